What follows belongs to an exercise in optimizing a design on an open flow for small area, a short achievable clock period and few clock cycles per item; a production flow would make more cautious choices. At most, simulation tests tie the RTL to the original design; equivalence was not proved. Runs are listed by start time; runs that overlapped did not see each other's results, and the first one shown may already differ from the original design. The series may have gaps, and a smaller design here may also do less where the tests do not look. No functional check of the RTL was part of runs 2 to 13, 21, 22 and 30 to 33. Power and IR drop assume default switching activity.

## design.v

```verilog
module smlb_compositor #(
    parameter H = 64                       
) (
    input  wire        clk,
    input  wire        rst,                
    input  wire        in_valid,
    output wire        in_ready,
    input  wire [47:0] in_src,
    input  wire [47:0] in_row,
    input  wire        in_last,
    input  wire [15:0] in_hwy,
    input  wire [2:0]  in_shift,
    input  wire [7:0]  in_bright,
    input  wire        in_ck_en,
    input  wire [47:0] in_ck_key,
    input  wire [15:0] in_ck_first,
    input  wire [15:0] in_ck_last,
    output reg         out_valid,
    input  wire        out_ready,
    output reg  [47:0] out_row,
    output reg         out_last,
    output reg  [1:0]  out_status
);
    localparam [1:0] ST_OK = 2'd0, ST_SATURATED = 2'd1, ST_RANGE = 2'd2;
    reg        s1_valid;
    reg [47:0] s1_src, s1_row, s1_key;
    reg        s1_last, s1_ck_en;
    reg [15:0] s1_hwy, s1_first, s1_lastline;
    reg [2:0]  s1_shift;
    reg [7:0]  s1_bright;
    wire out_free = !out_valid || out_ready;
    wire s1_move  = s1_valid && out_free;
    assign in_ready = !s1_valid || out_free;
    always @(posedge clk) begin
        if (rst) begin
            s1_valid <= 1'b0;
        end else if (in_ready) begin
            s1_valid <= in_valid;
        end
    end
    always @(posedge clk) begin
        if (in_ready && in_valid) begin
            s1_src      <= in_src;
            s1_row      <= in_row;
            s1_last     <= in_last;
            s1_hwy      <= in_hwy;
            s1_shift    <= in_shift;
            s1_bright   <= in_bright;
            s1_ck_en    <= in_ck_en;
            s1_key      <= in_ck_key;
            s1_first    <= in_ck_first;
            s1_lastline <= in_ck_last;
        end
    end
    wire range_err = (s1_shift > 3'd4) || (s1_hwy >= H);
    wire transparent = (s1_bright == 8'd0);
    wire off_lines = s1_ck_en && ((s1_hwy < s1_first) || (s1_hwy > s1_lastline));
    wire row_noop = range_err || transparent || off_lines;
    wire keyed = s1_ck_en && (s1_src == s1_key);
    wire skip  = row_noop || keyed;
    function [16:0] correct_raw;           
        input [15:0] v;
        input [2:0]  s;
        reg   [19:0] t;
        begin
            t = {4'd0, v} << s;
            if (t > 20'hFFFF)
                correct_raw = {1'b1, 16'hFFFF};
            else
                correct_raw = {1'b0, t[15:0]};
        end
    endfunction
    function [15:0] blend;
        input [15:0] o;
        input [15:0] v;
        input [7:0]  br;
        reg   [24:0] sum;
        reg   [24:0] q;
        begin
            if (br == 8'd255) begin
                blend = v;
            end else begin
                sum   = o * (8'd255 - br) + v * br;
                q     = sum / 25'd255;
                blend = q[15:0];
            end
        end
    endfunction
    wire [16:0] cr = correct_raw(s1_src[47:32], s1_shift);
    wire [16:0] cg = correct_raw(s1_src[31:16], s1_shift);
    wire [16:0] cb = correct_raw(s1_src[15:0],  s1_shift);
    wire [47:0] blended = {blend(s1_row[47:32], cr[15:0], s1_bright),
                           blend(s1_row[31:16], cg[15:0], s1_bright),
                           blend(s1_row[15:0],  cb[15:0], s1_bright)};
    wire pix_sat = !skip && (cr[16] || cg[16] || cb[16]);
    reg row_sat;
    wire [1:0] status = range_err           ? ST_RANGE :
                        (row_sat || pix_sat) ? ST_SATURATED : ST_OK;
    always @(posedge clk) begin
        if (rst) begin
            out_valid <= 1'b0;
            row_sat   <= 1'b0;
        end else begin
            if (out_free)
                out_valid <= s1_valid;
            if (s1_move)
                row_sat <= s1_last ? 1'b0 : (row_sat || pix_sat);
        end
    end
    always @(posedge clk) begin
        if (s1_move) begin
            out_row    <= skip ? s1_row : blended;
            out_last   <= s1_last;
            out_status <= s1_last ? status : ST_OK;
        end
    end
endmodule
```

## run.sh

```bash
#!/bin/bash
# synth_recipe.tcl (not shown) runs the flow's synth.tcl, then flattens the netlist and writes it again
# the make line also repeats each setting of config.mk as NAME=value (left out here)
make -C /OpenROAD-flow-scripts/flow DESIGN_CONFIG=/design/flow/config.mk WORK_HOME=/design/flow/orfs CLKGATE_MAP_FILE= SYNTH_SCRIPT=/design/flow/synth_recipe.tcl finish
```

## config.mk

```make
export PLATFORM = sky130hd
export DESIGN_NAME = smlb_compositor
export DESIGN_NICKNAME = smlb_compositor
export VERILOG_FILES = /design/flow/design.v
export SDC_FILE = /design/flow/constraint.sdc
export NUM_CORES = 4
export LEC_CHECK = 0
export CAP_MARGIN = 20
export CORE_MARGIN = 2
export CORE_UTILIZATION = 40
export PLACE_DENSITY = 0.6
export SLEW_MARGIN = 20
```

## constraint.sdc

```tcl
create_clock -name core_clock -period 24.0 [get_ports {clk}]
set_input_delay 4.8000 -clock core_clock [delete_from_list [all_inputs] [get_ports {clk}]]
set_output_delay 4.8000 -clock core_clock [all_outputs]
set_load 0.01 [all_outputs]
```

==> results of run 1 <==
==> logic make-up (layout without fill, tap and decap cells) <==
| kind of cell | after synthesis | in the layout | share of synthesized area, % |
|---|---|---|---|
| flip-flops | 259 | 259 | 14.4 |
| multiplexers | 107 | 107 | 2.24 |
| buffers and inverters | 1118 | 1286 | 8.04 |
| other | 1 | 5 | 0.00695 |
| AND/OR/NAND/NOR | 2127 | 2127 | 21.7 |
| adder cells (fa/ha/maj) | 1028 | 1028 | 32.5 |
| XOR/XNOR | 204 | 204 | 3.43 |
| AO/OA/AOI/OAI | 1303 | 1303 | 17.7 |
==> per-layer routing <==
metal / vias up / GRT usage, % / part of all wire, %
met3: 150 / 3.04 / 5.5
met5: - / 0 / 0.0081
met1: 22800 / 31.6 / 45
met2: 1263 / 40.2 / 48
li1: 21400 / - / -
met4: 2 / 3.92 / 1.6
==> flip-flops by register name, summed over array words and instances, names as in the netlist <==
name and cells:
out_row 48, out_last 1, s1_src 48, row_sat 1, s1_first 16, out_status 2, out_valid 1, s1_shift 3
s1_lastline 16, s1_hwy 16, s1_valid 1, s1_ck_en 1, s1_last 1, s1_key 48, s1_row 48, s1_bright 8
==> cells in the mapped netlist, types with 48 or more instances <==
cell type	count
xnor2_1	141
a21oi_1	236
o211ai_1	83
xor2_1	54
ha_1	394
nand2b_1	244
clkbuf_1	146
o21ai_1	49
nor3_1	117
edfxtp_1	256
nor2b_1	249
fa_1	627
o31ai_1	48
a21o_1	75
nand3_1	122
o21ai_0	216
inv_1	908
nor2_1	306
nand2_1	442
and2_1	280
mux2i_1	58
a211oi_1	62
nand4_1	61
==> path summary, 6_finish.rpt <==
kind | startpoint | endpoint | cells after the start
worst max-delay path | s1_shift[1] | out_row[32] | 66
worst min-delay path | s1_valid | out_valid | 2
worst max register to register | s1_shift[1] | out_row[32] | 66
worst min register to register | s1_valid | out_valid | 2
==> metrics by stage <==
stage	cell area (sq um)	hold WS, ns
final	59600	0.527
after global placement	58300	0.494
after CTS	59500	0.526
after detailed placement	58300	0.512
after floorplan	54000	0.452
after global routing	59600	0.551
==> timing repair <==
action,CTS,global route
endpoints found under the setup margin,0,3
gates resized for setup,0,2
hold buffers,0,0
setup buffers,0,1
==> worst max-delay path, delay by kind of cell (launching register included) <==
| kind | cells | cell delay, ns |
|---|---|---|
| AO/OA/AOI/OAI | 24 | 7.19 |
| XOR/XNOR | 5 | 1.31 |
| adder cells (fa/ha/maj) | 9 | 4.29 |
| buffers and inverters | 7 | 1.51 |
| flip-flops | 1 | 0.32 |
| multiplexers | 3 | 1.04 |
| AND/OR/NAND/NOR | 18 | 6.28 |
==> layout make-up <==
type,count,area (sq um),area share (%)
inverters,909,3410,5.73
multi-input cells,4772,42000,70.5
repair buffers,311,3030,5.09
well taps,1768,2210,3.71
flip-flops and latches,259,7750,13.0
diodes,2,5.00,0.00840
clock inverters,20,211,0.355
clock buffers,46,980,1.64
==> impl_metrics.yaml, run 1 <==
outcome:
  outcome: "finished clean"
setup_path:
  cpPeakStageDelay_ns: 0.86
  cp_slowest_cell: "o41ai_2"
  arrival_ns: 22.63
  cp_max_fo: 59
  worstSetupPathType: "reg -> reg"
  worst_setup_path_start_kind: "register"
  crit_path_frequent_cell: "fa_1"
  crit_path_end_kind: "register"
  crit_required_ns: 24.37
  r2r_slack_ns: 1.73
placed_design:
  placed_cells: 8017
  place_hpwl_um: 127000
  port_buffers: 261
  dp_slack_ns: 1.14
  gp_congestion: 0.910
synthesis:
  synth_cell_types: 157
  syn_area_sq_mm: 0.0540
  avgSynthCellArea_sq_um: 8.78
  synth_seq_cells: 259
  synthFlopType: "edfxtp_1"
  yosys_warnings: 1
  synth_edf_count: 256
  ys_seq_area_share_pct: 14.4
  netlist_top_cells_area: "fa_1 23%, edfxtp_1 14%, ha_1 9.1%, inv_1 6.3%, and2_1 3.2%"
  synth.largest_area_cell: "fa_1"
  synth_top_area_share_pct: 23.3
  synth_cells: 6147
  postSynth.asyncResetShare_pct: 0
floorplan:
  die_area_sq_mm: 0.138
  rows: 134
  ioPinCount: 262
  core-area_sq_mm: 0.134
  die_w_um: 371
  start_util_pct: 40.4
  die_h_um: 371
job:
  drv_cap: 0
sta:
  rsz0062_at_grt: "no"
  fin_crit_sh_pct: 92.8
  maxSlewHeadroom_pct: 22.8
  maxSlewViolCount: 0
  skew_ns: 0.0618
  tightest_slew_ns: 1.15
  period_needed_ns: 22.27
  max_freq_mhz: 44.9
  setup_tns_ns: 0
  setup_ws_ns: 1.73
  hold_violations: 0
  setup_viol: 0
routing:
  avgRoutedWirePerCell_um: 20.0
  dr.pass1.iters: 6
  via_count: 45600
  drc: 0
  routed_wl_um: 161000
  drt_iter0_drc: 3321
  drtAntennaViolNets: 0
  vias_per_cell: 5.64
grt:
  grt_start_max_net_pins: 154
  grt_pass1_wl_um: 258000
  grt-ovfl-total: 0
  grt_pass1_vias: 46100
  grt_use_total_pct: 23.3
  antenna_found_initial: 5
clock_network:
  cts_tree: "done"
  clock_path_buffers: 3
  insertion_delay_ns: 0.64
  cts_buffers: 37
  htreeDepth: 2
  clock-sinks: 259
  path_clk_slew_ns: 0.06
  cts_root_buf: "clkbuf_16"
final_layout:
  mostFrequentLayoutCells: "908 x inv_1, 627 x fa_1, 442 x nand2_1"
  final_common_cell: "inv_1"
  final_core_util_pct: 44.6
  instances_no_fill: 8087
  area_delta_synth_final_pct: 10.3
  layout-drive-gt1-share_pct: 6.19
  fill_cells: 13100
  nNetsFinal: 7520
min_path:
  min_path_type: "reg -> reg"
Testbench counts, summed over its fixed seeds: cycles 12,304, items 12,288.
Power of run 1 is left out: the tool's default activity adds up to more than one toggle a clock period on the data nets, which glitch-free logic cannot reach.
==> run 2, diff against run 1 <==
==> design.v (replaced) <==
module smlb_compositor #(
    parameter H = 64                       
) (
    input  wire        clk,
    input  wire        rst,                
    input  wire        in_valid,
    output wire        in_ready,
    input  wire [47:0] in_src,
    input  wire [47:0] in_row,
    input  wire        in_last,
    input  wire [15:0] in_hwy,
    input  wire [2:0]  in_shift,
    input  wire [7:0]  in_bright,
    input  wire        in_ck_en,
    input  wire [47:0] in_ck_key,
    input  wire [15:0] in_ck_first,
    input  wire [15:0] in_ck_last,
    output reg         out_valid,
    input  wire        out_ready,
    output wire [47:0] out_row,
    output wire        out_last,
    output wire [1:0]  out_status
);
    localparam [1:0] ST_OK = 2'd0, ST_SATURATED = 2'd1, ST_RANGE = 2'd2;
    reg adv;
    assign in_ready = adv;
    wire       in_range = (in_shift > 3'd4) || (in_hwy >= H);
    wire [5:0] hwy_lo   = in_hwy[5:0];
    wire       below    = (in_ck_first[15:6] != 10'd0) || (hwy_lo < in_ck_first[5:0]);
    wire       above    = (in_ck_last[15:6] == 10'd0) && (hwy_lo > in_ck_last[5:0]);
    wire       in_keyed = in_src == in_ck_key;
    wire       in_skip  = in_range || (in_bright == 8'd0) ||
                          (in_ck_en && (below || above || in_keyed));
    reg        s1_valid;
    reg [47:0] s1_src, s1_row;
    reg [2:0]  s1_shift;
    reg [7:0]  s1_bright;
    reg        s1_skip, s1_range, s1_last;
    always @(posedge clk) begin
        if (rst)
            s1_valid <= 1'b0;
        else if (adv)
            s1_valid <= in_valid;
    end
    always @(posedge clk) begin
        if (adv && in_valid) begin
            s1_src    <= in_src;
            s1_row    <= in_row;
            s1_shift  <= in_shift;
            s1_bright <= in_bright;
            s1_skip   <= in_skip;
            s1_range  <= in_range;
            s1_last   <= in_last;
        end
    end
    function [16:0] correct_raw;           
        input [15:0] v;
        input [2:0]  s;
        reg   [19:0] t;
        begin
            t = {4'd0, v} << s;
            if (t[19:16] != 4'd0)
                correct_raw = {1'b1, 16'hFFFF};
            else
                correct_raw = {1'b0, t[15:0]};
        end
    endfunction
    function [23:0] numer;
        input [15:0] o;
        input [15:0] t;
        input [7:0]  br;
        reg signed [16:0] d;
        reg signed [26:0] n;
        begin
            d = $signed({1'b0, t}) - $signed({1'b0, o});
            n = $signed({11'd0, o, 8'd0}) - $signed({11'd0, o}) +
                $signed({1'b0, br}) * d;
            numer = n[23:0];
        end
    endfunction
    wire [16:0] cr = correct_raw(s1_src[47:32], s1_shift);
    wire [16:0] cg = correct_raw(s1_src[31:16], s1_shift);
    wire [16:0] cb = correct_raw(s1_src[15:0],  s1_shift);
    wire [7:0]  br_eff = s1_skip ? 8'd0 : s1_bright;
    wire [23:0] nr = numer(s1_row[47:32], cr[15:0], br_eff);
    wire [23:0] ng = numer(s1_row[31:16], cg[15:0], br_eff);
    wire [23:0] nb = numer(s1_row[15:0],  cb[15:0], br_eff);
    wire pix_sat = !s1_skip && (cr[16] || cg[16] || cb[16]);
    reg row_sat;
    wire [1:0] status = s1_range             ? ST_RANGE :
                        (row_sat || pix_sat) ? ST_SATURATED : ST_OK;
    reg        s2_valid;
    reg [23:0] s2_nr, s2_ng, s2_nb;
    reg [1:0]  s2_status;
    reg        s2_last;
    always @(posedge clk) begin
        if (rst) begin
            s2_valid <= 1'b0;
            row_sat  <= 1'b0;
        end else if (adv) begin
            s2_valid <= s1_valid;
            if (s1_valid)
                row_sat <= s1_last ? 1'b0 : (row_sat || pix_sat);
        end
    end
    always @(posedge clk) begin
        if (adv && s1_valid) begin
            s2_nr     <= nr;
            s2_ng     <= ng;
            s2_nb     <= nb;
            s2_status <= s1_last ? status : ST_OK;
            s2_last   <= s1_last;
        end
    end
    function [15:0] div255;
        input [23:0] n;
        reg   [40:0] s;
        begin
            s = {1'b0, n, 16'd0} + {9'd0, n, 8'd0} + {17'd0, n} + 41'h10000;
            div255 = s[39:24];
        end
    endfunction
    wire [50:0] wdata = {div255(s2_nr), div255(s2_ng), div255(s2_nb),
                         s2_last, s2_status};
    reg  [50:0] fifo0, fifo1;
    reg         wr_ptr, rd_ptr;
    reg  [1:0]  count;
    wire wr = adv && s2_valid;
    wire rd = out_valid && out_ready;
    wire [1:0] count_nx = count + {1'b0, wr} - {1'b0, rd};
    always @(posedge clk) begin
        if (rst) begin
            wr_ptr    <= 1'b0;
            rd_ptr    <= 1'b0;
            count     <= 2'd0;
            out_valid <= 1'b0;
            adv       <= 1'b1;
        end else begin
            if (wr) wr_ptr <= !wr_ptr;
            if (rd) rd_ptr <= !rd_ptr;
            count     <= count_nx;
            out_valid <= count_nx != 2'd0;
            adv       <= count_nx != 2'd2;
        end
    end
    always @(posedge clk) begin
        if (wr && !wr_ptr) fifo0 <= wdata;
        if (wr &&  wr_ptr) fifo1 <= wdata;
    end
    wire [50:0] head = rd_ptr ? fifo1 : fifo0;
    assign out_row    = head[50:3];
    assign out_last   = head[2];
    assign out_status = head[1:0];
endmodule
==> impl_metrics.yaml, run 2 <==
synthesis:
  postSynth.asyncResetShare_pct: 0
  synth_fa_ha_area_share_pct: 39.6
  synth_comb_area_leader: "adder cells"
  yosysMostFrequentCell: "inv_1"
  syn_area_sq_mm: 0.0354
  synth.largest_area_cell: "fa_1"
  yosys-top-cells-count: "611 x inv_1, 447 x fa_1, 403 x ha_1"
  synth_cells: 3461
  ys_seq_area_share_pct: 24.9
  synthFlopType: "edfxtp_1"
  synth_simple_gate_area_share_pct: 11.1
  netlist_top_cells_area: "fa_1 25%, edfxtp_1 24%, ha_1 14%, inv_1 6.5%, xnor2_1 4.4%"
  synth_top_area_share_pct: 25.3
  synth_cell_types: 74
  synth_xor_area_share_pct: 5.86
  avgSynthCellArea_sq_um: 10.2
  synth_compound_area_share_pct: 8.10
  synth_edf_count: 287
  synth_seq_cells: 296
  yosys_warnings: 1
  synthMuxAreaShare_pct: 3.06
final_layout:
  area_delta_synth_final_pct: 14.9
  final_area_sq_mm: 0.0406
  diodes: 0
  final_core_util_pct: 46.2
  layout-drive-gt1-share_pct: 5.51
  mostFrequentLayoutCells: "611 x inv_1, 447 x fa_1, 403 x ha_1"
  nNetsFinal: 4755
  largest_registers: "fifo0 (51), fifo1 (51)"
  final_common_cell: "inv_1"
routing:
  vias_per_cell: 5.03
  routed_wl_um: 88300
  dr.pass1.iters: 5
  drtAntennaViolNets: 0
  drt_iter0_drc: 1442
  avgRoutedWirePerCell_um: 18.1
  via_count: 24600
  drc: 0
clock_network:
  clock-sinks: 296
  cts_buffers: 38
  htreeDepth: 2
  hold_buffers: 0
  post-cts-setup-buffers: 0
  cts_root_buf: "clkbuf_16"
  path_clk_slew_ns: 0.06
  cts_resized: 0
  cts_tree: "done"
  insertion_delay_ns: 0.59
  clock_path_buffers: 3
sta:
  period_needed_ns: 9.95
  max_freq_mhz: 101
  setup_tns_ns: 0
  fin_crit_sh_pct: 41.5
  skew_ns: 0.0218
  maxSlewHeadroom_pct: 32.5
  tightest_slew_ns: 1.01
  hold_violations: 0
  setup_viol: 0
  rsz0062_at_grt: "no"
  maxSlewViolCount: 0
floorplan:
  core-area_sq_mm: 0.0880
  start_util_pct: 40.2
  rows: 109
  die_w_um: 301
  ioPinCount: 262
  die_h_um: 301
  die_area_sq_mm: 0.0908
setup_path:
  cpPeakStageDelay_ns: 0.59
  arrival_ns: 10.26
  cp_max_fo: 76
  worst_setup_path_start_kind: "register"
  crit_path_end_kind: "register"
  worstSetupPathType: "reg -> reg"
  crit_required_ns: 24.31
  reg2reg_depth: 35
  crit_path_frequent_cell: "fa_1"
  cp_slowest_cell: "inv_1"
power_and_ir_drop:
  p_leak_nw: 18.4
  combinationalPowerShare_pct: 52.1
  finalPower_mw: 2.95
  internal_power_mw: 1.75
  vdd_drop_max_v: 0.0000482
  sw_frac_of_total_pct: 40.7
  seq_power_share_pct: 27.6
  p_switching_mw: 1.20
  clockPowerShare_pct: 20.3
  p_per_area_mw_per_mm2: 72.6
grt:
  antenna_found_initial: 1
  grt_start_max_net_pins: 77
  grt_use_total_pct: 20.0
  grt-ovfl-total: 0
  grt_pass1_vias: 25500
  grt_pass1_wl_um: 140000
placed_design:
  post_dp_cell_area_sq_mm: 0.0393
  gp_congestion: 0.864
  port_buffers: 261
  place_hpwl_um: 72600
outcome:
  outcome: "finished clean"
min_path:
  hold_depth: 0
  min_path_type: "reg -> reg"
job:
  drv_cap: 0
==> run 2: cell types whose count changed after synthesis, moves of 102 or more <==
cell,previous run,this run
a21oi_1,236,89
nor2b_1,249,25
nand2_1,442,340
fa_1,627,447
and2_1,280,62
inv_1,908,611
o21ai_0,216,68
nand2b_1,244,29
==> run 2: power groups by stage <==
stage | registers, mW | clock network (mW) | logic, mW
after global routing | 0.825 | 0.637 | 1.74
after floorplan | 0.795 | 0 | 1.10
after global placement | 0.824 | 0 | 1.51
after CTS | 0.816 | 0.619 | 1.54
after detailed placement | 0.826 | 0 | 1.53
final | 0.813 | 0.599 | 1.54
==> run 2: final timing paths <==
path	from	endpoint	slack, ns
min reg2reg	s2_status[1]	fifo1[1]	0.44
max	s1_shift[1]	s2_nr[22]	14.05
min	s2_status[1]	fifo1[1]	0.44
max reg2reg	s1_shift[1]	s2_nr[22]	14.05
==> run 2: worst max-delay path, delay by kind of cell (launching register included) <==
family	cells	cell delay [ns]
AND/OR/NAND/NOR	4	0.79
adder cells (fa/ha/maj)	8	3.46
XOR/XNOR	2	0.39
AO/OA/AOI/OAI	14	3.12
flip-flops	1	0.32
buffers and inverters	7	1.58
==> run 2: layout make-up <==
type | instances | area [sq um]
Inverter | 611 | 2290
Tap cell | 1165 | 1460
Clock inverter | 24 | 315
Fill cell | 8344 | 47400
Multi-Input combinational cell | 2466 | 24000
Clock buffer | 42 | 987
Timing Repair Buffer | 283 | 2780
Sequential cell | 296 | 8800
==> run 2: cells by family (layout without fill, tap and decap cells) <==
family	after synthesis	count (layout)
simple gates	870	870
buf+inv	699	960
compound gates	412	412
mux	99	99
fa+ha+maj	850	850
flops	296	296
xor+xnor	235	235
==> run 2: metrics by stage <==
stage | cells | hold WS [ns] | worst slack, ns
final | 4887 | 0.444 | 14.05
after floorplan | 3461 | 0.421 | 15.60
after global placement | 4821 | 0.425 | 14.28
after CTS | 4887 | 0.439 | 14.18
after global routing | 4887 | 0.462 | 13.35
after detailed placement | 4821 | 0.432 | 14.19
==> run 2: metal layers <==
layer / vias to the layer above / global-route usage [%] / wire [um]
met5: - / 0 / 13
met4: 2 / 5.97 / 2730
met3: 118 / 4.12 / 5950
met2: 717 / 31.8 / 39700
met1: 11800 / 27.4 / 39900
li1: 11900 / - / -
==> run 3, diff against run 2 <==
--- a/design.v
+++ b/design.v
@@ -70,11 +70,11 @@
         input [15:0] t;
         input [7:0]  br;
-        reg signed [16:0] d;
-        reg signed [26:0] n;
+        integer i;
+        reg [23:0] n;
         begin
-            d = $signed({1'b0, t}) - $signed({1'b0, o});
-            n = $signed({11'd0, o, 8'd0}) - $signed({11'd0, o}) +
-                $signed({1'b0, br}) * d;
-            numer = n[23:0];
+            n = 24'd0;
+            for (i = 0; i < 8; i = i + 1)
+                n = n + ({8'd0, (br[i] ? t : o)} << i);
+            numer = n;
         end
     endfunction
==> impl_metrics.yaml, run 3 <==
placed_design:
  port_buffers: 261
  post_dp_cell_area_sq_mm: 0.0336
  gp_congestion: 0.856
  place_hpwl_um: 58100
  dp_slack_ns: 16.30
floorplan:
  core-area_sq_mm: 0.0747
  die_area_sq_mm: 0.0778
  ioPinCount: 262
  die_w_um: 279
  start_util_pct: 40.5
  rows: 100
  die_h_um: 279
clock_network:
  clock_path_buffers: 3
  cts_buffers: 36
  cts_root_buf: "clkbuf_16"
  clock-sinks: 296
  path_clk_slew_ns: 0.06
  post-cts-setup-buffers: 0
  hold_buffers: 0
  insertion_delay_ns: 0.57
  htreeDepth: 2
  cts_resized: 0
  cts_tree: "done"
setup_path:
  crit_path_end_kind: "register"
  crit_required_ns: 24.29
  cp_max_fo: 55
  arrival_ns: 8.00
  worst_setup_path_start_kind: "register"
  worstSetupPathType: "reg -> reg"
sta:
  setup_viol: 0
  tightest_slew_ns: 0.994
  skew_ns: 0.0255
  rsz0062_at_grt: "no"
  max_freq_mhz: 130
  hold_violations: 0
  maxSlewViolCount: 0
  fin_crit_sh_pct: 32.1
  hold_slack_ns: 0.463
  maxSlewHeadroom_pct: 33.8
  setup_ws_ns: 16.29
  period_needed_ns: 7.71
  setup_tns_ns: 0
routing:
  routed_wl_um: 73800
  via_count: 21600
  vias_per_cell: 5.14
  dr.pass1.iters: 6
  drc: 0
  avgRoutedWirePerCell_um: 17.5
  drt_iter0_drc: 1403
  drtAntennaViolNets: 0
synthesis:
  synth_simple_gate_area_share_pct: 10.7
  syn_area_sq_mm: 0.0302
  synth_xor_area_share_pct: 3.91
  synth_cells: 3061
  synth_comb_area_leader: "adder cells"
  ys_seq_area_share_pct: 29.1
  synthFlopType: "edfxtp_1"
  yosysMostFrequentCell: "inv_1"
  synth_fa_ha_area_share_pct: 31.7
  synth_edf_count: 287
  yosys_warnings: 1
  avgSynthCellArea_sq_um: 9.88
  synth_cell_types: 70
  synthMuxAreaShare_pct: 3.83
  postSynth.asyncResetShare_pct: 0
  synth_seq_cells: 296
  netlist_top_cells_area: "edfxtp_1 29%, fa_1 19%, ha_1 13%, o21ai_0 4.8%, inv_1 4.1%"
  synth.largest_area_cell: "edfxtp_1"
  synth_compound_area_share_pct: 14.4
  synth_top_area_share_pct: 28.5
  yosys-top-cells-count: "333 x inv_1, 316 x ha_1, 295 x nand2_1"
final_layout:
  layout-drive-gt1-share_pct: 6.89
  final_area_sq_mm: 0.0347
  largest_registers: "fifo0 (51), fifo1 (51)"
  mostFrequentLayoutCells: "333 x inv_1, 316 x ha_1, 295 x nand2_1"
  nNetsFinal: 4020
  fill_cells: 7025
  area_delta_synth_final_pct: 14.9
  final_common_cell: "inv_1"
grt:
  antenna_found_initial: 6
  grt_pass1_vias: 21600
  grt_start_max_net_pins: 84
  grt-ovfl-total: 0
  grt_pass1_wl_um: 119000
  grt_use_total_pct: 19.2
min_path:
  min_path_type: "reg -> reg"
outcome:
  outcome: "finished clean"
job:
  drv_cap: 0
## run 3: cell count changes in the layout (fill, tap and decap cells not counted), moves of 41 or more
cell,previous run,this run
inv_1,611,333
o21ai_0,68,291
fa_1,447,282
a21oi_1,89,226
ha_1,403,316
xnor2_1,179,101
nand2_1,340,295
o211ai_1,51,9
and2_1,60,19
## run 3: stage by stage
| stage | util, % | std cells |
|---|---|---|
| 2_1_floorplan | - | 3061 |
| 3_3_place_gp | 45.0 | 4144 |
| 3_5_place_dp | 45.0 | 4144 |
| 4_1_cts | 46.5 | 4207 |
| 5_1_grt | 46.5 | 4208 |
| 6_report | 46.5 | 4210 |
## run 3: worst paths after layout
path,from,endpoint,slack (ns),depth (start not counted)
worst max-delay path,s1_shift[0],s2_nb[23],16.29,22
worst min-delay path,s2_status[1],fifo0[1],0.46,0
worst max register to register,s1_shift[0],s2_nb[23],16.29,22
worst min register to register,s2_status[1],fifo0[1],0.46,0
## run 3: area by class of cell
class                      instances  area, sq um  share of cell area [%]
multi-input combinational       2263        19500                    56.3
sequential                       296         8800                    25.3
timing repair buffer             282         2770                    7.98
inverter                         334         1250                    3.61
tap                              969         1210                    3.49
clock buffer                      43          967                    2.78
clock inverter                    20          173                   0.497
antenna                            3         7.51                  0.0216
## run 3: cell families (layout without fill, tap and decap cells)
| family | after synthesis | in the layout |
|---|---|---|
| AOI/OAI and AO/OA | 701 | 701 |
| xor gates and xnor gates | 135 | 135 |
| adders and majority gates | 598 | 598 |
| buffers and inverters | 502 | 679 |
| DFF | 296 | 296 |
| muxes | 93 | 93 |
| other | 0 | 3 |
| and+or+nand+nor | 736 | 736 |
## run 3: metal layers
metal / share of wire [%] / up-vias / GRT usage (%)
met3: 6.1 / 97 / 3.46
met2: 43 / 627 / 29.8
met1: 48 / 10100 / 27.7
met5: 0.077 / - / 0
met4: 2.5 / 8 / 5.22
li1: - / 10800 / -
## run 3: worst max-delay path: stages (launching register included)
cell and delay (ns):
edfxtp_1 0.33, buf_4 0.55, mux4_2 0.63, nor4_2 0.26
o21ai_2 0.19, buf_4 0.26, a211oi_2 0.55, o21ai_0 0.24
fa_1 0.55, fa_1 0.52, fa_1 0.55, inv_1 0.06
fa_1 0.52, inv_1 0.04, ha_1 0.33, o21ai_0 0.32
o21ai_1 0.10, a31oi_1 0.31, o21ai_1 0.16, o41a_1 0.35
a41o_1 0.28, o41ai_2 0.24, xnor2_1 0.10
Power of run 3 is not shown: the default activity estimate is doubtful for this run.
==> run 4, diff against run 3 <==
--- a/config.mk
+++ b/config.mk
@@ -6,4 +6,5 @@
 export NUM_CORES = 4
 export LEC_CHECK = 0
+export ABC_CLOCK_PERIOD_IN_PS = 4000
 export CAP_MARGIN = 20
 export CORE_MARGIN = 2
==> impl_metrics.yaml, run 4 <==
clock_network:
  cts_buffers: 36
  cts_resized: 0
  cts_root_buf: "clkbuf_16"
  htreeDepth: 2
  clock_path_buffers: 3
  hold_buffers: 0
  clock-sinks: 296
  path_clk_slew_ns: 0.06
  insertion_delay_ns: 0.57
  post-cts-setup-buffers: 0
  cts_tree: "done"
setup_path:
  worst_setup_path_start_kind: "register"
  worst_r2r_endpoint: "s2_nb[23]"
  worstSetupPathType: "reg -> reg"
  cp-endpoint: "s2_nb[23]"
  arrival_ns: 8.00
  cp_max_fo: 55
  crit_required_ns: 24.29
  reg2reg_depth: 22
  r2r-start: "s1_shift[0]"
  r2r_slack_ns: 16.29
  crit_path_end_kind: "register"
  startpoint: "s1_shift[0]"
placed_design:
  gp_congestion: 0.856
  dp_slack_ns: 16.30
  post_dp_cell_area_sq_mm: 0.0336
  place_hpwl_um: 58100
  port_buffers: 261
sta:
  setup_tns_ns: 0
  hold_slack_ns: 0.463
  setup_ws_ns: 16.29
  maxSlewViolCount: 0
  max_freq_mhz: 130
  fin_crit_sh_pct: 32.1
  period_needed_ns: 7.71
  tightest_slew_ns: 0.994
  maxSlewHeadroom_pct: 33.8
  skew_ns: 0.0255
  hold_violations: 0
  setup_viol: 0
  rsz0062_at_grt: "no"
routing:
  avgRoutedWirePerCell_um: 17.5
  drtAntennaViolNets: 0
  via_count: 21600
  drc: 0
  drt_iter0_drc: 1403
  routed_wl_um: 73800
  vias_per_cell: 5.14
  dr.pass1.iters: 6
synthesis:
  avgSynthCellArea_sq_um: 9.88
  synthFlopType: "edfxtp_1"
  synth_cell_types: 70
  synth_top_area_share_pct: 28.5
  syn_area_sq_mm: 0.0302
  postSynth.asyncResetShare_pct: 0
  yosys-top-cells-count: "333 x inv_1, 316 x ha_1, 295 x nand2_1"
  synth.largest_area_cell: "edfxtp_1"
  yosysMostFrequentCell: "inv_1"
  synth_seq_cells: 296
  synth_edf_count: 287
  yosys_warnings: 1
  netlist_top_cells_area: "edfxtp_1 29%, fa_1 19%, ha_1 13%, o21ai_0 4.8%, inv_1 4.1%"
  ys_seq_area_share_pct: 29.1
  synth_cells: 3061
final_layout:
  layout-drive-gt1-share_pct: 6.89
  final_area_sq_mm: 0.0347
  mostFrequentLayoutCells: "333 x inv_1, 316 x ha_1, 295 x nand2_1"
  nNetsFinal: 4020
  largest_registers: "fifo0 (51), fifo1 (51)"
  area_delta_synth_final_pct: 14.9
  final_common_cell: "inv_1"
outcome:
  outcome: "finished clean"
floorplan:
  die_w_um: 279
  die_h_um: 279
  ioPinCount: 262
  core-area_sq_mm: 0.0747
  start_util_pct: 40.5
  die_area_sq_mm: 0.0778
  rows: 100
job:
  drv_cap: 0
grt:
  grt-ovfl-total: 0
  grt_pass1_vias: 21600
  antenna_found_initial: 6
  grt_use_total_pct: 19.2
  grt_start_max_net_pins: 84
  grt_pass1_wl_um: 119000
min_path:
  min_path_type: "reg -> reg"
-- run 4: logic make-up after synthesis --
| family | count (synthesis) | share of synthesized area, % |
|---|---|---|
| AND/OR/NAND/NOR | 736 | 10.7 |
| flip-flops | 296 | 29.1 |
| AO/OA/AOI/OAI | 701 | 14.4 |
| buffers and inverters | 502 | 6.36 |
| XOR/XNOR | 135 | 3.91 |
| multiplexers | 93 | 3.83 |
| adder cells (fa/ha/maj) | 598 | 31.7 |
-- run 4: worst max-delay path, cell delays in order, from the launching register on --
cell and delay, ns:
edfxtp_1 0.33, buf_4 0.55, mux4_2 0.63, nor4_2 0.26, o21ai_2 0.19, buf_4 0.26, a211oi_2 0.55, o21ai_0 0.24
fa_1 0.55, fa_1 0.52, fa_1 0.55, inv_1 0.06, fa_1 0.52, inv_1 0.04, ha_1 0.33, o21ai_0 0.32
o21ai_1 0.10, a31oi_1 0.31, o21ai_1 0.16, o41a_1 0.35, a41o_1 0.28, o41ai_2 0.24, xnor2_1 0.10
-- run 4: area by class of cell --
| class | count | area [sq um] |
|---|---|---|
| Fill cell | 7025 | 40000 |
| Multi-Input combinational cell | 2263 | 19500 |
| Sequential cell | 296 | 8800 |
| Timing Repair Buffer | 282 | 2770 |
| Inverter | 334 | 1250 |
| Tap cell | 969 | 1210 |
| Clock buffer | 43 | 967 |
| Clock inverter | 20 | 173 |
| Antenna cell | 3 | 7.51 |
-- run 4: worst min-delay path by stage --
| stage | from | endpoint | slack (ns) | depth (start not counted) |
|---|---|---|---|---|
| finish | s2_status[1] | fifo0[1] | 0.46 | 0 |
| global route | s2_status[0] | fifo0[0] | 0.48 | 0 |
| CTS | s2_status[0] | fifo0[0] | 0.46 | 0 |
| detailed placement | s2_status[0] | fifo1[0] | 0.45 | 0 |
| global placement | s2_status[0] | fifo0[0] | 0.43 | 0 |
| floorplan | s2_status[0] | fifo0[0] | 0.42 | 0 |
-- run 4: metrics by stage --
stage,instances,utilization (%)
floorplan,3061,-
global route,4208,46.5
CTS,4207,46.5
global placement,4144,45.0
detailed placement,4144,45.0
finish,4210,46.5
-- run 4: per-layer routing --
| layer | routed length (um) | global-route usage, % |
|---|---|---|
| met2 | 32100 | 29.8 |
| met4 | 1860 | 5.22 |
| met5 | 57 | 0 |
| met3 | 4500 | 3.46 |
| met1 | 35300 | 27.7 |
Power of run 4 is not shown: the default activity estimate is doubtful for this run.
==> run 5, diff against run 4 <==
==> design.v (replaced) <==
module smlb_compositor #(
    parameter H = 64                       
) (
    input  wire        clk,
    input  wire        rst,                
    input  wire        in_valid,
    output wire        in_ready,
    input  wire [47:0] in_src,
    input  wire [47:0] in_row,
    input  wire        in_last,
    input  wire [15:0] in_hwy,
    input  wire [2:0]  in_shift,
    input  wire [7:0]  in_bright,
    input  wire        in_ck_en,
    input  wire [47:0] in_ck_key,
    input  wire [15:0] in_ck_first,
    input  wire [15:0] in_ck_last,
    output reg         out_valid,
    input  wire        out_ready,
    output reg  [47:0] out_row,
    output reg         out_last,
    output reg  [1:0]  out_status
);
    localparam [1:0] ST_OK = 2'd0, ST_SATURATED = 2'd1, ST_RANGE = 2'd2;
    reg  k_valid;
    wire adv = !k_valid;
    assign in_ready = adv;
    wire       in_range = (in_shift > 3'd4) || (in_hwy >= H);
    wire [5:0] hwy_lo   = in_hwy[5:0];
    wire       below    = (in_ck_first[15:6] != 10'd0) || (hwy_lo < in_ck_first[5:0]);
    wire       above    = (in_ck_last[15:6] == 10'd0) && (hwy_lo > in_ck_last[5:0]);
    wire       in_keyed = in_src == in_ck_key;
    wire       in_skip  = in_range || (in_bright == 8'd0) ||
                          (in_ck_en && (below || above || in_keyed));
    function [16:0] correct_raw;           
        input [15:0] v;
        input [2:0]  s;
        reg   [19:0] t;
        begin
            t = {4'd0, v} << s;
            if (t[19:16] != 4'd0)
                correct_raw = {1'b1, 16'hFFFF};
            else
                correct_raw = {1'b0, t[15:0]};
        end
    endfunction
    wire [16:0] in_cr = correct_raw(in_src[47:32], in_shift);
    wire [16:0] in_cg = correct_raw(in_src[31:16], in_shift);
    wire [16:0] in_cb = correct_raw(in_src[15:0],  in_shift);
    reg        s1_valid;
    reg [47:0] s1_t, s1_row;
    reg [7:0]  s1_bright;
    reg        s1_skip, s1_clamp, s1_range, s1_last;
    always @(posedge clk) begin
        if (rst)
            s1_valid <= 1'b0;
        else if (adv)
            s1_valid <= in_valid;
    end
    always @(posedge clk) begin
        if (adv) begin
            s1_t      <= {in_cr[15:0], in_cg[15:0], in_cb[15:0]};
            s1_row    <= in_row;
            s1_bright <= in_bright;
            s1_skip   <= in_skip;
            s1_clamp  <= in_cr[16] || in_cg[16] || in_cb[16];
            s1_range  <= in_range;
            s1_last   <= in_last;
        end
    end
    wire [7:0]  br_eff = s1_skip ? 8'd0 : s1_bright;
    wire [23:0] nr, ng, nb;
    smlb_numer u_nr (.o(s1_row[47:32]), .t(s1_t[47:32]), .br(br_eff), .n(nr));
    smlb_numer u_ng (.o(s1_row[31:16]), .t(s1_t[31:16]), .br(br_eff), .n(ng));
    smlb_numer u_nb (.o(s1_row[15:0]),  .t(s1_t[15:0]),  .br(br_eff), .n(nb));
    wire pix_sat = !s1_skip && s1_clamp;
    reg row_sat;
    wire [1:0] status = s1_range             ? ST_RANGE :
                        (row_sat || pix_sat) ? ST_SATURATED : ST_OK;
    reg        s2_valid;
    reg [23:0] s2_nr, s2_ng, s2_nb;
    reg [1:0]  s2_status;
    reg        s2_last;
    always @(posedge clk) begin
        if (rst) begin
            s2_valid <= 1'b0;
            row_sat  <= 1'b0;
        end else if (adv) begin
            s2_valid <= s1_valid;
            if (s1_valid)
                row_sat <= s1_last ? 1'b0 : (row_sat || pix_sat);
        end
    end
    always @(posedge clk) begin
        if (adv) begin
            s2_nr     <= nr;
            s2_ng     <= ng;
            s2_nb     <= nb;
            s2_status <= s1_last ? status : ST_OK;
            s2_last   <= s1_last;
        end
    end
    wire [15:0] qr, qg, qb;
    smlb_div255 u_qr (.n(s2_nr), .q(qr));
    smlb_div255 u_qg (.n(s2_ng), .q(qg));
    smlb_div255 u_qb (.n(s2_nb), .q(qb));
    wire [50:0] res = {qr, qg, qb, s2_last, s2_status};
    reg  [50:0] k_data;
    wire        o_free = !out_valid || out_ready;
    always @(posedge clk) begin
        if (rst) begin
            out_valid <= 1'b0;
            k_valid   <= 1'b0;
        end else if (o_free) begin
            out_valid <= k_valid || s2_valid;
            k_valid   <= 1'b0;
        end else if (!k_valid) begin
            k_valid   <= s2_valid;
        end
    end
    always @(posedge clk) begin
        if (!k_valid)
            k_data <= res;
        if (o_free)
            {out_row, out_last, out_status} <= k_valid ? k_data : res;
    end
endmodule
module smlb_div255 (
    input  wire [23:0] n,
    output wire [15:0] q
);
    wire [7:0]  a  = n[23:16];
    wire [16:0] m1 = {1'b0, n[15:0]} + {9'd0, a} + 17'd1;
    wire [9:0]  lo = {2'b0, m1[7:0]} + {1'b0, m1[16:8]};
    assign q = {a, a} + {7'd0, m1[16:8]} + {15'd0, lo[8]};
endmodule
module smlb_numer (
    input  wire [15:0] o,
    input  wire [15:0] t,
    input  wire [7:0]  br,
    output wire [23:0] n
);
    wire r0_0 = br[0] ? t[0] : o[0];
    wire r0_1 = br[0] ? t[1] : o[1];
    wire r0_2 = br[0] ? t[2] : o[2];
    wire r0_3 = br[0] ? t[3] : o[3];
    wire r0_4 = br[0] ? t[4] : o[4];
    wire r0_5 = br[0] ? t[5] : o[5];
    wire r0_6 = br[0] ? t[6] : o[6];
    wire r0_7 = br[0] ? t[7] : o[7];
    wire r0_8 = br[0] ? t[8] : o[8];
    wire r0_9 = br[0] ? t[9] : o[9];
    wire r0_10 = br[0] ? t[10] : o[10];
    wire r0_11 = br[0] ? t[11] : o[11];
    wire r0_12 = br[0] ? t[12] : o[12];
    wire r0_13 = br[0] ? t[13] : o[13];
    wire r0_14 = br[0] ? t[14] : o[14];
    wire r0_15 = br[0] ? t[15] : o[15];
    wire r1_0 = br[1] ? t[0] : o[0];
    wire r1_1 = br[1] ? t[1] : o[1];
    wire r1_2 = br[1] ? t[2] : o[2];
    wire r1_3 = br[1] ? t[3] : o[3];
    wire r1_4 = br[1] ? t[4] : o[4];
    wire r1_5 = br[1] ? t[5] : o[5];
    wire r1_6 = br[1] ? t[6] : o[6];
    wire r1_7 = br[1] ? t[7] : o[7];
    wire r1_8 = br[1] ? t[8] : o[8];
    wire r1_9 = br[1] ? t[9] : o[9];
    wire r1_10 = br[1] ? t[10] : o[10];
    wire r1_11 = br[1] ? t[11] : o[11];
    wire r1_12 = br[1] ? t[12] : o[12];
    wire r1_13 = br[1] ? t[13] : o[13];
    wire r1_14 = br[1] ? t[14] : o[14];
    wire r1_15 = br[1] ? t[15] : o[15];
    wire r2_0 = br[2] ? t[0] : o[0];
    wire r2_1 = br[2] ? t[1] : o[1];
    wire r2_2 = br[2] ? t[2] : o[2];
    wire r2_3 = br[2] ? t[3] : o[3];
    wire r2_4 = br[2] ? t[4] : o[4];
    wire r2_5 = br[2] ? t[5] : o[5];
    wire r2_6 = br[2] ? t[6] : o[6];
    wire r2_7 = br[2] ? t[7] : o[7];
    wire r2_8 = br[2] ? t[8] : o[8];
    wire r2_9 = br[2] ? t[9] : o[9];
    wire r2_10 = br[2] ? t[10] : o[10];
    wire r2_11 = br[2] ? t[11] : o[11];
    wire r2_12 = br[2] ? t[12] : o[12];
    wire r2_13 = br[2] ? t[13] : o[13];
    wire r2_14 = br[2] ? t[14] : o[14];
    wire r2_15 = br[2] ? t[15] : o[15];
    wire r3_0 = br[3] ? t[0] : o[0];
    wire r3_1 = br[3] ? t[1] : o[1];
    wire r3_2 = br[3] ? t[2] : o[2];
    wire r3_3 = br[3] ? t[3] : o[3];
    wire r3_4 = br[3] ? t[4] : o[4];
    wire r3_5 = br[3] ? t[5] : o[5];
    wire r3_6 = br[3] ? t[6] : o[6];
    wire r3_7 = br[3] ? t[7] : o[7];
    wire r3_8 = br[3] ? t[8] : o[8];
    wire r3_9 = br[3] ? t[9] : o[9];
    wire r3_10 = br[3] ? t[10] : o[10];
    wire r3_11 = br[3] ? t[11] : o[11];
    wire r3_12 = br[3] ? t[12] : o[12];
    wire r3_13 = br[3] ? t[13] : o[13];
    wire r3_14 = br[3] ? t[14] : o[14];
    wire r3_15 = br[3] ? t[15] : o[15];
    wire r4_0 = br[4] ? t[0] : o[0];
    wire r4_1 = br[4] ? t[1] : o[1];
    wire r4_2 = br[4] ? t[2] : o[2];
    wire r4_3 = br[4] ? t[3] : o[3];
    wire r4_4 = br[4] ? t[4] : o[4];
    wire r4_5 = br[4] ? t[5] : o[5];
    wire r4_6 = br[4] ? t[6] : o[6];
    wire r4_7 = br[4] ? t[7] : o[7];
    wire r4_8 = br[4] ? t[8] : o[8];
    wire r4_9 = br[4] ? t[9] : o[9];
    wire r4_10 = br[4] ? t[10] : o[10];
    wire r4_11 = br[4] ? t[11] : o[11];
    wire r4_12 = br[4] ? t[12] : o[12];
    wire r4_13 = br[4] ? t[13] : o[13];
    wire r4_14 = br[4] ? t[14] : o[14];
    wire r4_15 = br[4] ? t[15] : o[15];
    wire r5_0 = br[5] ? t[0] : o[0];
    wire r5_1 = br[5] ? t[1] : o[1];
    wire r5_2 = br[5] ? t[2] : o[2];
    wire r5_3 = br[5] ? t[3] : o[3];
    wire r5_4 = br[5] ? t[4] : o[4];
    wire r5_5 = br[5] ? t[5] : o[5];
    wire r5_6 = br[5] ? t[6] : o[6];
    wire r5_7 = br[5] ? t[7] : o[7];
    wire r5_8 = br[5] ? t[8] : o[8];
    wire r5_9 = br[5] ? t[9] : o[9];
    wire r5_10 = br[5] ? t[10] : o[10];
    wire r5_11 = br[5] ? t[11] : o[11];
    wire r5_12 = br[5] ? t[12] : o[12];
    wire r5_13 = br[5] ? t[13] : o[13];
    wire r5_14 = br[5] ? t[14] : o[14];
    wire r5_15 = br[5] ? t[15] : o[15];
    wire r6_0 = br[6] ? t[0] : o[0];
    wire r6_1 = br[6] ? t[1] : o[1];
    wire r6_2 = br[6] ? t[2] : o[2];
    wire r6_3 = br[6] ? t[3] : o[3];
    wire r6_4 = br[6] ? t[4] : o[4];
    wire r6_5 = br[6] ? t[5] : o[5];
    wire r6_6 = br[6] ? t[6] : o[6];
    wire r6_7 = br[6] ? t[7] : o[7];
    wire r6_8 = br[6] ? t[8] : o[8];
    wire r6_9 = br[6] ? t[9] : o[9];
    wire r6_10 = br[6] ? t[10] : o[10];
    wire r6_11 = br[6] ? t[11] : o[11];
    wire r6_12 = br[6] ? t[12] : o[12];
    wire r6_13 = br[6] ? t[13] : o[13];
    wire r6_14 = br[6] ? t[14] : o[14];
    wire r6_15 = br[6] ? t[15] : o[15];
    wire r7_0 = br[7] ? t[0] : o[0];
    wire r7_1 = br[7] ? t[1] : o[1];
    wire r7_2 = br[7] ? t[2] : o[2];
    wire r7_3 = br[7] ? t[3] : o[3];
    wire r7_4 = br[7] ? t[4] : o[4];
    wire r7_5 = br[7] ? t[5] : o[5];
    wire r7_6 = br[7] ? t[6] : o[6];
    wire r7_7 = br[7] ? t[7] : o[7];
    wire r7_8 = br[7] ? t[8] : o[8];
    wire r7_9 = br[7] ? t[9] : o[9];
    wire r7_10 = br[7] ? t[10] : o[10];
    wire r7_11 = br[7] ? t[11] : o[11];
    wire r7_12 = br[7] ? t[12] : o[12];
    wire r7_13 = br[7] ? t[13] : o[13];
    wire r7_14 = br[7] ? t[14] : o[14];
    wire r7_15 = br[7] ? t[15] : o[15];
    wire w1;
    wire w2;
    wire w3;
    wire w4;
    wire w5;
    wire w6;
    wire w7;
    wire w8;
    wire w9;
    wire w10;
    wire w11;
    wire w12;
    wire w13;
    wire w14;
    wire w15;
    wire w16;
    wire w17;
    wire w18;
    wire w19;
    wire w20;
    wire w21;
    wire w22;
    wire w23;
    wire w24;
    wire w25;
    wire w26;
    wire w27;
    wire w28;
    wire w29;
    wire w30;
    wire w31;
    wire w32;
    wire w33;
    wire w34;
    wire w35;
    wire w36;
    wire w37;
    wire w38;
    wire w39;
    wire w40;
    wire w41;
    wire w42;
    wire w43;
    wire w44;
    wire w45;
    wire w46;
    wire w47;
    wire w48;
    wire w49;
    wire w50;
    wire w51;
    wire w52;
    wire w53;
    wire w54;
    wire w55;
    wire w56;
    wire w57;
    wire w58;
    wire w59;
    wire w60;
    wire w61;
    wire w62;
    wire w63;
    wire w64;
    wire w65;
    wire w66;
    wire w67;
    wire w68;
    wire w69;
    wire w70;
    wire w71;
    wire w72;
    wire w73;
    wire w74;
    wire w75;
    wire w76;
    wire w77;
    wire w78;
    wire w79;
    wire w80;
    wire w81;
    wire w82;
    wire w83;
    wire w84;
    wire w85;
    wire w86;
    wire w87;
    wire w88;
    wire w89;
    wire w90;
    wire w91;
    wire w92;
    wire w93;
    wire w94;
    wire w95;
    wire w96;
    wire w97;
    wire w98;
    wire w99;
    wire w100;
    wire w101;
    wire w102;
    wire w103;
    wire w104;
    wire w105;
    wire w106;
    wire w107;
    wire w108;
    wire w109;
    wire w110;
    wire w111;
    wire w112;
    wire w113;
    wire w114;
    wire w115;
    wire w116;
    wire w117;
    wire w118;
    wire w119;
    wire w120;
    wire w121;
    wire w122;
    wire w123;
    wire w124;
    wire w125;
    wire w126;
    wire w127;
    wire w128;
    wire w129;
    wire w130;
    wire w131;
    wire w132;
    wire w133;
    wire w134;
    wire w135;
    wire w136;
    wire w137;
    wire w138;
    wire w139;
    wire w140;
    wire w141;
    wire w142;
    wire w143;
    wire w144;
    wire w145;
    wire w146;
    wire w147;
    wire w148;
    wire w149;
    wire w150;
    wire w151;
    wire w152;
    wire w153;
    wire w154;
    wire w155;
    wire w156;
    wire w157;
    wire w158;
    wire w159;
    wire w160;
    wire w161;
    wire w162;
    wire w163;
    wire w164;
    wire w165;
    wire w166;
    wire w167;
    wire w168;
    wire w169;
    wire w170;
    wire w171;
    wire w172;
    wire w173;
    wire w174;
    wire w175;
    wire w176;
    wire w177;
    wire w178;
    wire w179;
    wire w180;
    wire w181;
    wire w182;
    wire w183;
    wire w184;
    wire w185;
    wire w186;
    wire w187;
    wire w188;
    wire w189;
    wire w190;
    wire w191;
    wire w192;
    wire w193;
    wire w194;
    wire w195;
    wire w196;
    wire w197;
    wire w198;
    wire w199;
    wire w200;
    wire w201;
    wire w202;
    wire w203;
    wire w204;
    wire w205;
    wire w206;
    wire w207;
    wire w208;
    wire w209;
    wire w210;
    wire w211;
    wire w212;
    wire w213;
    wire w214;
    wire w215;
    wire w216;
    wire w217;
    wire w218;
    wire w219;
    wire w220;
    wire w221;
    wire w222;
    wire w223;
    wire w224;
    wire w225;
    wire w226;
    wire w227;
    wire w228;
    wire w229;
    wire w230;
    wire w231;
    wire w232;
    wire w233;
    wire w234;
    wire w235;
    wire w236;
    wire w237;
    wire w238;
    wire w239;
    wire w240;
    wire w241;
    wire w242;
    wire w243;
    wire w244;
    wire w245;
    wire w246;
    wire w247;
    wire w248;
    wire w249;
    wire w250;
    wire w251;
    wire w252;
    wire w253;
    wire w254;
    wire w255;
    wire w256;
    wire w257;
    wire w258;
    wire w259;
    wire w260;
    wire w261;
    wire w262;
    wire w263;
    wire w264;
    wire w265;
    wire w266;
    wire w267;
    wire w268;
    wire w269;
    wire w270;
    wire w271;
    wire w272;
    wire w273;
    wire w274;
    wire w275;
    wire w276;
    wire w277;
    wire w278;
    wire w279;
    wire w280;
    wire w281;
    wire w282;
    wire w283;
    wire w284;
    wire w285;
    wire w286;
    wire w287;
    wire w288;
    wire w289;
    wire w290;
    wire w291;
    wire w292;
    wire w293;
    wire w294;
    wire w295;
    wire w296;
    wire w297;
    wire w298;
    wire w299;
    wire w300;
    wire w301;
    wire w302;
    wire w303;
    wire w304;
    wire w305;
    wire w306;
    wire w307;
    wire w308;
    wire w309;
    wire w310;
    wire w311;
    wire w312;
    wire w313;
    wire w314;
    wire w315;
    wire w316;
    wire w317;
    wire w318;
    wire w319;
    wire w320;
    wire w321;
    wire w322;
    wire w323;
    wire w324;
    wire w325;
    wire w326;
    wire w327;
    wire w328;
    wire w329;
    wire w330;
    wire w331;
    wire w332;
    wire w333;
    wire w334;
    wire w335;
    wire w336;
    wire w337;
    wire w338;
    wire w339;
    wire w340;
    assign w1 = r0_6 ^ r1_5;
    assign w2 = r0_6 & r1_5;
    assign w3 = r0_7 ^ r1_6 ^ r2_5;
    assign w4 = (r0_7 & r1_6) | (r0_7 & r2_5) | (r1_6 & r2_5);
    assign w5 = r3_4 ^ r4_3;
    assign w6 = r3_4 & r4_3;
    assign w7 = r0_8 ^ r1_7 ^ r2_6;
    assign w8 = (r0_8 & r1_7) | (r0_8 & r2_6) | (r1_7 & r2_6);
    assign w9 = r3_5 ^ r4_4 ^ r5_3;
    assign w10 = (r3_5 & r4_4) | (r3_5 & r5_3) | (r4_4 & r5_3);
    assign w11 = r0_9 ^ r1_8 ^ r2_7;
    assign w12 = (r0_9 & r1_8) | (r0_9 & r2_7) | (r1_8 & r2_7);
    assign w13 = r3_6 ^ r4_5 ^ r5_4;
    assign w14 = (r3_6 & r4_5) | (r3_6 & r5_4) | (r4_5 & r5_4);
    assign w15 = r0_10 ^ r1_9 ^ r2_8;
    assign w16 = (r0_10 & r1_9) | (r0_10 & r2_8) | (r1_9 & r2_8);
    assign w17 = r3_7 ^ r4_6 ^ r5_5;
    assign w18 = (r3_7 & r4_6) | (r3_7 & r5_5) | (r4_6 & r5_5);
    assign w19 = r0_11 ^ r1_10 ^ r2_9;
    assign w20 = (r0_11 & r1_10) | (r0_11 & r2_9) | (r1_10 & r2_9);
    assign w21 = r3_8 ^ r4_7 ^ r5_6;
    assign w22 = (r3_8 & r4_7) | (r3_8 & r5_6) | (r4_7 & r5_6);
    assign w23 = r0_12 ^ r1_11 ^ r2_10;
    assign w24 = (r0_12 & r1_11) | (r0_12 & r2_10) | (r1_11 & r2_10);
    assign w25 = r3_9 ^ r4_8 ^ r5_7;
    assign w26 = (r3_9 & r4_8) | (r3_9 & r5_7) | (r4_8 & r5_7);
    assign w27 = r0_13 ^ r1_12 ^ r2_11;
    assign w28 = (r0_13 & r1_12) | (r0_13 & r2_11) | (r1_12 & r2_11);
    assign w29 = r3_10 ^ r4_9 ^ r5_8;
    assign w30 = (r3_10 & r4_9) | (r3_10 & r5_8) | (r4_9 & r5_8);
    assign w31 = r0_14 ^ r1_13 ^ r2_12;
    assign w32 = (r0_14 & r1_13) | (r0_14 & r2_12) | (r1_13 & r2_12);
    assign w33 = r3_11 ^ r4_10 ^ r5_9;
    assign w34 = (r3_11 & r4_10) | (r3_11 & r5_9) | (r4_10 & r5_9);
    assign w35 = r0_15 ^ r1_14 ^ r2_13;
    assign w36 = (r0_15 & r1_14) | (r0_15 & r2_13) | (r1_14 & r2_13);
    assign w37 = r3_12 ^ r4_11 ^ r5_10;
    assign w38 = (r3_12 & r4_11) | (r3_12 & r5_10) | (r4_11 & r5_10);
    assign w39 = r1_15 ^ r2_14 ^ r3_13;
    assign w40 = (r1_15 & r2_14) | (r1_15 & r3_13) | (r2_14 & r3_13);
    assign w41 = r4_12 ^ r5_11;
    assign w42 = r4_12 & r5_11;
    assign w43 = r2_15 ^ r3_14 ^ r4_13;
    assign w44 = (r2_15 & r3_14) | (r2_15 & r4_13) | (r3_14 & r4_13);
    assign w45 = r0_4 ^ r1_3;
    assign w46 = r0_4 & r1_3;
    assign w47 = r0_5 ^ r1_4 ^ r2_3;
    assign w48 = (r0_5 & r1_4) | (r0_5 & r2_3) | (r1_4 & r2_3);
    assign w49 = r3_2 ^ r4_1;
    assign w50 = r3_2 & r4_1;
    assign w51 = w1 ^ r2_4 ^ r3_3;
    assign w52 = (w1 & r2_4) | (w1 & r3_3) | (r2_4 & r3_3);
    assign w53 = r4_2 ^ r5_1 ^ r6_0;
    assign w54 = (r4_2 & r5_1) | (r4_2 & r6_0) | (r5_1 & r6_0);
    assign w55 = w2 ^ w3 ^ w5;
    assign w56 = (w2 & w3) | (w2 & w5) | (w3 & w5);
    assign w57 = r5_2 ^ r6_1 ^ r7_0;
    assign w58 = (r5_2 & r6_1) | (r5_2 & r7_0) | (r6_1 & r7_0);
    assign w59 = w4 ^ w6 ^ w7;
    assign w60 = (w4 & w6) | (w4 & w7) | (w6 & w7);
    assign w61 = w9 ^ r6_2 ^ r7_1;
    assign w62 = (w9 & r6_2) | (w9 & r7_1) | (r6_2 & r7_1);
    assign w63 = w8 ^ w10 ^ w11;
    assign w64 = (w8 & w10) | (w8 & w11) | (w10 & w11);
    assign w65 = w13 ^ r6_3 ^ r7_2;
    assign w66 = (w13 & r6_3) | (w13 & r7_2) | (r6_3 & r7_2);
    assign w67 = w12 ^ w14 ^ w15;
    assign w68 = (w12 & w14) | (w12 & w15) | (w14 & w15);
    assign w69 = w17 ^ r6_4 ^ r7_3;
    assign w70 = (w17 & r6_4) | (w17 & r7_3) | (r6_4 & r7_3);
    assign w71 = w16 ^ w18 ^ w19;
    assign w72 = (w16 & w18) | (w16 & w19) | (w18 & w19);
    assign w73 = w21 ^ r6_5 ^ r7_4;
    assign w74 = (w21 & r6_5) | (w21 & r7_4) | (r6_5 & r7_4);
    assign w75 = w20 ^ w22 ^ w23;
    assign w76 = (w20 & w22) | (w20 & w23) | (w22 & w23);
    assign w77 = w25 ^ r6_6 ^ r7_5;
    assign w78 = (w25 & r6_6) | (w25 & r7_5) | (r6_6 & r7_5);
    assign w79 = w24 ^ w26 ^ w27;
    assign w80 = (w24 & w26) | (w24 & w27) | (w26 & w27);
    assign w81 = w29 ^ r6_7 ^ r7_6;
    assign w82 = (w29 & r6_7) | (w29 & r7_6) | (r6_7 & r7_6);
    assign w83 = w28 ^ w30 ^ w31;
    assign w84 = (w28 & w30) | (w28 & w31) | (w30 & w31);
    assign w85 = w33 ^ r6_8 ^ r7_7;
    assign w86 = (w33 & r6_8) | (w33 & r7_7) | (r6_8 & r7_7);
    assign w87 = w32 ^ w34 ^ w35;
    assign w88 = (w32 & w34) | (w32 & w35) | (w34 & w35);
    assign w89 = w37 ^ r6_9 ^ r7_8;
    assign w90 = (w37 & r6_9) | (w37 & r7_8) | (r6_9 & r7_8);
    assign w91 = w36 ^ w38 ^ w39;
    assign w92 = (w36 & w38) | (w36 & w39) | (w38 & w39);
    assign w93 = w41 ^ r6_10 ^ r7_9;
    assign w94 = (w41 & r6_10) | (w41 & r7_9) | (r6_10 & r7_9);
    assign w95 = w40 ^ w42 ^ w43;
    assign w96 = (w40 & w42) | (w40 & w43) | (w42 & w43);
    assign w97 = r5_12 ^ r6_11 ^ r7_10;
    assign w98 = (r5_12 & r6_11) | (r5_12 & r7_10) | (r6_11 & r7_10);
    assign w99 = w44 ^ r3_15 ^ r4_14;
    assign w100 = (w44 & r3_15) | (w44 & r4_14) | (r3_15 & r4_14);
    assign w101 = r5_13 ^ r6_12 ^ r7_11;
    assign w102 = (r5_13 & r6_12) | (r5_13 & r7_11) | (r6_12 & r7_11);
    assign w103 = r4_15 ^ r5_14 ^ r6_13;
    assign w104 = (r4_15 & r5_14) | (r4_15 & r6_13) | (r5_14 & r6_13);
    assign w105 = r0_3 ^ r1_2;
    assign w106 = r0_3 & r1_2;
    assign w107 = w45 ^ r2_2 ^ r3_1;
    assign w108 = (w45 & r2_2) | (w45 & r3_1) | (r2_2 & r3_1);
    assign w109 = w46 ^ w47 ^ w49;
    assign w110 = (w46 & w47) | (w46 & w49) | (w47 & w49);
    assign w111 = w48 ^ w50 ^ w51;
    assign w112 = (w48 & w50) | (w48 & w51) | (w50 & w51);
    assign w113 = w52 ^ w54 ^ w55;
    assign w114 = (w52 & w54) | (w52 & w55) | (w54 & w55);
    assign w115 = w56 ^ w58 ^ w59;
    assign w116 = (w56 & w58) | (w56 & w59) | (w58 & w59);
    assign w117 = w60 ^ w62 ^ w63;
    assign w118 = (w60 & w62) | (w60 & w63) | (w62 & w63);
    assign w119 = w64 ^ w66 ^ w67;
    assign w120 = (w64 & w66) | (w64 & w67) | (w66 & w67);
    assign w121 = w68 ^ w70 ^ w71;
    assign w122 = (w68 & w70) | (w68 & w71) | (w70 & w71);
    assign w123 = w72 ^ w74 ^ w75;
    assign w124 = (w72 & w74) | (w72 & w75) | (w74 & w75);
    assign w125 = w76 ^ w78 ^ w79;
    assign w126 = (w76 & w78) | (w76 & w79) | (w78 & w79);
    assign w127 = w80 ^ w82 ^ w83;
    assign w128 = (w80 & w82) | (w80 & w83) | (w82 & w83);
    assign w129 = w84 ^ w86 ^ w87;
    assign w130 = (w84 & w86) | (w84 & w87) | (w86 & w87);
    assign w131 = w88 ^ w90 ^ w91;
    assign w132 = (w88 & w90) | (w88 & w91) | (w90 & w91);
    assign w133 = w92 ^ w94 ^ w95;
    assign w134 = (w92 & w94) | (w92 & w95) | (w94 & w95);
    assign w135 = w96 ^ w98 ^ w99;
    assign w136 = (w96 & w98) | (w96 & w99) | (w98 & w99);
    assign w137 = w100 ^ w102 ^ w103;
    assign w138 = (w100 & w102) | (w100 & w103) | (w102 & w103);
    assign w139 = w104 ^ r5_15 ^ r6_14;
    assign w140 = (w104 & r5_15) | (w104 & r6_14) | (r5_15 & r6_14);
    assign w141 = r0_2 ^ r1_1;
    assign w142 = r0_2 & r1_1;
    assign w143 = w105 ^ r2_1 ^ r3_0;
    assign w144 = (w105 & r2_1) | (w105 & r3_0) | (r2_1 & r3_0);
    assign w145 = w106 ^ w107 ^ r4_0;
    assign w146 = (w106 & w107) | (w106 & r4_0) | (w107 & r4_0);
    assign w147 = w108 ^ w109 ^ r5_0;
    assign w148 = (w108 & w109) | (w108 & r5_0) | (w109 & r5_0);
    assign w149 = w110 ^ w111 ^ w53;
    assign w150 = (w110 & w111) | (w110 & w53) | (w111 & w53);
    assign w151 = w112 ^ w113 ^ w57;
    assign w152 = (w112 & w113) | (w112 & w57) | (w113 & w57);
    assign w153 = w114 ^ w115 ^ w61;
    assign w154 = (w114 & w115) | (w114 & w61) | (w115 & w61);
    assign w155 = w116 ^ w117 ^ w65;
    assign w156 = (w116 & w117) | (w116 & w65) | (w117 & w65);
    assign w157 = w118 ^ w119 ^ w69;
    assign w158 = (w118 & w119) | (w118 & w69) | (w119 & w69);
    assign w159 = w120 ^ w121 ^ w73;
    assign w160 = (w120 & w121) | (w120 & w73) | (w121 & w73);
    assign w161 = w122 ^ w123 ^ w77;
    assign w162 = (w122 & w123) | (w122 & w77) | (w123 & w77);
    assign w163 = w124 ^ w125 ^ w81;
    assign w164 = (w124 & w125) | (w124 & w81) | (w125 & w81);
    assign w165 = w126 ^ w127 ^ w85;
    assign w166 = (w126 & w127) | (w126 & w85) | (w127 & w85);
    assign w167 = w128 ^ w129 ^ w89;
    assign w168 = (w128 & w129) | (w128 & w89) | (w129 & w89);
    assign w169 = w130 ^ w131 ^ w93;
    assign w170 = (w130 & w131) | (w130 & w93) | (w131 & w93);
    assign w171 = w132 ^ w133 ^ w97;
    assign w172 = (w132 & w133) | (w132 & w97) | (w133 & w97);
    assign w173 = w134 ^ w135 ^ w101;
    assign w174 = (w134 & w135) | (w134 & w101) | (w135 & w101);
    assign w175 = w136 ^ w137 ^ r7_12;
    assign w176 = (w136 & w137) | (w136 & r7_12) | (w137 & r7_12);
    assign w177 = w138 ^ w139 ^ r7_13;
    assign w178 = (w138 & w139) | (w138 & r7_13) | (w139 & r7_13);
    assign w179 = w140 ^ r6_15 ^ r7_14;
    assign w180 = (w140 & r6_15) | (w140 & r7_14) | (r6_15 & r7_14);
    assign w181 = r0_1 & r1_0;
    assign w182 = r0_1 ^ r1_0;
    assign w183 = w141 & r2_0;
    assign w184 = w141 ^ r2_0;
    assign w185 = w142 & w143;
    assign w186 = w142 ^ w143;
    assign w187 = w144 & w145;
    assign w188 = w144 ^ w145;
    assign w189 = w146 & w147;
    assign w190 = w146 ^ w147;
    assign w191 = w148 & w149;
    assign w192 = w148 ^ w149;
    assign w193 = w150 & w151;
    assign w194 = w150 ^ w151;
    assign w195 = w152 & w153;
    assign w196 = w152 ^ w153;
    assign w197 = w154 & w155;
    assign w198 = w154 ^ w155;
    assign w199 = w156 & w157;
    assign w200 = w156 ^ w157;
    assign w201 = w158 & w159;
    assign w202 = w158 ^ w159;
    assign w203 = w160 & w161;
    assign w204 = w160 ^ w161;
    assign w205 = w162 & w163;
    assign w206 = w162 ^ w163;
    assign w207 = w164 & w165;
    assign w208 = w164 ^ w165;
    assign w209 = w166 & w167;
    assign w210 = w166 ^ w167;
    assign w211 = w168 & w169;
    assign w212 = w168 ^ w169;
    assign w213 = w170 & w171;
    assign w214 = w170 ^ w171;
    assign w215 = w172 & w173;
    assign w216 = w172 ^ w173;
    assign w217 = w174 & w175;
    assign w218 = w174 ^ w175;
    assign w219 = w176 & w177;
    assign w220 = w176 ^ w177;
    assign w221 = w178 & w179;
    assign w222 = w178 ^ w179;
    assign w223 = w180 & r7_15;
    assign w224 = w180 ^ r7_15;
    assign w225 = w182 & r0_0;
    assign w226 = w185 | (w186 & w183);
    assign w227 = w186 & w184;
    assign w228 = w189 | (w190 & w187);
    assign w229 = w190 & w188;
    assign w230 = w193 | (w194 & w191);
    assign w231 = w194 & w192;
    assign w232 = w197 | (w198 & w195);
    assign w233 = w198 & w196;
    assign w234 = w201 | (w202 & w199);
    assign w235 = w202 & w200;
    assign w236 = w205 | (w206 & w203);
    assign w237 = w206 & w204;
    assign w238 = w209 | (w210 & w207);
    assign w239 = w210 & w208;
    assign w240 = w213 | (w214 & w211);
    assign w241 = w214 & w212;
    assign w242 = w217 | (w218 & w215);
    assign w243 = w218 & w216;
    assign w244 = w221 | (w222 & w219);
    assign w245 = w222 & w220;
    assign w246 = w183 | (w184 & w181);
    assign w247 = w184 & w225;
    assign w248 = w226 | (w227 & w181);
    assign w249 = w227 & w225;
    assign w250 = w191 | (w192 & w228);
    assign w251 = w192 & w229;
    assign w252 = w230 | (w231 & w228);
    assign w253 = w231 & w229;
    assign w254 = w199 | (w200 & w232);
    assign w255 = w200 & w233;
    assign w256 = w234 | (w235 & w232);
    assign w257 = w235 & w233;
    assign w258 = w207 | (w208 & w236);
    assign w259 = w208 & w237;
    assign w260 = w238 | (w239 & w236);
    assign w261 = w239 & w237;
    assign w262 = w215 | (w216 & w240);
    assign w263 = w216 & w241;
    assign w264 = w242 | (w243 & w240);
    assign w265 = w243 & w241;
    assign w266 = w223 | (w224 & w244);
    assign w267 = w224 & w245;
    assign w268 = w187 | (w188 & w248);
    assign w269 = w188 & w249;
    assign w270 = w228 | (w229 & w248);
    assign w271 = w229 & w249;
    assign w272 = w250 | (w251 & w248);
    assign w273 = w251 & w249;
    assign w274 = w252 | (w253 & w248);
    assign w275 = w253 & w249;
    assign w276 = w203 | (w204 & w256);
    assign w277 = w204 & w257;
    assign w278 = w236 | (w237 & w256);
    assign w279 = w237 & w257;
    assign w280 = w258 | (w259 & w256);
    assign w281 = w259 & w257;
    assign w282 = w260 | (w261 & w256);
    assign w283 = w261 & w257;
    assign w284 = w219 | (w220 & w264);
    assign w285 = w220 & w265;
    assign w286 = w244 | (w245 & w264);
    assign w287 = w245 & w265;
    assign w288 = w266 | (w267 & w264);
    assign w289 = w267 & w265;
    assign w290 = w195 | (w196 & w274);
    assign w291 = w196 & w275;
    assign w292 = w232 | (w233 & w274);
    assign w293 = w233 & w275;
    assign w294 = w254 | (w255 & w274);
    assign w295 = w255 & w275;
    assign w296 = w256 | (w257 & w274);
    assign w297 = w257 & w275;
    assign w298 = w276 | (w277 & w274);
    assign w299 = w277 & w275;
    assign w300 = w278 | (w279 & w274);
    assign w301 = w279 & w275;
    assign w302 = w280 | (w281 & w274);
    assign w303 = w281 & w275;
    assign w304 = w282 | (w283 & w274);
    assign w305 = w283 & w275;
    assign w306 = w211 | (w212 & w304);
    assign w307 = w212 & w305;
    assign w308 = w240 | (w241 & w304);
    assign w309 = w241 & w305;
    assign w310 = w262 | (w263 & w304);
    assign w311 = w263 & w305;
    assign w312 = w264 | (w265 & w304);
    assign w313 = w265 & w305;
    assign w314 = w284 | (w285 & w304);
    assign w315 = w285 & w305;
    assign w316 = w286 | (w287 & w304);
    assign w317 = w287 & w305;
    assign w318 = w288 | (w289 & w304);
    assign w319 = w289 & w305;
    assign w320 = w184 ^ w181;
    assign w321 = w186 ^ w246;
    assign w322 = w188 ^ w248;
    assign w323 = w190 ^ w268;
    assign w324 = w192 ^ w270;
    assign w325 = w194 ^ w272;
    assign w326 = w196 ^ w274;
    assign w327 = w198 ^ w290;
    assign w328 = w200 ^ w292;
    assign w329 = w202 ^ w294;
    assign w330 = w204 ^ w296;
    assign w331 = w206 ^ w298;
    assign w332 = w208 ^ w300;
    assign w333 = w210 ^ w302;
    assign w334 = w212 ^ w304;
    assign w335 = w214 ^ w306;
    assign w336 = w216 ^ w308;
    assign w337 = w218 ^ w310;
    assign w338 = w220 ^ w312;
    assign w339 = w222 ^ w314;
    assign w340 = w224 ^ w316;
    assign n = {w318, w340, w339, w338, w337, w336, w335, w334, w333, w332, w331, w330, w329, w328, w327, w326, w325, w324, w323, w322, w321, w320, w182, r0_0};
endmodule
--- a/config.mk
+++ b/config.mk
@@ -6,5 +6,4 @@
 export NUM_CORES = 4
 export LEC_CHECK = 0
-export ABC_CLOCK_PERIOD_IN_PS = 4000
 export CAP_MARGIN = 20
 export CORE_MARGIN = 2
==> impl_metrics.yaml, run 5 <==
outcome:
  outcome: "finished clean"
grt:
  grt_use_total_pct: 19.8
  grt_pass1_vias: 20800
  grt_pass1_wl_um: 113000
  grt_start_max_net_pins: 74
  grt-ovfl-total: 0
  antenna_found_initial: 1
setup_path:
  reg2reg_depth: 22
  arrival_ns: 2.08
  cp_max_fo: 58
  crit_required_ns: 19.20
  crit_path_end_kind: "output pin"
  worstSetupPathType: "reg -> out"
  worst_setup_path_start_kind: "register"
routing:
  dr.pass1.iters: 5
  avgRoutedWirePerCell_um: 19.0
  drc: 0
  drtAntennaViolNets: 0
  vias_per_cell: 5.32
  routed_wl_um: 70200
  drt_iter0_drc: 1288
  via_count: 19700
synthesis:
  ys_seq_area_share_pct: 29.1
  synth.largest_area_cell: "edfxtp_1"
  synth_fa_ha_area_share_pct: 26.9
  yosys_warnings: 1
  synth_edf_count: 234
  netlist_top_cells_area: "edfxtp_1 25%, fa_1 19%, mux2i_1 10%, ha_1 7.5%, mux2_2 6.7%"
  synth_compound_area_share_pct: 9.79
  synth_comb_area_leader: "adder cells"
  synth_cells: 2536
  yosysMostFrequentCell: "inv_1"
  avgSynthCellArea_sq_um: 11.0
  yosys-top-cells-count: "288 x inv_1, 283 x mux2i_1, 270 x fa_1"
  postSynth.asyncResetShare_pct: 0
  synth_seq_cells: 290
  synth_simple_gate_area_share_pct: 6.85
  synth_top_area_share_pct: 25.1
  synthFlopType: "edfxtp_1"
  syn_area_sq_mm: 0.0280
  synth_xor_area_share_pct: 4.92
  synthMuxAreaShare_pct: 16.9
  synth_cell_types: 65
final_layout:
  layout-drive-gt1-share_pct: 9.99
  mostFrequentLayoutCells: "288 x inv_1, 283 x mux2i_1, 270 x fa_1"
  largest_reg_flops: 51
  regMostFlops: "k_data"
  multiInputGateArea_sq_mm: 0.0183
  final_common_cell: "inv_1"
  final-seq-area_sq_mm: 0.00815
  area_delta_synth_final_pct: 16.6
  fill_cells: 6294
  nNetsFinal: 3391
placed_design:
  gp_congestion: 0.964
  place_hpwl_um: 55200
  port_buffers: 261
sta:
  setup_tns_ns: 0
  hold_violations: 0
  hold_slack_ns: 0.452
  maxSlewViolCount: 0
  max_freq_mhz: 145
  maxSlewHeadroom_pct: 34.7
  skew_ns: 0.0196
  period_needed_ns: 6.88
  fin_crit_sh_pct: 28.7
  rsz0062_at_grt: "no"
  setup_viol: 0
  tightest_slew_ns: 0.979
clock_network:
  clock-sinks: 290
  clock_path_buffers: 3
  post-cts-setup-buffers: 0
  hold_buffers: 0
  cts_tree: "done"
  htreeDepth: 2
  cts_buffers: 35
  cts_root_buf: "clkbuf_16"
  insertion_delay_ns: 0.56
  cts_resized: 0
  path_clk_slew_ns: 0.06
floorplan:
  die_w_um: 268
  rows: 96
  core-area_sq_mm: 0.0689
  die_area_sq_mm: 0.0721
  ioPinCount: 262
  start_util_pct: 40.6
  die_h_um: 268
min_path:
  hold_depth: 1
  min_path_type: "reg -> reg"
power_and_ir_drop:
  p_leak_nw: 12.5
  vdd_drop_max_v: 0.0000651
  p_per_area_mw_per_mm2: 125
job:
  drv_cap: 0
-- run 5: cell types whose count changed after synthesis, moves of 45 or more --
cell and delta:
a21oi_1 -129, xor2_1 +45, mux2i_1 +263, dfxtp_1 +47, ha_1 -149, inv_1 -45, clkbuf_1 -72, o21ai_0 -193
mux2_2 +105, nor2_1 -171, edfxtp_1 -53, nand2_1 -176
-- run 5: worst paths after layout --
path / start / end / slack, ns
max: k_valid / in_ready / 17.12
min: k_data[23] / k_data[23] / 0.45
max reg2reg: s2_nr[17] / out_row[42] / 17.13
min reg2reg: k_data[23] / k_data[23] / 0.45
-- run 5: metal layers --
| metal | part of all wire, % | track usage (%) | vias to the layer above |
|---|---|---|---|
| li1 | - | - | 9398 |
| met1 | 46 | 27.4 | 9692 |
| met2 | 47 | 32.6 | 519 |
| met3 | 4.7 | 2.37 | 101 |
| met4 | 2.7 | 6.13 | 2 |
| met5 | 0.019 | 0 | - |
-- run 5: layout make-up --
class / count / area share [%]
clock buffers: 45 / 2.99
well taps: 931 / 3.57
flip-flops and latches: 290 / 25.0
inverters: 289 / 3.35
multi-input cells: 1852 / 56.2
diodes: 1 / 0.00768
clock inverters: 19 / 0.491
repair buffers: 277 / 8.35
-- run 5: cell families after synthesis --
| group | Yosys count |
|---|---|
| compound gates | 417 |
| xor+xnor | 157 |
| fa+ha+maj | 439 |
| buf+inv | 394 |
| flops | 290 |
| mux | 450 |
| simple gates | 389 |
-- run 5: report_power, final --
| group | switching [mW] | leakage, nW | internal [mW] |
|---|---|---|---|
| Sequential | 0.142 | 2.87 | 0.859 |
| Clock | 0.219 | 0.546 | 0.303 |
| Combinational | 1.39 | 9.07 | 1.14 |
| Total | 1.75 | 12.5 | 2.31 |
-- run 5: through the flow --
step,std cells,util (%),worst slack [ns],power (mW),cell area (sq um)
final,3704,47.3,17.12,4.06,32600
after global routing,3703,47.3,16.80,4.47,32600
after CTS,3703,47.3,17.04,4.10,32600
after detailed placement,3639,45.6,16.60,3.55,31500
after global placement,3639,45.6,16.70,3.46,31500
after floorplan,2536,-,13.36,2.84,28000
-- run 5: critical path, stage by stage (launching register included) --
cell,delay (ns)
dfxtp_4,0.47
inv_8,0.36
clkdlybuf4s50_1,0.62
==> run 6, diff against run 5 <==
==> flow/run.sh (new file) <==
#!/bin/bash
# Standard layout, with the timing repair asked to leave a setup margin so
# that it works on the paths that set the achieved period.
set -e
bash standard.sh SETUP_SLACK_MARGIN=17.5 finish > standard.log 2>&1
==> standard.sh (new file) <==
#!/bin/bash
# synth_recipe.tcl (not shown) runs the flow's synth.tcl, then flattens the netlist and writes it again
# the make line also repeats each setting of config.mk as NAME=value (left out here)
make -C /OpenROAD-flow-scripts/flow DESIGN_CONFIG=/design/flow/config.mk WORK_HOME=/design/flow/orfs CLKGATE_MAP_FILE= SYNTH_SCRIPT=/design/flow/synth_recipe.tcl "${@:-finish}"
removed: run.sh
==> impl_metrics.yaml, run 6 <==
grt:
  grt_use_total_pct: 20.4
  use_met2_pct: 33.1
  grt-busiest-layer: "met2"
  met1_usage_pct: 28.3
  antenna_found_initial: 2
  grt_pass1_wl_um: 116000
  met3_usage_pct: 3.03
  grt_start_max_net_pins: 76
  grt-ovfl-total: 0
  grt_pass1_vias: 20800
setup_path:
  worst_r2r_endpoint: "out_row[42]"
  crit_required_ns: 24.29
  worst_setup_path_start_kind: "primary input"
  path_buf_inv: 2
  cp_top_family: "compound AO/OA/AOI/OAI gates"
  reg2reg_depth: 22
  arrival_ns: 6.70
  r2r_slack_ns: 17.84
  cpPeakStageDelay_ns: 0.47
  worstSetupPathType: "in -> reg"
  cp_max_fo: 1
  r2r-start: "s2_nr[17]"
  cp_slowest_cell: "clkdlybuf4s50_1"
  worstPathCellList: "clkdlybuf4s50_1 > ha_1 > inv_1 > a21o_1 > a221oi_4 > o2111ai_2 > a211o_1 > a221o_1"
  crit_path_end_kind: "register"
placed_design:
  dp_slack_ns: 16.58
  placed_cells: 3640
  gp_congestion: 0.905
  port_buffers: 261
  place_hpwl_um: 56500
  post_dp_cell_area_sq_mm: 0.0315
final_layout:
  area_delta_synth_final_pct: 18.1
  diodes: 0
  final_area_sq_mm: 0.0330
  mostFrequentLayoutCells: "285 x inv_1, 283 x mux2i_1, 270 x fa_1"
  nNetsFinal: 3405
  multiInputGateArea_sq_mm: 0.0184
  largest_reg_flops: 51
  regMostFlops: "k_data"
  layout-drive-gt1-share_pct: 11.1
  final_common_cell: "inv_1"
  fill_cells: 6302
  final-seq-area_sq_mm: 0.00815
  instances_no_fill: 3717
power_and_ir_drop:
  combinationalPowerShare_pct: 61.9
  p_leak_nw: 12.7
  p_switching_mw: 1.77
  seq_power_share_pct: 24.3
  internal_power_mw: 2.36
  clockPowerShare_pct: 13.8
  p_per_area_mw_per_mm2: 125
  vdd_drop_max_v: 0.0000766
  sw_frac_of_total_pct: 42.9
outcome:
  outcome: "finished clean"
synthesis:
  synth_top_area_share_pct: 25.1
  yosys-top-cells-count: "288 x inv_1, 283 x mux2i_1, 270 x fa_1"
  syn_area_sq_mm: 0.0280
  synth_seq_cells: 290
  yosysMostFrequentCell: "inv_1"
  synth_cell_types: 65
  avgSynthCellArea_sq_um: 11.0
  synthFlopType: "edfxtp_1"
  postSynth.asyncResetShare_pct: 0
  netlist_top_cells_area: "edfxtp_1 25%, fa_1 19%, mux2i_1 10%, ha_1 7.5%, mux2_2 6.7%"
  synth_cells: 2536
  yosys_warnings: 1
  synth.largest_area_cell: "edfxtp_1"
  synth_edf_count: 234
  ys_seq_area_share_pct: 29.1
min_path:
  hold_path_end: "k_data[23]"
  min_path_type: "reg -> reg"
  hold_depth: 1
  hold_start: "k_data[23]"
floorplan:
  die_area_sq_mm: 0.0721
  start_util_pct: 40.6
  core-area_sq_mm: 0.0689
  die_w_um: 268
  ioPinCount: 262
  die_h_um: 268
  rows: 96
sta:
  maxSlewViolCount: 0
  tightest_slew_ns: 1.05
  setup_ws_ns: 17.59
  maxSlewHeadroom_pct: 30.3
  fin_crit_sh_pct: 26.7
  setup_viol: 0
  hold_violations: 0
  max_freq_mhz: 156
  setup_tns_ns: 0
  rsz0062_at_grt: "yes"
  period_needed_ns: 6.41
  skew_ns: 0.0257
clock_network:
  htreeDepth: 2
  hold_buffers: 0
  clock-sinks: 290
  clock_path_buffers: 3
  insertion_delay_ns: 0.56
  cts_root_buf: "clkbuf_16"
  path_clk_slew_ns: 0.06
  cts_buffers: 36
  cts_tree: "done"
routing:
  via_count: 19900
  drtAntennaViolNets: 0
  routed_wl_um: 73100
  drc: 0
  vias_per_cell: 5.34
  dr.pass1.iters: 7
  drt_iter0_drc: 1155
  avgRoutedWirePerCell_um: 19.7
job:
  drv_cap: 0
## run 6: per-stage QoR
step           total power [mW]  hold slack, ns  util, %
2_1_floorplan              2.84           0.423        -
3_3_place_gp               3.48           0.432     45.7
3_5_place_dp               3.55           0.443     45.7
4_1_cts                    4.15           0.457     47.7
5_1_grt                    4.54           0.464     47.9
6_report                   4.13           0.452     47.9
## run 6: worst max-delay path by stage
stage	startpoint	cells after the start	end
after floorplan	in_ck_last[3]	8	s1_skip
after global placement	in_ck_last[3]	9	s1_skip
after detailed placement	in_shift[0]	7	s1_t[43]
after CTS	k_valid	2	in_ready
after global routing	s2_nr[16]	23	out_row[46]
final	in_ck_last[0]	8	s1_skip
## run 6: routing by layer
layer | wire length, um | up-vias | part of all wire [%]
met2 | 33800 | 518 | 46
met1 | 33900 | 9789 | 46
met3 | 3350 | 108 | 4.6
met4 | 1960 | 4 | 2.7
li1 | - | 9431 | -
met5 | 26 | - | 0.036
## run 6: worst register-to-register path, stage by stage (launching register included)
cell and delay (ns):
edfxtp_1 0.58, ha_1 0.35, nor2b_1 0.13, o21a_1 0.17, o21ai_0 0.34, a21o_1 0.24, nand2_1 0.19, o311ai_2 0.42
ha_1 0.33, a21o_1 0.18, a21o_1 0.18, a21oi_1 0.13, o21ai_0 0.09, a21o_1 0.17, xor2_1 0.15, fa_1 0.45
fa_1 0.49, a21oi_1 0.26, o211ai_1 0.21, a2111oi_2 0.45, nor3b_1 0.13, xnor2_1 0.17, o21ai_0 0.12
## run 6: repair_timing
item | in CTS | in global routing
setup buffers | 6 | 5
pin swaps | 8 | 7
gates resized for setup | 23 | 24
endpoints found under the setup margin | 57 | 52
cloned | 1 | 0
## run 6: cell type report
class	count	area share, %
Clock inverter	21	0.811
Timing Repair Buffer	289	8.75
Tap cell	931	3.53
Clock buffer	44	2.97
Multi-Input combinational cell	1852	55.9
Timing Repair inverter	1	0.0265
Sequential cell	290	24.7
Inverter	289	3.37
## run 6: cells by family (layout without fill, tap and decap cells)
group	after synthesis	count (layout)	synth area share, %
multiplexers	450	450	16.9
adder cells (fa/ha/maj)	439	439	26.9
AO/OA/AOI/OAI	417	417	9.79
buffers and inverters	394	644	5.55
AND/OR/NAND/NOR	389	389	6.85
flip-flops	290	290	29.1
XOR/XNOR	157	157	4.92
## run 6: power groups by stage
stage	clock network (mW)	logic, mW	registers, mW
after detailed placement	0	2.54	1.01
after global placement	0	2.48	1.01
after CTS	0.587	2.56	1.00
after floorplan	0	1.87	0.965
after global routing	0.607	2.91	1.02
final	0.570	2.55	1.00
==> run 7, diff against run 6 <==
==> flow/run.sh (replaced) <==
#!/bin/bash
# Standard layout, with the timing repair asked to leave a setup margin so
# that it works on the paths that set the achieved period.
set -e
bash standard.sh SETUP_SLACK_MARGIN=19.5 finish > standard.log 2>&1
==> impl_metrics.yaml, run 7 <==
placed_design:
  dp_slack_ns: 16.51
  gp_congestion: 0.902
  placed_cells: 3639
  place_hpwl_um: 57200
  port_buffers: 261
final_layout:
  final_common_cell: "inv_1"
  final-seq-area_sq_mm: 0.00816
  diodes: 0
  instances_no_fill: 4046
  largest_reg_flops: 51
  regMostFlops: "k_data"
  area_delta_synth_final_pct: 44.2
  nNetsFinal: 3735
  multiInputGateArea_sq_mm: 0.0219
  fill_cells: 5479
  mostFrequentLayoutCells: "251 x inv_1, 234 x edfxtp_1, 206 x fa_1"
  layout-drive-gt1-share_pct: 40.2
grt:
  grt_start_max_net_pins: 89
  antenna_found_initial: 0
  grt_use_total_pct: 24.6
  grt_pass1_wl_um: 136000
  grt_pass1_vias: 23200
  grt-ovfl-total: 0
floorplan:
  die_w_um: 268
  rows: 96
  start_util_pct: 40.6
  core-area_sq_mm: 0.0689
  die_area_sq_mm: 0.0721
  ioPinCount: 262
  die_h_um: 268
synthesis:
  yosysMostFrequentCell: "inv_1"
  syn_area_sq_mm: 0.0280
  netlist_top_cells_area: "edfxtp_1 25%, fa_1 19%, mux2i_1 10%, ha_1 7.5%, mux2_2 6.7%"
  synth_edf_count: 234
  synth_cells: 2536
  synth_cell_types: 65
  postSynth.asyncResetShare_pct: 0
  synth_top_area_share_pct: 25.1
  ys_seq_area_share_pct: 29.1
  synth_seq_cells: 290
  synthFlopType: "edfxtp_1"
  yosys-top-cells-count: "288 x inv_1, 283 x mux2i_1, 270 x fa_1"
  synth.largest_area_cell: "edfxtp_1"
  yosys_warnings: 1
  avgSynthCellArea_sq_um: 11.0
sta:
  maxSlewViolCount: 0
  rsz0062_at_grt: "yes"
  max_freq_mhz: 163
  setup_tns_ns: 0
  hold_slack_ns: 0.451
  maxSlewHeadroom_pct: 28.7
  skew_ns: 0.0128
  setup_ws_ns: 17.85
  period_needed_ns: 6.15
  tightest_slew_ns: 1.07
  setup_viol: 0
  hold_violations: 0
  fin_crit_sh_pct: 25.6
clock_network:
  hold_buffers: 0
  clock_path_buffers: 3
  cts_buffers: 36
  cts_tree: "done"
  cts_root_buf: "clkbuf_16"
  clock-sinks: 290
  path_clk_slew_ns: 0.06
  insertion_delay_ns: 0.56
  htreeDepth: 2
setup_path:
  cp_max_fo: 2
  path_buf_inv: 2
  arrival_ns: 6.45
  worst_setup_path_start_kind: "primary input"
  worstPathCellList: "buf_8 > inv_12 > ha_4 > a21o_1 > a21o_1 > a221oi_2 > o2111ai_1 > a211o_1 > a221o_1"
  crit_required_ns: 24.30
  crit_path_frequent_cell: "a21o_1"
  cpPeakStageDelay_ns: 0.28
  cp_slowest_cell: "a221o_1"
  cp_top_family: "compound AO/OA/AOI/OAI gates"
  crit_path_end_kind: "register"
  worstSetupPathType: "in -> reg"
min_path:
  min_path_type: "reg -> reg"
power_and_ir_drop:
  seq_power_share_pct: 17.0
  p_per_area_mw_per_mm2: 145
  sw_frac_of_total_pct: 42.0
  p_switching_mw: 2.45
  combinationalPowerShare_pct: 73.5
  finalPower_mw: 5.84
  internal_power_mw: 3.39
  vdd_drop_max_v: 0.0000979
  clockPowerShare_pct: 9.4
  p_leak_nw: 15.7
routing:
  drc: 0
  via_count: 22100
  dr.pass1.iters: 5
  drtAntennaViolNets: 0
  routed_wl_um: 91800
  avgRoutedWirePerCell_um: 22.7
  drt_iter0_drc: 1442
  vias_per_cell: 5.47
outcome:
  outcome: "finished clean"
job:
  drv_cap: 0
run 7: tightest hold or removal path: cells and delay by family (launching register included):
kind / cells / cell delay (ns)
compound gates: 1 / 0.06
flops: 1 / 0.31
simple gates: 1 / 0.06
run 7: through the flow:
stage | cell area (sq um) | util, %
after global placement | 32300 | 46.8
after CTS | 38300 | 55.5
final | 40300 | 58.5
after global routing | 40300 | 58.5
after detailed placement | 32300 | 46.8
after floorplan | 29100 | -
run 7: metal layers:
| metal | part of all wire [%] | vias up | GRT usage [%] |
|---|---|---|---|
| met5 | 0 | - | 0 |
| met4 | 3.1 | 0 | 7.10 |
| met3 | 5.2 | 152 | 3.37 |
| met2 | 50 | 695 | 42.9 |
| met1 | 42 | 11200 | 31.7 |
| li1 | - | 10100 | - |
run 7: layout make-up:
| class | instances | share of cell area (%) |
|---|---|---|
| clock buffers | 42 | 2.31 |
| clock inverters | 22 | 0.611 |
| inverters | 289 | 2.78 |
| multi-input cells | 1858 | 54.3 |
| flip-flops and latches | 290 | 20.2 |
| well taps | 931 | 2.89 |
| repair buffers | 612 | 16.8 |
| repair inverters | 2 | 0.0403 |
run 7: worst paths after layout:
| path | start | end | slack (ns) | cells past startpoint |
|---|---|---|---|---|
| max | in_ck_last[3] | s1_skip | 17.85 | 9 |
| min | k_data[6] | k_data[6] | 0.45 | 2 |
| max reg2reg | s1_skip | s2_nr[16] | 18.67 | 22 |
| min reg2reg | k_data[6] | k_data[6] | 0.45 | 2 |
run 7: cell families after synthesis:
logic type | Yosys count | synth area share [%]
compound gates | 417 | 9.79
xor+xnor | 157 | 4.92
fa+ha+maj | 439 | 26.9
buf+inv | 394 | 5.55
flops | 290 | 29.1
mux | 450 | 16.9
simple gates | 389 | 6.85
run 7: power groups by stage:
stage	combinational [mW]	clock [mW]	sequential [mW]
floorplan	2.08	0	0.966
global placement	2.68	0	1.01
detailed placement	2.76	0	1.01
CTS	3.59	0.566	0.990
global route	4.65	0.584	1.01
finish	4.29	0.552	0.995
run 7: timing repair:
item / CTS / global route
cloned: 39 / 4
pin swaps: 247 / 215
setup endpoints to repair: 362 / 356
resized for setup: 1087 / 238
setup buffers: 217 / 83
==> run 8, diff against run 7 <==
==> flow/run.sh (replaced) <==
#!/bin/bash
# Standard layout, with the timing repair asked to leave a setup margin so
# that it works on the paths that set the achieved period.
set -e
bash standard.sh SETUP_SLACK_MARGIN=18.5 finish > standard.log 2>&1
==> impl_metrics.yaml, run 8 <==
outcome:
  outcome: "finished clean"
routing:
  avgRoutedWirePerCell_um: 20.8
  drtAntennaViolNets: 0
  vias_per_cell: 5.41
  drc: 0
  dr.pass1.iters: 5
  via_count: 21000
  routed_wl_um: 80600
  drt_iter0_drc: 1383
grt:
  met1_usage_pct: 28.6
  met3_usage_pct: 3.28
  grt-busiest-layer: "met2"
  grt_pass1_vias: 21700
  use_met2_pct: 38.1
  grt_pass1_wl_um: 124000
  grt-ovfl-total: 0
  grt_start_max_net_pins: 132
  grt_use_total_pct: 22.1
  antenna_found_initial: 3
clock_network:
  insertion_delay_ns: 0.55
  cts_root_buf: "clkbuf_16"
  cts_tree: "done"
  hold_buffers: 0
  path_clk_slew_ns: 0.06
  clock_path_buffers: 3
  cts_buffers: 36
  clock-sinks: 290
  htreeDepth: 2
final_layout:
  nNetsFinal: 3563
  final_core_util_pct: 52.0
  fill_cells: 6074
  final_area_sq_mm: 0.0358
  final-seq-area_sq_mm: 0.00816
  final_common_cell: "inv_1"
  diodes: 0
  area_delta_synth_final_pct: 28.2
  layout-drive-gt1-share_pct: 23.8
  mostFrequentLayoutCells: "278 x inv_1, 261 x fa_1, 256 x mux2i_1"
  multiInputGateArea_sq_mm: 0.0196
  largest_reg_flops: 51
  regMostFlops: "k_data"
synthesis:
  yosys-top-cells-count: "288 x inv_1, 283 x mux2i_1, 270 x fa_1"
  synth_edf_count: 234
  yosys_warnings: 1
  synth_top_area_share_pct: 25.1
  postSynth.asyncResetShare_pct: 0
  synthFlopType: "edfxtp_1"
  synth.largest_area_cell: "edfxtp_1"
  netlist_top_cells_area: "edfxtp_1 25%, fa_1 19%, mux2i_1 10%, ha_1 7.5%, mux2_2 6.7%"
  synth_cell_types: 65
  yosysMostFrequentCell: "inv_1"
  synth_cells: 2536
  syn_area_sq_mm: 0.0280
  ys_seq_area_share_pct: 29.1
  avgSynthCellArea_sq_um: 11.0
  synth_seq_cells: 290
floorplan:
  ioPinCount: 262
  start_util_pct: 40.6
  core-area_sq_mm: 0.0689
  die_h_um: 268
  die_area_sq_mm: 0.0721
  die_w_um: 268
  rows: 96
sta:
  skew_ns: 0.0146
  hold_violations: 0
  maxSlewViolCount: 0
  setup_viol: 0
  fin_crit_sh_pct: 25.9
  rsz0062_at_grt: "yes"
  maxSlewHeadroom_pct: 35.7
  hold_slack_ns: 0.449
  setup_tns_ns: 0
  period_needed_ns: 6.22
  tightest_slew_ns: 0.965
  max_freq_mhz: 161
power_and_ir_drop:
  p_per_area_mw_per_mm2: 127
  p_leak_nw: 14.0
  clockPowerShare_pct: 12.1
  combinationalPowerShare_pct: 66.2
  internal_power_mw: 2.61
  seq_power_share_pct: 21.8
  sw_frac_of_total_pct: 42.8
  vdd_drop_max_v: 0.0000702
  p_switching_mw: 1.95
setup_path:
  r2r_slack_ns: 18.60
  worstSetupPathType: "in -> reg"
  cp_slowest_cell: "clkdlybuf4s50_1"
  crit_path_end_kind: "register"
  path_buf_inv: 1
  arrival_ns: 6.52
  startpoint: "in_src[1]"
  cp_top_family: "buffers and inverters"
  worstPathCellList: "clkdlybuf4s50_1 > xor2_1 > nor4_1 > nand4_1 > nor3_2 > a211o_1 > a221o_1"
  cp-endpoint: "s1_skip"
  cpPeakStageDelay_ns: 0.61
  cp.depth: 7
  r2r-start: "s2_nb[16]"
  crit_required_ns: 24.30
  reg2reg_depth: 24
  worst_r2r_endpoint: "out_row[12]"
  worst_setup_path_start_kind: "primary input"
  cp_max_fo: 3
placed_design:
  place_hpwl_um: 55200
  port_buffers: 261
  gp_congestion: 0.962
  post_dp_cell_area_sq_mm: 0.0316
min_path:
  min_path_type: "reg -> reg"
job:
  drv_cap: 0
-- run 8: cell counts after synthesis --
No cell type changed its count.
-- run 8: cell families after synthesis --
| family | share of synthesized area, % |
|---|---|
| adder cells (fa/ha/maj) | 26.9 |
| multiplexers | 16.9 |
| AO/OA/AOI/OAI | 9.79 |
| XOR/XNOR | 4.92 |
| flip-flops | 29.1 |
| buffers and inverters | 5.55 |
| AND/OR/NAND/NOR | 6.85 |
-- run 8: repair_timing --
item	CTS	global route
cloned	31	1
setup endpoints to repair	230	168
resized for setup	460	149
setup buffers	76	65
pin swaps	40	90
-- run 8: how the worst min path moves through the flow --
| stage | startpoint | end | slack (ns) | cells past startpoint |
|---|---|---|---|---|
| final | k_data[23] | k_data[23] | 0.45 | 1 |
| after global routing | k_data[38] | k_data[38] | 0.48 | 2 |
| after CTS | k_data[23] | k_data[23] | 0.45 | 1 |
| after detailed placement | k_data[23] | k_data[23] | 0.44 | 1 |
| after global placement | k_data[7] | k_data[7] | 0.43 | 1 |
| after floorplan | k_data[11] | k_data[11] | 0.42 | 2 |
-- run 8: power groups by stage --
stage               clock, mW  combinational [mW]  sequential (mW)
floorplan                   0                1.88            0.965
global placement            0                2.44             1.01
detailed placement          0                2.52             1.01
CTS                     0.568                2.64            0.994
global route            0.584                3.35             1.01
finish                  0.550                3.01            0.993
-- run 8: layout make-up --
cell class	instances	area share, %
inverters	289	3.13
multi-input cells	1856	54.8
clock inverters	24	0.681
repair buffers	439	12.7
clock buffers	40	2.61
repair inverters	5	0.112
flip-flops and latches	290	22.7
well taps	931	3.25
-- run 8: worst register-to-register path, stage by stage, from the launching register on --
cell,delay (ns)
edfxtp_1,0.46
inv_2,0.09
ha_4,0.17
inv_2,0.05
fa_2,0.20
a21oi_2,0.07
nand4b_1,0.21
and3_4,0.20
nor3b_4,0.25
nand2_2,0.10
xnor2_2,0.23
ha_1,0.29
a21o_1,0.21
a21oi_2,0.13
o211ai_1,0.13
xnor2_1,0.21
o22ai_2,0.10
fa_2,0.42
fa_2,0.44
nor2b_2,0.14
o31a_1,0.21
o31a_1,0.20
o21a_1,0.19
nor3_2,0.04
or3_1,0.39
-- run 8: through the flow --
step                power, mW  worst slack, ns  std cells
floorplan                2.84            17.49       2536
global placement         3.45            16.35       3637
detailed placement       3.53            16.25       3637
CTS                      4.21            17.81       3808
global route             4.94            17.74       3874
finish                   4.56            17.78       3874
-- run 8: layer usage --
| metal | part of all wire [%] | up-vias |
|---|---|---|
| li1 | - | 9785 |
| met3 | 4.9 | 142 |
| met5 | 0.046 | - |
| met2 | 49 | 626 |
| met4 | 3.3 | 6 |
| met1 | 43 | 10400 |
==> run 9, diff against run 8 <==
--- a/design.v
+++ b/design.v
@@ -33,23 +33,9 @@
     wire       in_skip  = in_range || (in_bright == 8'd0) ||
                           (in_ck_en && (below || above || in_keyed));
-    function [16:0] correct_raw;           
-        input [15:0] v;
-        input [2:0]  s;
-        reg   [19:0] t;
-        begin
-            t = {4'd0, v} << s;
-            if (t[19:16] != 4'd0)
-                correct_raw = {1'b1, 16'hFFFF};
-            else
-                correct_raw = {1'b0, t[15:0]};
-        end
-    endfunction
-    wire [16:0] in_cr = correct_raw(in_src[47:32], in_shift);
-    wire [16:0] in_cg = correct_raw(in_src[31:16], in_shift);
-    wire [16:0] in_cb = correct_raw(in_src[15:0],  in_shift);
     reg        s1_valid;
-    reg [47:0] s1_t, s1_row;
-    reg [7:0]  s1_bright;
-    reg        s1_skip, s1_clamp, s1_range, s1_last;
+    reg [47:0] s1_src, s1_row;
+    reg [2:0]  s1_shift;
+    reg [7:0]  s1_br;                      
+    reg        s1_skip, s1_range, s1_last;
     always @(posedge clk) begin
         if (rst)
@@ -60,24 +46,40 @@
     always @(posedge clk) begin
         if (adv) begin
-            s1_t      <= {in_cr[15:0], in_cg[15:0], in_cb[15:0]};
+            s1_src    <= in_src;
             s1_row    <= in_row;
-            s1_bright <= in_bright;
+            s1_shift  <= in_shift;
+            s1_br     <= in_skip ? 8'd0 : in_bright;
             s1_skip   <= in_skip;
-            s1_clamp  <= in_cr[16] || in_cg[16] || in_cb[16];
             s1_range  <= in_range;
             s1_last   <= in_last;
         end
     end
-    wire [7:0]  br_eff = s1_skip ? 8'd0 : s1_bright;
-    wire [23:0] nr, ng, nb;
-    smlb_numer u_nr (.o(s1_row[47:32]), .t(s1_t[47:32]), .br(br_eff), .n(nr));
-    smlb_numer u_ng (.o(s1_row[31:16]), .t(s1_t[31:16]), .br(br_eff), .n(ng));
-    smlb_numer u_nb (.o(s1_row[15:0]),  .t(s1_t[15:0]),  .br(br_eff), .n(nb));
-    wire pix_sat = !s1_skip && s1_clamp;
+    function [16:0] correct_raw;           
+        input [15:0] v;
+        input [2:0]  s;
+        reg   [19:0] t;
+        begin
+            t = {4'd0, v} << s;
+            if (t[19:16] != 4'd0)
+                correct_raw = {1'b1, 16'hFFFF};
+            else
+                correct_raw = {1'b0, t[15:0]};
+        end
+    endfunction
+    wire [16:0] cr = correct_raw(s1_src[47:32], s1_shift);
+    wire [16:0] cg = correct_raw(s1_src[31:16], s1_shift);
+    wire [16:0] cb = correct_raw(s1_src[15:0],  s1_shift);
+    wire [22:0] nr_a, ng_a, nb_a;
+    wire [22:1] nr_b, ng_b, nb_b;
+    smlb_numer_cs u_nr (.o(s1_row[47:32]), .t(cr[15:0]), .br(s1_br), .a(nr_a), .b(nr_b));
+    smlb_numer_cs u_ng (.o(s1_row[31:16]), .t(cg[15:0]), .br(s1_br), .a(ng_a), .b(ng_b));
+    smlb_numer_cs u_nb (.o(s1_row[15:0]),  .t(cb[15:0]), .br(s1_br), .a(nb_a), .b(nb_b));
+    wire pix_sat = !s1_skip && (cr[16] || cg[16] || cb[16]);
     reg row_sat;
     wire [1:0] status = s1_range             ? ST_RANGE :
                         (row_sat || pix_sat) ? ST_SATURATED : ST_OK;
     reg        s2_valid;
-    reg [23:0] s2_nr, s2_ng, s2_nb;
+    reg [22:0] s2_nr_a, s2_ng_a, s2_nb_a;
+    reg [22:1] s2_nr_b, s2_ng_b, s2_nb_b;
     reg [1:0]  s2_status;
     reg        s2_last;
@@ -94,7 +96,10 @@
     always @(posedge clk) begin
         if (adv) begin
-            s2_nr     <= nr;
-            s2_ng     <= ng;
-            s2_nb     <= nb;
+            s2_nr_a   <= nr_a;
+            s2_nr_b   <= nr_b;
+            s2_ng_a   <= ng_a;
+            s2_ng_b   <= ng_b;
+            s2_nb_a   <= nb_a;
+            s2_nb_b   <= nb_b;
             s2_status <= s1_last ? status : ST_OK;
             s2_last   <= s1_last;
@@ -102,7 +107,7 @@
     end
     wire [15:0] qr, qg, qb;
-    smlb_div255 u_qr (.n(s2_nr), .q(qr));
-    smlb_div255 u_qg (.n(s2_ng), .q(qg));
-    smlb_div255 u_qb (.n(s2_nb), .q(qb));
+    smlb_div255_cs u_qr (.a(s2_nr_a), .b(s2_nr_b), .q(qr));
+    smlb_div255_cs u_qg (.a(s2_ng_a), .b(s2_ng_b), .q(qg));
+    smlb_div255_cs u_qb (.a(s2_nb_a), .b(s2_nb_b), .q(qb));
     wire [50:0] res = {qr, qg, qb, s2_last, s2_status};
     reg  [50:0] k_data;
@@ -126,18 +131,10 @@
     end
 endmodule
-module smlb_div255 (
-    input  wire [23:0] n,
-    output wire [15:0] q
-);
-    wire [7:0]  a  = n[23:16];
-    wire [16:0] m1 = {1'b0, n[15:0]} + {9'd0, a} + 17'd1;
-    wire [9:0]  lo = {2'b0, m1[7:0]} + {1'b0, m1[16:8]};
-    assign q = {a, a} + {7'd0, m1[16:8]} + {15'd0, lo[8]};
-endmodule
-module smlb_numer (
+module smlb_numer_cs (
     input  wire [15:0] o,
     input  wire [15:0] t,
     input  wire [7:0]  br,
-    output wire [23:0] n
+    output wire [22:0] a,
+    output wire [22:1] b
 );
     wire r0_0 = br[0] ? t[0] : o[0];
@@ -449,164 +446,4 @@
     wire w179;
     wire w180;
-    wire w181;
-    wire w182;
-    wire w183;
-    wire w184;
-    wire w185;
-    wire w186;
-    wire w187;
-    wire w188;
-    wire w189;
-    wire w190;
-    wire w191;
-    wire w192;
-    wire w193;
-    wire w194;
-    wire w195;
-    wire w196;
-    wire w197;
-    wire w198;
-    wire w199;
-    wire w200;
-    wire w201;
-    wire w202;
-    wire w203;
-    wire w204;
-    wire w205;
-    wire w206;
-    wire w207;
-    wire w208;
-    wire w209;
-    wire w210;
-    wire w211;
-    wire w212;
-    wire w213;
-    wire w214;
-    wire w215;
-    wire w216;
-    wire w217;
-    wire w218;
-    wire w219;
-    wire w220;
-    wire w221;
-    wire w222;
-    wire w223;
-    wire w224;
-    wire w225;
-    wire w226;
-    wire w227;
-    wire w228;
-    wire w229;
-    wire w230;
-    wire w231;
-    wire w232;
-    wire w233;
-    wire w234;
-    wire w235;
-    wire w236;
-    wire w237;
-    wire w238;
-    wire w239;
-    wire w240;
-    wire w241;
-    wire w242;
-    wire w243;
-    wire w244;
-    wire w245;
-    wire w246;
-    wire w247;
-    wire w248;
-    wire w249;
-    wire w250;
-    wire w251;
-    wire w252;
-    wire w253;
-    wire w254;
-    wire w255;
-    wire w256;
-    wire w257;
-    wire w258;
-    wire w259;
-    wire w260;
-    wire w261;
-    wire w262;
-    wire w263;
-    wire w264;
-    wire w265;
-    wire w266;
-    wire w267;
-    wire w268;
-    wire w269;
-    wire w270;
-    wire w271;
-    wire w272;
-    wire w273;
-    wire w274;
-    wire w275;
-    wire w276;
-    wire w277;
-    wire w278;
-    wire w279;
-    wire w280;
-    wire w281;
-    wire w282;
-    wire w283;
-    wire w284;
-    wire w285;
-    wire w286;
-    wire w287;
-    wire w288;
-    wire w289;
-    wire w290;
-    wire w291;
-    wire w292;
-    wire w293;
-    wire w294;
-    wire w295;
-    wire w296;
-    wire w297;
-    wire w298;
-    wire w299;
-    wire w300;
-    wire w301;
-    wire w302;
-    wire w303;
-    wire w304;
-    wire w305;
-    wire w306;
-    wire w307;
-    wire w308;
-    wire w309;
-    wire w310;
-    wire w311;
-    wire w312;
-    wire w313;
-    wire w314;
-    wire w315;
-    wire w316;
-    wire w317;
-    wire w318;
-    wire w319;
-    wire w320;
-    wire w321;
-    wire w322;
-    wire w323;
-    wire w324;
-    wire w325;
-    wire w326;
-    wire w327;
-    wire w328;
-    wire w329;
-    wire w330;
-    wire w331;
-    wire w332;
-    wire w333;
-    wire w334;
-    wire w335;
-    wire w336;
-    wire w337;
-    wire w338;
-    wire w339;
-    wire w340;
     assign w1 = r0_6 ^ r1_5;
     assign w2 = r0_6 & r1_5;
@@ -789,164 +626,938 @@
     assign w179 = w140 ^ r6_15 ^ r7_14;
     assign w180 = (w140 & r6_15) | (w140 & r7_14) | (r6_15 & r7_14);
-    assign w181 = r0_1 & r1_0;
-    assign w182 = r0_1 ^ r1_0;
-    assign w183 = w141 & r2_0;
-    assign w184 = w141 ^ r2_0;
-    assign w185 = w142 & w143;
-    assign w186 = w142 ^ w143;
-    assign w187 = w144 & w145;
-    assign w188 = w144 ^ w145;
-    assign w189 = w146 & w147;
-    assign w190 = w146 ^ w147;
-    assign w191 = w148 & w149;
-    assign w192 = w148 ^ w149;
-    assign w193 = w150 & w151;
-    assign w194 = w150 ^ w151;
-    assign w195 = w152 & w153;
-    assign w196 = w152 ^ w153;
-    assign w197 = w154 & w155;
-    assign w198 = w154 ^ w155;
-    assign w199 = w156 & w157;
-    assign w200 = w156 ^ w157;
-    assign w201 = w158 & w159;
-    assign w202 = w158 ^ w159;
-    assign w203 = w160 & w161;
-    assign w204 = w160 ^ w161;
-    assign w205 = w162 & w163;
-    assign w206 = w162 ^ w163;
-    assign w207 = w164 & w165;
-    assign w208 = w164 ^ w165;
-    assign w209 = w166 & w167;
-    assign w210 = w166 ^ w167;
-    assign w211 = w168 & w169;
-    assign w212 = w168 ^ w169;
-    assign w213 = w170 & w171;
-    assign w214 = w170 ^ w171;
-    assign w215 = w172 & w173;
-    assign w216 = w172 ^ w173;
-    assign w217 = w174 & w175;
-    assign w218 = w174 ^ w175;
-    assign w219 = w176 & w177;
-    assign w220 = w176 ^ w177;
-    assign w221 = w178 & w179;
-    assign w222 = w178 ^ w179;
-    assign w223 = w180 & r7_15;
-    assign w224 = w180 ^ r7_15;
-    assign w225 = w182 & r0_0;
-    assign w226 = w185 | (w186 & w183);
-    assign w227 = w186 & w184;
-    assign w228 = w189 | (w190 & w187);
-    assign w229 = w190 & w188;
-    assign w230 = w193 | (w194 & w191);
-    assign w231 = w194 & w192;
-    assign w232 = w197 | (w198 & w195);
-    assign w233 = w198 & w196;
-    assign w234 = w201 | (w202 & w199);
-    assign w235 = w202 & w200;
-    assign w236 = w205 | (w206 & w203);
-    assign w237 = w206 & w204;
-    assign w238 = w209 | (w210 & w207);
-    assign w239 = w210 & w208;
-    assign w240 = w213 | (w214 & w211);
-    assign w241 = w214 & w212;
-    assign w242 = w217 | (w218 & w215);
-    assign w243 = w218 & w216;
-    assign w244 = w221 | (w222 & w219);
-    assign w245 = w222 & w220;
-    assign w246 = w183 | (w184 & w181);
-    assign w247 = w184 & w225;
-    assign w248 = w226 | (w227 & w181);
-    assign w249 = w227 & w225;
-    assign w250 = w191 | (w192 & w228);
-    assign w251 = w192 & w229;
-    assign w252 = w230 | (w231 & w228);
-    assign w253 = w231 & w229;
-    assign w254 = w199 | (w200 & w232);
-    assign w255 = w200 & w233;
-    assign w256 = w234 | (w235 & w232);
-    assign w257 = w235 & w233;
-    assign w258 = w207 | (w208 & w236);
-    assign w259 = w208 & w237;
-    assign w260 = w238 | (w239 & w236);
-    assign w261 = w239 & w237;
-    assign w262 = w215 | (w216 & w240);
-    assign w263 = w216 & w241;
-    assign w264 = w242 | (w243 & w240);
-    assign w265 = w243 & w241;
-    assign w266 = w223 | (w224 & w244);
-    assign w267 = w224 & w245;
-    assign w268 = w187 | (w188 & w248);
-    assign w269 = w188 & w249;
-    assign w270 = w228 | (w229 & w248);
-    assign w271 = w229 & w249;
-    assign w272 = w250 | (w251 & w248);
-    assign w273 = w251 & w249;
-    assign w274 = w252 | (w253 & w248);
-    assign w275 = w253 & w249;
-    assign w276 = w203 | (w204 & w256);
-    assign w277 = w204 & w257;
-    assign w278 = w236 | (w237 & w256);
-    assign w279 = w237 & w257;
-    assign w280 = w258 | (w259 & w256);
-    assign w281 = w259 & w257;
-    assign w282 = w260 | (w261 & w256);
-    assign w283 = w261 & w257;
-    assign w284 = w219 | (w220 & w264);
-    assign w285 = w220 & w265;
-    assign w286 = w244 | (w245 & w264);
-    assign w287 = w245 & w265;
-    assign w288 = w266 | (w267 & w264);
-    assign w289 = w267 & w265;
-    assign w290 = w195 | (w196 & w274);
-    assign w291 = w196 & w275;
-    assign w292 = w232 | (w233 & w274);
-    assign w293 = w233 & w275;
-    assign w294 = w254 | (w255 & w274);
-    assign w295 = w255 & w275;
-    assign w296 = w256 | (w257 & w274);
-    assign w297 = w257 & w275;
-    assign w298 = w276 | (w277 & w274);
-    assign w299 = w277 & w275;
-    assign w300 = w278 | (w279 & w274);
-    assign w301 = w279 & w275;
-    assign w302 = w280 | (w281 & w274);
-    assign w303 = w281 & w275;
-    assign w304 = w282 | (w283 & w274);
-    assign w305 = w283 & w275;
-    assign w306 = w211 | (w212 & w304);
-    assign w307 = w212 & w305;
-    assign w308 = w240 | (w241 & w304);
-    assign w309 = w241 & w305;
-    assign w310 = w262 | (w263 & w304);
-    assign w311 = w263 & w305;
-    assign w312 = w264 | (w265 & w304);
-    assign w313 = w265 & w305;
-    assign w314 = w284 | (w285 & w304);
-    assign w315 = w285 & w305;
-    assign w316 = w286 | (w287 & w304);
-    assign w317 = w287 & w305;
-    assign w318 = w288 | (w289 & w304);
-    assign w319 = w289 & w305;
-    assign w320 = w184 ^ w181;
-    assign w321 = w186 ^ w246;
-    assign w322 = w188 ^ w248;
-    assign w323 = w190 ^ w268;
-    assign w324 = w192 ^ w270;
-    assign w325 = w194 ^ w272;
-    assign w326 = w196 ^ w274;
-    assign w327 = w198 ^ w290;
-    assign w328 = w200 ^ w292;
-    assign w329 = w202 ^ w294;
-    assign w330 = w204 ^ w296;
-    assign w331 = w206 ^ w298;
-    assign w332 = w208 ^ w300;
-    assign w333 = w210 ^ w302;
-    assign w334 = w212 ^ w304;
-    assign w335 = w214 ^ w306;
-    assign w336 = w216 ^ w308;
-    assign w337 = w218 ^ w310;
-    assign w338 = w220 ^ w312;
-    assign w339 = w222 ^ w314;
-    assign w340 = w224 ^ w316;
-    assign n = {w318, w340, w339, w338, w337, w336, w335, w334, w333, w332, w331, w330, w329, w328, w327, w326, w325, w324, w323, w322, w321, w320, w182, r0_0};
+    assign a = {w180, w178, w176, w174, w172, w170, w168, w166, w164, w162, w160, w158, w156, w154, w152, w150, w148, w146, w144, w142, w141, r0_1, r0_0};
+    assign b = {r7_15, w179, w177, w175, w173, w171, w169, w167, w165, w163, w161, w159, w157, w155, w153, w151, w149, w147, w145, w143, r2_0, r1_0};
+endmodule
+module smlb_div255_cs (
+    input  wire [22:0] a,
+    input  wire [22:1] b,
+    output wire [15:0] q
+);
+    wire d1;
+    wire d2;
+    wire d3;
+    wire d4;
+    wire d5;
+    wire d6;
+    wire d7;
+    wire d8;
+    wire d9;
+    wire d10;
+    wire d11;
+    wire d12;
+    wire d13;
+    wire d14;
+    wire d15;
+    wire d16;
+    wire d17;
+    wire d18;
+    wire d19;
+    wire d20;
+    wire d21;
+    wire d22;
+    wire d23;
+    wire d24;
+    wire d25;
+    wire d26;
+    wire d27;
+    wire d28;
+    wire d29;
+    wire d30;
+    wire d31;
+    wire d32;
+    wire d33;
+    wire d34;
+    wire d35;
+    wire d36;
+    wire d37;
+    wire d38;
+    wire d39;
+    wire d40;
+    wire d41;
+    wire d42;
+    wire d43;
+    wire d44;
+    wire d45;
+    wire d46;
+    wire d47;
+    wire d48;
+    wire d49;
+    wire d50;
+    wire d51;
+    wire d52;
+    wire d53;
+    wire d54;
+    wire d55;
+    wire d56;
+    wire d57;
+    wire d58;
+    wire d59;
+    wire d60;
+    wire d61;
+    wire d62;
+    wire d63;
+    wire d64;
+    wire d65;
+    wire d66;
+    wire d67;
+    wire d68;
+    wire d69;
+    wire d70;
+    wire d71;
+    wire d72;
+    wire d73;
+    wire d74;
+    wire d75;
+    wire d76;
+    wire d77;
+    wire d78;
+    wire d79;
+    wire d80;
+    wire d81;
+    wire d82;
+    wire d83;
+    wire d84;
+    wire d85;
+    wire d86;
+    wire d87;
+    wire d88;
+    wire d89;
+    wire d90;
+    wire d91;
+    wire d92;
+    wire d93;
+    wire d94;
+    wire d95;
+    wire d96;
+    wire d97;
+    wire d98;
+    wire d99;
+    wire d100;
+    wire d101;
+    wire d102;
+    wire d103;
+    wire d104;
+    wire d105;
+    wire d106;
+    wire d107;
+    wire d108;
+    wire d109;
+    wire d110;
+    wire d111;
+    wire d112;
+    wire d113;
+    wire d114;
+    wire d115;
+    wire d116;
+    wire d117;
+    wire d118;
+    wire d119;
+    wire d120;
+    wire d121;
+    wire d122;
+    wire d123;
+    wire d124;
+    wire d125;
+    wire d126;
+    wire d127;
+    wire d128;
+    wire d129;
+    wire d130;
+    wire d131;
+    wire d132;
+    wire d133;
+    wire d134;
+    wire d135;
+    wire d136;
+    wire d137;
+    wire d138;
+    wire d139;
+    wire d140;
+    wire d141;
+    wire d142;
+    wire d143;
+    wire d144;
+    wire d145;
+    wire d146;
+    wire d147;
+    wire d148;
+    wire d149;
+    wire d150;
+    wire d151;
+    wire d152;
+    wire d153;
+    wire d154;
+    wire d155;
+    wire d156;
+    wire d157;
+    wire d158;
+    wire d159;
+    wire d160;
+    wire d161;
+    wire d162;
+    wire d163;
+    wire d164;
+    wire d165;
+    wire d166;
+    wire d167;
+    wire d168;
+    wire d169;
+    wire d170;
+    wire d171;
+    wire d172;
+    wire d173;
+    wire d174;
+    wire d175;
+    wire d176;
+    wire d177;
+    wire d178;
+    wire d179;
+    wire d180;
+    wire d181;
+    wire d182;
+    wire d183;
+    wire d184;
+    wire d185;
+    wire d186;
+    wire d187;
+    wire d188;
+    wire d189;
+    wire d190;
+    wire d191;
+    wire d192;
+    wire d193;
+    wire d194;
+    wire d195;
+    wire d196;
+    wire d197;
+    wire d198;
+    wire d199;
+    wire d200;
+    wire d201;
+    wire d202;
+    wire d203;
+    wire d204;
+    wire d205;
+    wire d206;
+    wire d207;
+    wire d208;
+    wire d209;
+    wire d210;
+    wire d211;
+    wire d212;
+    wire d213;
+    wire d214;
+    wire d215;
+    wire d216;
+    wire d217;
+    wire d218;
+    wire d219;
+    wire d220;
+    wire d221;
+    wire d222;
+    wire d223;
+    wire d224;
+    wire d225;
+    wire d226;
+    wire d227;
+    wire d228;
+    wire d229;
+    wire d230;
+    wire d231;
+    wire d232;
+    wire d233;
+    wire d234;
+    wire d235;
+    wire d236;
+    wire d237;
+    wire d238;
+    wire d239;
+    wire d240;
+    wire d241;
+    wire d242;
+    wire d243;
+    wire d244;
+    wire d245;
+    wire d246;
+    wire d247;
+    wire d248;
+    wire d249;
+    wire d250;
+    wire d251;
+    wire d252;
+    wire d253;
+    wire d254;
+    wire d255;
+    wire d256;
+    wire d257;
+    wire d258;
+    wire d259;
+    wire d260;
+    wire d261;
+    wire d262;
+    wire d263;
+    wire d264;
+    wire d265;
+    wire d266;
+    wire d267;
+    wire d268;
+    wire d269;
+    wire d270;
+    wire d271;
+    wire d272;
+    wire d273;
+    wire d274;
+    wire d275;
+    wire d276;
+    wire d277;
+    wire d278;
+    wire d279;
+    wire d280;
+    wire d281;
+    wire d282;
+    wire d283;
+    wire d284;
+    wire d285;
+    wire d286;
+    wire d287;
+    wire d288;
+    wire d289;
+    wire d290;
+    wire d291;
+    wire d292;
+    wire d293;
+    wire d294;
+    wire d295;
+    wire d296;
+    wire d297;
+    wire d298;
+    wire d299;
+    wire d300;
+    wire d301;
+    wire d302;
+    wire d303;
+    wire d304;
+    wire d305;
+    wire d306;
+    wire d307;
+    wire d308;
+    wire d309;
+    wire d310;
+    wire d311;
+    wire d312;
+    wire d313;
+    wire d314;
+    wire d315;
+    wire d316;
+    wire d317;
+    wire d318;
+    wire d319;
+    wire d320;
+    wire d321;
+    wire d322;
+    wire d323;
+    wire d324;
+    wire d325;
+    wire d326;
+    wire d327;
+    wire d328;
+    wire d329;
+    wire d330;
+    wire d331;
+    wire d332;
+    wire d333;
+    wire d334;
+    wire d335;
+    wire d336;
+    wire d337;
+    wire d338;
+    wire d339;
+    wire d340;
+    wire d341;
+    wire d342;
+    wire d343;
+    wire d344;
+    wire d345;
+    wire d346;
+    wire d347;
+    wire d348;
+    wire d349;
+    wire d350;
+    wire d351;
+    wire d352;
+    wire d353;
+    wire d354;
+    wire d355;
+    wire d356;
+    wire d357;
+    wire d358;
+    wire d359;
+    wire d360;
+    wire d361;
+    wire d362;
+    wire d363;
+    wire d364;
+    wire d365;
+    wire d366;
+    wire d367;
+    wire d368;
+    wire d369;
+    wire d370;
+    wire d371;
+    wire d372;
+    wire d373;
+    wire d374;
+    wire d375;
+    wire d376;
+    wire d377;
+    wire d378;
+    wire d379;
+    wire d380;
+    wire d381;
+    wire d382;
+    wire d383;
+    wire d384;
+    wire d385;
+    wire d386;
+    wire d387;
+    wire d388;
+    wire d389;
+    wire d390;
+    wire d391;
+    wire d392;
+    wire d393;
+    wire d394;
+    wire d395;
+    wire d396;
+    wire d397;
+    wire d398;
+    wire d399;
+    wire d400;
+    wire d401;
+    wire d402;
+    wire d403;
+    wire d404;
+    wire d405;
+    wire d406;
+    wire d407;
+    wire d408;
+    wire d409;
+    wire d410;
+    wire d411;
+    wire d412;
+    wire d413;
+    wire d414;
+    wire d415;
+    wire d416;
+    wire d417;
+    wire d418;
+    wire d419;
+    wire d420;
+    wire d421;
+    wire d422;
+    wire d423;
+    wire d424;
+    wire d425;
+    wire d426;
+    wire d427;
+    wire d428;
+    wire d429;
+    wire d430;
+    wire d431;
+    wire d432;
+    wire d433;
+    wire d434;
+    wire d435;
+    wire d436;
+    wire d437;
+    wire d438;
+    wire d439;
+    wire d440;
+    wire d441;
+    wire d442;
+    wire d443;
+    wire d444;
+    wire d445;
+    wire d446;
+    wire d447;
+    wire d448;
+    wire d449;
+    wire d450;
+    wire d451;
+    wire d452;
+    wire d453;
+    wire d454;
+    wire d455;
+    wire d456;
+    wire d457;
+    wire d458;
+    wire d459;
+    wire d460;
+    wire d461;
+    wire d462;
+    wire d463;
+    assign d1 = a[16] ^ b[16] ^ a[8];
+    assign d2 = (a[16] & b[16]) | (a[16] & a[8]) | (b[16] & a[8]);
+    assign d3 = a[17] ^ b[17] ^ a[9];
+    assign d4 = (a[17] & b[17]) | (a[17] & a[9]) | (b[17] & a[9]);
+    assign d5 = b[9] ^ a[1];
+    assign d6 = b[9] & a[1];
+    assign d7 = a[18] ^ b[18] ^ a[10];
+    assign d8 = (a[18] & b[18]) | (a[18] & a[10]) | (b[18] & a[10]);
+    assign d9 = b[10] ^ a[2] ^ b[2];
+    assign d10 = (b[10] & a[2]) | (b[10] & b[2]) | (a[2] & b[2]);
+    assign d11 = a[19] ^ b[19] ^ a[11];
+    assign d12 = (a[19] & b[19]) | (a[19] & a[11]) | (b[19] & a[11]);
+    assign d13 = b[11] ^ a[3] ^ b[3];
+    assign d14 = (b[11] & a[3]) | (b[11] & b[3]) | (a[3] & b[3]);
+    assign d15 = a[20] ^ b[20] ^ a[12];
+    assign d16 = (a[20] & b[20]) | (a[20] & a[12]) | (b[20] & a[12]);
+    assign d17 = b[12] ^ a[4] ^ b[4];
+    assign d18 = (b[12] & a[4]) | (b[12] & b[4]) | (a[4] & b[4]);
+    assign d19 = a[21] ^ b[21] ^ a[13];
+    assign d20 = (a[21] & b[21]) | (a[21] & a[13]) | (b[21] & a[13]);
+    assign d21 = b[13] ^ a[5] ^ b[5];
+    assign d22 = (b[13] & a[5]) | (b[13] & b[5]) | (a[5] & b[5]);
+    assign d23 = a[22] ^ b[22] ^ a[14];
+    assign d24 = (a[22] & b[22]) | (a[22] & a[14]) | (b[22] & a[14]);
+    assign d25 = b[14] ^ a[6] ^ b[6];
+    assign d26 = (b[14] & a[6]) | (b[14] & b[6]) | (a[6] & b[6]);
+    assign d27 = a[15] ^ b[15] ^ a[7];
+    assign d28 = (a[15] & b[15]) | (a[15] & a[7]) | (b[15] & a[7]);
+    assign d29 = a[16] ^ b[16];
+    assign d30 = a[16] & b[16];
+    assign d31 = a[17] ^ b[17];
+    assign d32 = a[17] & b[17];
+    assign d33 = a[18] ^ b[18];
+    assign d34 = a[18] & b[18];
+    assign d35 = a[19] ^ b[19];
+    assign d36 = a[19] & b[19];
+    assign d37 = a[20] ^ b[20];
+    assign d38 = a[20] & b[20];
+    assign d39 = a[21] ^ b[21];
+    assign d40 = a[21] & b[21];
+    assign d41 = a[22] ^ b[22];
+    assign d42 = a[22] & b[22];
+    assign d43 = a[9] ^ b[9];
+    assign d44 = a[9] & b[9];
+    assign d45 = a[10] ^ b[10] ^ a[2];
+    assign d46 = (a[10] & b[10]) | (a[10] & a[2]) | (b[10] & a[2]);
+    assign d47 = a[11] ^ b[11] ^ a[3];
+    assign d48 = (a[11] & b[11]) | (a[11] & a[3]) | (b[11] & a[3]);
+    assign d49 = a[12] ^ b[12] ^ a[4];
+    assign d50 = (a[12] & b[12]) | (a[12] & a[4]) | (b[12] & a[4]);
+    assign d51 = a[13] ^ b[13] ^ a[5];
+    assign d52 = (a[13] & b[13]) | (a[13] & a[5]) | (b[13] & a[5]);
+    assign d53 = a[14] ^ b[14] ^ a[6];
+    assign d54 = (a[14] & b[14]) | (a[14] & a[6]) | (b[14] & a[6]);
+    assign d55 = a[15] ^ b[15] ^ a[7];
+    assign d56 = (a[15] & b[15]) | (a[15] & a[7]) | (b[15] & a[7]);
+    assign d57 = d1 ^ b[8] ^ a[0];
+    assign d58 = (d1 & b[8]) | (d1 & a[0]) | (b[8] & a[0]);
+    assign d59 = d2 ^ d3 ^ d5;
+    assign d60 = (d2 & d3) | (d2 & d5) | (d3 & d5);
+    assign d61 = d4 ^ d6 ^ d7;
+    assign d62 = (d4 & d6) | (d4 & d7) | (d6 & d7);
+    assign d63 = d8 ^ d10 ^ d11;
+    assign d64 = (d8 & d10) | (d8 & d11) | (d10 & d11);
+    assign d65 = d12 ^ d14 ^ d15;
+    assign d66 = (d12 & d14) | (d12 & d15) | (d14 & d15);
+    assign d67 = d16 ^ d18 ^ d19;
+    assign d68 = (d16 & d18) | (d16 & d19) | (d18 & d19);
+    assign d69 = d20 ^ d22 ^ d23;
+    assign d70 = (d20 & d22) | (d20 & d23) | (d22 & d23);
+    assign d71 = d24 ^ d26 ^ d27;
+    assign d72 = (d24 & d26) | (d24 & d27) | (d26 & d27);
+    assign d73 = d28 ^ d29 ^ a[8];
+    assign d74 = (d28 & d29) | (d28 & a[8]) | (d29 & a[8]);
+    assign d75 = d30 ^ d31 ^ a[9];
+    assign d76 = (d30 & d31) | (d30 & a[9]) | (d31 & a[9]);
+    assign d77 = d32 ^ d33 ^ a[10];
+    assign d78 = (d32 & d33) | (d32 & a[10]) | (d33 & a[10]);
+    assign d79 = d34 ^ d35 ^ a[11];
+    assign d80 = (d34 & d35) | (d34 & a[11]) | (d35 & a[11]);
+    assign d81 = d36 ^ d37 ^ a[12];
+    assign d82 = (d36 & d37) | (d36 & a[12]) | (d37 & a[12]);
+    assign d83 = d38 ^ d39 ^ a[13];
+    assign d84 = (d38 & d39) | (d38 & a[13]) | (d39 & a[13]);
+    assign d85 = d40 ^ d41 ^ a[14];
+    assign d86 = (d40 & d41) | (d40 & a[14]) | (d41 & a[14]);
+    assign d87 = d42 ^ a[15];
+    assign d88 = d42 & a[15];
+    assign d89 = a[8] ^ b[8];
+    assign d90 = a[8] & b[8];
+    assign d91 = d43 ^ a[1] ^ b[1];
+    assign d92 = (d43 & a[1]) | (d43 & b[1]) | (a[1] & b[1]);
+    assign d93 = d44 ^ d45 ^ b[2];
+    assign d94 = (d44 & d45) | (d44 & b[2]) | (d45 & b[2]);
+    assign d95 = d46 ^ d47 ^ b[3];
+    assign d96 = (d46 & d47) | (d46 & b[3]) | (d47 & b[3]);
+    assign d97 = d48 ^ d49 ^ b[4];
+    assign d98 = (d48 & d49) | (d48 & b[4]) | (d49 & b[4]);
+    assign d99 = d50 ^ d51 ^ b[5];
+    assign d100 = (d50 & d51) | (d50 & b[5]) | (d51 & b[5]);
+    assign d101 = d52 ^ d53 ^ b[6];
+    assign d102 = (d52 & d53) | (d52 & b[6]) | (d53 & b[6]);
+    assign d103 = d54 ^ d55 ^ b[7];
+    assign d104 = (d54 & d55) | (d54 & b[7]) | (d55 & b[7]);
+    assign d105 = d56 ^ d57 ^ 1'b1;
+    assign d106 = (d56 & d57) | (d56 & 1'b1) | (d57 & 1'b1);
+    assign d107 = d58 ^ d59 ^ b[1];
+    assign d108 = (d58 & d59) | (d58 & b[1]) | (d59 & b[1]);
+    assign d109 = d60 ^ d61 ^ d9;
+    assign d110 = (d60 & d61) | (d60 & d9) | (d61 & d9);
+    assign d111 = d62 ^ d63 ^ d13;
+    assign d112 = (d62 & d63) | (d62 & d13) | (d63 & d13);
+    assign d113 = d64 ^ d65 ^ d17;
+    assign d114 = (d64 & d65) | (d64 & d17) | (d65 & d17);
+    assign d115 = d66 ^ d67 ^ d21;
+    assign d116 = (d66 & d67) | (d66 & d21) | (d67 & d21);
+    assign d117 = d68 ^ d69 ^ d25;
+    assign d118 = (d68 & d69) | (d68 & d25) | (d69 & d25);
+    assign d119 = d70 ^ d71 ^ b[7];
+    assign d120 = (d70 & d71) | (d70 & b[7]) | (d71 & b[7]);
+    assign d121 = d72 ^ d73 ^ b[8];
+    assign d122 = (d72 & d73) | (d72 & b[8]) | (d73 & b[8]);
+    assign d123 = d74 ^ d75 ^ b[9];
+    assign d124 = (d74 & d75) | (d74 & b[9]) | (d75 & b[9]);
+    assign d125 = d76 ^ d77 ^ b[10];
+    assign d126 = (d76 & d77) | (d76 & b[10]) | (d77 & b[10]);
+    assign d127 = d78 ^ d79 ^ b[11];
+    assign d128 = (d78 & d79) | (d78 & b[11]) | (d79 & b[11]);
+    assign d129 = d80 ^ d81 ^ b[12];
+    assign d130 = (d80 & d81) | (d80 & b[12]) | (d81 & b[12]);
+    assign d131 = d82 ^ d83 ^ b[13];
+    assign d132 = (d82 & d83) | (d82 & b[13]) | (d83 & b[13]);
+    assign d133 = d84 ^ d85 ^ b[14];
+    assign d134 = (d84 & d85) | (d84 & b[14]) | (d85 & b[14]);
+    assign d135 = d86 ^ d87 ^ b[15];
+    assign d136 = (d86 & d87) | (d86 & b[15]) | (d87 & b[15]);
+    assign d137 = d88 ^ a[16] ^ b[16];
+    assign d138 = (d88 & a[16]) | (d88 & b[16]) | (a[16] & b[16]);
+    assign d139 = a[17] ^ b[17];
+    assign d140 = a[17] & b[17];
+    assign d141 = a[18] ^ b[18];
+    assign d142 = a[18] & b[18];
+    assign d143 = a[19] ^ b[19];
+    assign d144 = a[19] & b[19];
+    assign d145 = a[20] ^ b[20];
+    assign d146 = a[20] & b[20];
+    assign d147 = a[21] ^ b[21];
+    assign d148 = a[21] & b[21];
+    assign d149 = a[22] ^ b[22];
+    assign d150 = a[22] & b[22];
+    assign d151 = a[1] & b[1];
+    assign d152 = a[1] ^ b[1];
+    assign d153 = a[2] & b[2];
+    assign d154 = a[2] ^ b[2];
+    assign d155 = a[3] & b[3];
+    assign d156 = a[3] ^ b[3];
+    assign d157 = a[4] & b[4];
+    assign d158 = a[4] ^ b[4];
+    assign d159 = a[5] & b[5];
+    assign d160 = a[5] ^ b[5];
+    assign d161 = a[6] & b[6];
+    assign d162 = a[6] ^ b[6];
+    assign d163 = a[7] & b[7];
+    assign d164 = a[7] ^ b[7];
+    assign d165 = d89 & a[0];
+    assign d166 = d89 ^ a[0];
+    assign d167 = d90 & d91;
+    assign d168 = d90 ^ d91;
+    assign d169 = d92 & d93;
+    assign d170 = d92 ^ d93;
+    assign d171 = d94 & d95;
+    assign d172 = d94 ^ d95;
+    assign d173 = d96 & d97;
+    assign d174 = d96 ^ d97;
+    assign d175 = d98 & d99;
+    assign d176 = d98 ^ d99;
+    assign d177 = d100 & d101;
+    assign d178 = d100 ^ d101;
+    assign d179 = d102 & d103;
+    assign d180 = d102 ^ d103;
+    assign d181 = d104 & d105;
+    assign d182 = d104 ^ d105;
+    assign d183 = d106 & d107;
+    assign d184 = d106 ^ d107;
+    assign d185 = d108 & d109;
+    assign d186 = d108 ^ d109;
+    assign d187 = d110 & d111;
+    assign d188 = d110 ^ d111;
+    assign d189 = d112 & d113;
+    assign d190 = d112 ^ d113;
+    assign d191 = d114 & d115;
+    assign d192 = d114 ^ d115;
+    assign d193 = d116 & d117;
+    assign d194 = d116 ^ d117;
+    assign d195 = d118 & d119;
+    assign d196 = d118 ^ d119;
+    assign d197 = d120 & d121;
+    assign d198 = d120 ^ d121;
+    assign d199 = d122 & d123;
+    assign d200 = d122 ^ d123;
+    assign d201 = d124 & d125;
+    assign d202 = d124 ^ d125;
+    assign d203 = d126 & d127;
+    assign d204 = d126 ^ d127;
+    assign d205 = d128 & d129;
+    assign d206 = d128 ^ d129;
+    assign d207 = d130 & d131;
+    assign d208 = d130 ^ d131;
+    assign d209 = d132 & d133;
+    assign d210 = d132 ^ d133;
+    assign d211 = d134 & d135;
+    assign d212 = d134 ^ d135;
+    assign d213 = d136 & d137;
+    assign d214 = d136 ^ d137;
+    assign d215 = d138 & d139;
+    assign d216 = d138 ^ d139;
+    assign d217 = d140 & d141;
+    assign d218 = d140 ^ d141;
+    assign d219 = d142 & d143;
+    assign d220 = d142 ^ d143;
+    assign d221 = d144 & d145;
+    assign d222 = d144 ^ d145;
+    assign d223 = d146 & d147;
+    assign d224 = d146 ^ d147;
+    assign d225 = d148 & d149;
+    assign d226 = d148 ^ d149;
+    assign d227 = d152 & a[0];
+    assign d228 = d155 | (d156 & d153);
+    assign d229 = d156 & d154;
+    assign d230 = d159 | (d160 & d157);
+    assign d231 = d160 & d158;
+    assign d232 = d163 | (d164 & d161);
+    assign d233 = d164 & d162;
+    assign d234 = d167 | (d168 & d165);
+    assign d235 = d168 & d166;
+    assign d236 = d171 | (d172 & d169);
+    assign d237 = d172 & d170;
+    assign d238 = d175 | (d176 & d173);
+    assign d239 = d176 & d174;
+    assign d240 = d179 | (d180 & d177);
+    assign d241 = d180 & d178;
+    assign d242 = d183 | (d184 & d181);
+    assign d243 = d184 & d182;
+    assign d244 = d187 | (d188 & d185);
+    assign d245 = d188 & d186;
+    assign d246 = d191 | (d192 & d189);
+    assign d247 = d192 & d190;
+    assign d248 = d195 | (d196 & d193);
+    assign d249 = d196 & d194;
+    assign d250 = d199 | (d200 & d197);
+    assign d251 = d200 & d198;
+    assign d252 = d203 | (d204 & d201);
+    assign d253 = d204 & d202;
+    assign d254 = d207 | (d208 & d205);
+    assign d255 = d208 & d206;
+    assign d256 = d211 | (d212 & d209);
+    assign d257 = d212 & d210;
+    assign d258 = d215 | (d216 & d213);
+    assign d259 = d216 & d214;
+    assign d260 = d219 | (d220 & d217);
+    assign d261 = d220 & d218;
+    assign d262 = d223 | (d224 & d221);
+    assign d263 = d224 & d222;
+    assign d264 = d150 & d225;
+    assign d265 = d150 & d226;
+    assign d266 = d153 | (d154 & d151);
+    assign d267 = d154 & d227;
+    assign d268 = d228 | (d229 & d151);
+    assign d269 = d229 & d227;
+    assign d270 = d161 | (d162 & d230);
+    assign d271 = d162 & d231;
+    assign d272 = d232 | (d233 & d230);
+    assign d273 = d233 & d231;
+    assign d274 = d169 | (d170 & d234);
+    assign d275 = d170 & d235;
+    assign d276 = d236 | (d237 & d234);
+    assign d277 = d237 & d235;
+    assign d278 = d177 | (d178 & d238);
+    assign d279 = d178 & d239;
+    assign d280 = d240 | (d241 & d238);
+    assign d281 = d241 & d239;
+    assign d282 = d185 | (d186 & d242);
+    assign d283 = d186 & d243;
+    assign d284 = d244 | (d245 & d242);
+    assign d285 = d245 & d243;
+    assign d286 = d193 | (d194 & d246);
+    assign d287 = d194 & d247;
+    assign d288 = d248 | (d249 & d246);
+    assign d289 = d249 & d247;
+    assign d290 = d201 | (d202 & d250);
+    assign d291 = d202 & d251;
+    assign d292 = d252 | (d253 & d250);
+    assign d293 = d253 & d251;
+    assign d294 = d209 | (d210 & d254);
+    assign d295 = d210 & d255;
+    assign d296 = d256 | (d257 & d254);
+    assign d297 = d257 & d255;
+    assign d298 = d217 | (d218 & d258);
+    assign d299 = d218 & d259;
+    assign d300 = d260 | (d261 & d258);
+    assign d301 = d261 & d259;
+    assign d302 = d225 | (d226 & d262);
+    assign d303 = d226 & d263;
+    assign d304 = d264 | (d265 & d262);
+    assign d305 = d265 & d263;
+    assign d306 = d157 | (d158 & d268);
+    assign d307 = d158 & d269;
+    assign d308 = d230 | (d231 & d268);
+    assign d309 = d231 & d269;
+    assign d310 = d270 | (d271 & d268);
+    assign d311 = d271 & d269;
+    assign d312 = d272 | (d273 & d268);
+    assign d313 = d273 & d269;
+    assign d314 = d173 | (d174 & d276);
+    assign d315 = d174 & d277;
+    assign d316 = d238 | (d239 & d276);
+    assign d317 = d239 & d277;
+    assign d318 = d278 | (d279 & d276);
+    assign d319 = d279 & d277;
+    assign d320 = d280 | (d281 & d276);
+    assign d321 = d281 & d277;
+    assign d322 = d189 | (d190 & d284);
+    assign d323 = d190 & d285;
+    assign d324 = d246 | (d247 & d284);
+    assign d325 = d247 & d285;
+    assign d326 = d286 | (d287 & d284);
+    assign d327 = d287 & d285;
+    assign d328 = d288 | (d289 & d284);
+    assign d329 = d289 & d285;
+    assign d330 = d205 | (d206 & d292);
+    assign d331 = d206 & d293;
+    assign d332 = d254 | (d255 & d292);
+    assign d333 = d255 & d293;
+    assign d334 = d294 | (d295 & d292);
+    assign d335 = d295 & d293;
+    assign d336 = d296 | (d297 & d292);
+    assign d337 = d297 & d293;
+    assign d338 = d221 | (d222 & d300);
+    assign d339 = d222 & d301;
+    assign d340 = d262 | (d263 & d300);
+    assign d341 = d263 & d301;
+    assign d342 = d302 | (d303 & d300);
+    assign d343 = d303 & d301;
+    assign d344 = d304 | (d305 & d300);
+    assign d345 = d305 & d301;
+    assign d346 = d165 | (d166 & d312);
+    assign d347 = d166 & d313;
+    assign d348 = d234 | (d235 & d312);
+    assign d349 = d235 & d313;
+    assign d350 = d274 | (d275 & d312);
+    assign d351 = d275 & d313;
+    assign d352 = d276 | (d277 & d312);
+    assign d353 = d277 & d313;
+    assign d354 = d314 | (d315 & d312);
+    assign d355 = d315 & d313;
+    assign d356 = d316 | (d317 & d312);
+    assign d357 = d317 & d313;
+    assign d358 = d318 | (d319 & d312);
+    assign d359 = d319 & d313;
+    assign d360 = d320 | (d321 & d312);
+    assign d361 = d321 & d313;
+    assign d362 = d197 | (d198 & d328);
+    assign d363 = d198 & d329;
+    assign d364 = d250 | (d251 & d328);
+    assign d365 = d251 & d329;
+    assign d366 = d290 | (d291 & d328);
+    assign d367 = d291 & d329;
+    assign d368 = d292 | (d293 & d328);
+    assign d369 = d293 & d329;
+    assign d370 = d330 | (d331 & d328);
+    assign d371 = d331 & d329;
+    assign d372 = d332 | (d333 & d328);
+    assign d373 = d333 & d329;
+    assign d374 = d334 | (d335 & d328);
+    assign d375 = d335 & d329;
+    assign d376 = d336 | (d337 & d328);
+    assign d377 = d337 & d329;
+    assign d378 = d181 | (d182 & d360);
+    assign d379 = d182 & d361;
+    assign d380 = d242 | (d243 & d360);
+    assign d381 = d243 & d361;
+    assign d382 = d282 | (d283 & d360);
+    assign d383 = d283 & d361;
+    assign d384 = d284 | (d285 & d360);
+    assign d385 = d285 & d361;
+    assign d386 = d322 | (d323 & d360);
+    assign d387 = d323 & d361;
+    assign d388 = d324 | (d325 & d360);
+    assign d389 = d325 & d361;
+    assign d390 = d326 | (d327 & d360);
+    assign d391 = d327 & d361;
+    assign d392 = d328 | (d329 & d360);
+    assign d393 = d329 & d361;
+    assign d394 = d362 | (d363 & d360);
+    assign d395 = d363 & d361;
+    assign d396 = d364 | (d365 & d360);
+    assign d397 = d365 & d361;
+    assign d398 = d366 | (d367 & d360);
+    assign d399 = d367 & d361;
+    assign d400 = d368 | (d369 & d360);
+    assign d401 = d369 & d361;
+    assign d402 = d370 | (d371 & d360);
+    assign d403 = d371 & d361;
+    assign d404 = d372 | (d373 & d360);
+    assign d405 = d373 & d361;
+    assign d406 = d374 | (d375 & d360);
+    assign d407 = d375 & d361;
+    assign d408 = d376 | (d377 & d360);
+    assign d409 = d377 & d361;
+    assign d410 = d213 | (d214 & d408);
+    assign d411 = d214 & d409;
+    assign d412 = d258 | (d259 & d408);
+    assign d413 = d259 & d409;
+    assign d414 = d298 | (d299 & d408);
+    assign d415 = d299 & d409;
+    assign d416 = d300 | (d301 & d408);
+    assign d417 = d301 & d409;
+    assign d418 = d338 | (d339 & d408);
+    assign d419 = d339 & d409;
+    assign d420 = d340 | (d341 & d408);
+    assign d421 = d341 & d409;
+    assign d422 = d342 | (d343 & d408);
+    assign d423 = d343 & d409;
+    assign d424 = d344 | (d345 & d408);
+    assign d425 = d345 & d409;
+    assign d426 = d154 ^ d151;
+    assign d427 = d156 ^ d266;
+    assign d428 = d158 ^ d268;
+    assign d429 = d160 ^ d306;
+    assign d430 = d162 ^ d308;
+    assign d431 = d164 ^ d310;
+    assign d432 = d166 ^ d312;
+    assign d433 = d168 ^ d346;
+    assign d434 = d170 ^ d348;
+    assign d435 = d172 ^ d350;
+    assign d436 = d174 ^ d352;
+    assign d437 = d176 ^ d354;
+    assign d438 = d178 ^ d356;
+    assign d439 = d180 ^ d358;
+    assign d440 = d182 ^ d360;
+    assign d441 = d184 ^ d378;
+    assign d442 = d186 ^ d380;
+    assign d443 = d188 ^ d382;
+    assign d444 = d190 ^ d384;
+    assign d445 = d192 ^ d386;
+    assign d446 = d194 ^ d388;
+    assign d447 = d196 ^ d390;
+    assign d448 = d198 ^ d392;
+    assign d449 = d200 ^ d394;
+    assign d450 = d202 ^ d396;
+    assign d451 = d204 ^ d398;
+    assign d452 = d206 ^ d400;
+    assign d453 = d208 ^ d402;
+    assign d454 = d210 ^ d404;
+    assign d455 = d212 ^ d406;
+    assign d456 = d214 ^ d408;
+    assign d457 = d216 ^ d410;
+    assign d458 = d218 ^ d412;
+    assign d459 = d220 ^ d414;
+    assign d460 = d222 ^ d416;
+    assign d461 = d224 ^ d418;
+    assign d462 = d226 ^ d420;
+    assign d463 = d150 ^ d422;
+    assign q = {d463, d462, d461, d460, d459, d458, d457, d456, d455, d454, d453, d452, d451, d450, d449, d448};
 endmodule
==> flow/run.sh (replaced) <==
#!/bin/bash
# Standard layout, with the timing repair asked to leave a setup margin so
# that it works on the paths that set the achieved period.
set -e
bash standard.sh SETUP_SLACK_MARGIN=17.5 finish > standard.log 2>&1
==> impl_metrics.yaml, run 9 <==
outcome:
  outcome: "finished clean"
sta:
  fin_crit_sh_pct: 26.7
  hold_violations: 0
  rsz0062_at_grt: "yes"
  maxSlewViolCount: 0
  setup_tns_ns: 0
  max_freq_mhz: 156
  setup_viol: 0
  skew_ns: 0.0239
  maxSlewHeadroom_pct: 28.5
  period_needed_ns: 6.42
  tightest_slew_ns: 1.05
grt:
  grt_use_total_pct: 19.7
  antenna_found_initial: 5
  grt-ovfl-total: 0
  grt_pass1_vias: 21900
  grt_start_max_net_pins: 149
  grt_pass1_wl_um: 125000
synthesis:
  synth_edf_count: 299
  yosys-top-cells-count: "575 x inv_1, 420 x fa_1, 322 x a21oi_1"
  synthFlopType: "edfxtp_1"
  synth_xor_area_share_pct: 2.16
  ys_seq_area_share_pct: 31.9
  synth_comb_area_leader: "adder cells"
  synth_top_area_share_pct: 28.4
  yosysMostFrequentCell: "inv_1"
  synth_compound_area_share_pct: 12.2
  synth_seq_cells: 355
  synthMuxAreaShare_pct: 2.16
  netlist_top_cells_area: "edfxtp_1 28%, fa_1 27%, ha_1 7.1%, inv_1 6.8%, a21oi_1 5.1%"
  yosys_warnings: 1
  synth_cells: 3163
  avgSynthCellArea_sq_um: 10.0
  synth.largest_area_cell: "edfxtp_1"
  synth_simple_gate_area_share_pct: 9.14
  postSynth.asyncResetShare_pct: 0
  synth_cell_types: 77
  synth_fa_ha_area_share_pct: 33.6
  syn_area_sq_mm: 0.0316
clock_network:
  cts_root_buf: "clkbuf_16"
  htreeDepth: 2
  cts_tree: "done"
  cts_buffers: 45
  path_clk_slew_ns: 0.06
  clock-sinks: 355
  clock_path_buffers: 3
  insertion_delay_ns: 0.61
routing:
  avgRoutedWirePerCell_um: 17.8
  vias_per_cell: 4.94
  dr.pass1.iters: 7
  routed_wl_um: 78800
  via_count: 21900
  drtAntennaViolNets: 0
  drc: 0
  drt_iter0_drc: 1332
final_layout:
  final-seq-area_sq_mm: 0.0101
  multiInputGateArea_sq_mm: 0.0189
  fill_cells: 7464
  mostFrequentLayoutCells: "568 x inv_1, 420 x fa_1, 320 x a21oi_1"
  regMostFlops: "k_data"
  area_delta_synth_final_pct: 16.3
  largest_reg_flops: 51
  layout-drive-gt1-share_pct: 6.52
  nNetsFinal: 4147
  final_common_cell: "inv_1"
placed_design:
  port_buffers: 261
  gp_congestion: 0.846
  place_hpwl_um: 62100
min_path:
  hold_start: "k_data[16]"
  min_path_type: "reg -> reg"
setup_path:
  r2r-start: "s1_shift[0]"
  crit_path_end_kind: "register"
  crit_required_ns: 24.35
  worstSetupPathType: "in -> reg"
  r2r_slack_ns: 18.48
  startpoint: "in_ck_first[7]"
  worst_setup_path_start_kind: "primary input"
  arrival_ns: 6.76
  cp_max_fo: 5
floorplan:
  ioPinCount: 262
  die_h_um: 285
  die_w_um: 285
  rows: 103
  die_area_sq_mm: 0.0814
  start_util_pct: 40.3
  core-area_sq_mm: 0.0786
job:
  drv_cap: 0
==> run 9: cell count changes after synthesis, sizes merged, moves of 138 or more <==
cell   change
nor2     +231
mux2i    -248
mux2     -138
a21oi    +226
inv      +287
fa       +150
==> run 9: final cells by class <==
type                       instances  area share (%)
multi-input combinational       2079            51.4
sequential                       355            27.5
timing repair buffer             283            7.54
inverter                         575            5.91
tap                             1050            3.57
clock buffer                      52            3.19
clock inverter                    31           0.949
antenna                            1         0.00680
==> run 9: worst paths after layout <==
| check | endpoint | cells after the start |
|---|---|---|
| worst min register to register | k_data[16] | 2 |
| worst max register to register | s2_ng_b[16] | 13 |
| worst max-delay path | s1_skip | 6 |
| worst min-delay path | k_data[16] | 2 |
==> run 9: metal layers <==
layer	global-route usage (%)	wire, um	part of all wire [%]
met4	5.89	2370	3.0
met3	3.51	4800	6.1
met2	29.9	34000	43
met1	28.8	37600	48
met5	0	68	0.086
==> run 9: kinds of logic after synthesis <==
logic type      count (synthesis)
flops                         355
fa+ha+maj                     599
xor+xnor                       78
simple gates                  684
buf+inv                       730
mux                            64
compound gates                653
==> run 9: worst max-delay path, cell delays in order <==
cell	delay, ns
clkdlybuf4s50_1	0.42
nor4_1	0.46
o2111ai_2	0.22
a311o_2	0.43
a221oi_4	0.35
inv_1	0.07
==> run 9: repair_timing <==
action / CTS / global route
cloned: 1 / 0
hold buffers: 0 / 0
setup endpoints to repair: 10 / 9
setup buffers: 2 / 0
gates resized for setup: 32 / 22
pin swaps: 15 / 14
==> run 9: stage by stage <==
step | hold WS (ns) | util [%] | instances | instance area [sq um] | setup slack [ns]
floorplan | 0.412 | - | 3163 | 31700 | 15.92
global placement | 0.432 | 44.7 | 4339 | 35200 | 16.37
detailed placement | 0.442 | 44.7 | 4339 | 35200 | 16.38
CTS | 0.459 | 46.8 | 4425 | 36800 | 17.50
global route | 0.482 | 46.8 | 4425 | 36800 | 17.48
finish | 0.450 | 46.8 | 4426 | 36800 | 17.58
Power of run 9 is not shown: the default activity estimate is doubtful for this run.
==> run 10, diff against run 9 <==
==> run.sh (new file) <==
#!/bin/bash
# synth_recipe.tcl (not shown) runs the flow's synth.tcl, then flattens the netlist and writes it again
# the make line also repeats each setting of config.mk as NAME=value (left out here)
make -C /OpenROAD-flow-scripts/flow DESIGN_CONFIG=/design/flow/config.mk WORK_HOME=/design/flow/orfs CLKGATE_MAP_FILE= SYNTH_SCRIPT=/design/flow/synth_recipe.tcl finish
removed: flow/run.sh
removed: standard.sh
==> impl_metrics.yaml, run 10 <==
sta:
  max_freq_mhz: 135
  rsz0062_at_grt: "no"
  maxSlewViolCount: 0
  period_needed_ns: 7.43
  setup_viol: 0
  hold_violations: 0
  hold_slack_ns: 0.441
  setup_tns_ns: 0
  fin_crit_sh_pct: 31.0
  tightest_slew_ns: 1.09
  skew_ns: 0.0180
  maxSlewHeadroom_pct: 27.7
clock_network:
  cts_tree: "done"
  insertion_delay_ns: 0.58
  path_clk_slew_ns: 0.06
  htreeDepth: 2
  cts_resized: 0
  clock-sinks: 355
  clock_path_buffers: 3
  cts_root_buf: "clkbuf_16"
  cts_buffers: 44
  hold_buffers: 0
  post-cts-setup-buffers: 0
final_layout:
  largest_reg_flops: 51
  mostFrequentLayoutCells: "574 x inv_1, 420 x fa_1, 322 x a21oi_1"
  final_core_util_pct: 46.7
  nNetsFinal: 4144
  layout-drive-gt1-share_pct: 5.55
  instances_no_fill: 4418
  regMostFlops: "k_data"
  fill_cells: 7432
  final_common_cell: "inv_1"
  diodes: 0
  area_delta_synth_final_pct: 15.9
synthesis:
  yosysMostFrequentCell: "inv_1"
  netlist_top_cells_area: "edfxtp_1 28%, fa_1 27%, ha_1 7.1%, inv_1 6.8%, a21oi_1 5.1%"
  synth_cells: 3163
  yosys-top-cells-count: "575 x inv_1, 420 x fa_1, 322 x a21oi_1"
  syn_area_sq_mm: 0.0316
  postSynth.asyncResetShare_pct: 0
  synth.largest_area_cell: "edfxtp_1"
  synth_top_area_share_pct: 28.4
  synth_seq_cells: 355
  synth_cell_types: 77
  yosys_warnings: 1
  avgSynthCellArea_sq_um: 10.0
  synthFlopType: "edfxtp_1"
  synth_edf_count: 299
  ys_seq_area_share_pct: 31.9
floorplan:
  die_w_um: 285
  start_util_pct: 40.3
  die_area_sq_mm: 0.0814
  core-area_sq_mm: 0.0786
  ioPinCount: 262
  rows: 103
  die_h_um: 285
routing:
  drtAntennaViolNets: 0
  routed_wl_um: 79400
  drt_iter0_drc: 1523
  avgRoutedWirePerCell_um: 18.0
  via_count: 21900
  dr.pass1.iters: 6
  drc: 0
  vias_per_cell: 4.96
grt:
  grt-ovfl-total: 0
  grt-busiest-layer: "met2"
  grt_pass1_vias: 22300
  grt_pass1_wl_um: 127000
  grt_use_total_pct: 19.9
  met3_usage_pct: 3.64
  antenna_found_initial: 1
  use_met2_pct: 30.9
  grt_start_max_net_pins: 99
  met1_usage_pct: 28.4
outcome:
  outcome: "finished clean"
placed_design:
  placed_cells: 4338
  gp_congestion: 0.865
  place_hpwl_um: 62800
  port_buffers: 261
setup_path:
  cp-endpoint: "s1_skip"
  worst_r2r_endpoint: "s2_nr_b[8]"
  r2r_slack_ns: 18.47
  arrival_ns: 7.74
  crit_required_ns: 24.31
  r2r-start: "s1_shift[0]"
  worstSetupPathType: "in -> reg"
  reg2reg_depth: 13
  worst_setup_path_start_kind: "primary input"
  crit_path_end_kind: "register"
  startpoint: "in_hwy[3]"
  cp_max_fo: 9
min_path:
  min_path_type: "reg -> reg"
  hold_start: "k_data[49]"
job:
  drv_cap: 0
## run 10: cell counts after synthesis
No cell type changed its count.
## run 10: kinds of logic after synthesis
group / after synthesis / share of synthesized area, %
mux: 64 / 2.16
compound gates: 653 / 12.2
simple gates: 684 / 9.14
fa+ha+maj: 599 / 33.6
flops: 355 / 31.9
xor+xnor: 78 / 2.16
buf+inv: 730 / 8.81
## run 10: cell type report
| cell class | count | area (sq um) | share of cell area [%] |
|---|---|---|---|
| inverter | 575 | 2170 | 5.90 |
| clock inverter | 26 | 363 | 0.989 |
| multi-input combinational | 2078 | 18800 | 51.2 |
| clock buffer | 52 | 1170 | 3.20 |
| tap | 1050 | 1310 | 3.58 |
| sequential | 355 | 10100 | 27.5 |
| timing repair buffer | 282 | 2790 | 7.61 |
## run 10: worst min path at each step
stage,to,slack (ns),cells after the start
after detailed placement,k_data[49],0.43,2
after floorplan,k_data[16],0.41,2
after CTS,k_data[49],0.44,2
after global placement,k_data[16],0.43,2
after global routing,k_data[49],0.46,2
final,k_data[49],0.44,2
## run 10: through the flow
stage / cell area [sq um] / worst slack [ns]
floorplan: 31600 / 13.83
global placement: 35100 / 15.97
detailed placement: 35100 / 15.96
CTS: 36600 / 16.57
global route: 36700 / 16.50
finish: 36700 / 16.57
## run 10: per-layer routing
layer	share of wire (%)	routed length, um	up-vias
met1	46	36700	10500
met2	44	34800	693
met4	2.9	2280	2
met3	7.1	5630	106
li1	-	-	10700
met5	0.016	13	-
## run 10: worst max-delay path, cell delays in order
cell,delay [ns]
clkdlybuf4s50_1,0.51
ha_1,0.37
a21o_1,0.16
a21o_1,0.17
a211oi_1,0.43
o2111ai_1,0.27
a311o_1,0.46
a221oi_2,0.49
inv_1,0.07
Power of run 10 is not shown: the default activity estimate is doubtful for this run.
==> run 11, diff against run 10 <==
==> design.v: back to that of run 5 <==
==> flow/run.sh (new file) <==
#!/bin/bash
# The standard layout, with two changes: the ports get buf_2 buffers instead
# of the delay buffers buffer_ports picks by default, and the timing repair
# is asked to leave a setup margin, so that it works on the paths that set
# the achieved period. Each tool's log is in orfs/logs; make's output is in
# standard.log.
set -e
bash standard.sh SETUP_SLACK_MARGIN=18.0 "BUFFER_PORTS_ARGS=-buffer_cell sky130_fd_sc_hd__buf_2" finish > standard.log 2>&1
==> standard.sh (new file) <==
#!/bin/bash
# synth_recipe.tcl (not shown) runs the flow's synth.tcl, then flattens the netlist and writes it again
# the make line also repeats each setting of config.mk as NAME=value (left out here)
make -C /OpenROAD-flow-scripts/flow DESIGN_CONFIG=/design/flow/config.mk WORK_HOME=/design/flow/orfs CLKGATE_MAP_FILE= SYNTH_SCRIPT=/design/flow/synth_recipe.tcl "${@:-finish}"
removed: run.sh
==> impl_metrics.yaml, run 11 <==
power_and_ir_drop:
  p_per_area_mw_per_mm2: 126
  vdd_drop_max_v: 0.0000724
  p_leak_nw: 13.0
setup_path:
  worstSetupPathType: "in -> reg"
  crit_path_end_kind: "register"
  arrival_ns: 6.46
  crit_required_ns: 24.30
  cp_max_fo: 2
  worst_setup_path_start_kind: "primary input"
clock_network:
  htreeDepth: 2
  cts_buffers: 35
  clock_path_buffers: 3
  cts_root_buf: "clkbuf_16"
  clock-sinks: 290
  cts_tree: "done"
  path_clk_slew_ns: 0.06
  insertion_delay_ns: 0.56
sta:
  fin_crit_sh_pct: 25.7
  hold_slack_ns: 0.452
  period_needed_ns: 6.16
  max_freq_mhz: 162
  skew_ns: 0.0268
  rsz0062_at_grt: "yes"
  maxSlewHeadroom_pct: 35.1
  setup_viol: 0
  setup_ws_ns: 17.84
  maxSlewViolCount: 0
  hold_violations: 0
  tightest_slew_ns: 0.973
  setup_tns_ns: 0
synthesis:
  synth_fa_ha_area_share_pct: 26.9
  synth_top_area_share_pct: 25.1
  syn_area_sq_mm: 0.0280
  synth_comb_area_leader: "adder cells"
  synth_simple_gate_area_share_pct: 6.85
  yosys-top-cells-count: "288 x inv_1, 283 x mux2i_1, 270 x fa_1"
  yosysMostFrequentCell: "inv_1"
  synth_seq_cells: 290
  avgSynthCellArea_sq_um: 11.0
  synthMuxAreaShare_pct: 16.9
  synthFlopType: "edfxtp_1"
  ys_seq_area_share_pct: 29.1
  synth_edf_count: 234
  synth_compound_area_share_pct: 9.79
  netlist_top_cells_area: "edfxtp_1 25%, fa_1 19%, mux2i_1 10%, ha_1 7.5%, mux2_2 6.7%"
  synth.largest_area_cell: "edfxtp_1"
  yosys_warnings: 1
  synth_xor_area_share_pct: 4.92
  postSynth.asyncResetShare_pct: 0
  synth_cell_types: 65
  synth_cells: 2536
floorplan:
  ioPinCount: 262
  start_util_pct: 40.6
  core-area_sq_mm: 0.0689
  die_area_sq_mm: 0.0721
  rows: 96
  die_w_um: 268
  die_h_um: 268
final_layout:
  mostFrequentLayoutCells: "287 x inv_1, 277 x mux2i_1, 270 x fa_1"
  nNetsFinal: 3439
  area_delta_synth_final_pct: 16.1
  largest_reg_flops: 51
  final_area_sq_mm: 0.0325
  regMostFlops: "k_data"
  final_common_cell: "inv_1"
  fill_cells: 6432
  layout-drive-gt1-share_pct: 22.6
placed_design:
  place_hpwl_um: 54900
  port_buffers: 261
  post_dp_cell_area_sq_mm: 0.0302
  dp_slack_ns: 16.57
  gp_congestion: 0.974
grt:
  grt_pass1_vias: 21100
  grt_start_max_net_pins: 72
  grt-ovfl-total: 0
  antenna_found_initial: 1
  grt_use_total_pct: 20.6
  grt_pass1_wl_um: 117000
routing:
  dr.pass1.iters: 5
  drtAntennaViolNets: 0
  via_count: 20100
  routed_wl_um: 73700
  drc: 0
  avgRoutedWirePerCell_um: 19.7
  vias_per_cell: 5.37
  drt_iter0_drc: 1317
min_path:
  min_path_type: "reg -> reg"
outcome:
  outcome: "finished clean"
job:
  drv_cap: 0
==> run 11: metrics by stage <==
step | util [%] | total power [mW] | cells
5_1_grt | 47.1 | 4.50 | 3751
4_1_cts | 46.5 | 4.09 | 3732
3_3_place_gp | 43.9 | 3.41 | 3639
3_5_place_dp | 43.9 | 3.49 | 3639
2_1_floorplan | - | 2.84 | 2536
6_report | 47.1 | 4.10 | 3751
==> run 11: per-layer routing <==
metal  up-vias  global-route usage (%)  routed length, um
met2       544                    33.4              34300
met3       117                    3.11               3830
li1       9493                       -                  -
met4         0                    7.43               2560
met5         -                       0                  0
met1      9977                    28.0              33000
==> run 11: cells by family after synthesis <==
logic type,Yosys count
compound gates,417
xor+xnor,157
fa+ha+maj,439
buf+inv,394
flops,290
mux,450
simple gates,389
==> run 11: worst paths after layout <==
kind | cells after the start | slack, ns | endpoint | from
min reg2reg | 1 | 0.45 | k_data[23] | k_data[23]
min | 1 | 0.45 | k_data[23] | k_data[23]
max reg2reg | 25 | 18.20 | out_row[42] | s2_nr[16]
max | 9 | 17.84 | s1_skip | in_ck_last[3]
==> run 11: cell type report <==
type                            count  area [sq um]  area share, %
Timing Repair inverter              2          17.5         0.0539
Tap cell                          931          1160           3.59
Antenna cell                        1          2.50        0.00770
Clock inverter                     22           238          0.732
Multi-Input combinational cell   1852         18700           57.7
Inverter                          289          1110           3.43
Timing Repair Buffer              323          2090           6.44
Sequential cell                   290          8150           25.1
Clock buffer                       41           962           2.96
==> run 11: power by group <==
part / total, mW / internal, mW / switching, mW
clock network: 0.554 / 0.332 / 0.222
registers: 0.999 / 0.859 / 0.140
logic: 2.55 / 1.12 / 1.43
total: 4.10 / 2.31 / 1.79
==> run 11: timing repair <==
item                                    4_1_cts  5_1_grt
setup buffers                                24       18
pin swaps                                     9        9
endpoints found under the setup margin       70       71
endpoints found under the hold margin         0        0
gates cloned                                  6        0
hold buffers                                  0        0
resized for setup                            56       57
==> run 11: critical path, stage by stage <==
cell and delay (ns):
buf_8 0.11, inv_12 0.04, ha_4 0.18, a21o_1 0.15, a21o_1 0.20, a221oi_4 0.33, o2111ai_2 0.13, a211o_1 0.24
a221o_1 0.28
==> run 12, diff against run 11 <==
==> flow/run.sh (replaced) <==
#!/bin/bash
# The standard layout, with two changes: the ports get buf_1 buffers instead
# of the delay buffers buffer_ports picks by default, and the timing repair
# is asked to leave a setup margin, so that it works on the paths that set
# the achieved period. Each tool's log is in orfs/logs; make's output is in
# standard.log.
set -e
bash standard.sh SETUP_SLACK_MARGIN=17.5 "BUFFER_PORTS_ARGS=-buffer_cell sky130_fd_sc_hd__buf_1" finish > standard.log 2>&1
==> impl_metrics.yaml, run 12 <==
floorplan:
  die_area_sq_mm: 0.0721
  die_w_um: 268
  ioPinCount: 262
  start_util_pct: 40.6
  die_h_um: 268
  rows: 96
  core-area_sq_mm: 0.0689
final_layout:
  final_core_util_pct: 45.2
  diodes: 0
  final_common_cell: "inv_1"
  regMostFlops: "k_data"
  largest_reg_flops: 51
  nNetsFinal: 3399
  area_delta_synth_final_pct: 11.4
  mostFrequentLayoutCells: "287 x inv_1, 283 x mux2i_1, 270 x fa_1"
  layout-drive-gt1-share_pct: 10.4
grt:
  grt_start_max_net_pins: 79
  grt-ovfl-total: 0
  met3_usage_pct: 2.36
  antenna_found_initial: 0
  met1_usage_pct: 27.7
  grt_pass1_vias: 20200
  grt_use_total_pct: 19.8
  use_met2_pct: 32.5
  grt_pass1_wl_um: 113000
  grt-busiest-layer: "met2"
sta:
  rsz0062_at_grt: "yes"
  setup_tns_ns: 0
  skew_ns: 0.0159
  tightest_slew_ns: 1.05
  hold_violations: 0
  period_needed_ns: 6.41
  maxSlewViolCount: 0
  maxSlewHeadroom_pct: 29.7
  fin_crit_sh_pct: 26.7
  max_freq_mhz: 156
  setup_viol: 0
clock_network:
  clock_path_buffers: 3
  cts_tree: "done"
  cts_buffers: 35
  cts_root_buf: "clkbuf_16"
  insertion_delay_ns: 0.56
  path_clk_slew_ns: 0.06
  htreeDepth: 2
  clock-sinks: 290
synthesis:
  synth_cells: 2536
  postSynth.asyncResetShare_pct: 0
  synth_cell_types: 65
  synthFlopType: "edfxtp_1"
  synth_edf_count: 234
  synth_top_area_share_pct: 25.1
  synth_seq_cells: 290
  ys_seq_area_share_pct: 29.1
  yosysMostFrequentCell: "inv_1"
  yosys-top-cells-count: "288 x inv_1, 283 x mux2i_1, 270 x fa_1"
  synth.largest_area_cell: "edfxtp_1"
  syn_area_sq_mm: 0.0280
  avgSynthCellArea_sq_um: 11.0
  yosys_warnings: 1
  netlist_top_cells_area: "edfxtp_1 25%, fa_1 19%, mux2i_1 10%, ha_1 7.5%, mux2_2 6.7%"
power_and_ir_drop:
  p_per_area_mw_per_mm2: 129
  vdd_drop_max_v: 0.0000659
  p_leak_nw: 11.9
setup_path:
  worst_r2r_endpoint: "s2_nb[17]"
  cpPeakStageDelay_ns: 0.43
  r2r-start: "s1_skip"
  crit_path_end_kind: "output pin"
  worst_setup_path_start_kind: "register"
  cp_max_fo: 59
  r2r_slack_ns: 17.76
  worstSetupPathType: "reg -> out"
  path_buf_inv: 2
  cp_slowest_cell: "dfxtp_4"
  crit_required_ns: 19.20
  worstPathCellList: "inv_8 > buf_1"
  reg2reg_depth: 16
  cp_top_family: "buffers and inverters"
  arrival_ns: 1.61
placed_design:
  place_hpwl_um: 55300
  port_buffers: 261
  gp_congestion: 0.963
routing:
  drc: 0
  drt_iter0_drc: 1101
  avgRoutedWirePerCell_um: 19.2
  routed_wl_um: 71300
  dr.pass1.iters: 5
  drtAntennaViolNets: 0
  via_count: 19800
  vias_per_cell: 5.34
outcome:
  outcome: "finished clean"
min_path:
  min_path_type: "reg -> reg"
  hold_start: "k_data[23]"
  hold_depth: 1
  hold_path_end: "k_data[23]"
job:
  drv_cap: 0
[run 12: area by class of cell]
type / instances / area [sq um]
Clock buffer: 42 / 933
Fill cell: 6530 / 37800
Inverter: 289 / 1100
Clock inverter: 21 / 211
Sequential cell: 290 / 8150
Tap cell: 931 / 1160
Multi-Input combinational cell: 1852 / 18400
Timing Repair Buffer: 285 / 1220
[run 12: stage by stage]
| stage | hold WS (ns) | instances | cell area [sq um] | setup slack [ns] | power, mW |
|---|---|---|---|---|---|
| 6_report | 0.451 | 3710 | 31200 | 17.59 | 4.03 |
| 5_1_grt | 0.476 | 3710 | 31200 | 17.45 | 4.42 |
| 2_1_floorplan | 0.423 | 2536 | 28000 | 17.49 | 2.84 |
| 3_3_place_gp | 0.436 | 3640 | 29900 | 16.66 | 3.43 |
| 3_5_place_dp | 0.442 | 3640 | 29900 | 16.57 | 3.50 |
| 4_1_cts | 0.455 | 3706 | 31100 | 17.51 | 4.06 |
[run 12: metal layers]
layer	vias to the layer above	share of wire, %	routed length, um
met5	-	0	0
met1	9752	46	32900
met4	0	2.2	1590
met3	88	4.6	3290
li1	9432	-	-
met2	532	47	33500
[run 12: timing repair]
action | in CTS | in global routing
resized for setup | 6 | 12
endpoints found under the setup margin | 56 | 45
hold buffers | 0 | 0
setup buffers | 3 | 4
[run 12: cell families (layout without fill, tap and decap cells)]
group	Yosys count	after routing	share of synthesized area [%]
AO/OA/AOI/OAI	417	417	9.79
XOR/XNOR	157	157	4.92
adder cells (fa/ha/maj)	439	439	26.9
buffers and inverters	394	637	5.55
flip-flops	290	290	29.1
multiplexers	450	450	16.9
AND/OR/NAND/NOR	389	389	6.85
[run 12: power by group]
part	switching, mW	total, mW	leakage (nW)	internal [mW]
combinational	1.42	2.50	8.44	1.08
sequential	0.144	1.00	2.87	0.859
clock	0.218	0.531	0.552	0.313
[run 12: how the worst max path moves through the flow]
| stage | start | cells after the start | endpoint | slack (ns) |
|---|---|---|---|---|
| 6_report | k_valid | 2 | in_ready | 17.59 |
| 4_1_cts | s2_nr[17] | 22 | out_row[46] | 17.51 |
| 5_1_grt | s2_nr[17] | 21 | out_row[44] | 17.45 |
| 2_1_floorplan | in_ck_last[3] | 8 | s1_skip | 17.49 |
| 3_3_place_gp | in_shift[0] | 7 | s1_t[43] | 16.66 |
| 3_5_place_dp | in_shift[0] | 7 | s1_t[43] | 16.57 |
==> run 13, diff against run 12 <==
--- a/design.v
+++ b/design.v
@@ -24,6 +24,7 @@
     localparam [1:0] ST_OK = 2'd0, ST_SATURATED = 2'd1, ST_RANGE = 2'd2;
     reg  k_valid;
+    reg  in_ready_q;
     wire adv = !k_valid;
-    assign in_ready = adv;
+    assign in_ready = in_ready_q;
     wire       in_range = (in_shift > 3'd4) || (in_hwy >= H);
     wire [5:0] hwy_lo   = in_hwy[5:0];
@@ -33,23 +34,9 @@
     wire       in_skip  = in_range || (in_bright == 8'd0) ||
                           (in_ck_en && (below || above || in_keyed));
-    function [16:0] correct_raw;           
-        input [15:0] v;
-        input [2:0]  s;
-        reg   [19:0] t;
-        begin
-            t = {4'd0, v} << s;
-            if (t[19:16] != 4'd0)
-                correct_raw = {1'b1, 16'hFFFF};
-            else
-                correct_raw = {1'b0, t[15:0]};
-        end
-    endfunction
-    wire [16:0] in_cr = correct_raw(in_src[47:32], in_shift);
-    wire [16:0] in_cg = correct_raw(in_src[31:16], in_shift);
-    wire [16:0] in_cb = correct_raw(in_src[15:0],  in_shift);
     reg        s1_valid;
-    reg [47:0] s1_t, s1_row;
-    reg [7:0]  s1_bright;
-    reg        s1_skip, s1_clamp, s1_range, s1_last;
+    reg [47:0] s1_src, s1_row;
+    reg [2:0]  s1_shift;
+    reg [7:0]  s1_br;                      
+    reg        s1_skip, s1_range, s1_last;
     always @(posedge clk) begin
         if (rst)
@@ -60,19 +47,34 @@
     always @(posedge clk) begin
         if (adv) begin
-            s1_t      <= {in_cr[15:0], in_cg[15:0], in_cb[15:0]};
+            s1_src    <= in_src;
             s1_row    <= in_row;
-            s1_bright <= in_bright;
+            s1_shift  <= in_shift;
+            s1_br     <= in_skip ? 8'd0 : in_bright;
             s1_skip   <= in_skip;
-            s1_clamp  <= in_cr[16] || in_cg[16] || in_cb[16];
             s1_range  <= in_range;
             s1_last   <= in_last;
         end
     end
-    wire [7:0]  br_eff = s1_skip ? 8'd0 : s1_bright;
+    function [16:0] correct_raw;           
+        input [15:0] v;
+        input [2:0]  s;
+        reg   [19:0] t;
+        begin
+            t = {4'd0, v} << s;
+            if (t[19:16] != 4'd0)
+                correct_raw = {1'b1, 16'hFFFF};
+            else
+                correct_raw = {1'b0, t[15:0]};
+        end
+    endfunction
+    wire [16:0] cr = correct_raw(s1_src[47:32], s1_shift);
+    wire [16:0] cg = correct_raw(s1_src[31:16], s1_shift);
+    wire [16:0] cb = correct_raw(s1_src[15:0],  s1_shift);
+    wire [7:0]  br_eff = s1_br;
     wire [23:0] nr, ng, nb;
-    smlb_numer u_nr (.o(s1_row[47:32]), .t(s1_t[47:32]), .br(br_eff), .n(nr));
-    smlb_numer u_ng (.o(s1_row[31:16]), .t(s1_t[31:16]), .br(br_eff), .n(ng));
-    smlb_numer u_nb (.o(s1_row[15:0]),  .t(s1_t[15:0]),  .br(br_eff), .n(nb));
-    wire pix_sat = !s1_skip && s1_clamp;
+    smlb_numer u_nr (.o(s1_row[47:32]), .t(cr[15:0]), .br(br_eff), .n(nr));
+    smlb_numer u_ng (.o(s1_row[31:16]), .t(cg[15:0]), .br(br_eff), .n(ng));
+    smlb_numer u_nb (.o(s1_row[15:0]),  .t(cb[15:0]),   .br(br_eff), .n(nb));
+    wire pix_sat = !s1_skip && (cr[16] || cg[16] || cb[16]);
     reg row_sat;
     wire [1:0] status = s1_range             ? ST_RANGE :
@@ -120,4 +122,10 @@
     end
     always @(posedge clk) begin
+        if (rst)
+            in_ready_q <= 1'b1;
+        else
+            in_ready_q <= o_free || (!k_valid && !s2_valid);
+    end
+    always @(posedge clk) begin
         if (!k_valid)
             k_data <= res;
@@ -130,8 +138,11 @@
     output wire [15:0] q
 );
-    wire [7:0]  a  = n[23:16];
-    wire [16:0] m1 = {1'b0, n[15:0]} + {9'd0, a} + 17'd1;
-    wire [9:0]  lo = {2'b0, m1[7:0]} + {1'b0, m1[16:8]};
-    assign q = {a, a} + {7'd0, m1[16:8]} + {15'd0, lo[8]};
+    wire [7:0] h1 = n[23:16], h0 = n[15:8], l = n[7:0];
+    wire [9:0] s3 = {2'd0, h1} + {2'd0, h0} + {2'd0, l};
+    wire       c1 = s3 >= 10'd255;
+    wire       c2 = s3 >= 10'd510;
+    wire [8:0] lo0 = {1'b0, h0} + {1'b0, h1};
+    wire [8:0] lo  = lo0 + {7'd0, c2, c1 & ~c2};
+    assign q = {lo[8] ? h1 + 8'd1 : h1, lo[7:0]};
 endmodule
 module smlb_numer (
--- a/flow/run.sh
+++ b/flow/run.sh
@@ -6,3 +6,3 @@
 # standard.log.
 set -e
-bash standard.sh SETUP_SLACK_MARGIN=17.5 "BUFFER_PORTS_ARGS=-buffer_cell sky130_fd_sc_hd__buf_1" finish > standard.log 2>&1
+bash standard.sh SETUP_SLACK_MARGIN=17.7 "BUFFER_PORTS_ARGS=-buffer_cell sky130_fd_sc_hd__buf_1" finish > standard.log 2>&1
==> impl_metrics.yaml, run 13 <==
min_path:
  hold_depth: 2
  hold_start: "k_data[9]"
  min_path_type: "reg -> reg"
floorplan:
  core-area_sq_mm: 0.0699
  rows: 97
  die_area_sq_mm: 0.0726
  start_util_pct: 40.3
  die_w_um: 269
  ioPinCount: 262
  die_h_um: 269
grt:
  antenna_found_initial: 4
  grt_start_max_net_pins: 129
  grt_pass1_vias: 20200
  grt_use_total_pct: 19.2
  grt_pass1_wl_um: 112000
  grt-ovfl-total: 0
power_and_ir_drop:
  vdd_drop_max_v: 0.0000757
  p_per_area_mw_per_mm2: 141
  p_leak_nw: 13.2
  finalPower_mw: 4.53
synthesis:
  synth_cell_types: 79
  synth_top_area_share_pct: 25.2
  synth_cells: 2959
  yosysMostFrequentCell: "inv_1"
  syn_area_sq_mm: 0.0282
  synth_edf_count: 236
  yosys-top-cells-count: "351 x inv_1, 294 x nand2_1, 291 x fa_1"
  yosys_warnings: 1
  postSynth.asyncResetShare_pct: 0
  avgSynthCellArea_sq_um: 9.52
  synthFlopType: "edfxtp_1"
  ys_seq_area_share_pct: 29.2
  netlist_top_cells_area: "edfxtp_1 25%, fa_1 21%, ha_1 7.7%, a21oi_1 4.9%, inv_1 4.7%"
  synth_seq_cells: 293
  synth.largest_area_cell: "edfxtp_1"
clock_network:
  clock-sinks: 293
  hold_buffers: 0
  cts_root_buf: "clkbuf_16"
  insertion_delay_ns: 0.57
  path_clk_slew_ns: 0.06
  cts_buffers: 37
  htreeDepth: 2
  cts_tree: "done"
  clock_path_buffers: 3
final_layout:
  largest_reg_flops: 51
  regMostFlops: "k_data"
  area_delta_synth_final_pct: 14.0
  layout-drive-gt1-share_pct: 9.67
  final_area_sq_mm: 0.0321
  final_common_cell: "inv_1"
  final_core_util_pct: 45.9
  nNetsFinal: 3839
  mostFrequentLayoutCells: "349 x inv_1, 293 x nand2_1, 290 x fa_1"
placed_design:
  gp_congestion: 0.851
  post_dp_cell_area_sq_mm: 0.0298
  place_hpwl_um: 54000
  port_buffers: 261
setup_path:
  reg2reg_depth: 24
  crit_required_ns: 24.29
  arrival_ns: 6.53
  r2r-start: "s1_shift[0]"
  startpoint: "in_src[37]"
  crit_path_end_kind: "register"
  r2r_slack_ns: 17.81
  cp_max_fo: 9
  worstSetupPathType: "in -> reg"
  worst_r2r_endpoint: "s2_nb[22]"
  worst_setup_path_start_kind: "primary input"
  cp-endpoint: "s1_br[3]"
sta:
  fin_crit_sh_pct: 26.0
  setup_tns_ns: 0
  setup_viol: 0
  rsz0062_at_grt: "yes"
  max_freq_mhz: 160
  period_needed_ns: 6.24
  maxSlewHeadroom_pct: 27.3
  maxSlewViolCount: 0
  hold_violations: 0
  tightest_slew_ns: 1.09
  skew_ns: 0.0116
routing:
  vias_per_cell: 5.08
  via_count: 21000
  dr.pass1.iters: 5
  routed_wl_um: 71500
  avgRoutedWirePerCell_um: 17.3
  drc: 0
  drt_iter0_drc: 1443
  drtAntennaViolNets: 0
outcome:
  outcome: "finished clean"
job:
  drv_cap: 0
==> run 13: changes by cell type after synthesis, sizes merged, moves of 66 or more <==
cell / before / now
inv: 288 / 354
a21oi: 99 / 278
o21ai: 100 / 260
nand2: 119 / 294
mux2i: 284 / 38
nor2: 76 / 285
mux2: 166 / 34
==> run 13: cells by family (layout without fill, tap and decap cells) <==
| logic type | Yosys count | after routing | synth area share, % |
|---|---|---|---|
| compound gates | 726 | 726 | 16.1 |
| buf+inv | 507 | 743 | 7.38 |
| xor+xnor | 157 | 157 | 4.96 |
| simple gates | 740 | 740 | 11.3 |
| mux | 72 | 72 | 2.72 |
| fa+ha+maj | 464 | 464 | 28.4 |
| flops | 293 | 293 | 29.2 |
| other cells | 0 | 3 | 0 |
==> run 13: metrics by stage <==
| step | std cells | setup WS [ns] | hold slack, ns |
|---|---|---|---|
| floorplan | 2959 | 17.53 | 0.431 |
| global placement | 4027 | 16.67 | 0.449 |
| detailed placement | 4027 | 16.65 | 0.454 |
| CTS | 4106 | 17.70 | 0.471 |
| global route | 4135 | 17.59 | 0.480 |
| finish | 4138 | 17.76 | 0.466 |
==> run 13: per-layer routing <==
layer  up-vias  wire length [um]  GRT usage [%]  part of all wire, %
li1      10400                 -              -                    -
met1      9925             33800           27.7                   47
met2       591             32000           30.1                   45
met3        88              4010           3.01                  5.6
met4         2              1630           4.68                  2.3
met5         -                16              0                0.022
==> run 13: worst max-delay path: stages <==
cell and delay [ns]:
buf_1 0.11, xor2_1 0.15, nor4_1 0.39, nand4_1 0.21, nor3_2 0.39, o31a_2 0.39, nor3b_2 0.09
==> run 13: area by class of cell <==
cell class	instances	area [sq um]
antenna	3	7.51
clock buffer	42	966
clock inverter	26	343
fill	6753	37800
inverter	356	1370
multi-input combinational	2159	18400
sequential	293	8230
tap	940	1180
timing repair buffer	319	1600
==> run 13: how the worst min path moves through the flow <==
stage                  to  slack (ns)
4_1_cts        k_data[42]        0.47
3_3_place_gp    k_data[9]        0.45
2_1_floorplan  k_data[10]        0.43
3_5_place_dp   k_data[46]        0.45
6_report        k_data[9]        0.47
5_1_grt          s2_valid        0.48
==> run 13: repair_timing <==
item,CTS,global route
endpoints found under the setup margin,53,51
setup buffers,10,24
pin swaps,2,38
gates resized for setup,21,119
cloned,1,3
==> run 13: report_power, final <==
| group | internal [mW] | switching, mW |
|---|---|---|
| logic | 1.29 | 1.65 |
| clock network | 0.360 | 0.240 |
| registers | 0.876 | 0.104 |
==> run 14, diff against run 13 <==
--- a/design.v
+++ b/design.v
@@ -34,9 +34,23 @@
     wire       in_skip  = in_range || (in_bright == 8'd0) ||
                           (in_ck_en && (below || above || in_keyed));
+    function [16:0] correct_raw;           
+        input [15:0] v;
+        input [2:0]  s;
+        reg   [19:0] t;
+        begin
+            t = {4'd0, v} << s;
+            if (t[19:16] != 4'd0)
+                correct_raw = {1'b1, 16'hFFFF};
+            else
+                correct_raw = {1'b0, t[15:0]};
+        end
+    endfunction
+    wire [16:0] in_cr = correct_raw(in_src[47:32], in_shift);
+    wire [16:0] in_cg = correct_raw(in_src[31:16], in_shift);
+    wire [16:0] in_cb = correct_raw(in_src[15:0],  in_shift);
     reg        s1_valid;
-    reg [47:0] s1_src, s1_row;
-    reg [2:0]  s1_shift;
-    reg [7:0]  s1_br;                      
-    reg        s1_skip, s1_range, s1_last;
+    reg [47:0] s1_t, s1_row;
+    reg [7:0]  s1_bright;
+    reg        s1_skip, s1_clamp, s1_range, s1_last;
     always @(posedge clk) begin
         if (rst)
@@ -47,34 +61,19 @@
     always @(posedge clk) begin
         if (adv) begin
-            s1_src    <= in_src;
+            s1_t      <= {in_cr[15:0], in_cg[15:0], in_cb[15:0]};
             s1_row    <= in_row;
-            s1_shift  <= in_shift;
-            s1_br     <= in_skip ? 8'd0 : in_bright;
+            s1_bright <= in_bright;
             s1_skip   <= in_skip;
+            s1_clamp  <= in_cr[16] || in_cg[16] || in_cb[16];
             s1_range  <= in_range;
             s1_last   <= in_last;
         end
     end
-    function [16:0] correct_raw;           
-        input [15:0] v;
-        input [2:0]  s;
-        reg   [19:0] t;
-        begin
-            t = {4'd0, v} << s;
-            if (t[19:16] != 4'd0)
-                correct_raw = {1'b1, 16'hFFFF};
-            else
-                correct_raw = {1'b0, t[15:0]};
-        end
-    endfunction
-    wire [16:0] cr = correct_raw(s1_src[47:32], s1_shift);
-    wire [16:0] cg = correct_raw(s1_src[31:16], s1_shift);
-    wire [16:0] cb = correct_raw(s1_src[15:0],  s1_shift);
-    wire [7:0]  br_eff = s1_br;
+    wire [7:0]  br_eff = s1_skip ? 8'd0 : s1_bright;
     wire [23:0] nr, ng, nb;
-    smlb_numer u_nr (.o(s1_row[47:32]), .t(cr[15:0]), .br(br_eff), .n(nr));
-    smlb_numer u_ng (.o(s1_row[31:16]), .t(cg[15:0]), .br(br_eff), .n(ng));
-    smlb_numer u_nb (.o(s1_row[15:0]),  .t(cb[15:0]),   .br(br_eff), .n(nb));
-    wire pix_sat = !s1_skip && (cr[16] || cg[16] || cb[16]);
+    smlb_numer u_nr (.o(s1_row[47:32]), .t(s1_t[47:32]), .br(br_eff), .n(nr));
+    smlb_numer u_ng (.o(s1_row[31:16]), .t(s1_t[31:16]), .br(br_eff), .n(ng));
+    smlb_numer u_nb (.o(s1_row[15:0]),  .t(s1_t[15:0]),  .br(br_eff), .n(nb));
+    wire pix_sat = !s1_skip && s1_clamp;
     reg row_sat;
     wire [1:0] status = s1_range             ? ST_RANGE :
==> impl_metrics.yaml, run 14 <==
outcome:
  outcome: "finished clean"
final_layout:
  mostFrequentLayoutCells: "352 x mux2i_1, 298 x inv_1, 290 x fa_1"
  final_area_sq_mm: 0.0313
  diodes: 0
  nNetsFinal: 3375
  final_common_cell: "mux2i_1"
  largest_reg_flops: 51
  area_delta_synth_final_pct: 12.3
  regMostFlops: "k_data"
  layout-drive-gt1-share_pct: 9.38
synthesis:
  synth_cells: 2505
  synth_edf_count: 234
  synth_seq_cells: 291
  yosys-top-cells-count: "353 x mux2i_1, 299 x inv_1, 291 x fa_1"
  avgSynthCellArea_sq_um: 11.1
  yosysMostFrequentCell: "mux2i_1"
  syn_area_sq_mm: 0.0278
  ys_seq_area_share_pct: 29.3
  synth.largest_area_cell: "edfxtp_1"
  postSynth.asyncResetShare_pct: 0
  synth_cell_types: 69
  synthFlopType: "edfxtp_1"
  yosys_warnings: 1
  synth_top_area_share_pct: 25.2
  netlist_top_cells_area: "edfxtp_1 25%, fa_1 21%, mux2i_1 13%, ha_1 7.8%, dfxtp_1 4.1%"
clock_network:
  cts_tree: "done"
  insertion_delay_ns: 0.56
  clock_path_buffers: 3
  cts_buffers: 37
  htreeDepth: 2
  hold_buffers: 0
  clock-sinks: 291
  cts_root_buf: "clkbuf_16"
  path_clk_slew_ns: 0.06
power_and_ir_drop:
  p_leak_nw: 12.0
  p_per_area_mw_per_mm2: 140
  vdd_drop_max_v: 0.0000783
job:
  drv_cap: 0
sta:
  max_freq_mhz: 160
  setup_viol: 0
  maxSlewViolCount: 0
  hold_violations: 0
  maxSlewHeadroom_pct: 26.1
  period_needed_ns: 6.25
  hold_slack_ns: 0.467
  tightest_slew_ns: 1.11
  rsz0062_at_grt: "yes"
  setup_tns_ns: 0
  skew_ns: 0.0195
  fin_crit_sh_pct: 26.1
routing:
  avgRoutedWirePerCell_um: 19.2
  drc: 0
  vias_per_cell: 5.20
  drtAntennaViolNets: 0
  dr.pass1.iters: 6
  drt_iter0_drc: 1124
  via_count: 19000
  routed_wl_um: 70200
grt:
  grt_pass1_wl_um: 112000
  grt-ovfl-total: 0
  grt_use_total_pct: 19.8
  grt_pass1_vias: 20200
  grt_start_max_net_pins: 136
  antenna_found_initial: 7
placed_design:
  post_dp_cell_area_sq_mm: 0.0298
  port_buffers: 261
  place_hpwl_um: 54900
  gp_congestion: 0.983
setup_path:
  crit_path_end_kind: "register"
  worst_setup_path_start_kind: "primary input"
  cp_max_fo: 49
  crit_required_ns: 24.27
  worstSetupPathType: "in -> reg"
  reg2reg_depth: 17
  arrival_ns: 6.52
min_path:
  min_path_type: "reg -> reg"
  hold_depth: 2
floorplan:
  die_w_um: 268
  ioPinCount: 262
  die_h_um: 268
  core-area_sq_mm: 0.0687
  rows: 96
  start_util_pct: 40.5
  die_area_sq_mm: 0.0717
## run 14: changes by cell type after synthesis, moves of 11 or more
cell,previous run,this run
o211a_4,19,0
o21ai_0,225,87
mux2_2,31,99
clkbuf_1,91,38
a21oi_1,274,74
nand2_1,294,119
nor2b_1,5,16
o211ai_1,33,49
nor2_1,285,93
o21ai_1,35,10
mux2i_1,37,353
inv_1,351,299
buf_6,15,0
buf_1,19,72
## run 14: cell type report
cell class	instances	area, sq um
multi-input cells	1783	18300
inverters	301	1150
clock inverters	21	224
repair buffers	288	1280
fillers	6506	37400
flip-flops and latches	291	8170
clock buffers	45	997
well taps	931	1160
## run 14: worst max-delay path, cell delays in order
cell      delay, ns
clkbuf_2       0.11
buf_12         0.26
mux2_2         0.40
a21oi_1        0.25
a41oi_2        0.19
a21oi_4        0.17
buf_12         0.16
o221ai_1       0.11
## run 14: logic make-up (layout without fill, tap and decap cells)
family | Yosys count | count (layout) | share of synthesized area, %
xor gates and xnor gates | 161 | 161 | 5.14
muxes | 453 | 453 | 16.8
adders and majority gates | 464 | 464 | 28.7
and+or+nand+nor | 357 | 357 | 5.98
buffers and inverters | 431 | 655 | 5.91
AOI/OAI and AO/OA | 348 | 348 | 8.18
DFF | 291 | 291 | 29.3
## run 14: layer usage
layer  vias up  wire (um)  GRT usage, %
met4        14       1820          5.53
met5         -         95             0
met3        98       3240          3.16
li1       9072          -             -
met2       489      32200          32.3
met1      9361      32800          27.2
## run 14: through the flow
step	instances	util [%]	setup WS, ns	power [mW]
floorplan	2505	-	17.58	3.06
global placement	3581	43.3	16.51	3.67
detailed placement	3581	43.3	16.48	3.76
CTS	3650	45.3	17.72	4.36
global route	3660	45.5	17.65	4.81
finish	3660	45.5	17.75	4.37
## run 14: timing repair
action,CTS,global route
endpoints found under the setup margin,62,86
setup buffers,3,10
pin swaps,0,6
resized for setup,19,23
## run 14: path summary, 6_finish.rpt
| path | endpoint | slack, ns | startpoint |
|---|---|---|---|
| worst min-delay path | k_data[42] | 0.47 | k_data[42] |
| worst max-delay path | s1_t[37] | 17.75 | in_shift[0] |
| worst max register to register | s2_nb[17] | 17.96 | s1_skip |
| worst min register to register | k_data[42] | 0.47 | k_data[42] |
## run 14: power breakdown
group          switching [mW]  total [mW]  internal, mW  leakage (nW)
Sequential              0.121       0.994         0.873          2.89
Clock                   0.224       0.564         0.340         0.595
Combinational            1.59        2.81          1.22          8.55
Testbench counts for the RTL of run 14, summed over its fixed seeds: cycles 12,312, items 12,288.
==> run 15, diff against run 14 <==
--- a/config.mk
+++ b/config.mk
@@ -8,5 +8,6 @@
 export CAP_MARGIN = 20
 export CORE_MARGIN = 2
-export CORE_UTILIZATION = 40
-export PLACE_DENSITY = 0.6
+export CORE_UTILIZATION = 55
+export CTS_BUF_LIST = sky130_fd_sc_hd__clkbuf_8
+export PLACE_DENSITY = 0.7
 export SLEW_MARGIN = 20
==> impl_metrics.yaml, run 15 <==
floorplan:
  rows: 82
  ioPinCount: 262
  die_area_sq_mm: 0.0524
  die_h_um: 229
  start_util_pct: 55.6
  die_w_um: 229
  core-area_sq_mm: 0.0501
routing:
  vias_per_cell: 5.64
  avgRoutedWirePerCell_um: 19.6
  drtAntennaViolNets: 0
  routed_wl_um: 67400
  drt_iter0_drc: 1214
  via_count: 19400
  drc: 0
  dr.pass1.iters: 5
min_path:
  min_path_type: "reg -> reg"
power_and_ir_drop:
  p_per_area_mw_per_mm2: 138
  vdd_drop_max_v: 0.0000819
  p_leak_nw: 12.1
synthesis:
  syn_area_sq_mm: 0.0278
  synth.largest_area_cell: "edfxtp_1"
  synthFlopType: "edfxtp_1"
  avgSynthCellArea_sq_um: 11.1
  netlist_top_cells_area: "edfxtp_1 25%, fa_1 21%, mux2i_1 13%, ha_1 7.8%, dfxtp_1 4.1%"
  ys_seq_area_share_pct: 29.3
  synth_cells: 2505
  synth_cell_types: 69
  synth_top_area_share_pct: 25.2
  synth_edf_count: 234
  yosysMostFrequentCell: "mux2i_1"
  postSynth.asyncResetShare_pct: 0
  yosys_warnings: 1
  synth_seq_cells: 291
  yosys-top-cells-count: "353 x mux2i_1, 299 x inv_1, 291 x fa_1"
final_layout:
  final_common_cell: "mux2i_1"
  mostFrequentLayoutCells: "352 x mux2i_1, 310 x inv_1, 289 x fa_1"
  instances_no_fill: 3436
  layout-drive-gt1-share_pct: 10.2
  nNetsFinal: 3397
  largest_reg_flops: 51
  multiInputGateArea_sq_mm: 0.0183
  final-seq-area_sq_mm: 0.00817
  area_delta_synth_final_pct: 11.0
  regMostFlops: "k_data"
  fill_cells: 4096
setup_path:
  cp_max_fo: 4
  crit_path_end_kind: "register"
  worst_setup_path_start_kind: "primary input"
  arrival_ns: 6.70
  worstSetupPathType: "in -> reg"
  crit_required_ns: 24.49
sta:
  tightest_slew_ns: 1.08
  setup_tns_ns: 0
  skew_ns: 0.0264
  hold_violations: 0
  fin_crit_sh_pct: 25.8
  maxSlewViolCount: 0
  period_needed_ns: 6.20
  max_freq_mhz: 161
  setup_viol: 0
  rsz0062_at_grt: "no"
  hold_slack_ns: 0.466
  maxSlewHeadroom_pct: 28.2
  setup_ws_ns: 17.80
clock_network:
  path_clk_slew_ns: 0.07
  insertion_delay_ns: 0.62
  htreeDepth: 2
  cts_buffers: 49
  cts_root_buf: "clkbuf_8"
  clock_path_buffers: 3
  clock-sinks: 291
  cts_tree: "done"
outcome:
  outcome: "finished clean"
grt:
  antenna_found_initial: 6
  grt_pass1_wl_um: 108000
  grt_start_max_net_pins: 143
  grt_pass1_vias: 20200
  grt-ovfl-total: 0
  grt_use_total_pct: 25.8
placed_design:
  port_buffers: 261
  gp_congestion: 1.08
  place_hpwl_um: 52700
  placed_cells: 3324
  dp_slack_ns: 16.54
job:
  drv_cap: 0
[run 15: timing repair]
action / 4_1_cts / 5_1_grt
hold buffers: 0 / 0
gates resized for setup: 9 / 39
setup endpoints to repair: 68 / 82
pin swaps: 0 / 14
setup buffers: 3 / 18
[run 15: final cells by class]
class	count	share of cell area [%]
diodes	2	0.0162
clock buffers	57	2.54
clock inverters	32	0.947
inverters	301	3.73
multi-input cells	1783	59.2
flip-flops and latches	291	26.4
well taps	672	2.72
repair buffers	298	4.41
[run 15: cell families after synthesis]
| logic type | after synthesis | share of synthesized area, % |
|---|---|---|
| buffers and inverters | 431 | 5.91 |
| DFF | 291 | 29.3 |
| adders and majority gates | 464 | 28.7 |
| AOI/OAI and AO/OA | 348 | 8.18 |
| muxes | 453 | 16.8 |
| xor gates and xnor gates | 161 | 5.14 |
| and+or+nand+nor | 357 | 5.98 |
[run 15: worst max-delay path, cell delays in order]
cell     delay, ns
buf_1         0.30
xor2_1        0.12
nor4_1        0.58
nand4_1       0.17
nor3_1        0.52
o41ai_2       0.14
nand2_1       0.07
[run 15: worst paths after layout]
check              from     endpoint  slack (ns)  cells after the start
max          in_src[47]      s1_skip       17.80                      7
min           k_data[7]    k_data[7]        0.47                      2
max reg2reg   s2_nr[16]  out_row[39]       17.93                     27
min reg2reg   k_data[7]    k_data[7]        0.47                      2
[run 15: through the flow]
stage	area [sq um]	power, mW	util, %
final	30900	4.26	61.7
after global routing	30900	4.68	61.7
after CTS	30600	4.22	61.2
after detailed placement	29500	3.71	58.8
after global placement	29500	3.60	58.8
after floorplan	28000	3.06	-
[run 15: layer usage]
layer,track usage [%],part of all wire (%),wire (um),vias to the layer above
li1,-,-,-,9124
met1,35.2,44,29800,9533
met2,42.2,47,31500,589
met3,3.66,5.2,3520,133
met4,9.50,3.7,2470,8
met5,0,0.079,53,-
[run 15: where the power goes]
group | internal (mW) | total, mW | leakage (nW) | switching, mW
registers | 0.873 | 0.990 | 2.89 | 0.117
logic | 1.22 | 2.78 | 8.60 | 1.56
clock network | 0.281 | 0.484 | 0.594 | 0.203
total | 2.37 | 4.26 | 12.1 | 1.88
==> run 16, diff against run 15 <==
--- a/config.mk
+++ b/config.mk
@@ -9,5 +9,7 @@
 export CORE_MARGIN = 2
 export CORE_UTILIZATION = 55
-export CTS_BUF_LIST = sky130_fd_sc_hd__clkbuf_8
+export CTS_BUF_LIST = sky130_fd_sc_hd__clkbuf_4 sky130_fd_sc_hd__clkbuf_8
+export CTS_CLUSTER_DIAMETER = 60
+export CTS_CLUSTER_SIZE = 20
 export PLACE_DENSITY = 0.7
 export SLEW_MARGIN = 20
==> impl_metrics.yaml, run 16 <==
outcome:
  outcome: "finished clean"
routing:
  drt_iter0_drc: 1237
  vias_per_cell: 5.66
  via_count: 19200
  drtAntennaViolNets: 0
  avgRoutedWirePerCell_um: 19.8
  routed_wl_um: 67100
  dr.pass1.iters: 5
  drc: 0
setup_path:
  worstSetupPathType: "in -> reg"
  crit_path_frequent_cell: "buf_12"
  cp_slowest_cell: "mux2_2"
  crit_path_end_kind: "register"
  arrival_ns: 6.53
  crit_required_ns: 24.34
  cp_max_fo: 49
  cpPeakStageDelay_ns: 0.39
  worstPathCellList: "clkbuf_2 > buf_12 > mux2_2 > o21ai_0 > a41oi_2 > a21oi_4 > buf_12 > o211ai_1"
  worst_setup_path_start_kind: "primary input"
final_layout:
  mostFrequentLayoutCells: "352 x mux2i_1, 298 x inv_1, 289 x fa_1"
  regMostFlops: "k_data"
  nNetsFinal: 3374
  area_delta_synth_final_pct: 9.42
  layout-drive-gt1-share_pct: 9.48
  final_common_cell: "mux2i_1"
  final_area_sq_mm: 0.0305
  largest_reg_flops: 51
clock_network:
  hold_buffers: 0
  cts_root_buf: "clkbuf_8"
  path_clk_slew_ns: 0.11
  htreeDepth: 1
  cts_tree: "done"
  cts_buffers: 26
  clock-sinks: 291
  insertion_delay_ns: 0.64
  clock_path_buffers: 3
sta:
  tightest_slew_ns: 1.09
  max_freq_mhz: 162
  maxSlewViolCount: 0
  period_needed_ns: 6.19
  setup_viol: 0
  maxSlewHeadroom_pct: 27.2
  hold_violations: 0
  fin_crit_sh_pct: 25.8
  setup_tns_ns: 0
  rsz0062_at_grt: "no"
  skew_ns: 0.0397
synthesis:
  synthFlopType: "edfxtp_1"
  postSynth.asyncResetShare_pct: 0
  yosys_warnings: 1
  ys_seq_area_share_pct: 29.3
  syn_area_sq_mm: 0.0278
  synth_seq_cells: 291
  avgSynthCellArea_sq_um: 11.1
  yosys-top-cells-count: "353 x mux2i_1, 299 x inv_1, 291 x fa_1"
  synth_cell_types: 69
  synth_top_area_share_pct: 25.2
  yosysMostFrequentCell: "mux2i_1"
  synth_cells: 2505
  synth_edf_count: 234
  synth.largest_area_cell: "edfxtp_1"
  netlist_top_cells_area: "edfxtp_1 25%, fa_1 21%, mux2i_1 13%, ha_1 7.8%, dfxtp_1 4.1%"
power_and_ir_drop:
  vdd_drop_max_v: 0.0000749
  p_per_area_mw_per_mm2: 135
  p_leak_nw: 11.8
floorplan:
  die_h_um: 229
  rows: 82
  ioPinCount: 262
  die_w_um: 229
  start_util_pct: 55.6
  core-area_sq_mm: 0.0501
  die_area_sq_mm: 0.0524
grt:
  grt_use_total_pct: 25.5
  grt-ovfl-total: 0
  grt_start_max_net_pins: 143
  grt_pass1_vias: 19900
  grt_pass1_wl_um: 107000
  antenna_found_initial: 6
placed_design:
  place_hpwl_um: 52700
  port_buffers: 261
  gp_congestion: 1.08
  post_dp_cell_area_sq_mm: 0.0295
job:
  drv_cap: 0
min_path:
  min_path_type: "reg -> reg"
## run 16: cell counts after synthesis
No cell type changed its count.
## run 16: final cells by class
type	instances	area [sq um]
fill	4126	19600
sequential	291	8170
clock buffer	31	408
multi-input combinational	1783	18300
timing repair buffer	298	1350
antenna	2	5.00
clock inverter	17	259
inverter	301	1150
tap	672	841
## run 16: worst max-delay path, delay by kind of cell
kind,cells,cell delay [ns]
compound gates,4,0.76
mux,1,0.39
buf+inv,3,0.54
## run 16: timing repair
| item | in CTS | in global routing |
|---|---|---|
| setup endpoints to repair | 69 | 83 |
| setup buffers | 2 | 19 |
| resized for setup | 8 | 36 |
| pin swaps | 0 | 11 |
| endpoints found under the hold margin | 0 | 0 |
## run 16: kinds of logic after synthesis
family,synth area share [%]
compound gates,8.18
buf+inv,5.91
simple gates,5.98
flops,29.3
mux,16.8
xor+xnor,5.14
fa+ha+maj,28.7
## run 16: final timing paths
path | startpoint | to | slack [ns] | cells past startpoint
worst max-delay path | in_shift[0] | s1_t[10] | 17.81 | 8
worst min-delay path | k_data[7] | k_data[7] | 0.48 | 2
worst max register to register | s2_nr[16] | out_row[39] | 17.96 | 27
worst min register to register | k_data[7] | k_data[7] | 0.48 | 2
## run 16: routing by layer
| layer | up-vias | wire length (um) | global-route usage (%) |
|---|---|---|---|
| met2 | 566 | 31500 | 42.1 |
| li1 | 9061 | - | - |
| met3 | 111 | 3300 | 3.03 |
| met1 | 9455 | 29900 | 35.2 |
| met5 | - | 56 | 0 |
| met4 | 8 | 2300 | 8.30 |
## run 16: metrics by stage
stage	utilization, %	total power [mW]	hold WS [ns]	worst slack (ns)	cells
after CTS	60.3	4.08	0.484	17.66	3374
after detailed placement	58.8	3.71	0.455	16.54	3324
after global placement	58.8	3.60	0.446	16.60	3324
final	60.9	4.12	0.477	17.81	3395
after floorplan	-	3.06	0.431	17.58	2505
after global routing	60.9	4.54	0.507	17.71	3395
## run 16: report_power, final
| group | internal [mW] | switching, mW | total [mW] |
|---|---|---|---|
| registers | 0.871 | 0.116 | 0.987 |
| clock network | 0.151 | 0.200 | 0.351 |
| logic | 1.22 | 1.56 | 2.78 |
==> run 17, diff against run 16 <==
--- a/design.v
+++ b/design.v
@@ -37,11 +37,19 @@
         input [15:0] v;
         input [2:0]  s;
-        reg   [19:0] t;
+        reg   [15:0] t;
+        reg          c;
         begin
-            t = {4'd0, v} << s;
-            if (t[19:16] != 4'd0)
-                correct_raw = {1'b1, 16'hFFFF};
-            else
-                correct_raw = {1'b0, t[15:0]};
+            if (s[2]) begin
+                t = {v[11:0], 4'd0};
+                c = v[15:12] != 4'd0;
+            end else begin
+                case (s[1:0])
+                    2'd0: begin t = v;                c = 1'b0;              end
+                    2'd1: begin t = {v[14:0], 1'd0};  c = v[15];             end
+                    2'd2: begin t = {v[13:0], 2'd0};  c = v[15:14] != 2'd0;  end
+                    default: begin t = {v[12:0], 3'd0}; c = v[15:13] != 3'd0; end
+                endcase
+            end
+            correct_raw = c ? 17'h1FFFF : {1'b0, t};
         end
     endfunction
--- a/config.mk
+++ b/config.mk
@@ -9,5 +9,5 @@
 export CORE_MARGIN = 2
 export CORE_UTILIZATION = 55
-export CTS_BUF_LIST = sky130_fd_sc_hd__clkbuf_4 sky130_fd_sc_hd__clkbuf_8
+export CTS_BUF_LIST = sky130_fd_sc_hd__clkbuf_8
 export CTS_CLUSTER_DIAMETER = 60
 export CTS_CLUSTER_SIZE = 20
==> impl_metrics.yaml, run 17 <==
outcome:
  outcome: "finished clean"
clock_network:
  insertion_delay_ns: 0.66
  path_clk_slew_ns: 0.09
  htreeDepth: 1
  clock_path_buffers: 3
  cts_buffers: 28
  clock-sinks: 291
  cts_root_buf: "clkbuf_8"
  cts_tree: "done"
synthesis:
  synth_top_area_share_pct: 25.3
  syn_area_sq_mm: 0.0278
  postSynth.asyncResetShare_pct: 0
  ys_seq_area_share_pct: 29.4
  synth_cells: 2487
  synth.largest_area_cell: "edfxtp_1"
  synth_edf_count: 234
  yosysMostFrequentCell: "mux2i_1"
  yosys-top-cells-count: "364 x mux2i_1, 292 x inv_1, 291 x fa_1"
  synthFlopType: "edfxtp_1"
  yosys_warnings: 1
  avgSynthCellArea_sq_um: 11.2
  netlist_top_cells_area: "edfxtp_1 25%, fa_1 21%, mux2i_1 13%, ha_1 7.8%, dfxtp_1 4.1%"
  synth_cell_types: 64
  synth_seq_cells: 291
setup_path:
  path_buf_inv: 3
  worstSetupPathType: "in -> reg"
  cp_top_family: "buffers and inverters"
  worst_setup_path_start_kind: "primary input"
  cp_max_fo: 61
  cpPeakStageDelay_ns: 0.50
  arrival_ns: 6.47
  cp_slowest_cell: "buf_4"
  crit_required_ns: 24.38
  crit_path_end_kind: "register"
  worstPathCellList: "clkbuf_2 > buf_4 > inv_1 > a211oi_1 > a21oi_1 > mux2i_1 > nand2_1"
power_and_ir_drop:
  finalPower_mw: 4.03
  p_leak_nw: 11.7
  p_per_area_mw_per_mm2: 134
  vdd_drop_max_v: 0.0000749
  sw_frac_of_total_pct: 45.4
  combinationalPowerShare_pct: 66.8
  p_switching_mw: 1.83
  internal_power_mw: 2.20
  clockPowerShare_pct: 8.9
  seq_power_share_pct: 24.3
placed_design:
  port_buffers: 261
  gp_congestion: 0.936
  place_hpwl_um: 51100
  dp_slack_ns: 17.10
  placed_cells: 3306
final_layout:
  largest_reg_flops: 51
  final_common_cell: "mux2i_1"
  instances_no_fill: 3372
  mostFrequentLayoutCells: "364 x mux2i_1, 293 x inv_1, 291 x fa_1"
  regMostFlops: "k_data"
  layout-drive-gt1-share_pct: 7.68
  nNetsFinal: 3346
  area_delta_synth_final_pct: 8.42
routing:
  drt_iter0_drc: 961
  dr.pass1.iters: 5
  via_count: 18900
  drtAntennaViolNets: 0
  routed_wl_um: 65400
  vias_per_cell: 5.59
  avgRoutedWirePerCell_um: 19.4
  drc: 0
sta:
  skew_ns: 0.0273
  maxSlewHeadroom_pct: 25.8
  setup_viol: 0
  hold_violations: 0
  fin_crit_sh_pct: 25.4
  setup_tns_ns: 0
  max_freq_mhz: 164
  setup_ws_ns: 17.91
  tightest_slew_ns: 1.11
  period_needed_ns: 6.09
  maxSlewViolCount: 0
  rsz0062_at_grt: "yes"
  hold_slack_ns: 0.477
job:
  drv_cap: 0
floorplan:
  die_w_um: 229
  start_util_pct: 55.5
  die_h_um: 229
  core-area_sq_mm: 0.0501
  die_area_sq_mm: 0.0524
  ioPinCount: 262
  rows: 82
grt:
  grt_start_max_net_pins: 141
  grt_use_total_pct: 25.1
  antenna_found_initial: 5
  grt_pass1_vias: 19800
  grt_pass1_wl_um: 106000
  grt-ovfl-total: 0
min_path:
  min_path_type: "reg -> reg"
## run 17: cell count changes in the layout (fill, tap and decap cells not counted), moves of 9 or more
cell / before / now
a211oi_1: 5 / 24
a21oi_1: 67 / 92
mux2_2: 95 / 83
mux2i_1: 352 / 364
mux4_2: 1 / 13
nand2_1: 118 / 129
nor2_1: 93 / 102
nor2b_1: 7 / 21
o211ai_1: 49 / 14
## run 17: worst reg2reg max path: stages, from the launching register on
cell	delay, ns
edfxtp_1	0.61
nor2b_4	0.17
buf_4	0.67
mux2i_1	0.44
fa_1	0.48
fa_1	0.49
fa_1	0.55
inv_1	0.06
fa_1	0.45
ha_1	0.23
or3_1	0.39
a211oi_2	0.31
nor4_1	0.10
o21ai_1	0.18
nand2b_1	0.13
fa_1	0.45
xor2_1	0.15
## run 17: repair_timing
action | in CTS | in global routing
hold buffers | 0 | 0
cloned | 1 | 0
resized for setup | 1 | 17
endpoints found under the setup margin | 12 | 57
pin swaps | 0 | 3
setup buffers | 0 | 8
## run 17: metrics by stage
stage               instance area [sq um]  util, %
floorplan                           27800        -
global placement                    29300     58.5
detailed placement                  29300     58.5
CTS                                 30000     59.9
global route                        30100     60.2
finish                              30100     60.2
## run 17: path summary, 6_finish.rpt
path / endpoint / depth (start not counted) / slack [ns] / startpoint
max: s1_t[43] / 7 / 17.91 / in_shift[1]
min: k_data[15] / 2 / 0.48 / k_data[15]
max reg2reg: s2_nb[17] / 16 / 17.93 / s1_skip
min reg2reg: k_data[15] / 2 / 0.48 / k_data[15]
## run 17: power groups by stage
stage	Clock, mW	Sequential [mW]	Combinational (mW)
CTS	0.372	0.982	2.67
finish	0.359	0.980	2.69
global placement	0	0.989	2.56
global route	0.388	0.998	3.07
floorplan	0	0.965	2.03
detailed placement	0	0.993	2.65
## run 17: area by class of cell
| cell class | count | area, sq um |
|---|---|---|
| clock inverters | 22 | 274 |
| repair buffers | 284 | 1170 |
| fillers | 4244 | 19900 |
| well taps | 672 | 841 |
| flip-flops and latches | 291 | 8170 |
| diodes | 5 | 12.5 |
| inverters | 292 | 1100 |
| clock buffers | 30 | 413 |
| multi-input cells | 1776 | 18100 |
## run 17: logic make-up after synthesis
logic type	share of synthesized area, %
xor gates and xnor gates	5.23
adders and majority gates	28.7
and+or+nand+nor	6.21
AOI/OAI and AO/OA	7.14
buffers and inverters	5.76
muxes	17.5
DFF	29.4
## run 17: routing by layer
metal  routed length [um]  global-route usage [%]  vias up
met3                 3120                    3.14       90
met4                 1780                    7.08        0
li1                     -                       -     8954
met5                    0                       0        -
met2                31000                    42.0      516
met1                29500                    34.6     9299
Testbench counts for the RTL of run 17, summed over its fixed seeds: cycles 12,312, items 12,288.
==> run 18, diff against run 17 <==
--- a/config.mk
+++ b/config.mk
@@ -10,6 +10,6 @@
 export CORE_UTILIZATION = 55
 export CTS_BUF_LIST = sky130_fd_sc_hd__clkbuf_8
-export CTS_CLUSTER_DIAMETER = 60
-export CTS_CLUSTER_SIZE = 20
+export CTS_CLUSTER_DIAMETER = 50
+export CTS_CLUSTER_SIZE = 15
 export PLACE_DENSITY = 0.7
 export SLEW_MARGIN = 20
==> impl_metrics.yaml, run 18 <==
outcome:
  outcome: "finished clean"
routing:
  dr.pass1.iters: 5
  drt_iter0_drc: 1109
  routed_wl_um: 65400
  drtAntennaViolNets: 0
  avgRoutedWirePerCell_um: 19.3
  vias_per_cell: 5.56
  drc: 0
  via_count: 18800
synthesis:
  synth_seq_cells: 291
  synthFlopType: "edfxtp_1"
  ys_seq_area_share_pct: 29.4
  synth_xor_area_share_pct: 5.23
  synth_edf_count: 234
  synth_comb_area_leader: "adder cells"
  yosys-top-cells-count: "364 x mux2i_1, 292 x inv_1, 291 x fa_1"
  netlist_top_cells_area: "edfxtp_1 25%, fa_1 21%, mux2i_1 13%, ha_1 7.8%, dfxtp_1 4.1%"
  syn_area_sq_mm: 0.0278
  synth_cells: 2487
  avgSynthCellArea_sq_um: 11.2
  synth_cell_types: 64
  synthMuxAreaShare_pct: 17.5
  synth_fa_ha_area_share_pct: 28.7
  synth_compound_area_share_pct: 7.14
  yosysMostFrequentCell: "mux2i_1"
  synth_top_area_share_pct: 25.3
  postSynth.asyncResetShare_pct: 0
  yosys_warnings: 1
  synth.largest_area_cell: "edfxtp_1"
  synth_simple_gate_area_share_pct: 6.21
clock_network:
  clock_path_buffers: 3
  htreeDepth: 2
  path_clk_slew_ns: 0.08
  clock-sinks: 291
  cts_root_buf: "clkbuf_8"
  hold_buffers: 0
  cts_tree: "done"
  cts_buffers: 36
  insertion_delay_ns: 0.62
floorplan:
  die_area_sq_mm: 0.0524
  rows: 82
  ioPinCount: 262
  start_util_pct: 55.5
  die_h_um: 229
  die_w_um: 229
  core-area_sq_mm: 0.0501
placed_design:
  place_hpwl_um: 51100
  port_buffers: 261
  dp_slack_ns: 17.10
  gp_congestion: 0.936
final_layout:
  largest_reg_flops: 51
  mostFrequentLayoutCells: "364 x mux2i_1, 295 x inv_1, 291 x fa_1"
  final_common_cell: "mux2i_1"
  layout-drive-gt1-share_pct: 8.01
  area_delta_synth_final_pct: 8.84
  regMostFlops: "k_data"
  nNetsFinal: 3354
setup_path:
  worstSetupPathType: "in -> reg"
  arrival_ns: 6.46
  worst_setup_path_start_kind: "primary input"
  cpPeakStageDelay_ns: 0.71
  crit_path_end_kind: "register"
  crit_required_ns: 24.36
  worstPathCellList: "buf_2 > buf_4 > mux4_2 > mux2i_1 > nand2_1"
  cp_max_fo: 71
  cp_slowest_cell: "buf_4"
power_and_ir_drop:
  internal_power_mw: 2.23
  p_per_area_mw_per_mm2: 134
  p_switching_mw: 1.83
  p_leak_nw: 11.8
  combinationalPowerShare_pct: 66.3
  vdd_drop_max_v: 0.0000771
  sw_frac_of_total_pct: 45.1
  seq_power_share_pct: 24.2
  clockPowerShare_pct: 9.5
sta:
  rsz0062_at_grt: "no"
  period_needed_ns: 6.10
  hold_violations: 0
  maxSlewHeadroom_pct: 25.3
  setup_viol: 0
  tightest_slew_ns: 1.12
  max_freq_mhz: 164
  setup_tns_ns: 0
  fin_crit_sh_pct: 25.4
  setup_ws_ns: 17.90
  maxSlewViolCount: 0
  skew_ns: 0.0428
grt:
  grt_pass1_vias: 19800
  antenna_found_initial: 4
  grt-ovfl-total: 0
  grt_use_total_pct: 25.3
  grt_start_max_net_pins: 141
  grt_pass1_wl_um: 106000
job:
  drv_cap: 0
min_path:
  min_path_type: "reg -> reg"
## run 18: kinds of logic (layout without fill, tap and decap cells)
kind of cell	count (synthesis)	after routing
compound gates	313	313
xor+xnor	165	165
fa+ha+maj	464	464
buf+inv	421	641
flops	291	291
mux	460	460
other cells	0	4
simple gates	373	374
## run 18: area by class of cell
class                           instances  area (sq um)
Antenna cell                            4          10.0
Tap cell                              672           841
Inverter                              292          1100
Fill cell                            4240         19800
Timing Repair Buffer                  284          1180
Clock inverter                         26           265
Multi-Input combinational cell       1776         18100
Clock buffer                           39           537
Sequential cell                       291          8170
## run 18: per-stage QoR
step / hold WS [ns] / cell area, sq um / utilization (%) / instances / power (mW)
after floorplan: 0.423 / 27800 / - / 2487 / 3.00
after global placement: 0.446 / 29300 / 58.5 / 3305 / 3.54
after detailed placement: 0.456 / 29300 / 58.5 / 3306 / 3.64
after CTS: 0.477 / 30100 / 60.2 / 3372 / 4.05
after global routing: 0.492 / 30300 / 60.4 / 3384 / 4.48
final: 0.474 / 30300 / 60.4 / 3384 / 4.06
## run 18: worst paths after layout
| kind | startpoint | to | slack, ns | depth (start not counted) |
|---|---|---|---|---|
| setup / recovery | in_shift[0] | s1_t[6] | 17.90 | 5 |
| hold / removal | k_data[15] | k_data[15] | 0.47 | 2 |
| setup reg to reg | s1_skip | s2_nb[17] | 17.92 | 18 |
| hold reg to reg | k_data[15] | k_data[15] | 0.47 | 2 |
## run 18: metal layers
metal	part of all wire, %	track usage, %	wire length (um)
met2	48	42.0	31100
met1	45	34.6	29200
met3	5.2	3.92	3410
met4	2.6	7.45	1690
met5	0	0	0
## run 18: timing repair
action	in CTS	in global routing
gates cloned	1	0
hold endpoints to repair	0	0
setup buffers	0	8
resized for setup	2	17
pin swaps	0	2
endpoints found under the setup margin	16	67
## run 18: power groups by stage
stage / clock network, mW / registers, mW / logic, mW
floorplan: 0 / 0.965 / 2.03
global placement: 0 / 0.989 / 2.56
detailed placement: 0 / 0.993 / 2.65
CTS: 0.402 / 0.982 / 2.67
global route: 0.419 / 0.998 / 3.07
finish: 0.386 / 0.980 / 2.69
## run 18: critical path: cells and delay by family
family | cells | cell delay [ns]
multiplexers | 2 | 0.77
buffers and inverters | 2 | 0.78
AND/OR/NAND/NOR | 1 | 0.07
==> run 19, diff against run 18 <==
--- a/flow/run.sh
+++ b/flow/run.sh
@@ -6,3 +6,3 @@
 # standard.log.
 set -e
-bash standard.sh SETUP_SLACK_MARGIN=17.7 "BUFFER_PORTS_ARGS=-buffer_cell sky130_fd_sc_hd__buf_1" finish > standard.log 2>&1
+bash standard.sh SETUP_SLACK_MARGIN=18.0 "BUFFER_PORTS_ARGS=-buffer_cell sky130_fd_sc_hd__buf_1" finish > standard.log 2>&1
==> impl_metrics.yaml, run 19 <==
grt:
  grt-ovfl-total: 0
  grt_use_total_pct: 25.5
  antenna_found_initial: 5
  grt_start_max_net_pins: 93
  grt_pass1_vias: 19800
  grt_pass1_wl_um: 107000
final_layout:
  instances_no_fill: 3401
  regMostFlops: "k_data"
  final-seq-area_sq_mm: 0.00817
  area_delta_synth_final_pct: 10.1
  final_core_util_pct: 61.1
  layout-drive-gt1-share_pct: 9.65
  final_area_sq_mm: 0.0306
  mostFrequentLayoutCells: "363 x mux2i_1, 293 x inv_1, 289 x fa_1"
  nNetsFinal: 3372
  largest_reg_flops: 51
  fill_cells: 4189
  multiInputGateArea_sq_mm: 0.0183
  final_common_cell: "mux2i_1"
setup_path:
  cp_top_family: "flip-flops"
  crit_path_end_kind: "output pin"
  path_buf_inv: 1
  crit_required_ns: 19.20
  cp_max_fo: 1
  worstSetupPathType: "reg -> out"
  worstPathCellList: "clkbuf_2"
  arrival_ns: 1.15
  cp_slowest_cell: "edfxtp_1"
  worst_setup_path_start_kind: "register"
  cpPeakStageDelay_ns: 0.39
placed_design:
  post_dp_cell_area_sq_mm: 0.0294
  gp_congestion: 0.950
  placed_cells: 3306
  port_buffers: 261
  dp_slack_ns: 17.17
  place_hpwl_um: 51100
floorplan:
  core-area_sq_mm: 0.0501
  ioPinCount: 262
  rows: 82
  die_w_um: 229
  die_h_um: 229
  die_area_sq_mm: 0.0524
  start_util_pct: 55.5
routing:
  avgRoutedWirePerCell_um: 19.6
  vias_per_cell: 5.64
  via_count: 19200
  drt_iter0_drc: 1120
  drc: 0
  drtAntennaViolNets: 0
  dr.pass1.iters: 5
  routed_wl_um: 66500
synthesis:
  yosys-top-cells-count: "364 x mux2i_1, 292 x inv_1, 291 x fa_1"
  synth.largest_area_cell: "edfxtp_1"
  postSynth.asyncResetShare_pct: 0
  synth_cells: 2487
  synth_comb_area_leader: "adder cells"
  ys_seq_area_share_pct: 29.4
  yosysMostFrequentCell: "mux2i_1"
  synth_edf_count: 234
  netlist_top_cells_area: "edfxtp_1 25%, fa_1 21%, mux2i_1 13%, ha_1 7.8%, dfxtp_1 4.1%"
  synth_simple_gate_area_share_pct: 6.21
  yosys_warnings: 1
  synth_top_area_share_pct: 25.3
  syn_area_sq_mm: 0.0278
  synth_compound_area_share_pct: 7.14
  synth_cell_types: 64
  synthMuxAreaShare_pct: 17.5
  synthFlopType: "edfxtp_1"
  avgSynthCellArea_sq_um: 11.2
  synth_xor_area_share_pct: 5.23
  synth_fa_ha_area_share_pct: 28.7
  synth_seq_cells: 291
sta:
  maxSlewHeadroom_pct: 41.0
  tightest_slew_ns: 0.885
  hold_slack_ns: 0.466
  max_freq_mhz: 168
  rsz0062_at_grt: "yes"
  period_needed_ns: 5.95
  setup_viol: 0
  hold_violations: 0
  maxSlewViolCount: 0
  setup_ws_ns: 18.05
  setup_tns_ns: 0
  fin_crit_sh_pct: 24.8
  skew_ns: 0.0566
clock_network:
  htreeDepth: 2
  cts_buffers: 37
  insertion_delay_ns: 0.62
  clock-sinks: 291
  cts_root_buf: "clkbuf_8"
  cts_tree: "done"
  clock_path_buffers: 3
  path_clk_slew_ns: 0.09
power_and_ir_drop:
  p_leak_nw: 11.9
  finalPower_mw: 4.18
  p_per_area_mw_per_mm2: 137
  vdd_drop_max_v: 0.0000759
job:
  drv_cap: 0
outcome:
  outcome: "finished clean"
min_path:
  min_path_type: "reg -> reg"
-- run 19: cell counts after synthesis --
Identical to the previous run, type by type.
-- run 19: power by group --
group / switching, mW / leakage [nW] / internal [mW] / total, mW
clock: 0.218 / 0.423 / 0.183 / 0.401
sequential: 0.107 / 2.87 / 0.871 / 0.978
combinational: 1.57 / 8.65 / 1.22 / 2.80
-- run 19: timing repair --
action	CTS	global route
endpoints found under the setup margin	80	85
pin swaps	1	13
gates resized for setup	17	44
gates cloned	1	0
hold buffers	0	0
setup buffers	14	11
-- run 19: path summary, 6_finish.rpt --
kind	slack (ns)	to	cells past startpoint	startpoint
worst max register to register	18.15	out_row[9]	23	s2_nb[16]
worst min-delay path	0.47	k_data[12]	2	k_data[12]
worst max-delay path	18.05	out_row[25]	1	out_row[25]
worst min register to register	0.47	k_data[12]	2	k_data[12]
-- run 19: final cells by class --
cell class,instances,area share [%]
timing repair buffer,301,4.47
clock inverter,28,1.02
multi-input combinational,1776,59.7
tap,672,2.75
clock buffer,37,1.66
sequential,291,26.7
inverter,292,3.66
antenna,4,0.0327
-- run 19: per-layer routing --
layer / global-route usage [%] / wire length, um / vias to the layer above / share of wire [%]
li1: - / - / 8987 / -
met3: 3.51 / 3420 / 103 / 5.1
met5: 0 / 13 / - / 0.020
met1: 35.3 / 29700 / 9479 / 45
met4: 8.30 / 1960 / 2 / 2.9
met2: 41.6 / 31400 / 596 / 47
-- run 19: cells by family (layout without fill, tap and decap cells) --
group / after synthesis / in the layout
XOR/XNOR: 165 / 165
multiplexers: 460 / 460
adder cells (fa/ha/maj): 464 / 464
AO/OA/AOI/OAI: 313 / 313
flip-flops: 291 / 291
other: 0 / 4
buffers and inverters: 421 / 658
AND/OR/NAND/NOR: 373 / 374
==> run 20, diff against run 19 <==
--- a/flow/run.sh
+++ b/flow/run.sh
@@ -6,3 +6,3 @@
 # standard.log.
 set -e
-bash standard.sh SETUP_SLACK_MARGIN=18.0 "BUFFER_PORTS_ARGS=-buffer_cell sky130_fd_sc_hd__buf_1" finish > standard.log 2>&1
+bash standard.sh SETUP_SLACK_MARGIN=18.3 "BUFFER_PORTS_ARGS=-buffer_cell sky130_fd_sc_hd__buf_1" finish > standard.log 2>&1
==> impl_metrics.yaml, run 20 <==
outcome:
  outcome: "finished clean"
grt:
  grt_pass1_wl_um: 107000
  grt_use_total_pct: 25.6
  grt_start_max_net_pins: 93
  met1_usage_pct: 34.8
  use_met2_pct: 42.1
  grt-ovfl-total: 0
  antenna_found_initial: 6
  met3_usage_pct: 3.48
  grt-busiest-layer: "met2"
  grt_pass1_vias: 20000
setup_path:
  r2r-start: "s2_nb[19]"
  worstPathCellList: "clkbuf_2"
  cp_max_fo: 1
  reg2reg_depth: 24
  r2r_slack_ns: 18.15
  cpPeakStageDelay_ns: 0.42
  worst_setup_path_start_kind: "register"
  cp-endpoint: "out_row[32]"
  crit_required_ns: 19.20
  cp_top_family: "flip-flops"
  worst_r2r_endpoint: "out_row[7]"
  startpoint: "out_row[32]"
  path_buf_inv: 1
  cp_slowest_cell: "edfxtp_1"
  arrival_ns: 1.17
  crit_path_end_kind: "output pin"
  cp.depth: 1
  worstSetupPathType: "reg -> out"
power_and_ir_drop:
  seq_power_share_pct: 22.4
  vdd_drop_max_v: 0.0000964
  p_switching_mw: 1.97
  p_per_area_mw_per_mm2: 137
  sw_frac_of_total_pct: 45.4
  combinationalPowerShare_pct: 68.7
  p_leak_nw: 12.5
  internal_power_mw: 2.37
  clockPowerShare_pct: 8.8
synthesis:
  synth_seq_cells: 291
  synth.largest_area_cell: "edfxtp_1"
  synth_top_area_share_pct: 25.3
  ys_seq_area_share_pct: 29.4
  synth_cells: 2487
  syn_area_sq_mm: 0.0278
  synth_edf_count: 234
  synth_cell_types: 64
  yosys_warnings: 1
  avgSynthCellArea_sq_um: 11.2
  yosysMostFrequentCell: "mux2i_1"
  postSynth.asyncResetShare_pct: 0
  yosys-top-cells-count: "364 x mux2i_1, 292 x inv_1, 291 x fa_1"
  synthFlopType: "edfxtp_1"
  netlist_top_cells_area: "edfxtp_1 25%, fa_1 21%, mux2i_1 13%, ha_1 7.8%, dfxtp_1 4.1%"
floorplan:
  die_h_um: 229
  rows: 82
  start_util_pct: 55.5
  core-area_sq_mm: 0.0501
  die_w_um: 229
  ioPinCount: 262
  die_area_sq_mm: 0.0524
sta:
  tightest_slew_ns: 0.867
  maxSlewViolCount: 0
  skew_ns: 0.0365
  setup_tns_ns: 0
  fin_crit_sh_pct: 24.9
  period_needed_ns: 5.97
  max_freq_mhz: 168
  hold_violations: 0
  setup_viol: 0
  maxSlewHeadroom_pct: 42.2
  rsz0062_at_grt: "yes"
final_layout:
  fill_cells: 4030
  layout-drive-gt1-share_pct: 15.4
  area_delta_synth_final_pct: 14.0
  final_common_cell: "mux2i_1"
  largest_reg_flops: 51
  mostFrequentLayoutCells: "349 x mux2i_1, 290 x inv_1, 288 x fa_1"
  instances_no_fill: 3450
  nNetsFinal: 3420
  final_area_sq_mm: 0.0317
  regMostFlops: "k_data"
  final_core_util_pct: 63.3
routing:
  avgRoutedWirePerCell_um: 20.9
  drtAntennaViolNets: 0
  vias_per_cell: 5.70
  routed_wl_um: 72100
  dr.pass1.iters: 6
  drt_iter0_drc: 1222
  via_count: 19700
  drc: 0
clock_network:
  path_clk_slew_ns: 0.08
  insertion_delay_ns: 0.62
  htreeDepth: 2
  clock_path_buffers: 3
  cts_tree: "done"
  clock-sinks: 291
  cts_root_buf: "clkbuf_8"
  cts_buffers: 35
job:
  drv_cap: 0
placed_design:
  post_dp_cell_area_sq_mm: 0.0294
  port_buffers: 261
  placed_cells: 3304
  gp_congestion: 1.04
  place_hpwl_um: 51500
min_path:
  min_path_type: "reg -> reg"
[run 20: kinds of logic after synthesis]
logic type               Yosys count  share of synthesized area (%)
adder cells (fa/ha/maj)          464                           28.7
multiplexers                     460                           17.5
buffers and inverters            421                           5.76
AND/OR/NAND/NOR                  373                           6.21
AO/OA/AOI/OAI                    313                           7.14
flip-flops                       291                           29.4
XOR/XNOR                         165                           5.23
[run 20: what timing repair did]
action	4_1_cts	5_1_grt
resized for setup	56	151
hold buffers	0	0
endpoints found under the setup margin	170	163
cloned	0	17
setup buffers	22	39
pin swaps	10	49
[run 20: final cells by class]
class                   instances  area, sq um  share of cell area (%)
inverters                     292         1120                    3.54
well taps                     672          841                    2.65
clock buffers                  38          523                    1.65
repair buffers                351         2190                    6.93
clock inverters                25          260                   0.822
flip-flops and latches        291         8170                    25.8
diodes                          5         12.5                  0.0395
multi-input cells            1776        18600                    58.6
[run 20: power groups by stage]
stage	logic, mW	clock network (mW)	registers, mW
after floorplan	2.04	0	0.965
after global placement	2.57	0	0.990
after detailed placement	2.67	0	0.993
after CTS	2.76	0.398	0.977
after global routing	3.34	0.414	0.993
final	2.99	0.383	0.975
[run 20: how the worst min path moves through the flow]
stage	from	to	slack, ns	cells past startpoint
floorplan	k_data[15]	k_data[15]	0.42	2
global placement	k_data[41]	k_data[41]	0.45	2
detailed placement	k_data[12]	k_data[12]	0.46	2
CTS	k_data[12]	k_data[12]	0.48	2
global route	k_data[4]	k_data[4]	0.50	1
finish	k_data[12]	k_data[12]	0.46	2
[run 20: metrics by stage]
stage          hold slack [ns]  worst slack (ns)  power (mW)
2_1_floorplan            0.423             17.89        3.00
3_3_place_gp             0.446             17.18        3.56
3_5_place_dp             0.457             17.10        3.66
4_1_cts                  0.478             17.96        4.14
5_1_grt                  0.498             17.89        4.75
6_report                 0.465             18.03        4.35
[run 20: per-layer routing]
| metal | up-vias | routed length, um |
|---|---|---|
| met1 | 9670 | 30300 |
| met3 | 152 | 4370 |
| met2 | 743 | 34400 |
| met5 | - | 13 |
| met4 | 2 | 3040 |
| li1 | 9094 | - |
==> run 21, diff against run 20 <==
--- a/design.v
+++ b/design.v
@@ -51,5 +51,5 @@
                 endcase
             end
-            correct_raw = c ? 17'h1FFFF : {1'b0, t};
+            correct_raw = {c, t};
         end
     endfunction
@@ -58,7 +58,8 @@
     wire [16:0] in_cb = correct_raw(in_src[15:0],  in_shift);
     reg        s1_valid;
-    reg [47:0] s1_t, s1_row;
-    reg [7:0]  s1_bright;
-    reg        s1_skip, s1_clamp, s1_range, s1_last;
+    reg [47:0] s1_u, s1_row;               
+    reg [2:0]  s1_clamp;                   
+    reg [7:0]  s1_br;                      
+    reg        s1_skip, s1_range, s1_last;
     always @(posedge clk) begin
         if (rst)
@@ -69,19 +70,20 @@
     always @(posedge clk) begin
         if (adv) begin
-            s1_t      <= {in_cr[15:0], in_cg[15:0], in_cb[15:0]};
+            s1_u      <= {in_cr[15:0], in_cg[15:0], in_cb[15:0]};
+            s1_clamp  <= {in_cr[16], in_cg[16], in_cb[16]};
             s1_row    <= in_row;
-            s1_bright <= in_bright;
+            s1_br     <= in_skip ? 8'd0 : in_bright;
             s1_skip   <= in_skip;
-            s1_clamp  <= in_cr[16] || in_cg[16] || in_cb[16];
             s1_range  <= in_range;
             s1_last   <= in_last;
         end
     end
-    wire [7:0]  br_eff = s1_skip ? 8'd0 : s1_bright;
+    wire [7:0]  br_eff = s1_br;
+    wire [47:0] s1_t = s1_u | {{16{s1_clamp[2]}}, {16{s1_clamp[1]}}, {16{s1_clamp[0]}}};
     wire [23:0] nr, ng, nb;
     smlb_numer u_nr (.o(s1_row[47:32]), .t(s1_t[47:32]), .br(br_eff), .n(nr));
     smlb_numer u_ng (.o(s1_row[31:16]), .t(s1_t[31:16]), .br(br_eff), .n(ng));
     smlb_numer u_nb (.o(s1_row[15:0]),  .t(s1_t[15:0]),  .br(br_eff), .n(nb));
-    wire pix_sat = !s1_skip && s1_clamp;
+    wire pix_sat = !s1_skip && (s1_clamp != 3'd0);
     reg row_sat;
     wire [1:0] status = s1_range             ? ST_RANGE :
--- a/flow/run.sh
+++ b/flow/run.sh
@@ -6,3 +6,3 @@
 # standard.log.
 set -e
-bash standard.sh SETUP_SLACK_MARGIN=18.3 "BUFFER_PORTS_ARGS=-buffer_cell sky130_fd_sc_hd__buf_1" finish > standard.log 2>&1
+bash standard.sh SETUP_SLACK_MARGIN=18.0 "BUFFER_PORTS_ARGS=-buffer_cell sky130_fd_sc_hd__buf_1" finish > standard.log 2>&1
==> impl_metrics.yaml, run 21 <==
sta:
  maxSlewHeadroom_pct: 28.0
  period_needed_ns: 6.04
  setup_viol: 0
  rsz0062_at_grt: "yes"
  setup_tns_ns: 0
  hold_slack_ns: 0.464
  maxSlewViolCount: 0
  skew_ns: 0.0455
  max_freq_mhz: 165
  tightest_slew_ns: 1.08
  hold_violations: 0
  fin_crit_sh_pct: 25.2
setup_path:
  worst_setup_path_start_kind: "primary input"
  worstSetupPathType: "in -> reg"
  crit_path_end_kind: "register"
  crit_required_ns: 24.49
  cp_max_fo: 5
  arrival_ns: 6.53
final_layout:
  mostFrequentLayoutCells: "437 x nand2_1, 378 x o21ai_0, 295 x inv_1"
  layout-drive-gt1-share_pct: 6.40
  regMostFlops: "k_data"
  nNetsFinal: 3756
  fill_cells: 4291
  final_area_sq_mm: 0.0298
  area_delta_synth_final_pct: 9.75
  instances_no_fill: 3779
  largest_reg_flops: 51
  final_common_cell: "nand2_1"
  final_core_util_pct: 60.9
grt:
  antenna_found_initial: 6
  grt_start_max_net_pins: 112
  grt-ovfl-total: 0
  grt_pass1_vias: 21000
  grt_pass1_wl_um: 110000
  grt_use_total_pct: 27.5
routing:
  via_count: 21300
  vias_per_cell: 5.63
  drt_iter0_drc: 1534
  dr.pass1.iters: 6
  drtAntennaViolNets: 0
  routed_wl_um: 69200
  avgRoutedWirePerCell_um: 18.3
  drc: 0
clock_network:
  cts_buffers: 36
  cts_root_buf: "clkbuf_8"
  htreeDepth: 2
  insertion_delay_ns: 0.63
  hold_buffers: 0
  clock-sinks: 293
  cts_tree: "done"
  clock_path_buffers: 3
  path_clk_slew_ns: 0.09
power_and_ir_drop:
  combinationalPowerShare_pct: 67.6
  p_switching_mw: 1.92
  vdd_drop_max_v: 0.0000888
  p_leak_nw: 11.9
  p_per_area_mw_per_mm2: 142
  clockPowerShare_pct: 9.4
  sw_frac_of_total_pct: 45.5
  internal_power_mw: 2.30
  seq_power_share_pct: 23.0
synthesis:
  yosysMostFrequentCell: "nand2_1"
  syn_area_sq_mm: 0.0271
  ys_seq_area_share_pct: 30.3
  yosys_warnings: 1
  yosys-top-cells-count: "437 x nand2_1, 380 x o21ai_0, 292 x inv_1"
  avgSynthCellArea_sq_um: 9.41
  netlist_top_cells_area: "edfxtp_1 26%, fa_1 21%, ha_1 8.0%, o21ai_0 7.0%, nand2_1 6.0%"
  synth_seq_cells: 293
  postSynth.asyncResetShare_pct: 0
  synthFlopType: "edfxtp_1"
  synth_edf_count: 236
  synth_cells: 2883
  synth.largest_area_cell: "edfxtp_1"
  synth_cell_types: 67
  synth_top_area_share_pct: 26.1
placed_design:
  place_hpwl_um: 53300
  gp_congestion: 1.02
  port_buffers: 261
  placed_cells: 3699
  post_dp_cell_area_sq_mm: 0.0286
floorplan:
  die_w_um: 226
  core-area_sq_mm: 0.0488
  rows: 81
  die_area_sq_mm: 0.0511
  start_util_pct: 55.5
  die_h_um: 226
  ioPinCount: 262
min_path:
  min_path_type: "reg -> reg"
outcome:
  outcome: "finished clean"
job:
  drv_cap: 0
## run 21: changes by cell type after synthesis, sizes merged, moves of 15 or more
cell	before	now
o21ai	82	414
mux2i	364	40
nand2	129	437
nor2	102	197
buf	88	20
a21oi	93	156
clkbuf	41	103
mux2	83	31
xnor2	69	117
xor2	96	53
a211oi	26	11
nand4	11	26
## run 21: critical path: stages
cell	delay [ns]
buf_6	0.10
ha_4	0.23
nor2b_1	0.12
o21a_1	0.17
o21ai_2	0.11
a211o_1	0.18
nand4_1	0.21
a221oi_4	0.41
and2_4	0.20
## run 21: repair_timing
item / CTS / global route
endpoints found under the setup margin: 53 / 95
setup buffers: 0 / 8
gates cloned: 1 / 1
pin swaps: 11 / 19
endpoints found under the hold margin: 0 / 0
resized for setup: 13 / 60
## run 21: worst paths after layout
kind                                   from          to  slack (ns)  depth (start not counted)
worst max-delay path              in_hwy[1]    s1_br[5]       17.96                          9
worst min-delay path             k_data[50]  k_data[50]        0.46                          2
worst max register to register  s1_clamp[1]   s2_ng[23]       18.28                         17
worst min register to register   k_data[50]  k_data[50]        0.46                          2
## run 21: cells by family after synthesis
| family | synth area share [%] |
|---|---|
| buffers and inverters | 5.81 |
| flip-flops | 30.3 |
| adder cells (fa/ha/maj) | 29.5 |
| AO/OA/AOI/OAI | 13.7 |
| multiplexers | 3.09 |
| XOR/XNOR | 5.49 |
| AND/OR/NAND/NOR | 12.1 |
## run 21: area by class of cell
cell class	instances	area [sq um]	share of cell area, %
Antenna cell	5	12.5	0.0420
Clock buffer	38	523	1.76
Clock inverter	27	267	0.895
Inverter	296	1120	3.77
Multi-Input combinational cell	2173	17600	59.0
Sequential cell	293	8230	27.6
Tap cell	664	831	2.79
Timing Repair Buffer	283	1240	4.15
## run 21: power groups by stage
stage          logic (mW)  clock network [mW]  registers (mW)
3_5_place_dp         2.73                   0           0.986
3_3_place_gp         2.61                   0           0.981
2_1_floorplan        2.08                   0           0.970
5_1_grt              3.23               0.426           0.991
4_1_cts              2.76               0.408           0.976
6_report             2.86               0.396           0.973
## run 21: layer usage
| metal | vias to the layer above | GRT usage [%] | share of wire (%) |
|---|---|---|---|
| li1 | 10100 | - | - |
| met1 | 10100 | 37.3 | 42 |
| met2 | 915 | 45.0 | 47 |
| met3 | 148 | 4.57 | 7.5 |
| met5 | - | 0 | 0.019 |
| met4 | 2 | 8.85 | 3.5 |
## run 21: stage by stage
step                total power [mW]  worst slack [ns]
finish                          4.22             17.96
global route                    4.65             17.87
floorplan                       3.05             17.64
detailed placement              3.72             17.04
global placement                3.59             17.16
CTS                             4.14             17.93
==> run 22, diff against run 21 <==
--- a/design.v
+++ b/design.v
@@ -51,5 +51,5 @@
                 endcase
             end
-            correct_raw = {c, t};
+            correct_raw = c ? 17'h1FFFF : {1'b0, t};
         end
     endfunction
@@ -58,8 +58,7 @@
     wire [16:0] in_cb = correct_raw(in_src[15:0],  in_shift);
     reg        s1_valid;
-    reg [47:0] s1_u, s1_row;               
-    reg [2:0]  s1_clamp;                   
-    reg [7:0]  s1_br;                      
-    reg        s1_skip, s1_range, s1_last;
+    reg [47:0] s1_t, s1_row;
+    reg [7:0]  s1_bright;
+    reg        s1_skip, s1_clamp, s1_range, s1_last;
     always @(posedge clk) begin
         if (rst)
@@ -70,25 +69,35 @@
     always @(posedge clk) begin
         if (adv) begin
-            s1_u      <= {in_cr[15:0], in_cg[15:0], in_cb[15:0]};
-            s1_clamp  <= {in_cr[16], in_cg[16], in_cb[16]};
+            s1_t      <= {in_cr[15:0], in_cg[15:0], in_cb[15:0]};
             s1_row    <= in_row;
-            s1_br     <= in_skip ? 8'd0 : in_bright;
+            s1_bright <= in_bright;
             s1_skip   <= in_skip;
+            s1_clamp  <= in_cr[16] || in_cg[16] || in_cb[16];
             s1_range  <= in_range;
             s1_last   <= in_last;
         end
     end
-    wire [7:0]  br_eff = s1_br;
-    wire [47:0] s1_t = s1_u | {{16{s1_clamp[2]}}, {16{s1_clamp[1]}}, {16{s1_clamp[0]}}};
+    wire [7:0]  br_eff = s1_skip ? 8'd0 : s1_bright;
     wire [23:0] nr, ng, nb;
     smlb_numer u_nr (.o(s1_row[47:32]), .t(s1_t[47:32]), .br(br_eff), .n(nr));
     smlb_numer u_ng (.o(s1_row[31:16]), .t(s1_t[31:16]), .br(br_eff), .n(ng));
     smlb_numer u_nb (.o(s1_row[15:0]),  .t(s1_t[15:0]),  .br(br_eff), .n(nb));
-    wire pix_sat = !s1_skip && (s1_clamp != 3'd0);
+    function [17:0] div_part;              
+        input [23:0] n;
+        reg   [9:0]  s3;
+        begin
+            s3 = {2'd0, n[23:16]} + {2'd0, n[15:8]} + {2'd0, n[7:0]};
+            div_part = {s3 >= 10'd510, s3 >= 10'd255 && s3 < 10'd510, n[23:8]};
+        end
+    endfunction
+    wire [17:0] dr = div_part(nr);
+    wire [17:0] dg = div_part(ng);
+    wire [17:0] db = div_part(nb);
+    wire pix_sat = !s1_skip && s1_clamp;
     reg row_sat;
     wire [1:0] status = s1_range             ? ST_RANGE :
                         (row_sat || pix_sat) ? ST_SATURATED : ST_OK;
     reg        s2_valid;
-    reg [23:0] s2_nr, s2_ng, s2_nb;
+    reg [17:0] s2_dr, s2_dg, s2_db;        
     reg [1:0]  s2_status;
     reg        s2_last;
@@ -105,7 +114,7 @@
     always @(posedge clk) begin
         if (adv) begin
-            s2_nr     <= nr;
-            s2_ng     <= ng;
-            s2_nb     <= nb;
+            s2_dr     <= dr;
+            s2_dg     <= dg;
+            s2_db     <= db;
             s2_status <= s1_last ? status : ST_OK;
             s2_last   <= s1_last;
@@ -113,7 +122,7 @@
     end
     wire [15:0] qr, qg, qb;
-    smlb_div255 u_qr (.n(s2_nr), .q(qr));
-    smlb_div255 u_qg (.n(s2_ng), .q(qg));
-    smlb_div255 u_qb (.n(s2_nb), .q(qb));
+    smlb_div255_end u_qr (.hc(s2_dr), .q(qr));
+    smlb_div255_end u_qg (.hc(s2_dg), .q(qg));
+    smlb_div255_end u_qb (.hc(s2_db), .q(qb));
     wire [50:0] res = {qr, qg, qb, s2_last, s2_status};
     reg  [50:0] k_data;
@@ -143,14 +152,10 @@
     end
 endmodule
-module smlb_div255 (
-    input  wire [23:0] n,
+module smlb_div255_end (
+    input  wire [17:0] hc,
     output wire [15:0] q
 );
-    wire [7:0] h1 = n[23:16], h0 = n[15:8], l = n[7:0];
-    wire [9:0] s3 = {2'd0, h1} + {2'd0, h0} + {2'd0, l};
-    wire       c1 = s3 >= 10'd255;
-    wire       c2 = s3 >= 10'd510;
-    wire [8:0] lo0 = {1'b0, h0} + {1'b0, h1};
-    wire [8:0] lo  = lo0 + {7'd0, c2, c1 & ~c2};
+    wire [7:0] h1 = hc[15:8], h0 = hc[7:0];
+    wire [8:0] lo = {1'b0, h0} + {1'b0, h1} + {7'd0, hc[17:16]};
     assign q = {lo[8] ? h1 + 8'd1 : h1, lo[7:0]};
 endmodule
==> impl_metrics.yaml, run 22 <==
synthesis:
  yosys_warnings: 1
  avgSynthCellArea_sq_um: 11.2
  postSynth.asyncResetShare_pct: 0
  yosysMostFrequentCell: "inv_1"
  synth_cell_types: 62
  synth_top_area_share_pct: 23.9
  netlist_top_cells_area: "edfxtp_1 24%, fa_1 22%, mux2_2 9.6%, mux2i_1 9.5%, ha_1 7.4%"
  yosys-top-cells-count: "395 x inv_1, 297 x fa_1, 256 x mux2i_1"
  syn_area_sq_mm: 0.0271
  synth_edf_count: 216
  synthFlopType: "edfxtp_1"
  synth_cells: 2419
  synth_seq_cells: 273
  ys_seq_area_share_pct: 28.2
  synth.largest_area_cell: "edfxtp_1"
clock_network:
  cts_buffers: 34
  cts_root_buf: "clkbuf_8"
  clock_path_buffers: 3
  htreeDepth: 2
  clock-sinks: 273
  hold_buffers: 0
  path_clk_slew_ns: 0.09
  insertion_delay_ns: 0.61
  cts_tree: "done"
final_layout:
  final_common_cell: "inv_1"
  nNetsFinal: 3389
  layout-drive-gt1-share_pct: 17.2
  regMostFlops: "k_data"
  fill_cells: 3853
  mostFrequentLayoutCells: "395 x inv_1, 289 x fa_1, 253 x buf_1"
  largest_reg_flops: 51
  final_area_sq_mm: 0.0309
  area_delta_synth_final_pct: 14.1
setup_path:
  crit_path_frequent_cell: "inv_1"
  cp_slowest_cell: "fa_1"
  cpPeakStageDelay_ns: 0.52
  cp_max_fo: 9
  crit_required_ns: 24.44
  arrival_ns: 8.08
  worstSetupPathType: "reg -> reg"
  worst_setup_path_start_kind: "register"
  crit_path_end_kind: "register"
sta:
  setup_viol: 0
  setup_tns_ns: 0
  maxSlewViolCount: 0
  tightest_slew_ns: 1.07
  period_needed_ns: 7.64
  rsz0062_at_grt: "yes"
  fin_crit_sh_pct: 31.8
  setup_ws_ns: 16.36
  maxSlewHeadroom_pct: 28.7
  hold_violations: 0
  max_freq_mhz: 131
  skew_ns: 0.0304
routing:
  vias_per_cell: 5.57
  via_count: 19000
  drtAntennaViolNets: 0
  dr.pass1.iters: 5
  routed_wl_um: 68200
  drc: 0
  drt_iter0_drc: 1257
  avgRoutedWirePerCell_um: 20.0
min_path:
  min_path_type: "reg -> reg"
outcome:
  outcome: "finished clean"
floorplan:
  die_area_sq_mm: 0.0511
  start_util_pct: 55.6
  die_h_um: 226
  ioPinCount: 262
  rows: 81
  core-area_sq_mm: 0.0487
  die_w_um: 226
placed_design:
  dp_slack_ns: 15.65
  place_hpwl_um: 50000
  gp_congestion: 0.947
  post_dp_cell_area_sq_mm: 0.0290
  port_buffers: 261
grt:
  grt_start_max_net_pins: 99
  grt_use_total_pct: 27.3
  grt_pass1_vias: 19800
  grt-ovfl-total: 0
  antenna_found_initial: 2
  grt_pass1_wl_um: 107000
job:
  drv_cap: 0
run 22: cell count changes after synthesis, sizes merged, moves of 81 or more:
cell,before,now
inv,295,396
nand2,437,114
nor2,197,61
a21oi,156,75
mux2i,40,256
mux2,31,230
o21ai,414,85
run 22: path summary, 6_finish.rpt:
| kind | slack, ns | to | from | depth (start not counted) |
|---|---|---|---|---|
| worst max-delay path | 16.36 | s2_dr[16] | s1_skip | 34 |
| worst min-delay path | 0.47 | k_data[12] | k_data[12] | 2 |
| worst max register to register | 16.36 | s2_dr[16] | s1_skip | 34 |
| worst min register to register | 0.47 | k_data[12] | k_data[12] | 2 |
run 22: metrics by stage:
| step | hold slack, ns | cells | utilization (%) |
|---|---|---|---|
| 3_3_place_gp | 0.441 | 3284 | 59.5 |
| 2_1_floorplan | 0.423 | 2419 | - |
| 6_report | 0.474 | 3414 | 63.4 |
| 5_1_grt | 0.493 | 3414 | 63.4 |
| 3_5_place_dp | 0.455 | 3284 | 59.5 |
| 4_1_cts | 0.476 | 3395 | 62.9 |
run 22: kinds of logic after synthesis:
family	synth area share, %
DFF	28.2
buffers and inverters	6.53
AOI/OAI and AO/OA	6.37
adders and majority gates	29.4
muxes	19.0
xor gates and xnor gates	5.10
and+or+nand+nor	5.45
run 22: metal layers:
layer	vias up	part of all wire [%]	routed length [um]	global-route usage, %
met5	-	0	0	0
met1	9345	43	29200	37.3
li1	8848	-	-	-
met4	0	3.4	2330	10.9
met3	124	6.9	4720	3.45
met2	693	47	32000	44.3
run 22: layout make-up:
type                    instances  area (sq um)  share of cell area [%]
diodes                          2          5.00                  0.0162
flip-flops and latches        273          7630                    24.7
inverters                     396          1510                    4.87
well taps                     664           831                    2.69
clock buffers                  34           468                    1.51
clock inverters                28           269                   0.870
repair buffers                341          2030                    6.55
multi-input cells            1676         18200                    58.8
run 22: worst max-delay path, delay by kind of cell, from the launching register on:
| kind | cells | cell delay [ns] |
|---|---|---|
| AO/OA/AOI/OAI | 9 | 1.28 |
| XOR/XNOR | 2 | 0.26 |
| adder cells (fa/ha/maj) | 9 | 3.42 |
| buffers and inverters | 8 | 0.75 |
| flip-flops | 1 | 0.39 |
| multiplexers | 1 | 0.34 |
| AND/OR/NAND/NOR | 5 | 1.02 |
run 22: timing repair:
item                       in CTS  in global routing
resized for setup              55                 27
gates cloned                   13                  0
setup endpoints to repair      64                 34
pin swaps                      13                  8
hold endpoints to repair        0                  0
setup buffers                  36                 17
Power of run 22 is not shown: default switching activity piles up to over one toggle a cycle in this logic, so the estimate is an artifact.
==> run 23, diff against run 22 <==
--- a/design.v
+++ b/design.v
@@ -51,5 +51,5 @@
                 endcase
             end
-            correct_raw = c ? 17'h1FFFF : {1'b0, t};
+            correct_raw = {c, t};
         end
     endfunction
@@ -58,7 +58,8 @@
     wire [16:0] in_cb = correct_raw(in_src[15:0],  in_shift);
     reg        s1_valid;
-    reg [47:0] s1_t, s1_row;
+    reg [47:0] s1_u, s1_row;               
+    reg [2:0]  s1_clamp;                   
     reg [7:0]  s1_bright;
-    reg        s1_skip, s1_clamp, s1_range, s1_last;
+    reg        s1_skip, s1_range, s1_last;
     always @(posedge clk) begin
         if (rst)
@@ -69,9 +70,9 @@
     always @(posedge clk) begin
         if (adv) begin
-            s1_t      <= {in_cr[15:0], in_cg[15:0], in_cb[15:0]};
+            s1_u      <= {in_cr[15:0], in_cg[15:0], in_cb[15:0]};
+            s1_clamp  <= {in_cr[16], in_cg[16], in_cb[16]};
             s1_row    <= in_row;
             s1_bright <= in_bright;
             s1_skip   <= in_skip;
-            s1_clamp  <= in_cr[16] || in_cg[16] || in_cb[16];
             s1_range  <= in_range;
             s1_last   <= in_last;
@@ -79,25 +80,15 @@
     end
     wire [7:0]  br_eff = s1_skip ? 8'd0 : s1_bright;
+    wire [47:0] s1_t = s1_u | {{16{s1_clamp[2]}}, {16{s1_clamp[1]}}, {16{s1_clamp[0]}}};
     wire [23:0] nr, ng, nb;
     smlb_numer u_nr (.o(s1_row[47:32]), .t(s1_t[47:32]), .br(br_eff), .n(nr));
     smlb_numer u_ng (.o(s1_row[31:16]), .t(s1_t[31:16]), .br(br_eff), .n(ng));
     smlb_numer u_nb (.o(s1_row[15:0]),  .t(s1_t[15:0]),  .br(br_eff), .n(nb));
-    function [17:0] div_part;              
-        input [23:0] n;
-        reg   [9:0]  s3;
-        begin
-            s3 = {2'd0, n[23:16]} + {2'd0, n[15:8]} + {2'd0, n[7:0]};
-            div_part = {s3 >= 10'd510, s3 >= 10'd255 && s3 < 10'd510, n[23:8]};
-        end
-    endfunction
-    wire [17:0] dr = div_part(nr);
-    wire [17:0] dg = div_part(ng);
-    wire [17:0] db = div_part(nb);
-    wire pix_sat = !s1_skip && s1_clamp;
+    wire pix_sat = !s1_skip && (s1_clamp != 3'd0);
     reg row_sat;
     wire [1:0] status = s1_range             ? ST_RANGE :
                         (row_sat || pix_sat) ? ST_SATURATED : ST_OK;
     reg        s2_valid;
-    reg [17:0] s2_dr, s2_dg, s2_db;        
+    reg [23:0] s2_nr, s2_ng, s2_nb;
     reg [1:0]  s2_status;
     reg        s2_last;
@@ -114,7 +105,7 @@
     always @(posedge clk) begin
         if (adv) begin
-            s2_dr     <= dr;
-            s2_dg     <= dg;
-            s2_db     <= db;
+            s2_nr     <= nr;
+            s2_ng     <= ng;
+            s2_nb     <= nb;
             s2_status <= s1_last ? status : ST_OK;
             s2_last   <= s1_last;
@@ -122,7 +113,7 @@
     end
     wire [15:0] qr, qg, qb;
-    smlb_div255_end u_qr (.hc(s2_dr), .q(qr));
-    smlb_div255_end u_qg (.hc(s2_dg), .q(qg));
-    smlb_div255_end u_qb (.hc(s2_db), .q(qb));
+    smlb_div255 u_qr (.n(s2_nr), .q(qr));
+    smlb_div255 u_qg (.n(s2_ng), .q(qg));
+    smlb_div255 u_qb (.n(s2_nb), .q(qb));
     wire [50:0] res = {qr, qg, qb, s2_last, s2_status};
     reg  [50:0] k_data;
@@ -152,10 +143,14 @@
     end
 endmodule
-module smlb_div255_end (
-    input  wire [17:0] hc,
+module smlb_div255 (
+    input  wire [23:0] n,
     output wire [15:0] q
 );
-    wire [7:0] h1 = hc[15:8], h0 = hc[7:0];
-    wire [8:0] lo = {1'b0, h0} + {1'b0, h1} + {7'd0, hc[17:16]};
+    wire [7:0] h1 = n[23:16], h0 = n[15:8], l = n[7:0];
+    wire [9:0] s3 = {2'd0, h1} + {2'd0, h0} + {2'd0, l};
+    wire       c1 = s3 >= 10'd255;
+    wire       c2 = s3 >= 10'd510;
+    wire [8:0] lo0 = {1'b0, h0} + {1'b0, h1};
+    wire [8:0] lo  = lo0 + {7'd0, c2, c1 & ~c2};
     assign q = {lo[8] ? h1 + 8'd1 : h1, lo[7:0]};
 endmodule
--- a/config.mk
+++ b/config.mk
@@ -8,8 +8,8 @@
 export CAP_MARGIN = 20
 export CORE_MARGIN = 2
-export CORE_UTILIZATION = 55
+export CORE_UTILIZATION = 65
 export CTS_BUF_LIST = sky130_fd_sc_hd__clkbuf_8
 export CTS_CLUSTER_DIAMETER = 50
 export CTS_CLUSTER_SIZE = 15
-export PLACE_DENSITY = 0.7
+export PLACE_DENSITY = 0.8
 export SLEW_MARGIN = 20
==> impl_metrics.yaml, run 23 <==
sta:
  setup_tns_ns: 0
  maxSlewHeadroom_pct: 34.4
  period_needed_ns: 5.99
  max_freq_mhz: 167
  rsz0062_at_grt: "yes"
  skew_ns: 0.0358
  hold_violations: 0
  tightest_slew_ns: 0.984
  fin_crit_sh_pct: 24.9
  hold_slack_ns: 0.469
  setup_viol: 0
  setup_ws_ns: 18.01
  maxSlewViolCount: 0
routing:
  drtAntennaViolNets: 0
  dr.pass1.iters: 6
  avgRoutedWirePerCell_um: 19.1
  vias_per_cell: 5.96
  drt_iter0_drc: 2224
  routed_wl_um: 70600
  via_count: 22100
  drc: 0
setup_path:
  worstSetupPathType: "reg -> reg"
  crit_required_ns: 24.34
  r2r_slack_ns: 18.01
  arrival_ns: 6.32
  crit_path_end_kind: "register"
  cp_slowest_cell: "or4b_4"
  worstPathCellList: "ha_2 > inv_2 > fa_2 > o31a_1 > o21ai_2 > xor2_2 > ha_4 > a21oi_4 > xnor2_2 > nand3_1 > nor4_2 > nand3_2 > o21ai_2 > o21ai_2 > fa_2 > inv_2 > ha_4 > a21oi_4 > o21ai_4 > a2111oi_4 > nor3_2 > or4b_4 > xnor2_2 > o21ai_2"
  cp_max_fo: 5
  path_buf_inv: 2
  cpPeakStageDelay_ns: 0.58
  crit_path_frequent_cell: "o21ai_2"
  cp_top_family: "compound AO/OA/AOI/OAI gates"
  worst_setup_path_start_kind: "register"
clock_network:
  cts_buffers: 36
  clock-sinks: 293
  insertion_delay_ns: 0.62
  path_clk_slew_ns: 0.09
  cts_tree: "done"
  clock_path_buffers: 3
  cts_root_buf: "clkbuf_8"
  htreeDepth: 2
synthesis:
  avgSynthCellArea_sq_um: 9.39
  synth_comb_area_leader: "adder cells"
  yosys-top-cells-count: "448 x nor2_1, 393 x a21oi_1, 307 x inv_1"
  syn_area_sq_mm: 0.0279
  synth_cells: 2969
  synthMuxAreaShare_pct: 3.77
  netlist_top_cells_area: "edfxtp_1 25%, fa_1 21%, ha_1 7.8%, a21oi_1 7.1%, nor2_1 6.0%"
  synthFlopType: "edfxtp_1"
  synth_xor_area_share_pct: 4.90
  ys_seq_area_share_pct: 29.5
  synth_top_area_share_pct: 25.4
  synth_edf_count: 236
  synth_seq_cells: 293
  yosysMostFrequentCell: "nor2_1"
  synth_cell_types: 78
  synth.largest_area_cell: "edfxtp_1"
  synth_fa_ha_area_share_pct: 28.7
  postSynth.asyncResetShare_pct: 0
  yosys_warnings: 1
  synth_compound_area_share_pct: 14.5
  synth_simple_gate_area_share_pct: 12.1
power_and_ir_drop:
  p_leak_nw: 13.0
  vdd_drop_max_v: 0.000109
  p_per_area_mw_per_mm2: 147
placed_design:
  gp_congestion: 0.973
  placed_cells: 3608
  place_hpwl_um: 54300
  port_buffers: 261
  dp_slack_ns: 17.21
grt:
  grt-ovfl-total: 0
  grt_start_max_net_pins: 121
  antenna_found_initial: 11
  grt_pass1_wl_um: 113000
  grt_use_total_pct: 32.2
  grt_pass1_vias: 22300
min_path:
  min_path_type: "reg -> reg"
floorplan:
  die_area_sq_mm: 0.0446
  start_util_pct: 66.2
  rows: 75
  core-area_sq_mm: 0.0421
  ioPinCount: 262
  die_w_um: 211
  die_h_um: 211
final_layout:
  instances_no_fill: 3703
  largest_reg_flops: 51
  area_delta_synth_final_pct: 9.16
  regMostFlops: "k_data"
  final_common_cell: "nor2_1"
  layout-drive-gt1-share_pct: 7.47
  final_core_util_pct: 72.2
  nNetsFinal: 3805
  mostFrequentLayoutCells: "444 x nor2_1, 389 x a21oi_1, 305 x inv_1"
outcome:
  outcome: "finished clean"
job:
  drv_cap: 0
==> run 23: path summary, 6_finish.rpt <==
kind,start,endpoint,depth (start not counted)
worst max-delay path,s2_ng[16],out_row[29],24
worst min-delay path,k_data[11],k_data[11],2
worst max register to register,s2_ng[16],out_row[29],24
worst min register to register,k_data[11],k_data[11],2
==> run 23: cells by family (layout without fill, tap and decap cells) <==
family,count (synthesis),in the layout
buf+inv,482,672
compound gates,709,709
mux,83,83
flops,293,293
fa+ha+maj,464,464
xor+xnor,155,155
other cells,0,5
simple gates,783,783
==> run 23: layout make-up <==
cell class	count	area (sq um)
antenna	5	12.5
clock buffer	37	509
clock inverter	28	359
fill	3075	11700
inverter	307	1180
multi-input combinational	2194	18100
sequential	293	8230
tap	539	674
timing repair buffer	300	1350
==> run 23: per-layer routing <==
metal / share of wire, % / track usage (%) / vias to the layer above
li1: - / - / 10300
met1: 40 / 42.5 / 10600
met2: 48 / 53.4 / 982
met3: 8.0 / 6.05 / 176
met4: 3.9 / 11.9 / 12
met5: 0.12 / 0 / -
==> run 23: where the power goes <==
group	internal (mW)	switching [mW]
sequential	0.874	0.0985
clock	0.212	0.212
combinational	1.36	1.73
total	2.45	2.04
==> run 23: per-stage QoR <==
stage / area [sq um] / power [mW]
floorplan: 27900 / 3.15
global placement: 29000 / 3.65
detailed placement: 29000 / 3.80
CTS: 30000 / 4.27
global route: 30400 / 4.89
finish: 30400 / 4.49
==> run 23: repair_timing <==
action	4_1_cts	5_1_grt
pin swaps	5	29
resized for setup	10	73
setup endpoints to repair	49	81
setup buffers	5	20
hold buffers	0	0
==> run 23: tightest hold or removal path, delay by kind of cell (launching register included) <==
family | cells | cell delay [ns]
and+or+nand+nor | 1 | 0.04
DFF | 1 | 0.31
AOI/OAI and AO/OA | 1 | 0.08
Testbench counts for the RTL of run 23, summed over its fixed seeds: cycles 12,312, items 12,288.
==> run 24, diff against run 23 <==
--- a/config.mk
+++ b/config.mk
@@ -8,8 +8,8 @@
 export CAP_MARGIN = 20
 export CORE_MARGIN = 2
-export CORE_UTILIZATION = 65
-export CTS_BUF_LIST = sky130_fd_sc_hd__clkbuf_8
-export CTS_CLUSTER_DIAMETER = 50
-export CTS_CLUSTER_SIZE = 15
-export PLACE_DENSITY = 0.8
+export CORE_UTILIZATION = 55
+export CTS_BUF_LIST = sky130_fd_sc_hd__clkbuf_16
+export CTS_CLUSTER_DIAMETER = 60
+export CTS_CLUSTER_SIZE = 30
+export PLACE_DENSITY = 0.7
 export SLEW_MARGIN = 20
==> impl_metrics.yaml, run 24 <==
power_and_ir_drop:
  seq_power_share_pct: 21.6
  p_switching_mw: 2.05
  sw_frac_of_total_pct: 45.5
  clockPowerShare_pct: 10.1
  p_per_area_mw_per_mm2: 146
  vdd_drop_max_v: 0.0000866
  p_leak_nw: 13.1
  internal_power_mw: 2.46
  combinationalPowerShare_pct: 68.3
clock_network:
  clock_path_buffers: 3
  clock-sinks: 293
  cts_tree: "done"
  path_clk_slew_ns: 0.08
  insertion_delay_ns: 0.58
  cts_root_buf: "clkbuf_16"
  htreeDepth: 1
  hold_buffers: 0
  cts_buffers: 27
setup_path:
  worstSetupPathType: "reg -> out"
  arrival_ns: 1.12
  cp_max_fo: 1
  r2r-start: "s2_nb[16]"
  cp_top_family: "flip-flops"
  crit_path_end_kind: "output pin"
  cp_slowest_cell: "edfxtp_1"
  cp.depth: 1
  worstPathCellList: "buf_1"
  cp-endpoint: "out_row[45]"
  startpoint: "out_row[45]"
  path_buf_inv: 1
  worst_r2r_endpoint: "out_row[13]"
  worst_setup_path_start_kind: "register"
  reg2reg_depth: 23
  r2r_slack_ns: 18.10
  cpPeakStageDelay_ns: 0.39
  crit_required_ns: 19.20
routing:
  routed_wl_um: 72000
  drt_iter0_drc: 1900
  drc: 0
  drtAntennaViolNets: 0
  avgRoutedWirePerCell_um: 18.8
  vias_per_cell: 5.73
  dr.pass1.iters: 6
  via_count: 21900
synthesis:
  synth_edf_count: 236
  ys_seq_area_share_pct: 29.5
  synth.largest_area_cell: "edfxtp_1"
  syn_area_sq_mm: 0.0279
  postSynth.asyncResetShare_pct: 0
  synth_cell_types: 78
  yosysMostFrequentCell: "nor2_1"
  yosys-top-cells-count: "448 x nor2_1, 393 x a21oi_1, 307 x inv_1"
  synthFlopType: "edfxtp_1"
  netlist_top_cells_area: "edfxtp_1 25%, fa_1 21%, ha_1 7.8%, a21oi_1 7.1%, nor2_1 6.0%"
  avgSynthCellArea_sq_um: 9.39
  synth_seq_cells: 293
  synth_top_area_share_pct: 25.4
  yosys_warnings: 1
  synth_cells: 2969
placed_design:
  place_hpwl_um: 54000
  dp_slack_ns: 17.18
  port_buffers: 261
  gp_congestion: 0.976
floorplan:
  start_util_pct: 55.7
  core-area_sq_mm: 0.0501
  die_area_sq_mm: 0.0525
  die_h_um: 229
  ioPinCount: 262
  die_w_um: 229
  rows: 82
grt:
  met1_usage_pct: 35.9
  grt-busiest-layer: "met2"
  met3_usage_pct: 3.86
  grt_pass1_wl_um: 114000
  grt_use_total_pct: 26.8
  grt-ovfl-total: 0
  grt_start_max_net_pins: 128
  grt_pass1_vias: 22100
  use_met2_pct: 44.8
  antenna_found_initial: 7
sta:
  max_freq_mhz: 169
  hold_violations: 0
  setup_ws_ns: 18.08
  fin_crit_sh_pct: 24.7
  skew_ns: 0.0226
  setup_viol: 0
  period_needed_ns: 5.92
  tightest_slew_ns: 1.02
  rsz0062_at_grt: "no"
  maxSlewHeadroom_pct: 31.7
  maxSlewViolCount: 0
  setup_tns_ns: 0
outcome:
  outcome: "finished clean"
min_path:
  hold_depth: 2
  min_path_type: "reg -> reg"
final_layout:
  largest_reg_flops: 51
  final_common_cell: "nor2_1"
  final-seq-area_sq_mm: 0.00823
  area_delta_synth_final_pct: 10.5
  multiInputGateArea_sq_mm: 0.0181
  nNetsFinal: 3803
  regMostFlops: "k_data"
  layout-drive-gt1-share_pct: 7.49
  mostFrequentLayoutCells: "437 x nor2_1, 389 x a21oi_1, 305 x inv_1"
  fill_cells: 4302
job:
  drv_cap: 0
-- run 24: how the worst min path moves through the flow --
stage                          start    endpoint
after floorplan           k_data[10]  k_data[10]
after global placement     k_data[7]   k_data[7]
final                     k_data[32]  k_data[32]
after detailed placement  k_data[22]  k_data[22]
after CTS                 k_data[22]  k_data[22]
after global routing       k_data[2]   k_data[2]
-- run 24: what timing repair did --
action | in CTS | in global routing
endpoints found under the setup margin | 51 | 74
setup buffers | 11 | 20
gates cloned | 0 | 1
gates resized for setup | 14 | 82
pin swaps | 1 | 37
hold endpoints to repair | 0 | 0
-- run 24: area by class of cell --
cell class                 count  area share [%]
antenna                        6          0.0488
sequential                   293            26.7
tap                          672            2.73
timing repair buffer         307            4.67
multi-input combinational   2194            58.9
clock buffer                  28            2.28
inverter                     307            3.82
clock inverter                21           0.833
-- run 24: worst register-to-register path: cells and delay by family (launching register included) --
family                   cells  cell delay [ns]
AO/OA/AOI/OAI                8             1.88
XOR/XNOR                     2             0.28
adder cells (fa/ha/maj)      5             1.55
buffers and inverters        4             0.45
flip-flops                   1             0.45
multiplexers                 1             0.17
AND/OR/NAND/NOR              3             0.80
-- run 24: cells by family (layout without fill, tap and decap cells) --
logic type,after synthesis,in the layout,synth area share (%)
and+or+nand+nor,783,783,12.1
AOI/OAI and AO/OA,709,709,14.5
buffers and inverters,482,663,6.52
adders and majority gates,464,464,28.7
DFF,293,293,29.5
xor gates and xnor gates,155,155,4.90
muxes,83,83,3.77
other,0,6,0
-- run 24: stage by stage --
stage	hold slack, ns	instance area (sq um)	instances	power, mW	util [%]
5_1_grt	0.490	30800	3828	4.92	61.5
4_1_cts	0.474	30300	3801	4.32	60.5
6_report	0.466	30800	3828	4.51	61.5
3_3_place_gp	0.446	29200	3741	3.69	58.3
3_5_place_dp	0.454	29200	3741	3.82	58.3
2_1_floorplan	0.431	27900	2969	3.15	-
-- run 24: per-layer routing --
metal	wire, um	up-vias
met5	14	-
met4	2290	2
met3	5740	136
met2	34200	974
met1	29700	10500
li1	-	10300
-- run 24: power groups by stage --
stage | logic, mW | registers [mW] | clock network, mW
floorplan | 2.19 | 0.964 | 0
global placement | 2.71 | 0.982 | 0
detailed placement | 2.84 | 0.986 | 0
CTS | 2.88 | 0.972 | 0.468
global route | 3.44 | 0.990 | 0.483
finish | 3.08 | 0.973 | 0.457
==> run 25, diff against run 24 <==
--- a/flow/run.sh
+++ b/flow/run.sh
@@ -6,3 +6,3 @@
 # standard.log.
 set -e
-bash standard.sh SETUP_SLACK_MARGIN=18.0 "BUFFER_PORTS_ARGS=-buffer_cell sky130_fd_sc_hd__buf_1" finish > standard.log 2>&1
+bash standard.sh SETUP_SLACK_MARGIN=17.85 "BUFFER_PORTS_ARGS=-buffer_cell sky130_fd_sc_hd__buf_1" finish > standard.log 2>&1
--- a/config.mk
+++ b/config.mk
@@ -9,7 +9,7 @@
 export CORE_MARGIN = 2
 export CORE_UTILIZATION = 55
-export CTS_BUF_LIST = sky130_fd_sc_hd__clkbuf_16
-export CTS_CLUSTER_DIAMETER = 60
-export CTS_CLUSTER_SIZE = 30
+export CTS_BUF_LIST = sky130_fd_sc_hd__clkbuf_8
+export CTS_CLUSTER_DIAMETER = 50
+export CTS_CLUSTER_SIZE = 15
 export PLACE_DENSITY = 0.7
 export SLEW_MARGIN = 20
==> impl_metrics.yaml, run 25 <==
final_layout:
  final_core_util_pct: 60.8
  final_area_sq_mm: 0.0304
  area_delta_synth_final_pct: 9.19
  final_common_cell: "nor2_1"
  largest_reg_flops: 51
  mostFrequentLayoutCells: "443 x nor2_1, 391 x a21oi_1, 308 x inv_1"
  fill_cells: 4319
  layout-drive-gt1-share_pct: 6.54
  regMostFlops: "k_data"
  nNetsFinal: 3794
sta:
  rsz0062_at_grt: "yes"
  fin_crit_sh_pct: 25.3
  maxSlewHeadroom_pct: 29.7
  period_needed_ns: 6.06
  tightest_slew_ns: 1.06
  setup_viol: 0
  skew_ns: 0.0307
  maxSlewViolCount: 0
  hold_violations: 0
  max_freq_mhz: 165
  setup_tns_ns: 0
synthesis:
  synth.largest_area_cell: "edfxtp_1"
  synth_cells: 2969
  syn_area_sq_mm: 0.0279
  avgSynthCellArea_sq_um: 9.39
  synth_seq_cells: 293
  synth_cell_types: 78
  postSynth.asyncResetShare_pct: 0
  synthFlopType: "edfxtp_1"
  netlist_top_cells_area: "edfxtp_1 25%, fa_1 21%, ha_1 7.8%, a21oi_1 7.1%, nor2_1 6.0%"
  synth_edf_count: 236
  yosys_warnings: 1
  yosysMostFrequentCell: "nor2_1"
  yosys-top-cells-count: "448 x nor2_1, 393 x a21oi_1, 307 x inv_1"
  synth_top_area_share_pct: 25.4
  ys_seq_area_share_pct: 29.5
grt:
  grt-ovfl-total: 0
  grt_use_total_pct: 26.8
  antenna_found_initial: 7
  grt_pass1_vias: 21700
  grt_pass1_wl_um: 113000
  grt_start_max_net_pins: 132
min_path:
  hold_depth: 2
  hold_path_end: "k_data[6]"
  min_path_type: "reg -> reg"
  hold_start: "k_data[6]"
setup_path:
  cpPeakStageDelay_ns: 0.64
  r2r-start: "s2_nb[16]"
  cp_slowest_cell: "buf_4"
  worst_setup_path_start_kind: "primary input"
  crit_path_end_kind: "register"
  cp_max_fo: 65
  crit_required_ns: 24.37
  worstPathCellList: "buf_2 > buf_4 > mux4_2 > mux2_2"
  worst_r2r_endpoint: "out_row[13]"
  arrival_ns: 6.43
  worstSetupPathType: "in -> reg"
  reg2reg_depth: 22
  r2r_slack_ns: 18.07
clock_network:
  htreeDepth: 2
  cts_buffers: 38
  path_clk_slew_ns: 0.08
  clock-sinks: 293
  clock_path_buffers: 3
  cts_root_buf: "clkbuf_8"
  cts_tree: "done"
  insertion_delay_ns: 0.64
floorplan:
  ioPinCount: 262
  core-area_sq_mm: 0.0501
  die_area_sq_mm: 0.0525
  die_w_um: 229
  die_h_um: 229
  start_util_pct: 55.7
  rows: 82
outcome:
  outcome: "finished clean"
power_and_ir_drop:
  p_per_area_mw_per_mm2: 145
  vdd_drop_max_v: 0.0000727
  p_leak_nw: 12.9
placed_design:
  gp_congestion: 0.996
  port_buffers: 261
  place_hpwl_um: 53200
  post_dp_cell_area_sq_mm: 0.0292
job:
  drv_cap: 0
routing:
  avgRoutedWirePerCell_um: 18.4
  vias_per_cell: 5.71
  drtAntennaViolNets: 0
  via_count: 21900
  drc: 0
  drt_iter0_drc: 1755
  dr.pass1.iters: 6
  routed_wl_um: 70300
==> run 25: changes by cell type in the layout (fill, tap and decap cells not counted), moves of 6 or more <==
cell	previous run	this run
buf_4	37	19
nor2_4	7	1
clkbuf_8	1	40
clkbuf_16	29	0
nor2_1	437	443
==> run 25: cells by family (layout without fill, tap and decap cells) <==
group	after synthesis	after routing	share of synthesized area, %
buf+inv	482	663	6.52
compound gates	709	709	14.5
mux	83	83	3.77
xor+xnor	155	155	4.90
other cells	0	5	0
fa+ha+maj	464	464	28.7
flops	293	293	29.5
simple gates	783	783	12.1
==> run 25: final cells by class <==
class / count / area, sq um / area share [%]
Antenna cell: 5 / 12.5 / 0.0411
Clock buffer: 40 / 551 / 1.81
Clock inverter: 29 / 384 / 1.26
Inverter: 307 / 1170 / 3.85
Multi-Input combinational cell: 2194 / 18000 / 59.1
Sequential cell: 293 / 8230 / 27.0
Tap cell: 672 / 841 / 2.76
Timing Repair Buffer: 287 / 1250 / 4.10
==> run 25: repair_timing <==
item                       4_1_cts  5_1_grt
setup endpoints to repair        9       69
pin swaps                        0       10
gates resized for setup          7       45
hold buffers                     0        0
setup buffers                    3        9
==> run 25: worst max path at each step <==
stage / start / endpoint / slack (ns) / cells past startpoint
CTS: s2_ng[16] / out_row[29] / 17.88 / 24
finish: in_shift[0] / s1_u[37] / 17.94 / 4
floorplan: in_ck_last[1] / s1_skip / 17.80 / 8
global route: s2_ng[16] / out_row[29] / 17.76 / 24
detailed placement: in_shift[1] / s1_u[10] / 17.24 / 5
global placement: in_shift[1] / s1_u[10] / 17.29 / 5
==> run 25: critical path, delay by kind of cell <==
family | cells | cell delay [ns]
muxes | 2 | 0.86
buffers and inverters | 2 | 0.71
==> run 25: metrics by stage <==
step                total power [mW]  worst slack, ns  instances  hold WS (ns)
floorplan                       3.15            17.80       2969         0.431
global placement                3.69            17.29       3741         0.448
detailed placement              3.82            17.24       3741         0.455
CTS                             4.30            17.88       3813         0.469
global route                    4.83            17.76       3827         0.499
finish                          4.41            17.94       3827         0.474
==> run 25: per-layer routing <==
layer	vias to the layer above	share of wire [%]	GRT usage, %
li1	10300	-	-
met1	10500	42	35.8
met2	901	47	43.6
met3	137	8.0	5.38
met4	4	2.9	9.17
met5	-	0.031	0
==> run 25: power by group <==
part	switching (mW)	internal [mW]	total [mW]
sequential	0.101	0.874	0.975
combinational	1.69	1.30	2.99
clock	0.227	0.226	0.452
total	2.02	2.40	4.41
==> run 26, diff against run 25 <==
--- a/flow/run.sh
+++ b/flow/run.sh
@@ -6,3 +6,3 @@
 # standard.log.
 set -e
-bash standard.sh SETUP_SLACK_MARGIN=17.85 "BUFFER_PORTS_ARGS=-buffer_cell sky130_fd_sc_hd__buf_1" finish > standard.log 2>&1
+bash standard.sh SETUP_SLACK_MARGIN=18.15 "BUFFER_PORTS_ARGS=-buffer_cell sky130_fd_sc_hd__buf_1" finish > standard.log 2>&1
==> impl_metrics.yaml, run 26 <==
final_layout:
  area_delta_synth_final_pct: 11.6
  instances_no_fill: 3851
  mostFrequentLayoutCells: "429 x nor2_1, 386 x a21oi_1, 304 x inv_1"
  fill_cells: 4318
  layout-drive-gt1-share_pct: 10.8
  regMostFlops: "k_data"
  nNetsFinal: 3823
  final_common_cell: "nor2_1"
  largest_reg_flops: 51
grt:
  grt_use_total_pct: 26.4
  grt-ovfl-total: 0
  grt_pass1_wl_um: 111000
  antenna_found_initial: 6
  grt_start_max_net_pins: 97
  grt_pass1_vias: 21500
sta:
  maxSlewHeadroom_pct: 33.2
  fin_crit_sh_pct: 25.0
  maxSlewViolCount: 0
  setup_tns_ns: 0
  hold_slack_ns: 0.452
  hold_violations: 0
  setup_viol: 0
  max_freq_mhz: 166
  setup_ws_ns: 17.99
  period_needed_ns: 6.01
  tightest_slew_ns: 1.00
  skew_ns: 0.0504
  rsz0062_at_grt: "yes"
floorplan:
  die_h_um: 229
  start_util_pct: 55.7
  ioPinCount: 262
  die_area_sq_mm: 0.0525
  die_w_um: 229
  core-area_sq_mm: 0.0501
  rows: 82
synthesis:
  synth_cell_types: 78
  postSynth.asyncResetShare_pct: 0
  synth_top_area_share_pct: 25.4
  synth_edf_count: 236
  synth.largest_area_cell: "edfxtp_1"
  synth_cells: 2969
  yosysMostFrequentCell: "nor2_1"
  yosys_warnings: 1
  yosys-top-cells-count: "448 x nor2_1, 393 x a21oi_1, 307 x inv_1"
  synth_seq_cells: 293
  synthFlopType: "edfxtp_1"
  syn_area_sq_mm: 0.0279
  netlist_top_cells_area: "edfxtp_1 25%, fa_1 21%, ha_1 7.8%, a21oi_1 7.1%, nor2_1 6.0%"
  avgSynthCellArea_sq_um: 9.39
  ys_seq_area_share_pct: 29.5
clock_network:
  path_clk_slew_ns: 0.09
  clock-sinks: 293
  htreeDepth: 2
  insertion_delay_ns: 0.63
  cts_tree: "done"
  cts_buffers: 36
  cts_root_buf: "clkbuf_8"
  clock_path_buffers: 3
job:
  drv_cap: 0
power_and_ir_drop:
  seq_power_share_pct: 21.4
  clockPowerShare_pct: 8.5
  combinationalPowerShare_pct: 70.0
  finalPower_mw: 4.56
  p_switching_mw: 2.09
  vdd_drop_max_v: 0.0000941
  p_per_area_mw_per_mm2: 146
  internal_power_mw: 2.47
  p_leak_nw: 13.3
  sw_frac_of_total_pct: 45.8
setup_path:
  path_buf_inv: 1
  cp_top_family: "flip-flops"
  worst_setup_path_start_kind: "register"
  arrival_ns: 1.21
  crit_path_end_kind: "output pin"
  worstSetupPathType: "reg -> out"
  worstPathCellList: "clkbuf_2"
  cpPeakStageDelay_ns: 0.42
  cp_max_fo: 1
  r2r_slack_ns: 18.16
  cp_slowest_cell: "edfxtp_1"
  crit_required_ns: 19.20
placed_design:
  gp_congestion: 0.990
  dp_slack_ns: 17.14
  placed_cells: 3741
  place_hpwl_um: 53100
  port_buffers: 261
routing:
  drtAntennaViolNets: 0
  vias_per_cell: 5.74
  dr.pass1.iters: 22
  drc: 0
  via_count: 22100
  avgRoutedWirePerCell_um: 18.9
  routed_wl_um: 72900
  drt_iter0_drc: 1821
min_path:
  min_path_type: "reg -> reg"
outcome:
  outcome: "finished clean"
run 26: path summary, 6_finish.rpt:
kind | end | cells past startpoint | from
max | out_row[35] | 1 | out_row[35]
min | k_data[32] | 2 | k_data[32]
max reg2reg | out_row[13] | 24 | s2_nb[16]
min reg2reg | k_data[32] | 2 | k_data[32]
run 26: layout make-up:
type                            instances  area (sq um)  area share [%]
Multi-Input combinational cell       2195         18400            59.0
Sequential cell                       293          8230            26.5
Timing Repair Buffer                  317          1710            5.50
Inverter                              307          1180            3.78
Tap cell                              672           841            2.70
Clock buffer                           38           523            1.68
Clock inverter                         26           262           0.841
Antenna cell                            3          7.51          0.0241
run 26: repair_timing:
action	4_1_cts	5_1_grt
hold buffers	0	0
setup buffers	11	26
resized for setup	33	164
gates cloned	0	6
pin swaps	8	55
setup endpoints to repair	140	138
run 26: logic make-up after synthesis:
family,share of synthesized area (%)
simple gates,12.1
compound gates,14.5
buf+inv,6.52
fa+ha+maj,28.7
flops,29.5
xor+xnor,4.90
mux,3.77
run 26: stage by stage:
step	util, %	instance area (sq um)
floorplan	-	28100
global placement	58.4	29200
detailed placement	58.4	29200
CTS	60.4	30200
global route	62.1	31100
finish	62.1	31100
run 26: power groups by stage:
stage          clock (mW)  combinational (mW)  sequential [mW]
2_1_floorplan           0                2.19            0.964
6_report            0.389                3.19            0.976
4_1_cts             0.403                2.90            0.975
5_1_grt             0.421                3.55            0.993
3_3_place_gp            0                2.71            0.985
3_5_place_dp            0                2.83            0.988
run 26: per-layer routing:
| layer | GRT usage, % | vias up | part of all wire [%] |
|---|---|---|---|
| met2 | 42.8 | 1017 | 47 |
| met4 | 9.35 | 6 | 3.7 |
| met3 | 3.97 | 160 | 7.8 |
| met1 | 36.3 | 10600 | 42 |
| met5 | 0 | - | 0.060 |
| li1 | - | 10400 | - |
==> run 27, diff against run 26 <==
--- a/flow/run.sh
+++ b/flow/run.sh
@@ -6,3 +6,3 @@
 # standard.log.
 set -e
-bash standard.sh SETUP_SLACK_MARGIN=18.15 "BUFFER_PORTS_ARGS=-buffer_cell sky130_fd_sc_hd__buf_1" finish > standard.log 2>&1
+bash standard.sh SETUP_SLACK_MARGIN=18.0 "BUFFER_PORTS_ARGS=-buffer_cell sky130_fd_sc_hd__buf_1" finish > standard.log 2>&1
==> impl_metrics.yaml, run 27 <==
outcome:
  outcome: "finished clean"
sta:
  maxSlewHeadroom_pct: 32.0
  max_freq_mhz: 168
  rsz0062_at_grt: "yes"
  maxSlewViolCount: 0
  skew_ns: 0.0231
  tightest_slew_ns: 1.02
  setup_tns_ns: 0
  hold_violations: 0
  setup_viol: 0
  fin_crit_sh_pct: 24.9
  period_needed_ns: 5.97
placed_design:
  port_buffers: 261
  gp_congestion: 0.976
  place_hpwl_um: 54000
  placed_cells: 3741
synthesis:
  synth_compound_area_share_pct: 14.5
  synthFlopType: "edfxtp_1"
  synth.largest_area_cell: "edfxtp_1"
  yosys-top-cells-count: "448 x nor2_1, 393 x a21oi_1, 307 x inv_1"
  synth_simple_gate_area_share_pct: 12.1
  postSynth.asyncResetShare_pct: 0
  synth_comb_area_leader: "adder cells"
  synth_edf_count: 236
  synth_seq_cells: 293
  avgSynthCellArea_sq_um: 9.39
  synthMuxAreaShare_pct: 3.77
  synth_cell_types: 78
  synth_fa_ha_area_share_pct: 28.7
  synth_cells: 2969
  yosys_warnings: 1
  synth_top_area_share_pct: 25.4
  synth_xor_area_share_pct: 4.90
  yosysMostFrequentCell: "nor2_1"
  syn_area_sq_mm: 0.0279
  ys_seq_area_share_pct: 29.5
  netlist_top_cells_area: "edfxtp_1 25%, fa_1 21%, ha_1 7.8%, a21oi_1 7.1%, nor2_1 6.0%"
final_layout:
  nNetsFinal: 3802
  largest_reg_flops: 51
  mostFrequentLayoutCells: "440 x nor2_1, 389 x a21oi_1, 306 x inv_1"
  final_common_cell: "nor2_1"
  instances_no_fill: 3833
  regMostFlops: "k_data"
  layout-drive-gt1-share_pct: 7.93
  area_delta_synth_final_pct: 9.32
min_path:
  hold_depth: 2
  min_path_type: "reg -> reg"
setup_path:
  cp_slowest_cell: "edfxtp_1"
  path_buf_inv: 1
  worstPathCellList: "clkbuf_2"
  crit_required_ns: 19.20
  reg2reg_depth: 24
  cp_max_fo: 1
  arrival_ns: 1.17
  crit_path_end_kind: "output pin"
  cp.depth: 1
  cp_top_family: "flip-flops"
  worst_setup_path_start_kind: "register"
  worstSetupPathType: "reg -> out"
  cpPeakStageDelay_ns: 0.40
grt:
  met3_usage_pct: 4.52
  grt_pass1_vias: 21900
  met1_usage_pct: 35.9
  grt_use_total_pct: 26.9
  grt-ovfl-total: 0
  antenna_found_initial: 8
  grt_start_max_net_pins: 128
  grt_pass1_wl_um: 113000
  use_met2_pct: 44.2
  grt-busiest-layer: "met2"
power_and_ir_drop:
  vdd_drop_max_v: 0.0000930
  p_leak_nw: 12.9
  p_per_area_mw_per_mm2: 144
routing:
  drc: 0
  via_count: 21900
  dr.pass1.iters: 5
  drtAntennaViolNets: 0
  avgRoutedWirePerCell_um: 18.7
  vias_per_cell: 5.71
  routed_wl_um: 71700
  drt_iter0_drc: 1771
clock_network:
  cts_root_buf: "clkbuf_8"
  hold_buffers: 0
  htreeDepth: 2
  insertion_delay_ns: 0.62
  clock-sinks: 293
  cts_tree: "done"
  cts_buffers: 35
  path_clk_slew_ns: 0.09
  clock_path_buffers: 3
job:
  drv_cap: 0
floorplan:
  ioPinCount: 262
  core-area_sq_mm: 0.0501
  die_area_sq_mm: 0.0525
  rows: 82
  start_util_pct: 55.7
  die_h_um: 229
  die_w_um: 229
run 27: layer usage:
| metal | wire length (um) | vias to the layer above |
|---|---|---|
| met5 | 13 | - |
| li1 | - | 10300 |
| met3 | 5400 | 151 |
| met4 | 2470 | 2 |
| met1 | 30000 | 10500 |
| met2 | 33800 | 942 |
run 27: through the flow:
| stage | worst slack (ns) | hold slack, ns | cell area, sq um | util (%) | power, mW |
|---|---|---|---|---|---|
| after floorplan | 17.80 | 0.431 | 27900 | - | 3.15 |
| final | 18.03 | 0.465 | 30500 | 60.9 | 4.39 |
| after global routing | 17.91 | 0.494 | 30500 | 60.9 | 4.80 |
| after CTS | 17.90 | 0.477 | 30000 | 60.0 | 4.24 |
| after detailed placement | 17.18 | 0.454 | 29200 | 58.3 | 3.82 |
| after global placement | 17.26 | 0.446 | 29200 | 58.3 | 3.69 |
run 27: power by group:
group	internal (mW)	switching, mW	total (mW)
logic	1.33	1.70	3.04
registers	0.874	0.0996	0.974
clock network	0.168	0.213	0.381
total	2.37	2.02	4.39
run 27: final cells by class:
cell class / instances / area (sq um)
diodes: 7 / 17.5
clock buffers: 37 / 509
clock inverters: 25 / 250
fillers: 4373 / 19600
inverters: 307 / 1180
multi-input cells: 2194 / 18100
flip-flops and latches: 293 / 8230
well taps: 672 / 841
repair buffers: 298 / 1380
run 27: what timing repair did:
action                     in CTS  in global routing
setup endpoints to repair      45                 89
setup buffers                   3                 19
gates cloned                    0                  1
pin swaps                       1                 35
gates resized for setup        14                 81
run 27: logic make-up after synthesis:
kind of cell | Yosys count
fa+ha+maj | 464
buf+inv | 482
compound gates | 709
simple gates | 783
mux | 83
flops | 293
xor+xnor | 155
run 27: path summary, 6_finish.rpt:
check / startpoint / endpoint / slack [ns]
worst min register to register: k_data[32] / k_data[32] / 0.46
worst max register to register: s2_nb[18] / out_row[13] / 18.17
worst max-delay path: out_row[42] / out_row[42] / 18.03
worst min-delay path: k_data[32] / k_data[32] / 0.46
==> run 28, diff against run 27 <==
--- a/config.mk
+++ b/config.mk
@@ -9,5 +9,5 @@
 export CORE_MARGIN = 2
 export CORE_UTILIZATION = 55
-export CTS_BUF_LIST = sky130_fd_sc_hd__clkbuf_8
+export CTS_BUF_LIST = sky130_fd_sc_hd__clkbuf_8 sky130_fd_sc_hd__clkbuf_16
 export CTS_CLUSTER_DIAMETER = 50
 export CTS_CLUSTER_SIZE = 15
==> impl_metrics.yaml, run 28 <==
synthesis:
  synth_cell_types: 78
  postSynth.asyncResetShare_pct: 0
  synth_edf_count: 236
  synth_seq_cells: 293
  netlist_top_cells_area: "edfxtp_1 25%, fa_1 21%, ha_1 7.8%, a21oi_1 7.1%, nor2_1 6.0%"
  yosysMostFrequentCell: "nor2_1"
  ys_seq_area_share_pct: 29.5
  synth.largest_area_cell: "edfxtp_1"
  synth_top_area_share_pct: 25.4
  synth_cells: 2969
  yosys-top-cells-count: "448 x nor2_1, 393 x a21oi_1, 307 x inv_1"
  avgSynthCellArea_sq_um: 9.39
  yosys_warnings: 1
  synthFlopType: "edfxtp_1"
  syn_area_sq_mm: 0.0279
floorplan:
  rows: 82
  die_h_um: 229
  start_util_pct: 55.7
  die_area_sq_mm: 0.0525
  die_w_um: 229
  core-area_sq_mm: 0.0501
  ioPinCount: 262
sta:
  setup_viol: 0
  fin_crit_sh_pct: 24.7
  skew_ns: 0.0165
  maxSlewViolCount: 0
  hold_violations: 0
  rsz0062_at_grt: "yes"
  max_freq_mhz: 168
  maxSlewHeadroom_pct: 31.4
  tightest_slew_ns: 1.03
  period_needed_ns: 5.94
  setup_tns_ns: 0
power_and_ir_drop:
  vdd_drop_max_v: 0.0000900
  p_per_area_mw_per_mm2: 147
  p_leak_nw: 13.1
setup_path:
  reg2reg_depth: 24
  startpoint: "in_shift[0]"
  cp_max_fo: 65
  worstSetupPathType: "in -> reg"
  worst_r2r_endpoint: "out_row[13]"
  crit_path_end_kind: "register"
  arrival_ns: 6.25
  r2r-start: "s2_nb[18]"
  r2r_slack_ns: 18.17
  worst_setup_path_start_kind: "primary input"
  crit_required_ns: 24.31
clock_network:
  cts_tree: "done"
  htreeDepth: 2
  clock-sinks: 293
  cts_root_buf: "clkbuf_16"
  cts_buffers: 35
  insertion_delay_ns: 0.56
  hold_buffers: 0
  clock_path_buffers: 3
  path_clk_slew_ns: 0.06
final_layout:
  largest_reg_flops: 51
  nNetsFinal: 3806
  mostFrequentLayoutCells: "440 x nor2_1, 389 x a21oi_1, 306 x inv_1"
  final_core_util_pct: 61.7
  layout-drive-gt1-share_pct: 7.57
  regMostFlops: "k_data"
  area_delta_synth_final_pct: 10.8
  final_common_cell: "nor2_1"
  fill_cells: 4309
min_path:
  min_path_type: "reg -> reg"
  hold_start: "k_data[7]"
  hold_depth: 2
  hold_path_end: "k_data[7]"
grt:
  grt_start_max_net_pins: 128
  grt-ovfl-total: 0
  antenna_found_initial: 7
  grt_pass1_wl_um: 114000
  grt_use_total_pct: 27.0
  grt_pass1_vias: 22100
job:
  drv_cap: 0
routing:
  vias_per_cell: 5.71
  routed_wl_um: 71700
  avgRoutedWirePerCell_um: 18.7
  drc: 0
  drt_iter0_drc: 1710
  drtAntennaViolNets: 0
  via_count: 21900
  dr.pass1.iters: 6
placed_design:
  gp_congestion: 0.976
  port_buffers: 261
  place_hpwl_um: 54000
outcome:
  outcome: "finished clean"
==> run 28: area by class of cell <==
cell class | count | area, sq um | share of cell area, %
multi-input combinational | 2194 | 18100 | 58.5
clock buffer | 37 | 915 | 2.96
antenna | 6 | 15.0 | 0.0486
clock inverter | 25 | 259 | 0.838
tap | 672 | 841 | 2.72
timing repair buffer | 302 | 1400 | 4.53
sequential | 293 | 8230 | 26.6
inverter | 307 | 1180 | 3.81
==> run 28: through the flow <==
step	instances	setup slack, ns	cell area [sq um]	power (mW)	hold WS [ns]
after floorplan	2969	17.80	27900	3.15	0.431
after CTS	3811	17.90	30500	4.40	0.471
final	3836	18.06	30900	4.54	0.464
after global routing	3836	17.91	30900	4.96	0.487
after global placement	3741	17.26	29200	3.69	0.446
after detailed placement	3741	17.18	29200	3.82	0.454
==> run 28: cells by family (layout without fill, tap and decap cells) <==
kind of cell	after synthesis	after routing	synth area share, %
AND/OR/NAND/NOR	783	783	12.1
AO/OA/AOI/OAI	709	709	14.5
buffers and inverters	482	671	6.52
adder cells (fa/ha/maj)	464	464	28.7
flip-flops	293	293	29.5
XOR/XNOR	155	155	4.90
multiplexers	83	83	3.77
other	0	6	0
==> run 28: report_power, final <==
part	internal, mW	switching (mW)	total (mW)
logic	1.33	1.71	3.04
clock network	0.299	0.233	0.532
registers	0.875	0.0996	0.975
total	2.50	2.04	4.54
==> run 28: how the worst max path moves through the flow <==
stage,endpoint,slack (ns),cells past startpoint
after global placement,s1_u[26],17.26,6
after floorplan,s1_skip,17.80,8
after detailed placement,s1_u[10],17.18,5
final,s1_u[38],18.06,4
after global routing,out_row[10],17.91,24
after CTS,out_row[29],17.90,23
==> run 28: routing by layer <==
layer / wire (um) / global-route usage [%] / vias to the layer above
met2: 33800 / 44.6 / 974
met5: 13 / 0 / -
met4: 2420 / 9.70 / 2
met1: 29800 / 36.0 / 10400
met3: 5650 / 4.69 / 144
li1: - / - / 10300
==> run 28: repair_timing <==
| action | 4_1_cts | 5_1_grt |
|---|---|---|
| setup buffers | 8 | 18 |
| gates cloned | 0 | 1 |
| gates resized for setup | 12 | 70 |
| pin swaps | 1 | 34 |
| endpoints found under the setup margin | 43 | 76 |
==> run 28: critical path, stage by stage <==
cell	delay (ns)
buf_2	0.08
clkbuf_8	0.44
mux4_2	0.58
mux2_2	0.28
==> run 29, diff against run 28 <==
--- a/config.mk
+++ b/config.mk
@@ -8,8 +8,8 @@
 export CAP_MARGIN = 20
 export CORE_MARGIN = 2
-export CORE_UTILIZATION = 55
-export CTS_BUF_LIST = sky130_fd_sc_hd__clkbuf_8 sky130_fd_sc_hd__clkbuf_16
+export CORE_UTILIZATION = 50
+export CTS_BUF_LIST = sky130_fd_sc_hd__clkbuf_8
 export CTS_CLUSTER_DIAMETER = 50
 export CTS_CLUSTER_SIZE = 15
-export PLACE_DENSITY = 0.7
+export PLACE_DENSITY = 0.65
 export SLEW_MARGIN = 20
==> impl_metrics.yaml, run 29 <==
synthesis:
  yosysMostFrequentCell: "nor2_1"
  yosys-top-cells-count: "448 x nor2_1, 393 x a21oi_1, 307 x inv_1"
  ys_seq_area_share_pct: 29.5
  synth_cell_types: 78
  synthFlopType: "edfxtp_1"
  synth.largest_area_cell: "edfxtp_1"
  yosys_warnings: 1
  syn_area_sq_mm: 0.0279
  avgSynthCellArea_sq_um: 9.39
  synth_edf_count: 236
  synth_seq_cells: 293
  synth_cells: 2969
  postSynth.asyncResetShare_pct: 0
  netlist_top_cells_area: "edfxtp_1 25%, fa_1 21%, ha_1 7.8%, a21oi_1 7.1%, nor2_1 6.0%"
  synth_top_area_share_pct: 25.4
floorplan:
  die_area_sq_mm: 0.0577
  core-area_sq_mm: 0.0551
  die_h_um: 240
  start_util_pct: 50.6
  rows: 86
  die_w_um: 240
  ioPinCount: 262
final_layout:
  regMostFlops: "k_data"
  largest_reg_flops: 51
  nNetsFinal: 3799
  fill_cells: 5051
  instances_no_fill: 3905
  layout-drive-gt1-share_pct: 7.99
  final_common_cell: "nor2_1"
  mostFrequentLayoutCells: "442 x nor2_1, 388 x a21oi_1, 307 x inv_1"
  area_delta_synth_final_pct: 9.70
routing:
  routed_wl_um: 70100
  drc: 0
  vias_per_cell: 5.47
  dr.pass1.iters: 6
  drtAntennaViolNets: 0
  drt_iter0_drc: 1603
  via_count: 21400
  avgRoutedWirePerCell_um: 17.9
clock_network:
  htreeDepth: 2
  cts_buffers: 38
  cts_root_buf: "clkbuf_8"
  cts_tree: "done"
  path_clk_slew_ns: 0.09
  insertion_delay_ns: 0.64
  clock-sinks: 293
  clock_path_buffers: 3
  hold_buffers: 0
power_and_ir_drop:
  clockPowerShare_pct: 9.9
  vdd_drop_max_v: 0.0000938
  p_leak_nw: 13.0
  internal_power_mw: 2.38
  finalPower_mw: 4.37
  p_per_area_mw_per_mm2: 143
  sw_frac_of_total_pct: 45.4
  p_switching_mw: 1.98
  combinationalPowerShare_pct: 67.8
  seq_power_share_pct: 22.3
outcome:
  outcome: "finished clean"
placed_design:
  gp_congestion: 0.967
  port_buffers: 261
  placed_cells: 3817
  place_hpwl_um: 53600
setup_path:
  worstPathCellList: "clkbuf_2"
  cp_top_family: "flip-flops"
  worst_setup_path_start_kind: "register"
  cp_slowest_cell: "edfxtp_1"
  arrival_ns: 1.20
  crit_required_ns: 19.20
  cpPeakStageDelay_ns: 0.43
  crit_path_end_kind: "output pin"
  cp_max_fo: 1
  path_buf_inv: 1
  worstSetupPathType: "reg -> out"
grt:
  grt-busiest-layer: "met2"
  use_met2_pct: 39.3
  antenna_found_initial: 2
  grt_pass1_wl_um: 111000
  met3_usage_pct: 3.86
  met1_usage_pct: 34.1
  grt-ovfl-total: 0
  grt_pass1_vias: 21100
  grt_use_total_pct: 24.4
  grt_start_max_net_pins: 119
sta:
  hold_violations: 0
  setup_tns_ns: 0
  setup_viol: 0
  hold_slack_ns: 0.473
  max_freq_mhz: 167
  period_needed_ns: 6.00
  maxSlewHeadroom_pct: 33.7
  rsz0062_at_grt: "yes"
  skew_ns: 0.0208
  tightest_slew_ns: 0.995
  fin_crit_sh_pct: 25.0
  maxSlewViolCount: 0
min_path:
  min_path_type: "reg -> reg"
job:
  drv_cap: 0
[run 29: final timing paths]
kind | startpoint | endpoint | slack (ns) | cells past startpoint
max | out_row[16] | out_row[16] | 18.00 | 1
min | k_data[44] | k_data[44] | 0.47 | 2
max reg2reg | s2_ng[16] | out_row[29] | 18.26 | 24
min reg2reg | k_data[44] | k_data[44] | 0.47 | 2
[run 29: kinds of logic (layout without fill, tap and decap cells)]
| kind of cell | Yosys count | count (layout) | share of synthesized area, % |
|---|---|---|---|
| other | 0 | 2 | 0 |
| xor gates and xnor gates | 155 | 155 | 4.90 |
| muxes | 83 | 83 | 3.77 |
| buffers and inverters | 482 | 667 | 6.52 |
| and+or+nand+nor | 783 | 784 | 12.1 |
| AOI/OAI and AO/OA | 709 | 709 | 14.5 |
| DFF | 293 | 293 | 29.5 |
| adders and majority gates | 464 | 464 | 28.7 |
[run 29: final cells by class]
cell class | count | area [sq um] | share of cell area, %
clock inverters | 30 | 349 | 1.14
inverters | 307 | 1180 | 3.85
clock buffers | 39 | 537 | 1.76
well taps | 748 | 936 | 3.06
multi-input cells | 2195 | 18000 | 59.0
repair buffers | 291 | 1300 | 4.25
flip-flops and latches | 293 | 8230 | 26.9
diodes | 2 | 5.00 | 0.0164
[run 29: repair_timing]
item	in CTS	in global routing
setup buffers	4	12
gates cloned	0	1
pin swaps	1	23
endpoints found under the setup margin	75	103
resized for setup	15	79
[run 29: power groups by stage]
stage	Clock [mW]	Combinational (mW)	Sequential [mW]
after floorplan	0	2.19	0.964
after global placement	0	2.73	0.983
after detailed placement	0	2.83	0.987
after CTS	0.446	2.88	0.974
after global routing	0.465	3.35	0.991
final	0.431	2.96	0.974
[run 29: tightest hold or removal path: stages, from the launching register on]
cell     delay [ns]
dfxtp_1        0.31
nand2_1        0.05
o21ai_1        0.07
[run 29: metrics by stage]
step / instance area (sq um) / worst slack (ns) / util (%)
2_1_floorplan: 27900 / 17.80 / -
3_3_place_gp: 29300 / 17.24 / 53.2
3_5_place_dp: 29300 / 17.24 / 53.2
4_1_cts: 30300 / 17.92 / 54.9
5_1_grt: 30600 / 17.94 / 55.5
6_report: 30600 / 18.00 / 55.5
[run 29: layer usage]
| layer | share of wire [%] | vias up | wire, um |
|---|---|---|---|
| met5 | 0 | - | 0 |
| met4 | 2.9 | 0 | 2030 |
| met3 | 6.7 | 111 | 4710 |
| met2 | 46 | 772 | 32100 |
| met1 | 45 | 10200 | 31300 |
| li1 | - | 10300 | - |
==> run 30, diff against run 29 <==
--- a/design.v
+++ b/design.v
@@ -32,6 +32,6 @@
     wire       above    = (in_ck_last[15:6] == 10'd0) && (hwy_lo > in_ck_last[5:0]);
     wire       in_keyed = in_src == in_ck_key;
-    wire       in_skip  = in_range || (in_bright == 8'd0) ||
-                          (in_ck_en && (below || above || in_keyed));
+    wire       in_rskip = in_range || (in_bright == 8'd0) ||
+                          (in_ck_en && (below || above));
     function [16:0] correct_raw;           
         input [15:0] v;
@@ -61,5 +61,5 @@
     reg [2:0]  s1_clamp;                   
     reg [7:0]  s1_bright;
-    reg        s1_skip, s1_range, s1_last;
+    reg        s1_rskip, s1_ck_en, s1_keyed, s1_range, s1_last;
     always @(posedge clk) begin
         if (rst)
@@ -74,9 +74,12 @@
             s1_row    <= in_row;
             s1_bright <= in_bright;
-            s1_skip   <= in_skip;
+            s1_rskip  <= in_rskip;
+            s1_ck_en  <= in_ck_en;
+            s1_keyed  <= in_keyed;
             s1_range  <= in_range;
             s1_last   <= in_last;
         end
     end
+    wire        s1_skip = s1_rskip || (s1_ck_en && s1_keyed);
     wire [7:0]  br_eff = s1_skip ? 8'd0 : s1_bright;
     wire [47:0] s1_t = s1_u | {{16{s1_clamp[2]}}, {16{s1_clamp[1]}}, {16{s1_clamp[0]}}};
--- a/config.mk
+++ b/config.mk
@@ -8,8 +8,8 @@
 export CAP_MARGIN = 20
 export CORE_MARGIN = 2
-export CORE_UTILIZATION = 50
+export CORE_UTILIZATION = 55
 export CTS_BUF_LIST = sky130_fd_sc_hd__clkbuf_8
 export CTS_CLUSTER_DIAMETER = 50
 export CTS_CLUSTER_SIZE = 15
-export PLACE_DENSITY = 0.65
+export PLACE_DENSITY = 0.7
 export SLEW_MARGIN = 20
==> impl_metrics.yaml, run 30 <==
setup_path:
  worst_r2r_endpoint: "out_row[47]"
  worstPathCellList: "buf_1 > xor2_1 > nor4_1 > nand4_1 > nor3_1"
  cp.depth: 5
  cp-endpoint: "s1_keyed"
  crit_path_end_kind: "register"
  cpPeakStageDelay_ns: 0.57
  cp_max_fo: 5
  cp_slowest_cell: "nor4_1"
  startpoint: "in_src[32]"
  worst_setup_path_start_kind: "primary input"
  cp_top_family: "simple AND/OR/NAND/NOR gates"
  arrival_ns: 6.47
  crit_required_ns: 24.39
  worstSetupPathType: "in -> reg"
  r2r_slack_ns: 18.23
  r2r-start: "s2_nr[16]"
  reg2reg_depth: 24
  path_buf_inv: 1
sta:
  maxSlewHeadroom_pct: 29.0
  setup_tns_ns: 0
  period_needed_ns: 6.08
  setup_ws_ns: 17.92
  rsz0062_at_grt: "yes"
  setup_viol: 0
  max_freq_mhz: 164
  tightest_slew_ns: 1.06
  skew_ns: 0.0299
  hold_violations: 0
  fin_crit_sh_pct: 25.3
  maxSlewViolCount: 0
  hold_slack_ns: 0.471
clock_network:
  cts_tree: "done"
  clock_path_buffers: 3
  hold_buffers: 0
  path_clk_slew_ns: 0.09
  cts_root_buf: "clkbuf_8"
  htreeDepth: 2
  insertion_delay_ns: 0.64
  clock-sinks: 295
  cts_buffers: 38
power_and_ir_drop:
  vdd_drop_max_v: 0.0000863
  p_leak_nw: 13.1
  finalPower_mw: 4.45
  p_per_area_mw_per_mm2: 145
synthesis:
  yosysMostFrequentCell: "nor2_1"
  postSynth.asyncResetShare_pct: 0
  syn_area_sq_mm: 0.0278
  ys_seq_area_share_pct: 29.8
  avgSynthCellArea_sq_um: 9.39
  netlist_top_cells_area: "edfxtp_1 26%, fa_1 21%, ha_1 7.8%, a21oi_1 7.2%, nor2_1 6.1%"
  synth_edf_count: 238
  synth_cells: 2960
  synth_seq_cells: 295
  synth_top_area_share_pct: 25.7
  synth_cell_types: 67
  synth.largest_area_cell: "edfxtp_1"
  synthFlopType: "edfxtp_1"
  yosys_warnings: 1
  yosys-top-cells-count: "451 x nor2_1, 401 x a21oi_1, 305 x inv_1"
final_layout:
  final_area_sq_mm: 0.0307
  mostFrequentLayoutCells: "444 x nor2_1, 394 x a21oi_1, 306 x inv_1"
  fill_cells: 4231
  final_common_cell: "nor2_1"
  final-seq-area_sq_mm: 0.00829
  largest_reg_flops: 51
  multiInputGateArea_sq_mm: 0.0180
  layout-drive-gt1-share_pct: 7.58
  area_delta_synth_final_pct: 10.5
  regMostFlops: "k_data"
  nNetsFinal: 3809
grt:
  met3_usage_pct: 3.94
  grt_pass1_vias: 21500
  antenna_found_initial: 4
  grt-ovfl-total: 0
  grt_pass1_wl_um: 113000
  grt_use_total_pct: 26.9
  grt_start_max_net_pins: 137
  met1_usage_pct: 37.3
  grt-busiest-layer: "met2"
  use_met2_pct: 43.6
routing:
  vias_per_cell: 5.70
  avgRoutedWirePerCell_um: 18.9
  drtAntennaViolNets: 0
  dr.pass1.iters: 6
  via_count: 21900
  drt_iter0_drc: 2027
  drc: 0
  routed_wl_um: 72400
outcome:
  outcome: "finished clean"
floorplan:
  ioPinCount: 262
  rows: 82
  core-area_sq_mm: 0.0500
  die_area_sq_mm: 0.0523
  start_util_pct: 55.6
  die_h_um: 229
  die_w_um: 229
placed_design:
  port_buffers: 261
  gp_congestion: 0.999
  post_dp_cell_area_sq_mm: 0.0291
  dp_slack_ns: 17.23
  place_hpwl_um: 54600
min_path:
  min_path_type: "reg -> reg"
job:
  drv_cap: 0
-- run 30: changes by cell type after synthesis, sizes merged, moves of 6 or more --
cell	before	now
o21ai	170	164
xor2	39	90
nand3	27	18
xnor2	116	62
nor4	12	25
a211o	6	0
buf	65	58
o31ai	2	8
nand2b	22	14
a21o	25	19
a31oi	11	19
a21oi	397	406
mux2i	33	26
-- run 30: repair_timing --
action                     in CTS  in global routing
pin swaps                       0                 15
setup buffers                   1                 22
setup endpoints to repair      46                 80
gates cloned                    0                  5
resized for setup              17                 82
-- run 30: final cells by class --
type	count	share of cell area, %
multi-input combinational	2192	58.5
sequential	295	27.0
timing repair buffer	304	4.96
inverter	305	3.77
tap	672	2.74
clock buffer	38	1.70
clock inverter	31	1.28
antenna	3	0.0245
-- run 30: worst register-to-register path, cell delays in order, from the launching register on --
cell,delay (ns)
edfxtp_1,0.52
ha_1,0.23
inv_1,0.05
fa_1,0.39
nand3b_1,0.22
nand2_1,0.13
xor2_1,0.08
ha_1,0.36
o21ai_0,0.10
o21bai_1,0.25
nor2_1,0.09
xnor2_1,0.14
a31oi_1,0.12
nor4_2,0.28
a21boi_1,0.15
fa_2,0.54
inv_1,0.04
ha_1,0.20
a21oi_2,0.18
o21ai_2,0.10
a2111oi_4,0.33
o21a_2,0.23
o2111ai_1,0.23
o21a_1,0.27
o31a_1,0.30
-- run 30: where the power goes --
| group | leakage (nW) | switching [mW] | internal, mW |
|---|---|---|---|
| combinational | 9.63 | 1.73 | 1.31 |
| sequential | 3.01 | 0.0988 | 0.880 |
| clock | 0.463 | 0.225 | 0.218 |
| total | 13.1 | 2.05 | 2.41 |
-- run 30: worst min-delay path by stage --
stage | from | end | slack [ns] | depth (start not counted)
3_5_place_dp | k_data[6] | k_data[6] | 0.46 | 2
3_3_place_gp | k_data[44] | k_data[44] | 0.44 | 2
4_1_cts | s2_valid | s2_valid | 0.47 | 2
5_1_grt | k_data[0] | k_data[0] | 0.49 | 1
2_1_floorplan | k_data[10] | k_data[10] | 0.43 | 2
6_report | k_data[6] | k_data[6] | 0.47 | 2
-- run 30: through the flow --
step / util, % / std cells
final: 61.4 / 3840
after global routing: 61.4 / 3840
after CTS: 60.2 / 3810
after detailed placement: 58.3 / 3740
after global placement: 58.3 / 3740
after floorplan: - / 2960
-- run 30: cell families after synthesis --
group | count (synthesis) | share of synthesized area (%)
muxes | 77 | 3.61
AOI/OAI and AO/OA | 724 | 14.8
DFF | 295 | 29.8
xor gates and xnor gates | 152 | 4.79
adders and majority gates | 464 | 28.8
buffers and inverters | 473 | 6.46
and+or+nand+nor | 775 | 11.7
-- run 30: per-layer routing --
layer  share of wire, %  vias up
met5              0.022        -
met4                3.3        2
met3                7.4      157
met2                 47      952
met1                 42    10400
li1                   -    10400
==> run 31, diff against run 30 <==
--- a/design.v
+++ b/design.v
@@ -32,6 +32,6 @@
     wire       above    = (in_ck_last[15:6] == 10'd0) && (hwy_lo > in_ck_last[5:0]);
     wire       in_keyed = in_src == in_ck_key;
-    wire       in_rskip = in_range || (in_bright == 8'd0) ||
-                          (in_ck_en && (below || above));
+    wire       in_skip  = in_range || (in_bright == 8'd0) ||
+                          (in_ck_en && (below || above || in_keyed));
     function [16:0] correct_raw;           
         input [15:0] v;
@@ -61,5 +61,5 @@
     reg [2:0]  s1_clamp;                   
     reg [7:0]  s1_bright;
-    reg        s1_rskip, s1_ck_en, s1_keyed, s1_range, s1_last;
+    reg        s1_skip, s1_range, s1_last;
     always @(posedge clk) begin
         if (rst)
@@ -74,12 +74,9 @@
             s1_row    <= in_row;
             s1_bright <= in_bright;
-            s1_rskip  <= in_rskip;
-            s1_ck_en  <= in_ck_en;
-            s1_keyed  <= in_keyed;
+            s1_skip   <= in_skip;
             s1_range  <= in_range;
             s1_last   <= in_last;
         end
     end
-    wire        s1_skip = s1_rskip || (s1_ck_en && s1_keyed);
     wire [7:0]  br_eff = s1_skip ? 8'd0 : s1_bright;
     wire [47:0] s1_t = s1_u | {{16{s1_clamp[2]}}, {16{s1_clamp[1]}}, {16{s1_clamp[0]}}};
@@ -610,26 +607,4 @@
     wire w317;
     wire w318;
-    wire w319;
-    wire w320;
-    wire w321;
-    wire w322;
-    wire w323;
-    wire w324;
-    wire w325;
-    wire w326;
-    wire w327;
-    wire w328;
-    wire w329;
-    wire w330;
-    wire w331;
-    wire w332;
-    wire w333;
-    wire w334;
-    wire w335;
-    wire w336;
-    wire w337;
-    wire w338;
-    wire w339;
-    wire w340;
     assign w1 = r0_6 ^ r1_5;
     assign w2 = r0_6 & r1_5;
@@ -877,99 +852,77 @@
     assign w244 = w221 | (w222 & w219);
     assign w245 = w222 & w220;
-    assign w246 = w183 | (w184 & w181);
-    assign w247 = w184 & w225;
-    assign w248 = w226 | (w227 & w181);
-    assign w249 = w227 & w225;
-    assign w250 = w191 | (w192 & w228);
-    assign w251 = w192 & w229;
-    assign w252 = w230 | (w231 & w228);
-    assign w253 = w231 & w229;
-    assign w254 = w199 | (w200 & w232);
-    assign w255 = w200 & w233;
-    assign w256 = w234 | (w235 & w232);
-    assign w257 = w235 & w233;
-    assign w258 = w207 | (w208 & w236);
-    assign w259 = w208 & w237;
-    assign w260 = w238 | (w239 & w236);
-    assign w261 = w239 & w237;
-    assign w262 = w215 | (w216 & w240);
-    assign w263 = w216 & w241;
-    assign w264 = w242 | (w243 & w240);
-    assign w265 = w243 & w241;
-    assign w266 = w223 | (w224 & w244);
-    assign w267 = w224 & w245;
-    assign w268 = w187 | (w188 & w248);
-    assign w269 = w188 & w249;
-    assign w270 = w228 | (w229 & w248);
-    assign w271 = w229 & w249;
-    assign w272 = w250 | (w251 & w248);
-    assign w273 = w251 & w249;
-    assign w274 = w252 | (w253 & w248);
-    assign w275 = w253 & w249;
-    assign w276 = w203 | (w204 & w256);
-    assign w277 = w204 & w257;
-    assign w278 = w236 | (w237 & w256);
-    assign w279 = w237 & w257;
-    assign w280 = w258 | (w259 & w256);
-    assign w281 = w259 & w257;
-    assign w282 = w260 | (w261 & w256);
-    assign w283 = w261 & w257;
-    assign w284 = w219 | (w220 & w264);
-    assign w285 = w220 & w265;
-    assign w286 = w244 | (w245 & w264);
-    assign w287 = w245 & w265;
-    assign w288 = w266 | (w267 & w264);
-    assign w289 = w267 & w265;
-    assign w290 = w195 | (w196 & w274);
-    assign w291 = w196 & w275;
-    assign w292 = w232 | (w233 & w274);
-    assign w293 = w233 & w275;
-    assign w294 = w254 | (w255 & w274);
-    assign w295 = w255 & w275;
-    assign w296 = w256 | (w257 & w274);
-    assign w297 = w257 & w275;
-    assign w298 = w276 | (w277 & w274);
-    assign w299 = w277 & w275;
-    assign w300 = w278 | (w279 & w274);
-    assign w301 = w279 & w275;
-    assign w302 = w280 | (w281 & w274);
-    assign w303 = w281 & w275;
-    assign w304 = w282 | (w283 & w274);
-    assign w305 = w283 & w275;
-    assign w306 = w211 | (w212 & w304);
-    assign w307 = w212 & w305;
-    assign w308 = w240 | (w241 & w304);
-    assign w309 = w241 & w305;
-    assign w310 = w262 | (w263 & w304);
-    assign w311 = w263 & w305;
-    assign w312 = w264 | (w265 & w304);
-    assign w313 = w265 & w305;
-    assign w314 = w284 | (w285 & w304);
-    assign w315 = w285 & w305;
-    assign w316 = w286 | (w287 & w304);
-    assign w317 = w287 & w305;
-    assign w318 = w288 | (w289 & w304);
-    assign w319 = w289 & w305;
-    assign w320 = w184 ^ w181;
-    assign w321 = w186 ^ w246;
-    assign w322 = w188 ^ w248;
-    assign w323 = w190 ^ w268;
-    assign w324 = w192 ^ w270;
-    assign w325 = w194 ^ w272;
-    assign w326 = w196 ^ w274;
-    assign w327 = w198 ^ w290;
-    assign w328 = w200 ^ w292;
-    assign w329 = w202 ^ w294;
-    assign w330 = w204 ^ w296;
-    assign w331 = w206 ^ w298;
-    assign w332 = w208 ^ w300;
-    assign w333 = w210 ^ w302;
-    assign w334 = w212 ^ w304;
-    assign w335 = w214 ^ w306;
-    assign w336 = w216 ^ w308;
-    assign w337 = w218 ^ w310;
-    assign w338 = w220 ^ w312;
-    assign w339 = w222 ^ w314;
-    assign w340 = w224 ^ w316;
-    assign n = {w318, w340, w339, w338, w337, w336, w335, w334, w333, w332, w331, w330, w329, w328, w327, w326, w325, w324, w323, w322, w321, w320, w182, r0_0};
+    assign w246 = w226 | (w227 & w181);
+    assign w247 = w227 & w225;
+    assign w248 = w230 | (w231 & w228);
+    assign w249 = w231 & w229;
+    assign w250 = w234 | (w235 & w232);
+    assign w251 = w235 & w233;
+    assign w252 = w238 | (w239 & w236);
+    assign w253 = w239 & w237;
+    assign w254 = w242 | (w243 & w240);
+    assign w255 = w243 & w241;
+    assign w256 = w248 | (w249 & w246);
+    assign w257 = w249 & w247;
+    assign w258 = w252 | (w253 & w250);
+    assign w259 = w253 & w251;
+    assign w260 = w258 | (w259 & w256);
+    assign w261 = w259 & w257;
+    assign w262 = w250 | (w251 & w256);
+    assign w263 = w251 & w257;
+    assign w264 = w254 | (w255 & w260);
+    assign w265 = w255 & w261;
+    assign w266 = w228 | (w229 & w246);
+    assign w267 = w229 & w247;
+    assign w268 = w232 | (w233 & w256);
+    assign w269 = w233 & w257;
+    assign w270 = w236 | (w237 & w262);
+    assign w271 = w237 & w263;
+    assign w272 = w240 | (w241 & w260);
+    assign w273 = w241 & w261;
+    assign w274 = w244 | (w245 & w264);
+    assign w275 = w245 & w265;
+    assign w276 = w183 | (w184 & w181);
+    assign w277 = w184 & w225;
+    assign w278 = w187 | (w188 & w246);
+    assign w279 = w188 & w247;
+    assign w280 = w191 | (w192 & w266);
+    assign w281 = w192 & w267;
+    assign w282 = w195 | (w196 & w256);
+    assign w283 = w196 & w257;
+    assign w284 = w199 | (w200 & w268);
+    assign w285 = w200 & w269;
+    assign w286 = w203 | (w204 & w262);
+    assign w287 = w204 & w263;
+    assign w288 = w207 | (w208 & w270);
+    assign w289 = w208 & w271;
+    assign w290 = w211 | (w212 & w260);
+    assign w291 = w212 & w261;
+    assign w292 = w215 | (w216 & w272);
+    assign w293 = w216 & w273;
+    assign w294 = w219 | (w220 & w264);
+    assign w295 = w220 & w265;
+    assign w296 = w223 | (w224 & w274);
+    assign w297 = w224 & w275;
+    assign w298 = w184 ^ w181;
+    assign w299 = w186 ^ w276;
+    assign w300 = w188 ^ w246;
+    assign w301 = w190 ^ w278;
+    assign w302 = w192 ^ w266;
+    assign w303 = w194 ^ w280;
+    assign w304 = w196 ^ w256;
+    assign w305 = w198 ^ w282;
+    assign w306 = w200 ^ w268;
+    assign w307 = w202 ^ w284;
+    assign w308 = w204 ^ w262;
+    assign w309 = w206 ^ w286;
+    assign w310 = w208 ^ w270;
+    assign w311 = w210 ^ w288;
+    assign w312 = w212 ^ w260;
+    assign w313 = w214 ^ w290;
+    assign w314 = w216 ^ w272;
+    assign w315 = w218 ^ w292;
+    assign w316 = w220 ^ w264;
+    assign w317 = w222 ^ w294;
+    assign w318 = w224 ^ w274;
+    assign n = {w296, w318, w317, w316, w315, w314, w313, w312, w311, w310, w309, w308, w307, w306, w305, w304, w303, w302, w301, w300, w299, w298, w182, r0_0};
 endmodule
==> impl_metrics.yaml, run 31 <==
grt:
  grt_pass1_wl_um: 115000
  grt_pass1_vias: 22000
  antenna_found_initial: 4
  grt-busiest-layer: "met2"
  use_met2_pct: 43.4
  grt-ovfl-total: 0
  met3_usage_pct: 4.46
  grt_use_total_pct: 27.2
  grt_start_max_net_pins: 105
  met1_usage_pct: 37.4
floorplan:
  ioPinCount: 262
  core-area_sq_mm: 0.0510
  start_util_pct: 55.3
  rows: 83
  die_area_sq_mm: 0.0531
  die_w_um: 231
  die_h_um: 231
synthesis:
  netlist_top_cells_area: "edfxtp_1 25%, fa_1 22%, ha_1 7.5%, a21oi_1 6.6%, nor2_1 5.7%"
  ys_seq_area_share_pct: 29.2
  yosysMostFrequentCell: "nor2_1"
  avgSynthCellArea_sq_um: 9.37
  yosys-top-cells-count: "430 x nor2_1, 373 x a21oi_1, 354 x inv_1"
  synth_cells: 3010
  synthFlopType: "edfxtp_1"
  synth_edf_count: 236
  postSynth.asyncResetShare_pct: 0
  synth_seq_cells: 293
  synth_top_area_share_pct: 25.1
  synth.largest_area_cell: "edfxtp_1"
  synth_cell_types: 75
  syn_area_sq_mm: 0.0282
  yosys_warnings: 1
sta:
  fin_crit_sh_pct: 24.9
  period_needed_ns: 5.97
  setup_viol: 0
  hold_violations: 0
  maxSlewViolCount: 0
  maxSlewHeadroom_pct: 41.3
  rsz0062_at_grt: "yes"
  setup_ws_ns: 18.03
  setup_tns_ns: 0
  max_freq_mhz: 168
  skew_ns: 0.0327
  tightest_slew_ns: 0.877
setup_path:
  cpPeakStageDelay_ns: 0.40
  arrival_ns: 1.17
  worstSetupPathType: "reg -> out"
  cp_max_fo: 1
  cp_top_family: "flip-flops"
  worst_setup_path_start_kind: "register"
  worstPathCellList: "clkbuf_2"
  crit_path_end_kind: "output pin"
  path_buf_inv: 1
  crit_required_ns: 19.20
  cp_slowest_cell: "edfxtp_1"
clock_network:
  hold_buffers: 0
  cts_buffers: 34
  insertion_delay_ns: 0.63
  path_clk_slew_ns: 0.09
  cts_root_buf: "clkbuf_8"
  clock_path_buffers: 3
  htreeDepth: 2
  clock-sinks: 293
  cts_tree: "done"
final_layout:
  mostFrequentLayoutCells: "394 x nor2_1, 363 x a21oi_1, 352 x inv_1"
  multiInputGateArea_sq_mm: 0.0188
  final_common_cell: "nor2_1"
  nNetsFinal: 3923
  final_area_sq_mm: 0.0320
  regMostFlops: "k_data"
  area_delta_synth_final_pct: 13.5
  final-seq-area_sq_mm: 0.00823
  final_core_util_pct: 62.8
  largest_reg_flops: 51
  fill_cells: 4223
  layout-drive-gt1-share_pct: 11.6
routing:
  drtAntennaViolNets: 0
  vias_per_cell: 5.73
  drt_iter0_drc: 1755
  dr.pass1.iters: 6
  via_count: 22600
  drc: 0
  avgRoutedWirePerCell_um: 19.0
  routed_wl_um: 74900
placed_design:
  dp_slack_ns: 16.99
  post_dp_cell_area_sq_mm: 0.0296
  port_buffers: 261
  gp_congestion: 1.00
  place_hpwl_um: 54600
min_path:
  min_path_type: "reg -> reg"
outcome:
  outcome: "finished clean"
job:
  drv_cap: 0
-- run 31: cell count changes after synthesis, moves of 12 or more --
| cell | change |
|---|---|
| xor2_1 | -14 |
| nand3_1 | +13 |
| xnor2_1 | -17 |
| a21o_1 | +12 |
| inv_1 | +49 |
| a21oi_1 | -28 |
| nor2_1 | -21 |
| nand2_1 | +22 |
| fa_1 | +21 |
| nor3_1 | -15 |
-- run 31: layer usage --
layer,part of all wire (%),up-vias
li1,-,10500
met1,41,10700
met2,45,1112
met3,8.7,204
met4,4.4,2
met5,0.017,-
-- run 31: what timing repair did --
item | in CTS | in global routing
endpoints found under the setup margin | 72 | 80
pin swaps | 0 | 48
setup buffers | 14 | 54
endpoints found under the hold margin | 0 | 0
resized for setup | 73 | 114
gates cloned | 7 | 13
-- run 31: through the flow --
stage          cells  hold slack [ns]
2_1_floorplan   3010            0.423
3_3_place_gp    3788            0.447
3_5_place_dp    3788            0.445
4_1_cts         3869            0.466
5_1_grt         3939            0.488
6_report        3940            0.469
-- run 31: cell type report --
| cell class | instances | area share [%] |
|---|---|---|
| repair buffers | 355 | 6.44 |
| clock inverters | 24 | 0.660 |
| well taps | 680 | 2.66 |
| inverters | 356 | 4.26 |
| multi-input cells | 2192 | 58.7 |
| flip-flops and latches | 293 | 25.7 |
| diodes | 4 | 0.0313 |
| clock buffers | 36 | 1.55 |
-- run 31: kinds of logic after synthesis --
logic type	synth area share [%]
AO/OA/AOI/OAI	14.1
flip-flops	29.2
adder cells (fa/ha/maj)	29.7
AND/OR/NAND/NOR	12.5
XOR/XNOR	3.91
multiplexers	3.38
buffers and inverters	7.24
-- run 31: worst paths after layout --
path	slack, ns	endpoint	cells past startpoint	start
setup / recovery	18.03	out_row[32]	1	out_row[32]
setup reg to reg	18.05	s2_nb[21]	19	s1_skip
hold reg to reg	0.47	k_data[18]	2	k_data[18]
hold / removal	0.47	k_data[18]	2	k_data[18]
Power of run 31 is not shown: the default activity estimate is doubtful for this run.
==> run 32, diff against run 31 <==
--- a/design.v
+++ b/design.v
@@ -147,11 +147,9 @@
     output wire [15:0] q
 );
-    wire [7:0] h1 = n[23:16], h0 = n[15:8], l = n[7:0];
-    wire [9:0] s3 = {2'd0, h1} + {2'd0, h0} + {2'd0, l};
-    wire       c1 = s3 >= 10'd255;
-    wire       c2 = s3 >= 10'd510;
-    wire [8:0] lo0 = {1'b0, h0} + {1'b0, h1};
-    wire [8:0] lo  = lo0 + {7'd0, c2, c1 & ~c2};
-    assign q = {lo[8] ? h1 + 8'd1 : h1, lo[7:0]};
+    wire [7:0] hh = n[23:16], m = n[15:8], l = n[7:0];
+    wire [9:0] s3 = {2'd0, hh} + {2'd0, m} + {2'd0, l};
+    wire c1 = s3 >= 10'd255;
+    wire c2 = s3 >= 10'd510;
+    assign q = n[23:8] + {8'd0, hh} + {15'd0, c1} + {15'd0, c2};
 endmodule
 module smlb_numer (
@@ -607,4 +605,26 @@
     wire w317;
     wire w318;
+    wire w319;
+    wire w320;
+    wire w321;
+    wire w322;
+    wire w323;
+    wire w324;
+    wire w325;
+    wire w326;
+    wire w327;
+    wire w328;
+    wire w329;
+    wire w330;
+    wire w331;
+    wire w332;
+    wire w333;
+    wire w334;
+    wire w335;
+    wire w336;
+    wire w337;
+    wire w338;
+    wire w339;
+    wire w340;
     assign w1 = r0_6 ^ r1_5;
     assign w2 = r0_6 & r1_5;
@@ -852,77 +872,99 @@
     assign w244 = w221 | (w222 & w219);
     assign w245 = w222 & w220;
-    assign w246 = w226 | (w227 & w181);
-    assign w247 = w227 & w225;
-    assign w248 = w230 | (w231 & w228);
-    assign w249 = w231 & w229;
-    assign w250 = w234 | (w235 & w232);
-    assign w251 = w235 & w233;
-    assign w252 = w238 | (w239 & w236);
-    assign w253 = w239 & w237;
-    assign w254 = w242 | (w243 & w240);
-    assign w255 = w243 & w241;
-    assign w256 = w248 | (w249 & w246);
-    assign w257 = w249 & w247;
-    assign w258 = w252 | (w253 & w250);
-    assign w259 = w253 & w251;
-    assign w260 = w258 | (w259 & w256);
-    assign w261 = w259 & w257;
-    assign w262 = w250 | (w251 & w256);
-    assign w263 = w251 & w257;
-    assign w264 = w254 | (w255 & w260);
-    assign w265 = w255 & w261;
-    assign w266 = w228 | (w229 & w246);
-    assign w267 = w229 & w247;
-    assign w268 = w232 | (w233 & w256);
-    assign w269 = w233 & w257;
-    assign w270 = w236 | (w237 & w262);
-    assign w271 = w237 & w263;
-    assign w272 = w240 | (w241 & w260);
-    assign w273 = w241 & w261;
-    assign w274 = w244 | (w245 & w264);
-    assign w275 = w245 & w265;
-    assign w276 = w183 | (w184 & w181);
-    assign w277 = w184 & w225;
-    assign w278 = w187 | (w188 & w246);
-    assign w279 = w188 & w247;
-    assign w280 = w191 | (w192 & w266);
-    assign w281 = w192 & w267;
-    assign w282 = w195 | (w196 & w256);
-    assign w283 = w196 & w257;
-    assign w284 = w199 | (w200 & w268);
-    assign w285 = w200 & w269;
-    assign w286 = w203 | (w204 & w262);
-    assign w287 = w204 & w263;
-    assign w288 = w207 | (w208 & w270);
-    assign w289 = w208 & w271;
-    assign w290 = w211 | (w212 & w260);
-    assign w291 = w212 & w261;
-    assign w292 = w215 | (w216 & w272);
-    assign w293 = w216 & w273;
-    assign w294 = w219 | (w220 & w264);
-    assign w295 = w220 & w265;
-    assign w296 = w223 | (w224 & w274);
-    assign w297 = w224 & w275;
-    assign w298 = w184 ^ w181;
-    assign w299 = w186 ^ w276;
-    assign w300 = w188 ^ w246;
-    assign w301 = w190 ^ w278;
-    assign w302 = w192 ^ w266;
-    assign w303 = w194 ^ w280;
-    assign w304 = w196 ^ w256;
-    assign w305 = w198 ^ w282;
-    assign w306 = w200 ^ w268;
-    assign w307 = w202 ^ w284;
-    assign w308 = w204 ^ w262;
-    assign w309 = w206 ^ w286;
-    assign w310 = w208 ^ w270;
-    assign w311 = w210 ^ w288;
-    assign w312 = w212 ^ w260;
-    assign w313 = w214 ^ w290;
-    assign w314 = w216 ^ w272;
-    assign w315 = w218 ^ w292;
-    assign w316 = w220 ^ w264;
-    assign w317 = w222 ^ w294;
-    assign w318 = w224 ^ w274;
-    assign n = {w296, w318, w317, w316, w315, w314, w313, w312, w311, w310, w309, w308, w307, w306, w305, w304, w303, w302, w301, w300, w299, w298, w182, r0_0};
+    assign w246 = w183 | (w184 & w181);
+    assign w247 = w184 & w225;
+    assign w248 = w226 | (w227 & w181);
+    assign w249 = w227 & w225;
+    assign w250 = w191 | (w192 & w228);
+    assign w251 = w192 & w229;
+    assign w252 = w230 | (w231 & w228);
+    assign w253 = w231 & w229;
+    assign w254 = w199 | (w200 & w232);
+    assign w255 = w200 & w233;
+    assign w256 = w234 | (w235 & w232);
+    assign w257 = w235 & w233;
+    assign w258 = w207 | (w208 & w236);
+    assign w259 = w208 & w237;
+    assign w260 = w238 | (w239 & w236);
+    assign w261 = w239 & w237;
+    assign w262 = w215 | (w216 & w240);
+    assign w263 = w216 & w241;
+    assign w264 = w242 | (w243 & w240);
+    assign w265 = w243 & w241;
+    assign w266 = w223 | (w224 & w244);
+    assign w267 = w224 & w245;
+    assign w268 = w187 | (w188 & w248);
+    assign w269 = w188 & w249;
+    assign w270 = w228 | (w229 & w248);
+    assign w271 = w229 & w249;
+    assign w272 = w250 | (w251 & w248);
+    assign w273 = w251 & w249;
+    assign w274 = w252 | (w253 & w248);
+    assign w275 = w253 & w249;
+    assign w276 = w203 | (w204 & w256);
+    assign w277 = w204 & w257;
+    assign w278 = w236 | (w237 & w256);
+    assign w279 = w237 & w257;
+    assign w280 = w258 | (w259 & w256);
+    assign w281 = w259 & w257;
+    assign w282 = w260 | (w261 & w256);
+    assign w283 = w261 & w257;
+    assign w284 = w219 | (w220 & w264);
+    assign w285 = w220 & w265;
+    assign w286 = w244 | (w245 & w264);
+    assign w287 = w245 & w265;
+    assign w288 = w266 | (w267 & w264);
+    assign w289 = w267 & w265;
+    assign w290 = w195 | (w196 & w274);
+    assign w291 = w196 & w275;
+    assign w292 = w232 | (w233 & w274);
+    assign w293 = w233 & w275;
+    assign w294 = w254 | (w255 & w274);
+    assign w295 = w255 & w275;
+    assign w296 = w256 | (w257 & w274);
+    assign w297 = w257 & w275;
+    assign w298 = w276 | (w277 & w274);
+    assign w299 = w277 & w275;
+    assign w300 = w278 | (w279 & w274);
+    assign w301 = w279 & w275;
+    assign w302 = w280 | (w281 & w274);
+    assign w303 = w281 & w275;
+    assign w304 = w282 | (w283 & w274);
+    assign w305 = w283 & w275;
+    assign w306 = w211 | (w212 & w304);
+    assign w307 = w212 & w305;
+    assign w308 = w240 | (w241 & w304);
+    assign w309 = w241 & w305;
+    assign w310 = w262 | (w263 & w304);
+    assign w311 = w263 & w305;
+    assign w312 = w264 | (w265 & w304);
+    assign w313 = w265 & w305;
+    assign w314 = w284 | (w285 & w304);
+    assign w315 = w285 & w305;
+    assign w316 = w286 | (w287 & w304);
+    assign w317 = w287 & w305;
+    assign w318 = w288 | (w289 & w304);
+    assign w319 = w289 & w305;
+    assign w320 = w184 ^ w181;
+    assign w321 = w186 ^ w246;
+    assign w322 = w188 ^ w248;
+    assign w323 = w190 ^ w268;
+    assign w324 = w192 ^ w270;
+    assign w325 = w194 ^ w272;
+    assign w326 = w196 ^ w274;
+    assign w327 = w198 ^ w290;
+    assign w328 = w200 ^ w292;
+    assign w329 = w202 ^ w294;
+    assign w330 = w204 ^ w296;
+    assign w331 = w206 ^ w298;
+    assign w332 = w208 ^ w300;
+    assign w333 = w210 ^ w302;
+    assign w334 = w212 ^ w304;
+    assign w335 = w214 ^ w306;
+    assign w336 = w216 ^ w308;
+    assign w337 = w218 ^ w310;
+    assign w338 = w220 ^ w312;
+    assign w339 = w222 ^ w314;
+    assign w340 = w224 ^ w316;
+    assign n = {w318, w340, w339, w338, w337, w336, w335, w334, w333, w332, w331, w330, w329, w328, w327, w326, w325, w324, w323, w322, w321, w320, w182, r0_0};
 endmodule
==> impl_metrics.yaml, run 32 <==
outcome:
  outcome: "finished clean"
clock_network:
  clock-sinks: 293
  htreeDepth: 2
  path_clk_slew_ns: 0.09
  clock_path_buffers: 3
  cts_tree: "done"
  cts_root_buf: "clkbuf_8"
  insertion_delay_ns: 0.64
  cts_buffers: 39
setup_path:
  crit_required_ns: 19.20
  worstPathCellList: "clkbuf_2"
  path_buf_inv: 1
  crit_path_end_kind: "output pin"
  arrival_ns: 1.19
  worstSetupPathType: "reg -> out"
  cpPeakStageDelay_ns: 0.41
  cp_slowest_cell: "edfxtp_1"
  cp_top_family: "flip-flops"
  cp_max_fo: 1
  worst_setup_path_start_kind: "register"
floorplan:
  core-area_sq_mm: 0.0501
  ioPinCount: 262
  die_area_sq_mm: 0.0523
  rows: 82
  die_w_um: 229
  start_util_pct: 55.5
  die_h_um: 229
synthesis:
  yosys-top-cells-count: "441 x nor2_1, 392 x a21oi_1, 310 x inv_1"
  synth_cells: 2956
  syn_area_sq_mm: 0.0278
  postSynth.asyncResetShare_pct: 0
  synth_compound_area_share_pct: 14.3
  synth_fa_ha_area_share_pct: 28.7
  synth_xor_area_share_pct: 5.33
  netlist_top_cells_area: "edfxtp_1 25%, fa_1 21%, ha_1 7.8%, a21oi_1 7.1%, nor2_1 6.0%"
  synth.largest_area_cell: "edfxtp_1"
  synth_seq_cells: 293
  avgSynthCellArea_sq_um: 9.40
  ys_seq_area_share_pct: 29.6
  synthMuxAreaShare_pct: 3.71
  synth_comb_area_leader: "adder cells"
  synth_cell_types: 66
  synthFlopType: "edfxtp_1"
  synth_edf_count: 236
  yosysMostFrequentCell: "nor2_1"
  synth_top_area_share_pct: 25.5
  yosys_warnings: 1
  synth_simple_gate_area_share_pct: 11.8
power_and_ir_drop:
  vdd_drop_max_v: 0.0000789
  finalPower_mw: 4.29
  p_leak_nw: 13.0
  p_per_area_mw_per_mm2: 141
routing:
  routed_wl_um: 69700
  drtAntennaViolNets: 0
  vias_per_cell: 5.64
  dr.pass1.iters: 6
  avgRoutedWirePerCell_um: 18.2
  drc: 0
  drt_iter0_drc: 1660
  via_count: 21600
grt:
  grt-ovfl-total: 0
  grt_pass1_vias: 21300
  antenna_found_initial: 7
  grt_use_total_pct: 26.4
  grt_pass1_wl_um: 111000
  grt_start_max_net_pins: 135
job:
  drv_cap: 0
sta:
  fin_crit_sh_pct: 25.0
  maxSlewViolCount: 0
  setup_viol: 0
  maxSlewHeadroom_pct: 35.8
  max_freq_mhz: 167
  hold_violations: 0
  tightest_slew_ns: 0.963
  period_needed_ns: 5.99
  skew_ns: 0.0379
  setup_tns_ns: 0
  hold_slack_ns: 0.465
  rsz0062_at_grt: "yes"
final_layout:
  multiInputGateArea_sq_mm: 0.0180
  layout-drive-gt1-share_pct: 8.99
  regMostFlops: "k_data"
  final-seq-area_sq_mm: 0.00823
  area_delta_synth_final_pct: 9.54
  final_common_cell: "nor2_1"
  largest_reg_flops: 51
  nNetsFinal: 3791
  final_area_sq_mm: 0.0304
  fill_cells: 4336
  mostFrequentLayoutCells: "430 x nor2_1, 388 x a21oi_1, 311 x inv_1"
  instances_no_fill: 3825
placed_design:
  place_hpwl_um: 53900
  placed_cells: 3730
  gp_congestion: 0.978
  port_buffers: 261
  post_dp_cell_area_sq_mm: 0.0291
min_path:
  min_path_type: "reg -> reg"
==> run 32: changes by cell type in the layout (fill, tap and decap cells not counted), sizes merged, moves of 11 or more <==
| cell | delta |
|---|---|
| o211ai | +14 |
| xor2 | -28 |
| nand3 | -11 |
| xnor2 | +72 |
| clkbuf | +25 |
| fa | -21 |
| nand2 | -11 |
| a21oi | +17 |
| nand4 | +13 |
| buf | -81 |
| inv | -44 |
==> run 32: area by class of cell <==
type                       instances  area share (%)
tap                              672            2.76
inverter                         310            3.87
sequential                       293            27.0
antenna                            5          0.0411
clock buffer                      41            1.85
timing repair buffer             293            4.44
multi-input combinational       2181            59.0
clock inverter                    30            1.01
==> run 32: path summary, 6_finish.rpt <==
check | startpoint | cells past startpoint | slack (ns) | to
worst min register to register | k_data[47] | 2 | 0.46 | k_data[47]
worst min-delay path | k_data[47] | 2 | 0.46 | k_data[47]
worst max-delay path | out_row[32] | 1 | 18.01 | out_row[32]
worst max register to register | s2_nb[16] | 27 | 18.19 | out_row[10]
==> run 32: timing repair <==
item / CTS / global route
gates resized for setup: 6 / 98
gates cloned: 0 / 2
pin swaps: 0 / 7
setup buffers: 0 / 17
setup endpoints to repair: 46 / 95
hold buffers: 0 / 0
==> run 32: metrics by stage <==
step	setup WS (ns)	util (%)
after floorplan	17.95	-
after global placement	17.27	58.2
after detailed placement	17.23	58.2
after CTS	17.94	59.9
after global routing	17.94	60.8
final	18.01	60.8
==> run 32: per-layer routing <==
| metal | part of all wire (%) | routed length, um | vias up | track usage, % |
|---|---|---|---|---|
| met3 | 6.9 | 4810 | 137 | 3.94 |
| met2 | 47 | 32400 | 853 | 42.8 |
| li1 | - | - | 10200 | - |
| met4 | 3.4 | 2370 | 2 | 9.29 |
| met1 | 43 | 30100 | 10300 | 36.3 |
| met5 | 0.022 | 15 | - | 0 |
==> run 32: kinds of logic (layout without fill, tap and decap cells) <==
family	after synthesis	count (layout)
buf+inv	484	674
flops	293	293
mux	79	79
xor+xnor	169	169
fa+ha+maj	464	464
other cells	0	5
simple gates	774	776
compound gates	693	693
==> run 32: report_power, final <==
part           internal (mW)  total, mW  switching [mW]
clock network          0.179      0.414           0.235
logic                   1.28       2.91            1.64
registers              0.868      0.960          0.0913
total                   2.33       4.29            1.96
==> run 33, diff against run 32 <==
--- a/design.v
+++ b/design.v
@@ -151,5 +151,8 @@
     wire c1 = s3 >= 10'd255;
     wire c2 = s3 >= 10'd510;
-    assign q = n[23:8] + {8'd0, hh} + {15'd0, c1} + {15'd0, c2};
+    wire [15:0] y = n[23:8] + {8'd0, hh};
+    wire [15:0] y1 = y + 16'd1;
+    wire [15:0] y2 = y + 16'd2;
+    assign q = c2 ? y2 : c1 ? y1 : y;
 endmodule
 module smlb_numer (
==> impl_metrics.yaml, run 33 <==
outcome:
  outcome: "finished clean"
placed_design:
  gp_congestion: 0.916
  port_buffers: 261
  post_dp_cell_area_sq_mm: 0.0293
  place_hpwl_um: 52500
  dp_slack_ns: 17.15
grt:
  grt_use_total_pct: 26.7
  grt-ovfl-total: 0
  grt_pass1_vias: 22100
  antenna_found_initial: 6
  grt_pass1_wl_um: 114000
  grt_start_max_net_pins: 133
power_and_ir_drop:
  sw_frac_of_total_pct: 46.8
  combinationalPowerShare_pct: 68.6
  p_switching_mw: 2.04
  vdd_drop_max_v: 0.0000986
  internal_power_mw: 2.32
  clockPowerShare_pct: 9.3
  p_per_area_mw_per_mm2: 141
  p_leak_nw: 13.3
  seq_power_share_pct: 22.1
setup_path:
  cp_max_fo: 1
  arrival_ns: 6.45
  worstSetupPathType: "in -> reg"
  cp_slowest_cell: "nor4_2"
  crit_path_end_kind: "register"
  crit_required_ns: 24.38
  worstPathCellList: "buf_1 > nor4_2 > nand3_1 > a31oi_1 > o221ai_1 > a221o_1"
  cpPeakStageDelay_ns: 0.54
  worst_setup_path_start_kind: "primary input"
synthesis:
  synth_seq_cells: 293
  yosys-top-cells-count: "326 x nor2_1, 296 x nand2_1, 284 x o21ai_0"
  synth_top_area_share_pct: 25.3
  postSynth.asyncResetShare_pct: 0
  netlist_top_cells_area: "edfxtp_1 25%, fa_1 19%, ha_1 6.8%, o21ai_0 5.1%, a21oi_1 4.6%"
  synthFlopType: "edfxtp_1"
  avgSynthCellArea_sq_um: 9.23
  syn_area_sq_mm: 0.0280
  synth_edf_count: 236
  ys_seq_area_share_pct: 29.4
  synth_cells: 3035
  yosys_warnings: 1
  synth.largest_area_cell: "edfxtp_1"
  yosysMostFrequentCell: "nor2_1"
  synth_cell_types: 90
clock_network:
  path_clk_slew_ns: 0.08
  cts_tree: "done"
  clock-sinks: 293
  cts_buffers: 37
  cts_root_buf: "clkbuf_8"
  htreeDepth: 2
  insertion_delay_ns: 0.62
  clock_path_buffers: 3
  hold_buffers: 0
routing:
  avgRoutedWirePerCell_um: 18.5
  dr.pass1.iters: 7
  drc: 0
  via_count: 22600
  vias_per_cell: 5.79
  drt_iter0_drc: 1905
  routed_wl_um: 72200
  drtAntennaViolNets: 0
sta:
  maxSlewHeadroom_pct: 36.7
  setup_viol: 0
  setup_tns_ns: 0
  max_freq_mhz: 165
  period_needed_ns: 6.07
  skew_ns: 0.0400
  hold_violations: 0
  tightest_slew_ns: 0.950
  maxSlewViolCount: 0
  rsz0062_at_grt: "yes"
  setup_ws_ns: 17.93
  fin_crit_sh_pct: 25.3
floorplan:
  die_h_um: 230
  start_util_pct: 55.7
  core-area_sq_mm: 0.0503
  die_w_um: 230
  ioPinCount: 262
  die_area_sq_mm: 0.0528
  rows: 82
final_layout:
  final-seq-area_sq_mm: 0.00823
  largest_reg_flops: 51
  nNetsFinal: 3825
  mostFrequentLayoutCells: "298 x nor2_1, 296 x nand2_1, 285 x inv_1"
  area_delta_synth_final_pct: 10.3
  multiInputGateArea_sq_mm: 0.0183
  final_core_util_pct: 61.5
  final_area_sq_mm: 0.0309
  final_common_cell: "nor2_1"
  regMostFlops: "k_data"
  fill_cells: 4329
  layout-drive-gt1-share_pct: 7.69
min_path:
  min_path_type: "reg -> reg"
job:
  drv_cap: 0
run 33: logic make-up after synthesis:
family | Yosys count | share of synthesized area, %
simple gates | 871 | 14.0
flops | 293 | 29.4
buf+inv | 467 | 6.29
compound gates | 739 | 15.4
xor+xnor | 163 | 5.12
fa+ha+maj | 419 | 25.9
mux | 83 | 3.94
run 33: path summary, 6_finish.rpt:
check / start / endpoint / slack (ns) / cells past startpoint
max: in_ck_first[6] / s1_skip / 17.93 / 6
min: k_data[36] / k_data[36] / 0.46 / 1
max reg2reg: s1_skip / s2_ng[23] / 18.19 / 19
min reg2reg: k_data[36] / k_data[36] / 0.46 / 1
run 33: cell type report:
class | instances | share of cell area, %
diodes | 3 | 0.0243
clock buffers | 37 | 1.65
clock inverters | 28 | 1.03
inverters | 284 | 3.52
multi-input cells | 2275 | 59.1
flip-flops and latches | 293 | 26.6
well taps | 672 | 2.72
repair buffers | 306 | 5.38
run 33: what timing repair did:
action                                  in CTS  in global routing
pin swaps                                    6                  6
resized for setup                           48                 42
hold endpoints to repair                     0                  0
gates cloned                                 3                  5
endpoints found under the setup margin      52                 35
setup buffers                                8                 15
run 33: power by group through the flow:
stage	sequential, mW	combinational (mW)	clock [mW]
global route	0.980	3.36	0.437
detailed placement	0.974	2.92	0
floorplan	0.950	2.28	0
CTS	0.963	2.95	0.420
finish	0.963	3.00	0.407
global placement	0.971	2.81	0
run 33: worst max-delay path, delay by kind of cell:
kind / cells / cell delay, ns
AOI/OAI and AO/OA: 3 / 0.87
buffers and inverters: 1 / 0.08
and+or+nand+nor: 2 / 0.69
run 33: stage by stage:
stage	total power [mW]	hold slack [ns]	instances
global placement	3.78	0.436	3799
CTS	4.33	0.470	3875
global route	4.78	0.494	3898
floorplan	3.23	0.417	3035
finish	4.37	0.463	3898
detailed placement	3.89	0.446	3799
run 33: metal layers:
layer	track usage, %	vias up	part of all wire (%)
li1	-	10700	-
met5	0	-	0.032
met1	36.9	10800	43
met4	8.49	4	3.0
met2	43.2	931	47
met3	4.23	130	7.3
==> run 34, diff against run 33 <==
--- a/design.v
+++ b/design.v
@@ -147,12 +147,11 @@
     output wire [15:0] q
 );
-    wire [7:0] hh = n[23:16], m = n[15:8], l = n[7:0];
-    wire [9:0] s3 = {2'd0, hh} + {2'd0, m} + {2'd0, l};
-    wire c1 = s3 >= 10'd255;
-    wire c2 = s3 >= 10'd510;
-    wire [15:0] y = n[23:8] + {8'd0, hh};
-    wire [15:0] y1 = y + 16'd1;
-    wire [15:0] y2 = y + 16'd2;
-    assign q = c2 ? y2 : c1 ? y1 : y;
+    wire [7:0] h1 = n[23:16], h0 = n[15:8], l = n[7:0];
+    wire [9:0] s3 = {2'd0, h1} + {2'd0, h0} + {2'd0, l};
+    wire       c1 = s3 >= 10'd255;
+    wire       c2 = s3 >= 10'd510;
+    wire [8:0] lo0 = {1'b0, h0} + {1'b0, h1};
+    wire [8:0] lo  = lo0 + {7'd0, c2, c1 & ~c2};
+    assign q = {lo[8] ? h1 + 8'd1 : h1, lo[7:0]};
 endmodule
 module smlb_numer (
==> run.sh (new file) <==
#!/bin/bash
# synth_recipe.tcl (not shown) runs the flow's synth.tcl, then flattens the netlist and writes it again
# the make line also repeats each setting of config.mk as NAME=value (left out here)
make -C /OpenROAD-flow-scripts/flow DESIGN_CONFIG=/design/flow/config.mk WORK_HOME=/design/flow/orfs CLKGATE_MAP_FILE= SYNTH_SCRIPT=/design/flow/synth_recipe.tcl finish
removed: flow/run.sh
removed: standard.sh
==> impl_metrics.yaml, run 34 <==
synthesis:
  synth_seq_cells: 293
  postSynth.asyncResetShare_pct: 0
  synth_cell_types: 78
  ys_seq_area_share_pct: 29.5
  synth_cells: 2969
  yosys_warnings: 1
  avgSynthCellArea_sq_um: 9.39
  synth_top_area_share_pct: 25.4
  yosys-top-cells-count: "448 x nor2_1, 393 x a21oi_1, 307 x inv_1"
  synth_edf_count: 236
  synthFlopType: "edfxtp_1"
  yosysMostFrequentCell: "nor2_1"
  synth.largest_area_cell: "edfxtp_1"
  netlist_top_cells_area: "edfxtp_1 25%, fa_1 21%, ha_1 7.8%, a21oi_1 7.1%, nor2_1 6.0%"
  syn_area_sq_mm: 0.0279
routing:
  vias_per_cell: 5.63
  routed_wl_um: 69500
  avgRoutedWirePerCell_um: 18.3
  drtAntennaViolNets: 0
  drt_iter0_drc: 1605
  dr.pass1.iters: 5
  drc: 0
  via_count: 21400
clock_network:
  path_clk_slew_ns: 0.09
  htreeDepth: 2
  clock-sinks: 293
  post-cts-setup-buffers: 0
  cts_root_buf: "clkbuf_8"
  clock_path_buffers: 3
  cts_tree: "done"
  hold_buffers: 0
  cts_resized: 0
  insertion_delay_ns: 0.61
  cts_buffers: 35
final_layout:
  nNetsFinal: 3778
  layout-drive-gt1-share_pct: 5.24
  mostFrequentLayoutCells: "448 x nor2_1, 393 x a21oi_1, 309 x inv_1"
  final_common_cell: "nor2_1"
  largest_reg_flops: 51
  final_core_util_pct: 63.2
  regMostFlops: "k_data"
  area_delta_synth_final_pct: 13.5
setup_path:
  crit_required_ns: 24.31
  crit_path_end_kind: "register"
  worst_setup_path_start_kind: "register"
  cp_top_family: "compound AO/OA/AOI/OAI gates"
  cp_max_fo: 5
  worstSetupPathType: "reg -> reg"
  cpPeakStageDelay_ns: 0.59
  arrival_ns: 6.80
  cp_slowest_cell: "or4b_4"
  crit_path_frequent_cell: "o21ai_0"
  path_buf_inv: 2
  worstPathCellList: "ha_1 > inv_1 > fa_1 > o31a_1 > o21ai_0 > xor2_1 > ha_1 > a21oi_1 > xnor2_1 > nand3_1 > nor4_1 > nand3_1 > o21ai_0 > o21ai_0 > fa_1 > inv_1 > ha_1 > a21oi_2 > o21ai_2 > a2111oi_4 > nor3_1 > or4b_4 > xnor2_1 > o21ai_0"
floorplan:
  die_w_um: 229
  core-area_sq_mm: 0.0501
  start_util_pct: 55.7
  die_h_um: 229
  ioPinCount: 262
  rows: 82
  die_area_sq_mm: 0.0525
sta:
  setup_tns_ns: 0
  skew_ns: 0.0314
  maxSlewViolCount: 0
  fin_crit_sh_pct: 27.0
  setup_viol: 0
  setup_ws_ns: 17.51
  period_needed_ns: 6.49
  maxSlewHeadroom_pct: 30.9
  max_freq_mhz: 154
  rsz0062_at_grt: "no"
  hold_slack_ns: 0.470
  tightest_slew_ns: 1.04
  hold_violations: 0
grt:
  met1_usage_pct: 36.4
  grt-ovfl-total: 0
  use_met2_pct: 44.0
  grt_pass1_vias: 21600
  grt_start_max_net_pins: 119
  grt_use_total_pct: 26.8
  antenna_found_initial: 5
  met3_usage_pct: 5.58
  grt-busiest-layer: "met2"
  grt_pass1_wl_um: 113000
placed_design:
  gp_congestion: 0.934
  port_buffers: 261
  place_hpwl_um: 54400
  dp_slack_ns: 17.06
power_and_ir_drop:
  internal_power_mw: 2.40
  p_leak_nw: 13.4
  combinationalPowerShare_pct: 67.8
  sw_frac_of_total_pct: 44.4
  p_switching_mw: 1.92
  clockPowerShare_pct: 9.7
  finalPower_mw: 4.32
  seq_power_share_pct: 22.5
  p_per_area_mw_per_mm2: 136
  vdd_drop_max_v: 0.0000843
outcome:
  outcome: "finished clean"
job:
  drv_cap: 0
min_path:
  min_path_type: "reg -> reg"
-- run 34: cell types whose count changed in the layout (fill, tap and decap cells not counted), sizes merged, moves of 13 or more --
cell,previous run,this run
and3,17,4
fa,267,291
a21o,41,25
nor2,326,449
inv,292,320
nor3,46,26
o21a,20,6
ha,152,173
buf,285,16
clkdlybuf4s50,0,258
a21oi,257,397
clkbuf,54,37
o21ai,288,170
nand2,296,168
-- run 34: routing by layer --
layer	share of wire (%)	routed length, um
met1	43	29700
met2	47	32700
met3	7.8	5390
met4	2.3	1590
met5	0.060	42
-- run 34: stage by stage --
step,cells,instance area (sq um)
6_report,3805,31600
5_1_grt,3805,31600
3_5_place_dp,3740,30800
3_3_place_gp,3740,30800
4_1_cts,3803,31600
2_1_floorplan,2969,27900
-- run 34: cells by family (layout without fill, tap and decap cells) --
| family | after synthesis | after routing | synth area share [%] |
|---|---|---|---|
| simple gates | 783 | 783 | 12.1 |
| other cells | 0 | 2 | 0 |
| compound gates | 709 | 709 | 14.5 |
| fa+ha+maj | 464 | 464 | 28.7 |
| xor+xnor | 155 | 155 | 4.90 |
| mux | 83 | 83 | 3.77 |
| buf+inv | 482 | 644 | 6.52 |
| flops | 293 | 293 | 29.5 |
-- run 34: path summary, 6_finish.rpt --
kind / from / slack [ns] / cells after the start / end
max: s2_ng[16] / 17.51 / 24 / out_row[29]
min: k_data[12] / 0.47 / 2 / k_data[12]
max reg2reg: s2_ng[16] / 17.51 / 24 / out_row[29]
min reg2reg: k_data[12] / 0.47 / 2 / k_data[12]
-- run 34: layout make-up --
cell class / count / area (sq um)
antenna: 2 / 5.00
clock buffer: 37 / 509
clock inverter: 26 / 345
fill: 4166 / 18400
inverter: 307 / 1160
multi-input combinational: 2194 / 17900
sequential: 293 / 8230
tap: 672 / 841
timing repair buffer: 274 / 2700
-- run 34: power by group through the flow --
stage	Sequential (mW)	Clock, mW	Combinational, mW
global route	0.993	0.452	3.30
finish	0.973	0.418	2.93
detailed placement	0.984	0	2.90
global placement	0.979	0	2.77
CTS	0.974	0.431	2.92
floorplan	0.964	0	2.19
-- run 34: tightest hold or removal path, cell delays in order, from the launching register on --
cell,delay [ns]
dfxtp_1,0.31
nand2_1,0.05
o21ai_0,0.08
Testbench counts for the RTL of run 34, summed over its fixed seeds: cycles 12,312, items 12,288.
==> run 35, diff against run 34 <==
==> flow/run.sh (new file) <==
#!/bin/bash
# The standard layout, with two changes: the ports get buf_1 buffers instead
# of the delay buffers buffer_ports picks by default, and the timing repair
# is asked to leave a setup margin, so that it works on the paths that set
# the achieved period. Each tool's log is in orfs/logs; make's output is in
# standard.log.
set -e
bash standard.sh SETUP_SLACK_MARGIN=18.0 "BUFFER_PORTS_ARGS=-buffer_cell sky130_fd_sc_hd__buf_1" finish > standard.log 2>&1
==> standard.sh (new file) <==
#!/bin/bash
# synth_recipe.tcl (not shown) runs the flow's synth.tcl, then flattens the netlist and writes it again
# the make line also repeats each setting of config.mk as NAME=value (left out here)
make -C /OpenROAD-flow-scripts/flow DESIGN_CONFIG=/design/flow/config.mk WORK_HOME=/design/flow/orfs CLKGATE_MAP_FILE= SYNTH_SCRIPT=/design/flow/synth_recipe.tcl "${@:-finish}"
--- a/config.mk
+++ b/config.mk
@@ -14,2 +14,3 @@
 export PLACE_DENSITY = 0.7
 export SLEW_MARGIN = 20
+export TNS_END_PERCENT = 10
removed: run.sh
==> impl_metrics.yaml, run 35 <==
sta:
  hold_violations: 0
  skew_ns: 0.0405
  setup_tns_ns: 0
  fin_crit_sh_pct: 24.9
  maxSlewViolCount: 0
  period_needed_ns: 5.99
  maxSlewHeadroom_pct: 30.1
  setup_viol: 0
  max_freq_mhz: 167
  rsz0062_at_grt: "yes"
  tightest_slew_ns: 1.05
synthesis:
  synth_cell_types: 78
  postSynth.asyncResetShare_pct: 0
  yosys_warnings: 1
  synthFlopType: "edfxtp_1"
  synth_compound_area_share_pct: 14.5
  synth_simple_gate_area_share_pct: 12.1
  yosys-top-cells-count: "448 x nor2_1, 393 x a21oi_1, 307 x inv_1"
  synth_fa_ha_area_share_pct: 28.7
  avgSynthCellArea_sq_um: 9.39
  netlist_top_cells_area: "edfxtp_1 25%, fa_1 21%, ha_1 7.8%, a21oi_1 7.1%, nor2_1 6.0%"
  synth_xor_area_share_pct: 4.90
  synth_edf_count: 236
  synth_top_area_share_pct: 25.4
  synth.largest_area_cell: "edfxtp_1"
  synth_cells: 2969
  syn_area_sq_mm: 0.0279
  synthMuxAreaShare_pct: 3.77
  synth_comb_area_leader: "adder cells"
  ys_seq_area_share_pct: 29.5
  synth_seq_cells: 293
  yosysMostFrequentCell: "nor2_1"
routing:
  vias_per_cell: 5.69
  dr.pass1.iters: 6
  routed_wl_um: 70500
  drtAntennaViolNets: 0
  wirelength_met1_um: 30200
  drt_iter0_drc: 1648
  via_count: 21800
  avgRoutedWirePerCell_um: 18.4
  drc: 0
  met3_length_um: 4920
  dr.max_layer_used: "met4"
  wl_met2_um: 33300
placed_design:
  place_hpwl_um: 53200
  gp_congestion: 0.973
  port_buffers: 261
clock_network:
  clock-sinks: 293
  clock_path_buffers: 3
  cts_buffers: 37
  path_clk_slew_ns: 0.09
  htreeDepth: 2
  cts_root_buf: "clkbuf_8"
  insertion_delay_ns: 0.63
  hold_buffers: 0
  cts_tree: "done"
outcome:
  outcome: "finished clean"
setup_path:
  cp_top_family: "flip-flops"
  worstSetupPathType: "reg -> out"
  cp_max_fo: 1
  arrival_ns: 1.19
  path_buf_inv: 1
  cpPeakStageDelay_ns: 0.41
  worst_setup_path_start_kind: "register"
  worstPathCellList: "buf_1"
  cp_slowest_cell: "edfxtp_1"
  crit_required_ns: 19.20
  crit_path_end_kind: "output pin"
job:
  drv_cap: 0
grt:
  grt_pass1_vias: 21800
  grt-ovfl-total: 0
  antenna_found_initial: 5
  grt_pass1_wl_um: 113000
  grt_use_total_pct: 26.7
  grt_start_max_net_pins: 136
floorplan:
  core-area_sq_mm: 0.0501
  die_w_um: 229
  start_util_pct: 55.7
  die_area_sq_mm: 0.0525
  die_h_um: 229
  ioPinCount: 262
  rows: 82
final_layout:
  largest_reg_flops: 51
  fill_cells: 4301
  final_core_util_pct: 60.9
  final_common_cell: "nor2_1"
  layout-drive-gt1-share_pct: 7.56
  final-seq-area_sq_mm: 0.00823
  regMostFlops: "k_data"
  nNetsFinal: 3806
  multiInputGateArea_sq_mm: 0.0181
  mostFrequentLayoutCells: "441 x nor2_1, 388 x a21oi_1, 314 x inv_1"
  area_delta_synth_final_pct: 9.38
min_path:
  min_path_type: "reg -> reg"
power_and_ir_drop:
  p_leak_nw: 12.9
  p_per_area_mw_per_mm2: 148
  vdd_drop_max_v: 0.000118
==> run 35: final timing paths <==
check                   start     endpoint  slack, ns  depth (start not counted)
setup / recovery  out_row[15]  out_row[15]      18.01                          1
setup reg to reg  s1_clamp[0]    s2_nb[17]      18.12                         17
hold / removal     k_data[32]   k_data[32]       0.46                          2
hold reg to reg    k_data[32]   k_data[32]       0.46                          2
==> run 35: repair_timing <==
action	CTS	global route
setup buffers	4	21
gates resized for setup	12	71
setup endpoints to repair	63	128
pin swaps	2	40
==> run 35: layout make-up <==
cell class              count  area share [%]
multi-input cells        2194            59.3
flip-flops and latches    293            27.0
repair buffers            300            4.40
inverters                 307            3.80
well taps                 672            2.76
clock buffers              37            1.67
clock inverters            31            1.01
diodes                      5          0.0410
==> run 35: worst reg2reg max path, stage by stage, from the launching register on <==
cell and delay, ns:
edfxtp_1 0.65, nor2_1 0.56, nor2_1 0.10, a21oi_1 0.18, fa_1 0.49, fa_1 0.53
fa_1 0.55, inv_1 0.05, fa_1 0.50, ha_1 0.38, a21o_1 0.20, a31oi_1 0.14
o31a_2 0.23, nor2_1 0.08, a21oi_1 0.21, inv_1 0.09, fa_1 0.43, xor2_1 0.32
==> run 35: metal layers <==
metal,vias to the layer above,global-route usage (%)
li1,10300,-
met1,10500,36.4
met2,894,44.4
met3,125,3.88
met4,0,8.38
met5,-,0
==> run 35: per-stage QoR <==
stage / area (sq um) / hold slack [ns] / setup WS, ns / power (mW) / cells
floorplan: 27900 / 0.431 / 17.70 / 3.15 / 2969
global placement: 29200 / 0.446 / 17.29 / 3.69 / 3741
detailed placement: 29200 / 0.455 / 17.23 / 3.83 / 3741
CTS: 30100 / 0.476 / 17.83 / 4.29 / 3813
global route: 30500 / 0.489 / 17.87 / 4.91 / 3839
finish: 30500 / 0.464 / 18.01 / 4.50 / 3839
==> run 35: cells by family after synthesis <==
kind of cell | after synthesis
xor+xnor | 155
buf+inv | 482
mux | 83
flops | 293
compound gates | 709
simple gates | 783
fa+ha+maj | 464
==> run 35: report_power, final <==
| group | internal, mW | switching [mW] |
|---|---|---|
| Clock | 0.181 | 0.220 |
| Sequential | 0.874 | 0.102 |
| Combinational | 1.37 | 1.75 |
==> run 36, diff against run 35 <==
--- a/config.mk
+++ b/config.mk
@@ -14,3 +14,3 @@
 export PLACE_DENSITY = 0.7
 export SLEW_MARGIN = 20
-export TNS_END_PERCENT = 10
+export TNS_END_PERCENT = 0
==> impl_metrics.yaml, run 36 <==
outcome:
  outcome: "finished clean"
setup_path:
  worstSetupPathType: "reg -> reg"
  arrival_ns: 6.32
  cp_max_fo: 5
  r2r_slack_ns: 18.01
  worst_setup_path_start_kind: "register"
  crit_required_ns: 24.33
  crit_path_end_kind: "register"
job:
  drv_cap: 0
placed_design:
  post_dp_cell_area_sq_mm: 0.0292
  gp_congestion: 0.968
  place_hpwl_um: 53500
  port_buffers: 261
  placed_cells: 3741
final_layout:
  nNetsFinal: 3808
  final_area_sq_mm: 0.0304
  mostFrequentLayoutCells: "445 x nor2_1, 389 x a21oi_1, 311 x inv_1"
  final-seq-area_sq_mm: 0.00823
  largest_reg_flops: 51
  multiInputGateArea_sq_mm: 0.0180
  final_common_cell: "nor2_1"
  final_core_util_pct: 60.8
  layout-drive-gt1-share_pct: 7.14
  area_delta_synth_final_pct: 9.20
  instances_no_fill: 3841
  regMostFlops: "k_data"
  fill_cells: 4330
routing:
  wl_met2_um: 33000
  dr.pass1.iters: 7
  drt_iter0_drc: 1640
  drtAntennaViolNets: 0
  avgRoutedWirePerCell_um: 18.4
  vias_per_cell: 5.63
  met3_length_um: 4840
  via_count: 21600
  dr.max_layer_used: "met5"
  drc: 0
  routed_wl_um: 70600
  wirelength_met1_um: 30400
clock_network:
  clock_path_buffers: 3
  cts_root_buf: "clkbuf_8"
  cts_tree: "done"
  insertion_delay_ns: 0.63
  clock-sinks: 293
  hold_buffers: 0
  cts_buffers: 38
  htreeDepth: 2
  path_clk_slew_ns: 0.09
sta:
  period_needed_ns: 5.99
  tightest_slew_ns: 1.08
  setup_tns_ns: 0
  max_freq_mhz: 167
  hold_slack_ns: 0.465
  hold_violations: 0
  skew_ns: 0.0253
  maxSlewHeadroom_pct: 27.8
  fin_crit_sh_pct: 25.0
  setup_viol: 0
  maxSlewViolCount: 0
  rsz0062_at_grt: "yes"
floorplan:
  ioPinCount: 262
  core-area_sq_mm: 0.0501
  die_w_um: 229
  die_h_um: 229
  rows: 82
  die_area_sq_mm: 0.0525
  start_util_pct: 55.7
synthesis:
  synth_cell_types: 78
  ys_seq_area_share_pct: 29.5
  avgSynthCellArea_sq_um: 9.39
  postSynth.asyncResetShare_pct: 0
  netlist_top_cells_area: "edfxtp_1 25%, fa_1 21%, ha_1 7.8%, a21oi_1 7.1%, nor2_1 6.0%"
  yosysMostFrequentCell: "nor2_1"
  syn_area_sq_mm: 0.0279
  synthFlopType: "edfxtp_1"
  synth.largest_area_cell: "edfxtp_1"
  yosys_warnings: 1
  synth_cells: 2969
  synth_seq_cells: 293
  yosys-top-cells-count: "448 x nor2_1, 393 x a21oi_1, 307 x inv_1"
  synth_top_area_share_pct: 25.4
  synth_edf_count: 236
grt:
  grt-ovfl-total: 0
  antenna_found_initial: 6
  grt_pass1_vias: 21900
  grt_use_total_pct: 26.8
  grt_pass1_wl_um: 113000
  grt_start_max_net_pins: 121
power_and_ir_drop:
  vdd_drop_max_v: 0.0000885
  p_per_area_mw_per_mm2: 145
  p_leak_nw: 12.9
min_path:
  min_path_type: "reg -> reg"
-- run 36: cell counts after synthesis --
No cell type changed its count.
-- run 36: kinds of logic after synthesis --
group,count (synthesis),synth area share [%]
buffers and inverters,482,6.52
muxes,83,3.77
AOI/OAI and AO/OA,709,14.5
and+or+nand+nor,783,12.1
xor gates and xnor gates,155,4.90
adders and majority gates,464,28.7
DFF,293,29.5
-- run 36: final cells by class --
cell class	count	share of cell area, %
multi-input combinational	2194	59.1
sequential	293	27.0
timing repair buffer	301	4.38
inverter	307	3.81
tap	672	2.76
clock buffer	39	1.76
clock inverter	31	1.13
antenna	4	0.0329
-- run 36: repair_timing --
action,4_1_cts,5_1_grt
resized for setup,14,40
pin swaps,11,33
setup buffers,5,21
endpoints found under the setup margin,43,133
hold endpoints to repair,0,0
-- run 36: final timing paths --
path | start | to | depth (start not counted)
setup / recovery | s2_nr[16] | out_row[45] | 23
hold / removal | k_data[32] | k_data[32] | 2
setup reg to reg | s2_nr[16] | out_row[45] | 23
hold reg to reg | k_data[32] | k_data[32] | 2
-- run 36: worst max-delay path, cell delays in order (launching register included) --
cell       delay (ns)
edfxtp_1         0.55
ha_2             0.26
inv_1            0.05
fa_1             0.40
o31a_1           0.36
xnor2_1          0.15
ha_1             0.38
nand3_1          0.10
o211ai_1         0.19
o211ai_1         0.10
a21boi_0         0.50
or4_1            0.20
nand3_1          0.10
fa_2             0.54
inv_1            0.04
ha_1             0.21
a21oi_2          0.17
o21ai_1          0.12
a2111oi_2        0.41
nor2_2           0.15
buf_4            0.16
mux2i_1          0.12
xnor2_1          0.27
o21ai_0          0.15
-- run 36: through the flow --
| step | setup slack [ns] | total power [mW] |
|---|---|---|
| 2_1_floorplan | 17.70 | 3.15 |
| 3_3_place_gp | 17.28 | 3.69 |
| 3_5_place_dp | 17.21 | 3.81 |
| 4_1_cts | 17.92 | 4.29 |
| 5_1_grt | 17.79 | 4.82 |
| 6_report | 18.01 | 4.41 |
-- run 36: routing by layer --
metal  vias to the layer above  track usage, %
li1                      10300               -
met1                     10300            36.3
met2                       833            43.7
met3                       141            4.51
met4                         4            9.21
met5                         -               0
-- run 36: power by group --
part	switching (mW)	internal [mW]	leakage (nW)	total, mW
clock network	0.233	0.194	0.461	0.427
registers	0.0991	0.874	2.99	0.973
logic	1.69	1.32	9.50	3.01
total	2.02	2.39	12.9	4.41

==> what the ideal ports hide <==
The flow's constraints put no driver on any port. The routed layouts listed below were extracted and timed again, unchanged, in two steps.
Step 1 sets driving cells, clkbuf_16 on the clock port and buf_2 on the other inputs (assumed; they add their load-dependent delay and slew).
Step 2 adds t to the input delays and takes it off the output delays; t is the mean of the earliest and latest rising clock arrival at the registers after step 1. Input paths then give back, and output paths get back, about the clock's delay inside the block.
Three values: ideal ports, drivers, drivers and shift; two values: the first two.
run | shift t [ns] | setup slack, ns | hold slack, ns | clock arrival spread, ns | slew at the worst register clock pin (ns)
run 1 | 0.673 | 1.733 / 1.733 / 1.733 | 0.527 / 0.527 / 0.527 | 0.065 / 0.065 | 0.07 / 0.07
run 2 | 0.637 | 14.051 / 14.051 / 14.051 | 0.444 / 0.444 / 0.444 | 0.023 / 0.023 | 0.06 / 0.06
run 3 | 0.618 | 16.290 / 16.290 / 16.290 | 0.463 / 0.463 / 0.463 | 0.027 / 0.028 | 0.06 / 0.06
run 4 | 0.618 | 16.290 / 16.290 / 16.290 | 0.463 / 0.463 / 0.463 | 0.027 / 0.028 | 0.06 / 0.06
run 5 | 0.603 | 17.116 / 17.062 / 16.605 | 0.452 / 0.452 / 0.452 | 0.022 / 0.021 | 0.06 / 0.06
run 6 | 0.611 | 17.591 / 17.603 / 16.993 | 0.452 / 0.452 / 0.452 | 0.026 / 0.025 | 0.06 / 0.06
run 7 | 0.607 | 17.849 / 17.846 / 17.240 | 0.451 / 0.451 / 0.451 | 0.013 / 0.013 | 0.06 / 0.06
run 8 | 0.605 | 17.776 / 17.804 / 17.199 | 0.449 / 0.449 / 0.449 | 0.016 / 0.015 | 0.06 / 0.06
run 9 | 0.661 | 17.584 / 17.593 / 16.932 | 0.450 / 0.450 / 0.450 | 0.025 / 0.026 | 0.07 / 0.07
run 10 | 0.629 | 16.565 / 16.605 / 15.976 | 0.441 / 0.441 / 0.441 | 0.020 / 0.021 | 0.07 / 0.07
run 11 | 0.605 | 17.837 / 17.848 / 17.244 | 0.452 / 0.452 / 0.452 | 0.027 / 0.027 | 0.06 / 0.06
run 12 | 0.607 | 17.592 / 17.535 / 17.058 | 0.451 / 0.451 / 0.451 | 0.020 / 0.020 | 0.06 / 0.06
run 13 | 0.623 | 17.759 / 17.799 / 17.176 | 0.466 / 0.466 / 0.466 | 0.013 / 0.014 | 0.06 / 0.06
run 14 | 0.609 | 17.747 / 17.778 / 17.169 | 0.467 / 0.467 / 0.467 | 0.020 / 0.020 | 0.07 / 0.07
run 15 | 0.661 | 17.796 / 17.826 / 17.166 | 0.466 / 0.466 / 0.466 | 0.027 / 0.027 | 0.07 / 0.07
run 16 | 0.675 | 17.814 / 17.840 / 17.165 | 0.477 / 0.477 / 0.477 | 0.042 / 0.042 | 0.11 / 0.11
run 17 | 0.694 | 17.914 / 17.932 / 17.242 | 0.477 / 0.477 / 0.477 | 0.032 / 0.032 | 0.12 / 0.12
run 18 | 0.648 | 17.903 / 17.918 / 17.270 | 0.474 / 0.474 / 0.474 | 0.046 / 0.046 | 0.10 / 0.10
run 19 | 0.647 | 18.048 / 17.997 / 17.422 | 0.466 / 0.466 / 0.466 | 0.057 / 0.057 | 0.09 / 0.09
run 20 | 0.661 | 18.032 / 17.975 / 17.670 | 0.465 / 0.465 / 0.465 | 0.036 / 0.036 | 0.09 / 0.09
run 21 | 0.656 | 17.956 / 17.960 / 17.320 | 0.464 / 0.464 / 0.464 | 0.046 / 0.046 | 0.09 / 0.09
run 22 | 0.644 | 16.358 / 16.358 / 16.358 | 0.474 / 0.474 / 0.474 | 0.030 / 0.030 | 0.09 / 0.09
run 23 | 0.652 | 18.014 / 17.998 / 17.462 | 0.469 / 0.469 / 0.469 | 0.037 / 0.036 | 0.09 / 0.09
run 24 | 0.623 | 18.077 / 18.021 / 17.501 | 0.466 / 0.466 / 0.466 | 0.028 / 0.028 | 0.08 / 0.08
run 25 | 0.673 | 17.938 / 17.950 / 17.299 | 0.474 / 0.474 / 0.474 | 0.043 / 0.042 | 0.10 / 0.10
run 26 | 0.664 | 17.990 / 17.932 / 17.526 | 0.452 / 0.452 / 0.452 | 0.055 / 0.055 | 0.09 / 0.09
run 27 | 0.665 | 18.031 / 17.976 / 17.464 | 0.465 / 0.465 / 0.465 | 0.030 / 0.030 | 0.10 / 0.10
run 28 | 0.609 | 18.061 / 18.040 / 17.485 | 0.464 / 0.464 / 0.464 | 0.017 / 0.018 | 0.07 / 0.07
run 29 | 0.677 | 18.003 / 17.945 / 17.390 | 0.473 / 0.473 / 0.473 | 0.031 / 0.031 | 0.09 / 0.09
run 30 | 0.676 | 17.919 / 17.948 / 17.271 | 0.471 / 0.471 / 0.471 | 0.032 / 0.033 | 0.09 / 0.09
run 31 | 0.670 | 18.035 / 17.979 / 17.430 | 0.469 / 0.469 / 0.469 | 0.038 / 0.037 | 0.09 / 0.09
run 32 | 0.678 | 18.009 / 17.955 / 17.433 | 0.465 / 0.465 / 0.465 | 0.045 / 0.045 | 0.10 / 0.10
run 33 | 0.654 | 17.933 / 17.965 / 17.311 | 0.463 / 0.463 / 0.463 | 0.040 / 0.040 | 0.09 / 0.09
run 34 | 0.652 | 17.510 / 17.510 / 17.062 | 0.470 / 0.470 / 0.470 | 0.042 / 0.042 | 0.09 / 0.09
run 35 | 0.669 | 18.013 / 17.958 / 17.427 | 0.464 / 0.464 / 0.464 | 0.041 / 0.042 | 0.09 / 0.09
run 36 | 0.676 | 18.012 / 17.973 / 17.413 | 0.465 / 0.465 / 0.465 | 0.028 / 0.029 | 0.10 / 0.10
After both steps every run listed still meets setup and hold. For run 17, which loses most, drivers alone change the setup slack by +0.018 ns; drivers and shift together by -0.672 ns.
